This is an optimization exercise on Yosys and OpenROAD, whose aim is small area, a short achievable clock period and few clock cycles per item, not a production implementation. RTL that was checked went through simulation tests only; none was proved equivalent to the original. Runs are listed by start time; runs that overlapped did not see each other's results, and the first one shown may already differ from the original design. Some runs may be left out. An edit can pass the tests and still lose a function that they never use. Function not checked in runs 1 and 4: the RTL went through the layout flow alone.

## design.v

```verilog
module bmp32 (
    input  wire        clk,
    input  wire        rst,
    input  wire        req_valid,
    output wire        req_ready,
    input  wire [15:0] req_hdr,
    input  wire [63:0] req_arg,
    input  wire [31:0] req_w0,
    output reg         resp_valid,
    output reg  [2:0]  resp_err,
    output reg  [31:0] resp_val,
    output reg  [31:0] resp_r0
);
    localparam [31:0] INC = 32'h9E3779B9;
    wire ta_s0;
    wire ta_c1;
    wire ta_s2;
    wire ta_c3;
    wire ta_s4;
    wire ta_c5;
    wire ta_s6;
    wire ta_c7;
    wire ta_s8;
    wire ta_c9;
    wire ta_s10;
    wire ta_c11;
    wire ta_s12;
    wire ta_c13;
    wire ta_s14;
    wire ta_c15;
    wire ta_s16;
    wire ta_c17;
    wire ta_s18;
    wire ta_c19;
    wire ta_s20;
    wire ta_c21;
    wire ta_s22;
    wire ta_s23;
    wire ta_c24;
    wire ta_s25;
    wire ta_c26;
    wire ta_s27;
    wire ta_c28;
    wire ta_s29;
    wire ta_c30;
    wire ta_s31;
    wire ta_c32;
    wire ta_s33;
    wire ta_c34;
    wire ta_s35;
    wire ta_c36;
    wire ta_s37;
    wire ta_c38;
    wire ta_s39;
    wire ta_c40;
    wire ta_s41;
    wire ta_c42;
    wire ta_s43;
    wire ta_c44;
    wire ta_s45;
    wire ta_c46;
    wire ta_s47;
    wire ta_c48;
    wire ta_s49;
    wire ta_c50;
    wire ta_s51;
    wire ta_c52;
    wire ta_s53;
    wire ta_c54;
    wire ta_s55;
    wire ta_c56;
    wire ta_s57;
    wire ta_c58;
    wire ta_s59;
    wire ta_c60;
    wire ta_s61;
    wire ta_c62;
    wire ta_s63;
    wire ta_c64;
    wire ta_s65;
    wire ta_c66;
    wire ta_s67;
    wire ta_c68;
    wire ta_s69;
    wire ta_c70;
    wire ta_s71;
    wire ta_c72;
    wire ta_s73;
    wire ta_c74;
    wire ta_s75;
    wire ta_c76;
    wire ta_s77;
    wire ta_c78;
    wire ta_s79;
    wire ta_c80;
    wire ta_s81;
    wire ta_c82;
    wire ta_s83;
    wire ta_c84;
    wire ta_s85;
    wire ta_c86;
    wire ta_s87;
    wire ta_c88;
    wire ta_s89;
    wire ta_c90;
    wire ta_s91;
    wire ta_c92;
    wire ta_s93;
    wire ta_c94;
    wire ta_s95;
    wire ta_c96;
    wire ta_s97;
    wire ta_c98;
    wire ta_s99;
    wire ta_c100;
    wire ta_s101;
    wire ta_c102;
    wire ta_s103;
    wire ta_c104;
    wire ta_s105;
    wire ta_c106;
    wire ta_s107;
    wire ta_c108;
    wire ta_s109;
    wire ta_c110;
    wire ta_s111;
    wire ta_c112;
    wire ta_s113;
    wire ta_c114;
    wire ta_s115;
    wire ta_c116;
    wire ta_s117;
    wire ta_c118;
    wire ta_s119;
    wire ta_c120;
    wire ta_s121;
    wire ta_c122;
    wire ta_s123;
    wire ta_s124;
    wire ta_c125;
    wire ta_s126;
    wire ta_c127;
    wire ta_s128;
    wire ta_c129;
    wire ta_s130;
    wire ta_c131;
    wire ta_s132;
    wire ta_c133;
    wire ta_s134;
    wire ta_c135;
    wire ta_s136;
    wire ta_c137;
    wire ta_s138;
    wire ta_c139;
    wire ta_s140;
    wire ta_c141;
    wire ta_s142;
    wire ta_c143;
    wire ta_s144;
    wire ta_c145;
    wire ta_s146;
    wire ta_c147;
    wire ta_s148;
    wire ta_c149;
    wire ta_s150;
    wire ta_c151;
    wire ta_s152;
    wire ta_c153;
    wire ta_s154;
    wire ta_c155;
    wire ta_s156;
    wire ta_c157;
    wire ta_s158;
    wire ta_c159;
    wire ta_s160;
    wire ta_c161;
    wire ta_s162;
    wire ta_c163;
    wire ta_s164;
    wire ta_c165;
    wire ta_s166;
    wire ta_c167;
    wire ta_s168;
    wire ta_c169;
    wire ta_s170;
    wire ta_c171;
    wire ta_s172;
    wire ta_c173;
    wire ta_s174;
    wire ta_c175;
    wire ta_s176;
    wire ta_c177;
    wire ta_s178;
    wire ta_c179;
    wire ta_s180;
    wire ta_c181;
    wire ta_s182;
    wire ta_c183;
    wire ta_s184;
    wire ta_c185;
    wire ta_s186;
    wire ta_c187;
    wire ta_s188;
    wire ta_c189;
    wire ta_s190;
    wire ta_c191;
    wire ta_s192;
    wire ta_c193;
    wire ta_s194;
    wire ta_c195;
    wire ta_s196;
    wire ta_c197;
    wire ta_s198;
    wire ta_c199;
    wire ta_s200;
    wire ta_c201;
    wire ta_s202;
    wire ta_c203;
    wire ta_s204;
    wire ta_c205;
    wire ta_s206;
    wire ta_c207;
    wire ta_s208;
    wire ta_c209;
    wire ta_s210;
    wire ta_c211;
    wire ta_s212;
    wire ta_c213;
    wire ta_s214;
    wire ta_c215;
    wire ta_s216;
    wire ta_s217;
    wire ta_c218;
    wire ta_s219;
    wire ta_c220;
    wire ta_s221;
    wire ta_c222;
    wire ta_s223;
    wire ta_c224;
    wire ta_s225;
    wire ta_c226;
    wire ta_s227;
    wire ta_c228;
    wire ta_s229;
    wire ta_c230;
    wire ta_s231;
    wire ta_c232;
    wire ta_s233;
    wire ta_c234;
    wire ta_s235;
    wire ta_c236;
    wire ta_s237;
    wire ta_c238;
    wire ta_s239;
    wire ta_c240;
    wire ta_s241;
    wire ta_c242;
    wire ta_s243;
    wire ta_c244;
    wire ta_s245;
    wire ta_c246;
    wire ta_s247;
    wire ta_c248;
    wire ta_s249;
    wire ta_c250;
    wire ta_s251;
    wire ta_c252;
    wire ta_s253;
    wire ta_c254;
    wire ta_s255;
    wire ta_c256;
    wire ta_s257;
    wire ta_c258;
    wire ta_s259;
    wire ta_c260;
    wire ta_s261;
    wire ta_c262;
    wire ta_s263;
    wire ta_c264;
    wire ta_s265;
    wire ta_c266;
    wire ta_s267;
    wire ta_c268;
    wire ta_s269;
    wire ta_c270;
    wire ta_s271;
    wire ta_c272;
    wire ta_s273;
    wire ta_c274;
    wire ta_s275;
    wire ta_c276;
    wire ta_s277;
    wire ta_c278;
    wire ta_s279;
    wire ta_c280;
    wire ta_s281;
    wire ta_c282;
    wire ta_s283;
    wire ta_c284;
    wire ta_s285;
    wire ta_c286;
    wire ta_s287;
    wire ta_c288;
    wire ta_s289;
    wire ta_c290;
    wire ta_s291;
    wire ta_c292;
    wire ta_s293;
    wire ta_c294;
    wire ta_s295;
    wire ta_c296;
    wire ta_s297;
    wire ta_c298;
    wire ta_s299;
    wire ta_c300;
    wire ta_s301;
    wire ta_c302;
    wire ta_s303;
    wire ta_c304;
    wire ta_s305;
    wire ta_c306;
    wire ta_s307;
    wire ta_c308;
    wire ta_s309;
    wire ta_c310;
    wire ta_s311;
    wire ta_c312;
    wire ta_s313;
    wire ta_c314;
    wire ta_s315;
    wire ta_c316;
    wire ta_s317;
    wire ta_c318;
    wire ta_s319;
    wire ta_c320;
    wire ta_s321;
    wire ta_c322;
    wire ta_s323;
    wire ta_c324;
    wire ta_s325;
    wire ta_c326;
    wire ta_s327;
    wire ta_c328;
    wire ta_s329;
    wire ta_c330;
    wire [31:0] tgtA_a, tgtA_b, tgtA;
    wire s1_x0;
    wire s1_x1;
    wire s1_x2;
    wire s1_x3;
    wire s1_x4;
    wire s1_x5;
    wire s1_x6;
    wire s1_x7;
    wire s1_x8;
    wire s1_x9;
    wire s1_x10;
    wire s1_x11;
    wire s1_x12;
    wire s1_x13;
    wire s1_x14;
    wire s1_x15;
    wire s1_x16;
    wire s1_x17;
    wire s1_x18;
    wire s1_x19;
    wire s1_x20;
    wire s1_x21;
    wire s1_x22;
    wire s1_x23;
    wire s1_x24;
    wire s1_x25;
    wire s1_x26;
    wire s1_x27;
    wire s1_x28;
    wire s1_x29;
    wire s1_x30;
    wire s1_x31;
    wire s1_x32;
    wire s1_x33;
    wire s1_x34;
    wire s1_x35;
    wire s1_x36;
    wire s1_x37;
    wire s1_x38;
    wire s1_x39;
    wire s1_x40;
    wire s1_x41;
    wire s1_x42;
    wire s1_x43;
    wire s1_g44;
    wire s1_m45;
    wire s1_m46;
    wire s1_m47;
    wire s1_m48;
    wire s1_m49;
    wire s1_m50;
    wire s1_m51;
    wire s1_m52;
    wire s1_m53;
    wire s1_m54;
    wire s1_m55;
    wire s1_m56;
    wire s1_m57;
    wire s1_m58;
    wire s1_m59;
    wire s1_m60;
    wire s1_m61;
    wire s1_m62;
    wire s1_m63;
    wire s1_m64;
    wire s1_m65;
    wire s1_m66;
    wire s1_m67;
    wire s1_m68;
    wire s1_m69;
    wire s1_m70;
    wire s1_m71;
    wire s1_g72;
    wire s1_g73;
    wire s1_g74;
    wire s1_m75;
    wire s1_m76;
    wire s1_m77;
    wire s1_m78;
    wire s1_m79;
    wire s1_m80;
    wire s1_m81;
    wire s1_m82;
    wire s1_m83;
    wire s1_m84;
    wire s1_m85;
    wire s1_m86;
    wire s1_m87;
    wire s1_m88;
    wire s1_m89;
    wire s1_m90;
    wire s1_m91;
    wire s1_m92;
    wire s1_m93;
    wire s1_m94;
    wire s1_m95;
    wire s1_m96;
    wire s1_g97;
    wire s1_g98;
    wire s1_g99;
    wire s1_m100;
    wire s1_m101;
    wire s1_m102;
    wire s1_m103;
    wire s1_m104;
    wire s1_m105;
    wire s1_m106;
    wire s1_m107;
    wire s1_m108;
    wire s1_m109;
    wire s1_m110;
    wire s1_m111;
    wire s1_m112;
    wire s1_m113;
    wire s1_m114;
    wire s1_m115;
    wire s1_m116;
    wire s1_m117;
    wire s1_m118;
    wire s1_m119;
    wire s1_g120;
    wire s1_g121;
    wire s1_g122;
    wire s1_g123;
    wire s1_g124;
    wire s1_g125;
    wire s1_m126;
    wire s1_m127;
    wire s1_m128;
    wire s1_m129;
    wire s1_m130;
    wire s1_m131;
    wire s1_m132;
    wire s1_m133;
    wire s1_m134;
    wire s1_m135;
    wire s1_m136;
    wire s1_m137;
    wire s1_m138;
    wire s1_m139;
    wire s1_m140;
    wire s1_g141;
    wire s1_g142;
    wire s1_g143;
    wire s1_g144;
    wire s1_m145;
    wire s1_m146;
    wire s1_m147;
    wire s1_m148;
    wire s1_m149;
    wire s1_m150;
    wire s1_m151;
    wire s1_m152;
    wire s1_m153;
    wire s1_m154;
    wire s1_g155;
    wire s1_m156;
    wire s1_m157;
    wire s1_m158;
    wire s1_m159;
    wire s1_m160;
    wire s1_m161;
    wire s1_m162;
    wire s1_g163;
    wire s1_g164;
    wire s1_g165;
    wire s1_g166;
    wire s1_g167;
    wire s1_s168;
    wire s1_c169;
    wire s1_s170;
    wire s1_c171;
    wire s1_s172;
    wire s1_c173;
    wire s1_s174;
    wire s1_c175;
    wire s1_s176;
    wire s1_c177;
    wire s1_s178;
    wire s1_c179;
    wire s1_s180;
    wire s1_c181;
    wire s1_s182;
    wire s1_c183;
    wire s1_s184;
    wire s1_c185;
    wire s1_s186;
    wire s1_c187;
    wire s1_s188;
    wire s1_c189;
    wire s1_s190;
    wire s1_c191;
    wire s1_s192;
    wire s1_c193;
    wire s1_s194;
    wire s1_c195;
    wire s1_s196;
    wire s1_c197;
    wire s1_s198;
    wire s1_c199;
    wire s1_s200;
    wire s1_c201;
    wire s1_s202;
    wire s1_c203;
    wire s1_s204;
    wire s1_c205;
    wire s1_s206;
    wire s1_c207;
    wire s1_s208;
    wire s1_c209;
    wire s1_s210;
    wire s1_c211;
    wire s1_s212;
    wire s1_c213;
    wire s1_s214;
    wire s1_c215;
    wire s1_s216;
    wire s1_c217;
    wire s1_s218;
    wire s1_c219;
    wire s1_s220;
    wire s1_c221;
    wire s1_s222;
    wire s1_c223;
    wire s1_s224;
    wire s1_c225;
    wire s1_s226;
    wire s1_c227;
    wire s1_s228;
    wire s1_c229;
    wire s1_s230;
    wire s1_c231;
    wire s1_s232;
    wire s1_c233;
    wire s1_s234;
    wire s1_c235;
    wire s1_s236;
    wire s1_c237;
    wire s1_s238;
    wire s1_c239;
    wire s1_s240;
    wire s1_c241;
    wire s1_s242;
    wire s1_c243;
    wire s1_s244;
    wire s1_c245;
    wire s1_s246;
    wire s1_c247;
    wire s1_s248;
    wire s1_c249;
    wire s1_s250;
    wire s1_c251;
    wire s1_s252;
    wire s1_c253;
    wire s1_s254;
    wire s1_c255;
    wire s1_s256;
    wire s1_c257;
    wire s1_s258;
    wire s1_c259;
    wire s1_s260;
    wire s1_c261;
    wire s1_s262;
    wire s1_c263;
    wire s1_s264;
    wire s1_c265;
    wire s1_s266;
    wire s1_c267;
    wire s1_s268;
    wire s1_c269;
    wire s1_s270;
    wire s1_c271;
    wire s1_s272;
    wire s1_c273;
    wire s1_s274;
    wire s1_c275;
    wire s1_s276;
    wire s1_c277;
    wire s1_s278;
    wire s1_c279;
    wire s1_s280;
    wire s1_c281;
    wire s1_s282;
    wire s1_c283;
    wire s1_s284;
    wire s1_c285;
    wire s1_s286;
    wire s1_c287;
    wire s1_s288;
    wire s1_c289;
    wire s1_s290;
    wire s1_c291;
    wire s1_s292;
    wire s1_c293;
    wire s1_s294;
    wire s1_c295;
    wire s1_s296;
    wire s1_c297;
    wire s1_s298;
    wire s1_c299;
    wire s1_s300;
    wire s1_c301;
    wire s1_s302;
    wire s1_c303;
    wire s1_s304;
    wire s1_c305;
    wire s1_s306;
    wire s1_c307;
    wire s1_s308;
    wire s1_c309;
    wire s1_s310;
    wire s1_c311;
    wire s1_s312;
    wire s1_c313;
    wire s1_s314;
    wire s1_c315;
    wire s1_s316;
    wire s1_c317;
    wire s1_s318;
    wire s1_c319;
    wire s1_s320;
    wire s1_c321;
    wire s1_s322;
    wire s1_c323;
    wire s1_s324;
    wire s1_c325;
    wire s1_s326;
    wire s1_c327;
    wire s1_s328;
    wire s1_c329;
    wire s1_s330;
    wire s1_c331;
    wire s1_s332;
    wire s1_c333;
    wire s1_s334;
    wire s1_c335;
    wire s1_s336;
    wire s1_c337;
    wire s1_s338;
    wire s1_c339;
    wire s1_s340;
    wire s1_c341;
    wire s1_s342;
    wire s1_c343;
    wire s1_s344;
    wire s1_c345;
    wire s1_s346;
    wire s1_c347;
    wire s1_s348;
    wire s1_c349;
    wire s1_s350;
    wire s1_c351;
    wire s1_s352;
    wire s1_c353;
    wire s1_s354;
    wire s1_c355;
    wire s1_s356;
    wire s1_c357;
    wire s1_s358;
    wire s1_c359;
    wire s1_s360;
    wire s1_c361;
    wire s1_s362;
    wire s1_c363;
    wire s1_s364;
    wire s1_c365;
    wire s1_s366;
    wire s1_c367;
    wire s1_s368;
    wire s1_c369;
    wire s1_s370;
    wire s1_c371;
    wire s1_s372;
    wire s1_c373;
    wire s1_s374;
    wire s1_c375;
    wire s1_s376;
    wire s1_c377;
    wire s1_s378;
    wire s1_c379;
    wire s1_s380;
    wire s1_c381;
    wire s1_s382;
    wire s1_c383;
    wire s1_s384;
    wire s1_c385;
    wire s1_s386;
    wire s1_c387;
    wire s1_s388;
    wire s1_c389;
    wire s1_s390;
    wire s1_c391;
    wire s1_s392;
    wire s1_c393;
    wire s1_s394;
    wire s1_c395;
    wire s1_s396;
    wire s1_c397;
    wire s1_s398;
    wire s1_c399;
    wire s1_s400;
    wire s1_c401;
    wire s1_s402;
    wire s1_c403;
    wire s1_s404;
    wire s1_c405;
    wire s1_s406;
    wire s1_c407;
    wire s1_s408;
    wire s1_c409;
    wire s1_s410;
    wire s1_c411;
    wire s1_s412;
    wire s1_c413;
    wire s1_s414;
    wire s1_c415;
    wire s1_s416;
    wire s1_c417;
    wire s1_s418;
    wire s1_c419;
    wire s1_s420;
    wire s1_c421;
    wire s1_s422;
    wire s1_c423;
    wire s1_s424;
    wire s1_c425;
    wire s1_s426;
    wire s1_c427;
    wire s1_s428;
    wire s1_c429;
    wire s1_s430;
    wire s1_c431;
    wire s1_s432;
    wire s1_c433;
    wire s1_s434;
    wire s1_c435;
    wire s1_s436;
    wire s1_c437;
    wire s1_s438;
    wire s1_c439;
    wire s1_s440;
    wire s1_c441;
    wire s1_s442;
    wire s1_c443;
    wire s1_s444;
    wire s1_c445;
    wire s1_s446;
    wire s1_c447;
    wire s1_s448;
    wire s1_c449;
    wire s1_s450;
    wire s1_c451;
    wire s1_s452;
    wire s1_c453;
    wire s1_s454;
    wire s1_c455;
    wire s1_s456;
    wire s1_c457;
    wire s1_s458;
    wire s1_s459;
    wire s1_c460;
    wire s1_s461;
    wire s1_c462;
    wire s1_s463;
    wire s1_c464;
    wire s1_s465;
    wire s1_c466;
    wire s1_s467;
    wire s1_c468;
    wire s1_s469;
    wire s1_c470;
    wire s1_s471;
    wire s1_c472;
    wire s1_s473;
    wire s1_c474;
    wire s1_s475;
    wire s1_c476;
    wire s1_s477;
    wire s1_c478;
    wire s1_s479;
    wire s1_c480;
    wire s1_s481;
    wire s1_c482;
    wire s1_s483;
    wire s1_c484;
    wire s1_s485;
    wire s1_c486;
    wire s1_s487;
    wire s1_c488;
    wire s1_s489;
    wire s1_c490;
    wire s1_s491;
    wire s1_c492;
    wire s1_s493;
    wire s1_c494;
    wire s1_s495;
    wire s1_c496;
    wire s1_s497;
    wire s1_c498;
    wire s1_s499;
    wire s1_c500;
    wire s1_s501;
    wire s1_c502;
    wire s1_s503;
    wire s1_c504;
    wire s1_s505;
    wire s1_c506;
    wire s1_s507;
    wire s1_c508;
    wire s1_s509;
    wire s1_c510;
    wire s1_s511;
    wire s1_c512;
    wire s1_s513;
    wire s1_c514;
    wire s1_s515;
    wire s1_c516;
    wire [31:0] p1_a, p1_b, p1;
    wire s2_x0;
    wire s2_x1;
    wire s2_x2;
    wire s2_x3;
    wire s2_x4;
    wire s2_x5;
    wire s2_x6;
    wire s2_x7;
    wire s2_x8;
    wire s2_x9;
    wire s2_x10;
    wire s2_x11;
    wire s2_x12;
    wire s2_x13;
    wire s2_x14;
    wire s2_x15;
    wire s2_x16;
    wire s2_x17;
    wire s2_x18;
    wire s2_x19;
    wire s2_x20;
    wire s2_x21;
    wire s2_x22;
    wire s2_x23;
    wire s2_x24;
    wire s2_x25;
    wire s2_x26;
    wire s2_x27;
    wire s2_x28;
    wire s2_x29;
    wire s2_x30;
    wire s2_x31;
    wire s2_x32;
    wire s2_x33;
    wire s2_x34;
    wire s2_x35;
    wire s2_x36;
    wire s2_x37;
    wire s2_x38;
    wire s2_x39;
    wire s2_x40;
    wire s2_x41;
    wire s2_x42;
    wire s2_x43;
    wire s2_x44;
    wire s2_x45;
    wire s2_x46;
    wire s2_x47;
    wire s2_x48;
    wire s2_x49;
    wire s2_x50;
    wire s2_x51;
    wire s2_x52;
    wire s2_x53;
    wire s2_x54;
    wire s2_x55;
    wire s2_x56;
    wire s2_x57;
    wire s2_x58;
    wire s2_x59;
    wire s2_x60;
    wire s2_x61;
    wire s2_x62;
    wire s2_x63;
    wire s2_x64;
    wire s2_x65;
    wire s2_x66;
    wire s2_x67;
    wire s2_x68;
    wire s2_x69;
    wire s2_x70;
    wire s2_x71;
    wire s2_x72;
    wire s2_x73;
    wire s2_x74;
    wire s2_x75;
    wire s2_x76;
    wire s2_x77;
    wire s2_x78;
    wire s2_x79;
    wire s2_x80;
    wire s2_x81;
    wire s2_x82;
    wire s2_x83;
    wire s2_x84;
    wire s2_x85;
    wire s2_x86;
    wire s2_x87;
    wire s2_x88;
    wire s2_x89;
    wire s2_x90;
    wire s2_x91;
    wire s2_x92;
    wire s2_x93;
    wire s2_x94;
    wire s2_x95;
    wire s2_x96;
    wire s2_x97;
    wire s2_x98;
    wire s2_x99;
    wire s2_x100;
    wire s2_g101;
    wire s2_g102;
    wire s2_g103;
    wire s2_g104;
    wire s2_g105;
    wire s2_g106;
    wire s2_g107;
    wire s2_g108;
    wire s2_g109;
    wire s2_g110;
    wire s2_g111;
    wire s2_m112;
    wire s2_m113;
    wire s2_m114;
    wire s2_m115;
    wire s2_m116;
    wire s2_m117;
    wire s2_m118;
    wire s2_m119;
    wire s2_m120;
    wire s2_m121;
    wire s2_m122;
    wire s2_m123;
    wire s2_m124;
    wire s2_m125;
    wire s2_m126;
    wire s2_m127;
    wire s2_m128;
    wire s2_g129;
    wire s2_g130;
    wire s2_g131;
    wire s2_g132;
    wire s2_g133;
    wire s2_g134;
    wire s2_g135;
    wire s2_g136;
    wire s2_g137;
    wire s2_g138;
    wire s2_g139;
    wire s2_m140;
    wire s2_m141;
    wire s2_m142;
    wire s2_m143;
    wire s2_m144;
    wire s2_m145;
    wire s2_m146;
    wire s2_g147;
    wire s2_g148;
    wire s2_g149;
    wire s2_g150;
    wire s2_g151;
    wire s2_g152;
    wire s2_g153;
    wire s2_g154;
    wire s2_g155;
    wire s2_g156;
    wire s2_g157;
    wire s2_m158;
    wire s2_m159;
    wire s2_m160;
    wire s2_m161;
    wire s2_m162;
    wire s2_g163;
    wire s2_g164;
    wire s2_g165;
    wire s2_g166;
    wire s2_g167;
    wire s2_m168;
    wire s2_m169;
    wire s2_m170;
    wire s2_g171;
    wire s2_g172;
    wire s2_g173;
    wire s2_g174;
    wire s2_g175;
    wire s2_m176;
    wire s2_g177;
    wire s2_g178;
    wire s2_s179;
    wire s2_c180;
    wire s2_s181;
    wire s2_c182;
    wire s2_s183;
    wire s2_c184;
    wire s2_s185;
    wire s2_c186;
    wire s2_s187;
    wire s2_c188;
    wire s2_s189;
    wire s2_c190;
    wire s2_s191;
    wire s2_c192;
    wire s2_s193;
    wire s2_c194;
    wire s2_s195;
    wire s2_c196;
    wire s2_s197;
    wire s2_c198;
    wire s2_s199;
    wire s2_c200;
    wire s2_s201;
    wire s2_c202;
    wire s2_s203;
    wire s2_c204;
    wire s2_s205;
    wire s2_c206;
    wire s2_s207;
    wire s2_c208;
    wire s2_s209;
    wire s2_c210;
    wire s2_s211;
    wire s2_c212;
    wire s2_s213;
    wire s2_c214;
    wire s2_s215;
    wire s2_c216;
    wire s2_s217;
    wire s2_c218;
    wire s2_s219;
    wire s2_c220;
    wire s2_s221;
    wire s2_c222;
    wire s2_s223;
    wire s2_c224;
    wire s2_s225;
    wire s2_c226;
    wire s2_s227;
    wire s2_c228;
    wire s2_s229;
    wire s2_c230;
    wire s2_s231;
    wire s2_c232;
    wire s2_s233;
    wire s2_c234;
    wire s2_s235;
    wire s2_c236;
    wire s2_s237;
    wire s2_c238;
    wire s2_s239;
    wire s2_c240;
    wire s2_s241;
    wire s2_c242;
    wire s2_s243;
    wire s2_c244;
    wire s2_s245;
    wire s2_c246;
    wire s2_s247;
    wire s2_c248;
    wire s2_s249;
    wire s2_c250;
    wire s2_s251;
    wire s2_c252;
    wire s2_s253;
    wire s2_c254;
    wire s2_s255;
    wire s2_c256;
    wire s2_s257;
    wire s2_c258;
    wire s2_s259;
    wire s2_c260;
    wire s2_s261;
    wire s2_c262;
    wire s2_s263;
    wire s2_c264;
    wire s2_s265;
    wire s2_c266;
    wire s2_s267;
    wire s2_c268;
    wire s2_s269;
    wire s2_c270;
    wire s2_s271;
    wire s2_c272;
    wire s2_s273;
    wire s2_c274;
    wire s2_s275;
    wire s2_c276;
    wire s2_s277;
    wire s2_c278;
    wire s2_s279;
    wire s2_c280;
    wire s2_s281;
    wire s2_c282;
    wire s2_s283;
    wire s2_c284;
    wire s2_s285;
    wire s2_c286;
    wire s2_s287;
    wire s2_c288;
    wire s2_s289;
    wire s2_c290;
    wire s2_s291;
    wire s2_c292;
    wire s2_s293;
    wire s2_c294;
    wire s2_s295;
    wire s2_c296;
    wire s2_s297;
    wire s2_c298;
    wire s2_s299;
    wire s2_c300;
    wire s2_s301;
    wire s2_c302;
    wire s2_s303;
    wire s2_c304;
    wire s2_s305;
    wire s2_c306;
    wire s2_s307;
    wire s2_c308;
    wire s2_s309;
    wire s2_c310;
    wire s2_s311;
    wire s2_c312;
    wire s2_s313;
    wire s2_c314;
    wire s2_s315;
    wire s2_c316;
    wire s2_s317;
    wire s2_c318;
    wire s2_s319;
    wire s2_c320;
    wire s2_s321;
    wire s2_c322;
    wire s2_s323;
    wire s2_c324;
    wire s2_s325;
    wire s2_c326;
    wire s2_s327;
    wire s2_c328;
    wire s2_s329;
    wire s2_c330;
    wire s2_s331;
    wire s2_c332;
    wire s2_s333;
    wire s2_c334;
    wire s2_s335;
    wire s2_c336;
    wire s2_s337;
    wire s2_c338;
    wire s2_s339;
    wire s2_c340;
    wire s2_s341;
    wire s2_c342;
    wire s2_s343;
    wire s2_c344;
    wire s2_s345;
    wire s2_c346;
    wire s2_s347;
    wire s2_c348;
    wire s2_s349;
    wire s2_c350;
    wire s2_s351;
    wire s2_c352;
    wire s2_s353;
    wire s2_c354;
    wire s2_s355;
    wire s2_c356;
    wire s2_s357;
    wire s2_c358;
    wire s2_s359;
    wire s2_c360;
    wire s2_s361;
    wire s2_c362;
    wire s2_s363;
    wire s2_c364;
    wire s2_s365;
    wire s2_c366;
    wire s2_s367;
    wire s2_c368;
    wire s2_s369;
    wire s2_c370;
    wire s2_s371;
    wire s2_c372;
    wire s2_s373;
    wire s2_c374;
    wire s2_s375;
    wire s2_c376;
    wire s2_s377;
    wire s2_c378;
    wire s2_s379;
    wire s2_c380;
    wire s2_s381;
    wire s2_c382;
    wire s2_s383;
    wire s2_c384;
    wire s2_s385;
    wire s2_c386;
    wire s2_s387;
    wire s2_c388;
    wire s2_s389;
    wire s2_c390;
    wire s2_s391;
    wire s2_c392;
    wire s2_s393;
    wire s2_c394;
    wire s2_s395;
    wire s2_c396;
    wire s2_s397;
    wire s2_c398;
    wire s2_s399;
    wire s2_c400;
    wire s2_s401;
    wire s2_c402;
    wire s2_s403;
    wire s2_c404;
    wire s2_s405;
    wire s2_c406;
    wire s2_s407;
    wire s2_c408;
    wire s2_s409;
    wire s2_c410;
    wire s2_s411;
    wire s2_c412;
    wire s2_s413;
    wire s2_c414;
    wire s2_s415;
    wire s2_c416;
    wire s2_s417;
    wire s2_c418;
    wire s2_s419;
    wire s2_c420;
    wire s2_s421;
    wire s2_c422;
    wire s2_s423;
    wire s2_c424;
    wire s2_s425;
    wire s2_c426;
    wire s2_s427;
    wire s2_c428;
    wire s2_s429;
    wire s2_c430;
    wire s2_s431;
    wire s2_c432;
    wire s2_s433;
    wire s2_c434;
    wire s2_s435;
    wire s2_c436;
    wire s2_s437;
    wire s2_c438;
    wire s2_s439;
    wire s2_c440;
    wire s2_s441;
    wire s2_c442;
    wire s2_s443;
    wire s2_c444;
    wire s2_s445;
    wire s2_c446;
    wire s2_s447;
    wire s2_c448;
    wire s2_s449;
    wire s2_c450;
    wire s2_s451;
    wire s2_c452;
    wire s2_s453;
    wire s2_c454;
    wire s2_s455;
    wire s2_c456;
    wire s2_s457;
    wire s2_c458;
    wire s2_s459;
    wire s2_c460;
    wire s2_s461;
    wire s2_c462;
    wire s2_s463;
    wire s2_c464;
    wire s2_s465;
    wire s2_c466;
    wire s2_s467;
    wire s2_c468;
    wire s2_s469;
    wire s2_c470;
    wire s2_s471;
    wire s2_c472;
    wire s2_s473;
    wire s2_c474;
    wire s2_s475;
    wire s2_c476;
    wire s2_s477;
    wire s2_c478;
    wire s2_s479;
    wire s2_c480;
    wire s2_s481;
    wire s2_c482;
    wire s2_s483;
    wire s2_c484;
    wire s2_s485;
    wire s2_c486;
    wire s2_s487;
    wire s2_c488;
    wire s2_s489;
    wire s2_c490;
    wire s2_s491;
    wire s2_c492;
    wire s2_s493;
    wire s2_c494;
    wire s2_s495;
    wire s2_c496;
    wire s2_s497;
    wire s2_c498;
    wire s2_s499;
    wire s2_c500;
    wire s2_s501;
    wire s2_c502;
    wire s2_s503;
    wire s2_c504;
    wire s2_s505;
    wire s2_c506;
    wire s2_s507;
    wire s2_c508;
    wire s2_s509;
    wire s2_c510;
    wire s2_s511;
    wire s2_c512;
    wire s2_s513;
    wire s2_c514;
    wire s2_s515;
    wire s2_c516;
    wire s2_s517;
    wire s2_c518;
    wire s2_s519;
    wire s2_c520;
    wire s2_s521;
    wire s2_c522;
    wire s2_s523;
    wire s2_c524;
    wire s2_s525;
    wire s2_c526;
    wire s2_s527;
    wire s2_c528;
    wire s2_s529;
    wire s2_c530;
    wire s2_s531;
    wire s2_c532;
    wire s2_s533;
    wire s2_c534;
    wire s2_s535;
    wire s2_c536;
    wire s2_s537;
    wire s2_c538;
    wire s2_s539;
    wire s2_c540;
    wire s2_s541;
    wire s2_c542;
    wire s2_s543;
    wire s2_c544;
    wire s2_s545;
    wire s2_c546;
    wire s2_s547;
    wire s2_c548;
    wire s2_s549;
    wire s2_c550;
    wire s2_s551;
    wire s2_c552;
    wire s2_s553;
    wire s2_c554;
    wire s2_s555;
    wire s2_c556;
    wire s2_s557;
    wire s2_c558;
    wire s2_s559;
    wire s2_c560;
    wire s2_s561;
    wire s2_c562;
    wire s2_s563;
    wire s2_c564;
    wire s2_s565;
    wire s2_c566;
    wire s2_s567;
    wire s2_c568;
    wire s2_s569;
    wire s2_c570;
    wire s2_s571;
    wire s2_c572;
    wire s2_s573;
    wire s2_c574;
    wire s2_s575;
    wire s2_c576;
    wire [31:0] p2_a, p2_b, p2;
    wire qd_p0;
    wire qd_p1;
    wire qd_p2;
    wire qd_p3;
    wire qd_p4;
    wire qd_p5;
    wire qd_p6;
    wire qd_p7;
    wire qd_p8;
    wire qd_p9;
    wire qd_p10;
    wire qd_p11;
    wire qd_p12;
    wire qd_p13;
    wire qd_p14;
    wire qd_p15;
    wire qd_p16;
    wire qd_p17;
    wire qd_p18;
    wire qd_p19;
    wire qd_p20;
    wire qd_p21;
    wire qd_p22;
    wire qd_p23;
    wire qd_p24;
    wire qd_p25;
    wire qd_p26;
    wire qd_p27;
    wire qd_p28;
    wire qd_p29;
    wire qd_p30;
    wire qd_p31;
    wire qd_p32;
    wire qd_p33;
    wire qd_p34;
    wire qd_p35;
    wire qd_p36;
    wire qd_p37;
    wire qd_p38;
    wire qd_p39;
    wire qd_p40;
    wire qd_p41;
    wire qd_p42;
    wire qd_p43;
    wire qd_p44;
    wire qd_p45;
    wire qd_p46;
    wire qd_p47;
    wire qd_p48;
    wire qd_p49;
    wire qd_p50;
    wire qd_p51;
    wire qd_p52;
    wire qd_p53;
    wire qd_p54;
    wire qd_p55;
    wire qd_p56;
    wire qd_p57;
    wire qd_p58;
    wire qd_p59;
    wire qd_p60;
    wire qd_p61;
    wire qd_p62;
    wire qd_p63;
    wire qd_p64;
    wire qd_p65;
    wire qd_p66;
    wire qd_p67;
    wire qd_p68;
    wire qd_p69;
    wire qd_p70;
    wire qd_p71;
    wire qd_p72;
    wire qd_p73;
    wire qd_p74;
    wire qd_p75;
    wire qd_p76;
    wire qd_p77;
    wire qd_p78;
    wire qd_p79;
    wire qd_p80;
    wire qd_p81;
    wire qd_p82;
    wire qd_p83;
    wire qd_p84;
    wire qd_p85;
    wire qd_p86;
    wire qd_p87;
    wire qd_p88;
    wire qd_p89;
    wire qd_p90;
    wire qd_p91;
    wire qd_p92;
    wire qd_p93;
    wire qd_p94;
    wire qd_p95;
    wire qd_p96;
    wire qd_p97;
    wire qd_p98;
    wire qd_p99;
    wire qd_p100;
    wire qd_p101;
    wire qd_p102;
    wire qd_p103;
    wire qd_p104;
    wire qd_p105;
    wire qd_p106;
    wire qd_p107;
    wire qd_p108;
    wire qd_p109;
    wire qd_p110;
    wire qd_p111;
    wire qd_p112;
    wire qd_p113;
    wire qd_p114;
    wire qd_p115;
    wire qd_p116;
    wire qd_p117;
    wire qd_p118;
    wire qd_p119;
    wire qd_p120;
    wire qd_p121;
    wire qd_p122;
    wire qd_p123;
    wire qd_p124;
    wire qd_p125;
    wire qd_p126;
    wire qd_p127;
    wire qd_p128;
    wire qd_p129;
    wire qd_p130;
    wire qd_p131;
    wire qd_p132;
    wire qd_p133;
    wire qd_p134;
    wire qd_p135;
    wire qd_p136;
    wire qd_p137;
    wire qd_p138;
    wire qd_p139;
    wire qd_p140;
    wire qd_p141;
    wire qd_p142;
    wire qd_p143;
    wire qd_p144;
    wire qd_p145;
    wire qd_p146;
    wire qd_p147;
    wire qd_p148;
    wire qd_p149;
    wire qd_p150;
    wire qd_p151;
    wire qd_p152;
    wire qd_p153;
    wire qd_p154;
    wire qd_p155;
    wire qd_p156;
    wire qd_p157;
    wire qd_p158;
    wire qd_p159;
    wire qd_p160;
    wire qd_p161;
    wire qd_p162;
    wire qd_p163;
    wire qd_p164;
    wire qd_p165;
    wire qd_p166;
    wire qd_p167;
    wire qd_p168;
    wire qd_p169;
    wire qd_p170;
    wire qd_p171;
    wire qd_p172;
    wire qd_p173;
    wire qd_p174;
    wire qd_p175;
    wire qd_p176;
    wire qd_p177;
    wire qd_p178;
    wire qd_p179;
    wire qd_p180;
    wire qd_p181;
    wire qd_p182;
    wire qd_p183;
    wire qd_p184;
    wire qd_p185;
    wire qd_p186;
    wire qd_p187;
    wire qd_p188;
    wire qd_p189;
    wire qd_p190;
    wire qd_p191;
    wire qd_p192;
    wire qd_p193;
    wire qd_p194;
    wire qd_p195;
    wire qd_p196;
    wire qd_p197;
    wire qd_p198;
    wire qd_p199;
    wire qd_p200;
    wire qd_p201;
    wire qd_p202;
    wire qd_p203;
    wire qd_p204;
    wire qd_p205;
    wire qd_p206;
    wire qd_p207;
    wire qd_p208;
    wire qd_p209;
    wire qd_p210;
    wire qd_p211;
    wire qd_p212;
    wire qd_p213;
    wire qd_p214;
    wire qd_p215;
    wire qd_p216;
    wire qd_p217;
    wire qd_p218;
    wire qd_p219;
    wire qd_p220;
    wire qd_p221;
    wire qd_p222;
    wire qd_p223;
    wire qd_p224;
    wire qd_p225;
    wire qd_p226;
    wire qd_p227;
    wire qd_p228;
    wire qd_p229;
    wire qd_p230;
    wire qd_p231;
    wire qd_p232;
    wire qd_p233;
    wire qd_p234;
    wire qd_p235;
    wire qd_p236;
    wire qd_p237;
    wire qd_p238;
    wire qd_p239;
    wire qd_p240;
    wire qd_p241;
    wire qd_p242;
    wire qd_p243;
    wire qd_p244;
    wire qd_p245;
    wire qd_p246;
    wire qd_p247;
    wire qd_p248;
    wire qd_p249;
    wire qd_p250;
    wire qd_p251;
    wire qd_p252;
    wire qd_p253;
    wire qd_p254;
    wire qd_p255;
    wire qd_p256;
    wire qd_p257;
    wire qd_p258;
    wire qd_p259;
    wire qd_p260;
    wire qd_p261;
    wire qd_p262;
    wire qd_p263;
    wire qd_p264;
    wire qd_p265;
    wire qd_p266;
    wire qd_p267;
    wire qd_p268;
    wire qd_p269;
    wire qd_p270;
    wire qd_p271;
    wire qd_p272;
    wire qd_p273;
    wire qd_p274;
    wire qd_p275;
    wire qd_p276;
    wire qd_p277;
    wire qd_p278;
    wire qd_p279;
    wire qd_p280;
    wire qd_p281;
    wire qd_p282;
    wire qd_p283;
    wire qd_p284;
    wire qd_p285;
    wire qd_p286;
    wire qd_p287;
    wire qd_p288;
    wire qd_p289;
    wire qd_p290;
    wire qd_p291;
    wire qd_p292;
    wire qd_p293;
    wire qd_p294;
    wire qd_p295;
    wire qd_p296;
    wire qd_p297;
    wire qd_p298;
    wire qd_p299;
    wire qd_p300;
    wire qd_p301;
    wire qd_p302;
    wire qd_p303;
    wire qd_p304;
    wire qd_p305;
    wire qd_p306;
    wire qd_p307;
    wire qd_p308;
    wire qd_p309;
    wire qd_p310;
    wire qd_p311;
    wire qd_p312;
    wire qd_p313;
    wire qd_p314;
    wire qd_p315;
    wire qd_p316;
    wire qd_p317;
    wire qd_p318;
    wire qd_p319;
    wire qd_p320;
    wire qd_p321;
    wire qd_p322;
    wire qd_p323;
    wire qd_p324;
    wire qd_p325;
    wire qd_p326;
    wire qd_p327;
    wire qd_p328;
    wire qd_p329;
    wire qd_p330;
    wire qd_p331;
    wire qd_p332;
    wire qd_p333;
    wire qd_p334;
    wire qd_p335;
    wire qd_p336;
    wire qd_p337;
    wire qd_p338;
    wire qd_p339;
    wire qd_p340;
    wire qd_p341;
    wire qd_p342;
    wire qd_p343;
    wire qd_p344;
    wire qd_p345;
    wire qd_p346;
    wire qd_p347;
    wire qd_p348;
    wire qd_p349;
    wire qd_p350;
    wire qd_p351;
    wire qd_p352;
    wire qd_p353;
    wire qd_p354;
    wire qd_p355;
    wire qd_p356;
    wire qd_p357;
    wire qd_p358;
    wire qd_p359;
    wire qd_p360;
    wire qd_p361;
    wire qd_p362;
    wire qd_p363;
    wire qd_p364;
    wire qd_p365;
    wire qd_p366;
    wire qd_p367;
    wire qd_p368;
    wire qd_p369;
    wire qd_p370;
    wire qd_p371;
    wire qd_p372;
    wire qd_p373;
    wire qd_p374;
    wire qd_p375;
    wire qd_p376;
    wire qd_p377;
    wire qd_p378;
    wire qd_p379;
    wire qd_p380;
    wire qd_p381;
    wire qd_p382;
    wire qd_p383;
    wire qd_p384;
    wire qd_p385;
    wire qd_p386;
    wire qd_p387;
    wire qd_p388;
    wire qd_p389;
    wire qd_p390;
    wire qd_p391;
    wire qd_p392;
    wire qd_p393;
    wire qd_p394;
    wire qd_p395;
    wire qd_p396;
    wire qd_p397;
    wire qd_p398;
    wire qd_p399;
    wire qd_p400;
    wire qd_p401;
    wire qd_p402;
    wire qd_p403;
    wire qd_p404;
    wire qd_p405;
    wire qd_p406;
    wire qd_p407;
    wire qd_p408;
    wire qd_p409;
    wire qd_p410;
    wire qd_p411;
    wire qd_p412;
    wire qd_p413;
    wire qd_p414;
    wire qd_p415;
    wire qd_p416;
    wire qd_p417;
    wire qd_p418;
    wire qd_p419;
    wire qd_p420;
    wire qd_p421;
    wire qd_p422;
    wire qd_p423;
    wire qd_p424;
    wire qd_p425;
    wire qd_p426;
    wire qd_p427;
    wire qd_p428;
    wire qd_p429;
    wire qd_p430;
    wire qd_p431;
    wire qd_p432;
    wire qd_p433;
    wire qd_p434;
    wire qd_p435;
    wire qd_p436;
    wire qd_p437;
    wire qd_p438;
    wire qd_p439;
    wire qd_p440;
    wire qd_p441;
    wire qd_p442;
    wire qd_p443;
    wire qd_p444;
    wire qd_p445;
    wire qd_p446;
    wire qd_p447;
    wire qd_p448;
    wire qd_p449;
    wire qd_p450;
    wire qd_p451;
    wire qd_p452;
    wire qd_p453;
    wire qd_p454;
    wire qd_p455;
    wire qd_p456;
    wire qd_p457;
    wire qd_p458;
    wire qd_p459;
    wire qd_p460;
    wire qd_p461;
    wire qd_p462;
    wire qd_p463;
    wire qd_p464;
    wire qd_p465;
    wire qd_p466;
    wire qd_p467;
    wire qd_p468;
    wire qd_p469;
    wire qd_p470;
    wire qd_p471;
    wire qd_p472;
    wire qd_p473;
    wire qd_p474;
    wire qd_p475;
    wire qd_p476;
    wire qd_p477;
    wire qd_p478;
    wire qd_p479;
    wire qd_p480;
    wire qd_p481;
    wire qd_p482;
    wire qd_p483;
    wire qd_p484;
    wire qd_p485;
    wire qd_p486;
    wire qd_p487;
    wire qd_p488;
    wire qd_p489;
    wire qd_p490;
    wire qd_p491;
    wire qd_p492;
    wire qd_p493;
    wire qd_p494;
    wire qd_p495;
    wire qd_p496;
    wire qd_p497;
    wire qd_p498;
    wire qd_p499;
    wire qd_p500;
    wire qd_p501;
    wire qd_p502;
    wire qd_p503;
    wire qd_p504;
    wire qd_p505;
    wire qd_p506;
    wire qd_p507;
    wire qd_p508;
    wire qd_p509;
    wire qd_p510;
    wire qd_p511;
    wire qd_s512;
    wire qd_c513;
    wire qd_s514;
    wire qd_c515;
    wire qd_s516;
    wire qd_c517;
    wire qd_s518;
    wire qd_c519;
    wire qd_s520;
    wire qd_c521;
    wire qd_s522;
    wire qd_c523;
    wire qd_s524;
    wire qd_c525;
    wire qd_s526;
    wire qd_c527;
    wire qd_s528;
    wire qd_c529;
    wire qd_s530;
    wire qd_c531;
    wire qd_s532;
    wire qd_c533;
    wire qd_s534;
    wire qd_c535;
    wire qd_s536;
    wire qd_c537;
    wire qd_s538;
    wire qd_c539;
    wire qd_s540;
    wire qd_c541;
    wire qd_s542;
    wire qd_c543;
    wire qd_s544;
    wire qd_c545;
    wire qd_s546;
    wire qd_c547;
    wire qd_s548;
    wire qd_c549;
    wire qd_s550;
    wire qd_c551;
    wire qd_s552;
    wire qd_c553;
    wire qd_s554;
    wire qd_c555;
    wire qd_s556;
    wire qd_c557;
    wire qd_s558;
    wire qd_c559;
    wire qd_s560;
    wire qd_c561;
    wire qd_s562;
    wire qd_c563;
    wire qd_s564;
    wire qd_c565;
    wire qd_s566;
    wire qd_c567;
    wire qd_s568;
    wire qd_c569;
    wire qd_s570;
    wire qd_c571;
    wire qd_s572;
    wire qd_c573;
    wire qd_s574;
    wire qd_c575;
    wire qd_s576;
    wire qd_c577;
    wire qd_s578;
    wire qd_c579;
    wire qd_s580;
    wire qd_c581;
    wire qd_s582;
    wire qd_c583;
    wire qd_s584;
    wire qd_c585;
    wire qd_s586;
    wire qd_c587;
    wire qd_s588;
    wire qd_c589;
    wire qd_s590;
    wire qd_c591;
    wire qd_s592;
    wire qd_c593;
    wire qd_s594;
    wire qd_c595;
    wire qd_s596;
    wire qd_c597;
    wire qd_s598;
    wire qd_c599;
    wire qd_s600;
    wire qd_c601;
    wire qd_s602;
    wire qd_c603;
    wire qd_s604;
    wire qd_c605;
    wire qd_s606;
    wire qd_c607;
    wire qd_s608;
    wire qd_c609;
    wire qd_s610;
    wire qd_c611;
    wire qd_s612;
    wire qd_c613;
    wire qd_s614;
    wire qd_c615;
    wire qd_s616;
    wire qd_c617;
    wire qd_s618;
    wire qd_c619;
    wire qd_s620;
    wire qd_c621;
    wire qd_s622;
    wire qd_c623;
    wire qd_s624;
    wire qd_c625;
    wire qd_s626;
    wire qd_c627;
    wire qd_s628;
    wire qd_c629;
    wire qd_s630;
    wire qd_c631;
    wire qd_s632;
    wire qd_c633;
    wire qd_s634;
    wire qd_c635;
    wire qd_s636;
    wire qd_c637;
    wire qd_s638;
    wire qd_c639;
    wire qd_s640;
    wire qd_c641;
    wire qd_s642;
    wire qd_c643;
    wire qd_s644;
    wire qd_c645;
    wire qd_s646;
    wire qd_c647;
    wire qd_s648;
    wire qd_c649;
    wire qd_s650;
    wire qd_c651;
    wire qd_s652;
    wire qd_c653;
    wire qd_s654;
    wire qd_c655;
    wire qd_s656;
    wire qd_c657;
    wire qd_s658;
    wire qd_c659;
    wire qd_s660;
    wire qd_c661;
    wire qd_s662;
    wire qd_c663;
    wire qd_s664;
    wire qd_c665;
    wire qd_s666;
    wire qd_c667;
    wire qd_s668;
    wire qd_c669;
    wire qd_s670;
    wire qd_c671;
    wire qd_s672;
    wire qd_c673;
    wire qd_s674;
    wire qd_c675;
    wire qd_s676;
    wire qd_c677;
    wire qd_s678;
    wire qd_c679;
    wire qd_s680;
    wire qd_c681;
    wire qd_s682;
    wire qd_c683;
    wire qd_s684;
    wire qd_c685;
    wire qd_s686;
    wire qd_c687;
    wire qd_s688;
    wire qd_c689;
    wire qd_s690;
    wire qd_c691;
    wire qd_s692;
    wire qd_c693;
    wire qd_s694;
    wire qd_c695;
    wire qd_s696;
    wire qd_c697;
    wire qd_s698;
    wire qd_c699;
    wire qd_s700;
    wire qd_c701;
    wire qd_s702;
    wire qd_c703;
    wire qd_s704;
    wire qd_c705;
    wire qd_s706;
    wire qd_c707;
    wire qd_s708;
    wire qd_c709;
    wire qd_s710;
    wire qd_c711;
    wire qd_s712;
    wire qd_c713;
    wire qd_s714;
    wire qd_c715;
    wire qd_s716;
    wire qd_c717;
    wire qd_s718;
    wire qd_c719;
    wire qd_s720;
    wire qd_c721;
    wire qd_s722;
    wire qd_c723;
    wire qd_s724;
    wire qd_c725;
    wire qd_s726;
    wire qd_c727;
    wire qd_s728;
    wire qd_c729;
    wire qd_s730;
    wire qd_c731;
    wire qd_s732;
    wire qd_c733;
    wire qd_s734;
    wire qd_c735;
    wire qd_s736;
    wire qd_c737;
    wire qd_s738;
    wire qd_c739;
    wire qd_s740;
    wire qd_c741;
    wire qd_s742;
    wire qd_c743;
    wire qd_s744;
    wire qd_c745;
    wire qd_s746;
    wire qd_c747;
    wire qd_s748;
    wire qd_c749;
    wire qd_s750;
    wire qd_c751;
    wire qd_s752;
    wire qd_c753;
    wire qd_s754;
    wire qd_c755;
    wire qd_s756;
    wire qd_c757;
    wire qd_s758;
    wire qd_c759;
    wire qd_s760;
    wire qd_c761;
    wire qd_s762;
    wire qd_c763;
    wire qd_s764;
    wire qd_c765;
    wire qd_s766;
    wire qd_c767;
    wire qd_s768;
    wire qd_c769;
    wire qd_s770;
    wire qd_c771;
    wire qd_s772;
    wire qd_c773;
    wire qd_s774;
    wire qd_c775;
    wire qd_s776;
    wire qd_c777;
    wire qd_s778;
    wire qd_c779;
    wire qd_s780;
    wire qd_c781;
    wire qd_s782;
    wire qd_c783;
    wire qd_s784;
    wire qd_c785;
    wire qd_s786;
    wire qd_c787;
    wire qd_s788;
    wire qd_c789;
    wire qd_s790;
    wire qd_c791;
    wire qd_s792;
    wire qd_c793;
    wire qd_s794;
    wire qd_c795;
    wire qd_s796;
    wire qd_c797;
    wire qd_s798;
    wire qd_c799;
    wire qd_s800;
    wire qd_c801;
    wire qd_s802;
    wire qd_c803;
    wire qd_s804;
    wire qd_c805;
    wire qd_s806;
    wire qd_c807;
    wire qd_s808;
    wire qd_c809;
    wire qd_s810;
    wire qd_c811;
    wire qd_s812;
    wire qd_c813;
    wire qd_s814;
    wire qd_c815;
    wire qd_s816;
    wire qd_c817;
    wire qd_s818;
    wire qd_c819;
    wire qd_s820;
    wire qd_c821;
    wire qd_s822;
    wire qd_c823;
    wire qd_s824;
    wire qd_c825;
    wire qd_s826;
    wire qd_c827;
    wire qd_s828;
    wire qd_c829;
    wire qd_s830;
    wire qd_c831;
    wire qd_s832;
    wire qd_c833;
    wire qd_s834;
    wire qd_c835;
    wire qd_s836;
    wire qd_c837;
    wire qd_s838;
    wire qd_c839;
    wire qd_s840;
    wire qd_c841;
    wire qd_s842;
    wire qd_c843;
    wire qd_s844;
    wire qd_c845;
    wire qd_s846;
    wire qd_c847;
    wire qd_s848;
    wire qd_c849;
    wire qd_s850;
    wire qd_c851;
    wire qd_s852;
    wire qd_c853;
    wire qd_s854;
    wire qd_c855;
    wire qd_s856;
    wire qd_c857;
    wire qd_s858;
    wire qd_c859;
    wire qd_s860;
    wire qd_c861;
    wire qd_s862;
    wire qd_c863;
    wire qd_s864;
    wire qd_c865;
    wire qd_s866;
    wire qd_c867;
    wire qd_s868;
    wire qd_c869;
    wire qd_s870;
    wire qd_c871;
    wire qd_s872;
    wire qd_c873;
    wire qd_s874;
    wire qd_c875;
    wire qd_s876;
    wire qd_c877;
    wire qd_s878;
    wire qd_c879;
    wire qd_s880;
    wire qd_c881;
    wire qd_s882;
    wire qd_c883;
    wire qd_s884;
    wire qd_c885;
    wire qd_s886;
    wire qd_c887;
    wire qd_s888;
    wire qd_c889;
    wire qd_s890;
    wire qd_c891;
    wire qd_s892;
    wire qd_c893;
    wire qd_s894;
    wire qd_c895;
    wire qd_s896;
    wire qd_c897;
    wire qd_s898;
    wire qd_c899;
    wire qd_s900;
    wire qd_c901;
    wire qd_s902;
    wire qd_c903;
    wire qd_s904;
    wire qd_c905;
    wire qd_s906;
    wire qd_c907;
    wire qd_s908;
    wire qd_c909;
    wire qd_s910;
    wire qd_c911;
    wire qd_s912;
    wire qd_c913;
    wire qd_s914;
    wire qd_c915;
    wire qd_s916;
    wire qd_c917;
    wire qd_s918;
    wire qd_c919;
    wire qd_s920;
    wire qd_c921;
    wire qd_s922;
    wire qd_c923;
    wire qd_s924;
    wire qd_c925;
    wire qd_s926;
    wire qd_c927;
    wire qd_s928;
    wire qd_c929;
    wire qd_s930;
    wire qd_c931;
    wire qd_s932;
    wire qd_c933;
    wire qd_s934;
    wire qd_c935;
    wire qd_s936;
    wire qd_c937;
    wire qd_s938;
    wire qd_c939;
    wire qd_s940;
    wire qd_c941;
    wire qd_s942;
    wire qd_c943;
    wire qd_s944;
    wire qd_c945;
    wire qd_s946;
    wire qd_c947;
    wire qd_s948;
    wire qd_c949;
    wire qd_s950;
    wire qd_c951;
    wire qd_s952;
    wire qd_c953;
    wire qd_s954;
    wire qd_c955;
    wire qd_s956;
    wire qd_c957;
    wire qd_s958;
    wire qd_c959;
    wire qd_s960;
    wire qd_c961;
    wire qd_s962;
    wire qd_c963;
    wire qd_s964;
    wire qd_c965;
    wire qd_s966;
    wire qd_c967;
    wire qd_s968;
    wire qd_c969;
    wire qd_s970;
    wire qd_c971;
    wire qd_s972;
    wire qd_c973;
    wire qd_s974;
    wire qd_c975;
    wire qd_s976;
    wire qd_c977;
    wire qd_s978;
    wire qd_c979;
    wire qd_s980;
    wire qd_c981;
    wire qd_s982;
    wire qd_c983;
    wire qd_s984;
    wire qd_c985;
    wire qd_s986;
    wire qd_c987;
    wire qd_s988;
    wire qd_c989;
    wire qd_s990;
    wire qd_c991;
    wire qd_s992;
    wire qd_c993;
    wire qd_s994;
    wire qd_c995;
    wire qd_s996;
    wire qd_c997;
    wire qd_s998;
    wire qd_c999;
    wire qd_s1000;
    wire qd_c1001;
    wire qd_s1002;
    wire qd_c1003;
    wire qd_s1004;
    wire qd_c1005;
    wire qd_s1006;
    wire qd_c1007;
    wire qd_s1008;
    wire qd_c1009;
    wire qd_s1010;
    wire qd_c1011;
    wire qd_s1012;
    wire qd_c1013;
    wire qd_s1014;
    wire qd_c1015;
    wire qd_s1016;
    wire qd_c1017;
    wire qd_s1018;
    wire qd_c1019;
    wire qd_s1020;
    wire qd_c1021;
    wire qd_s1022;
    wire qd_c1023;
    wire qd_s1024;
    wire qd_c1025;
    wire qd_s1026;
    wire qd_c1027;
    wire qd_s1028;
    wire qd_c1029;
    wire qd_s1030;
    wire qd_c1031;
    wire qd_s1032;
    wire qd_c1033;
    wire qd_s1034;
    wire qd_c1035;
    wire qd_s1036;
    wire qd_c1037;
    wire qd_s1038;
    wire qd_c1039;
    wire qd_s1040;
    wire qd_c1041;
    wire qd_s1042;
    wire qd_c1043;
    wire qd_s1044;
    wire qd_c1045;
    wire qd_s1046;
    wire qd_c1047;
    wire qd_s1048;
    wire qd_c1049;
    wire qd_s1050;
    wire qd_c1051;
    wire qd_s1052;
    wire qd_c1053;
    wire qd_s1054;
    wire qd_c1055;
    wire qd_s1056;
    wire qd_c1057;
    wire qd_s1058;
    wire qd_c1059;
    wire qd_s1060;
    wire qd_c1061;
    wire qd_s1062;
    wire qd_c1063;
    wire qd_s1064;
    wire qd_c1065;
    wire qd_s1066;
    wire qd_c1067;
    wire qd_s1068;
    wire qd_c1069;
    wire qd_s1070;
    wire qd_c1071;
    wire qd_s1072;
    wire qd_c1073;
    wire qd_s1074;
    wire qd_c1075;
    wire qd_s1076;
    wire qd_c1077;
    wire qd_s1078;
    wire qd_c1079;
    wire qd_s1080;
    wire qd_c1081;
    wire qd_s1082;
    wire qd_c1083;
    wire qd_s1084;
    wire qd_c1085;
    wire qd_s1086;
    wire qd_c1087;
    wire qd_s1088;
    wire qd_c1089;
    wire qd_s1090;
    wire qd_c1091;
    wire qd_s1092;
    wire qd_c1093;
    wire qd_s1094;
    wire qd_c1095;
    wire qd_s1096;
    wire qd_c1097;
    wire qd_s1098;
    wire qd_c1099;
    wire qd_s1100;
    wire qd_c1101;
    wire qd_s1102;
    wire qd_c1103;
    wire qd_s1104;
    wire qd_c1105;
    wire qd_s1106;
    wire qd_c1107;
    wire qd_s1108;
    wire qd_c1109;
    wire qd_s1110;
    wire qd_c1111;
    wire qd_s1112;
    wire qd_c1113;
    wire qd_s1114;
    wire qd_c1115;
    wire qd_s1116;
    wire qd_c1117;
    wire qd_s1118;
    wire qd_c1119;
    wire qd_s1120;
    wire qd_c1121;
    wire qd_s1122;
    wire qd_c1123;
    wire qd_s1124;
    wire qd_c1125;
    wire qd_s1126;
    wire qd_c1127;
    wire qd_s1128;
    wire qd_c1129;
    wire qd_s1130;
    wire qd_c1131;
    wire qd_s1132;
    wire qd_c1133;
    wire qd_s1134;
    wire qd_c1135;
    wire qd_s1136;
    wire qd_c1137;
    wire qd_s1138;
    wire qd_c1139;
    wire qd_s1140;
    wire qd_c1141;
    wire qd_s1142;
    wire qd_c1143;
    wire qd_s1144;
    wire qd_c1145;
    wire qd_s1146;
    wire qd_c1147;
    wire qd_s1148;
    wire qd_c1149;
    wire qd_s1150;
    wire qd_c1151;
    wire qd_s1152;
    wire qd_c1153;
    wire qd_s1154;
    wire qd_c1155;
    wire qd_s1156;
    wire qd_c1157;
    wire qd_s1158;
    wire qd_c1159;
    wire qd_s1160;
    wire qd_c1161;
    wire qd_s1162;
    wire qd_c1163;
    wire qd_s1164;
    wire qd_c1165;
    wire qd_s1166;
    wire qd_c1167;
    wire qd_s1168;
    wire qd_c1169;
    wire qd_s1170;
    wire qd_c1171;
    wire qd_s1172;
    wire qd_c1173;
    wire qd_s1174;
    wire qd_c1175;
    wire qd_s1176;
    wire qd_c1177;
    wire qd_s1178;
    wire qd_c1179;
    wire qd_s1180;
    wire qd_c1181;
    wire qd_s1182;
    wire qd_c1183;
    wire qd_s1184;
    wire qd_c1185;
    wire qd_s1186;
    wire qd_c1187;
    wire qd_s1188;
    wire qd_c1189;
    wire qd_s1190;
    wire qd_c1191;
    wire qd_s1192;
    wire qd_c1193;
    wire qd_s1194;
    wire qd_c1195;
    wire qd_s1196;
    wire qd_c1197;
    wire qd_s1198;
    wire qd_c1199;
    wire qd_s1200;
    wire qd_c1201;
    wire qd_s1202;
    wire qd_c1203;
    wire qd_s1204;
    wire qd_c1205;
    wire qd_s1206;
    wire qd_c1207;
    wire qd_s1208;
    wire qd_c1209;
    wire qd_s1210;
    wire qd_c1211;
    wire qd_s1212;
    wire qd_c1213;
    wire qd_s1214;
    wire qd_c1215;
    wire qd_s1216;
    wire qd_c1217;
    wire qd_s1218;
    wire qd_c1219;
    wire qd_s1220;
    wire qd_c1221;
    wire qd_s1222;
    wire qd_c1223;
    wire qd_s1224;
    wire qd_c1225;
    wire qd_s1226;
    wire qd_c1227;
    wire qd_s1228;
    wire qd_c1229;
    wire qd_s1230;
    wire qd_c1231;
    wire qd_s1232;
    wire qd_c1233;
    wire qd_s1234;
    wire qd_c1235;
    wire qd_s1236;
    wire qd_c1237;
    wire qd_s1238;
    wire qd_c1239;
    wire qd_s1240;
    wire qd_c1241;
    wire qd_s1242;
    wire qd_c1243;
    wire qd_s1244;
    wire qd_c1245;
    wire qd_s1246;
    wire qd_c1247;
    wire qd_s1248;
    wire qd_c1249;
    wire qd_s1250;
    wire qd_c1251;
    wire qd_s1252;
    wire qd_c1253;
    wire qd_s1254;
    wire qd_c1255;
    wire qd_s1256;
    wire qd_c1257;
    wire qd_s1258;
    wire qd_c1259;
    wire qd_s1260;
    wire qd_c1261;
    wire qd_s1262;
    wire qd_c1263;
    wire qd_s1264;
    wire qd_c1265;
    wire qd_s1266;
    wire qd_c1267;
    wire qd_s1268;
    wire qd_c1269;
    wire qd_s1270;
    wire qd_c1271;
    wire qd_s1272;
    wire qd_c1273;
    wire qd_s1274;
    wire qd_c1275;
    wire qd_s1276;
    wire qd_c1277;
    wire qd_s1278;
    wire qd_c1279;
    wire qd_s1280;
    wire qd_c1281;
    wire qd_s1282;
    wire qd_c1283;
    wire qd_s1284;
    wire qd_c1285;
    wire qd_s1286;
    wire qd_c1287;
    wire qd_s1288;
    wire qd_c1289;
    wire qd_s1290;
    wire qd_c1291;
    wire qd_s1292;
    wire qd_c1293;
    wire qd_s1294;
    wire qd_c1295;
    wire qd_s1296;
    wire qd_c1297;
    wire qd_s1298;
    wire qd_c1299;
    wire qd_s1300;
    wire qd_c1301;
    wire qd_s1302;
    wire qd_c1303;
    wire qd_s1304;
    wire qd_c1305;
    wire qd_s1306;
    wire qd_c1307;
    wire qd_s1308;
    wire qd_c1309;
    wire qd_s1310;
    wire qd_c1311;
    wire qd_s1312;
    wire qd_c1313;
    wire qd_s1314;
    wire qd_c1315;
    wire qd_s1316;
    wire qd_c1317;
    wire qd_s1318;
    wire qd_c1319;
    wire qd_s1320;
    wire qd_c1321;
    wire qd_s1322;
    wire qd_c1323;
    wire qd_s1324;
    wire qd_c1325;
    wire qd_s1326;
    wire qd_c1327;
    wire qd_s1328;
    wire qd_c1329;
    wire qd_s1330;
    wire qd_c1331;
    wire qd_s1332;
    wire qd_c1333;
    wire qd_s1334;
    wire qd_c1335;
    wire qd_s1336;
    wire qd_c1337;
    wire qd_s1338;
    wire qd_c1339;
    wire qd_s1340;
    wire qd_c1341;
    wire qd_s1342;
    wire qd_c1343;
    wire qd_s1344;
    wire qd_c1345;
    wire qd_s1346;
    wire qd_c1347;
    wire qd_s1348;
    wire qd_c1349;
    wire qd_s1350;
    wire qd_c1351;
    wire qd_s1352;
    wire qd_c1353;
    wire qd_s1354;
    wire qd_c1355;
    wire qd_s1356;
    wire qd_c1357;
    wire qd_s1358;
    wire qd_c1359;
    wire qd_s1360;
    wire qd_c1361;
    wire qd_s1362;
    wire qd_c1363;
    wire qd_s1364;
    wire qd_c1365;
    wire qd_s1366;
    wire qd_c1367;
    wire qd_s1368;
    wire qd_c1369;
    wire qd_s1370;
    wire qd_c1371;
    wire qd_s1372;
    wire qd_c1373;
    wire qd_s1374;
    wire qd_c1375;
    wire qd_s1376;
    wire qd_c1377;
    wire qd_s1378;
    wire qd_c1379;
    wire qd_s1380;
    wire qd_c1381;
    wire qd_s1382;
    wire qd_c1383;
    wire qd_s1384;
    wire qd_c1385;
    wire qd_s1386;
    wire qd_c1387;
    wire qd_s1388;
    wire qd_c1389;
    wire qd_s1390;
    wire qd_c1391;
    wire qd_s1392;
    wire qd_c1393;
    wire qd_s1394;
    wire qd_c1395;
    wire qd_s1396;
    wire qd_c1397;
    wire qd_s1398;
    wire qd_c1399;
    wire qd_s1400;
    wire qd_c1401;
    wire qd_s1402;
    wire qd_c1403;
    wire qd_s1404;
    wire qd_c1405;
    wire qd_s1406;
    wire qd_c1407;
    wire qd_s1408;
    wire qd_c1409;
    wire qd_s1410;
    wire qd_c1411;
    wire qd_s1412;
    wire qd_c1413;
    wire qd_s1414;
    wire qd_c1415;
    wire qd_s1416;
    wire qd_c1417;
    wire qd_s1418;
    wire qd_c1419;
    wire qd_s1420;
    wire qd_c1421;
    wire qd_s1422;
    wire qd_c1423;
    wire qd_s1424;
    wire qd_c1425;
    wire qd_s1426;
    wire qd_c1427;
    wire qd_s1428;
    wire qd_c1429;
    wire qd_s1430;
    wire qd_c1431;
    wire qd_s1432;
    wire qd_c1433;
    wire qd_s1434;
    wire qd_c1435;
    wire qd_s1436;
    wire qd_c1437;
    wire qd_s1438;
    wire qd_c1439;
    wire qd_s1440;
    wire qd_c1441;
    wire [47:0] qD_a, qD_b, qD;
    reg        rdy_q;
    assign req_ready = rdy_q;
    wire       acc  = req_valid & rdy_q;
    wire [3:0] iop  = req_hdr[3:0];
    wire       use_w = (iop == 4'h2) | (iop == 4'h4);
    wire       nb_long_in = (iop == 4'h6) & ~req_arg[31] & (|req_arg[30:16]);
    reg        v0;
    reg  [3:0] op0;
    reg        c0, chi0, d0, dhi0, rsv0;
    reg [31:0] wd0;
    always @(posedge clk) begin
        if (rst) begin
            v0    <= 1'b0;
            rdy_q <= 1'b1;
        end else begin
            v0    <= acc;
            rdy_q <= ~(acc & nb_long_in);
        end
        op0  <= iop;
        c0   <= req_hdr[4];
        chi0 <= |req_hdr[7:5];
        d0   <= req_hdr[8];
        dhi0 <= |req_hdr[11:9];
        rsv0 <= |req_hdr[15:12];
        wd0  <= use_w ? req_w0 : req_arg[31:0];
    end
    wire k_seed  = (op0 == 4'h1);
    wire k_raw   = (op0 == 4'h2);
    wire k_get   = (op0 == 4'h3);
    wire k_set   = (op0 == 4'h4);
    wire k_adv   = (op0 == 4'h5);
    wire k_nb    = (op0 == 4'h6);
    wire k_peek  = (op0 == 4'h7);
    wire k_skip  = (op0 == 4'h8);
    wire k_inv   = (op0 == 4'h9);
    wire k_dup   = (op0 == 4'hA);
    wire k_mix   = (op0 == 4'hB);
    wire k_unmix = (op0 == 4'hC);
    wire known   = (op0 != 4'h0) && (op0 <= 4'hC);
    wire noctx   = k_inv | k_mix | k_unmix;
    wire illegal = ~known | rsv0 | (~k_dup & (d0 | dhi0)) | (noctx & (c0 | chi0));
    wire bad     = ~noctx & (chi0 | (k_dup & dhi0));
    wire reads   = ~noctx & ~k_seed & ~k_raw;
    reg        V0, V1;
    reg [31:0] S0, S1;
    wire        cv     = c0 ? V1 : V0;
    wire        notcon = reads & ~cv;
    wire [1:0]  errA   = illegal ? 2'd1 : bad ? 2'd2 : notcon ? 2'd3 : 2'd0;
    wire        okA    = ~illegal & ~bad & ~notcon;
    wire [31:0] Sc     = c0 ? S1 : S0;
    wire        madv = k_adv | k_nb;
    wire        mpk  = k_peek | k_skip;
    wire [31:0] mA   = {wd0[31:1] & {31{mpk}}, madv | (mpk & wd0[0])};
    wire [31:0] fixw   = {wd0[31:1], wd0[0] | ~(|wd0)};
    wire        newset = k_seed | k_raw | k_set;
    wire        wr     = v0 & okA & (newset | k_adv | k_nb | k_skip | k_dup);
    wire        wsel   = k_dup ? d0 : c0;
    wire        setv   = v0 & okA & (k_seed | k_raw | k_dup);
    wire        xa    = k_mix | k_unmix | k_inv;
    reg         v1, su1, nb1, get1, inv1, uv1;
    reg  [1:0]  err1;
    reg  [31:0] x1, side1;
    always @(posedge clk) begin
        if (wr & ~wsel) S0 <= newset ? fixw : tgtA;
        if (wr &  wsel) S1 <= newset ? fixw : tgtA;
        if (rst) begin
            V0 <= 1'b0;
            V1 <= 1'b0;
        end else if (setv) begin
            if (~wsel) V0 <= 1'b1;
            if ( wsel) V1 <= 1'b1;
        end
        v1    <= rst ? 1'b0 : v0;
        su1   <= k_unmix | k_inv;
        nb1   <= okA & k_nb & ~wd0[31];
        get1  <= okA & k_get;
        inv1  <= okA & k_inv;
        uv1   <= okA & (k_adv | k_peek | k_skip | k_mix | k_unmix);
        err1  <= errA;
        x1    <= xa ? wd0 : tgtA;
        side1 <= k_get ? tgtA : wd0;
    end
    wire        suB = su1;
    wire [31:0] xB  = x1 ^ (x1 >> 16);
    wire [31:0] yB  = p1 ^ (p1 >> 13) ^ ((p1 >> 26) & {32{suB}});
    reg         v2, su2, nb2, get2, inv2, uv2;
    reg  [1:0]  err2;
    reg  [31:0] Y2, side2;
    always @(posedge clk) begin
        v2    <= rst ? 1'b0 : v1;
        su2   <= su1;
        nb2   <= nb1;
        get2  <= get1;
        inv2  <= inv1;
        uv2   <= uv1;
        err2  <= err1;
        Y2    <= yB;
        side2 <= side1;
    end
    wire [31:0] uC = p2 ^ (p2 >> 16);
    reg         v3, nb3, get3, inv3, uv3, pc;
    reg  [1:0]  err3;
    reg  [31:0] u3, side3;
    wire long3 = nb3 & (|side3[30:16]);
    wire busy  = v3 & long3 & ~pc;
    always @(posedge clk) begin
        v3 <= rst ? 1'b0 : (v2 | busy);
        pc <= rst ? 1'b0 : busy;
        if (v2) begin
            nb3   <= nb2;
            get3  <= get2;
            inv3  <= inv2;
            uv3   <= uv2;
            err3  <= err2;
            u3    <= uC;
            side3 <= side2;
        end
    end
    wire [15:0] ch  = pc ? {1'b0, side3[30:16]} : side3[15:0];
    wire [31:0] adD = pc ? resp_val : 32'd0;
    always @(posedge clk) begin
        resp_valid <= rst ? 1'b0 : (v3 & ~busy);
        resp_err   <= {1'b0, err3};
        resp_val   <= nb3 ? (long3 ? qD[47:16] : {16'd0, qD[47:32]}) :
                      uv3 ? u3 : 32'd0;
        resp_r0    <= get3 ? side3 : inv3 ? (u3 - INC) : 32'd0;
    end
    assign ta_s0 = ~(mA[25] ^ ~mA[22]);
    assign ta_c1 = mA[25] | ~mA[22];
    assign ta_s2 = ~mA[26] ^ mA[23] ^ mA[20];
    assign ta_c3 = (~mA[26] & mA[23]) | (~mA[26] & mA[20]) | (mA[23] & mA[20]);
    assign ta_s4 = ~mA[27] ^ mA[24] ^ mA[21];
    assign ta_c5 = (~mA[27] & mA[24]) | (~mA[27] & mA[21]) | (mA[24] & mA[21]);
    assign ta_s6 = ~mA[28] ^ mA[25] ^ mA[22];
    assign ta_c7 = (~mA[28] & mA[25]) | (~mA[28] & mA[22]) | (mA[25] & mA[22]);
    assign ta_s8 = ~mA[29] ^ mA[26] ^ mA[23];
    assign ta_c9 = (~mA[29] & mA[26]) | (~mA[29] & mA[23]) | (mA[26] & mA[23]);
    assign ta_s10 = mA[20] ^ ~mA[18];
    assign ta_c11 = mA[20] & ~mA[18];
    assign ta_s12 = ~mA[30] ^ mA[27] ^ mA[24];
    assign ta_c13 = (~mA[30] & mA[27]) | (~mA[30] & mA[24]) | (mA[27] & mA[24]);
    assign ta_s14 = ~mA[21] ^ mA[19] ^ mA[15];
    assign ta_c15 = (~mA[21] & mA[19]) | (~mA[21] & mA[15]) | (mA[19] & mA[15]);
    assign ta_s16 = ~mA[31] ^ mA[28] ^ mA[25];
    assign ta_c17 = (~mA[31] & mA[28]) | (~mA[31] & mA[25]) | (mA[28] & mA[25]);
    assign ta_s18 = ~mA[22] ^ mA[20] ^ mA[16];
    assign ta_c19 = (~mA[22] & mA[20]) | (~mA[22] & mA[16]) | (mA[20] & mA[16]);
    assign ta_s20 = ~mA[12] ^ mA[9];
    assign ta_c21 = ~mA[12] & mA[9];
    assign ta_s22 = ~mA[11];
    assign ta_s23 = mA[12] ^ ~mA[9];
    assign ta_c24 = mA[12] & ~mA[9];
    assign ta_s25 = mA[13] ^ ~mA[10];
    assign ta_c26 = mA[13] & ~mA[10];
    assign ta_s27 = mA[14] ^ ~mA[11];
    assign ta_c28 = mA[14] & ~mA[11];
    assign ta_s29 = ~(mA[15] ^ ~mA[12]);
    assign ta_c30 = mA[15] | ~mA[12];
    assign ta_s31 = ~mA[9] ^ mA[6];
    assign ta_c32 = ~mA[9] & mA[6];
    assign ta_s33 = ~mA[16] ^ mA[13] ^ mA[10];
    assign ta_c34 = (~mA[16] & mA[13]) | (~mA[16] & mA[10]) | (mA[13] & mA[10]);
    assign ta_s35 = mA[7] ^ ~mA[5];
    assign ta_c36 = mA[7] & ~mA[5];
    assign ta_s37 = ~mA[17] ^ mA[14] ^ mA[11];
    assign ta_c38 = (~mA[17] & mA[14]) | (~mA[17] & mA[11]) | (mA[14] & mA[11]);
    assign ta_s39 = mA[8] ^ ~mA[6];
    assign ta_c40 = mA[8] & ~mA[6];
    assign ta_s41 = ~mA[18] ^ mA[15] ^ mA[12];
    assign ta_c42 = (~mA[18] & mA[15]) | (~mA[18] & mA[12]) | (mA[15] & mA[12]);
    assign ta_s43 = mA[9] ^ ~mA[7];
    assign ta_c44 = mA[9] & ~mA[7];
    assign ta_s45 = ~(mA[19] ^ ~mA[16]);
    assign ta_c46 = mA[19] | ~mA[16];
    assign ta_s47 = mA[13] ^ ~mA[10] ^ mA[8];
    assign ta_c48 = (mA[13] & ~mA[10]) | (mA[13] & mA[8]) | (~mA[10] & mA[8]);
    assign ta_s49 = ~mA[4] ^ ~mA[0];
    assign ta_c50 = ~mA[4] & ~mA[0];
    assign ta_s51 = ~mA[20] ^ mA[17] ^ mA[14];
    assign ta_c52 = (~mA[20] & mA[17]) | (~mA[20] & mA[14]) | (mA[17] & mA[14]);
    assign ta_s53 = ~mA[11] ^ mA[9] ^ mA[5];
    assign ta_c54 = (~mA[11] & mA[9]) | (~mA[11] & mA[5]) | (mA[9] & mA[5]);
    assign ta_s55 = ~mA[1] ^ Sc[20];
    assign ta_c56 = ~mA[1] & Sc[20];
    assign ta_s57 = ~mA[21] ^ mA[18] ^ mA[15];
    assign ta_c58 = (~mA[21] & mA[18]) | (~mA[21] & mA[15]) | (mA[18] & mA[15]);
    assign ta_s59 = ~mA[12] ^ mA[10] ^ mA[6];
    assign ta_c60 = (~mA[12] & mA[10]) | (~mA[12] & mA[6]) | (mA[10] & mA[6]);
    assign ta_s61 = ~mA[2] ^ Sc[21];
    assign ta_c62 = ~mA[2] & Sc[21];
    assign ta_s63 = ~mA[22] ^ mA[19] ^ mA[16];
    assign ta_c64 = (~mA[22] & mA[19]) | (~mA[22] & mA[16]) | (mA[19] & mA[16]);
    assign ta_s65 = ~mA[13] ^ mA[11] ^ mA[7];
    assign ta_c66 = (~mA[13] & mA[11]) | (~mA[13] & mA[7]) | (mA[11] & mA[7]);
    assign ta_s67 = ~mA[3] ^ mA[0] ^ Sc[22];
    assign ta_c68 = (~mA[3] & mA[0]) | (~mA[3] & Sc[22]) | (mA[0] & Sc[22]);
    assign ta_s69 = ~mA[23] ^ mA[20] ^ mA[17];
    assign ta_c70 = (~mA[23] & mA[20]) | (~mA[23] & mA[17]) | (mA[20] & mA[17]);
    assign ta_s71 = ~mA[14] ^ mA[12] ^ mA[8];
    assign ta_c72 = (~mA[14] & mA[12]) | (~mA[14] & mA[8]) | (mA[12] & mA[8]);
    assign ta_s73 = ~mA[4] ^ mA[1] ^ Sc[23];
    assign ta_c74 = (~mA[4] & mA[1]) | (~mA[4] & Sc[23]) | (mA[1] & Sc[23]);
    assign ta_s75 = ~mA[24] ^ mA[21] ^ mA[18];
    assign ta_c76 = (~mA[24] & mA[21]) | (~mA[24] & mA[18]) | (mA[21] & mA[18]);
    assign ta_s77 = ~mA[15] ^ mA[13] ^ mA[9];
    assign ta_c78 = (~mA[15] & mA[13]) | (~mA[15] & mA[9]) | (mA[13] & mA[9]);
    assign ta_s79 = ~mA[5] ^ mA[2] ^ Sc[24];
    assign ta_c80 = (~mA[5] & mA[2]) | (~mA[5] & Sc[24]) | (mA[2] & Sc[24]);
    assign ta_s81 = ta_s0 ^ ~mA[19] ^ mA[16];
    assign ta_c82 = (ta_s0 & ~mA[19]) | (ta_s0 & mA[16]) | (~mA[19] & mA[16]);
    assign ta_s83 = mA[14] ^ mA[10] ^ mA[6];
    assign ta_c84 = (mA[14] & mA[10]) | (mA[14] & mA[6]) | (mA[10] & mA[6]);
    assign ta_s85 = mA[3] ^ ~mA[0] ^ Sc[25];
    assign ta_c86 = (mA[3] & ~mA[0]) | (mA[3] & Sc[25]) | (~mA[0] & Sc[25]);
    assign ta_s87 = ta_s2 ^ ~mA[17] ^ mA[15];
    assign ta_c88 = (ta_s2 & ~mA[17]) | (ta_s2 & mA[15]) | (~mA[17] & mA[15]);
    assign ta_s89 = mA[11] ^ mA[7] ^ ~mA[4];
    assign ta_c90 = (mA[11] & mA[7]) | (mA[11] & ~mA[4]) | (mA[7] & ~mA[4]);
    assign ta_s91 = ~mA[1] ^ Sc[26] ^ ta_c1;
    assign ta_c92 = (~mA[1] & Sc[26]) | (~mA[1] & ta_c1) | (Sc[26] & ta_c1);
    assign ta_s93 = ta_s4 ^ ~mA[18] ^ mA[16];
    assign ta_c94 = (ta_s4 & ~mA[18]) | (ta_s4 & mA[16]) | (~mA[18] & mA[16]);
    assign ta_s95 = mA[12] ^ mA[8] ^ ~mA[5];
    assign ta_c96 = (mA[12] & mA[8]) | (mA[12] & ~mA[5]) | (mA[8] & ~mA[5]);
    assign ta_s97 = mA[2] ^ ~Sc[27] ^ ta_c3;
    assign ta_c98 = (mA[2] & ~Sc[27]) | (mA[2] & ta_c3) | (~Sc[27] & ta_c3);
    assign ta_s99 = ta_s6 ^ ~mA[19] ^ mA[17];
    assign ta_c100 = (ta_s6 & ~mA[19]) | (ta_s6 & mA[17]) | (~mA[19] & mA[17]);
    assign ta_s101 = mA[13] ^ mA[9] ^ ~mA[6];
    assign ta_c102 = (mA[13] & mA[9]) | (mA[13] & ~mA[6]) | (mA[9] & ~mA[6]);
    assign ta_s103 = mA[3] ^ ~Sc[28] ^ ta_c5;
    assign ta_c104 = (mA[3] & ~Sc[28]) | (mA[3] & ta_c5) | (~Sc[28] & ta_c5);
    assign ta_s105 = ta_s8 ^ ~ta_s10 ^ mA[14];
    assign ta_c106 = (ta_s8 & ~ta_s10) | (ta_s8 & mA[14]) | (~ta_s10 & mA[14]);
    assign ta_s107 = mA[10] ^ ~mA[7] ^ mA[4];
    assign ta_c108 = (mA[10] & ~mA[7]) | (mA[10] & mA[4]) | (~mA[7] & mA[4]);
    assign ta_s109 = mA[0] ^ Sc[29] ^ ~ta_c7;
    assign ta_c110 = (mA[0] & Sc[29]) | (mA[0] & ~ta_c7) | (Sc[29] & ~ta_c7);
    assign ta_s111 = ta_s12 ^ ta_s14 ^ mA[11];
    assign ta_c112 = (ta_s12 & ta_s14) | (ta_s12 & mA[11]) | (ta_s14 & mA[11]);
    assign ta_s113 = mA[8] ^ ~mA[5] ^ mA[1];
    assign ta_c114 = (mA[8] & ~mA[5]) | (mA[8] & mA[1]) | (~mA[5] & mA[1]);
    assign ta_s115 = Sc[30] ^ ~ta_c9 ^ ta_c11;
    assign ta_c116 = (Sc[30] & ~ta_c9) | (Sc[30] & ta_c11) | (~ta_c9 & ta_c11);
    assign ta_s117 = ta_s16 ^ ta_s18 ^ ~ta_s20;
    assign ta_c118 = (ta_s16 & ta_s18) | (ta_s16 & ~ta_s20) | (ta_s18 & ~ta_s20);
    assign ta_s119 = ~mA[6] ^ mA[2] ^ mA[0];
    assign ta_c120 = (~mA[6] & mA[2]) | (~mA[6] & mA[0]) | (mA[2] & mA[0]);
    assign ta_s121 = ~Sc[31] ^ ta_c13 ^ ta_c15;
    assign ta_c122 = (~Sc[31] & ta_c13) | (~Sc[31] & ta_c15) | (ta_c13 & ta_c15);
    assign ta_s123 = ~mA[6];
    assign ta_s124 = mA[7] ^ ~mA[4];
    assign ta_c125 = mA[7] & ~mA[4];
    assign ta_s126 = mA[8] ^ ~mA[5];
    assign ta_c127 = mA[8] & ~mA[5];
    assign ta_s128 = ~mA[9] ^ mA[6] ^ mA[3];
    assign ta_c129 = (~mA[9] & mA[6]) | (~mA[9] & mA[3]) | (mA[6] & mA[3]);
    assign ta_s130 = ~mA[10] ^ mA[7] ^ mA[4];
    assign ta_c131 = (~mA[10] & mA[7]) | (~mA[10] & mA[4]) | (mA[7] & mA[4]);
    assign ta_s132 = ~ta_s22 ^ mA[8] ^ mA[5];
    assign ta_c133 = (~ta_s22 & mA[8]) | (~ta_s22 & mA[5]) | (mA[8] & mA[5]);
    assign ta_s134 = mA[2] ^ ~mA[0];
    assign ta_c135 = mA[2] & ~mA[0];
    assign ta_s136 = ta_s23 ^ ~mA[6] ^ mA[3];
    assign ta_c137 = (ta_s23 & ~mA[6]) | (ta_s23 & mA[3]) | (~mA[6] & mA[3]);
    assign ta_s138 = ~mA[1] ^ Sc[12] ^ mA[11];
    assign ta_c139 = (~mA[1] & Sc[12]) | (~mA[1] & mA[11]) | (Sc[12] & mA[11]);
    assign ta_s140 = ta_s25 ^ ~mA[7] ^ mA[4];
    assign ta_c141 = (ta_s25 & ~mA[7]) | (ta_s25 & mA[4]) | (~mA[7] & mA[4]);
    assign ta_s142 = ~mA[2] ^ Sc[13] ^ ta_c24;
    assign ta_c143 = (~mA[2] & Sc[13]) | (~mA[2] & ta_c24) | (Sc[13] & ta_c24);
    assign ta_s144 = ta_s27 ^ ~mA[8] ^ mA[5];
    assign ta_c145 = (ta_s27 & ~mA[8]) | (ta_s27 & mA[5]) | (~mA[8] & mA[5]);
    assign ta_s146 = ~mA[3] ^ Sc[14] ^ ta_c26;
    assign ta_c147 = (~mA[3] & Sc[14]) | (~mA[3] & ta_c26) | (Sc[14] & ta_c26);
    assign ta_s148 = ta_s29 ^ ta_s31 ^ ~mA[4];
    assign ta_c149 = (ta_s29 & ta_s31) | (ta_s29 & ~mA[4]) | (ta_s31 & ~mA[4]);
    assign ta_s150 = ~mA[0] ^ Sc[15] ^ ta_c28;
    assign ta_c151 = (~mA[0] & Sc[15]) | (~mA[0] & ta_c28) | (Sc[15] & ta_c28);
    assign ta_s152 = ta_s33 ^ ~ta_s35 ^ mA[1];
    assign ta_c153 = (ta_s33 & ~ta_s35) | (ta_s33 & mA[1]) | (~ta_s35 & mA[1]);
    assign ta_s154 = Sc[16] ^ ta_c30 ^ ta_c32;
    assign ta_c155 = (Sc[16] & ta_c30) | (Sc[16] & ta_c32) | (ta_c30 & ta_c32);
    assign ta_s156 = ta_s37 ^ ~ta_s39 ^ mA[2];
    assign ta_c157 = (ta_s37 & ~ta_s39) | (ta_s37 & mA[2]) | (~ta_s39 & mA[2]);
    assign ta_s158 = Sc[17] ^ ~ta_c34 ^ ta_c36;
    assign ta_c159 = (Sc[17] & ~ta_c34) | (Sc[17] & ta_c36) | (~ta_c34 & ta_c36);
    assign ta_s160 = ta_s41 ^ ~ta_s43 ^ mA[3];
    assign ta_c161 = (ta_s41 & ~ta_s43) | (ta_s41 & mA[3]) | (~ta_s43 & mA[3]);
    assign ta_s162 = Sc[18] ^ ~ta_c38 ^ ta_c40;
    assign ta_c163 = (Sc[18] & ~ta_c38) | (Sc[18] & ta_c40) | (~ta_c38 & ta_c40);
    assign ta_s164 = ta_s45 ^ ~ta_s47 ^ ta_s49;
    assign ta_c165 = (ta_s45 & ~ta_s47) | (ta_s45 & ta_s49) | (~ta_s47 & ta_s49);
    assign ta_s166 = Sc[19] ^ ~ta_c42 ^ ta_c44;
    assign ta_c167 = (Sc[19] & ~ta_c42) | (Sc[19] & ta_c44) | (~ta_c42 & ta_c44);
    assign ta_s168 = ta_s51 ^ ta_s53 ^ ~ta_s55;
    assign ta_c169 = (ta_s51 & ta_s53) | (ta_s51 & ~ta_s55) | (ta_s53 & ~ta_s55);
    assign ta_s170 = ta_c46 ^ ~ta_c48 ^ ta_c50;
    assign ta_c171 = (ta_c46 & ~ta_c48) | (ta_c46 & ta_c50) | (~ta_c48 & ta_c50);
    assign ta_s172 = ta_s57 ^ ta_s59 ^ ~ta_s61;
    assign ta_c173 = (ta_s57 & ta_s59) | (ta_s57 & ~ta_s61) | (ta_s59 & ~ta_s61);
    assign ta_s174 = ta_c52 ^ ta_c54 ^ ~ta_c56;
    assign ta_c175 = (ta_c52 & ta_c54) | (ta_c52 & ~ta_c56) | (ta_c54 & ~ta_c56);
    assign ta_s176 = ta_s63 ^ ta_s65 ^ ~ta_s67;
    assign ta_c177 = (ta_s63 & ta_s65) | (ta_s63 & ~ta_s67) | (ta_s65 & ~ta_s67);
    assign ta_s178 = ta_c58 ^ ta_c60 ^ ~ta_c62;
    assign ta_c179 = (ta_c58 & ta_c60) | (ta_c58 & ~ta_c62) | (ta_c60 & ~ta_c62);
    assign ta_s180 = ta_s69 ^ ta_s71 ^ ~ta_s73;
    assign ta_c181 = (ta_s69 & ta_s71) | (ta_s69 & ~ta_s73) | (ta_s71 & ~ta_s73);
    assign ta_s182 = ta_c64 ^ ta_c66 ^ ~ta_c68;
    assign ta_c183 = (ta_c64 & ta_c66) | (ta_c64 & ~ta_c68) | (ta_c66 & ~ta_c68);
    assign ta_s184 = ta_s75 ^ ta_s77 ^ ~ta_s79;
    assign ta_c185 = (ta_s75 & ta_s77) | (ta_s75 & ~ta_s79) | (ta_s77 & ~ta_s79);
    assign ta_s186 = ta_c70 ^ ta_c72 ^ ~ta_c74;
    assign ta_c187 = (ta_c70 & ta_c72) | (ta_c70 & ~ta_c74) | (ta_c72 & ~ta_c74);
    assign ta_s188 = ta_s81 ^ ~ta_s83 ^ ta_s85;
    assign ta_c189 = (ta_s81 & ~ta_s83) | (ta_s81 & ta_s85) | (~ta_s83 & ta_s85);
    assign ta_s190 = ta_c76 ^ ta_c78 ^ ~ta_c80;
    assign ta_c191 = (ta_c76 & ta_c78) | (ta_c76 & ~ta_c80) | (ta_c78 & ~ta_c80);
    assign ta_s192 = ta_s87 ^ ta_s89 ^ ~ta_s91;
    assign ta_c193 = (ta_s87 & ta_s89) | (ta_s87 & ~ta_s91) | (ta_s89 & ~ta_s91);
    assign ta_s194 = ta_c82 ^ ~ta_c84 ^ ta_c86;
    assign ta_c195 = (ta_c82 & ~ta_c84) | (ta_c82 & ta_c86) | (~ta_c84 & ta_c86);
    assign ta_s196 = ta_s93 ^ ta_s95 ^ ta_s97;
    assign ta_c197 = (ta_s93 & ta_s95) | (ta_s93 & ta_s97) | (ta_s95 & ta_s97);
    assign ta_s198 = ta_c88 ^ ta_c90 ^ ~ta_c92;
    assign ta_c199 = (ta_c88 & ta_c90) | (ta_c88 & ~ta_c92) | (ta_c90 & ~ta_c92);
    assign ta_s200 = ta_s99 ^ ta_s101 ^ ta_s103;
    assign ta_c201 = (ta_s99 & ta_s101) | (ta_s99 & ta_s103) | (ta_s101 & ta_s103);
    assign ta_s202 = ta_c94 ^ ta_c96 ^ ta_c98;
    assign ta_c203 = (ta_c94 & ta_c96) | (ta_c94 & ta_c98) | (ta_c96 & ta_c98);
    assign ta_s204 = ta_s105 ^ ta_s107 ^ ~ta_s109;
    assign ta_c205 = (ta_s105 & ta_s107) | (ta_s105 & ~ta_s109) | (ta_s107 & ~ta_s109);
    assign ta_s206 = ta_c100 ^ ta_c102 ^ ta_c104;
    assign ta_c207 = (ta_c100 & ta_c102) | (ta_c100 & ta_c104) | (ta_c102 & ta_c104);
    assign ta_s208 = ~ta_s111 ^ ta_s113 ^ ta_s115;
    assign ta_c209 = (~ta_s111 & ta_s113) | (~ta_s111 & ta_s115) | (ta_s113 & ta_s115);
    assign ta_s210 = ta_c106 ^ ta_c108 ^ ~ta_c110;
    assign ta_c211 = (ta_c106 & ta_c108) | (ta_c106 & ~ta_c110) | (ta_c108 & ~ta_c110);
    assign ta_s212 = ta_s117 ^ ~ta_s119 ^ ta_s121;
    assign ta_c213 = (ta_s117 & ~ta_s119) | (ta_s117 & ta_s121) | (~ta_s119 & ta_s121);
    assign ta_s214 = ~ta_c112 ^ ta_c114 ^ ta_c116;
    assign ta_c215 = (~ta_c112 & ta_c114) | (~ta_c112 & ta_c116) | (ta_c114 & ta_c116);
    assign ta_s216 = ~mA[3];
    assign ta_s217 = mA[4] ^ ~mA[1];
    assign ta_c218 = mA[4] & ~mA[1];
    assign ta_s219 = mA[5] ^ ~mA[2];
    assign ta_c220 = mA[5] & ~mA[2];
    assign ta_s221 = ~ta_s123 ^ mA[3] ^ mA[0];
    assign ta_c222 = (~ta_s123 & mA[3]) | (~ta_s123 & mA[0]) | (mA[3] & mA[0]);
    assign ta_s223 = ta_s124 ^ ~mA[1] ^ Sc[7];
    assign ta_c224 = (ta_s124 & ~mA[1]) | (ta_s124 & Sc[7]) | (~mA[1] & Sc[7]);
    assign ta_s225 = ta_s126 ^ ~mA[2] ^ Sc[8];
    assign ta_c226 = (ta_s126 & ~mA[2]) | (ta_s126 & Sc[8]) | (~mA[2] & Sc[8]);
    assign ta_s227 = ~ta_s128 ^ mA[0] ^ Sc[9];
    assign ta_c228 = (~ta_s128 & mA[0]) | (~ta_s128 & Sc[9]) | (mA[0] & Sc[9]);
    assign ta_s229 = ~ta_s130 ^ mA[1] ^ Sc[10];
    assign ta_c230 = (~ta_s130 & mA[1]) | (~ta_s130 & Sc[10]) | (mA[1] & Sc[10]);
    assign ta_s231 = ~ta_s132 ^ ta_s134 ^ Sc[11];
    assign ta_c232 = (~ta_s132 & ta_s134) | (~ta_s132 & Sc[11]) | (ta_s134 & Sc[11]);
    assign ta_s233 = ta_s136 ^ ta_s138 ^ ~ta_c133;
    assign ta_c234 = (ta_s136 & ta_s138) | (ta_s136 & ~ta_c133) | (ta_s138 & ~ta_c133);
    assign ta_s235 = ta_s140 ^ ta_s142 ^ ta_c137;
    assign ta_c236 = (ta_s140 & ta_s142) | (ta_s140 & ta_c137) | (ta_s142 & ta_c137);
    assign ta_s237 = ta_s144 ^ ta_s146 ^ ta_c141;
    assign ta_c238 = (ta_s144 & ta_s146) | (ta_s144 & ta_c141) | (ta_s146 & ta_c141);
    assign ta_s239 = ta_s148 ^ ta_s150 ^ ta_c145;
    assign ta_c240 = (ta_s148 & ta_s150) | (ta_s148 & ta_c145) | (ta_s150 & ta_c145);
    assign ta_s241 = ~ta_s152 ^ ta_s154 ^ ta_c149;
    assign ta_c242 = (~ta_s152 & ta_s154) | (~ta_s152 & ta_c149) | (ta_s154 & ta_c149);
    assign ta_s243 = ta_s156 ^ ~ta_s158 ^ ta_c153;
    assign ta_c244 = (ta_s156 & ~ta_s158) | (ta_s156 & ta_c153) | (~ta_s158 & ta_c153);
    assign ta_s245 = ta_s160 ^ ~ta_s162 ^ ta_c157;
    assign ta_c246 = (ta_s160 & ~ta_s162) | (ta_s160 & ta_c157) | (~ta_s162 & ta_c157);
    assign ta_s247 = ta_s164 ^ ta_s166 ^ ~ta_c161;
    assign ta_c248 = (ta_s164 & ta_s166) | (ta_s164 & ~ta_c161) | (ta_s166 & ~ta_c161);
    assign ta_s249 = ~ta_s168 ^ ta_s170 ^ ta_c165;
    assign ta_c250 = (~ta_s168 & ta_s170) | (~ta_s168 & ta_c165) | (ta_s170 & ta_c165);
    assign ta_s251 = ta_s172 ^ ta_s174 ^ ta_c169;
    assign ta_c252 = (ta_s172 & ta_s174) | (ta_s172 & ta_c169) | (ta_s174 & ta_c169);
    assign ta_s253 = ta_s176 ^ ta_s178 ^ ta_c173;
    assign ta_c254 = (ta_s176 & ta_s178) | (ta_s176 & ta_c173) | (ta_s178 & ta_c173);
    assign ta_s255 = ta_s180 ^ ta_s182 ^ ta_c177;
    assign ta_c256 = (ta_s180 & ta_s182) | (ta_s180 & ta_c177) | (ta_s182 & ta_c177);
    assign ta_s257 = ta_s184 ^ ta_s186 ^ ta_c181;
    assign ta_c258 = (ta_s184 & ta_s186) | (ta_s184 & ta_c181) | (ta_s186 & ta_c181);
    assign ta_s259 = ~ta_s188 ^ ta_s190 ^ ta_c185;
    assign ta_c260 = (~ta_s188 & ta_s190) | (~ta_s188 & ta_c185) | (ta_s190 & ta_c185);
    assign ta_s261 = ~ta_s192 ^ ta_s194 ^ ta_c189;
    assign ta_c262 = (~ta_s192 & ta_s194) | (~ta_s192 & ta_c189) | (ta_s194 & ta_c189);
    assign ta_s263 = ta_s196 ^ ta_s198 ^ ta_c193;
    assign ta_c264 = (ta_s196 & ta_s198) | (ta_s196 & ta_c193) | (ta_s198 & ta_c193);
    assign ta_s265 = ta_s200 ^ ta_s202 ^ ta_c197;
    assign ta_c266 = (ta_s200 & ta_s202) | (ta_s200 & ta_c197) | (ta_s202 & ta_c197);
    assign ta_s267 = ta_s204 ^ ta_s206 ^ ta_c201;
    assign ta_c268 = (ta_s204 & ta_s206) | (ta_s204 & ta_c201) | (ta_s206 & ta_c201);
    assign ta_s269 = ~ta_s208 ^ ta_s210 ^ ta_c205;
    assign ta_c270 = (~ta_s208 & ta_s210) | (~ta_s208 & ta_c205) | (ta_s210 & ta_c205);
    assign ta_s271 = ~ta_s212 ^ ta_s214 ^ ta_c209;
    assign ta_c272 = (~ta_s212 & ta_s214) | (~ta_s212 & ta_c209) | (ta_s214 & ta_c209);
    assign ta_s273 = ta_s216 ^ ~mA[0];
    assign ta_c274 = ta_s216 & ~mA[0];
    assign ta_s275 = ta_s217 ^ Sc[4] ^ mA[3];
    assign ta_c276 = (ta_s217 & Sc[4]) | (ta_s217 & mA[3]) | (Sc[4] & mA[3]);
    assign ta_s277 = ta_s219 ^ Sc[5] ^ ta_c218;
    assign ta_c278 = (ta_s219 & Sc[5]) | (ta_s219 & ta_c218) | (Sc[5] & ta_c218);
    assign ta_s279 = ~ta_s221 ^ Sc[6] ^ ta_c220;
    assign ta_c280 = (~ta_s221 & Sc[6]) | (~ta_s221 & ta_c220) | (Sc[6] & ta_c220);
    assign ta_s281 = ta_s223 ^ mA[6] ^ ~ta_c222;
    assign ta_c282 = (ta_s223 & mA[6]) | (ta_s223 & ~ta_c222) | (mA[6] & ~ta_c222);
    assign ta_s283 = ta_s225 ^ ta_c125 ^ ta_c224;
    assign ta_c284 = (ta_s225 & ta_c125) | (ta_s225 & ta_c224) | (ta_c125 & ta_c224);
    assign ta_s285 = ta_s227 ^ ta_c127 ^ ta_c226;
    assign ta_c286 = (ta_s227 & ta_c127) | (ta_s227 & ta_c226) | (ta_c127 & ta_c226);
    assign ta_s287 = ta_s229 ^ ~ta_c129 ^ ta_c228;
    assign ta_c288 = (ta_s229 & ~ta_c129) | (ta_s229 & ta_c228) | (~ta_c129 & ta_c228);
    assign ta_s289 = ta_s231 ^ ~ta_c131 ^ ta_c230;
    assign ta_c290 = (ta_s231 & ~ta_c131) | (ta_s231 & ta_c230) | (~ta_c131 & ta_c230);
    assign ta_s291 = ta_s233 ^ ta_c135 ^ ta_c232;
    assign ta_c292 = (ta_s233 & ta_c135) | (ta_s233 & ta_c232) | (ta_c135 & ta_c232);
    assign ta_s293 = ta_s235 ^ ta_c139 ^ ta_c234;
    assign ta_c294 = (ta_s235 & ta_c139) | (ta_s235 & ta_c234) | (ta_c139 & ta_c234);
    assign ta_s295 = ta_s237 ^ ta_c143 ^ ta_c236;
    assign ta_c296 = (ta_s237 & ta_c143) | (ta_s237 & ta_c236) | (ta_c143 & ta_c236);
    assign ta_s297 = ta_s239 ^ ta_c147 ^ ta_c238;
    assign ta_c298 = (ta_s239 & ta_c147) | (ta_s239 & ta_c238) | (ta_c147 & ta_c238);
    assign ta_s299 = ta_s241 ^ ta_c151 ^ ta_c240;
    assign ta_c300 = (ta_s241 & ta_c151) | (ta_s241 & ta_c240) | (ta_c151 & ta_c240);
    assign ta_s301 = ~ta_s243 ^ ta_c155 ^ ta_c242;
    assign ta_c302 = (~ta_s243 & ta_c155) | (~ta_s243 & ta_c242) | (ta_c155 & ta_c242);
    assign ta_s303 = ta_s245 ^ ~ta_c159 ^ ta_c244;
    assign ta_c304 = (ta_s245 & ~ta_c159) | (ta_s245 & ta_c244) | (~ta_c159 & ta_c244);
    assign ta_s305 = ta_s247 ^ ta_c163 ^ ~ta_c246;
    assign ta_c306 = (ta_s247 & ta_c163) | (ta_s247 & ~ta_c246) | (ta_c163 & ~ta_c246);
    assign ta_s307 = ta_s249 ^ ta_c167 ^ ta_c248;
    assign ta_c308 = (ta_s249 & ta_c167) | (ta_s249 & ta_c248) | (ta_c167 & ta_c248);
    assign ta_s309 = ~ta_s251 ^ ta_c171 ^ ta_c250;
    assign ta_c310 = (~ta_s251 & ta_c171) | (~ta_s251 & ta_c250) | (ta_c171 & ta_c250);
    assign ta_s311 = ta_s253 ^ ta_c175 ^ ta_c252;
    assign ta_c312 = (ta_s253 & ta_c175) | (ta_s253 & ta_c252) | (ta_c175 & ta_c252);
    assign ta_s313 = ta_s255 ^ ta_c179 ^ ta_c254;
    assign ta_c314 = (ta_s255 & ta_c179) | (ta_s255 & ta_c254) | (ta_c179 & ta_c254);
    assign ta_s315 = ta_s257 ^ ta_c183 ^ ta_c256;
    assign ta_c316 = (ta_s257 & ta_c183) | (ta_s257 & ta_c256) | (ta_c183 & ta_c256);
    assign ta_s317 = ta_s259 ^ ta_c187 ^ ta_c258;
    assign ta_c318 = (ta_s259 & ta_c187) | (ta_s259 & ta_c258) | (ta_c187 & ta_c258);
    assign ta_s319 = ~ta_s261 ^ ta_c191 ^ ta_c260;
    assign ta_c320 = (~ta_s261 & ta_c191) | (~ta_s261 & ta_c260) | (ta_c191 & ta_c260);
    assign ta_s321 = ~ta_s263 ^ ta_c195 ^ ta_c262;
    assign ta_c322 = (~ta_s263 & ta_c195) | (~ta_s263 & ta_c262) | (ta_c195 & ta_c262);
    assign ta_s323 = ta_s265 ^ ta_c199 ^ ta_c264;
    assign ta_c324 = (ta_s265 & ta_c199) | (ta_s265 & ta_c264) | (ta_c199 & ta_c264);
    assign ta_s325 = ta_s267 ^ ta_c203 ^ ta_c266;
    assign ta_c326 = (ta_s267 & ta_c203) | (ta_s267 & ta_c266) | (ta_c203 & ta_c266);
    assign ta_s327 = ta_s269 ^ ta_c207 ^ ta_c268;
    assign ta_c328 = (ta_s269 & ta_c207) | (ta_s269 & ta_c268) | (ta_c207 & ta_c268);
    assign ta_s329 = ~ta_s271 ^ ta_c211 ^ ta_c270;
    assign ta_c330 = (~ta_s271 & ta_c211) | (~ta_s271 & ta_c270) | (ta_c211 & ta_c270);
    assign tgtA_a = {~ta_s329, ~ta_s327, ~ta_s325, ~ta_s323, ta_s321, ~ta_s319, ~ta_s317, ~ta_s315, ~ta_s313, ~ta_s311, ta_s309, ta_s307, ta_s305, ~ta_s303, ta_s301, ta_s299, ta_s297, ta_s295, ta_s293, ta_s291, ta_s289, ta_s287, ta_s285, ta_s283, ta_s281, ta_s279, ta_s277, ta_s275, ta_s273, mA[2], mA[1], mA[0]};
    assign tgtA_b = {~ta_c328, ~ta_c326, ~ta_c324, ta_c322, ~ta_c320, ~ta_c318, ~ta_c316, ~ta_c314, ~ta_c312, ta_c310, ta_c308, ta_c306, ~ta_c304, ta_c302, ta_c300, ta_c298, ta_c296, ta_c294, ta_c292, ta_c290, ta_c288, ta_c286, ta_c284, ta_c282, ta_c280, ta_c278, ta_c276, ta_c274, Sc[3], Sc[2], Sc[1], Sc[0]};
    assign tgtA = tgtA_a + tgtA_b;
    assign s1_x0 = suB ^ ~xB[0];
    assign s1_x1 = suB ^ ~xB[1];
    assign s1_x2 = suB ^ ~xB[2];
    assign s1_x3 = suB ^ ~xB[3];
    assign s1_x4 = suB ^ ~xB[4];
    assign s1_x5 = suB ^ ~xB[5];
    assign s1_x6 = suB ^ ~xB[6];
    assign s1_x7 = suB ^ ~xB[7];
    assign s1_x8 = suB ^ ~xB[8];
    assign s1_x9 = suB ^ ~xB[9];
    assign s1_x10 = suB ^ ~xB[10];
    assign s1_x11 = suB ^ ~xB[11];
    assign s1_x12 = suB ^ ~xB[12];
    assign s1_x13 = suB ^ ~xB[13];
    assign s1_x14 = suB ^ ~xB[14];
    assign s1_x15 = suB ^ ~xB[15];
    assign s1_x16 = suB ^ ~xB[16];
    assign s1_x17 = suB ^ ~xB[17];
    assign s1_x18 = suB ^ ~xB[18];
    assign s1_x19 = suB ^ ~xB[19];
    assign s1_x20 = suB ^ ~xB[20];
    assign s1_x21 = suB ^ ~xB[21];
    assign s1_x22 = suB ^ ~xB[22];
    assign s1_x23 = suB ^ ~xB[23];
    assign s1_x24 = suB ^ ~xB[24];
    assign s1_x25 = suB ^ ~xB[25];
    assign s1_x26 = suB ^ ~xB[26];
    assign s1_x27 = suB ^ ~xB[27];
    assign s1_x28 = suB ^ ~xB[28];
    assign s1_x29 = suB ^ ~xB[29];
    assign s1_x30 = suB ^ ~xB[30];
    assign s1_x31 = suB ^ ~xB[31];
    assign s1_x32 = suB ^ ~xB[0];
    assign s1_x33 = suB ^ ~xB[1];
    assign s1_x34 = suB ^ ~xB[2];
    assign s1_x35 = suB ^ ~xB[3];
    assign s1_x36 = suB ^ ~xB[4];
    assign s1_x37 = suB ^ ~xB[5];
    assign s1_x38 = suB ^ ~xB[6];
    assign s1_x39 = suB ^ ~xB[7];
    assign s1_x40 = suB ^ ~xB[8];
    assign s1_x41 = suB ^ ~xB[9];
    assign s1_x42 = suB ^ ~xB[10];
    assign s1_x43 = suB ^ ~xB[11];
    assign s1_g44 = ~(suB | xB[0]);
    assign s1_m45 = suB ? xB[0] : ~xB[1];
    assign s1_m46 = suB ? xB[1] : ~xB[2];
    assign s1_m47 = suB ? xB[2] : ~xB[3];
    assign s1_m48 = suB ? xB[3] : ~xB[4];
    assign s1_m49 = suB ? xB[4] : ~xB[5];
    assign s1_m50 = suB ? xB[5] : ~xB[6];
    assign s1_m51 = suB ? xB[6] : ~xB[7];
    assign s1_m52 = suB ? xB[7] : ~xB[8];
    assign s1_m53 = suB ? xB[8] : ~xB[9];
    assign s1_m54 = suB ? xB[9] : ~xB[10];
    assign s1_m55 = suB ? xB[10] : ~xB[11];
    assign s1_m56 = suB ? xB[11] : ~xB[12];
    assign s1_m57 = suB ? xB[12] : ~xB[13];
    assign s1_m58 = suB ? xB[13] : ~xB[14];
    assign s1_m59 = suB ? xB[14] : ~xB[15];
    assign s1_m60 = suB ? xB[15] : ~xB[16];
    assign s1_m61 = suB ? xB[16] : ~xB[17];
    assign s1_m62 = suB ? xB[17] : ~xB[18];
    assign s1_m63 = suB ? xB[18] : ~xB[19];
    assign s1_m64 = suB ? xB[19] : ~xB[20];
    assign s1_m65 = suB ? xB[20] : ~xB[21];
    assign s1_m66 = suB ? xB[21] : ~xB[22];
    assign s1_m67 = suB ? xB[22] : ~xB[23];
    assign s1_m68 = suB ? xB[23] : ~xB[24];
    assign s1_m69 = suB ? xB[24] : ~xB[25];
    assign s1_m70 = suB ? xB[25] : ~xB[26];
    assign s1_m71 = suB ? xB[26] : ~xB[27];
    assign s1_g72 = ~suB & xB[0];
    assign s1_g73 = ~suB & xB[1];
    assign s1_g74 = ~suB & xB[2];
    assign s1_m75 = suB ? xB[0] : xB[3];
    assign s1_m76 = suB ? xB[1] : xB[4];
    assign s1_m77 = suB ? xB[2] : xB[5];
    assign s1_m78 = suB ? xB[3] : xB[6];
    assign s1_m79 = suB ? xB[4] : xB[7];
    assign s1_m80 = suB ? xB[5] : xB[8];
    assign s1_m81 = suB ? xB[6] : xB[9];
    assign s1_m82 = suB ? xB[7] : xB[10];
    assign s1_m83 = suB ? xB[8] : xB[11];
    assign s1_m84 = suB ? xB[9] : xB[12];
    assign s1_m85 = suB ? xB[10] : xB[13];
    assign s1_m86 = suB ? xB[11] : xB[14];
    assign s1_m87 = suB ? xB[12] : xB[15];
    assign s1_m88 = suB ? xB[13] : xB[16];
    assign s1_m89 = suB ? xB[14] : xB[17];
    assign s1_m90 = suB ? xB[15] : xB[18];
    assign s1_m91 = suB ? xB[16] : xB[19];
    assign s1_m92 = suB ? xB[17] : xB[20];
    assign s1_m93 = suB ? xB[18] : xB[21];
    assign s1_m94 = suB ? xB[19] : xB[22];
    assign s1_m95 = suB ? xB[20] : xB[23];
    assign s1_m96 = suB ? xB[21] : xB[24];
    assign s1_g97 = ~suB & xB[0];
    assign s1_g98 = ~suB & xB[1];
    assign s1_g99 = ~suB & xB[2];
    assign s1_m100 = suB ? ~xB[0] : xB[3];
    assign s1_m101 = suB ? ~xB[1] : xB[4];
    assign s1_m102 = suB ? ~xB[2] : xB[5];
    assign s1_m103 = suB ? ~xB[3] : xB[6];
    assign s1_m104 = suB ? ~xB[4] : xB[7];
    assign s1_m105 = suB ? ~xB[5] : xB[8];
    assign s1_m106 = suB ? ~xB[6] : xB[9];
    assign s1_m107 = suB ? ~xB[7] : xB[10];
    assign s1_m108 = suB ? ~xB[8] : xB[11];
    assign s1_m109 = suB ? ~xB[9] : xB[12];
    assign s1_m110 = suB ? ~xB[10] : xB[13];
    assign s1_m111 = suB ? ~xB[11] : xB[14];
    assign s1_m112 = suB ? ~xB[12] : xB[15];
    assign s1_m113 = suB ? ~xB[13] : xB[16];
    assign s1_m114 = suB ? ~xB[14] : xB[17];
    assign s1_m115 = suB ? ~xB[15] : xB[18];
    assign s1_m116 = suB ? ~xB[16] : xB[19];
    assign s1_m117 = suB ? ~xB[17] : xB[20];
    assign s1_m118 = suB ? ~xB[18] : xB[21];
    assign s1_m119 = suB ? ~xB[19] : xB[22];
    assign s1_g120 = ~suB & xB[0];
    assign s1_g121 = ~suB & xB[1];
    assign s1_g122 = ~suB & xB[2];
    assign s1_g123 = ~suB & xB[3];
    assign s1_g124 = ~suB & xB[4];
    assign s1_g125 = ~suB & xB[5];
    assign s1_m126 = suB ? xB[0] : xB[6];
    assign s1_m127 = suB ? xB[1] : xB[7];
    assign s1_m128 = suB ? xB[2] : xB[8];
    assign s1_m129 = suB ? xB[3] : xB[9];
    assign s1_m130 = suB ? xB[4] : xB[10];
    assign s1_m131 = suB ? xB[5] : xB[11];
    assign s1_m132 = suB ? xB[6] : xB[12];
    assign s1_m133 = suB ? xB[7] : xB[13];
    assign s1_m134 = suB ? xB[8] : xB[14];
    assign s1_m135 = suB ? xB[9] : xB[15];
    assign s1_m136 = suB ? xB[10] : xB[16];
    assign s1_m137 = suB ? xB[11] : xB[17];
    assign s1_m138 = suB ? xB[12] : xB[18];
    assign s1_m139 = suB ? xB[13] : xB[19];
    assign s1_m140 = suB ? xB[14] : xB[20];
    assign s1_g141 = ~(suB | xB[0]);
    assign s1_g142 = ~(suB | xB[1]);
    assign s1_g143 = ~(suB | xB[2]);
    assign s1_g144 = ~(suB | xB[3]);
    assign s1_m145 = suB ? ~xB[0] : ~xB[4];
    assign s1_m146 = suB ? ~xB[1] : ~xB[5];
    assign s1_m147 = suB ? ~xB[2] : ~xB[6];
    assign s1_m148 = suB ? ~xB[3] : ~xB[7];
    assign s1_m149 = suB ? ~xB[4] : ~xB[8];
    assign s1_m150 = suB ? ~xB[5] : ~xB[9];
    assign s1_m151 = suB ? ~xB[6] : ~xB[10];
    assign s1_m152 = suB ? ~xB[7] : ~xB[11];
    assign s1_m153 = suB ? ~xB[8] : ~xB[12];
    assign s1_m154 = suB ? ~xB[9] : ~xB[13];
    assign s1_g155 = ~(~suB | xB[0]);
    assign s1_m156 = suB ? ~xB[1] : ~xB[0];
    assign s1_m157 = suB ? ~xB[2] : ~xB[1];
    assign s1_m158 = suB ? ~xB[3] : ~xB[2];
    assign s1_m159 = suB ? ~xB[4] : ~xB[3];
    assign s1_m160 = suB ? ~xB[5] : ~xB[4];
    assign s1_m161 = suB ? ~xB[6] : ~xB[5];
    assign s1_m162 = suB ? ~xB[7] : ~xB[6];
    assign s1_g163 = ~suB & xB[0];
    assign s1_g164 = ~suB & xB[1];
    assign s1_g165 = ~suB & xB[2];
    assign s1_g166 = ~suB & xB[3];
    assign s1_g167 = ~suB & xB[4];
    assign s1_s168 = s1_x20 ^ ~xB[18];
    assign s1_c169 = s1_x20 & ~xB[18];
    assign s1_s170 = s1_x21 ^ ~xB[19];
    assign s1_c171 = s1_x21 & ~xB[19];
    assign s1_s172 = ~s1_x22 ^ xB[20] ^ xB[8];
    assign s1_c173 = (~s1_x22 & xB[20]) | (~s1_x22 & xB[8]) | (xB[20] & xB[8]);
    assign s1_s174 = s1_x23 ^ ~xB[21];
    assign s1_c175 = s1_x23 & ~xB[21];
    assign s1_s176 = ~s1_x24 ^ xB[22] ^ xB[10];
    assign s1_c177 = (~s1_x24 & xB[22]) | (~s1_x24 & xB[10]) | (xB[22] & xB[10]);
    assign s1_s178 = s1_x36 ^ s1_m64;
    assign s1_c179 = s1_x36 & s1_m64;
    assign s1_s180 = ~s1_x25 ^ xB[23] ^ xB[11];
    assign s1_c181 = (~s1_x25 & xB[23]) | (~s1_x25 & xB[11]) | (xB[23] & xB[11]);
    assign s1_s182 = s1_x37 ^ s1_m65 ^ s1_m90;
    assign s1_c183 = (s1_x37 & s1_m65) | (s1_x37 & s1_m90) | (s1_m65 & s1_m90);
    assign s1_s184 = ~s1_x26 ^ xB[24] ^ xB[12];
    assign s1_c185 = (~s1_x26 & xB[24]) | (~s1_x26 & xB[12]) | (xB[24] & xB[12]);
    assign s1_s186 = s1_x38 ^ s1_m66;
    assign s1_c187 = s1_x38 & s1_m66;
    assign s1_s188 = ~s1_x27 ^ xB[25] ^ xB[13];
    assign s1_c189 = (~s1_x27 & xB[25]) | (~s1_x27 & xB[13]) | (xB[25] & xB[13]);
    assign s1_s190 = s1_x39 ^ s1_m67 ^ s1_m92;
    assign s1_c191 = (s1_x39 & s1_m67) | (s1_x39 & s1_m92) | (s1_m67 & s1_m92);
    assign s1_s192 = ~s1_x28 ^ xB[26] ^ xB[14];
    assign s1_c193 = (~s1_x28 & xB[26]) | (~s1_x28 & xB[14]) | (xB[26] & xB[14]);
    assign s1_s194 = s1_x40 ^ s1_m68 ^ s1_m93;
    assign s1_c195 = (s1_x40 & s1_m68) | (s1_x40 & s1_m93) | (s1_m68 & s1_m93);
    assign s1_s196 = ~s1_x29 ^ xB[27] ^ xB[15];
    assign s1_c197 = (~s1_x29 & xB[27]) | (~s1_x29 & xB[15]) | (xB[27] & xB[15]);
    assign s1_s198 = s1_x41 ^ s1_m69 ^ s1_m94;
    assign s1_c199 = (s1_x41 & s1_m69) | (s1_x41 & s1_m94) | (s1_m69 & s1_m94);
    assign s1_s200 = ~s1_x30 ^ xB[28] ^ xB[16];
    assign s1_c201 = (~s1_x30 & xB[28]) | (~s1_x30 & xB[16]) | (xB[28] & xB[16]);
    assign s1_s202 = s1_x42 ^ s1_m70 ^ s1_m95;
    assign s1_c203 = (s1_x42 & s1_m70) | (s1_x42 & s1_m95) | (s1_m70 & s1_m95);
    assign s1_s204 = ~s1_x31 ^ xB[29] ^ xB[17];
    assign s1_c205 = (~s1_x31 & xB[29]) | (~s1_x31 & xB[17]) | (xB[29] & xB[17]);
    assign s1_s206 = s1_x43 ^ xB[0] ^ s1_m71;
    assign s1_c207 = (s1_x43 & xB[0]) | (s1_x43 & s1_m71) | (xB[0] & s1_m71);
    assign s1_s208 = s1_m96 ^ s1_m119;
    assign s1_c209 = s1_m96 & s1_m119;
    assign s1_s210 = s1_x12 ^ ~xB[10];
    assign s1_c211 = s1_x12 & ~xB[10];
    assign s1_s212 = s1_x13 ^ ~xB[11];
    assign s1_c213 = s1_x13 & ~xB[11];
    assign s1_s214 = ~(s1_x14 ^ ~xB[12]);
    assign s1_c215 = s1_x14 | ~xB[12];
    assign s1_s216 = ~xB[0] ^ s1_m54;
    assign s1_c217 = ~xB[0] & s1_m54;
    assign s1_s218 = ~s1_x15 ^ xB[13] ^ xB[1];
    assign s1_c219 = (~s1_x15 & xB[13]) | (~s1_x15 & xB[1]) | (xB[13] & xB[1]);
    assign s1_s220 = s1_m55 ^ s1_m80;
    assign s1_c221 = s1_m55 & s1_m80;
    assign s1_s222 = ~s1_x16 ^ xB[14] ^ xB[2];
    assign s1_c223 = (~s1_x16 & xB[14]) | (~s1_x16 & xB[2]) | (xB[14] & xB[2]);
    assign s1_s224 = s1_m56 ^ s1_m81;
    assign s1_c225 = s1_m56 & s1_m81;
    assign s1_s226 = ~s1_x17 ^ xB[15] ^ xB[3];
    assign s1_c227 = (~s1_x17 & xB[15]) | (~s1_x17 & xB[3]) | (xB[15] & xB[3]);
    assign s1_s228 = s1_m57 ^ s1_m82;
    assign s1_c229 = s1_m57 & s1_m82;
    assign s1_s230 = ~s1_x18 ^ xB[16] ^ xB[4];
    assign s1_c231 = (~s1_x18 & xB[16]) | (~s1_x18 & xB[4]) | (xB[16] & xB[4]);
    assign s1_s232 = s1_m58 ^ s1_m83 ^ s1_m106;
    assign s1_c233 = (s1_m58 & s1_m83) | (s1_m58 & s1_m106) | (s1_m83 & s1_m106);
    assign s1_s234 = s1_m127 ^ s1_g141;
    assign s1_c235 = s1_m127 & s1_g141;
    assign s1_s236 = ~s1_x19 ^ xB[17] ^ xB[5];
    assign s1_c237 = (~s1_x19 & xB[17]) | (~s1_x19 & xB[5]) | (xB[17] & xB[5]);
    assign s1_s238 = s1_m59 ^ s1_m84 ^ s1_m107;
    assign s1_c239 = (s1_m59 & s1_m84) | (s1_m59 & s1_m107) | (s1_m84 & s1_m107);
    assign s1_s240 = s1_m128 ^ s1_g142;
    assign s1_c241 = s1_m128 & s1_g142;
    assign s1_s242 = s1_s168 ^ ~xB[6] ^ s1_x32;
    assign s1_c243 = (s1_s168 & ~xB[6]) | (s1_s168 & s1_x32) | (~xB[6] & s1_x32);
    assign s1_s244 = s1_m60 ^ s1_m85 ^ s1_m108;
    assign s1_c245 = (s1_m60 & s1_m85) | (s1_m60 & s1_m108) | (s1_m85 & s1_m108);
    assign s1_s246 = s1_m129 ^ s1_g143 ^ ~suB;
    assign s1_c247 = (s1_m129 & s1_g143) | (s1_m129 & ~suB) | (s1_g143 & ~suB);
    assign s1_s248 = s1_s170 ^ ~xB[7] ^ s1_x33;
    assign s1_c249 = (s1_s170 & ~xB[7]) | (s1_s170 & s1_x33) | (~xB[7] & s1_x33);
    assign s1_s250 = s1_m61 ^ s1_m86 ^ s1_m109;
    assign s1_c251 = (s1_m61 & s1_m86) | (s1_m61 & s1_m109) | (s1_m86 & s1_m109);
    assign s1_s252 = s1_m130 ^ s1_g144 ^ s1_c169;
    assign s1_c253 = (s1_m130 & s1_g144) | (s1_m130 & s1_c169) | (s1_g144 & s1_c169);
    assign s1_s254 = ~s1_s172 ^ s1_x34 ^ s1_m62;
    assign s1_c255 = (~s1_s172 & s1_x34) | (~s1_s172 & s1_m62) | (s1_x34 & s1_m62);
    assign s1_s256 = s1_m87 ^ s1_m110 ^ s1_m131;
    assign s1_c257 = (s1_m87 & s1_m110) | (s1_m87 & s1_m131) | (s1_m110 & s1_m131);
    assign s1_s258 = s1_m145 ^ suB ^ s1_c171;
    assign s1_c259 = (s1_m145 & suB) | (s1_m145 & s1_c171) | (suB & s1_c171);
    assign s1_s260 = s1_s174 ^ ~xB[9] ^ s1_x35;
    assign s1_c261 = (s1_s174 & ~xB[9]) | (s1_s174 & s1_x35) | (~xB[9] & s1_x35);
    assign s1_s262 = s1_m63 ^ s1_m88 ^ s1_m111;
    assign s1_c263 = (s1_m63 & s1_m88) | (s1_m63 & s1_m111) | (s1_m88 & s1_m111);
    assign s1_s264 = s1_m132 ^ s1_m146 ^ ~s1_c173;
    assign s1_c265 = (s1_m132 & s1_m146) | (s1_m132 & ~s1_c173) | (s1_m146 & ~s1_c173);
    assign s1_s266 = ~s1_s176 ^ s1_s178 ^ s1_m89;
    assign s1_c267 = (~s1_s176 & s1_s178) | (~s1_s176 & s1_m89) | (s1_s178 & s1_m89);
    assign s1_s268 = s1_m112 ^ s1_m133 ^ s1_m147;
    assign s1_c269 = (s1_m112 & s1_m133) | (s1_m112 & s1_m147) | (s1_m133 & s1_m147);
    assign s1_s270 = s1_g155 ^ suB ^ s1_c175;
    assign s1_c271 = (s1_g155 & suB) | (s1_g155 & s1_c175) | (suB & s1_c175);
    assign s1_s272 = ~s1_s180 ^ s1_s182 ^ s1_m113;
    assign s1_c273 = (~s1_s180 & s1_s182) | (~s1_s180 & s1_m113) | (s1_s182 & s1_m113);
    assign s1_s274 = s1_m134 ^ s1_m148 ^ s1_m156;
    assign s1_c275 = (s1_m134 & s1_m148) | (s1_m134 & s1_m156) | (s1_m148 & s1_m156);
    assign s1_s276 = suB ^ s1_c177 ^ ~s1_c179;
    assign s1_c277 = (suB & s1_c177) | (suB & ~s1_c179) | (s1_c177 & ~s1_c179);
    assign s1_s278 = ~s1_s184 ^ s1_s186 ^ s1_m91;
    assign s1_c279 = (~s1_s184 & s1_s186) | (~s1_s184 & s1_m91) | (s1_s186 & s1_m91);
    assign s1_s280 = s1_m114 ^ s1_m135 ^ s1_m149;
    assign s1_c281 = (s1_m114 & s1_m135) | (s1_m114 & s1_m149) | (s1_m135 & s1_m149);
    assign s1_s282 = s1_m157 ^ ~s1_c181 ^ s1_c183;
    assign s1_c283 = (s1_m157 & ~s1_c181) | (s1_m157 & s1_c183) | (~s1_c181 & s1_c183);
    assign s1_s284 = ~s1_s188 ^ s1_s190 ^ s1_m115;
    assign s1_c285 = (~s1_s188 & s1_s190) | (~s1_s188 & s1_m115) | (s1_s190 & s1_m115);
    assign s1_s286 = s1_m136 ^ s1_m150 ^ s1_m158;
    assign s1_c287 = (s1_m136 & s1_m150) | (s1_m136 & s1_m158) | (s1_m150 & s1_m158);
    assign s1_s288 = s1_g163 ^ ~s1_c185 ^ s1_c187;
    assign s1_c289 = (s1_g163 & ~s1_c185) | (s1_g163 & s1_c187) | (~s1_c185 & s1_c187);
    assign s1_s290 = ~s1_s192 ^ s1_s194 ^ s1_m116;
    assign s1_c291 = (~s1_s192 & s1_s194) | (~s1_s192 & s1_m116) | (s1_s194 & s1_m116);
    assign s1_s292 = s1_m137 ^ s1_m151 ^ s1_m159;
    assign s1_c293 = (s1_m137 & s1_m151) | (s1_m137 & s1_m159) | (s1_m151 & s1_m159);
    assign s1_s294 = s1_g164 ^ ~s1_c189 ^ s1_c191;
    assign s1_c295 = (s1_g164 & ~s1_c189) | (s1_g164 & s1_c191) | (~s1_c189 & s1_c191);
    assign s1_s296 = ~s1_s196 ^ s1_s198 ^ s1_m117;
    assign s1_c297 = (~s1_s196 & s1_s198) | (~s1_s196 & s1_m117) | (s1_s198 & s1_m117);
    assign s1_s298 = s1_m138 ^ s1_m152 ^ s1_m160;
    assign s1_c299 = (s1_m138 & s1_m152) | (s1_m138 & s1_m160) | (s1_m152 & s1_m160);
    assign s1_s300 = s1_g165 ^ ~s1_c193 ^ s1_c195;
    assign s1_c301 = (s1_g165 & ~s1_c193) | (s1_g165 & s1_c195) | (~s1_c193 & s1_c195);
    assign s1_s302 = ~s1_s200 ^ s1_s202 ^ s1_m118;
    assign s1_c303 = (~s1_s200 & s1_s202) | (~s1_s200 & s1_m118) | (s1_s202 & s1_m118);
    assign s1_s304 = s1_m139 ^ s1_m153 ^ s1_m161;
    assign s1_c305 = (s1_m139 & s1_m153) | (s1_m139 & s1_m161) | (s1_m153 & s1_m161);
    assign s1_s306 = s1_g166 ^ ~s1_c197 ^ s1_c199;
    assign s1_c307 = (s1_g166 & ~s1_c197) | (s1_g166 & s1_c199) | (~s1_c197 & s1_c199);
    assign s1_s308 = ~s1_s204 ^ s1_s206 ^ s1_s208;
    assign s1_c309 = (~s1_s204 & s1_s206) | (~s1_s204 & s1_s208) | (s1_s206 & s1_s208);
    assign s1_s310 = s1_m140 ^ s1_m154 ^ s1_m162;
    assign s1_c311 = (s1_m140 & s1_m154) | (s1_m140 & s1_m162) | (s1_m154 & s1_m162);
    assign s1_s312 = s1_g167 ^ ~s1_c201 ^ s1_c203;
    assign s1_c313 = (s1_g167 & ~s1_c201) | (s1_g167 & s1_c203) | (~s1_c201 & s1_c203);
    assign s1_s314 = s1_x9 ^ ~xB[7];
    assign s1_c315 = s1_x9 & ~xB[7];
    assign s1_s316 = s1_x10 ^ ~xB[8] ^ s1_m50;
    assign s1_c317 = (s1_x10 & ~xB[8]) | (s1_x10 & s1_m50) | (~xB[8] & s1_m50);
    assign s1_s318 = s1_x11 ^ ~xB[9] ^ s1_m51;
    assign s1_c319 = (s1_x11 & ~xB[9]) | (s1_x11 & s1_m51) | (~xB[9] & s1_m51);
    assign s1_s320 = s1_m76 ^ s1_g99;
    assign s1_c321 = s1_m76 & s1_g99;
    assign s1_s322 = s1_s210 ^ s1_m52 ^ s1_m77;
    assign s1_c323 = (s1_s210 & s1_m52) | (s1_s210 & s1_m77) | (s1_m52 & s1_m77);
    assign s1_s324 = s1_m100 ^ s1_g121 ^ suB;
    assign s1_c325 = (s1_m100 & s1_g121) | (s1_m100 & suB) | (s1_g121 & suB);
    assign s1_s326 = s1_s212 ^ s1_m53 ^ s1_m78;
    assign s1_c327 = (s1_s212 & s1_m53) | (s1_s212 & s1_m78) | (s1_m53 & s1_m78);
    assign s1_s328 = s1_m101 ^ s1_g122 ^ s1_c211;
    assign s1_c329 = (s1_m101 & s1_g122) | (s1_m101 & s1_c211) | (s1_g122 & s1_c211);
    assign s1_s330 = s1_s214 ^ s1_s216 ^ s1_m79;
    assign s1_c331 = (s1_s214 & s1_s216) | (s1_s214 & s1_m79) | (s1_s216 & s1_m79);
    assign s1_s332 = s1_m102 ^ s1_g123 ^ s1_c213;
    assign s1_c333 = (s1_m102 & s1_g123) | (s1_m102 & s1_c213) | (s1_g123 & s1_c213);
    assign s1_s334 = ~s1_s218 ^ s1_s220 ^ s1_m103;
    assign s1_c335 = (~s1_s218 & s1_s220) | (~s1_s218 & s1_m103) | (s1_s220 & s1_m103);
    assign s1_s336 = s1_g124 ^ s1_c215 ^ s1_c217;
    assign s1_c337 = (s1_g124 & s1_c215) | (s1_g124 & s1_c217) | (s1_c215 & s1_c217);
    assign s1_s338 = ~s1_s222 ^ s1_s224 ^ s1_m104;
    assign s1_c339 = (~s1_s222 & s1_s224) | (~s1_s222 & s1_m104) | (s1_s224 & s1_m104);
    assign s1_s340 = s1_g125 ^ ~s1_c219 ^ s1_c221;
    assign s1_c341 = (s1_g125 & ~s1_c219) | (s1_g125 & s1_c221) | (~s1_c219 & s1_c221);
    assign s1_s342 = ~s1_s226 ^ s1_s228 ^ s1_m105;
    assign s1_c343 = (~s1_s226 & s1_s228) | (~s1_s226 & s1_m105) | (s1_s228 & s1_m105);
    assign s1_s344 = s1_m126 ^ ~s1_c223 ^ s1_c225;
    assign s1_c345 = (s1_m126 & ~s1_c223) | (s1_m126 & s1_c225) | (~s1_c223 & s1_c225);
    assign s1_s346 = ~s1_s230 ^ s1_s232 ^ s1_s234;
    assign s1_c347 = (~s1_s230 & s1_s232) | (~s1_s230 & s1_s234) | (s1_s232 & s1_s234);
    assign s1_s348 = suB ^ s1_c227 ^ ~s1_c229;
    assign s1_c349 = (suB & s1_c227) | (suB & ~s1_c229) | (s1_c227 & ~s1_c229);
    assign s1_s350 = ~s1_s236 ^ s1_s238 ^ s1_s240;
    assign s1_c351 = (~s1_s236 & s1_s238) | (~s1_s236 & s1_s240) | (s1_s238 & s1_s240);
    assign s1_s352 = ~s1_c231 ^ s1_c233 ^ s1_c235;
    assign s1_c353 = (~s1_c231 & s1_c233) | (~s1_c231 & s1_c235) | (s1_c233 & s1_c235);
    assign s1_s354 = s1_s242 ^ s1_s244 ^ s1_s246;
    assign s1_c355 = (s1_s242 & s1_s244) | (s1_s242 & s1_s246) | (s1_s244 & s1_s246);
    assign s1_s356 = ~s1_c237 ^ s1_c239 ^ s1_c241;
    assign s1_c357 = (~s1_c237 & s1_c239) | (~s1_c237 & s1_c241) | (s1_c239 & s1_c241);
    assign s1_s358 = s1_s248 ^ s1_s250 ^ s1_s252;
    assign s1_c359 = (s1_s248 & s1_s250) | (s1_s248 & s1_s252) | (s1_s250 & s1_s252);
    assign s1_s360 = s1_c243 ^ s1_c245 ^ s1_c247;
    assign s1_c361 = (s1_c243 & s1_c245) | (s1_c243 & s1_c247) | (s1_c245 & s1_c247);
    assign s1_s362 = s1_s254 ^ s1_s256 ^ s1_s258;
    assign s1_c363 = (s1_s254 & s1_s256) | (s1_s254 & s1_s258) | (s1_s256 & s1_s258);
    assign s1_s364 = s1_c249 ^ s1_c251 ^ s1_c253;
    assign s1_c365 = (s1_c249 & s1_c251) | (s1_c249 & s1_c253) | (s1_c251 & s1_c253);
    assign s1_s366 = s1_s260 ^ s1_s262 ^ s1_s264;
    assign s1_c367 = (s1_s260 & s1_s262) | (s1_s260 & s1_s264) | (s1_s262 & s1_s264);
    assign s1_s368 = s1_c255 ^ s1_c257 ^ s1_c259;
    assign s1_c369 = (s1_c255 & s1_c257) | (s1_c255 & s1_c259) | (s1_c257 & s1_c259);
    assign s1_s370 = s1_s266 ^ s1_s268 ^ s1_s270;
    assign s1_c371 = (s1_s266 & s1_s268) | (s1_s266 & s1_s270) | (s1_s268 & s1_s270);
    assign s1_s372 = s1_c261 ^ s1_c263 ^ s1_c265;
    assign s1_c373 = (s1_c261 & s1_c263) | (s1_c261 & s1_c265) | (s1_c263 & s1_c265);
    assign s1_s374 = s1_s272 ^ s1_s274 ^ ~s1_s276;
    assign s1_c375 = (s1_s272 & s1_s274) | (s1_s272 & ~s1_s276) | (s1_s274 & ~s1_s276);
    assign s1_s376 = s1_c267 ^ s1_c269 ^ s1_c271;
    assign s1_c377 = (s1_c267 & s1_c269) | (s1_c267 & s1_c271) | (s1_c269 & s1_c271);
    assign s1_s378 = s1_s278 ^ s1_s280 ^ s1_s282;
    assign s1_c379 = (s1_s278 & s1_s280) | (s1_s278 & s1_s282) | (s1_s280 & s1_s282);
    assign s1_s380 = s1_c273 ^ s1_c275 ^ ~s1_c277;
    assign s1_c381 = (s1_c273 & s1_c275) | (s1_c273 & ~s1_c277) | (s1_c275 & ~s1_c277);
    assign s1_s382 = s1_s284 ^ s1_s286 ^ s1_s288;
    assign s1_c383 = (s1_s284 & s1_s286) | (s1_s284 & s1_s288) | (s1_s286 & s1_s288);
    assign s1_s384 = s1_c279 ^ s1_c281 ^ s1_c283;
    assign s1_c385 = (s1_c279 & s1_c281) | (s1_c279 & s1_c283) | (s1_c281 & s1_c283);
    assign s1_s386 = s1_s290 ^ s1_s292 ^ s1_s294;
    assign s1_c387 = (s1_s290 & s1_s292) | (s1_s290 & s1_s294) | (s1_s292 & s1_s294);
    assign s1_s388 = s1_c285 ^ s1_c287 ^ s1_c289;
    assign s1_c389 = (s1_c285 & s1_c287) | (s1_c285 & s1_c289) | (s1_c287 & s1_c289);
    assign s1_s390 = s1_s296 ^ s1_s298 ^ s1_s300;
    assign s1_c391 = (s1_s296 & s1_s298) | (s1_s296 & s1_s300) | (s1_s298 & s1_s300);
    assign s1_s392 = s1_c291 ^ s1_c293 ^ s1_c295;
    assign s1_c393 = (s1_c291 & s1_c293) | (s1_c291 & s1_c295) | (s1_c293 & s1_c295);
    assign s1_s394 = s1_s302 ^ s1_s304 ^ s1_s306;
    assign s1_c395 = (s1_s302 & s1_s304) | (s1_s302 & s1_s306) | (s1_s304 & s1_s306);
    assign s1_s396 = s1_c297 ^ s1_c299 ^ s1_c301;
    assign s1_c397 = (s1_c297 & s1_c299) | (s1_c297 & s1_c301) | (s1_c299 & s1_c301);
    assign s1_s398 = s1_s308 ^ s1_s310 ^ s1_s312;
    assign s1_c399 = (s1_s308 & s1_s310) | (s1_s308 & s1_s312) | (s1_s310 & s1_s312);
    assign s1_s400 = s1_c303 ^ s1_c305 ^ s1_c307;
    assign s1_c401 = (s1_c303 & s1_c305) | (s1_c303 & s1_c307) | (s1_c305 & s1_c307);
    assign s1_s402 = s1_x4 ^ ~xB[2];
    assign s1_c403 = s1_x4 & ~xB[2];
    assign s1_s404 = s1_x5 ^ ~xB[3];
    assign s1_c405 = s1_x5 & ~xB[3];
    assign s1_s406 = s1_x6 ^ ~xB[4];
    assign s1_c407 = s1_x6 & ~xB[4];
    assign s1_s408 = s1_x7 ^ ~xB[5] ^ s1_m47;
    assign s1_c409 = (s1_x7 & ~xB[5]) | (s1_x7 & s1_m47) | (~xB[5] & s1_m47);
    assign s1_s410 = s1_x8 ^ ~xB[6] ^ s1_m48;
    assign s1_c411 = (s1_x8 & ~xB[6]) | (s1_x8 & s1_m48) | (~xB[6] & s1_m48);
    assign s1_s412 = s1_s314 ^ s1_m49 ^ s1_g74;
    assign s1_c413 = (s1_s314 & s1_m49) | (s1_s314 & s1_g74) | (s1_m49 & s1_g74);
    assign s1_s414 = s1_s316 ^ s1_m75 ^ s1_g98;
    assign s1_c415 = (s1_s316 & s1_m75) | (s1_s316 & s1_g98) | (s1_m75 & s1_g98);
    assign s1_s416 = s1_s318 ^ s1_s320 ^ s1_g120;
    assign s1_c417 = (s1_s318 & s1_s320) | (s1_s318 & s1_g120) | (s1_s320 & s1_g120);
    assign s1_s418 = s1_s322 ^ s1_s324 ^ s1_c319;
    assign s1_c419 = (s1_s322 & s1_s324) | (s1_s322 & s1_c319) | (s1_s324 & s1_c319);
    assign s1_s420 = s1_s326 ^ s1_s328 ^ s1_c323;
    assign s1_c421 = (s1_s326 & s1_s328) | (s1_s326 & s1_c323) | (s1_s328 & s1_c323);
    assign s1_s422 = s1_s330 ^ s1_s332 ^ s1_c327;
    assign s1_c423 = (s1_s330 & s1_s332) | (s1_s330 & s1_c327) | (s1_s332 & s1_c327);
    assign s1_s424 = s1_s334 ^ s1_s336 ^ s1_c331;
    assign s1_c425 = (s1_s334 & s1_s336) | (s1_s334 & s1_c331) | (s1_s336 & s1_c331);
    assign s1_s426 = s1_s338 ^ s1_s340 ^ s1_c335;
    assign s1_c427 = (s1_s338 & s1_s340) | (s1_s338 & s1_c335) | (s1_s340 & s1_c335);
    assign s1_s428 = s1_s342 ^ s1_s344 ^ s1_c339;
    assign s1_c429 = (s1_s342 & s1_s344) | (s1_s342 & s1_c339) | (s1_s344 & s1_c339);
    assign s1_s430 = s1_s346 ^ ~s1_s348 ^ s1_c343;
    assign s1_c431 = (s1_s346 & ~s1_s348) | (s1_s346 & s1_c343) | (~s1_s348 & s1_c343);
    assign s1_s432 = s1_s350 ^ s1_s352 ^ s1_c347;
    assign s1_c433 = (s1_s350 & s1_s352) | (s1_s350 & s1_c347) | (s1_s352 & s1_c347);
    assign s1_s434 = s1_s354 ^ s1_s356 ^ s1_c351;
    assign s1_c435 = (s1_s354 & s1_s356) | (s1_s354 & s1_c351) | (s1_s356 & s1_c351);
    assign s1_s436 = s1_s358 ^ s1_s360 ^ s1_c355;
    assign s1_c437 = (s1_s358 & s1_s360) | (s1_s358 & s1_c355) | (s1_s360 & s1_c355);
    assign s1_s438 = s1_s362 ^ s1_s364 ^ s1_c359;
    assign s1_c439 = (s1_s362 & s1_s364) | (s1_s362 & s1_c359) | (s1_s364 & s1_c359);
    assign s1_s440 = s1_s366 ^ s1_s368 ^ s1_c363;
    assign s1_c441 = (s1_s366 & s1_s368) | (s1_s366 & s1_c363) | (s1_s368 & s1_c363);
    assign s1_s442 = s1_s370 ^ s1_s372 ^ s1_c367;
    assign s1_c443 = (s1_s370 & s1_s372) | (s1_s370 & s1_c367) | (s1_s372 & s1_c367);
    assign s1_s444 = s1_s374 ^ s1_s376 ^ s1_c371;
    assign s1_c445 = (s1_s374 & s1_s376) | (s1_s374 & s1_c371) | (s1_s376 & s1_c371);
    assign s1_s446 = s1_s378 ^ s1_s380 ^ s1_c375;
    assign s1_c447 = (s1_s378 & s1_s380) | (s1_s378 & s1_c375) | (s1_s380 & s1_c375);
    assign s1_s448 = s1_s382 ^ s1_s384 ^ s1_c379;
    assign s1_c449 = (s1_s382 & s1_s384) | (s1_s382 & s1_c379) | (s1_s384 & s1_c379);
    assign s1_s450 = s1_s386 ^ s1_s388 ^ s1_c383;
    assign s1_c451 = (s1_s386 & s1_s388) | (s1_s386 & s1_c383) | (s1_s388 & s1_c383);
    assign s1_s452 = s1_s390 ^ s1_s392 ^ s1_c387;
    assign s1_c453 = (s1_s390 & s1_s392) | (s1_s390 & s1_c387) | (s1_s392 & s1_c387);
    assign s1_s454 = s1_s394 ^ s1_s396 ^ s1_c391;
    assign s1_c455 = (s1_s394 & s1_s396) | (s1_s394 & s1_c391) | (s1_s396 & s1_c391);
    assign s1_s456 = s1_s398 ^ s1_s400 ^ s1_c395;
    assign s1_c457 = (s1_s398 & s1_s400) | (s1_s398 & s1_c395) | (s1_s400 & s1_c395);
    assign s1_s458 = ~s1_x2;
    assign s1_s459 = s1_x3 ^ ~xB[1];
    assign s1_c460 = s1_x3 & ~xB[1];
    assign s1_s461 = s1_s402 ^ s1_g44 ^ ~suB;
    assign s1_c462 = (s1_s402 & s1_g44) | (s1_s402 & ~suB) | (s1_g44 & ~suB);
    assign s1_s463 = s1_s404 ^ s1_m45 ^ s1_c403;
    assign s1_c464 = (s1_s404 & s1_m45) | (s1_s404 & s1_c403) | (s1_m45 & s1_c403);
    assign s1_s465 = s1_s406 ^ s1_m46 ^ s1_c405;
    assign s1_c466 = (s1_s406 & s1_m46) | (s1_s406 & s1_c405) | (s1_m46 & s1_c405);
    assign s1_s467 = s1_s408 ^ s1_g72 ^ s1_c407;
    assign s1_c468 = (s1_s408 & s1_g72) | (s1_s408 & s1_c407) | (s1_g72 & s1_c407);
    assign s1_s469 = s1_s410 ^ s1_g73 ^ s1_c409;
    assign s1_c470 = (s1_s410 & s1_g73) | (s1_s410 & s1_c409) | (s1_g73 & s1_c409);
    assign s1_s471 = s1_s412 ^ s1_g97 ^ s1_c411;
    assign s1_c472 = (s1_s412 & s1_g97) | (s1_s412 & s1_c411) | (s1_g97 & s1_c411);
    assign s1_s473 = s1_s414 ^ s1_c315 ^ s1_c413;
    assign s1_c474 = (s1_s414 & s1_c315) | (s1_s414 & s1_c413) | (s1_c315 & s1_c413);
    assign s1_s475 = s1_s416 ^ s1_c317 ^ s1_c415;
    assign s1_c476 = (s1_s416 & s1_c317) | (s1_s416 & s1_c415) | (s1_c317 & s1_c415);
    assign s1_s477 = s1_s418 ^ s1_c321 ^ s1_c417;
    assign s1_c478 = (s1_s418 & s1_c321) | (s1_s418 & s1_c417) | (s1_c321 & s1_c417);
    assign s1_s479 = s1_s420 ^ s1_c325 ^ s1_c419;
    assign s1_c480 = (s1_s420 & s1_c325) | (s1_s420 & s1_c419) | (s1_c325 & s1_c419);
    assign s1_s481 = s1_s422 ^ s1_c329 ^ s1_c421;
    assign s1_c482 = (s1_s422 & s1_c329) | (s1_s422 & s1_c421) | (s1_c329 & s1_c421);
    assign s1_s483 = s1_s424 ^ s1_c333 ^ s1_c423;
    assign s1_c484 = (s1_s424 & s1_c333) | (s1_s424 & s1_c423) | (s1_c333 & s1_c423);
    assign s1_s485 = s1_s426 ^ s1_c337 ^ s1_c425;
    assign s1_c486 = (s1_s426 & s1_c337) | (s1_s426 & s1_c425) | (s1_c337 & s1_c425);
    assign s1_s487 = s1_s428 ^ s1_c341 ^ s1_c427;
    assign s1_c488 = (s1_s428 & s1_c341) | (s1_s428 & s1_c427) | (s1_c341 & s1_c427);
    assign s1_s489 = s1_s430 ^ s1_c345 ^ s1_c429;
    assign s1_c490 = (s1_s430 & s1_c345) | (s1_s430 & s1_c429) | (s1_c345 & s1_c429);
    assign s1_s491 = s1_s432 ^ ~s1_c349 ^ s1_c431;
    assign s1_c492 = (s1_s432 & ~s1_c349) | (s1_s432 & s1_c431) | (~s1_c349 & s1_c431);
    assign s1_s493 = s1_s434 ^ s1_c353 ^ s1_c433;
    assign s1_c494 = (s1_s434 & s1_c353) | (s1_s434 & s1_c433) | (s1_c353 & s1_c433);
    assign s1_s495 = s1_s436 ^ s1_c357 ^ s1_c435;
    assign s1_c496 = (s1_s436 & s1_c357) | (s1_s436 & s1_c435) | (s1_c357 & s1_c435);
    assign s1_s497 = s1_s438 ^ s1_c361 ^ s1_c437;
    assign s1_c498 = (s1_s438 & s1_c361) | (s1_s438 & s1_c437) | (s1_c361 & s1_c437);
    assign s1_s499 = s1_s440 ^ s1_c365 ^ s1_c439;
    assign s1_c500 = (s1_s440 & s1_c365) | (s1_s440 & s1_c439) | (s1_c365 & s1_c439);
    assign s1_s501 = s1_s442 ^ s1_c369 ^ s1_c441;
    assign s1_c502 = (s1_s442 & s1_c369) | (s1_s442 & s1_c441) | (s1_c369 & s1_c441);
    assign s1_s503 = s1_s444 ^ s1_c373 ^ s1_c443;
    assign s1_c504 = (s1_s444 & s1_c373) | (s1_s444 & s1_c443) | (s1_c373 & s1_c443);
    assign s1_s505 = s1_s446 ^ s1_c377 ^ s1_c445;
    assign s1_c506 = (s1_s446 & s1_c377) | (s1_s446 & s1_c445) | (s1_c377 & s1_c445);
    assign s1_s507 = s1_s448 ^ s1_c381 ^ s1_c447;
    assign s1_c508 = (s1_s448 & s1_c381) | (s1_s448 & s1_c447) | (s1_c381 & s1_c447);
    assign s1_s509 = s1_s450 ^ s1_c385 ^ s1_c449;
    assign s1_c510 = (s1_s450 & s1_c385) | (s1_s450 & s1_c449) | (s1_c385 & s1_c449);
    assign s1_s511 = s1_s452 ^ s1_c389 ^ s1_c451;
    assign s1_c512 = (s1_s452 & s1_c389) | (s1_s452 & s1_c451) | (s1_c389 & s1_c451);
    assign s1_s513 = s1_s454 ^ s1_c393 ^ s1_c453;
    assign s1_c514 = (s1_s454 & s1_c393) | (s1_s454 & s1_c453) | (s1_c393 & s1_c453);
    assign s1_s515 = s1_s456 ^ s1_c397 ^ s1_c455;
    assign s1_c516 = (s1_s456 & s1_c397) | (s1_s456 & s1_c455) | (s1_c397 & s1_c455);
    assign p1_a = {s1_s515, s1_s513, s1_s511, s1_s509, s1_s507, s1_s505, s1_s503, s1_s501, s1_s499, s1_s497, s1_s495, s1_s493, s1_s491, s1_s489, s1_s487, s1_s485, s1_s483, s1_s481, s1_s479, s1_s477, s1_s475, s1_s473, s1_s471, s1_s469, s1_s467, s1_s465, s1_s463, s1_s461, s1_s459, s1_s458, s1_x1, s1_x0};
    assign p1_b = {s1_c514, s1_c512, s1_c510, s1_c508, s1_c506, s1_c504, s1_c502, s1_c500, s1_c498, s1_c496, s1_c494, s1_c492, s1_c490, s1_c488, s1_c486, s1_c484, s1_c482, s1_c480, s1_c478, s1_c476, s1_c474, s1_c472, s1_c470, s1_c468, s1_c466, s1_c464, s1_c462, s1_c460, s1_x2, ~xB[0], 1'b0, ~suB};
    assign p1 = p1_a + p1_b;
    assign s2_x0 = su2 ^ Y2[0];
    assign s2_x1 = su2 ^ Y2[1];
    assign s2_x2 = su2 ^ Y2[2];
    assign s2_x3 = su2 ^ Y2[3];
    assign s2_x4 = su2 ^ Y2[4];
    assign s2_x5 = su2 ^ Y2[5];
    assign s2_x6 = su2 ^ Y2[6];
    assign s2_x7 = su2 ^ Y2[7];
    assign s2_x8 = su2 ^ Y2[8];
    assign s2_x9 = su2 ^ Y2[9];
    assign s2_x10 = su2 ^ Y2[10];
    assign s2_x11 = su2 ^ Y2[11];
    assign s2_x12 = su2 ^ Y2[12];
    assign s2_x13 = su2 ^ Y2[13];
    assign s2_x14 = su2 ^ Y2[14];
    assign s2_x15 = su2 ^ Y2[15];
    assign s2_x16 = su2 ^ Y2[16];
    assign s2_x17 = su2 ^ Y2[17];
    assign s2_x18 = su2 ^ Y2[18];
    assign s2_x19 = su2 ^ Y2[19];
    assign s2_x20 = su2 ^ Y2[20];
    assign s2_x21 = su2 ^ Y2[21];
    assign s2_x22 = su2 ^ Y2[22];
    assign s2_x23 = su2 ^ Y2[23];
    assign s2_x24 = su2 ^ Y2[24];
    assign s2_x25 = su2 ^ Y2[25];
    assign s2_x26 = su2 ^ Y2[26];
    assign s2_x27 = su2 ^ Y2[27];
    assign s2_x28 = su2 ^ Y2[28];
    assign s2_x29 = su2 ^ Y2[29];
    assign s2_x30 = su2 ^ Y2[30];
    assign s2_x31 = su2 ^ Y2[31];
    assign s2_x32 = su2 ^ ~Y2[0];
    assign s2_x33 = su2 ^ ~Y2[1];
    assign s2_x34 = su2 ^ ~Y2[2];
    assign s2_x35 = su2 ^ ~Y2[3];
    assign s2_x36 = su2 ^ ~Y2[4];
    assign s2_x37 = su2 ^ ~Y2[5];
    assign s2_x38 = su2 ^ ~Y2[6];
    assign s2_x39 = su2 ^ ~Y2[7];
    assign s2_x40 = su2 ^ ~Y2[8];
    assign s2_x41 = su2 ^ ~Y2[9];
    assign s2_x42 = su2 ^ ~Y2[10];
    assign s2_x43 = su2 ^ ~Y2[11];
    assign s2_x44 = su2 ^ ~Y2[12];
    assign s2_x45 = su2 ^ ~Y2[13];
    assign s2_x46 = su2 ^ ~Y2[14];
    assign s2_x47 = su2 ^ ~Y2[15];
    assign s2_x48 = su2 ^ ~Y2[16];
    assign s2_x49 = su2 ^ ~Y2[17];
    assign s2_x50 = su2 ^ ~Y2[18];
    assign s2_x51 = su2 ^ ~Y2[19];
    assign s2_x52 = su2 ^ ~Y2[20];
    assign s2_x53 = su2 ^ ~Y2[21];
    assign s2_x54 = su2 ^ ~Y2[22];
    assign s2_x55 = su2 ^ ~Y2[0];
    assign s2_x56 = su2 ^ ~Y2[1];
    assign s2_x57 = su2 ^ ~Y2[2];
    assign s2_x58 = su2 ^ ~Y2[3];
    assign s2_x59 = su2 ^ ~Y2[4];
    assign s2_x60 = su2 ^ ~Y2[5];
    assign s2_x61 = su2 ^ ~Y2[6];
    assign s2_x62 = su2 ^ ~Y2[7];
    assign s2_x63 = su2 ^ ~Y2[8];
    assign s2_x64 = su2 ^ ~Y2[9];
    assign s2_x65 = su2 ^ ~Y2[10];
    assign s2_x66 = su2 ^ ~Y2[11];
    assign s2_x67 = su2 ^ ~Y2[12];
    assign s2_x68 = su2 ^ ~Y2[13];
    assign s2_x69 = su2 ^ ~Y2[14];
    assign s2_x70 = su2 ^ ~Y2[15];
    assign s2_x71 = su2 ^ ~Y2[16];
    assign s2_x72 = su2 ^ ~Y2[17];
    assign s2_x73 = su2 ^ ~Y2[18];
    assign s2_x74 = su2 ^ ~Y2[19];
    assign s2_x75 = su2 ^ Y2[0];
    assign s2_x76 = su2 ^ Y2[1];
    assign s2_x77 = su2 ^ Y2[2];
    assign s2_x78 = su2 ^ Y2[3];
    assign s2_x79 = su2 ^ Y2[4];
    assign s2_x80 = su2 ^ Y2[5];
    assign s2_x81 = su2 ^ Y2[6];
    assign s2_x82 = su2 ^ Y2[7];
    assign s2_x83 = su2 ^ Y2[8];
    assign s2_x84 = su2 ^ Y2[9];
    assign s2_x85 = su2 ^ Y2[10];
    assign s2_x86 = su2 ^ Y2[11];
    assign s2_x87 = su2 ^ Y2[12];
    assign s2_x88 = su2 ^ Y2[13];
    assign s2_x89 = su2 ^ ~Y2[0];
    assign s2_x90 = su2 ^ ~Y2[1];
    assign s2_x91 = su2 ^ ~Y2[2];
    assign s2_x92 = su2 ^ ~Y2[3];
    assign s2_x93 = su2 ^ ~Y2[4];
    assign s2_x94 = su2 ^ ~Y2[5];
    assign s2_x95 = su2 ^ ~Y2[6];
    assign s2_x96 = su2 ^ ~Y2[7];
    assign s2_x97 = su2 ^ ~Y2[8];
    assign s2_x98 = su2 ^ ~Y2[9];
    assign s2_x99 = su2 ^ ~Y2[10];
    assign s2_x100 = su2 ^ ~Y2[11];
    assign s2_g101 = ~(su2 | Y2[0]);
    assign s2_g102 = ~(su2 | Y2[1]);
    assign s2_g103 = ~(su2 | Y2[2]);
    assign s2_g104 = ~(su2 | Y2[3]);
    assign s2_g105 = ~(su2 | Y2[4]);
    assign s2_g106 = ~(su2 | Y2[5]);
    assign s2_g107 = ~(su2 | Y2[6]);
    assign s2_g108 = ~(su2 | Y2[7]);
    assign s2_g109 = ~(su2 | Y2[8]);
    assign s2_g110 = ~(su2 | Y2[9]);
    assign s2_g111 = ~(su2 | Y2[10]);
    assign s2_m112 = su2 ? ~Y2[0] : ~Y2[11];
    assign s2_m113 = su2 ? ~Y2[1] : ~Y2[12];
    assign s2_m114 = su2 ? ~Y2[2] : ~Y2[13];
    assign s2_m115 = su2 ? ~Y2[3] : ~Y2[14];
    assign s2_m116 = su2 ? ~Y2[4] : ~Y2[15];
    assign s2_m117 = su2 ? ~Y2[5] : ~Y2[16];
    assign s2_m118 = su2 ? ~Y2[6] : ~Y2[17];
    assign s2_m119 = su2 ? ~Y2[7] : ~Y2[18];
    assign s2_m120 = su2 ? ~Y2[8] : ~Y2[19];
    assign s2_m121 = su2 ? ~Y2[9] : ~Y2[20];
    assign s2_m122 = su2 ? ~Y2[10] : ~Y2[21];
    assign s2_m123 = su2 ? ~Y2[11] : ~Y2[22];
    assign s2_m124 = su2 ? ~Y2[12] : ~Y2[23];
    assign s2_m125 = su2 ? ~Y2[13] : ~Y2[24];
    assign s2_m126 = su2 ? ~Y2[14] : ~Y2[25];
    assign s2_m127 = su2 ? ~Y2[15] : ~Y2[26];
    assign s2_m128 = su2 ? ~Y2[16] : ~Y2[27];
    assign s2_g129 = ~(su2 | Y2[0]);
    assign s2_g130 = ~(su2 | Y2[1]);
    assign s2_g131 = ~(su2 | Y2[2]);
    assign s2_g132 = ~(su2 | Y2[3]);
    assign s2_g133 = ~(su2 | Y2[4]);
    assign s2_g134 = ~(su2 | Y2[5]);
    assign s2_g135 = ~(su2 | Y2[6]);
    assign s2_g136 = ~(su2 | Y2[7]);
    assign s2_g137 = ~(su2 | Y2[8]);
    assign s2_g138 = ~(su2 | Y2[9]);
    assign s2_g139 = ~(su2 | Y2[10]);
    assign s2_m140 = su2 ? ~Y2[0] : ~Y2[11];
    assign s2_m141 = su2 ? ~Y2[1] : ~Y2[12];
    assign s2_m142 = su2 ? ~Y2[2] : ~Y2[13];
    assign s2_m143 = su2 ? ~Y2[3] : ~Y2[14];
    assign s2_m144 = su2 ? ~Y2[4] : ~Y2[15];
    assign s2_m145 = su2 ? ~Y2[5] : ~Y2[16];
    assign s2_m146 = su2 ? ~Y2[6] : ~Y2[17];
    assign s2_g147 = ~(su2 | Y2[0]);
    assign s2_g148 = ~(su2 | Y2[1]);
    assign s2_g149 = ~(su2 | Y2[2]);
    assign s2_g150 = ~(su2 | Y2[3]);
    assign s2_g151 = ~(su2 | Y2[4]);
    assign s2_g152 = ~(su2 | Y2[5]);
    assign s2_g153 = ~(su2 | Y2[6]);
    assign s2_g154 = ~(su2 | Y2[7]);
    assign s2_g155 = ~(su2 | Y2[8]);
    assign s2_g156 = ~(su2 | Y2[9]);
    assign s2_g157 = ~(su2 | Y2[10]);
    assign s2_m158 = su2 ? Y2[0] : ~Y2[11];
    assign s2_m159 = su2 ? Y2[1] : ~Y2[12];
    assign s2_m160 = su2 ? Y2[2] : ~Y2[13];
    assign s2_m161 = su2 ? Y2[3] : ~Y2[14];
    assign s2_m162 = su2 ? Y2[4] : ~Y2[15];
    assign s2_g163 = ~(su2 | Y2[0]);
    assign s2_g164 = ~(su2 | Y2[1]);
    assign s2_g165 = ~(su2 | Y2[2]);
    assign s2_g166 = ~(su2 | Y2[3]);
    assign s2_g167 = ~(su2 | Y2[4]);
    assign s2_m168 = su2 ? Y2[0] : ~Y2[5];
    assign s2_m169 = su2 ? Y2[1] : ~Y2[6];
    assign s2_m170 = su2 ? Y2[2] : ~Y2[7];
    assign s2_g171 = ~su2 & Y2[0];
    assign s2_g172 = ~su2 & Y2[1];
    assign s2_g173 = ~su2 & Y2[2];
    assign s2_g174 = ~su2 & Y2[3];
    assign s2_g175 = ~su2 & Y2[4];
    assign s2_m176 = su2 ? Y2[0] : Y2[5];
    assign s2_g177 = ~(su2 | Y2[0]);
    assign s2_g178 = ~(su2 | Y2[1]);
    assign s2_s179 = s2_x30 ^ Y2[28] ^ Y2[24];
    assign s2_c180 = (s2_x30 & Y2[28]) | (s2_x30 & Y2[24]) | (Y2[28] & Y2[24]);
    assign s2_s181 = s2_x31 ^ Y2[29] ^ Y2[25];
    assign s2_c182 = (s2_x31 & Y2[29]) | (s2_x31 & Y2[25]) | (Y2[29] & Y2[25]);
    assign s2_s183 = s2_x18 ^ Y2[16];
    assign s2_c184 = s2_x18 & Y2[16];
    assign s2_s185 = s2_x19 ^ Y2[17];
    assign s2_c186 = s2_x19 & Y2[17];
    assign s2_s187 = s2_x20 ^ Y2[18] ^ Y2[14];
    assign s2_c188 = (s2_x20 & Y2[18]) | (s2_x20 & Y2[14]) | (Y2[18] & Y2[14]);
    assign s2_s189 = s2_x43 ^ s2_x63;
    assign s2_c190 = s2_x43 & s2_x63;
    assign s2_s191 = s2_x21 ^ Y2[19] ^ Y2[15];
    assign s2_c192 = (s2_x21 & Y2[19]) | (s2_x21 & Y2[15]) | (Y2[19] & Y2[15]);
    assign s2_s193 = s2_x44 ^ s2_x64;
    assign s2_c194 = s2_x44 & s2_x64;
    assign s2_s195 = ~(s2_x22 ^ Y2[20]);
    assign s2_c196 = s2_x22 | Y2[20];
    assign s2_s197 = Y2[16] ^ s2_x45 ^ s2_x65;
    assign s2_c198 = (Y2[16] & s2_x45) | (Y2[16] & s2_x65) | (s2_x45 & s2_x65);
    assign s2_s199 = s2_x79 ^ s2_x91;
    assign s2_c200 = s2_x79 & s2_x91;
    assign s2_s201 = s2_x23 ^ Y2[21] ^ Y2[17];
    assign s2_c202 = (s2_x23 & Y2[21]) | (s2_x23 & Y2[17]) | (Y2[21] & Y2[17]);
    assign s2_s203 = s2_x46 ^ s2_x66 ^ s2_x80;
    assign s2_c204 = (s2_x46 & s2_x66) | (s2_x46 & s2_x80) | (s2_x66 & s2_x80);
    assign s2_s205 = s2_x92 ^ ~Y2[1];
    assign s2_c206 = s2_x92 & ~Y2[1];
    assign s2_s207 = s2_x24 ^ Y2[22] ^ Y2[18];
    assign s2_c208 = (s2_x24 & Y2[22]) | (s2_x24 & Y2[18]) | (Y2[22] & Y2[18]);
    assign s2_s209 = s2_x47 ^ s2_x67 ^ s2_x81;
    assign s2_c210 = (s2_x47 & s2_x67) | (s2_x47 & s2_x81) | (s2_x67 & s2_x81);
    assign s2_s211 = s2_x93 ^ ~Y2[2] ^ s2_m121;
    assign s2_c212 = (s2_x93 & ~Y2[2]) | (s2_x93 & s2_m121) | (~Y2[2] & s2_m121);
    assign s2_s213 = s2_g139 ^ s2_g155;
    assign s2_c214 = s2_g139 & s2_g155;
    assign s2_s215 = s2_x25 ^ Y2[23] ^ Y2[19];
    assign s2_c216 = (s2_x25 & Y2[23]) | (s2_x25 & Y2[19]) | (Y2[23] & Y2[19]);
    assign s2_s217 = s2_x48 ^ s2_x68 ^ s2_x82;
    assign s2_c218 = (s2_x48 & s2_x68) | (s2_x48 & s2_x82) | (s2_x68 & s2_x82);
    assign s2_s219 = s2_x94 ^ ~Y2[3] ^ s2_m122;
    assign s2_c220 = (s2_x94 & ~Y2[3]) | (s2_x94 & s2_m122) | (~Y2[3] & s2_m122);
    assign s2_s221 = s2_m140 ^ s2_g156 ^ s2_g164;
    assign s2_c222 = (s2_m140 & s2_g156) | (s2_m140 & s2_g164) | (s2_g156 & s2_g164);
    assign s2_s223 = s2_x26 ^ Y2[24] ^ Y2[20];
    assign s2_c224 = (s2_x26 & Y2[24]) | (s2_x26 & Y2[20]) | (Y2[24] & Y2[20]);
    assign s2_s225 = s2_x49 ^ s2_x69 ^ s2_x83;
    assign s2_c226 = (s2_x49 & s2_x69) | (s2_x49 & s2_x83) | (s2_x69 & s2_x83);
    assign s2_s227 = s2_x95 ^ ~Y2[4] ^ s2_m123;
    assign s2_c228 = (s2_x95 & ~Y2[4]) | (s2_x95 & s2_m123) | (~Y2[4] & s2_m123);
    assign s2_s229 = s2_m141 ^ s2_g157 ^ s2_g165;
    assign s2_c230 = (s2_m141 & s2_g157) | (s2_m141 & s2_g165) | (s2_g157 & s2_g165);
    assign s2_s231 = s2_x27 ^ Y2[25] ^ Y2[21];
    assign s2_c232 = (s2_x27 & Y2[25]) | (s2_x27 & Y2[21]) | (Y2[25] & Y2[21]);
    assign s2_s233 = s2_x50 ^ s2_x70 ^ s2_x84;
    assign s2_c234 = (s2_x50 & s2_x70) | (s2_x50 & s2_x84) | (s2_x70 & s2_x84);
    assign s2_s235 = s2_x96 ^ ~Y2[5] ^ s2_m124;
    assign s2_c236 = (s2_x96 & ~Y2[5]) | (s2_x96 & s2_m124) | (~Y2[5] & s2_m124);
    assign s2_s237 = s2_m142 ^ s2_m158 ^ s2_g166;
    assign s2_c238 = (s2_m142 & s2_m158) | (s2_m142 & s2_g166) | (s2_m158 & s2_g166);
    assign s2_s239 = s2_x28 ^ Y2[26] ^ Y2[22];
    assign s2_c240 = (s2_x28 & Y2[26]) | (s2_x28 & Y2[22]) | (Y2[26] & Y2[22]);
    assign s2_s241 = s2_x51 ^ s2_x71 ^ s2_x85;
    assign s2_c242 = (s2_x51 & s2_x71) | (s2_x51 & s2_x85) | (s2_x71 & s2_x85);
    assign s2_s243 = s2_x97 ^ ~Y2[6] ^ s2_m125;
    assign s2_c244 = (s2_x97 & ~Y2[6]) | (s2_x97 & s2_m125) | (~Y2[6] & s2_m125);
    assign s2_s245 = s2_m143 ^ s2_m159 ^ s2_g167;
    assign s2_c246 = (s2_m143 & s2_m159) | (s2_m143 & s2_g167) | (s2_m159 & s2_g167);
    assign s2_s247 = s2_x29 ^ Y2[27] ^ Y2[23];
    assign s2_c248 = (s2_x29 & Y2[27]) | (s2_x29 & Y2[23]) | (Y2[27] & Y2[23]);
    assign s2_s249 = s2_x52 ^ s2_x72 ^ s2_x86;
    assign s2_c250 = (s2_x52 & s2_x72) | (s2_x52 & s2_x86) | (s2_x72 & s2_x86);
    assign s2_s251 = s2_x98 ^ ~Y2[7] ^ s2_m126;
    assign s2_c252 = (s2_x98 & ~Y2[7]) | (s2_x98 & s2_m126) | (~Y2[7] & s2_m126);
    assign s2_s253 = s2_m144 ^ s2_m160 ^ s2_m168;
    assign s2_c254 = (s2_m144 & s2_m160) | (s2_m144 & s2_m168) | (s2_m160 & s2_m168);
    assign s2_s255 = s2_s179 ^ s2_x53 ^ s2_x73;
    assign s2_c256 = (s2_s179 & s2_x53) | (s2_s179 & s2_x73) | (s2_x53 & s2_x73);
    assign s2_s257 = s2_x87 ^ s2_x99 ^ ~Y2[8];
    assign s2_c258 = (s2_x87 & s2_x99) | (s2_x87 & ~Y2[8]) | (s2_x99 & ~Y2[8]);
    assign s2_s259 = s2_m127 ^ s2_m145 ^ s2_m161;
    assign s2_c260 = (s2_m127 & s2_m145) | (s2_m127 & s2_m161) | (s2_m145 & s2_m161);
    assign s2_s261 = s2_m169 ^ s2_g175 ^ s2_g177;
    assign s2_c262 = (s2_m169 & s2_g175) | (s2_m169 & s2_g177) | (s2_g175 & s2_g177);
    assign s2_s263 = s2_s181 ^ s2_x54 ^ s2_x74;
    assign s2_c264 = (s2_s181 & s2_x54) | (s2_s181 & s2_x74) | (s2_x54 & s2_x74);
    assign s2_s265 = s2_x88 ^ s2_x100 ^ ~Y2[9];
    assign s2_c266 = (s2_x88 & s2_x100) | (s2_x88 & ~Y2[9]) | (s2_x100 & ~Y2[9]);
    assign s2_s267 = s2_m128 ^ s2_m146 ^ s2_m162;
    assign s2_c268 = (s2_m128 & s2_m146) | (s2_m128 & s2_m162) | (s2_m146 & s2_m162);
    assign s2_s269 = s2_m170 ^ s2_m176 ^ s2_g178;
    assign s2_c270 = (s2_m170 & s2_m176) | (s2_m170 & s2_g178) | (s2_m176 & s2_g178);
    assign s2_s271 = s2_x12 ^ Y2[10];
    assign s2_c272 = s2_x12 & Y2[10];
    assign s2_s273 = s2_x13 ^ Y2[11];
    assign s2_c274 = s2_x13 & Y2[11];
    assign s2_s275 = s2_x14 ^ Y2[12] ^ Y2[8];
    assign s2_c276 = (s2_x14 & Y2[12]) | (s2_x14 & Y2[8]) | (Y2[12] & Y2[8]);
    assign s2_s277 = s2_x37 ^ s2_x57;
    assign s2_c278 = s2_x37 & s2_x57;
    assign s2_s279 = s2_x15 ^ Y2[13] ^ Y2[9];
    assign s2_c280 = (s2_x15 & Y2[13]) | (s2_x15 & Y2[9]) | (Y2[13] & Y2[9]);
    assign s2_s281 = s2_x38 ^ s2_x58 ^ s2_m112;
    assign s2_c282 = (s2_x38 & s2_x58) | (s2_x38 & s2_m112) | (s2_x58 & s2_m112);
    assign s2_s283 = s2_x16 ^ Y2[14] ^ Y2[10];
    assign s2_c284 = (s2_x16 & Y2[14]) | (s2_x16 & Y2[10]) | (Y2[14] & Y2[10]);
    assign s2_s285 = s2_x39 ^ s2_x59 ^ s2_m113;
    assign s2_c286 = (s2_x39 & s2_x59) | (s2_x39 & s2_m113) | (s2_x59 & s2_m113);
    assign s2_s287 = s2_g131 ^ s2_g147;
    assign s2_c288 = s2_g131 & s2_g147;
    assign s2_s289 = s2_x17 ^ Y2[15] ^ Y2[11];
    assign s2_c290 = (s2_x17 & Y2[15]) | (s2_x17 & Y2[11]) | (Y2[15] & Y2[11]);
    assign s2_s291 = s2_x40 ^ s2_x60 ^ s2_m114;
    assign s2_c292 = (s2_x40 & s2_x60) | (s2_x40 & s2_m114) | (s2_x60 & s2_m114);
    assign s2_s293 = s2_g132 ^ s2_g148;
    assign s2_c294 = s2_g132 & s2_g148;
    assign s2_s295 = s2_s183 ^ Y2[12] ^ s2_x41;
    assign s2_c296 = (s2_s183 & Y2[12]) | (s2_s183 & s2_x41) | (Y2[12] & s2_x41);
    assign s2_s297 = s2_x61 ^ s2_x75 ^ s2_m115;
    assign s2_c298 = (s2_x61 & s2_x75) | (s2_x61 & s2_m115) | (s2_x75 & s2_m115);
    assign s2_s299 = s2_g133 ^ s2_g149 ^ su2;
    assign s2_c300 = (s2_g133 & s2_g149) | (s2_g133 & su2) | (s2_g149 & su2);
    assign s2_s301 = s2_s185 ^ Y2[13] ^ s2_x42;
    assign s2_c302 = (s2_s185 & Y2[13]) | (s2_s185 & s2_x42) | (Y2[13] & s2_x42);
    assign s2_s303 = s2_x62 ^ s2_x76 ^ s2_m116;
    assign s2_c304 = (s2_x62 & s2_x76) | (s2_x62 & s2_m116) | (s2_x76 & s2_m116);
    assign s2_s305 = s2_g134 ^ s2_g150 ^ s2_c184;
    assign s2_c306 = (s2_g134 & s2_g150) | (s2_g134 & s2_c184) | (s2_g150 & s2_c184);
    assign s2_s307 = s2_s187 ^ s2_s189 ^ s2_x77;
    assign s2_c308 = (s2_s187 & s2_s189) | (s2_s187 & s2_x77) | (s2_s189 & s2_x77);
    assign s2_s309 = s2_x89 ^ s2_m117 ^ s2_g135;
    assign s2_c310 = (s2_x89 & s2_m117) | (s2_x89 & s2_g135) | (s2_m117 & s2_g135);
    assign s2_s311 = s2_g151 ^ ~su2 ^ s2_c186;
    assign s2_c312 = (s2_g151 & ~su2) | (s2_g151 & s2_c186) | (~su2 & s2_c186);
    assign s2_s313 = s2_s191 ^ s2_s193 ^ s2_x78;
    assign s2_c314 = (s2_s191 & s2_s193) | (s2_s191 & s2_x78) | (s2_s193 & s2_x78);
    assign s2_s315 = s2_x90 ^ s2_m118 ^ s2_g136;
    assign s2_c316 = (s2_x90 & s2_m118) | (s2_x90 & s2_g136) | (s2_m118 & s2_g136);
    assign s2_s317 = s2_g152 ^ s2_c188 ^ s2_c190;
    assign s2_c318 = (s2_g152 & s2_c188) | (s2_g152 & s2_c190) | (s2_c188 & s2_c190);
    assign s2_s319 = s2_s195 ^ s2_s197 ^ s2_s199;
    assign s2_c320 = (s2_s195 & s2_s197) | (s2_s195 & s2_s199) | (s2_s197 & s2_s199);
    assign s2_s321 = ~Y2[0] ^ s2_m119 ^ s2_g137;
    assign s2_c322 = (~Y2[0] & s2_m119) | (~Y2[0] & s2_g137) | (s2_m119 & s2_g137);
    assign s2_s323 = s2_g153 ^ s2_c192 ^ s2_c194;
    assign s2_c324 = (s2_g153 & s2_c192) | (s2_g153 & s2_c194) | (s2_c192 & s2_c194);
    assign s2_s325 = s2_s201 ^ s2_s203 ^ s2_s205;
    assign s2_c326 = (s2_s201 & s2_s203) | (s2_s201 & s2_s205) | (s2_s203 & s2_s205);
    assign s2_s327 = s2_m120 ^ s2_g138 ^ s2_g154;
    assign s2_c328 = (s2_m120 & s2_g138) | (s2_m120 & s2_g154) | (s2_g138 & s2_g154);
    assign s2_s329 = s2_c196 ^ s2_c198 ^ s2_c200;
    assign s2_c330 = (s2_c196 & s2_c198) | (s2_c196 & s2_c200) | (s2_c198 & s2_c200);
    assign s2_s331 = s2_s207 ^ s2_s209 ^ s2_s211;
    assign s2_c332 = (s2_s207 & s2_s209) | (s2_s207 & s2_s211) | (s2_s209 & s2_s211);
    assign s2_s333 = s2_s213 ^ s2_g163 ^ ~su2;
    assign s2_c334 = (s2_s213 & s2_g163) | (s2_s213 & ~su2) | (s2_g163 & ~su2);
    assign s2_s335 = s2_c202 ^ s2_c204 ^ s2_c206;
    assign s2_c336 = (s2_c202 & s2_c204) | (s2_c202 & s2_c206) | (s2_c204 & s2_c206);
    assign s2_s337 = s2_s215 ^ s2_s217 ^ s2_s219;
    assign s2_c338 = (s2_s215 & s2_s217) | (s2_s215 & s2_s219) | (s2_s217 & s2_s219);
    assign s2_s339 = s2_s221 ^ su2 ^ s2_c208;
    assign s2_c340 = (s2_s221 & su2) | (s2_s221 & s2_c208) | (su2 & s2_c208);
    assign s2_s341 = s2_c210 ^ s2_c212 ^ s2_c214;
    assign s2_c342 = (s2_c210 & s2_c212) | (s2_c210 & s2_c214) | (s2_c212 & s2_c214);
    assign s2_s343 = s2_s223 ^ s2_s225 ^ s2_s227;
    assign s2_c344 = (s2_s223 & s2_s225) | (s2_s223 & s2_s227) | (s2_s225 & s2_s227);
    assign s2_s345 = s2_s229 ^ s2_g171 ^ s2_c216;
    assign s2_c346 = (s2_s229 & s2_g171) | (s2_s229 & s2_c216) | (s2_g171 & s2_c216);
    assign s2_s347 = s2_c218 ^ s2_c220 ^ s2_c222;
    assign s2_c348 = (s2_c218 & s2_c220) | (s2_c218 & s2_c222) | (s2_c220 & s2_c222);
    assign s2_s349 = s2_s231 ^ s2_s233 ^ s2_s235;
    assign s2_c350 = (s2_s231 & s2_s233) | (s2_s231 & s2_s235) | (s2_s233 & s2_s235);
    assign s2_s351 = s2_s237 ^ s2_g172 ^ s2_c224;
    assign s2_c352 = (s2_s237 & s2_g172) | (s2_s237 & s2_c224) | (s2_g172 & s2_c224);
    assign s2_s353 = s2_c226 ^ s2_c228 ^ s2_c230;
    assign s2_c354 = (s2_c226 & s2_c228) | (s2_c226 & s2_c230) | (s2_c228 & s2_c230);
    assign s2_s355 = s2_s239 ^ s2_s241 ^ s2_s243;
    assign s2_c356 = (s2_s239 & s2_s241) | (s2_s239 & s2_s243) | (s2_s241 & s2_s243);
    assign s2_s357 = s2_s245 ^ s2_g173 ^ s2_c232;
    assign s2_c358 = (s2_s245 & s2_g173) | (s2_s245 & s2_c232) | (s2_g173 & s2_c232);
    assign s2_s359 = s2_c234 ^ s2_c236 ^ s2_c238;
    assign s2_c360 = (s2_c234 & s2_c236) | (s2_c234 & s2_c238) | (s2_c236 & s2_c238);
    assign s2_s361 = s2_s247 ^ s2_s249 ^ s2_s251;
    assign s2_c362 = (s2_s247 & s2_s249) | (s2_s247 & s2_s251) | (s2_s249 & s2_s251);
    assign s2_s363 = s2_s253 ^ s2_g174 ^ s2_c240;
    assign s2_c364 = (s2_s253 & s2_g174) | (s2_s253 & s2_c240) | (s2_g174 & s2_c240);
    assign s2_s365 = s2_c242 ^ s2_c244 ^ s2_c246;
    assign s2_c366 = (s2_c242 & s2_c244) | (s2_c242 & s2_c246) | (s2_c244 & s2_c246);
    assign s2_s367 = s2_s255 ^ s2_s257 ^ s2_s259;
    assign s2_c368 = (s2_s255 & s2_s257) | (s2_s255 & s2_s259) | (s2_s257 & s2_s259);
    assign s2_s369 = s2_s261 ^ ~su2 ^ s2_c248;
    assign s2_c370 = (s2_s261 & ~su2) | (s2_s261 & s2_c248) | (~su2 & s2_c248);
    assign s2_s371 = s2_c250 ^ s2_c252 ^ s2_c254;
    assign s2_c372 = (s2_c250 & s2_c252) | (s2_c250 & s2_c254) | (s2_c252 & s2_c254);
    assign s2_s373 = s2_s263 ^ s2_s265 ^ s2_s267;
    assign s2_c374 = (s2_s263 & s2_s265) | (s2_s263 & s2_s267) | (s2_s265 & s2_s267);
    assign s2_s375 = s2_s269 ^ s2_c180 ^ s2_c256;
    assign s2_c376 = (s2_s269 & s2_c180) | (s2_s269 & s2_c256) | (s2_c180 & s2_c256);
    assign s2_s377 = s2_c258 ^ s2_c260 ^ s2_c262;
    assign s2_c378 = (s2_c258 & s2_c260) | (s2_c258 & s2_c262) | (s2_c260 & s2_c262);
    assign s2_s379 = s2_x9 ^ Y2[7] ^ Y2[3];
    assign s2_c380 = (s2_x9 & Y2[7]) | (s2_x9 & Y2[3]) | (Y2[7] & Y2[3]);
    assign s2_s381 = s2_x10 ^ Y2[8] ^ Y2[4];
    assign s2_c382 = (s2_x10 & Y2[8]) | (s2_x10 & Y2[4]) | (Y2[8] & Y2[4]);
    assign s2_s383 = s2_x11 ^ Y2[9] ^ Y2[5];
    assign s2_c384 = (s2_x11 & Y2[9]) | (s2_x11 & Y2[5]) | (Y2[9] & Y2[5]);
    assign s2_s385 = s2_s271 ^ Y2[6] ^ s2_x35;
    assign s2_c386 = (s2_s271 & Y2[6]) | (s2_s271 & s2_x35) | (Y2[6] & s2_x35);
    assign s2_s387 = s2_x55 ^ s2_g109;
    assign s2_c388 = s2_x55 & s2_g109;
    assign s2_s389 = s2_s273 ^ Y2[7] ^ s2_x36;
    assign s2_c390 = (s2_s273 & Y2[7]) | (s2_s273 & s2_x36) | (Y2[7] & s2_x36);
    assign s2_s391 = s2_x56 ^ s2_g110 ^ s2_c272;
    assign s2_c392 = (s2_x56 & s2_g110) | (s2_x56 & s2_c272) | (s2_g110 & s2_c272);
    assign s2_s393 = s2_s275 ^ s2_s277 ^ s2_g111;
    assign s2_c394 = (s2_s275 & s2_s277) | (s2_s275 & s2_g111) | (s2_s277 & s2_g111);
    assign s2_s395 = s2_g129 ^ ~su2 ^ s2_c274;
    assign s2_c396 = (s2_g129 & ~su2) | (s2_g129 & s2_c274) | (~su2 & s2_c274);
    assign s2_s397 = s2_s279 ^ s2_s281 ^ s2_g130;
    assign s2_c398 = (s2_s279 & s2_s281) | (s2_s279 & s2_g130) | (s2_s281 & s2_g130);
    assign s2_s399 = su2 ^ s2_c276 ^ s2_c278;
    assign s2_c400 = (su2 & s2_c276) | (su2 & s2_c278) | (s2_c276 & s2_c278);
    assign s2_s401 = s2_s283 ^ s2_s285 ^ s2_s287;
    assign s2_c402 = (s2_s283 & s2_s285) | (s2_s283 & s2_s287) | (s2_s285 & s2_s287);
    assign s2_s403 = ~su2 ^ s2_c280 ^ s2_c282;
    assign s2_c404 = (~su2 & s2_c280) | (~su2 & s2_c282) | (s2_c280 & s2_c282);
    assign s2_s405 = s2_s289 ^ s2_s291 ^ s2_s293;
    assign s2_c406 = (s2_s289 & s2_s291) | (s2_s289 & s2_s293) | (s2_s291 & s2_s293);
    assign s2_s407 = s2_c284 ^ s2_c286 ^ s2_c288;
    assign s2_c408 = (s2_c284 & s2_c286) | (s2_c284 & s2_c288) | (s2_c286 & s2_c288);
    assign s2_s409 = s2_s295 ^ s2_s297 ^ s2_s299;
    assign s2_c410 = (s2_s295 & s2_s297) | (s2_s295 & s2_s299) | (s2_s297 & s2_s299);
    assign s2_s411 = s2_c290 ^ s2_c292 ^ s2_c294;
    assign s2_c412 = (s2_c290 & s2_c292) | (s2_c290 & s2_c294) | (s2_c292 & s2_c294);
    assign s2_s413 = s2_s301 ^ s2_s303 ^ s2_s305;
    assign s2_c414 = (s2_s301 & s2_s303) | (s2_s301 & s2_s305) | (s2_s303 & s2_s305);
    assign s2_s415 = s2_c296 ^ s2_c298 ^ s2_c300;
    assign s2_c416 = (s2_c296 & s2_c298) | (s2_c296 & s2_c300) | (s2_c298 & s2_c300);
    assign s2_s417 = s2_s307 ^ s2_s309 ^ s2_s311;
    assign s2_c418 = (s2_s307 & s2_s309) | (s2_s307 & s2_s311) | (s2_s309 & s2_s311);
    assign s2_s419 = s2_c302 ^ s2_c304 ^ s2_c306;
    assign s2_c420 = (s2_c302 & s2_c304) | (s2_c302 & s2_c306) | (s2_c304 & s2_c306);
    assign s2_s421 = s2_s313 ^ s2_s315 ^ s2_s317;
    assign s2_c422 = (s2_s313 & s2_s315) | (s2_s313 & s2_s317) | (s2_s315 & s2_s317);
    assign s2_s423 = s2_c308 ^ s2_c310 ^ s2_c312;
    assign s2_c424 = (s2_c308 & s2_c310) | (s2_c308 & s2_c312) | (s2_c310 & s2_c312);
    assign s2_s425 = s2_s319 ^ s2_s321 ^ s2_s323;
    assign s2_c426 = (s2_s319 & s2_s321) | (s2_s319 & s2_s323) | (s2_s321 & s2_s323);
    assign s2_s427 = s2_c314 ^ s2_c316 ^ s2_c318;
    assign s2_c428 = (s2_c314 & s2_c316) | (s2_c314 & s2_c318) | (s2_c316 & s2_c318);
    assign s2_s429 = s2_s325 ^ s2_s327 ^ s2_s329;
    assign s2_c430 = (s2_s325 & s2_s327) | (s2_s325 & s2_s329) | (s2_s327 & s2_s329);
    assign s2_s431 = s2_c320 ^ s2_c322 ^ s2_c324;
    assign s2_c432 = (s2_c320 & s2_c322) | (s2_c320 & s2_c324) | (s2_c322 & s2_c324);
    assign s2_s433 = s2_s331 ^ s2_s333 ^ s2_s335;
    assign s2_c434 = (s2_s331 & s2_s333) | (s2_s331 & s2_s335) | (s2_s333 & s2_s335);
    assign s2_s435 = s2_c326 ^ s2_c328 ^ s2_c330;
    assign s2_c436 = (s2_c326 & s2_c328) | (s2_c326 & s2_c330) | (s2_c328 & s2_c330);
    assign s2_s437 = s2_s337 ^ s2_s339 ^ s2_s341;
    assign s2_c438 = (s2_s337 & s2_s339) | (s2_s337 & s2_s341) | (s2_s339 & s2_s341);
    assign s2_s439 = s2_c332 ^ s2_c334 ^ s2_c336;
    assign s2_c440 = (s2_c332 & s2_c334) | (s2_c332 & s2_c336) | (s2_c334 & s2_c336);
    assign s2_s441 = s2_s343 ^ s2_s345 ^ s2_s347;
    assign s2_c442 = (s2_s343 & s2_s345) | (s2_s343 & s2_s347) | (s2_s345 & s2_s347);
    assign s2_s443 = s2_c338 ^ s2_c340 ^ s2_c342;
    assign s2_c444 = (s2_c338 & s2_c340) | (s2_c338 & s2_c342) | (s2_c340 & s2_c342);
    assign s2_s445 = s2_s349 ^ s2_s351 ^ s2_s353;
    assign s2_c446 = (s2_s349 & s2_s351) | (s2_s349 & s2_s353) | (s2_s351 & s2_s353);
    assign s2_s447 = s2_c344 ^ s2_c346 ^ s2_c348;
    assign s2_c448 = (s2_c344 & s2_c346) | (s2_c344 & s2_c348) | (s2_c346 & s2_c348);
    assign s2_s449 = s2_s355 ^ s2_s357 ^ s2_s359;
    assign s2_c450 = (s2_s355 & s2_s357) | (s2_s355 & s2_s359) | (s2_s357 & s2_s359);
    assign s2_s451 = s2_c350 ^ s2_c352 ^ s2_c354;
    assign s2_c452 = (s2_c350 & s2_c352) | (s2_c350 & s2_c354) | (s2_c352 & s2_c354);
    assign s2_s453 = s2_s361 ^ s2_s363 ^ s2_s365;
    assign s2_c454 = (s2_s361 & s2_s363) | (s2_s361 & s2_s365) | (s2_s363 & s2_s365);
    assign s2_s455 = s2_c356 ^ s2_c358 ^ s2_c360;
    assign s2_c456 = (s2_c356 & s2_c358) | (s2_c356 & s2_c360) | (s2_c358 & s2_c360);
    assign s2_s457 = s2_s367 ^ s2_s369 ^ s2_s371;
    assign s2_c458 = (s2_s367 & s2_s369) | (s2_s367 & s2_s371) | (s2_s369 & s2_s371);
    assign s2_s459 = s2_c362 ^ s2_c364 ^ s2_c366;
    assign s2_c460 = (s2_c362 & s2_c364) | (s2_c362 & s2_c366) | (s2_c364 & s2_c366);
    assign s2_s461 = s2_s373 ^ s2_s375 ^ s2_s377;
    assign s2_c462 = (s2_s373 & s2_s375) | (s2_s373 & s2_s377) | (s2_s375 & s2_s377);
    assign s2_s463 = s2_c368 ^ s2_c370 ^ s2_c372;
    assign s2_c464 = (s2_c368 & s2_c370) | (s2_c368 & s2_c372) | (s2_c370 & s2_c372);
    assign s2_s465 = s2_x4 ^ Y2[2];
    assign s2_c466 = s2_x4 & Y2[2];
    assign s2_s467 = s2_x5 ^ Y2[3];
    assign s2_c468 = s2_x5 & Y2[3];
    assign s2_s469 = s2_x6 ^ Y2[4] ^ Y2[0];
    assign s2_c470 = (s2_x6 & Y2[4]) | (s2_x6 & Y2[0]) | (Y2[4] & Y2[0]);
    assign s2_s471 = s2_x7 ^ Y2[5] ^ Y2[1];
    assign s2_c472 = (s2_x7 & Y2[5]) | (s2_x7 & Y2[1]) | (Y2[5] & Y2[1]);
    assign s2_s473 = s2_x8 ^ Y2[6] ^ Y2[2];
    assign s2_c474 = (s2_x8 & Y2[6]) | (s2_x8 & Y2[2]) | (Y2[6] & Y2[2]);
    assign s2_s475 = s2_s379 ^ s2_x32 ^ s2_g106;
    assign s2_c476 = (s2_s379 & s2_x32) | (s2_s379 & s2_g106) | (s2_x32 & s2_g106);
    assign s2_s477 = s2_s381 ^ s2_x33 ^ s2_g107;
    assign s2_c478 = (s2_s381 & s2_x33) | (s2_s381 & s2_g107) | (s2_x33 & s2_g107);
    assign s2_s479 = s2_s383 ^ s2_x34 ^ s2_g108;
    assign s2_c480 = (s2_s383 & s2_x34) | (s2_s383 & s2_g108) | (s2_x34 & s2_g108);
    assign s2_s481 = s2_s385 ^ s2_s387 ^ ~su2;
    assign s2_c482 = (s2_s385 & s2_s387) | (s2_s385 & ~su2) | (s2_s387 & ~su2);
    assign s2_s483 = s2_s389 ^ s2_s391 ^ s2_c386;
    assign s2_c484 = (s2_s389 & s2_s391) | (s2_s389 & s2_c386) | (s2_s391 & s2_c386);
    assign s2_s485 = s2_s393 ^ s2_s395 ^ s2_c390;
    assign s2_c486 = (s2_s393 & s2_s395) | (s2_s393 & s2_c390) | (s2_s395 & s2_c390);
    assign s2_s487 = s2_s397 ^ s2_s399 ^ s2_c394;
    assign s2_c488 = (s2_s397 & s2_s399) | (s2_s397 & s2_c394) | (s2_s399 & s2_c394);
    assign s2_s489 = s2_s401 ^ s2_s403 ^ s2_c398;
    assign s2_c490 = (s2_s401 & s2_s403) | (s2_s401 & s2_c398) | (s2_s403 & s2_c398);
    assign s2_s491 = s2_s405 ^ s2_s407 ^ s2_c402;
    assign s2_c492 = (s2_s405 & s2_s407) | (s2_s405 & s2_c402) | (s2_s407 & s2_c402);
    assign s2_s493 = s2_s409 ^ s2_s411 ^ s2_c406;
    assign s2_c494 = (s2_s409 & s2_s411) | (s2_s409 & s2_c406) | (s2_s411 & s2_c406);
    assign s2_s495 = s2_s413 ^ s2_s415 ^ s2_c410;
    assign s2_c496 = (s2_s413 & s2_s415) | (s2_s413 & s2_c410) | (s2_s415 & s2_c410);
    assign s2_s497 = s2_s417 ^ s2_s419 ^ s2_c414;
    assign s2_c498 = (s2_s417 & s2_s419) | (s2_s417 & s2_c414) | (s2_s419 & s2_c414);
    assign s2_s499 = s2_s421 ^ s2_s423 ^ s2_c418;
    assign s2_c500 = (s2_s421 & s2_s423) | (s2_s421 & s2_c418) | (s2_s423 & s2_c418);
    assign s2_s501 = s2_s425 ^ s2_s427 ^ s2_c422;
    assign s2_c502 = (s2_s425 & s2_s427) | (s2_s425 & s2_c422) | (s2_s427 & s2_c422);
    assign s2_s503 = s2_s429 ^ s2_s431 ^ s2_c426;
    assign s2_c504 = (s2_s429 & s2_s431) | (s2_s429 & s2_c426) | (s2_s431 & s2_c426);
    assign s2_s505 = s2_s433 ^ s2_s435 ^ s2_c430;
    assign s2_c506 = (s2_s433 & s2_s435) | (s2_s433 & s2_c430) | (s2_s435 & s2_c430);
    assign s2_s507 = s2_s437 ^ s2_s439 ^ s2_c434;
    assign s2_c508 = (s2_s437 & s2_s439) | (s2_s437 & s2_c434) | (s2_s439 & s2_c434);
    assign s2_s509 = s2_s441 ^ s2_s443 ^ s2_c438;
    assign s2_c510 = (s2_s441 & s2_s443) | (s2_s441 & s2_c438) | (s2_s443 & s2_c438);
    assign s2_s511 = s2_s445 ^ s2_s447 ^ s2_c442;
    assign s2_c512 = (s2_s445 & s2_s447) | (s2_s445 & s2_c442) | (s2_s447 & s2_c442);
    assign s2_s513 = s2_s449 ^ s2_s451 ^ s2_c446;
    assign s2_c514 = (s2_s449 & s2_s451) | (s2_s449 & s2_c446) | (s2_s451 & s2_c446);
    assign s2_s515 = s2_s453 ^ s2_s455 ^ s2_c450;
    assign s2_c516 = (s2_s453 & s2_s455) | (s2_s453 & s2_c450) | (s2_s455 & s2_c450);
    assign s2_s517 = s2_s457 ^ s2_s459 ^ s2_c454;
    assign s2_c518 = (s2_s457 & s2_s459) | (s2_s457 & s2_c454) | (s2_s459 & s2_c454);
    assign s2_s519 = s2_s461 ^ s2_s463 ^ s2_c458;
    assign s2_c520 = (s2_s461 & s2_s463) | (s2_s461 & s2_c458) | (s2_s463 & s2_c458);
    assign s2_s521 = s2_s465 ^ s2_g101;
    assign s2_c522 = s2_s465 & s2_g101;
    assign s2_s523 = s2_s467 ^ s2_g102 ^ s2_c466;
    assign s2_c524 = (s2_s467 & s2_g102) | (s2_s467 & s2_c466) | (s2_g102 & s2_c466);
    assign s2_s525 = s2_s469 ^ s2_g103 ^ s2_c468;
    assign s2_c526 = (s2_s469 & s2_g103) | (s2_s469 & s2_c468) | (s2_g103 & s2_c468);
    assign s2_s527 = s2_s471 ^ s2_g104 ^ s2_c470;
    assign s2_c528 = (s2_s471 & s2_g104) | (s2_s471 & s2_c470) | (s2_g104 & s2_c470);
    assign s2_s529 = s2_s473 ^ s2_g105 ^ s2_c472;
    assign s2_c530 = (s2_s473 & s2_g105) | (s2_s473 & s2_c472) | (s2_g105 & s2_c472);
    assign s2_s531 = s2_s475 ^ ~su2 ^ s2_c474;
    assign s2_c532 = (s2_s475 & ~su2) | (s2_s475 & s2_c474) | (~su2 & s2_c474);
    assign s2_s533 = s2_s477 ^ s2_c380 ^ s2_c476;
    assign s2_c534 = (s2_s477 & s2_c380) | (s2_s477 & s2_c476) | (s2_c380 & s2_c476);
    assign s2_s535 = s2_s479 ^ s2_c382 ^ s2_c478;
    assign s2_c536 = (s2_s479 & s2_c382) | (s2_s479 & s2_c478) | (s2_c382 & s2_c478);
    assign s2_s537 = s2_s481 ^ s2_c384 ^ s2_c480;
    assign s2_c538 = (s2_s481 & s2_c384) | (s2_s481 & s2_c480) | (s2_c384 & s2_c480);
    assign s2_s539 = s2_s483 ^ s2_c388 ^ s2_c482;
    assign s2_c540 = (s2_s483 & s2_c388) | (s2_s483 & s2_c482) | (s2_c388 & s2_c482);
    assign s2_s541 = s2_s485 ^ s2_c392 ^ s2_c484;
    assign s2_c542 = (s2_s485 & s2_c392) | (s2_s485 & s2_c484) | (s2_c392 & s2_c484);
    assign s2_s543 = s2_s487 ^ s2_c396 ^ s2_c486;
    assign s2_c544 = (s2_s487 & s2_c396) | (s2_s487 & s2_c486) | (s2_c396 & s2_c486);
    assign s2_s545 = s2_s489 ^ s2_c400 ^ s2_c488;
    assign s2_c546 = (s2_s489 & s2_c400) | (s2_s489 & s2_c488) | (s2_c400 & s2_c488);
    assign s2_s547 = s2_s491 ^ s2_c404 ^ s2_c490;
    assign s2_c548 = (s2_s491 & s2_c404) | (s2_s491 & s2_c490) | (s2_c404 & s2_c490);
    assign s2_s549 = s2_s493 ^ s2_c408 ^ s2_c492;
    assign s2_c550 = (s2_s493 & s2_c408) | (s2_s493 & s2_c492) | (s2_c408 & s2_c492);
    assign s2_s551 = s2_s495 ^ s2_c412 ^ s2_c494;
    assign s2_c552 = (s2_s495 & s2_c412) | (s2_s495 & s2_c494) | (s2_c412 & s2_c494);
    assign s2_s553 = s2_s497 ^ s2_c416 ^ s2_c496;
    assign s2_c554 = (s2_s497 & s2_c416) | (s2_s497 & s2_c496) | (s2_c416 & s2_c496);
    assign s2_s555 = s2_s499 ^ s2_c420 ^ s2_c498;
    assign s2_c556 = (s2_s499 & s2_c420) | (s2_s499 & s2_c498) | (s2_c420 & s2_c498);
    assign s2_s557 = s2_s501 ^ s2_c424 ^ s2_c500;
    assign s2_c558 = (s2_s501 & s2_c424) | (s2_s501 & s2_c500) | (s2_c424 & s2_c500);
    assign s2_s559 = s2_s503 ^ s2_c428 ^ s2_c502;
    assign s2_c560 = (s2_s503 & s2_c428) | (s2_s503 & s2_c502) | (s2_c428 & s2_c502);
    assign s2_s561 = s2_s505 ^ s2_c432 ^ s2_c504;
    assign s2_c562 = (s2_s505 & s2_c432) | (s2_s505 & s2_c504) | (s2_c432 & s2_c504);
    assign s2_s563 = s2_s507 ^ s2_c436 ^ s2_c506;
    assign s2_c564 = (s2_s507 & s2_c436) | (s2_s507 & s2_c506) | (s2_c436 & s2_c506);
    assign s2_s565 = s2_s509 ^ s2_c440 ^ s2_c508;
    assign s2_c566 = (s2_s509 & s2_c440) | (s2_s509 & s2_c508) | (s2_c440 & s2_c508);
    assign s2_s567 = s2_s511 ^ s2_c444 ^ s2_c510;
    assign s2_c568 = (s2_s511 & s2_c444) | (s2_s511 & s2_c510) | (s2_c444 & s2_c510);
    assign s2_s569 = s2_s513 ^ s2_c448 ^ s2_c512;
    assign s2_c570 = (s2_s513 & s2_c448) | (s2_s513 & s2_c512) | (s2_c448 & s2_c512);
    assign s2_s571 = s2_s515 ^ s2_c452 ^ s2_c514;
    assign s2_c572 = (s2_s515 & s2_c452) | (s2_s515 & s2_c514) | (s2_c452 & s2_c514);
    assign s2_s573 = s2_s517 ^ s2_c456 ^ s2_c516;
    assign s2_c574 = (s2_s517 & s2_c456) | (s2_s517 & s2_c516) | (s2_c456 & s2_c516);
    assign s2_s575 = s2_s519 ^ s2_c460 ^ s2_c518;
    assign s2_c576 = (s2_s519 & s2_c460) | (s2_s519 & s2_c518) | (s2_c460 & s2_c518);
    assign p2_a = {s2_s575, s2_s573, s2_s571, s2_s569, s2_s567, s2_s565, s2_s563, s2_s561, s2_s559, s2_s557, s2_s555, s2_s553, s2_s551, s2_s549, s2_s547, s2_s545, s2_s543, s2_s541, s2_s539, s2_s537, s2_s535, s2_s533, s2_s531, s2_s529, s2_s527, s2_s525, s2_s523, s2_s521, s2_x3, s2_x2, s2_x1, s2_x0};
    assign p2_b = {s2_c574, s2_c572, s2_c570, s2_c568, s2_c566, s2_c564, s2_c562, s2_c560, s2_c558, s2_c556, s2_c554, s2_c552, s2_c550, s2_c548, s2_c546, s2_c544, s2_c542, s2_c540, s2_c538, s2_c536, s2_c534, s2_c532, s2_c530, s2_c528, s2_c526, s2_c524, s2_c522, ~su2, Y2[1], Y2[0], 1'b0, su2};
    assign p2 = p2_a + p2_b;
    assign qd_p0 = u3[0] & ch[0];
    assign qd_p1 = u3[1] & ch[0];
    assign qd_p2 = u3[2] & ch[0];
    assign qd_p3 = u3[3] & ch[0];
    assign qd_p4 = u3[4] & ch[0];
    assign qd_p5 = u3[5] & ch[0];
    assign qd_p6 = u3[6] & ch[0];
    assign qd_p7 = u3[7] & ch[0];
    assign qd_p8 = u3[8] & ch[0];
    assign qd_p9 = u3[9] & ch[0];
    assign qd_p10 = u3[10] & ch[0];
    assign qd_p11 = u3[11] & ch[0];
    assign qd_p12 = u3[12] & ch[0];
    assign qd_p13 = u3[13] & ch[0];
    assign qd_p14 = u3[14] & ch[0];
    assign qd_p15 = u3[15] & ch[0];
    assign qd_p16 = u3[16] & ch[0];
    assign qd_p17 = u3[17] & ch[0];
    assign qd_p18 = u3[18] & ch[0];
    assign qd_p19 = u3[19] & ch[0];
    assign qd_p20 = u3[20] & ch[0];
    assign qd_p21 = u3[21] & ch[0];
    assign qd_p22 = u3[22] & ch[0];
    assign qd_p23 = u3[23] & ch[0];
    assign qd_p24 = u3[24] & ch[0];
    assign qd_p25 = u3[25] & ch[0];
    assign qd_p26 = u3[26] & ch[0];
    assign qd_p27 = u3[27] & ch[0];
    assign qd_p28 = u3[28] & ch[0];
    assign qd_p29 = u3[29] & ch[0];
    assign qd_p30 = u3[30] & ch[0];
    assign qd_p31 = u3[31] & ch[0];
    assign qd_p32 = u3[0] & ch[1];
    assign qd_p33 = u3[1] & ch[1];
    assign qd_p34 = u3[2] & ch[1];
    assign qd_p35 = u3[3] & ch[1];
    assign qd_p36 = u3[4] & ch[1];
    assign qd_p37 = u3[5] & ch[1];
    assign qd_p38 = u3[6] & ch[1];
    assign qd_p39 = u3[7] & ch[1];
    assign qd_p40 = u3[8] & ch[1];
    assign qd_p41 = u3[9] & ch[1];
    assign qd_p42 = u3[10] & ch[1];
    assign qd_p43 = u3[11] & ch[1];
    assign qd_p44 = u3[12] & ch[1];
    assign qd_p45 = u3[13] & ch[1];
    assign qd_p46 = u3[14] & ch[1];
    assign qd_p47 = u3[15] & ch[1];
    assign qd_p48 = u3[16] & ch[1];
    assign qd_p49 = u3[17] & ch[1];
    assign qd_p50 = u3[18] & ch[1];
    assign qd_p51 = u3[19] & ch[1];
    assign qd_p52 = u3[20] & ch[1];
    assign qd_p53 = u3[21] & ch[1];
    assign qd_p54 = u3[22] & ch[1];
    assign qd_p55 = u3[23] & ch[1];
    assign qd_p56 = u3[24] & ch[1];
    assign qd_p57 = u3[25] & ch[1];
    assign qd_p58 = u3[26] & ch[1];
    assign qd_p59 = u3[27] & ch[1];
    assign qd_p60 = u3[28] & ch[1];
    assign qd_p61 = u3[29] & ch[1];
    assign qd_p62 = u3[30] & ch[1];
    assign qd_p63 = u3[31] & ch[1];
    assign qd_p64 = u3[0] & ch[2];
    assign qd_p65 = u3[1] & ch[2];
    assign qd_p66 = u3[2] & ch[2];
    assign qd_p67 = u3[3] & ch[2];
    assign qd_p68 = u3[4] & ch[2];
    assign qd_p69 = u3[5] & ch[2];
    assign qd_p70 = u3[6] & ch[2];
    assign qd_p71 = u3[7] & ch[2];
    assign qd_p72 = u3[8] & ch[2];
    assign qd_p73 = u3[9] & ch[2];
    assign qd_p74 = u3[10] & ch[2];
    assign qd_p75 = u3[11] & ch[2];
    assign qd_p76 = u3[12] & ch[2];
    assign qd_p77 = u3[13] & ch[2];
    assign qd_p78 = u3[14] & ch[2];
    assign qd_p79 = u3[15] & ch[2];
    assign qd_p80 = u3[16] & ch[2];
    assign qd_p81 = u3[17] & ch[2];
    assign qd_p82 = u3[18] & ch[2];
    assign qd_p83 = u3[19] & ch[2];
    assign qd_p84 = u3[20] & ch[2];
    assign qd_p85 = u3[21] & ch[2];
    assign qd_p86 = u3[22] & ch[2];
    assign qd_p87 = u3[23] & ch[2];
    assign qd_p88 = u3[24] & ch[2];
    assign qd_p89 = u3[25] & ch[2];
    assign qd_p90 = u3[26] & ch[2];
    assign qd_p91 = u3[27] & ch[2];
    assign qd_p92 = u3[28] & ch[2];
    assign qd_p93 = u3[29] & ch[2];
    assign qd_p94 = u3[30] & ch[2];
    assign qd_p95 = u3[31] & ch[2];
    assign qd_p96 = u3[0] & ch[3];
    assign qd_p97 = u3[1] & ch[3];
    assign qd_p98 = u3[2] & ch[3];
    assign qd_p99 = u3[3] & ch[3];
    assign qd_p100 = u3[4] & ch[3];
    assign qd_p101 = u3[5] & ch[3];
    assign qd_p102 = u3[6] & ch[3];
    assign qd_p103 = u3[7] & ch[3];
    assign qd_p104 = u3[8] & ch[3];
    assign qd_p105 = u3[9] & ch[3];
    assign qd_p106 = u3[10] & ch[3];
    assign qd_p107 = u3[11] & ch[3];
    assign qd_p108 = u3[12] & ch[3];
    assign qd_p109 = u3[13] & ch[3];
    assign qd_p110 = u3[14] & ch[3];
    assign qd_p111 = u3[15] & ch[3];
    assign qd_p112 = u3[16] & ch[3];
    assign qd_p113 = u3[17] & ch[3];
    assign qd_p114 = u3[18] & ch[3];
    assign qd_p115 = u3[19] & ch[3];
    assign qd_p116 = u3[20] & ch[3];
    assign qd_p117 = u3[21] & ch[3];
    assign qd_p118 = u3[22] & ch[3];
    assign qd_p119 = u3[23] & ch[3];
    assign qd_p120 = u3[24] & ch[3];
    assign qd_p121 = u3[25] & ch[3];
    assign qd_p122 = u3[26] & ch[3];
    assign qd_p123 = u3[27] & ch[3];
    assign qd_p124 = u3[28] & ch[3];
    assign qd_p125 = u3[29] & ch[3];
    assign qd_p126 = u3[30] & ch[3];
    assign qd_p127 = u3[31] & ch[3];
    assign qd_p128 = u3[0] & ch[4];
    assign qd_p129 = u3[1] & ch[4];
    assign qd_p130 = u3[2] & ch[4];
    assign qd_p131 = u3[3] & ch[4];
    assign qd_p132 = u3[4] & ch[4];
    assign qd_p133 = u3[5] & ch[4];
    assign qd_p134 = u3[6] & ch[4];
    assign qd_p135 = u3[7] & ch[4];
    assign qd_p136 = u3[8] & ch[4];
    assign qd_p137 = u3[9] & ch[4];
    assign qd_p138 = u3[10] & ch[4];
    assign qd_p139 = u3[11] & ch[4];
    assign qd_p140 = u3[12] & ch[4];
    assign qd_p141 = u3[13] & ch[4];
    assign qd_p142 = u3[14] & ch[4];
    assign qd_p143 = u3[15] & ch[4];
    assign qd_p144 = u3[16] & ch[4];
    assign qd_p145 = u3[17] & ch[4];
    assign qd_p146 = u3[18] & ch[4];
    assign qd_p147 = u3[19] & ch[4];
    assign qd_p148 = u3[20] & ch[4];
    assign qd_p149 = u3[21] & ch[4];
    assign qd_p150 = u3[22] & ch[4];
    assign qd_p151 = u3[23] & ch[4];
    assign qd_p152 = u3[24] & ch[4];
    assign qd_p153 = u3[25] & ch[4];
    assign qd_p154 = u3[26] & ch[4];
    assign qd_p155 = u3[27] & ch[4];
    assign qd_p156 = u3[28] & ch[4];
    assign qd_p157 = u3[29] & ch[4];
    assign qd_p158 = u3[30] & ch[4];
    assign qd_p159 = u3[31] & ch[4];
    assign qd_p160 = u3[0] & ch[5];
    assign qd_p161 = u3[1] & ch[5];
    assign qd_p162 = u3[2] & ch[5];
    assign qd_p163 = u3[3] & ch[5];
    assign qd_p164 = u3[4] & ch[5];
    assign qd_p165 = u3[5] & ch[5];
    assign qd_p166 = u3[6] & ch[5];
    assign qd_p167 = u3[7] & ch[5];
    assign qd_p168 = u3[8] & ch[5];
    assign qd_p169 = u3[9] & ch[5];
    assign qd_p170 = u3[10] & ch[5];
    assign qd_p171 = u3[11] & ch[5];
    assign qd_p172 = u3[12] & ch[5];
    assign qd_p173 = u3[13] & ch[5];
    assign qd_p174 = u3[14] & ch[5];
    assign qd_p175 = u3[15] & ch[5];
    assign qd_p176 = u3[16] & ch[5];
    assign qd_p177 = u3[17] & ch[5];
    assign qd_p178 = u3[18] & ch[5];
    assign qd_p179 = u3[19] & ch[5];
    assign qd_p180 = u3[20] & ch[5];
    assign qd_p181 = u3[21] & ch[5];
    assign qd_p182 = u3[22] & ch[5];
    assign qd_p183 = u3[23] & ch[5];
    assign qd_p184 = u3[24] & ch[5];
    assign qd_p185 = u3[25] & ch[5];
    assign qd_p186 = u3[26] & ch[5];
    assign qd_p187 = u3[27] & ch[5];
    assign qd_p188 = u3[28] & ch[5];
    assign qd_p189 = u3[29] & ch[5];
    assign qd_p190 = u3[30] & ch[5];
    assign qd_p191 = u3[31] & ch[5];
    assign qd_p192 = u3[0] & ch[6];
    assign qd_p193 = u3[1] & ch[6];
    assign qd_p194 = u3[2] & ch[6];
    assign qd_p195 = u3[3] & ch[6];
    assign qd_p196 = u3[4] & ch[6];
    assign qd_p197 = u3[5] & ch[6];
    assign qd_p198 = u3[6] & ch[6];
    assign qd_p199 = u3[7] & ch[6];
    assign qd_p200 = u3[8] & ch[6];
    assign qd_p201 = u3[9] & ch[6];
    assign qd_p202 = u3[10] & ch[6];
    assign qd_p203 = u3[11] & ch[6];
    assign qd_p204 = u3[12] & ch[6];
    assign qd_p205 = u3[13] & ch[6];
    assign qd_p206 = u3[14] & ch[6];
    assign qd_p207 = u3[15] & ch[6];
    assign qd_p208 = u3[16] & ch[6];
    assign qd_p209 = u3[17] & ch[6];
    assign qd_p210 = u3[18] & ch[6];
    assign qd_p211 = u3[19] & ch[6];
    assign qd_p212 = u3[20] & ch[6];
    assign qd_p213 = u3[21] & ch[6];
    assign qd_p214 = u3[22] & ch[6];
    assign qd_p215 = u3[23] & ch[6];
    assign qd_p216 = u3[24] & ch[6];
    assign qd_p217 = u3[25] & ch[6];
    assign qd_p218 = u3[26] & ch[6];
    assign qd_p219 = u3[27] & ch[6];
    assign qd_p220 = u3[28] & ch[6];
    assign qd_p221 = u3[29] & ch[6];
    assign qd_p222 = u3[30] & ch[6];
    assign qd_p223 = u3[31] & ch[6];
    assign qd_p224 = u3[0] & ch[7];
    assign qd_p225 = u3[1] & ch[7];
    assign qd_p226 = u3[2] & ch[7];
    assign qd_p227 = u3[3] & ch[7];
    assign qd_p228 = u3[4] & ch[7];
    assign qd_p229 = u3[5] & ch[7];
    assign qd_p230 = u3[6] & ch[7];
    assign qd_p231 = u3[7] & ch[7];
    assign qd_p232 = u3[8] & ch[7];
    assign qd_p233 = u3[9] & ch[7];
    assign qd_p234 = u3[10] & ch[7];
    assign qd_p235 = u3[11] & ch[7];
    assign qd_p236 = u3[12] & ch[7];
    assign qd_p237 = u3[13] & ch[7];
    assign qd_p238 = u3[14] & ch[7];
    assign qd_p239 = u3[15] & ch[7];
    assign qd_p240 = u3[16] & ch[7];
    assign qd_p241 = u3[17] & ch[7];
    assign qd_p242 = u3[18] & ch[7];
    assign qd_p243 = u3[19] & ch[7];
    assign qd_p244 = u3[20] & ch[7];
    assign qd_p245 = u3[21] & ch[7];
    assign qd_p246 = u3[22] & ch[7];
    assign qd_p247 = u3[23] & ch[7];
    assign qd_p248 = u3[24] & ch[7];
    assign qd_p249 = u3[25] & ch[7];
    assign qd_p250 = u3[26] & ch[7];
    assign qd_p251 = u3[27] & ch[7];
    assign qd_p252 = u3[28] & ch[7];
    assign qd_p253 = u3[29] & ch[7];
    assign qd_p254 = u3[30] & ch[7];
    assign qd_p255 = u3[31] & ch[7];
    assign qd_p256 = u3[0] & ch[8];
    assign qd_p257 = u3[1] & ch[8];
    assign qd_p258 = u3[2] & ch[8];
    assign qd_p259 = u3[3] & ch[8];
    assign qd_p260 = u3[4] & ch[8];
    assign qd_p261 = u3[5] & ch[8];
    assign qd_p262 = u3[6] & ch[8];
    assign qd_p263 = u3[7] & ch[8];
    assign qd_p264 = u3[8] & ch[8];
    assign qd_p265 = u3[9] & ch[8];
    assign qd_p266 = u3[10] & ch[8];
    assign qd_p267 = u3[11] & ch[8];
    assign qd_p268 = u3[12] & ch[8];
    assign qd_p269 = u3[13] & ch[8];
    assign qd_p270 = u3[14] & ch[8];
    assign qd_p271 = u3[15] & ch[8];
    assign qd_p272 = u3[16] & ch[8];
    assign qd_p273 = u3[17] & ch[8];
    assign qd_p274 = u3[18] & ch[8];
    assign qd_p275 = u3[19] & ch[8];
    assign qd_p276 = u3[20] & ch[8];
    assign qd_p277 = u3[21] & ch[8];
    assign qd_p278 = u3[22] & ch[8];
    assign qd_p279 = u3[23] & ch[8];
    assign qd_p280 = u3[24] & ch[8];
    assign qd_p281 = u3[25] & ch[8];
    assign qd_p282 = u3[26] & ch[8];
    assign qd_p283 = u3[27] & ch[8];
    assign qd_p284 = u3[28] & ch[8];
    assign qd_p285 = u3[29] & ch[8];
    assign qd_p286 = u3[30] & ch[8];
    assign qd_p287 = u3[31] & ch[8];
    assign qd_p288 = u3[0] & ch[9];
    assign qd_p289 = u3[1] & ch[9];
    assign qd_p290 = u3[2] & ch[9];
    assign qd_p291 = u3[3] & ch[9];
    assign qd_p292 = u3[4] & ch[9];
    assign qd_p293 = u3[5] & ch[9];
    assign qd_p294 = u3[6] & ch[9];
    assign qd_p295 = u3[7] & ch[9];
    assign qd_p296 = u3[8] & ch[9];
    assign qd_p297 = u3[9] & ch[9];
    assign qd_p298 = u3[10] & ch[9];
    assign qd_p299 = u3[11] & ch[9];
    assign qd_p300 = u3[12] & ch[9];
    assign qd_p301 = u3[13] & ch[9];
    assign qd_p302 = u3[14] & ch[9];
    assign qd_p303 = u3[15] & ch[9];
    assign qd_p304 = u3[16] & ch[9];
    assign qd_p305 = u3[17] & ch[9];
    assign qd_p306 = u3[18] & ch[9];
    assign qd_p307 = u3[19] & ch[9];
    assign qd_p308 = u3[20] & ch[9];
    assign qd_p309 = u3[21] & ch[9];
    assign qd_p310 = u3[22] & ch[9];
    assign qd_p311 = u3[23] & ch[9];
    assign qd_p312 = u3[24] & ch[9];
    assign qd_p313 = u3[25] & ch[9];
    assign qd_p314 = u3[26] & ch[9];
    assign qd_p315 = u3[27] & ch[9];
    assign qd_p316 = u3[28] & ch[9];
    assign qd_p317 = u3[29] & ch[9];
    assign qd_p318 = u3[30] & ch[9];
    assign qd_p319 = u3[31] & ch[9];
    assign qd_p320 = u3[0] & ch[10];
    assign qd_p321 = u3[1] & ch[10];
    assign qd_p322 = u3[2] & ch[10];
    assign qd_p323 = u3[3] & ch[10];
    assign qd_p324 = u3[4] & ch[10];
    assign qd_p325 = u3[5] & ch[10];
    assign qd_p326 = u3[6] & ch[10];
    assign qd_p327 = u3[7] & ch[10];
    assign qd_p328 = u3[8] & ch[10];
    assign qd_p329 = u3[9] & ch[10];
    assign qd_p330 = u3[10] & ch[10];
    assign qd_p331 = u3[11] & ch[10];
    assign qd_p332 = u3[12] & ch[10];
    assign qd_p333 = u3[13] & ch[10];
    assign qd_p334 = u3[14] & ch[10];
    assign qd_p335 = u3[15] & ch[10];
    assign qd_p336 = u3[16] & ch[10];
    assign qd_p337 = u3[17] & ch[10];
    assign qd_p338 = u3[18] & ch[10];
    assign qd_p339 = u3[19] & ch[10];
    assign qd_p340 = u3[20] & ch[10];
    assign qd_p341 = u3[21] & ch[10];
    assign qd_p342 = u3[22] & ch[10];
    assign qd_p343 = u3[23] & ch[10];
    assign qd_p344 = u3[24] & ch[10];
    assign qd_p345 = u3[25] & ch[10];
    assign qd_p346 = u3[26] & ch[10];
    assign qd_p347 = u3[27] & ch[10];
    assign qd_p348 = u3[28] & ch[10];
    assign qd_p349 = u3[29] & ch[10];
    assign qd_p350 = u3[30] & ch[10];
    assign qd_p351 = u3[31] & ch[10];
    assign qd_p352 = u3[0] & ch[11];
    assign qd_p353 = u3[1] & ch[11];
    assign qd_p354 = u3[2] & ch[11];
    assign qd_p355 = u3[3] & ch[11];
    assign qd_p356 = u3[4] & ch[11];
    assign qd_p357 = u3[5] & ch[11];
    assign qd_p358 = u3[6] & ch[11];
    assign qd_p359 = u3[7] & ch[11];
    assign qd_p360 = u3[8] & ch[11];
    assign qd_p361 = u3[9] & ch[11];
    assign qd_p362 = u3[10] & ch[11];
    assign qd_p363 = u3[11] & ch[11];
    assign qd_p364 = u3[12] & ch[11];
    assign qd_p365 = u3[13] & ch[11];
    assign qd_p366 = u3[14] & ch[11];
    assign qd_p367 = u3[15] & ch[11];
    assign qd_p368 = u3[16] & ch[11];
    assign qd_p369 = u3[17] & ch[11];
    assign qd_p370 = u3[18] & ch[11];
    assign qd_p371 = u3[19] & ch[11];
    assign qd_p372 = u3[20] & ch[11];
    assign qd_p373 = u3[21] & ch[11];
    assign qd_p374 = u3[22] & ch[11];
    assign qd_p375 = u3[23] & ch[11];
    assign qd_p376 = u3[24] & ch[11];
    assign qd_p377 = u3[25] & ch[11];
    assign qd_p378 = u3[26] & ch[11];
    assign qd_p379 = u3[27] & ch[11];
    assign qd_p380 = u3[28] & ch[11];
    assign qd_p381 = u3[29] & ch[11];
    assign qd_p382 = u3[30] & ch[11];
    assign qd_p383 = u3[31] & ch[11];
    assign qd_p384 = u3[0] & ch[12];
    assign qd_p385 = u3[1] & ch[12];
    assign qd_p386 = u3[2] & ch[12];
    assign qd_p387 = u3[3] & ch[12];
    assign qd_p388 = u3[4] & ch[12];
    assign qd_p389 = u3[5] & ch[12];
    assign qd_p390 = u3[6] & ch[12];
    assign qd_p391 = u3[7] & ch[12];
    assign qd_p392 = u3[8] & ch[12];
    assign qd_p393 = u3[9] & ch[12];
    assign qd_p394 = u3[10] & ch[12];
    assign qd_p395 = u3[11] & ch[12];
    assign qd_p396 = u3[12] & ch[12];
    assign qd_p397 = u3[13] & ch[12];
    assign qd_p398 = u3[14] & ch[12];
    assign qd_p399 = u3[15] & ch[12];
    assign qd_p400 = u3[16] & ch[12];
    assign qd_p401 = u3[17] & ch[12];
    assign qd_p402 = u3[18] & ch[12];
    assign qd_p403 = u3[19] & ch[12];
    assign qd_p404 = u3[20] & ch[12];
    assign qd_p405 = u3[21] & ch[12];
    assign qd_p406 = u3[22] & ch[12];
    assign qd_p407 = u3[23] & ch[12];
    assign qd_p408 = u3[24] & ch[12];
    assign qd_p409 = u3[25] & ch[12];
    assign qd_p410 = u3[26] & ch[12];
    assign qd_p411 = u3[27] & ch[12];
    assign qd_p412 = u3[28] & ch[12];
    assign qd_p413 = u3[29] & ch[12];
    assign qd_p414 = u3[30] & ch[12];
    assign qd_p415 = u3[31] & ch[12];
    assign qd_p416 = u3[0] & ch[13];
    assign qd_p417 = u3[1] & ch[13];
    assign qd_p418 = u3[2] & ch[13];
    assign qd_p419 = u3[3] & ch[13];
    assign qd_p420 = u3[4] & ch[13];
    assign qd_p421 = u3[5] & ch[13];
    assign qd_p422 = u3[6] & ch[13];
    assign qd_p423 = u3[7] & ch[13];
    assign qd_p424 = u3[8] & ch[13];
    assign qd_p425 = u3[9] & ch[13];
    assign qd_p426 = u3[10] & ch[13];
    assign qd_p427 = u3[11] & ch[13];
    assign qd_p428 = u3[12] & ch[13];
    assign qd_p429 = u3[13] & ch[13];
    assign qd_p430 = u3[14] & ch[13];
    assign qd_p431 = u3[15] & ch[13];
    assign qd_p432 = u3[16] & ch[13];
    assign qd_p433 = u3[17] & ch[13];
    assign qd_p434 = u3[18] & ch[13];
    assign qd_p435 = u3[19] & ch[13];
    assign qd_p436 = u3[20] & ch[13];
    assign qd_p437 = u3[21] & ch[13];
    assign qd_p438 = u3[22] & ch[13];
    assign qd_p439 = u3[23] & ch[13];
    assign qd_p440 = u3[24] & ch[13];
    assign qd_p441 = u3[25] & ch[13];
    assign qd_p442 = u3[26] & ch[13];
    assign qd_p443 = u3[27] & ch[13];
    assign qd_p444 = u3[28] & ch[13];
    assign qd_p445 = u3[29] & ch[13];
    assign qd_p446 = u3[30] & ch[13];
    assign qd_p447 = u3[31] & ch[13];
    assign qd_p448 = u3[0] & ch[14];
    assign qd_p449 = u3[1] & ch[14];
    assign qd_p450 = u3[2] & ch[14];
    assign qd_p451 = u3[3] & ch[14];
    assign qd_p452 = u3[4] & ch[14];
    assign qd_p453 = u3[5] & ch[14];
    assign qd_p454 = u3[6] & ch[14];
    assign qd_p455 = u3[7] & ch[14];
    assign qd_p456 = u3[8] & ch[14];
    assign qd_p457 = u3[9] & ch[14];
    assign qd_p458 = u3[10] & ch[14];
    assign qd_p459 = u3[11] & ch[14];
    assign qd_p460 = u3[12] & ch[14];
    assign qd_p461 = u3[13] & ch[14];
    assign qd_p462 = u3[14] & ch[14];
    assign qd_p463 = u3[15] & ch[14];
    assign qd_p464 = u3[16] & ch[14];
    assign qd_p465 = u3[17] & ch[14];
    assign qd_p466 = u3[18] & ch[14];
    assign qd_p467 = u3[19] & ch[14];
    assign qd_p468 = u3[20] & ch[14];
    assign qd_p469 = u3[21] & ch[14];
    assign qd_p470 = u3[22] & ch[14];
    assign qd_p471 = u3[23] & ch[14];
    assign qd_p472 = u3[24] & ch[14];
    assign qd_p473 = u3[25] & ch[14];
    assign qd_p474 = u3[26] & ch[14];
    assign qd_p475 = u3[27] & ch[14];
    assign qd_p476 = u3[28] & ch[14];
    assign qd_p477 = u3[29] & ch[14];
    assign qd_p478 = u3[30] & ch[14];
    assign qd_p479 = u3[31] & ch[14];
    assign qd_p480 = u3[0] & ch[15];
    assign qd_p481 = u3[1] & ch[15];
    assign qd_p482 = u3[2] & ch[15];
    assign qd_p483 = u3[3] & ch[15];
    assign qd_p484 = u3[4] & ch[15];
    assign qd_p485 = u3[5] & ch[15];
    assign qd_p486 = u3[6] & ch[15];
    assign qd_p487 = u3[7] & ch[15];
    assign qd_p488 = u3[8] & ch[15];
    assign qd_p489 = u3[9] & ch[15];
    assign qd_p490 = u3[10] & ch[15];
    assign qd_p491 = u3[11] & ch[15];
    assign qd_p492 = u3[12] & ch[15];
    assign qd_p493 = u3[13] & ch[15];
    assign qd_p494 = u3[14] & ch[15];
    assign qd_p495 = u3[15] & ch[15];
    assign qd_p496 = u3[16] & ch[15];
    assign qd_p497 = u3[17] & ch[15];
    assign qd_p498 = u3[18] & ch[15];
    assign qd_p499 = u3[19] & ch[15];
    assign qd_p500 = u3[20] & ch[15];
    assign qd_p501 = u3[21] & ch[15];
    assign qd_p502 = u3[22] & ch[15];
    assign qd_p503 = u3[23] & ch[15];
    assign qd_p504 = u3[24] & ch[15];
    assign qd_p505 = u3[25] & ch[15];
    assign qd_p506 = u3[26] & ch[15];
    assign qd_p507 = u3[27] & ch[15];
    assign qd_p508 = u3[28] & ch[15];
    assign qd_p509 = u3[29] & ch[15];
    assign qd_p510 = u3[30] & ch[15];
    assign qd_p511 = u3[31] & ch[15];
    assign qd_s512 = qd_p12 ^ qd_p43;
    assign qd_c513 = qd_p12 & qd_p43;
    assign qd_s514 = qd_p13 ^ qd_p44 ^ qd_p75;
    assign qd_c515 = (qd_p13 & qd_p44) | (qd_p13 & qd_p75) | (qd_p44 & qd_p75);
    assign qd_s516 = qd_p106 ^ qd_p137;
    assign qd_c517 = qd_p106 & qd_p137;
    assign qd_s518 = qd_p14 ^ qd_p45 ^ qd_p76;
    assign qd_c519 = (qd_p14 & qd_p45) | (qd_p14 & qd_p76) | (qd_p45 & qd_p76);
    assign qd_s520 = qd_p107 ^ qd_p138 ^ qd_p169;
    assign qd_c521 = (qd_p107 & qd_p138) | (qd_p107 & qd_p169) | (qd_p138 & qd_p169);
    assign qd_s522 = qd_p200 ^ qd_p231;
    assign qd_c523 = qd_p200 & qd_p231;
    assign qd_s524 = qd_p15 ^ qd_p46 ^ qd_p77;
    assign qd_c525 = (qd_p15 & qd_p46) | (qd_p15 & qd_p77) | (qd_p46 & qd_p77);
    assign qd_s526 = qd_p108 ^ qd_p139 ^ qd_p170;
    assign qd_c527 = (qd_p108 & qd_p139) | (qd_p108 & qd_p170) | (qd_p139 & qd_p170);
    assign qd_s528 = qd_p201 ^ qd_p232 ^ qd_p263;
    assign qd_c529 = (qd_p201 & qd_p232) | (qd_p201 & qd_p263) | (qd_p232 & qd_p263);
    assign qd_s530 = qd_p294 ^ qd_p325;
    assign qd_c531 = qd_p294 & qd_p325;
    assign qd_s532 = qd_p16 ^ qd_p47 ^ qd_p78;
    assign qd_c533 = (qd_p16 & qd_p47) | (qd_p16 & qd_p78) | (qd_p47 & qd_p78);
    assign qd_s534 = qd_p109 ^ qd_p140 ^ qd_p171;
    assign qd_c535 = (qd_p109 & qd_p140) | (qd_p109 & qd_p171) | (qd_p140 & qd_p171);
    assign qd_s536 = qd_p202 ^ qd_p233 ^ qd_p264;
    assign qd_c537 = (qd_p202 & qd_p233) | (qd_p202 & qd_p264) | (qd_p233 & qd_p264);
    assign qd_s538 = qd_p295 ^ qd_p326 ^ qd_p357;
    assign qd_c539 = (qd_p295 & qd_p326) | (qd_p295 & qd_p357) | (qd_p326 & qd_p357);
    assign qd_s540 = qd_p17 ^ qd_p48 ^ qd_p79;
    assign qd_c541 = (qd_p17 & qd_p48) | (qd_p17 & qd_p79) | (qd_p48 & qd_p79);
    assign qd_s542 = qd_p110 ^ qd_p141 ^ qd_p172;
    assign qd_c543 = (qd_p110 & qd_p141) | (qd_p110 & qd_p172) | (qd_p141 & qd_p172);
    assign qd_s544 = qd_p203 ^ qd_p234 ^ qd_p265;
    assign qd_c545 = (qd_p203 & qd_p234) | (qd_p203 & qd_p265) | (qd_p234 & qd_p265);
    assign qd_s546 = qd_p296 ^ qd_p327 ^ qd_p358;
    assign qd_c547 = (qd_p296 & qd_p327) | (qd_p296 & qd_p358) | (qd_p327 & qd_p358);
    assign qd_s548 = qd_p18 ^ qd_p49 ^ qd_p80;
    assign qd_c549 = (qd_p18 & qd_p49) | (qd_p18 & qd_p80) | (qd_p49 & qd_p80);
    assign qd_s550 = qd_p111 ^ qd_p142 ^ qd_p173;
    assign qd_c551 = (qd_p111 & qd_p142) | (qd_p111 & qd_p173) | (qd_p142 & qd_p173);
    assign qd_s552 = qd_p204 ^ qd_p235 ^ qd_p266;
    assign qd_c553 = (qd_p204 & qd_p235) | (qd_p204 & qd_p266) | (qd_p235 & qd_p266);
    assign qd_s554 = qd_p297 ^ qd_p328 ^ qd_p359;
    assign qd_c555 = (qd_p297 & qd_p328) | (qd_p297 & qd_p359) | (qd_p328 & qd_p359);
    assign qd_s556 = qd_p19 ^ qd_p50 ^ qd_p81;
    assign qd_c557 = (qd_p19 & qd_p50) | (qd_p19 & qd_p81) | (qd_p50 & qd_p81);
    assign qd_s558 = qd_p112 ^ qd_p143 ^ qd_p174;
    assign qd_c559 = (qd_p112 & qd_p143) | (qd_p112 & qd_p174) | (qd_p143 & qd_p174);
    assign qd_s560 = qd_p205 ^ qd_p236 ^ qd_p267;
    assign qd_c561 = (qd_p205 & qd_p236) | (qd_p205 & qd_p267) | (qd_p236 & qd_p267);
    assign qd_s562 = qd_p298 ^ qd_p329 ^ qd_p360;
    assign qd_c563 = (qd_p298 & qd_p329) | (qd_p298 & qd_p360) | (qd_p329 & qd_p360);
    assign qd_s564 = qd_p20 ^ qd_p51 ^ qd_p82;
    assign qd_c565 = (qd_p20 & qd_p51) | (qd_p20 & qd_p82) | (qd_p51 & qd_p82);
    assign qd_s566 = qd_p113 ^ qd_p144 ^ qd_p175;
    assign qd_c567 = (qd_p113 & qd_p144) | (qd_p113 & qd_p175) | (qd_p144 & qd_p175);
    assign qd_s568 = qd_p206 ^ qd_p237 ^ qd_p268;
    assign qd_c569 = (qd_p206 & qd_p237) | (qd_p206 & qd_p268) | (qd_p237 & qd_p268);
    assign qd_s570 = qd_p299 ^ qd_p330 ^ qd_p361;
    assign qd_c571 = (qd_p299 & qd_p330) | (qd_p299 & qd_p361) | (qd_p330 & qd_p361);
    assign qd_s572 = qd_p21 ^ qd_p52 ^ qd_p83;
    assign qd_c573 = (qd_p21 & qd_p52) | (qd_p21 & qd_p83) | (qd_p52 & qd_p83);
    assign qd_s574 = qd_p114 ^ qd_p145 ^ qd_p176;
    assign qd_c575 = (qd_p114 & qd_p145) | (qd_p114 & qd_p176) | (qd_p145 & qd_p176);
    assign qd_s576 = qd_p207 ^ qd_p238 ^ qd_p269;
    assign qd_c577 = (qd_p207 & qd_p238) | (qd_p207 & qd_p269) | (qd_p238 & qd_p269);
    assign qd_s578 = qd_p300 ^ qd_p331 ^ qd_p362;
    assign qd_c579 = (qd_p300 & qd_p331) | (qd_p300 & qd_p362) | (qd_p331 & qd_p362);
    assign qd_s580 = qd_p22 ^ qd_p53 ^ qd_p84;
    assign qd_c581 = (qd_p22 & qd_p53) | (qd_p22 & qd_p84) | (qd_p53 & qd_p84);
    assign qd_s582 = qd_p115 ^ qd_p146 ^ qd_p177;
    assign qd_c583 = (qd_p115 & qd_p146) | (qd_p115 & qd_p177) | (qd_p146 & qd_p177);
    assign qd_s584 = qd_p208 ^ qd_p239 ^ qd_p270;
    assign qd_c585 = (qd_p208 & qd_p239) | (qd_p208 & qd_p270) | (qd_p239 & qd_p270);
    assign qd_s586 = qd_p301 ^ qd_p332 ^ qd_p363;
    assign qd_c587 = (qd_p301 & qd_p332) | (qd_p301 & qd_p363) | (qd_p332 & qd_p363);
    assign qd_s588 = qd_p23 ^ qd_p54 ^ qd_p85;
    assign qd_c589 = (qd_p23 & qd_p54) | (qd_p23 & qd_p85) | (qd_p54 & qd_p85);
    assign qd_s590 = qd_p116 ^ qd_p147 ^ qd_p178;
    assign qd_c591 = (qd_p116 & qd_p147) | (qd_p116 & qd_p178) | (qd_p147 & qd_p178);
    assign qd_s592 = qd_p209 ^ qd_p240 ^ qd_p271;
    assign qd_c593 = (qd_p209 & qd_p240) | (qd_p209 & qd_p271) | (qd_p240 & qd_p271);
    assign qd_s594 = qd_p302 ^ qd_p333 ^ qd_p364;
    assign qd_c595 = (qd_p302 & qd_p333) | (qd_p302 & qd_p364) | (qd_p333 & qd_p364);
    assign qd_s596 = qd_p24 ^ qd_p55 ^ qd_p86;
    assign qd_c597 = (qd_p24 & qd_p55) | (qd_p24 & qd_p86) | (qd_p55 & qd_p86);
    assign qd_s598 = qd_p117 ^ qd_p148 ^ qd_p179;
    assign qd_c599 = (qd_p117 & qd_p148) | (qd_p117 & qd_p179) | (qd_p148 & qd_p179);
    assign qd_s600 = qd_p210 ^ qd_p241 ^ qd_p272;
    assign qd_c601 = (qd_p210 & qd_p241) | (qd_p210 & qd_p272) | (qd_p241 & qd_p272);
    assign qd_s602 = qd_p303 ^ qd_p334 ^ qd_p365;
    assign qd_c603 = (qd_p303 & qd_p334) | (qd_p303 & qd_p365) | (qd_p334 & qd_p365);
    assign qd_s604 = qd_p25 ^ qd_p56 ^ qd_p87;
    assign qd_c605 = (qd_p25 & qd_p56) | (qd_p25 & qd_p87) | (qd_p56 & qd_p87);
    assign qd_s606 = qd_p118 ^ qd_p149 ^ qd_p180;
    assign qd_c607 = (qd_p118 & qd_p149) | (qd_p118 & qd_p180) | (qd_p149 & qd_p180);
    assign qd_s608 = qd_p211 ^ qd_p242 ^ qd_p273;
    assign qd_c609 = (qd_p211 & qd_p242) | (qd_p211 & qd_p273) | (qd_p242 & qd_p273);
    assign qd_s610 = qd_p304 ^ qd_p335 ^ qd_p366;
    assign qd_c611 = (qd_p304 & qd_p335) | (qd_p304 & qd_p366) | (qd_p335 & qd_p366);
    assign qd_s612 = qd_p26 ^ qd_p57 ^ qd_p88;
    assign qd_c613 = (qd_p26 & qd_p57) | (qd_p26 & qd_p88) | (qd_p57 & qd_p88);
    assign qd_s614 = qd_p119 ^ qd_p150 ^ qd_p181;
    assign qd_c615 = (qd_p119 & qd_p150) | (qd_p119 & qd_p181) | (qd_p150 & qd_p181);
    assign qd_s616 = qd_p212 ^ qd_p243 ^ qd_p274;
    assign qd_c617 = (qd_p212 & qd_p243) | (qd_p212 & qd_p274) | (qd_p243 & qd_p274);
    assign qd_s618 = qd_p305 ^ qd_p336 ^ qd_p367;
    assign qd_c619 = (qd_p305 & qd_p336) | (qd_p305 & qd_p367) | (qd_p336 & qd_p367);
    assign qd_s620 = qd_p27 ^ qd_p58 ^ qd_p89;
    assign qd_c621 = (qd_p27 & qd_p58) | (qd_p27 & qd_p89) | (qd_p58 & qd_p89);
    assign qd_s622 = qd_p120 ^ qd_p151 ^ qd_p182;
    assign qd_c623 = (qd_p120 & qd_p151) | (qd_p120 & qd_p182) | (qd_p151 & qd_p182);
    assign qd_s624 = qd_p213 ^ qd_p244 ^ qd_p275;
    assign qd_c625 = (qd_p213 & qd_p244) | (qd_p213 & qd_p275) | (qd_p244 & qd_p275);
    assign qd_s626 = qd_p306 ^ qd_p337 ^ qd_p368;
    assign qd_c627 = (qd_p306 & qd_p337) | (qd_p306 & qd_p368) | (qd_p337 & qd_p368);
    assign qd_s628 = qd_p28 ^ qd_p59 ^ qd_p90;
    assign qd_c629 = (qd_p28 & qd_p59) | (qd_p28 & qd_p90) | (qd_p59 & qd_p90);
    assign qd_s630 = qd_p121 ^ qd_p152 ^ qd_p183;
    assign qd_c631 = (qd_p121 & qd_p152) | (qd_p121 & qd_p183) | (qd_p152 & qd_p183);
    assign qd_s632 = qd_p214 ^ qd_p245 ^ qd_p276;
    assign qd_c633 = (qd_p214 & qd_p245) | (qd_p214 & qd_p276) | (qd_p245 & qd_p276);
    assign qd_s634 = qd_p307 ^ qd_p338 ^ qd_p369;
    assign qd_c635 = (qd_p307 & qd_p338) | (qd_p307 & qd_p369) | (qd_p338 & qd_p369);
    assign qd_s636 = qd_p29 ^ qd_p60 ^ qd_p91;
    assign qd_c637 = (qd_p29 & qd_p60) | (qd_p29 & qd_p91) | (qd_p60 & qd_p91);
    assign qd_s638 = qd_p122 ^ qd_p153 ^ qd_p184;
    assign qd_c639 = (qd_p122 & qd_p153) | (qd_p122 & qd_p184) | (qd_p153 & qd_p184);
    assign qd_s640 = qd_p215 ^ qd_p246 ^ qd_p277;
    assign qd_c641 = (qd_p215 & qd_p246) | (qd_p215 & qd_p277) | (qd_p246 & qd_p277);
    assign qd_s642 = qd_p308 ^ qd_p339 ^ qd_p370;
    assign qd_c643 = (qd_p308 & qd_p339) | (qd_p308 & qd_p370) | (qd_p339 & qd_p370);
    assign qd_s644 = qd_p30 ^ qd_p61 ^ qd_p92;
    assign qd_c645 = (qd_p30 & qd_p61) | (qd_p30 & qd_p92) | (qd_p61 & qd_p92);
    assign qd_s646 = qd_p123 ^ qd_p154 ^ qd_p185;
    assign qd_c647 = (qd_p123 & qd_p154) | (qd_p123 & qd_p185) | (qd_p154 & qd_p185);
    assign qd_s648 = qd_p216 ^ qd_p247 ^ qd_p278;
    assign qd_c649 = (qd_p216 & qd_p247) | (qd_p216 & qd_p278) | (qd_p247 & qd_p278);
    assign qd_s650 = qd_p309 ^ qd_p340 ^ qd_p371;
    assign qd_c651 = (qd_p309 & qd_p340) | (qd_p309 & qd_p371) | (qd_p340 & qd_p371);
    assign qd_s652 = qd_p31 ^ qd_p62 ^ qd_p93;
    assign qd_c653 = (qd_p31 & qd_p62) | (qd_p31 & qd_p93) | (qd_p62 & qd_p93);
    assign qd_s654 = qd_p124 ^ qd_p155 ^ qd_p186;
    assign qd_c655 = (qd_p124 & qd_p155) | (qd_p124 & qd_p186) | (qd_p155 & qd_p186);
    assign qd_s656 = qd_p217 ^ qd_p248 ^ qd_p279;
    assign qd_c657 = (qd_p217 & qd_p248) | (qd_p217 & qd_p279) | (qd_p248 & qd_p279);
    assign qd_s658 = qd_p310 ^ qd_p341 ^ qd_p372;
    assign qd_c659 = (qd_p310 & qd_p341) | (qd_p310 & qd_p372) | (qd_p341 & qd_p372);
    assign qd_s660 = qd_p63 ^ qd_p94 ^ qd_p125;
    assign qd_c661 = (qd_p63 & qd_p94) | (qd_p63 & qd_p125) | (qd_p94 & qd_p125);
    assign qd_s662 = qd_p156 ^ qd_p187 ^ qd_p218;
    assign qd_c663 = (qd_p156 & qd_p187) | (qd_p156 & qd_p218) | (qd_p187 & qd_p218);
    assign qd_s664 = qd_p249 ^ qd_p280 ^ qd_p311;
    assign qd_c665 = (qd_p249 & qd_p280) | (qd_p249 & qd_p311) | (qd_p280 & qd_p311);
    assign qd_s666 = qd_p95 ^ qd_p126 ^ qd_p157;
    assign qd_c667 = (qd_p95 & qd_p126) | (qd_p95 & qd_p157) | (qd_p126 & qd_p157);
    assign qd_s668 = qd_p188 ^ qd_p219 ^ qd_p250;
    assign qd_c669 = (qd_p188 & qd_p219) | (qd_p188 & qd_p250) | (qd_p219 & qd_p250);
    assign qd_s670 = qd_p127 ^ qd_p158 ^ qd_p189;
    assign qd_c671 = (qd_p127 & qd_p158) | (qd_p127 & qd_p189) | (qd_p158 & qd_p189);
    assign qd_s672 = qd_p8 ^ qd_p39;
    assign qd_c673 = qd_p8 & qd_p39;
    assign qd_s674 = qd_p9 ^ qd_p40 ^ qd_p71;
    assign qd_c675 = (qd_p9 & qd_p40) | (qd_p9 & qd_p71) | (qd_p40 & qd_p71);
    assign qd_s676 = qd_p102 ^ qd_p133;
    assign qd_c677 = qd_p102 & qd_p133;
    assign qd_s678 = qd_p10 ^ qd_p41 ^ qd_p72;
    assign qd_c679 = (qd_p10 & qd_p41) | (qd_p10 & qd_p72) | (qd_p41 & qd_p72);
    assign qd_s680 = qd_p103 ^ qd_p134 ^ qd_p165;
    assign qd_c681 = (qd_p103 & qd_p134) | (qd_p103 & qd_p165) | (qd_p134 & qd_p165);
    assign qd_s682 = qd_p196 ^ qd_p227;
    assign qd_c683 = qd_p196 & qd_p227;
    assign qd_s684 = qd_p11 ^ qd_p42 ^ qd_p73;
    assign qd_c685 = (qd_p11 & qd_p42) | (qd_p11 & qd_p73) | (qd_p42 & qd_p73);
    assign qd_s686 = qd_p104 ^ qd_p135 ^ qd_p166;
    assign qd_c687 = (qd_p104 & qd_p135) | (qd_p104 & qd_p166) | (qd_p135 & qd_p166);
    assign qd_s688 = qd_p197 ^ qd_p228 ^ qd_p259;
    assign qd_c689 = (qd_p197 & qd_p228) | (qd_p197 & qd_p259) | (qd_p228 & qd_p259);
    assign qd_s690 = qd_p290 ^ qd_p321;
    assign qd_c691 = qd_p290 & qd_p321;
    assign qd_s692 = qd_s512 ^ qd_p74 ^ qd_p105;
    assign qd_c693 = (qd_s512 & qd_p74) | (qd_s512 & qd_p105) | (qd_p74 & qd_p105);
    assign qd_s694 = qd_p136 ^ qd_p167 ^ qd_p198;
    assign qd_c695 = (qd_p136 & qd_p167) | (qd_p136 & qd_p198) | (qd_p167 & qd_p198);
    assign qd_s696 = qd_p229 ^ qd_p260 ^ qd_p291;
    assign qd_c697 = (qd_p229 & qd_p260) | (qd_p229 & qd_p291) | (qd_p260 & qd_p291);
    assign qd_s698 = qd_p322 ^ qd_p353 ^ qd_p384;
    assign qd_c699 = (qd_p322 & qd_p353) | (qd_p322 & qd_p384) | (qd_p353 & qd_p384);
    assign qd_s700 = qd_s514 ^ qd_s516 ^ qd_p168;
    assign qd_c701 = (qd_s514 & qd_s516) | (qd_s514 & qd_p168) | (qd_s516 & qd_p168);
    assign qd_s702 = qd_p199 ^ qd_p230 ^ qd_p261;
    assign qd_c703 = (qd_p199 & qd_p230) | (qd_p199 & qd_p261) | (qd_p230 & qd_p261);
    assign qd_s704 = qd_p292 ^ qd_p323 ^ qd_p354;
    assign qd_c705 = (qd_p292 & qd_p323) | (qd_p292 & qd_p354) | (qd_p323 & qd_p354);
    assign qd_s706 = qd_p385 ^ qd_p416 ^ adD[13];
    assign qd_c707 = (qd_p385 & qd_p416) | (qd_p385 & adD[13]) | (qd_p416 & adD[13]);
    assign qd_s708 = qd_s518 ^ qd_s520 ^ qd_s522;
    assign qd_c709 = (qd_s518 & qd_s520) | (qd_s518 & qd_s522) | (qd_s520 & qd_s522);
    assign qd_s710 = qd_p262 ^ qd_p293 ^ qd_p324;
    assign qd_c711 = (qd_p262 & qd_p293) | (qd_p262 & qd_p324) | (qd_p293 & qd_p324);
    assign qd_s712 = qd_p355 ^ qd_p386 ^ qd_p417;
    assign qd_c713 = (qd_p355 & qd_p386) | (qd_p355 & qd_p417) | (qd_p386 & qd_p417);
    assign qd_s714 = qd_p448 ^ adD[14] ^ qd_c515;
    assign qd_c715 = (qd_p448 & adD[14]) | (qd_p448 & qd_c515) | (adD[14] & qd_c515);
    assign qd_s716 = qd_s524 ^ qd_s526 ^ qd_s528;
    assign qd_c717 = (qd_s524 & qd_s526) | (qd_s524 & qd_s528) | (qd_s526 & qd_s528);
    assign qd_s718 = qd_s530 ^ qd_p356 ^ qd_p387;
    assign qd_c719 = (qd_s530 & qd_p356) | (qd_s530 & qd_p387) | (qd_p356 & qd_p387);
    assign qd_s720 = qd_p418 ^ qd_p449 ^ qd_p480;
    assign qd_c721 = (qd_p418 & qd_p449) | (qd_p418 & qd_p480) | (qd_p449 & qd_p480);
    assign qd_s722 = adD[15] ^ qd_c519 ^ qd_c521;
    assign qd_c723 = (adD[15] & qd_c519) | (adD[15] & qd_c521) | (qd_c519 & qd_c521);
    assign qd_s724 = qd_s532 ^ qd_s534 ^ qd_s536;
    assign qd_c725 = (qd_s532 & qd_s534) | (qd_s532 & qd_s536) | (qd_s534 & qd_s536);
    assign qd_s726 = qd_s538 ^ qd_p388 ^ qd_p419;
    assign qd_c727 = (qd_s538 & qd_p388) | (qd_s538 & qd_p419) | (qd_p388 & qd_p419);
    assign qd_s728 = qd_p450 ^ qd_p481 ^ adD[16];
    assign qd_c729 = (qd_p450 & qd_p481) | (qd_p450 & adD[16]) | (qd_p481 & adD[16]);
    assign qd_s730 = qd_c525 ^ qd_c527 ^ qd_c529;
    assign qd_c731 = (qd_c525 & qd_c527) | (qd_c525 & qd_c529) | (qd_c527 & qd_c529);
    assign qd_s732 = qd_s540 ^ qd_s542 ^ qd_s544;
    assign qd_c733 = (qd_s540 & qd_s542) | (qd_s540 & qd_s544) | (qd_s542 & qd_s544);
    assign qd_s734 = qd_s546 ^ qd_p389 ^ qd_p420;
    assign qd_c735 = (qd_s546 & qd_p389) | (qd_s546 & qd_p420) | (qd_p389 & qd_p420);
    assign qd_s736 = qd_p451 ^ qd_p482 ^ adD[17];
    assign qd_c737 = (qd_p451 & qd_p482) | (qd_p451 & adD[17]) | (qd_p482 & adD[17]);
    assign qd_s738 = qd_c533 ^ qd_c535 ^ qd_c537;
    assign qd_c739 = (qd_c533 & qd_c535) | (qd_c533 & qd_c537) | (qd_c535 & qd_c537);
    assign qd_s740 = qd_s548 ^ qd_s550 ^ qd_s552;
    assign qd_c741 = (qd_s548 & qd_s550) | (qd_s548 & qd_s552) | (qd_s550 & qd_s552);
    assign qd_s742 = qd_s554 ^ qd_p390 ^ qd_p421;
    assign qd_c743 = (qd_s554 & qd_p390) | (qd_s554 & qd_p421) | (qd_p390 & qd_p421);
    assign qd_s744 = qd_p452 ^ qd_p483 ^ adD[18];
    assign qd_c745 = (qd_p452 & qd_p483) | (qd_p452 & adD[18]) | (qd_p483 & adD[18]);
    assign qd_s746 = qd_c541 ^ qd_c543 ^ qd_c545;
    assign qd_c747 = (qd_c541 & qd_c543) | (qd_c541 & qd_c545) | (qd_c543 & qd_c545);
    assign qd_s748 = qd_s556 ^ qd_s558 ^ qd_s560;
    assign qd_c749 = (qd_s556 & qd_s558) | (qd_s556 & qd_s560) | (qd_s558 & qd_s560);
    assign qd_s750 = qd_s562 ^ qd_p391 ^ qd_p422;
    assign qd_c751 = (qd_s562 & qd_p391) | (qd_s562 & qd_p422) | (qd_p391 & qd_p422);
    assign qd_s752 = qd_p453 ^ qd_p484 ^ adD[19];
    assign qd_c753 = (qd_p453 & qd_p484) | (qd_p453 & adD[19]) | (qd_p484 & adD[19]);
    assign qd_s754 = qd_c549 ^ qd_c551 ^ qd_c553;
    assign qd_c755 = (qd_c549 & qd_c551) | (qd_c549 & qd_c553) | (qd_c551 & qd_c553);
    assign qd_s756 = qd_s564 ^ qd_s566 ^ qd_s568;
    assign qd_c757 = (qd_s564 & qd_s566) | (qd_s564 & qd_s568) | (qd_s566 & qd_s568);
    assign qd_s758 = qd_s570 ^ qd_p392 ^ qd_p423;
    assign qd_c759 = (qd_s570 & qd_p392) | (qd_s570 & qd_p423) | (qd_p392 & qd_p423);
    assign qd_s760 = qd_p454 ^ qd_p485 ^ adD[20];
    assign qd_c761 = (qd_p454 & qd_p485) | (qd_p454 & adD[20]) | (qd_p485 & adD[20]);
    assign qd_s762 = qd_c557 ^ qd_c559 ^ qd_c561;
    assign qd_c763 = (qd_c557 & qd_c559) | (qd_c557 & qd_c561) | (qd_c559 & qd_c561);
    assign qd_s764 = qd_s572 ^ qd_s574 ^ qd_s576;
    assign qd_c765 = (qd_s572 & qd_s574) | (qd_s572 & qd_s576) | (qd_s574 & qd_s576);
    assign qd_s766 = qd_s578 ^ qd_p393 ^ qd_p424;
    assign qd_c767 = (qd_s578 & qd_p393) | (qd_s578 & qd_p424) | (qd_p393 & qd_p424);
    assign qd_s768 = qd_p455 ^ qd_p486 ^ adD[21];
    assign qd_c769 = (qd_p455 & qd_p486) | (qd_p455 & adD[21]) | (qd_p486 & adD[21]);
    assign qd_s770 = qd_c565 ^ qd_c567 ^ qd_c569;
    assign qd_c771 = (qd_c565 & qd_c567) | (qd_c565 & qd_c569) | (qd_c567 & qd_c569);
    assign qd_s772 = qd_s580 ^ qd_s582 ^ qd_s584;
    assign qd_c773 = (qd_s580 & qd_s582) | (qd_s580 & qd_s584) | (qd_s582 & qd_s584);
    assign qd_s774 = qd_s586 ^ qd_p394 ^ qd_p425;
    assign qd_c775 = (qd_s586 & qd_p394) | (qd_s586 & qd_p425) | (qd_p394 & qd_p425);
    assign qd_s776 = qd_p456 ^ qd_p487 ^ adD[22];
    assign qd_c777 = (qd_p456 & qd_p487) | (qd_p456 & adD[22]) | (qd_p487 & adD[22]);
    assign qd_s778 = qd_c573 ^ qd_c575 ^ qd_c577;
    assign qd_c779 = (qd_c573 & qd_c575) | (qd_c573 & qd_c577) | (qd_c575 & qd_c577);
    assign qd_s780 = qd_s588 ^ qd_s590 ^ qd_s592;
    assign qd_c781 = (qd_s588 & qd_s590) | (qd_s588 & qd_s592) | (qd_s590 & qd_s592);
    assign qd_s782 = qd_s594 ^ qd_p395 ^ qd_p426;
    assign qd_c783 = (qd_s594 & qd_p395) | (qd_s594 & qd_p426) | (qd_p395 & qd_p426);
    assign qd_s784 = qd_p457 ^ qd_p488 ^ adD[23];
    assign qd_c785 = (qd_p457 & qd_p488) | (qd_p457 & adD[23]) | (qd_p488 & adD[23]);
    assign qd_s786 = qd_c581 ^ qd_c583 ^ qd_c585;
    assign qd_c787 = (qd_c581 & qd_c583) | (qd_c581 & qd_c585) | (qd_c583 & qd_c585);
    assign qd_s788 = qd_s596 ^ qd_s598 ^ qd_s600;
    assign qd_c789 = (qd_s596 & qd_s598) | (qd_s596 & qd_s600) | (qd_s598 & qd_s600);
    assign qd_s790 = qd_s602 ^ qd_p396 ^ qd_p427;
    assign qd_c791 = (qd_s602 & qd_p396) | (qd_s602 & qd_p427) | (qd_p396 & qd_p427);
    assign qd_s792 = qd_p458 ^ qd_p489 ^ adD[24];
    assign qd_c793 = (qd_p458 & qd_p489) | (qd_p458 & adD[24]) | (qd_p489 & adD[24]);
    assign qd_s794 = qd_c589 ^ qd_c591 ^ qd_c593;
    assign qd_c795 = (qd_c589 & qd_c591) | (qd_c589 & qd_c593) | (qd_c591 & qd_c593);
    assign qd_s796 = qd_s604 ^ qd_s606 ^ qd_s608;
    assign qd_c797 = (qd_s604 & qd_s606) | (qd_s604 & qd_s608) | (qd_s606 & qd_s608);
    assign qd_s798 = qd_s610 ^ qd_p397 ^ qd_p428;
    assign qd_c799 = (qd_s610 & qd_p397) | (qd_s610 & qd_p428) | (qd_p397 & qd_p428);
    assign qd_s800 = qd_p459 ^ qd_p490 ^ adD[25];
    assign qd_c801 = (qd_p459 & qd_p490) | (qd_p459 & adD[25]) | (qd_p490 & adD[25]);
    assign qd_s802 = qd_c597 ^ qd_c599 ^ qd_c601;
    assign qd_c803 = (qd_c597 & qd_c599) | (qd_c597 & qd_c601) | (qd_c599 & qd_c601);
    assign qd_s804 = qd_s612 ^ qd_s614 ^ qd_s616;
    assign qd_c805 = (qd_s612 & qd_s614) | (qd_s612 & qd_s616) | (qd_s614 & qd_s616);
    assign qd_s806 = qd_s618 ^ qd_p398 ^ qd_p429;
    assign qd_c807 = (qd_s618 & qd_p398) | (qd_s618 & qd_p429) | (qd_p398 & qd_p429);
    assign qd_s808 = qd_p460 ^ qd_p491 ^ adD[26];
    assign qd_c809 = (qd_p460 & qd_p491) | (qd_p460 & adD[26]) | (qd_p491 & adD[26]);
    assign qd_s810 = qd_c605 ^ qd_c607 ^ qd_c609;
    assign qd_c811 = (qd_c605 & qd_c607) | (qd_c605 & qd_c609) | (qd_c607 & qd_c609);
    assign qd_s812 = qd_s620 ^ qd_s622 ^ qd_s624;
    assign qd_c813 = (qd_s620 & qd_s622) | (qd_s620 & qd_s624) | (qd_s622 & qd_s624);
    assign qd_s814 = qd_s626 ^ qd_p399 ^ qd_p430;
    assign qd_c815 = (qd_s626 & qd_p399) | (qd_s626 & qd_p430) | (qd_p399 & qd_p430);
    assign qd_s816 = qd_p461 ^ qd_p492 ^ adD[27];
    assign qd_c817 = (qd_p461 & qd_p492) | (qd_p461 & adD[27]) | (qd_p492 & adD[27]);
    assign qd_s818 = qd_c613 ^ qd_c615 ^ qd_c617;
    assign qd_c819 = (qd_c613 & qd_c615) | (qd_c613 & qd_c617) | (qd_c615 & qd_c617);
    assign qd_s820 = qd_s628 ^ qd_s630 ^ qd_s632;
    assign qd_c821 = (qd_s628 & qd_s630) | (qd_s628 & qd_s632) | (qd_s630 & qd_s632);
    assign qd_s822 = qd_s634 ^ qd_p400 ^ qd_p431;
    assign qd_c823 = (qd_s634 & qd_p400) | (qd_s634 & qd_p431) | (qd_p400 & qd_p431);
    assign qd_s824 = qd_p462 ^ qd_p493 ^ adD[28];
    assign qd_c825 = (qd_p462 & qd_p493) | (qd_p462 & adD[28]) | (qd_p493 & adD[28]);
    assign qd_s826 = qd_c621 ^ qd_c623 ^ qd_c625;
    assign qd_c827 = (qd_c621 & qd_c623) | (qd_c621 & qd_c625) | (qd_c623 & qd_c625);
    assign qd_s828 = qd_s636 ^ qd_s638 ^ qd_s640;
    assign qd_c829 = (qd_s636 & qd_s638) | (qd_s636 & qd_s640) | (qd_s638 & qd_s640);
    assign qd_s830 = qd_s642 ^ qd_p401 ^ qd_p432;
    assign qd_c831 = (qd_s642 & qd_p401) | (qd_s642 & qd_p432) | (qd_p401 & qd_p432);
    assign qd_s832 = qd_p463 ^ qd_p494 ^ adD[29];
    assign qd_c833 = (qd_p463 & qd_p494) | (qd_p463 & adD[29]) | (qd_p494 & adD[29]);
    assign qd_s834 = qd_c629 ^ qd_c631 ^ qd_c633;
    assign qd_c835 = (qd_c629 & qd_c631) | (qd_c629 & qd_c633) | (qd_c631 & qd_c633);
    assign qd_s836 = qd_s644 ^ qd_s646 ^ qd_s648;
    assign qd_c837 = (qd_s644 & qd_s646) | (qd_s644 & qd_s648) | (qd_s646 & qd_s648);
    assign qd_s838 = qd_s650 ^ qd_p402 ^ qd_p433;
    assign qd_c839 = (qd_s650 & qd_p402) | (qd_s650 & qd_p433) | (qd_p402 & qd_p433);
    assign qd_s840 = qd_p464 ^ qd_p495 ^ adD[30];
    assign qd_c841 = (qd_p464 & qd_p495) | (qd_p464 & adD[30]) | (qd_p495 & adD[30]);
    assign qd_s842 = qd_c637 ^ qd_c639 ^ qd_c641;
    assign qd_c843 = (qd_c637 & qd_c639) | (qd_c637 & qd_c641) | (qd_c639 & qd_c641);
    assign qd_s844 = qd_s652 ^ qd_s654 ^ qd_s656;
    assign qd_c845 = (qd_s652 & qd_s654) | (qd_s652 & qd_s656) | (qd_s654 & qd_s656);
    assign qd_s846 = qd_s658 ^ qd_p403 ^ qd_p434;
    assign qd_c847 = (qd_s658 & qd_p403) | (qd_s658 & qd_p434) | (qd_p403 & qd_p434);
    assign qd_s848 = qd_p465 ^ qd_p496 ^ adD[31];
    assign qd_c849 = (qd_p465 & qd_p496) | (qd_p465 & adD[31]) | (qd_p496 & adD[31]);
    assign qd_s850 = qd_c645 ^ qd_c647 ^ qd_c649;
    assign qd_c851 = (qd_c645 & qd_c647) | (qd_c645 & qd_c649) | (qd_c647 & qd_c649);
    assign qd_s852 = qd_s660 ^ qd_s662 ^ qd_s664;
    assign qd_c853 = (qd_s660 & qd_s662) | (qd_s660 & qd_s664) | (qd_s662 & qd_s664);
    assign qd_s854 = qd_p342 ^ qd_p373 ^ qd_p404;
    assign qd_c855 = (qd_p342 & qd_p373) | (qd_p342 & qd_p404) | (qd_p373 & qd_p404);
    assign qd_s856 = qd_p435 ^ qd_p466 ^ qd_p497;
    assign qd_c857 = (qd_p435 & qd_p466) | (qd_p435 & qd_p497) | (qd_p466 & qd_p497);
    assign qd_s858 = qd_c653 ^ qd_c655 ^ qd_c657;
    assign qd_c859 = (qd_c653 & qd_c655) | (qd_c653 & qd_c657) | (qd_c655 & qd_c657);
    assign qd_s860 = qd_s666 ^ qd_s668 ^ qd_p281;
    assign qd_c861 = (qd_s666 & qd_s668) | (qd_s666 & qd_p281) | (qd_s668 & qd_p281);
    assign qd_s862 = qd_p312 ^ qd_p343 ^ qd_p374;
    assign qd_c863 = (qd_p312 & qd_p343) | (qd_p312 & qd_p374) | (qd_p343 & qd_p374);
    assign qd_s864 = qd_p405 ^ qd_p436 ^ qd_p467;
    assign qd_c865 = (qd_p405 & qd_p436) | (qd_p405 & qd_p467) | (qd_p436 & qd_p467);
    assign qd_s866 = qd_p498 ^ qd_c661 ^ qd_c663;
    assign qd_c867 = (qd_p498 & qd_c661) | (qd_p498 & qd_c663) | (qd_c661 & qd_c663);
    assign qd_s868 = qd_s670 ^ qd_p220 ^ qd_p251;
    assign qd_c869 = (qd_s670 & qd_p220) | (qd_s670 & qd_p251) | (qd_p220 & qd_p251);
    assign qd_s870 = qd_p282 ^ qd_p313 ^ qd_p344;
    assign qd_c871 = (qd_p282 & qd_p313) | (qd_p282 & qd_p344) | (qd_p313 & qd_p344);
    assign qd_s872 = qd_p375 ^ qd_p406 ^ qd_p437;
    assign qd_c873 = (qd_p375 & qd_p406) | (qd_p375 & qd_p437) | (qd_p406 & qd_p437);
    assign qd_s874 = qd_p468 ^ qd_p499 ^ qd_c667;
    assign qd_c875 = (qd_p468 & qd_p499) | (qd_p468 & qd_c667) | (qd_p499 & qd_c667);
    assign qd_s876 = qd_p159 ^ qd_p190 ^ qd_p221;
    assign qd_c877 = (qd_p159 & qd_p190) | (qd_p159 & qd_p221) | (qd_p190 & qd_p221);
    assign qd_s878 = qd_p252 ^ qd_p283 ^ qd_p314;
    assign qd_c879 = (qd_p252 & qd_p283) | (qd_p252 & qd_p314) | (qd_p283 & qd_p314);
    assign qd_s880 = qd_p345 ^ qd_p376 ^ qd_p407;
    assign qd_c881 = (qd_p345 & qd_p376) | (qd_p345 & qd_p407) | (qd_p376 & qd_p407);
    assign qd_s882 = qd_p438 ^ qd_p469 ^ qd_p500;
    assign qd_c883 = (qd_p438 & qd_p469) | (qd_p438 & qd_p500) | (qd_p469 & qd_p500);
    assign qd_s884 = qd_p191 ^ qd_p222 ^ qd_p253;
    assign qd_c885 = (qd_p191 & qd_p222) | (qd_p191 & qd_p253) | (qd_p222 & qd_p253);
    assign qd_s886 = qd_p284 ^ qd_p315 ^ qd_p346;
    assign qd_c887 = (qd_p284 & qd_p315) | (qd_p284 & qd_p346) | (qd_p315 & qd_p346);
    assign qd_s888 = qd_p377 ^ qd_p408 ^ qd_p439;
    assign qd_c889 = (qd_p377 & qd_p408) | (qd_p377 & qd_p439) | (qd_p408 & qd_p439);
    assign qd_s890 = qd_p223 ^ qd_p254 ^ qd_p285;
    assign qd_c891 = (qd_p223 & qd_p254) | (qd_p223 & qd_p285) | (qd_p254 & qd_p285);
    assign qd_s892 = qd_p316 ^ qd_p347 ^ qd_p378;
    assign qd_c893 = (qd_p316 & qd_p347) | (qd_p316 & qd_p378) | (qd_p347 & qd_p378);
    assign qd_s894 = qd_p255 ^ qd_p286 ^ qd_p317;
    assign qd_c895 = (qd_p255 & qd_p286) | (qd_p255 & qd_p317) | (qd_p286 & qd_p317);
    assign qd_s896 = qd_p5 ^ qd_p36;
    assign qd_c897 = qd_p5 & qd_p36;
    assign qd_s898 = qd_p6 ^ qd_p37 ^ qd_p68;
    assign qd_c899 = (qd_p6 & qd_p37) | (qd_p6 & qd_p68) | (qd_p37 & qd_p68);
    assign qd_s900 = qd_p99 ^ qd_p130;
    assign qd_c901 = qd_p99 & qd_p130;
    assign qd_s902 = qd_p7 ^ qd_p38 ^ qd_p69;
    assign qd_c903 = (qd_p7 & qd_p38) | (qd_p7 & qd_p69) | (qd_p38 & qd_p69);
    assign qd_s904 = qd_p100 ^ qd_p131 ^ qd_p162;
    assign qd_c905 = (qd_p100 & qd_p131) | (qd_p100 & qd_p162) | (qd_p131 & qd_p162);
    assign qd_s906 = qd_p193 ^ qd_p224;
    assign qd_c907 = qd_p193 & qd_p224;
    assign qd_s908 = qd_s672 ^ qd_p70 ^ qd_p101;
    assign qd_c909 = (qd_s672 & qd_p70) | (qd_s672 & qd_p101) | (qd_p70 & qd_p101);
    assign qd_s910 = qd_p132 ^ qd_p163 ^ qd_p194;
    assign qd_c911 = (qd_p132 & qd_p163) | (qd_p132 & qd_p194) | (qd_p163 & qd_p194);
    assign qd_s912 = qd_p225 ^ qd_p256 ^ adD[8];
    assign qd_c913 = (qd_p225 & qd_p256) | (qd_p225 & adD[8]) | (qd_p256 & adD[8]);
    assign qd_s914 = qd_s674 ^ qd_s676 ^ qd_p164;
    assign qd_c915 = (qd_s674 & qd_s676) | (qd_s674 & qd_p164) | (qd_s676 & qd_p164);
    assign qd_s916 = qd_p195 ^ qd_p226 ^ qd_p257;
    assign qd_c917 = (qd_p195 & qd_p226) | (qd_p195 & qd_p257) | (qd_p226 & qd_p257);
    assign qd_s918 = qd_p288 ^ adD[9] ^ qd_c673;
    assign qd_c919 = (qd_p288 & adD[9]) | (qd_p288 & qd_c673) | (adD[9] & qd_c673);
    assign qd_s920 = qd_s678 ^ qd_s680 ^ qd_s682;
    assign qd_c921 = (qd_s678 & qd_s680) | (qd_s678 & qd_s682) | (qd_s680 & qd_s682);
    assign qd_s922 = qd_p258 ^ qd_p289 ^ qd_p320;
    assign qd_c923 = (qd_p258 & qd_p289) | (qd_p258 & qd_p320) | (qd_p289 & qd_p320);
    assign qd_s924 = adD[10] ^ qd_c675 ^ qd_c677;
    assign qd_c925 = (adD[10] & qd_c675) | (adD[10] & qd_c677) | (qd_c675 & qd_c677);
    assign qd_s926 = qd_s684 ^ qd_s686 ^ qd_s688;
    assign qd_c927 = (qd_s684 & qd_s686) | (qd_s684 & qd_s688) | (qd_s686 & qd_s688);
    assign qd_s928 = qd_s690 ^ qd_p352 ^ adD[11];
    assign qd_c929 = (qd_s690 & qd_p352) | (qd_s690 & adD[11]) | (qd_p352 & adD[11]);
    assign qd_s930 = qd_c679 ^ qd_c681 ^ qd_c683;
    assign qd_c931 = (qd_c679 & qd_c681) | (qd_c679 & qd_c683) | (qd_c681 & qd_c683);
    assign qd_s932 = qd_s692 ^ qd_s694 ^ qd_s696;
    assign qd_c933 = (qd_s692 & qd_s694) | (qd_s692 & qd_s696) | (qd_s694 & qd_s696);
    assign qd_s934 = qd_s698 ^ adD[12] ^ qd_c685;
    assign qd_c935 = (qd_s698 & adD[12]) | (qd_s698 & qd_c685) | (adD[12] & qd_c685);
    assign qd_s936 = qd_c687 ^ qd_c689 ^ qd_c691;
    assign qd_c937 = (qd_c687 & qd_c689) | (qd_c687 & qd_c691) | (qd_c689 & qd_c691);
    assign qd_s938 = qd_s700 ^ qd_s702 ^ qd_s704;
    assign qd_c939 = (qd_s700 & qd_s702) | (qd_s700 & qd_s704) | (qd_s702 & qd_s704);
    assign qd_s940 = qd_s706 ^ qd_c513 ^ qd_c693;
    assign qd_c941 = (qd_s706 & qd_c513) | (qd_s706 & qd_c693) | (qd_c513 & qd_c693);
    assign qd_s942 = qd_c695 ^ qd_c697 ^ qd_c699;
    assign qd_c943 = (qd_c695 & qd_c697) | (qd_c695 & qd_c699) | (qd_c697 & qd_c699);
    assign qd_s944 = qd_s708 ^ qd_s710 ^ qd_s712;
    assign qd_c945 = (qd_s708 & qd_s710) | (qd_s708 & qd_s712) | (qd_s710 & qd_s712);
    assign qd_s946 = qd_s714 ^ qd_c517 ^ qd_c701;
    assign qd_c947 = (qd_s714 & qd_c517) | (qd_s714 & qd_c701) | (qd_c517 & qd_c701);
    assign qd_s948 = qd_c703 ^ qd_c705 ^ qd_c707;
    assign qd_c949 = (qd_c703 & qd_c705) | (qd_c703 & qd_c707) | (qd_c705 & qd_c707);
    assign qd_s950 = qd_s716 ^ qd_s718 ^ qd_s720;
    assign qd_c951 = (qd_s716 & qd_s718) | (qd_s716 & qd_s720) | (qd_s718 & qd_s720);
    assign qd_s952 = qd_s722 ^ qd_c523 ^ qd_c709;
    assign qd_c953 = (qd_s722 & qd_c523) | (qd_s722 & qd_c709) | (qd_c523 & qd_c709);
    assign qd_s954 = qd_c711 ^ qd_c713 ^ qd_c715;
    assign qd_c955 = (qd_c711 & qd_c713) | (qd_c711 & qd_c715) | (qd_c713 & qd_c715);
    assign qd_s956 = qd_s724 ^ qd_s726 ^ qd_s728;
    assign qd_c957 = (qd_s724 & qd_s726) | (qd_s724 & qd_s728) | (qd_s726 & qd_s728);
    assign qd_s958 = qd_s730 ^ qd_c531 ^ qd_c717;
    assign qd_c959 = (qd_s730 & qd_c531) | (qd_s730 & qd_c717) | (qd_c531 & qd_c717);
    assign qd_s960 = qd_c719 ^ qd_c721 ^ qd_c723;
    assign qd_c961 = (qd_c719 & qd_c721) | (qd_c719 & qd_c723) | (qd_c721 & qd_c723);
    assign qd_s962 = qd_s732 ^ qd_s734 ^ qd_s736;
    assign qd_c963 = (qd_s732 & qd_s734) | (qd_s732 & qd_s736) | (qd_s734 & qd_s736);
    assign qd_s964 = qd_s738 ^ qd_c539 ^ qd_c725;
    assign qd_c965 = (qd_s738 & qd_c539) | (qd_s738 & qd_c725) | (qd_c539 & qd_c725);
    assign qd_s966 = qd_c727 ^ qd_c729 ^ qd_c731;
    assign qd_c967 = (qd_c727 & qd_c729) | (qd_c727 & qd_c731) | (qd_c729 & qd_c731);
    assign qd_s968 = qd_s740 ^ qd_s742 ^ qd_s744;
    assign qd_c969 = (qd_s740 & qd_s742) | (qd_s740 & qd_s744) | (qd_s742 & qd_s744);
    assign qd_s970 = qd_s746 ^ qd_c547 ^ qd_c733;
    assign qd_c971 = (qd_s746 & qd_c547) | (qd_s746 & qd_c733) | (qd_c547 & qd_c733);
    assign qd_s972 = qd_c735 ^ qd_c737 ^ qd_c739;
    assign qd_c973 = (qd_c735 & qd_c737) | (qd_c735 & qd_c739) | (qd_c737 & qd_c739);
    assign qd_s974 = qd_s748 ^ qd_s750 ^ qd_s752;
    assign qd_c975 = (qd_s748 & qd_s750) | (qd_s748 & qd_s752) | (qd_s750 & qd_s752);
    assign qd_s976 = qd_s754 ^ qd_c555 ^ qd_c741;
    assign qd_c977 = (qd_s754 & qd_c555) | (qd_s754 & qd_c741) | (qd_c555 & qd_c741);
    assign qd_s978 = qd_c743 ^ qd_c745 ^ qd_c747;
    assign qd_c979 = (qd_c743 & qd_c745) | (qd_c743 & qd_c747) | (qd_c745 & qd_c747);
    assign qd_s980 = qd_s756 ^ qd_s758 ^ qd_s760;
    assign qd_c981 = (qd_s756 & qd_s758) | (qd_s756 & qd_s760) | (qd_s758 & qd_s760);
    assign qd_s982 = qd_s762 ^ qd_c563 ^ qd_c749;
    assign qd_c983 = (qd_s762 & qd_c563) | (qd_s762 & qd_c749) | (qd_c563 & qd_c749);
    assign qd_s984 = qd_c751 ^ qd_c753 ^ qd_c755;
    assign qd_c985 = (qd_c751 & qd_c753) | (qd_c751 & qd_c755) | (qd_c753 & qd_c755);
    assign qd_s986 = qd_s764 ^ qd_s766 ^ qd_s768;
    assign qd_c987 = (qd_s764 & qd_s766) | (qd_s764 & qd_s768) | (qd_s766 & qd_s768);
    assign qd_s988 = qd_s770 ^ qd_c571 ^ qd_c757;
    assign qd_c989 = (qd_s770 & qd_c571) | (qd_s770 & qd_c757) | (qd_c571 & qd_c757);
    assign qd_s990 = qd_c759 ^ qd_c761 ^ qd_c763;
    assign qd_c991 = (qd_c759 & qd_c761) | (qd_c759 & qd_c763) | (qd_c761 & qd_c763);
    assign qd_s992 = qd_s772 ^ qd_s774 ^ qd_s776;
    assign qd_c993 = (qd_s772 & qd_s774) | (qd_s772 & qd_s776) | (qd_s774 & qd_s776);
    assign qd_s994 = qd_s778 ^ qd_c579 ^ qd_c765;
    assign qd_c995 = (qd_s778 & qd_c579) | (qd_s778 & qd_c765) | (qd_c579 & qd_c765);
    assign qd_s996 = qd_c767 ^ qd_c769 ^ qd_c771;
    assign qd_c997 = (qd_c767 & qd_c769) | (qd_c767 & qd_c771) | (qd_c769 & qd_c771);
    assign qd_s998 = qd_s780 ^ qd_s782 ^ qd_s784;
    assign qd_c999 = (qd_s780 & qd_s782) | (qd_s780 & qd_s784) | (qd_s782 & qd_s784);
    assign qd_s1000 = qd_s786 ^ qd_c587 ^ qd_c773;
    assign qd_c1001 = (qd_s786 & qd_c587) | (qd_s786 & qd_c773) | (qd_c587 & qd_c773);
    assign qd_s1002 = qd_c775 ^ qd_c777 ^ qd_c779;
    assign qd_c1003 = (qd_c775 & qd_c777) | (qd_c775 & qd_c779) | (qd_c777 & qd_c779);
    assign qd_s1004 = qd_s788 ^ qd_s790 ^ qd_s792;
    assign qd_c1005 = (qd_s788 & qd_s790) | (qd_s788 & qd_s792) | (qd_s790 & qd_s792);
    assign qd_s1006 = qd_s794 ^ qd_c595 ^ qd_c781;
    assign qd_c1007 = (qd_s794 & qd_c595) | (qd_s794 & qd_c781) | (qd_c595 & qd_c781);
    assign qd_s1008 = qd_c783 ^ qd_c785 ^ qd_c787;
    assign qd_c1009 = (qd_c783 & qd_c785) | (qd_c783 & qd_c787) | (qd_c785 & qd_c787);
    assign qd_s1010 = qd_s796 ^ qd_s798 ^ qd_s800;
    assign qd_c1011 = (qd_s796 & qd_s798) | (qd_s796 & qd_s800) | (qd_s798 & qd_s800);
    assign qd_s1012 = qd_s802 ^ qd_c603 ^ qd_c789;
    assign qd_c1013 = (qd_s802 & qd_c603) | (qd_s802 & qd_c789) | (qd_c603 & qd_c789);
    assign qd_s1014 = qd_c791 ^ qd_c793 ^ qd_c795;
    assign qd_c1015 = (qd_c791 & qd_c793) | (qd_c791 & qd_c795) | (qd_c793 & qd_c795);
    assign qd_s1016 = qd_s804 ^ qd_s806 ^ qd_s808;
    assign qd_c1017 = (qd_s804 & qd_s806) | (qd_s804 & qd_s808) | (qd_s806 & qd_s808);
    assign qd_s1018 = qd_s810 ^ qd_c611 ^ qd_c797;
    assign qd_c1019 = (qd_s810 & qd_c611) | (qd_s810 & qd_c797) | (qd_c611 & qd_c797);
    assign qd_s1020 = qd_c799 ^ qd_c801 ^ qd_c803;
    assign qd_c1021 = (qd_c799 & qd_c801) | (qd_c799 & qd_c803) | (qd_c801 & qd_c803);
    assign qd_s1022 = qd_s812 ^ qd_s814 ^ qd_s816;
    assign qd_c1023 = (qd_s812 & qd_s814) | (qd_s812 & qd_s816) | (qd_s814 & qd_s816);
    assign qd_s1024 = qd_s818 ^ qd_c619 ^ qd_c805;
    assign qd_c1025 = (qd_s818 & qd_c619) | (qd_s818 & qd_c805) | (qd_c619 & qd_c805);
    assign qd_s1026 = qd_c807 ^ qd_c809 ^ qd_c811;
    assign qd_c1027 = (qd_c807 & qd_c809) | (qd_c807 & qd_c811) | (qd_c809 & qd_c811);
    assign qd_s1028 = qd_s820 ^ qd_s822 ^ qd_s824;
    assign qd_c1029 = (qd_s820 & qd_s822) | (qd_s820 & qd_s824) | (qd_s822 & qd_s824);
    assign qd_s1030 = qd_s826 ^ qd_c627 ^ qd_c813;
    assign qd_c1031 = (qd_s826 & qd_c627) | (qd_s826 & qd_c813) | (qd_c627 & qd_c813);
    assign qd_s1032 = qd_c815 ^ qd_c817 ^ qd_c819;
    assign qd_c1033 = (qd_c815 & qd_c817) | (qd_c815 & qd_c819) | (qd_c817 & qd_c819);
    assign qd_s1034 = qd_s828 ^ qd_s830 ^ qd_s832;
    assign qd_c1035 = (qd_s828 & qd_s830) | (qd_s828 & qd_s832) | (qd_s830 & qd_s832);
    assign qd_s1036 = qd_s834 ^ qd_c635 ^ qd_c821;
    assign qd_c1037 = (qd_s834 & qd_c635) | (qd_s834 & qd_c821) | (qd_c635 & qd_c821);
    assign qd_s1038 = qd_c823 ^ qd_c825 ^ qd_c827;
    assign qd_c1039 = (qd_c823 & qd_c825) | (qd_c823 & qd_c827) | (qd_c825 & qd_c827);
    assign qd_s1040 = qd_s836 ^ qd_s838 ^ qd_s840;
    assign qd_c1041 = (qd_s836 & qd_s838) | (qd_s836 & qd_s840) | (qd_s838 & qd_s840);
    assign qd_s1042 = qd_s842 ^ qd_c643 ^ qd_c829;
    assign qd_c1043 = (qd_s842 & qd_c643) | (qd_s842 & qd_c829) | (qd_c643 & qd_c829);
    assign qd_s1044 = qd_c831 ^ qd_c833 ^ qd_c835;
    assign qd_c1045 = (qd_c831 & qd_c833) | (qd_c831 & qd_c835) | (qd_c833 & qd_c835);
    assign qd_s1046 = qd_s844 ^ qd_s846 ^ qd_s848;
    assign qd_c1047 = (qd_s844 & qd_s846) | (qd_s844 & qd_s848) | (qd_s846 & qd_s848);
    assign qd_s1048 = qd_s850 ^ qd_c651 ^ qd_c837;
    assign qd_c1049 = (qd_s850 & qd_c651) | (qd_s850 & qd_c837) | (qd_c651 & qd_c837);
    assign qd_s1050 = qd_c839 ^ qd_c841 ^ qd_c843;
    assign qd_c1051 = (qd_c839 & qd_c841) | (qd_c839 & qd_c843) | (qd_c841 & qd_c843);
    assign qd_s1052 = qd_s852 ^ qd_s854 ^ qd_s856;
    assign qd_c1053 = (qd_s852 & qd_s854) | (qd_s852 & qd_s856) | (qd_s854 & qd_s856);
    assign qd_s1054 = qd_s858 ^ qd_c659 ^ qd_c845;
    assign qd_c1055 = (qd_s858 & qd_c659) | (qd_s858 & qd_c845) | (qd_c659 & qd_c845);
    assign qd_s1056 = qd_c847 ^ qd_c849 ^ qd_c851;
    assign qd_c1057 = (qd_c847 & qd_c849) | (qd_c847 & qd_c851) | (qd_c849 & qd_c851);
    assign qd_s1058 = qd_s860 ^ qd_s862 ^ qd_s864;
    assign qd_c1059 = (qd_s860 & qd_s862) | (qd_s860 & qd_s864) | (qd_s862 & qd_s864);
    assign qd_s1060 = qd_s866 ^ qd_c665 ^ qd_c853;
    assign qd_c1061 = (qd_s866 & qd_c665) | (qd_s866 & qd_c853) | (qd_c665 & qd_c853);
    assign qd_s1062 = qd_c855 ^ qd_c857 ^ qd_c859;
    assign qd_c1063 = (qd_c855 & qd_c857) | (qd_c855 & qd_c859) | (qd_c857 & qd_c859);
    assign qd_s1064 = qd_s868 ^ qd_s870 ^ qd_s872;
    assign qd_c1065 = (qd_s868 & qd_s870) | (qd_s868 & qd_s872) | (qd_s870 & qd_s872);
    assign qd_s1066 = qd_s874 ^ qd_c669 ^ qd_c861;
    assign qd_c1067 = (qd_s874 & qd_c669) | (qd_s874 & qd_c861) | (qd_c669 & qd_c861);
    assign qd_s1068 = qd_c863 ^ qd_c865 ^ qd_c867;
    assign qd_c1069 = (qd_c863 & qd_c865) | (qd_c863 & qd_c867) | (qd_c865 & qd_c867);
    assign qd_s1070 = qd_s876 ^ qd_s878 ^ qd_s880;
    assign qd_c1071 = (qd_s876 & qd_s878) | (qd_s876 & qd_s880) | (qd_s878 & qd_s880);
    assign qd_s1072 = qd_s882 ^ qd_c671 ^ qd_c869;
    assign qd_c1073 = (qd_s882 & qd_c671) | (qd_s882 & qd_c869) | (qd_c671 & qd_c869);
    assign qd_s1074 = qd_c871 ^ qd_c873 ^ qd_c875;
    assign qd_c1075 = (qd_c871 & qd_c873) | (qd_c871 & qd_c875) | (qd_c873 & qd_c875);
    assign qd_s1076 = qd_s884 ^ qd_s886 ^ qd_s888;
    assign qd_c1077 = (qd_s884 & qd_s886) | (qd_s884 & qd_s888) | (qd_s886 & qd_s888);
    assign qd_s1078 = qd_p470 ^ qd_p501 ^ qd_c877;
    assign qd_c1079 = (qd_p470 & qd_p501) | (qd_p470 & qd_c877) | (qd_p501 & qd_c877);
    assign qd_s1080 = qd_c879 ^ qd_c881 ^ qd_c883;
    assign qd_c1081 = (qd_c879 & qd_c881) | (qd_c879 & qd_c883) | (qd_c881 & qd_c883);
    assign qd_s1082 = qd_s890 ^ qd_s892 ^ qd_p409;
    assign qd_c1083 = (qd_s890 & qd_s892) | (qd_s890 & qd_p409) | (qd_s892 & qd_p409);
    assign qd_s1084 = qd_p440 ^ qd_p471 ^ qd_p502;
    assign qd_c1085 = (qd_p440 & qd_p471) | (qd_p440 & qd_p502) | (qd_p471 & qd_p502);
    assign qd_s1086 = qd_c885 ^ qd_c887 ^ qd_c889;
    assign qd_c1087 = (qd_c885 & qd_c887) | (qd_c885 & qd_c889) | (qd_c887 & qd_c889);
    assign qd_s1088 = qd_s894 ^ qd_p348 ^ qd_p379;
    assign qd_c1089 = (qd_s894 & qd_p348) | (qd_s894 & qd_p379) | (qd_p348 & qd_p379);
    assign qd_s1090 = qd_p410 ^ qd_p441 ^ qd_p472;
    assign qd_c1091 = (qd_p410 & qd_p441) | (qd_p410 & qd_p472) | (qd_p441 & qd_p472);
    assign qd_s1092 = qd_p503 ^ qd_c891 ^ qd_c893;
    assign qd_c1093 = (qd_p503 & qd_c891) | (qd_p503 & qd_c893) | (qd_c891 & qd_c893);
    assign qd_s1094 = qd_p287 ^ qd_p318 ^ qd_p349;
    assign qd_c1095 = (qd_p287 & qd_p318) | (qd_p287 & qd_p349) | (qd_p318 & qd_p349);
    assign qd_s1096 = qd_p380 ^ qd_p411 ^ qd_p442;
    assign qd_c1097 = (qd_p380 & qd_p411) | (qd_p380 & qd_p442) | (qd_p411 & qd_p442);
    assign qd_s1098 = qd_p473 ^ qd_p504 ^ qd_c895;
    assign qd_c1099 = (qd_p473 & qd_p504) | (qd_p473 & qd_c895) | (qd_p504 & qd_c895);
    assign qd_s1100 = qd_p319 ^ qd_p350 ^ qd_p381;
    assign qd_c1101 = (qd_p319 & qd_p350) | (qd_p319 & qd_p381) | (qd_p350 & qd_p381);
    assign qd_s1102 = qd_p412 ^ qd_p443 ^ qd_p474;
    assign qd_c1103 = (qd_p412 & qd_p443) | (qd_p412 & qd_p474) | (qd_p443 & qd_p474);
    assign qd_s1104 = qd_p351 ^ qd_p382 ^ qd_p413;
    assign qd_c1105 = (qd_p351 & qd_p382) | (qd_p351 & qd_p413) | (qd_p382 & qd_p413);
    assign qd_s1106 = qd_p3 ^ qd_p34;
    assign qd_c1107 = qd_p3 & qd_p34;
    assign qd_s1108 = qd_p4 ^ qd_p35 ^ qd_p66;
    assign qd_c1109 = (qd_p4 & qd_p35) | (qd_p4 & qd_p66) | (qd_p35 & qd_p66);
    assign qd_s1110 = qd_p97 ^ qd_p128;
    assign qd_c1111 = qd_p97 & qd_p128;
    assign qd_s1112 = qd_s896 ^ qd_p67 ^ qd_p98;
    assign qd_c1113 = (qd_s896 & qd_p67) | (qd_s896 & qd_p98) | (qd_p67 & qd_p98);
    assign qd_s1114 = qd_p129 ^ qd_p160 ^ adD[5];
    assign qd_c1115 = (qd_p129 & qd_p160) | (qd_p129 & adD[5]) | (qd_p160 & adD[5]);
    assign qd_s1116 = qd_s898 ^ qd_s900 ^ qd_p161;
    assign qd_c1117 = (qd_s898 & qd_s900) | (qd_s898 & qd_p161) | (qd_s900 & qd_p161);
    assign qd_s1118 = qd_p192 ^ adD[6] ^ qd_c897;
    assign qd_c1119 = (qd_p192 & adD[6]) | (qd_p192 & qd_c897) | (adD[6] & qd_c897);
    assign qd_s1120 = qd_s902 ^ qd_s904 ^ qd_s906;
    assign qd_c1121 = (qd_s902 & qd_s904) | (qd_s902 & qd_s906) | (qd_s904 & qd_s906);
    assign qd_s1122 = adD[7] ^ qd_c899 ^ qd_c901;
    assign qd_c1123 = (adD[7] & qd_c899) | (adD[7] & qd_c901) | (qd_c899 & qd_c901);
    assign qd_s1124 = qd_s908 ^ qd_s910 ^ qd_s912;
    assign qd_c1125 = (qd_s908 & qd_s910) | (qd_s908 & qd_s912) | (qd_s910 & qd_s912);
    assign qd_s1126 = qd_c903 ^ qd_c905 ^ qd_c907;
    assign qd_c1127 = (qd_c903 & qd_c905) | (qd_c903 & qd_c907) | (qd_c905 & qd_c907);
    assign qd_s1128 = qd_s914 ^ qd_s916 ^ qd_s918;
    assign qd_c1129 = (qd_s914 & qd_s916) | (qd_s914 & qd_s918) | (qd_s916 & qd_s918);
    assign qd_s1130 = qd_c909 ^ qd_c911 ^ qd_c913;
    assign qd_c1131 = (qd_c909 & qd_c911) | (qd_c909 & qd_c913) | (qd_c911 & qd_c913);
    assign qd_s1132 = qd_s920 ^ qd_s922 ^ qd_s924;
    assign qd_c1133 = (qd_s920 & qd_s922) | (qd_s920 & qd_s924) | (qd_s922 & qd_s924);
    assign qd_s1134 = qd_c915 ^ qd_c917 ^ qd_c919;
    assign qd_c1135 = (qd_c915 & qd_c917) | (qd_c915 & qd_c919) | (qd_c917 & qd_c919);
    assign qd_s1136 = qd_s926 ^ qd_s928 ^ qd_s930;
    assign qd_c1137 = (qd_s926 & qd_s928) | (qd_s926 & qd_s930) | (qd_s928 & qd_s930);
    assign qd_s1138 = qd_c921 ^ qd_c923 ^ qd_c925;
    assign qd_c1139 = (qd_c921 & qd_c923) | (qd_c921 & qd_c925) | (qd_c923 & qd_c925);
    assign qd_s1140 = qd_s932 ^ qd_s934 ^ qd_s936;
    assign qd_c1141 = (qd_s932 & qd_s934) | (qd_s932 & qd_s936) | (qd_s934 & qd_s936);
    assign qd_s1142 = qd_c927 ^ qd_c929 ^ qd_c931;
    assign qd_c1143 = (qd_c927 & qd_c929) | (qd_c927 & qd_c931) | (qd_c929 & qd_c931);
    assign qd_s1144 = qd_s938 ^ qd_s940 ^ qd_s942;
    assign qd_c1145 = (qd_s938 & qd_s940) | (qd_s938 & qd_s942) | (qd_s940 & qd_s942);
    assign qd_s1146 = qd_c933 ^ qd_c935 ^ qd_c937;
    assign qd_c1147 = (qd_c933 & qd_c935) | (qd_c933 & qd_c937) | (qd_c935 & qd_c937);
    assign qd_s1148 = qd_s944 ^ qd_s946 ^ qd_s948;
    assign qd_c1149 = (qd_s944 & qd_s946) | (qd_s944 & qd_s948) | (qd_s946 & qd_s948);
    assign qd_s1150 = qd_c939 ^ qd_c941 ^ qd_c943;
    assign qd_c1151 = (qd_c939 & qd_c941) | (qd_c939 & qd_c943) | (qd_c941 & qd_c943);
    assign qd_s1152 = qd_s950 ^ qd_s952 ^ qd_s954;
    assign qd_c1153 = (qd_s950 & qd_s952) | (qd_s950 & qd_s954) | (qd_s952 & qd_s954);
    assign qd_s1154 = qd_c945 ^ qd_c947 ^ qd_c949;
    assign qd_c1155 = (qd_c945 & qd_c947) | (qd_c945 & qd_c949) | (qd_c947 & qd_c949);
    assign qd_s1156 = qd_s956 ^ qd_s958 ^ qd_s960;
    assign qd_c1157 = (qd_s956 & qd_s958) | (qd_s956 & qd_s960) | (qd_s958 & qd_s960);
    assign qd_s1158 = qd_c951 ^ qd_c953 ^ qd_c955;
    assign qd_c1159 = (qd_c951 & qd_c953) | (qd_c951 & qd_c955) | (qd_c953 & qd_c955);
    assign qd_s1160 = qd_s962 ^ qd_s964 ^ qd_s966;
    assign qd_c1161 = (qd_s962 & qd_s964) | (qd_s962 & qd_s966) | (qd_s964 & qd_s966);
    assign qd_s1162 = qd_c957 ^ qd_c959 ^ qd_c961;
    assign qd_c1163 = (qd_c957 & qd_c959) | (qd_c957 & qd_c961) | (qd_c959 & qd_c961);
    assign qd_s1164 = qd_s968 ^ qd_s970 ^ qd_s972;
    assign qd_c1165 = (qd_s968 & qd_s970) | (qd_s968 & qd_s972) | (qd_s970 & qd_s972);
    assign qd_s1166 = qd_c963 ^ qd_c965 ^ qd_c967;
    assign qd_c1167 = (qd_c963 & qd_c965) | (qd_c963 & qd_c967) | (qd_c965 & qd_c967);
    assign qd_s1168 = qd_s974 ^ qd_s976 ^ qd_s978;
    assign qd_c1169 = (qd_s974 & qd_s976) | (qd_s974 & qd_s978) | (qd_s976 & qd_s978);
    assign qd_s1170 = qd_c969 ^ qd_c971 ^ qd_c973;
    assign qd_c1171 = (qd_c969 & qd_c971) | (qd_c969 & qd_c973) | (qd_c971 & qd_c973);
    assign qd_s1172 = qd_s980 ^ qd_s982 ^ qd_s984;
    assign qd_c1173 = (qd_s980 & qd_s982) | (qd_s980 & qd_s984) | (qd_s982 & qd_s984);
    assign qd_s1174 = qd_c975 ^ qd_c977 ^ qd_c979;
    assign qd_c1175 = (qd_c975 & qd_c977) | (qd_c975 & qd_c979) | (qd_c977 & qd_c979);
    assign qd_s1176 = qd_s986 ^ qd_s988 ^ qd_s990;
    assign qd_c1177 = (qd_s986 & qd_s988) | (qd_s986 & qd_s990) | (qd_s988 & qd_s990);
    assign qd_s1178 = qd_c981 ^ qd_c983 ^ qd_c985;
    assign qd_c1179 = (qd_c981 & qd_c983) | (qd_c981 & qd_c985) | (qd_c983 & qd_c985);
    assign qd_s1180 = qd_s992 ^ qd_s994 ^ qd_s996;
    assign qd_c1181 = (qd_s992 & qd_s994) | (qd_s992 & qd_s996) | (qd_s994 & qd_s996);
    assign qd_s1182 = qd_c987 ^ qd_c989 ^ qd_c991;
    assign qd_c1183 = (qd_c987 & qd_c989) | (qd_c987 & qd_c991) | (qd_c989 & qd_c991);
    assign qd_s1184 = qd_s998 ^ qd_s1000 ^ qd_s1002;
    assign qd_c1185 = (qd_s998 & qd_s1000) | (qd_s998 & qd_s1002) | (qd_s1000 & qd_s1002);
    assign qd_s1186 = qd_c993 ^ qd_c995 ^ qd_c997;
    assign qd_c1187 = (qd_c993 & qd_c995) | (qd_c993 & qd_c997) | (qd_c995 & qd_c997);
    assign qd_s1188 = qd_s1004 ^ qd_s1006 ^ qd_s1008;
    assign qd_c1189 = (qd_s1004 & qd_s1006) | (qd_s1004 & qd_s1008) | (qd_s1006 & qd_s1008);
    assign qd_s1190 = qd_c999 ^ qd_c1001 ^ qd_c1003;
    assign qd_c1191 = (qd_c999 & qd_c1001) | (qd_c999 & qd_c1003) | (qd_c1001 & qd_c1003);
    assign qd_s1192 = qd_s1010 ^ qd_s1012 ^ qd_s1014;
    assign qd_c1193 = (qd_s1010 & qd_s1012) | (qd_s1010 & qd_s1014) | (qd_s1012 & qd_s1014);
    assign qd_s1194 = qd_c1005 ^ qd_c1007 ^ qd_c1009;
    assign qd_c1195 = (qd_c1005 & qd_c1007) | (qd_c1005 & qd_c1009) | (qd_c1007 & qd_c1009);
    assign qd_s1196 = qd_s1016 ^ qd_s1018 ^ qd_s1020;
    assign qd_c1197 = (qd_s1016 & qd_s1018) | (qd_s1016 & qd_s1020) | (qd_s1018 & qd_s1020);
    assign qd_s1198 = qd_c1011 ^ qd_c1013 ^ qd_c1015;
    assign qd_c1199 = (qd_c1011 & qd_c1013) | (qd_c1011 & qd_c1015) | (qd_c1013 & qd_c1015);
    assign qd_s1200 = qd_s1022 ^ qd_s1024 ^ qd_s1026;
    assign qd_c1201 = (qd_s1022 & qd_s1024) | (qd_s1022 & qd_s1026) | (qd_s1024 & qd_s1026);
    assign qd_s1202 = qd_c1017 ^ qd_c1019 ^ qd_c1021;
    assign qd_c1203 = (qd_c1017 & qd_c1019) | (qd_c1017 & qd_c1021) | (qd_c1019 & qd_c1021);
    assign qd_s1204 = qd_s1028 ^ qd_s1030 ^ qd_s1032;
    assign qd_c1205 = (qd_s1028 & qd_s1030) | (qd_s1028 & qd_s1032) | (qd_s1030 & qd_s1032);
    assign qd_s1206 = qd_c1023 ^ qd_c1025 ^ qd_c1027;
    assign qd_c1207 = (qd_c1023 & qd_c1025) | (qd_c1023 & qd_c1027) | (qd_c1025 & qd_c1027);
    assign qd_s1208 = qd_s1034 ^ qd_s1036 ^ qd_s1038;
    assign qd_c1209 = (qd_s1034 & qd_s1036) | (qd_s1034 & qd_s1038) | (qd_s1036 & qd_s1038);
    assign qd_s1210 = qd_c1029 ^ qd_c1031 ^ qd_c1033;
    assign qd_c1211 = (qd_c1029 & qd_c1031) | (qd_c1029 & qd_c1033) | (qd_c1031 & qd_c1033);
    assign qd_s1212 = qd_s1040 ^ qd_s1042 ^ qd_s1044;
    assign qd_c1213 = (qd_s1040 & qd_s1042) | (qd_s1040 & qd_s1044) | (qd_s1042 & qd_s1044);
    assign qd_s1214 = qd_c1035 ^ qd_c1037 ^ qd_c1039;
    assign qd_c1215 = (qd_c1035 & qd_c1037) | (qd_c1035 & qd_c1039) | (qd_c1037 & qd_c1039);
    assign qd_s1216 = qd_s1046 ^ qd_s1048 ^ qd_s1050;
    assign qd_c1217 = (qd_s1046 & qd_s1048) | (qd_s1046 & qd_s1050) | (qd_s1048 & qd_s1050);
    assign qd_s1218 = qd_c1041 ^ qd_c1043 ^ qd_c1045;
    assign qd_c1219 = (qd_c1041 & qd_c1043) | (qd_c1041 & qd_c1045) | (qd_c1043 & qd_c1045);
    assign qd_s1220 = qd_s1052 ^ qd_s1054 ^ qd_s1056;
    assign qd_c1221 = (qd_s1052 & qd_s1054) | (qd_s1052 & qd_s1056) | (qd_s1054 & qd_s1056);
    assign qd_s1222 = qd_c1047 ^ qd_c1049 ^ qd_c1051;
    assign qd_c1223 = (qd_c1047 & qd_c1049) | (qd_c1047 & qd_c1051) | (qd_c1049 & qd_c1051);
    assign qd_s1224 = qd_s1058 ^ qd_s1060 ^ qd_s1062;
    assign qd_c1225 = (qd_s1058 & qd_s1060) | (qd_s1058 & qd_s1062) | (qd_s1060 & qd_s1062);
    assign qd_s1226 = qd_c1053 ^ qd_c1055 ^ qd_c1057;
    assign qd_c1227 = (qd_c1053 & qd_c1055) | (qd_c1053 & qd_c1057) | (qd_c1055 & qd_c1057);
    assign qd_s1228 = qd_s1064 ^ qd_s1066 ^ qd_s1068;
    assign qd_c1229 = (qd_s1064 & qd_s1066) | (qd_s1064 & qd_s1068) | (qd_s1066 & qd_s1068);
    assign qd_s1230 = qd_c1059 ^ qd_c1061 ^ qd_c1063;
    assign qd_c1231 = (qd_c1059 & qd_c1061) | (qd_c1059 & qd_c1063) | (qd_c1061 & qd_c1063);
    assign qd_s1232 = qd_s1070 ^ qd_s1072 ^ qd_s1074;
    assign qd_c1233 = (qd_s1070 & qd_s1072) | (qd_s1070 & qd_s1074) | (qd_s1072 & qd_s1074);
    assign qd_s1234 = qd_c1065 ^ qd_c1067 ^ qd_c1069;
    assign qd_c1235 = (qd_c1065 & qd_c1067) | (qd_c1065 & qd_c1069) | (qd_c1067 & qd_c1069);
    assign qd_s1236 = qd_s1076 ^ qd_s1078 ^ qd_s1080;
    assign qd_c1237 = (qd_s1076 & qd_s1078) | (qd_s1076 & qd_s1080) | (qd_s1078 & qd_s1080);
    assign qd_s1238 = qd_c1071 ^ qd_c1073 ^ qd_c1075;
    assign qd_c1239 = (qd_c1071 & qd_c1073) | (qd_c1071 & qd_c1075) | (qd_c1073 & qd_c1075);
    assign qd_s1240 = qd_s1082 ^ qd_s1084 ^ qd_s1086;
    assign qd_c1241 = (qd_s1082 & qd_s1084) | (qd_s1082 & qd_s1086) | (qd_s1084 & qd_s1086);
    assign qd_s1242 = qd_c1077 ^ qd_c1079 ^ qd_c1081;
    assign qd_c1243 = (qd_c1077 & qd_c1079) | (qd_c1077 & qd_c1081) | (qd_c1079 & qd_c1081);
    assign qd_s1244 = qd_s1088 ^ qd_s1090 ^ qd_s1092;
    assign qd_c1245 = (qd_s1088 & qd_s1090) | (qd_s1088 & qd_s1092) | (qd_s1090 & qd_s1092);
    assign qd_s1246 = qd_c1083 ^ qd_c1085 ^ qd_c1087;
    assign qd_c1247 = (qd_c1083 & qd_c1085) | (qd_c1083 & qd_c1087) | (qd_c1085 & qd_c1087);
    assign qd_s1248 = qd_s1094 ^ qd_s1096 ^ qd_s1098;
    assign qd_c1249 = (qd_s1094 & qd_s1096) | (qd_s1094 & qd_s1098) | (qd_s1096 & qd_s1098);
    assign qd_s1250 = qd_c1089 ^ qd_c1091 ^ qd_c1093;
    assign qd_c1251 = (qd_c1089 & qd_c1091) | (qd_c1089 & qd_c1093) | (qd_c1091 & qd_c1093);
    assign qd_s1252 = qd_s1100 ^ qd_s1102 ^ qd_p505;
    assign qd_c1253 = (qd_s1100 & qd_s1102) | (qd_s1100 & qd_p505) | (qd_s1102 & qd_p505);
    assign qd_s1254 = qd_c1095 ^ qd_c1097 ^ qd_c1099;
    assign qd_c1255 = (qd_c1095 & qd_c1097) | (qd_c1095 & qd_c1099) | (qd_c1097 & qd_c1099);
    assign qd_s1256 = qd_s1104 ^ qd_p444 ^ qd_p475;
    assign qd_c1257 = (qd_s1104 & qd_p444) | (qd_s1104 & qd_p475) | (qd_p444 & qd_p475);
    assign qd_s1258 = qd_p506 ^ qd_c1101 ^ qd_c1103;
    assign qd_c1259 = (qd_p506 & qd_c1101) | (qd_p506 & qd_c1103) | (qd_c1101 & qd_c1103);
    assign qd_s1260 = qd_p383 ^ qd_p414 ^ qd_p445;
    assign qd_c1261 = (qd_p383 & qd_p414) | (qd_p383 & qd_p445) | (qd_p414 & qd_p445);
    assign qd_s1262 = qd_p476 ^ qd_p507 ^ qd_c1105;
    assign qd_c1263 = (qd_p476 & qd_p507) | (qd_p476 & qd_c1105) | (qd_p507 & qd_c1105);
    assign qd_s1264 = qd_p415 ^ qd_p446 ^ qd_p477;
    assign qd_c1265 = (qd_p415 & qd_p446) | (qd_p415 & qd_p477) | (qd_p446 & qd_p477);
    assign qd_s1266 = qd_p2 ^ qd_p33;
    assign qd_c1267 = qd_p2 & qd_p33;
    assign qd_s1268 = qd_s1106 ^ qd_p65 ^ qd_p96;
    assign qd_c1269 = (qd_s1106 & qd_p65) | (qd_s1106 & qd_p96) | (qd_p65 & qd_p96);
    assign qd_s1270 = qd_s1108 ^ qd_s1110 ^ adD[4];
    assign qd_c1271 = (qd_s1108 & qd_s1110) | (qd_s1108 & adD[4]) | (qd_s1110 & adD[4]);
    assign qd_s1272 = qd_s1112 ^ qd_s1114 ^ qd_c1109;
    assign qd_c1273 = (qd_s1112 & qd_s1114) | (qd_s1112 & qd_c1109) | (qd_s1114 & qd_c1109);
    assign qd_s1274 = qd_s1116 ^ qd_s1118 ^ qd_c1113;
    assign qd_c1275 = (qd_s1116 & qd_s1118) | (qd_s1116 & qd_c1113) | (qd_s1118 & qd_c1113);
    assign qd_s1276 = qd_s1120 ^ qd_s1122 ^ qd_c1117;
    assign qd_c1277 = (qd_s1120 & qd_s1122) | (qd_s1120 & qd_c1117) | (qd_s1122 & qd_c1117);
    assign qd_s1278 = qd_s1124 ^ qd_s1126 ^ qd_c1121;
    assign qd_c1279 = (qd_s1124 & qd_s1126) | (qd_s1124 & qd_c1121) | (qd_s1126 & qd_c1121);
    assign qd_s1280 = qd_s1128 ^ qd_s1130 ^ qd_c1125;
    assign qd_c1281 = (qd_s1128 & qd_s1130) | (qd_s1128 & qd_c1125) | (qd_s1130 & qd_c1125);
    assign qd_s1282 = qd_s1132 ^ qd_s1134 ^ qd_c1129;
    assign qd_c1283 = (qd_s1132 & qd_s1134) | (qd_s1132 & qd_c1129) | (qd_s1134 & qd_c1129);
    assign qd_s1284 = qd_s1136 ^ qd_s1138 ^ qd_c1133;
    assign qd_c1285 = (qd_s1136 & qd_s1138) | (qd_s1136 & qd_c1133) | (qd_s1138 & qd_c1133);
    assign qd_s1286 = qd_s1140 ^ qd_s1142 ^ qd_c1137;
    assign qd_c1287 = (qd_s1140 & qd_s1142) | (qd_s1140 & qd_c1137) | (qd_s1142 & qd_c1137);
    assign qd_s1288 = qd_s1144 ^ qd_s1146 ^ qd_c1141;
    assign qd_c1289 = (qd_s1144 & qd_s1146) | (qd_s1144 & qd_c1141) | (qd_s1146 & qd_c1141);
    assign qd_s1290 = qd_s1148 ^ qd_s1150 ^ qd_c1145;
    assign qd_c1291 = (qd_s1148 & qd_s1150) | (qd_s1148 & qd_c1145) | (qd_s1150 & qd_c1145);
    assign qd_s1292 = qd_s1152 ^ qd_s1154 ^ qd_c1149;
    assign qd_c1293 = (qd_s1152 & qd_s1154) | (qd_s1152 & qd_c1149) | (qd_s1154 & qd_c1149);
    assign qd_s1294 = qd_s1156 ^ qd_s1158 ^ qd_c1153;
    assign qd_c1295 = (qd_s1156 & qd_s1158) | (qd_s1156 & qd_c1153) | (qd_s1158 & qd_c1153);
    assign qd_s1296 = qd_s1160 ^ qd_s1162 ^ qd_c1157;
    assign qd_c1297 = (qd_s1160 & qd_s1162) | (qd_s1160 & qd_c1157) | (qd_s1162 & qd_c1157);
    assign qd_s1298 = qd_s1164 ^ qd_s1166 ^ qd_c1161;
    assign qd_c1299 = (qd_s1164 & qd_s1166) | (qd_s1164 & qd_c1161) | (qd_s1166 & qd_c1161);
    assign qd_s1300 = qd_s1168 ^ qd_s1170 ^ qd_c1165;
    assign qd_c1301 = (qd_s1168 & qd_s1170) | (qd_s1168 & qd_c1165) | (qd_s1170 & qd_c1165);
    assign qd_s1302 = qd_s1172 ^ qd_s1174 ^ qd_c1169;
    assign qd_c1303 = (qd_s1172 & qd_s1174) | (qd_s1172 & qd_c1169) | (qd_s1174 & qd_c1169);
    assign qd_s1304 = qd_s1176 ^ qd_s1178 ^ qd_c1173;
    assign qd_c1305 = (qd_s1176 & qd_s1178) | (qd_s1176 & qd_c1173) | (qd_s1178 & qd_c1173);
    assign qd_s1306 = qd_s1180 ^ qd_s1182 ^ qd_c1177;
    assign qd_c1307 = (qd_s1180 & qd_s1182) | (qd_s1180 & qd_c1177) | (qd_s1182 & qd_c1177);
    assign qd_s1308 = qd_s1184 ^ qd_s1186 ^ qd_c1181;
    assign qd_c1309 = (qd_s1184 & qd_s1186) | (qd_s1184 & qd_c1181) | (qd_s1186 & qd_c1181);
    assign qd_s1310 = qd_s1188 ^ qd_s1190 ^ qd_c1185;
    assign qd_c1311 = (qd_s1188 & qd_s1190) | (qd_s1188 & qd_c1185) | (qd_s1190 & qd_c1185);
    assign qd_s1312 = qd_s1192 ^ qd_s1194 ^ qd_c1189;
    assign qd_c1313 = (qd_s1192 & qd_s1194) | (qd_s1192 & qd_c1189) | (qd_s1194 & qd_c1189);
    assign qd_s1314 = qd_s1196 ^ qd_s1198 ^ qd_c1193;
    assign qd_c1315 = (qd_s1196 & qd_s1198) | (qd_s1196 & qd_c1193) | (qd_s1198 & qd_c1193);
    assign qd_s1316 = qd_s1200 ^ qd_s1202 ^ qd_c1197;
    assign qd_c1317 = (qd_s1200 & qd_s1202) | (qd_s1200 & qd_c1197) | (qd_s1202 & qd_c1197);
    assign qd_s1318 = qd_s1204 ^ qd_s1206 ^ qd_c1201;
    assign qd_c1319 = (qd_s1204 & qd_s1206) | (qd_s1204 & qd_c1201) | (qd_s1206 & qd_c1201);
    assign qd_s1320 = qd_s1208 ^ qd_s1210 ^ qd_c1205;
    assign qd_c1321 = (qd_s1208 & qd_s1210) | (qd_s1208 & qd_c1205) | (qd_s1210 & qd_c1205);
    assign qd_s1322 = qd_s1212 ^ qd_s1214 ^ qd_c1209;
    assign qd_c1323 = (qd_s1212 & qd_s1214) | (qd_s1212 & qd_c1209) | (qd_s1214 & qd_c1209);
    assign qd_s1324 = qd_s1216 ^ qd_s1218 ^ qd_c1213;
    assign qd_c1325 = (qd_s1216 & qd_s1218) | (qd_s1216 & qd_c1213) | (qd_s1218 & qd_c1213);
    assign qd_s1326 = qd_s1220 ^ qd_s1222 ^ qd_c1217;
    assign qd_c1327 = (qd_s1220 & qd_s1222) | (qd_s1220 & qd_c1217) | (qd_s1222 & qd_c1217);
    assign qd_s1328 = qd_s1224 ^ qd_s1226 ^ qd_c1221;
    assign qd_c1329 = (qd_s1224 & qd_s1226) | (qd_s1224 & qd_c1221) | (qd_s1226 & qd_c1221);
    assign qd_s1330 = qd_s1228 ^ qd_s1230 ^ qd_c1225;
    assign qd_c1331 = (qd_s1228 & qd_s1230) | (qd_s1228 & qd_c1225) | (qd_s1230 & qd_c1225);
    assign qd_s1332 = qd_s1232 ^ qd_s1234 ^ qd_c1229;
    assign qd_c1333 = (qd_s1232 & qd_s1234) | (qd_s1232 & qd_c1229) | (qd_s1234 & qd_c1229);
    assign qd_s1334 = qd_s1236 ^ qd_s1238 ^ qd_c1233;
    assign qd_c1335 = (qd_s1236 & qd_s1238) | (qd_s1236 & qd_c1233) | (qd_s1238 & qd_c1233);
    assign qd_s1336 = qd_s1240 ^ qd_s1242 ^ qd_c1237;
    assign qd_c1337 = (qd_s1240 & qd_s1242) | (qd_s1240 & qd_c1237) | (qd_s1242 & qd_c1237);
    assign qd_s1338 = qd_s1244 ^ qd_s1246 ^ qd_c1241;
    assign qd_c1339 = (qd_s1244 & qd_s1246) | (qd_s1244 & qd_c1241) | (qd_s1246 & qd_c1241);
    assign qd_s1340 = qd_s1248 ^ qd_s1250 ^ qd_c1245;
    assign qd_c1341 = (qd_s1248 & qd_s1250) | (qd_s1248 & qd_c1245) | (qd_s1250 & qd_c1245);
    assign qd_s1342 = qd_s1252 ^ qd_s1254 ^ qd_c1249;
    assign qd_c1343 = (qd_s1252 & qd_s1254) | (qd_s1252 & qd_c1249) | (qd_s1254 & qd_c1249);
    assign qd_s1344 = qd_s1256 ^ qd_s1258 ^ qd_c1253;
    assign qd_c1345 = (qd_s1256 & qd_s1258) | (qd_s1256 & qd_c1253) | (qd_s1258 & qd_c1253);
    assign qd_s1346 = qd_s1260 ^ qd_s1262 ^ qd_c1257;
    assign qd_c1347 = (qd_s1260 & qd_s1262) | (qd_s1260 & qd_c1257) | (qd_s1262 & qd_c1257);
    assign qd_s1348 = qd_s1264 ^ qd_p508 ^ qd_c1261;
    assign qd_c1349 = (qd_s1264 & qd_p508) | (qd_s1264 & qd_c1261) | (qd_p508 & qd_c1261);
    assign qd_s1350 = qd_p447 ^ qd_p478 ^ qd_p509;
    assign qd_c1351 = (qd_p447 & qd_p478) | (qd_p447 & qd_p509) | (qd_p478 & qd_p509);
    assign qd_s1352 = qd_p1 ^ qd_p32;
    assign qd_c1353 = qd_p1 & qd_p32;
    assign qd_s1354 = qd_s1266 ^ qd_p64 ^ adD[2];
    assign qd_c1355 = (qd_s1266 & qd_p64) | (qd_s1266 & adD[2]) | (qd_p64 & adD[2]);
    assign qd_s1356 = qd_s1268 ^ adD[3] ^ qd_c1267;
    assign qd_c1357 = (qd_s1268 & adD[3]) | (qd_s1268 & qd_c1267) | (adD[3] & qd_c1267);
    assign qd_s1358 = qd_s1270 ^ qd_c1107 ^ qd_c1269;
    assign qd_c1359 = (qd_s1270 & qd_c1107) | (qd_s1270 & qd_c1269) | (qd_c1107 & qd_c1269);
    assign qd_s1360 = qd_s1272 ^ qd_c1111 ^ qd_c1271;
    assign qd_c1361 = (qd_s1272 & qd_c1111) | (qd_s1272 & qd_c1271) | (qd_c1111 & qd_c1271);
    assign qd_s1362 = qd_s1274 ^ qd_c1115 ^ qd_c1273;
    assign qd_c1363 = (qd_s1274 & qd_c1115) | (qd_s1274 & qd_c1273) | (qd_c1115 & qd_c1273);
    assign qd_s1364 = qd_s1276 ^ qd_c1119 ^ qd_c1275;
    assign qd_c1365 = (qd_s1276 & qd_c1119) | (qd_s1276 & qd_c1275) | (qd_c1119 & qd_c1275);
    assign qd_s1366 = qd_s1278 ^ qd_c1123 ^ qd_c1277;
    assign qd_c1367 = (qd_s1278 & qd_c1123) | (qd_s1278 & qd_c1277) | (qd_c1123 & qd_c1277);
    assign qd_s1368 = qd_s1280 ^ qd_c1127 ^ qd_c1279;
    assign qd_c1369 = (qd_s1280 & qd_c1127) | (qd_s1280 & qd_c1279) | (qd_c1127 & qd_c1279);
    assign qd_s1370 = qd_s1282 ^ qd_c1131 ^ qd_c1281;
    assign qd_c1371 = (qd_s1282 & qd_c1131) | (qd_s1282 & qd_c1281) | (qd_c1131 & qd_c1281);
    assign qd_s1372 = qd_s1284 ^ qd_c1135 ^ qd_c1283;
    assign qd_c1373 = (qd_s1284 & qd_c1135) | (qd_s1284 & qd_c1283) | (qd_c1135 & qd_c1283);
    assign qd_s1374 = qd_s1286 ^ qd_c1139 ^ qd_c1285;
    assign qd_c1375 = (qd_s1286 & qd_c1139) | (qd_s1286 & qd_c1285) | (qd_c1139 & qd_c1285);
    assign qd_s1376 = qd_s1288 ^ qd_c1143 ^ qd_c1287;
    assign qd_c1377 = (qd_s1288 & qd_c1143) | (qd_s1288 & qd_c1287) | (qd_c1143 & qd_c1287);
    assign qd_s1378 = qd_s1290 ^ qd_c1147 ^ qd_c1289;
    assign qd_c1379 = (qd_s1290 & qd_c1147) | (qd_s1290 & qd_c1289) | (qd_c1147 & qd_c1289);
    assign qd_s1380 = qd_s1292 ^ qd_c1151 ^ qd_c1291;
    assign qd_c1381 = (qd_s1292 & qd_c1151) | (qd_s1292 & qd_c1291) | (qd_c1151 & qd_c1291);
    assign qd_s1382 = qd_s1294 ^ qd_c1155 ^ qd_c1293;
    assign qd_c1383 = (qd_s1294 & qd_c1155) | (qd_s1294 & qd_c1293) | (qd_c1155 & qd_c1293);
    assign qd_s1384 = qd_s1296 ^ qd_c1159 ^ qd_c1295;
    assign qd_c1385 = (qd_s1296 & qd_c1159) | (qd_s1296 & qd_c1295) | (qd_c1159 & qd_c1295);
    assign qd_s1386 = qd_s1298 ^ qd_c1163 ^ qd_c1297;
    assign qd_c1387 = (qd_s1298 & qd_c1163) | (qd_s1298 & qd_c1297) | (qd_c1163 & qd_c1297);
    assign qd_s1388 = qd_s1300 ^ qd_c1167 ^ qd_c1299;
    assign qd_c1389 = (qd_s1300 & qd_c1167) | (qd_s1300 & qd_c1299) | (qd_c1167 & qd_c1299);
    assign qd_s1390 = qd_s1302 ^ qd_c1171 ^ qd_c1301;
    assign qd_c1391 = (qd_s1302 & qd_c1171) | (qd_s1302 & qd_c1301) | (qd_c1171 & qd_c1301);
    assign qd_s1392 = qd_s1304 ^ qd_c1175 ^ qd_c1303;
    assign qd_c1393 = (qd_s1304 & qd_c1175) | (qd_s1304 & qd_c1303) | (qd_c1175 & qd_c1303);
    assign qd_s1394 = qd_s1306 ^ qd_c1179 ^ qd_c1305;
    assign qd_c1395 = (qd_s1306 & qd_c1179) | (qd_s1306 & qd_c1305) | (qd_c1179 & qd_c1305);
    assign qd_s1396 = qd_s1308 ^ qd_c1183 ^ qd_c1307;
    assign qd_c1397 = (qd_s1308 & qd_c1183) | (qd_s1308 & qd_c1307) | (qd_c1183 & qd_c1307);
    assign qd_s1398 = qd_s1310 ^ qd_c1187 ^ qd_c1309;
    assign qd_c1399 = (qd_s1310 & qd_c1187) | (qd_s1310 & qd_c1309) | (qd_c1187 & qd_c1309);
    assign qd_s1400 = qd_s1312 ^ qd_c1191 ^ qd_c1311;
    assign qd_c1401 = (qd_s1312 & qd_c1191) | (qd_s1312 & qd_c1311) | (qd_c1191 & qd_c1311);
    assign qd_s1402 = qd_s1314 ^ qd_c1195 ^ qd_c1313;
    assign qd_c1403 = (qd_s1314 & qd_c1195) | (qd_s1314 & qd_c1313) | (qd_c1195 & qd_c1313);
    assign qd_s1404 = qd_s1316 ^ qd_c1199 ^ qd_c1315;
    assign qd_c1405 = (qd_s1316 & qd_c1199) | (qd_s1316 & qd_c1315) | (qd_c1199 & qd_c1315);
    assign qd_s1406 = qd_s1318 ^ qd_c1203 ^ qd_c1317;
    assign qd_c1407 = (qd_s1318 & qd_c1203) | (qd_s1318 & qd_c1317) | (qd_c1203 & qd_c1317);
    assign qd_s1408 = qd_s1320 ^ qd_c1207 ^ qd_c1319;
    assign qd_c1409 = (qd_s1320 & qd_c1207) | (qd_s1320 & qd_c1319) | (qd_c1207 & qd_c1319);
    assign qd_s1410 = qd_s1322 ^ qd_c1211 ^ qd_c1321;
    assign qd_c1411 = (qd_s1322 & qd_c1211) | (qd_s1322 & qd_c1321) | (qd_c1211 & qd_c1321);
    assign qd_s1412 = qd_s1324 ^ qd_c1215 ^ qd_c1323;
    assign qd_c1413 = (qd_s1324 & qd_c1215) | (qd_s1324 & qd_c1323) | (qd_c1215 & qd_c1323);
    assign qd_s1414 = qd_s1326 ^ qd_c1219 ^ qd_c1325;
    assign qd_c1415 = (qd_s1326 & qd_c1219) | (qd_s1326 & qd_c1325) | (qd_c1219 & qd_c1325);
    assign qd_s1416 = qd_s1328 ^ qd_c1223 ^ qd_c1327;
    assign qd_c1417 = (qd_s1328 & qd_c1223) | (qd_s1328 & qd_c1327) | (qd_c1223 & qd_c1327);
    assign qd_s1418 = qd_s1330 ^ qd_c1227 ^ qd_c1329;
    assign qd_c1419 = (qd_s1330 & qd_c1227) | (qd_s1330 & qd_c1329) | (qd_c1227 & qd_c1329);
    assign qd_s1420 = qd_s1332 ^ qd_c1231 ^ qd_c1331;
    assign qd_c1421 = (qd_s1332 & qd_c1231) | (qd_s1332 & qd_c1331) | (qd_c1231 & qd_c1331);
    assign qd_s1422 = qd_s1334 ^ qd_c1235 ^ qd_c1333;
    assign qd_c1423 = (qd_s1334 & qd_c1235) | (qd_s1334 & qd_c1333) | (qd_c1235 & qd_c1333);
    assign qd_s1424 = qd_s1336 ^ qd_c1239 ^ qd_c1335;
    assign qd_c1425 = (qd_s1336 & qd_c1239) | (qd_s1336 & qd_c1335) | (qd_c1239 & qd_c1335);
    assign qd_s1426 = qd_s1338 ^ qd_c1243 ^ qd_c1337;
    assign qd_c1427 = (qd_s1338 & qd_c1243) | (qd_s1338 & qd_c1337) | (qd_c1243 & qd_c1337);
    assign qd_s1428 = qd_s1340 ^ qd_c1247 ^ qd_c1339;
    assign qd_c1429 = (qd_s1340 & qd_c1247) | (qd_s1340 & qd_c1339) | (qd_c1247 & qd_c1339);
    assign qd_s1430 = qd_s1342 ^ qd_c1251 ^ qd_c1341;
    assign qd_c1431 = (qd_s1342 & qd_c1251) | (qd_s1342 & qd_c1341) | (qd_c1251 & qd_c1341);
    assign qd_s1432 = qd_s1344 ^ qd_c1255 ^ qd_c1343;
    assign qd_c1433 = (qd_s1344 & qd_c1255) | (qd_s1344 & qd_c1343) | (qd_c1255 & qd_c1343);
    assign qd_s1434 = qd_s1346 ^ qd_c1259 ^ qd_c1345;
    assign qd_c1435 = (qd_s1346 & qd_c1259) | (qd_s1346 & qd_c1345) | (qd_c1259 & qd_c1345);
    assign qd_s1436 = qd_s1348 ^ qd_c1263 ^ qd_c1347;
    assign qd_c1437 = (qd_s1348 & qd_c1263) | (qd_s1348 & qd_c1347) | (qd_c1263 & qd_c1347);
    assign qd_s1438 = qd_s1350 ^ qd_c1265 ^ qd_c1349;
    assign qd_c1439 = (qd_s1350 & qd_c1265) | (qd_s1350 & qd_c1349) | (qd_c1265 & qd_c1349);
    assign qd_s1440 = qd_p479 ^ qd_p510 ^ qd_c1351;
    assign qd_c1441 = (qd_p479 & qd_p510) | (qd_p479 & qd_c1351) | (qd_p510 & qd_c1351);
    assign qD_a = {1'b0, qd_p511, qd_s1440, qd_s1438, qd_s1436, qd_s1434, qd_s1432, qd_s1430, qd_s1428, qd_s1426, qd_s1424, qd_s1422, qd_s1420, qd_s1418, qd_s1416, qd_s1414, qd_s1412, qd_s1410, qd_s1408, qd_s1406, qd_s1404, qd_s1402, qd_s1400, qd_s1398, qd_s1396, qd_s1394, qd_s1392, qd_s1390, qd_s1388, qd_s1386, qd_s1384, qd_s1382, qd_s1380, qd_s1378, qd_s1376, qd_s1374, qd_s1372, qd_s1370, qd_s1368, qd_s1366, qd_s1364, qd_s1362, qd_s1360, qd_s1358, qd_s1356, qd_s1354, qd_s1352, qd_p0};
    assign qD_b = {1'b0, qd_c1441, qd_c1439, qd_c1437, qd_c1435, qd_c1433, qd_c1431, qd_c1429, qd_c1427, qd_c1425, qd_c1423, qd_c1421, qd_c1419, qd_c1417, qd_c1415, qd_c1413, qd_c1411, qd_c1409, qd_c1407, qd_c1405, qd_c1403, qd_c1401, qd_c1399, qd_c1397, qd_c1395, qd_c1393, qd_c1391, qd_c1389, qd_c1387, qd_c1385, qd_c1383, qd_c1381, qd_c1379, qd_c1377, qd_c1375, qd_c1373, qd_c1371, qd_c1369, qd_c1367, qd_c1365, qd_c1363, qd_c1361, qd_c1359, qd_c1357, qd_c1355, qd_c1353, adD[1], adD[0]};
    assign qD = qD_a + qD_b;
endmodule
```

## run.sh

```bash
#!/bin/bash
# synth_recipe.tcl (not shown) runs the flow's synth.tcl, then flattens the netlist and writes it again
# the make line also repeats each setting of config.mk as NAME=value (left out here)
make -C /OpenROAD-flow-scripts/flow DESIGN_CONFIG=/design/flow/config.mk WORK_HOME=/design/flow/orfs CLKGATE_MAP_FILE= SYNTH_SCRIPT=/design/flow/synth_recipe.tcl finish
```

## config.mk

```make
export PLATFORM = sky130hd
export DESIGN_NAME = bmp32
export DESIGN_NICKNAME = bmp32
export VERILOG_FILES = /design/flow/design.v
export SDC_FILE = /design/flow/constraint.sdc
export NUM_CORES = 4
export LEC_CHECK = 0
export CAP_MARGIN = 20
export CORE_MARGIN = 2
export CORE_UTILIZATION = 40
export SLEW_MARGIN = 20
```

## constraint.sdc

```tcl
create_clock -name core_clock -period 40.0 [get_ports {clk}]
set_input_delay 8.0000 -clock core_clock [delete_from_list [all_inputs] [get_ports {clk}]]
set_output_delay 8.0000 -clock core_clock [all_outputs]
set_load 0.01 [all_outputs]
```

==> impl_metrics.env, run 1 <==
export IMPL_drv_cap=0
export IMPL_setup_viol=0
export IMPL_die_y_um=353.3
export IMPL_r2r_cells=24
export IMPL_syn_to_final_growth_pct=10.07
export IMPL_grt_pass1_wl_mm=232.3
export IMPL_crit_end="resp_val[13]"
export IMPL_fin_cells=6731
export IMPL_coreArea_um2=121400
export IMPL_clock_path_buffers=3
export IMPL_regToRegSetupSlack_ns=31.35
export IMPL_num_vias=35128
export IMPL_synthArstFlopShare=0
export IMPL_dp_cells=6640
export IMPL_fin_nets=6323
export IMPL_syn_area_um2=48810
export IMPL_yosys_warnings=1
export IMPL_min_period_ns=9.852
export IMPL_syn_avg_cell_area_um2=9.729
export IMPL_rr_endpoint="resp_val[8]$_DFF_P_"
export IMPL_grt_overflow=0
export IMPL_synth_seq_cells=392
export IMPL_vias_per_cell=5.219
export IMPL_grt_pass1_vias=36765
export IMPL_fin_crit_sh=0.2463
export IMPL_holdCritStartpoint="side1[5]$_DFF_P_"
export IMPL_cp_depth=1
export IMPL_grt_max_degree=72
export IMPL_endpoint_kind="output pin"
export IMPL_drt_iter0_markers=3052
export IMPL_critPathTopFamily="buffers and inverters"
export IMPL_dr_pass1_iters=8
export IMPL_relSlewSlack=0.2053
export IMPL_dp_hpwl_mm=117.7
export IMPL_die_area_um2=124800
export IMPL_critPathLaunchType="flop"
export IMPL_syn_nets=6276
export IMPL_cts_sinks=392
export IMPL_fin_setup_tns_ns=0
export IMPL_synthCells=5017
export IMPL_slowest_stage="clkdlybuf4s50_1"
export IMPL_cts_tree="built"
export IMPL_required_ns=32.00
export IMPL_postCtsResizedCells=0
export IMPL_crit_fanout=2
export IMPL_regToRegStartpoint="pc$_SDFF_PP0_"
export IMPL_ctsHoldBuffers=0
export IMPL_synth_cell_types=82
export IMPL_clkLatencyLatePin_ns=0.65
export IMPL_ios=184
export IMPL_globalplace_congestion=0.9506
export IMPL_cts_buffers=47
export IMPL_run_status="no timing/DRC/antenna violations"
export IMPL_rows=128
export IMPL_ant_nets=0
export IMPL_crit_buf_inv=1
export IMPL_path_clk_slew_ns=0.06
export IMPL_critPathLaunch="resp_val[13]$_DFF_P_"
export IMPL_drc=0
export IMPL_die_w_um=353.3
export IMPL_min_path_type="reg -> reg"
export IMPL_crit_type="reg -> out"
export IMPL_synth_edf_count=134
export IMPL_routed_wl_mm=152.3
export IMPL_cts_root_buf="clkbuf_16"
export IMPL_start_util=0.4021
export IMPL_synth_ff_type="dfxtp_1"
export IMPL_grt_use_total=0.2475
export IMPL_wire_per_inst_um=22.63
export IMPL_portBuffers=150
export IMPL_report_final_slew_viol_count=0
export IMPL_yosysSeqAreaShare=0.1883
export IMPL_hold_viol=0
export IMPL_worstMarginPinSlew_ns=1.192
export IMPL_fmax_ghz=0.1015
export IMPL_worstPathCellList="clkdlybuf4s50_1"
export IMPL_drive_above_1_share=0.05624
export IMPL_cts_htree_levels=2
export IMPL_cp_arrival_ns=1.85
export IMPL_antenna_found_initial=15
export IMPL_slowest_delay_ns=0.63
export IMPL_rsz0062_at_grt="no"
export IMPL_post_cts_buffers=0
export IMPL_fin_skew_ns=0.03891
## cells in the final DEF, fill, tap and decap left out, drive strengths merged, types with 100 or more instances in the layout
cell type      instances
a21oi                151
and2                 356
clkdlybuf4s50        150
dfxtp                258
edfxtp               134
fa                   890
ha                   254
inv                 1038
mux2                 108
nand2                479
nor2                 164
o21ai                159
xnor2                220
xor2                 100
## worst min path at each step
stage,endpoint,depth (start not counted),slack [ns]
finish,side2[5]$_DFF_P_,0,0.32
global route,side2[31]$_DFF_P_,0,0.33
CTS,side2[23]$_DFF_P_,0,0.32
detailed placement,side2[29]$_DFF_P_,0,0.31
global placement,side2[8]$_DFF_P_,0,0.31
floorplan,err2[0]$_DFF_P_,0,0.31
## cells in the mapped netlist (12+ instances only)
library cell	count	area [um^2]
and2_1	356	2227
o21ai_0	150	750.7
dfxtp_1	258	5165
mux2_2	108	1216
o21bai_1	15	112.6
nand4_1	18	112.6
nor4_1	16	100.1
a22o_1	14	122.6
a31oi_1	19	118.9
buf_1	22	82.58
a21boi_0	16	120.1
edfxtp_1	134	4024
inv_1	1024	3844
nor2_1	164	615.6
a211oi_1	16	120.1
a21oi_1	149	745.7
a21o_1	72	540.5
ha_1	254	3178
and3_1	16	100.1
nor2b_1	50	312.8
mux2i_1	33	330.3
nand3_1	31	155.2
xor2_1	100	875.8
nor3_1	23	115.1
nand2_1	479	1798
clkbuf_1	178	668.1
nand2b_1	28	175.2
o21a_1	17	127.6
xnor2_1	220	1927
fa_1	890	17820
o211ai_1	12	90.09
## area by class of cell
class                           instances  area, um^2
Antenna cell                            3       7.507
Multi-Input combinational cell       3392       35040
Sequential cell                       392        9200
Clock inverter                         32       385.4
Inverter                             1026        3851
Tap cell                             1625        2033
Clock buffer                           56        1292
Fill cell                           11844       67670
Timing Repair Buffer                  205        1914
## through the flow
step / hold slack (ns) / util / cell area, um^2 / setup slack [ns]
2_1_floorplan: 0.3096 / - / 48810 / 30.79
3_3_place_gp: 0.3127 / 0.4287 / 52040 / 30.27
3_5_place_dp: 0.3135 / 0.4287 / 52040 / 30.27
4_1_cts: 0.3164 / 0.4425 / 53720 / 30.11
5_1_grt: 0.3288 / 0.4425 / 53720 / 30.13
6_report: 0.3220 / 0.4425 / 53720 / 30.15
## worst register-to-register path, delay by kind of cell (launching register included)
family,cells,cell delay [ns]
adders and majority gates,7,3.23
xor gates and xnor gates,1,0.23
DFF,1,0.86
and+or+nand+nor,2,0.44
AOI/OAI and AO/OA,10,2.71
buffers and inverters,4,1.04
## kinds of logic (layout without fill, tap and decap cells)
family / Yosys count / after routing / synth area share
compound gates: 577 / 577 / 0.07614
xor+xnor: 320 / 320 / 0.05742
fa+ha+maj: 1144 / 1144 / 0.4302
buf+inv: 1233 / 1319 / 0.09518
flops: 392 / 392 / 0.1883
mux: 141 / 141 / 0.03169
other cells: 1 / 4 / 0.00007683
simple gates: 1209 / 1209 / 0.1211
## routing by layer
metal | vias up | track usage | wire (um)
met5 | - | 0 | 46
met4 | 6 | 0.07660 | 5114
met3 | 276 | 0.04868 | 12400
met2 | 1413 | 0.3979 | 70020
met1 | 17947 | 0.3372 | 64750
li1 | 15486 | - | -
Power of run 1 is left out: the tool's default activity adds up to more than one toggle a clock period on the data nets, which glitch-free logic cannot reach.
==> run 2: changes to the inputs <==
--- a/design.v
+++ b/design.v
@@ -346,2 +346,60 @@
     wire [31:0] tgtA_a, tgtA_b, tgtA;
+    wire [31:0] tgtA_p, tgtA_g, tgtA_c;
+    wire tgtA_G0, tgtA_P0;
+    wire tgtA_G1, tgtA_P1;
+    wire tgtA_G2, tgtA_P2;
+    wire tgtA_G3, tgtA_P3;
+    wire tgtA_G4, tgtA_P4;
+    wire tgtA_G5, tgtA_P5;
+    wire tgtA_G6, tgtA_P6;
+    wire tgtA_G7, tgtA_P7;
+    wire tgtA_G8, tgtA_P8;
+    wire tgtA_G9, tgtA_P9;
+    wire tgtA_G10, tgtA_P10;
+    wire tgtA_G11, tgtA_P11;
+    wire tgtA_G12, tgtA_P12;
+    wire tgtA_G13, tgtA_P13;
+    wire tgtA_G14, tgtA_P14;
+    wire tgtA_G15, tgtA_P15;
+    wire tgtA_G16, tgtA_P16;
+    wire tgtA_G17, tgtA_P17;
+    wire tgtA_G18, tgtA_P18;
+    wire tgtA_G19, tgtA_P19;
+    wire tgtA_G20, tgtA_P20;
+    wire tgtA_G21, tgtA_P21;
+    wire tgtA_G22, tgtA_P22;
+    wire tgtA_G23, tgtA_P23;
+    wire tgtA_G24, tgtA_P24;
+    wire tgtA_G25, tgtA_P25;
+    wire tgtA_G26, tgtA_P26;
+    wire tgtA_G27, tgtA_P27;
+    wire tgtA_G28, tgtA_P28;
+    wire tgtA_G29, tgtA_P29;
+    wire tgtA_G30, tgtA_P30;
+    wire tgtA_G31, tgtA_P31;
+    wire tgtA_G32, tgtA_P32;
+    wire tgtA_G33, tgtA_P33;
+    wire tgtA_G34, tgtA_P34;
+    wire tgtA_G35, tgtA_P35;
+    wire tgtA_G36, tgtA_P36;
+    wire tgtA_G37, tgtA_P37;
+    wire tgtA_G38, tgtA_P38;
+    wire tgtA_G39, tgtA_P39;
+    wire tgtA_G40, tgtA_P40;
+    wire tgtA_G41, tgtA_P41;
+    wire tgtA_G42, tgtA_P42;
+    wire tgtA_G43, tgtA_P43;
+    wire tgtA_G44, tgtA_P44;
+    wire tgtA_G45, tgtA_P45;
+    wire tgtA_G46, tgtA_P46;
+    wire tgtA_G47, tgtA_P47;
+    wire tgtA_G48, tgtA_P48;
+    wire tgtA_G49, tgtA_P49;
+    wire tgtA_G50, tgtA_P50;
+    wire tgtA_G51, tgtA_P51;
+    wire tgtA_G52, tgtA_P52;
+    wire tgtA_G53, tgtA_P53;
+    wire tgtA_G54, tgtA_P54;
+    wire tgtA_G55, tgtA_P55;
+    wire tgtA_G56, tgtA_P56;
     wire s1_x0;
@@ -864,2 +922,60 @@
     wire [31:0] p1_a, p1_b, p1;
+    wire [31:0] p1_p, p1_g, p1_c;
+    wire p1_G0, p1_P0;
+    wire p1_G1, p1_P1;
+    wire p1_G2, p1_P2;
+    wire p1_G3, p1_P3;
+    wire p1_G4, p1_P4;
+    wire p1_G5, p1_P5;
+    wire p1_G6, p1_P6;
+    wire p1_G7, p1_P7;
+    wire p1_G8, p1_P8;
+    wire p1_G9, p1_P9;
+    wire p1_G10, p1_P10;
+    wire p1_G11, p1_P11;
+    wire p1_G12, p1_P12;
+    wire p1_G13, p1_P13;
+    wire p1_G14, p1_P14;
+    wire p1_G15, p1_P15;
+    wire p1_G16, p1_P16;
+    wire p1_G17, p1_P17;
+    wire p1_G18, p1_P18;
+    wire p1_G19, p1_P19;
+    wire p1_G20, p1_P20;
+    wire p1_G21, p1_P21;
+    wire p1_G22, p1_P22;
+    wire p1_G23, p1_P23;
+    wire p1_G24, p1_P24;
+    wire p1_G25, p1_P25;
+    wire p1_G26, p1_P26;
+    wire p1_G27, p1_P27;
+    wire p1_G28, p1_P28;
+    wire p1_G29, p1_P29;
+    wire p1_G30, p1_P30;
+    wire p1_G31, p1_P31;
+    wire p1_G32, p1_P32;
+    wire p1_G33, p1_P33;
+    wire p1_G34, p1_P34;
+    wire p1_G35, p1_P35;
+    wire p1_G36, p1_P36;
+    wire p1_G37, p1_P37;
+    wire p1_G38, p1_P38;
+    wire p1_G39, p1_P39;
+    wire p1_G40, p1_P40;
+    wire p1_G41, p1_P41;
+    wire p1_G42, p1_P42;
+    wire p1_G43, p1_P43;
+    wire p1_G44, p1_P44;
+    wire p1_G45, p1_P45;
+    wire p1_G46, p1_P46;
+    wire p1_G47, p1_P47;
+    wire p1_G48, p1_P48;
+    wire p1_G49, p1_P49;
+    wire p1_G50, p1_P50;
+    wire p1_G51, p1_P51;
+    wire p1_G52, p1_P52;
+    wire p1_G53, p1_P53;
+    wire p1_G54, p1_P54;
+    wire p1_G55, p1_P55;
+    wire p1_G56, p1_P56;
     wire s2_x0;
@@ -1442,2 +1558,60 @@
     wire [31:0] p2_a, p2_b, p2;
+    wire [31:0] p2_p, p2_g, p2_c;
+    wire p2_G0, p2_P0;
+    wire p2_G1, p2_P1;
+    wire p2_G2, p2_P2;
+    wire p2_G3, p2_P3;
+    wire p2_G4, p2_P4;
+    wire p2_G5, p2_P5;
+    wire p2_G6, p2_P6;
+    wire p2_G7, p2_P7;
+    wire p2_G8, p2_P8;
+    wire p2_G9, p2_P9;
+    wire p2_G10, p2_P10;
+    wire p2_G11, p2_P11;
+    wire p2_G12, p2_P12;
+    wire p2_G13, p2_P13;
+    wire p2_G14, p2_P14;
+    wire p2_G15, p2_P15;
+    wire p2_G16, p2_P16;
+    wire p2_G17, p2_P17;
+    wire p2_G18, p2_P18;
+    wire p2_G19, p2_P19;
+    wire p2_G20, p2_P20;
+    wire p2_G21, p2_P21;
+    wire p2_G22, p2_P22;
+    wire p2_G23, p2_P23;
+    wire p2_G24, p2_P24;
+    wire p2_G25, p2_P25;
+    wire p2_G26, p2_P26;
+    wire p2_G27, p2_P27;
+    wire p2_G28, p2_P28;
+    wire p2_G29, p2_P29;
+    wire p2_G30, p2_P30;
+    wire p2_G31, p2_P31;
+    wire p2_G32, p2_P32;
+    wire p2_G33, p2_P33;
+    wire p2_G34, p2_P34;
+    wire p2_G35, p2_P35;
+    wire p2_G36, p2_P36;
+    wire p2_G37, p2_P37;
+    wire p2_G38, p2_P38;
+    wire p2_G39, p2_P39;
+    wire p2_G40, p2_P40;
+    wire p2_G41, p2_P41;
+    wire p2_G42, p2_P42;
+    wire p2_G43, p2_P43;
+    wire p2_G44, p2_P44;
+    wire p2_G45, p2_P45;
+    wire p2_G46, p2_P46;
+    wire p2_G47, p2_P47;
+    wire p2_G48, p2_P48;
+    wire p2_G49, p2_P49;
+    wire p2_G50, p2_P50;
+    wire p2_G51, p2_P51;
+    wire p2_G52, p2_P52;
+    wire p2_G53, p2_P53;
+    wire p2_G54, p2_P54;
+    wire p2_G55, p2_P55;
+    wire p2_G56, p2_P56;
     wire qd_p0;
@@ -2885,2 +3059,91 @@
     wire [47:0] qD_a, qD_b, qD;
+    wire [47:0] qD_p, qD_g, qD_c;
+    wire qD_G0, qD_P0;
+    wire qD_G1, qD_P1;
+    wire qD_G2, qD_P2;
+    wire qD_G3, qD_P3;
+    wire qD_G4, qD_P4;
+    wire qD_G5, qD_P5;
+    wire qD_G6, qD_P6;
+    wire qD_G7, qD_P7;
+    wire qD_G8, qD_P8;
+    wire qD_G9, qD_P9;
+    wire qD_G10, qD_P10;
+    wire qD_G11, qD_P11;
+    wire qD_G12, qD_P12;
+    wire qD_G13, qD_P13;
+    wire qD_G14, qD_P14;
+    wire qD_G15, qD_P15;
+    wire qD_G16, qD_P16;
+    wire qD_G17, qD_P17;
+    wire qD_G18, qD_P18;
+    wire qD_G19, qD_P19;
+    wire qD_G20, qD_P20;
+    wire qD_G21, qD_P21;
+    wire qD_G22, qD_P22;
+    wire qD_G23, qD_P23;
+    wire qD_G24, qD_P24;
+    wire qD_G25, qD_P25;
+    wire qD_G26, qD_P26;
+    wire qD_G27, qD_P27;
+    wire qD_G28, qD_P28;
+    wire qD_G29, qD_P29;
+    wire qD_G30, qD_P30;
+    wire qD_G31, qD_P31;
+    wire qD_G32, qD_P32;
+    wire qD_G33, qD_P33;
+    wire qD_G34, qD_P34;
+    wire qD_G35, qD_P35;
+    wire qD_G36, qD_P36;
+    wire qD_G37, qD_P37;
+    wire qD_G38, qD_P38;
+    wire qD_G39, qD_P39;
+    wire qD_G40, qD_P40;
+    wire qD_G41, qD_P41;
+    wire qD_G42, qD_P42;
+    wire qD_G43, qD_P43;
+    wire qD_G44, qD_P44;
+    wire qD_G45, qD_P45;
+    wire qD_G46, qD_P46;
+    wire qD_G47, qD_P47;
+    wire qD_G48, qD_P48;
+    wire qD_G49, qD_P49;
+    wire qD_G50, qD_P50;
+    wire qD_G51, qD_P51;
+    wire qD_G52, qD_P52;
+    wire qD_G53, qD_P53;
+    wire qD_G54, qD_P54;
+    wire qD_G55, qD_P55;
+    wire qD_G56, qD_P56;
+    wire qD_G57, qD_P57;
+    wire qD_G58, qD_P58;
+    wire qD_G59, qD_P59;
+    wire qD_G60, qD_P60;
+    wire qD_G61, qD_P61;
+    wire qD_G62, qD_P62;
+    wire qD_G63, qD_P63;
+    wire qD_G64, qD_P64;
+    wire qD_G65, qD_P65;
+    wire qD_G66, qD_P66;
+    wire qD_G67, qD_P67;
+    wire qD_G68, qD_P68;
+    wire qD_G69, qD_P69;
+    wire qD_G70, qD_P70;
+    wire qD_G71, qD_P71;
+    wire qD_G72, qD_P72;
+    wire qD_G73, qD_P73;
+    wire qD_G74, qD_P74;
+    wire qD_G75, qD_P75;
+    wire qD_G76, qD_P76;
+    wire qD_G77, qD_P77;
+    wire qD_G78, qD_P78;
+    wire qD_G79, qD_P79;
+    wire qD_G80, qD_P80;
+    wire qD_G81, qD_P81;
+    wire qD_G82, qD_P82;
+    wire qD_G83, qD_P83;
+    wire qD_G84, qD_P84;
+    wire qD_G85, qD_P85;
+    wire qD_G86, qD_P86;
+    wire qD_G87, qD_P87;
     reg        rdy_q;
@@ -3345,3 +3608,120 @@
     assign tgtA_b = {~ta_c328, ~ta_c326, ~ta_c324, ta_c322, ~ta_c320, ~ta_c318, ~ta_c316, ~ta_c314, ~ta_c312, ta_c310, ta_c308, ta_c306, ~ta_c304, ta_c302, ta_c300, ta_c298, ta_c296, ta_c294, ta_c292, ta_c290, ta_c288, ta_c286, ta_c284, ta_c282, ta_c280, ta_c278, ta_c276, ta_c274, Sc[3], Sc[2], Sc[1], Sc[0]};
-    assign tgtA = tgtA_a + tgtA_b;
+    assign tgtA_p = tgtA_a ^ tgtA_b;
+    assign tgtA_g = tgtA_a & tgtA_b;
+    assign tgtA_G0 = tgtA_g[1] | (tgtA_p[1] & tgtA_g[0]);
+    assign tgtA_P0 = 1'b0;
+    assign tgtA_G1 = tgtA_g[3] | (tgtA_p[3] & tgtA_g[2]);
+    assign tgtA_P1 = tgtA_p[3] & tgtA_p[2];
+    assign tgtA_G2 = tgtA_g[5] | (tgtA_p[5] & tgtA_g[4]);
+    assign tgtA_P2 = tgtA_p[5] & tgtA_p[4];
+    assign tgtA_G3 = tgtA_g[7] | (tgtA_p[7] & tgtA_g[6]);
+    assign tgtA_P3 = tgtA_p[7] & tgtA_p[6];
+    assign tgtA_G4 = tgtA_g[9] | (tgtA_p[9] & tgtA_g[8]);
+    assign tgtA_P4 = tgtA_p[9] & tgtA_p[8];
+    assign tgtA_G5 = tgtA_g[11] | (tgtA_p[11] & tgtA_g[10]);
+    assign tgtA_P5 = tgtA_p[11] & tgtA_p[10];
+    assign tgtA_G6 = tgtA_g[13] | (tgtA_p[13] & tgtA_g[12]);
+    assign tgtA_P6 = tgtA_p[13] & tgtA_p[12];
+    assign tgtA_G7 = tgtA_g[15] | (tgtA_p[15] & tgtA_g[14]);
+    assign tgtA_P7 = tgtA_p[15] & tgtA_p[14];
+    assign tgtA_G8 = tgtA_g[17] | (tgtA_p[17] & tgtA_g[16]);
+    assign tgtA_P8 = tgtA_p[17] & tgtA_p[16];
+    assign tgtA_G9 = tgtA_g[19] | (tgtA_p[19] & tgtA_g[18]);
+    assign tgtA_P9 = tgtA_p[19] & tgtA_p[18];
+    assign tgtA_G10 = tgtA_g[21] | (tgtA_p[21] & tgtA_g[20]);
+    assign tgtA_P10 = tgtA_p[21] & tgtA_p[20];
+    assign tgtA_G11 = tgtA_g[23] | (tgtA_p[23] & tgtA_g[22]);
+    assign tgtA_P11 = tgtA_p[23] & tgtA_p[22];
+    assign tgtA_G12 = tgtA_g[25] | (tgtA_p[25] & tgtA_g[24]);
+    assign tgtA_P12 = tgtA_p[25] & tgtA_p[24];
+    assign tgtA_G13 = tgtA_g[27] | (tgtA_p[27] & tgtA_g[26]);
+    assign tgtA_P13 = tgtA_p[27] & tgtA_p[26];
+    assign tgtA_G14 = tgtA_g[29] | (tgtA_p[29] & tgtA_g[28]);
+    assign tgtA_P14 = tgtA_p[29] & tgtA_p[28];
+    assign tgtA_G15 = tgtA_g[31] | (tgtA_p[31] & tgtA_g[30]);
+    assign tgtA_P15 = tgtA_p[31] & tgtA_p[30];
+    assign tgtA_G16 = tgtA_G1 | (tgtA_P1 & tgtA_G0);
+    assign tgtA_P16 = 1'b0;
+    assign tgtA_G17 = tgtA_G3 | (tgtA_P3 & tgtA_G2);
+    assign tgtA_P17 = tgtA_P3 & tgtA_P2;
+    assign tgtA_G18 = tgtA_G5 | (tgtA_P5 & tgtA_G4);
+    assign tgtA_P18 = tgtA_P5 & tgtA_P4;
+    assign tgtA_G19 = tgtA_G7 | (tgtA_P7 & tgtA_G6);
+    assign tgtA_P19 = tgtA_P7 & tgtA_P6;
+    assign tgtA_G20 = tgtA_G9 | (tgtA_P9 & tgtA_G8);
+    assign tgtA_P20 = tgtA_P9 & tgtA_P8;
+    assign tgtA_G21 = tgtA_G11 | (tgtA_P11 & tgtA_G10);
+    assign tgtA_P21 = tgtA_P11 & tgtA_P10;
+    assign tgtA_G22 = tgtA_G13 | (tgtA_P13 & tgtA_G12);
+    assign tgtA_P22 = tgtA_P13 & tgtA_P12;
+    assign tgtA_G23 = tgtA_G15 | (tgtA_P15 & tgtA_G14);
+    assign tgtA_P23 = tgtA_P15 & tgtA_P14;
+    assign tgtA_G24 = tgtA_G17 | (tgtA_P17 & tgtA_G16);
+    assign tgtA_P24 = 1'b0;
+    assign tgtA_G25 = tgtA_G19 | (tgtA_P19 & tgtA_G18);
+    assign tgtA_P25 = tgtA_P19 & tgtA_P18;
+    assign tgtA_G26 = tgtA_G21 | (tgtA_P21 & tgtA_G20);
+    assign tgtA_P26 = tgtA_P21 & tgtA_P20;
+    assign tgtA_G27 = tgtA_G23 | (tgtA_P23 & tgtA_G22);
+    assign tgtA_P27 = tgtA_P23 & tgtA_P22;
+    assign tgtA_G28 = tgtA_G25 | (tgtA_P25 & tgtA_G24);
+    assign tgtA_P28 = 1'b0;
+    assign tgtA_G29 = tgtA_G27 | (tgtA_P27 & tgtA_G26);
+    assign tgtA_P29 = tgtA_P27 & tgtA_P26;
+    assign tgtA_G30 = tgtA_G29 | (tgtA_P29 & tgtA_G28);
+    assign tgtA_P30 = 1'b0;
+    assign tgtA_G31 = tgtA_G26 | (tgtA_P26 & tgtA_G28);
+    assign tgtA_P31 = 1'b0;
+    assign tgtA_G32 = tgtA_G18 | (tgtA_P18 & tgtA_G24);
+    assign tgtA_P32 = 1'b0;
+    assign tgtA_G33 = tgtA_G20 | (tgtA_P20 & tgtA_G28);
+    assign tgtA_P33 = 1'b0;
+    assign tgtA_G34 = tgtA_G22 | (tgtA_P22 & tgtA_G31);
+    assign tgtA_P34 = 1'b0;
+    assign tgtA_G35 = tgtA_G2 | (tgtA_P2 & tgtA_G16);
+    assign tgtA_P35 = 1'b0;
+    assign tgtA_G36 = tgtA_G4 | (tgtA_P4 & tgtA_G24);
+    assign tgtA_P36 = 1'b0;
+    assign tgtA_G37 = tgtA_G6 | (tgtA_P6 & tgtA_G32);
+    assign tgtA_P37 = 1'b0;
+    assign tgtA_G38 = tgtA_G8 | (tgtA_P8 & tgtA_G28);
+    assign tgtA_P38 = 1'b0;
+    assign tgtA_G39 = tgtA_G10 | (tgtA_P10 & tgtA_G33);
+    assign tgtA_P39 = 1'b0;
+    assign tgtA_G40 = tgtA_G12 | (tgtA_P12 & tgtA_G31);
+    assign tgtA_P40 = 1'b0;
+    assign tgtA_G41 = tgtA_G14 | (tgtA_P14 & tgtA_G34);
+    assign tgtA_P41 = 1'b0;
+    assign tgtA_G42 = tgtA_g[2] | (tgtA_p[2] & tgtA_G0);
+    assign tgtA_P42 = 1'b0;
+    assign tgtA_G43 = tgtA_g[4] | (tgtA_p[4] & tgtA_G16);
+    assign tgtA_P43 = 1'b0;
+    assign tgtA_G44 = tgtA_g[6] | (tgtA_p[6] & tgtA_G35);
+    assign tgtA_P44 = 1'b0;
+    assign tgtA_G45 = tgtA_g[8] | (tgtA_p[8] & tgtA_G24);
+    assign tgtA_P45 = 1'b0;
+    assign tgtA_G46 = tgtA_g[10] | (tgtA_p[10] & tgtA_G36);
+    assign tgtA_P46 = 1'b0;
+    assign tgtA_G47 = tgtA_g[12] | (tgtA_p[12] & tgtA_G32);
+    assign tgtA_P47 = 1'b0;
+    assign tgtA_G48 = tgtA_g[14] | (tgtA_p[14] & tgtA_G37);
+    assign tgtA_P48 = 1'b0;
+    assign tgtA_G49 = tgtA_g[16] | (tgtA_p[16] & tgtA_G28);
+    assign tgtA_P49 = 1'b0;
+    assign tgtA_G50 = tgtA_g[18] | (tgtA_p[18] & tgtA_G38);
+    assign tgtA_P50 = 1'b0;
+    assign tgtA_G51 = tgtA_g[20] | (tgtA_p[20] & tgtA_G33);
+    assign tgtA_P51 = 1'b0;
+    assign tgtA_G52 = tgtA_g[22] | (tgtA_p[22] & tgtA_G39);
+    assign tgtA_P52 = 1'b0;
+    assign tgtA_G53 = tgtA_g[24] | (tgtA_p[24] & tgtA_G31);
+    assign tgtA_P53 = 1'b0;
+    assign tgtA_G54 = tgtA_g[26] | (tgtA_p[26] & tgtA_G40);
+    assign tgtA_P54 = 1'b0;
+    assign tgtA_G55 = tgtA_g[28] | (tgtA_p[28] & tgtA_G34);
+    assign tgtA_P55 = 1'b0;
+    assign tgtA_G56 = tgtA_g[30] | (tgtA_p[30] & tgtA_G41);
+    assign tgtA_P56 = 1'b0;
+    assign tgtA_c = {tgtA_G56, tgtA_G41, tgtA_G55, tgtA_G34, tgtA_G54, tgtA_G40, tgtA_G53, tgtA_G31, tgtA_G52, tgtA_G39, tgtA_G51, tgtA_G33, tgtA_G50, tgtA_G38, tgtA_G49, tgtA_G28, tgtA_G48, tgtA_G37, tgtA_G47, tgtA_G32, tgtA_G46, tgtA_G36, tgtA_G45, tgtA_G24, tgtA_G44, tgtA_G35, tgtA_G43, tgtA_G16, tgtA_G42, tgtA_G0, tgtA_g[0], 1'b0};
+    assign tgtA = tgtA_p ^ tgtA_c;
     assign s1_x0 = suB ^ ~xB[0];
@@ -3865,3 +4245,120 @@
     assign p1_b = {s1_c514, s1_c512, s1_c510, s1_c508, s1_c506, s1_c504, s1_c502, s1_c500, s1_c498, s1_c496, s1_c494, s1_c492, s1_c490, s1_c488, s1_c486, s1_c484, s1_c482, s1_c480, s1_c478, s1_c476, s1_c474, s1_c472, s1_c470, s1_c468, s1_c466, s1_c464, s1_c462, s1_c460, s1_x2, ~xB[0], 1'b0, ~suB};
-    assign p1 = p1_a + p1_b;
+    assign p1_p = p1_a ^ p1_b;
+    assign p1_g = p1_a & p1_b;
+    assign p1_G0 = p1_g[1] | (p1_p[1] & p1_g[0]);
+    assign p1_P0 = 1'b0;
+    assign p1_G1 = p1_g[3] | (p1_p[3] & p1_g[2]);
+    assign p1_P1 = p1_p[3] & p1_p[2];
+    assign p1_G2 = p1_g[5] | (p1_p[5] & p1_g[4]);
+    assign p1_P2 = p1_p[5] & p1_p[4];
+    assign p1_G3 = p1_g[7] | (p1_p[7] & p1_g[6]);
+    assign p1_P3 = p1_p[7] & p1_p[6];
+    assign p1_G4 = p1_g[9] | (p1_p[9] & p1_g[8]);
+    assign p1_P4 = p1_p[9] & p1_p[8];
+    assign p1_G5 = p1_g[11] | (p1_p[11] & p1_g[10]);
+    assign p1_P5 = p1_p[11] & p1_p[10];
+    assign p1_G6 = p1_g[13] | (p1_p[13] & p1_g[12]);
+    assign p1_P6 = p1_p[13] & p1_p[12];
+    assign p1_G7 = p1_g[15] | (p1_p[15] & p1_g[14]);
+    assign p1_P7 = p1_p[15] & p1_p[14];
+    assign p1_G8 = p1_g[17] | (p1_p[17] & p1_g[16]);
+    assign p1_P8 = p1_p[17] & p1_p[16];
+    assign p1_G9 = p1_g[19] | (p1_p[19] & p1_g[18]);
+    assign p1_P9 = p1_p[19] & p1_p[18];
+    assign p1_G10 = p1_g[21] | (p1_p[21] & p1_g[20]);
+    assign p1_P10 = p1_p[21] & p1_p[20];
+    assign p1_G11 = p1_g[23] | (p1_p[23] & p1_g[22]);
+    assign p1_P11 = p1_p[23] & p1_p[22];
+    assign p1_G12 = p1_g[25] | (p1_p[25] & p1_g[24]);
+    assign p1_P12 = p1_p[25] & p1_p[24];
+    assign p1_G13 = p1_g[27] | (p1_p[27] & p1_g[26]);
+    assign p1_P13 = p1_p[27] & p1_p[26];
+    assign p1_G14 = p1_g[29] | (p1_p[29] & p1_g[28]);
+    assign p1_P14 = p1_p[29] & p1_p[28];
+    assign p1_G15 = p1_g[31] | (p1_p[31] & p1_g[30]);
+    assign p1_P15 = p1_p[31] & p1_p[30];
+    assign p1_G16 = p1_G1 | (p1_P1 & p1_G0);
+    assign p1_P16 = 1'b0;
+    assign p1_G17 = p1_G3 | (p1_P3 & p1_G2);
+    assign p1_P17 = p1_P3 & p1_P2;
+    assign p1_G18 = p1_G5 | (p1_P5 & p1_G4);
+    assign p1_P18 = p1_P5 & p1_P4;
+    assign p1_G19 = p1_G7 | (p1_P7 & p1_G6);
+    assign p1_P19 = p1_P7 & p1_P6;
+    assign p1_G20 = p1_G9 | (p1_P9 & p1_G8);
+    assign p1_P20 = p1_P9 & p1_P8;
+    assign p1_G21 = p1_G11 | (p1_P11 & p1_G10);
+    assign p1_P21 = p1_P11 & p1_P10;
+    assign p1_G22 = p1_G13 | (p1_P13 & p1_G12);
+    assign p1_P22 = p1_P13 & p1_P12;
+    assign p1_G23 = p1_G15 | (p1_P15 & p1_G14);
+    assign p1_P23 = p1_P15 & p1_P14;
+    assign p1_G24 = p1_G17 | (p1_P17 & p1_G16);
+    assign p1_P24 = 1'b0;
+    assign p1_G25 = p1_G19 | (p1_P19 & p1_G18);
+    assign p1_P25 = p1_P19 & p1_P18;
+    assign p1_G26 = p1_G21 | (p1_P21 & p1_G20);
+    assign p1_P26 = p1_P21 & p1_P20;
+    assign p1_G27 = p1_G23 | (p1_P23 & p1_G22);
+    assign p1_P27 = p1_P23 & p1_P22;
+    assign p1_G28 = p1_G25 | (p1_P25 & p1_G24);
+    assign p1_P28 = 1'b0;
+    assign p1_G29 = p1_G27 | (p1_P27 & p1_G26);
+    assign p1_P29 = p1_P27 & p1_P26;
+    assign p1_G30 = p1_G29 | (p1_P29 & p1_G28);
+    assign p1_P30 = 1'b0;
+    assign p1_G31 = p1_G26 | (p1_P26 & p1_G28);
+    assign p1_P31 = 1'b0;
+    assign p1_G32 = p1_G18 | (p1_P18 & p1_G24);
+    assign p1_P32 = 1'b0;
+    assign p1_G33 = p1_G20 | (p1_P20 & p1_G28);
+    assign p1_P33 = 1'b0;
+    assign p1_G34 = p1_G22 | (p1_P22 & p1_G31);
+    assign p1_P34 = 1'b0;
+    assign p1_G35 = p1_G2 | (p1_P2 & p1_G16);
+    assign p1_P35 = 1'b0;
+    assign p1_G36 = p1_G4 | (p1_P4 & p1_G24);
+    assign p1_P36 = 1'b0;
+    assign p1_G37 = p1_G6 | (p1_P6 & p1_G32);
+    assign p1_P37 = 1'b0;
+    assign p1_G38 = p1_G8 | (p1_P8 & p1_G28);
+    assign p1_P38 = 1'b0;
+    assign p1_G39 = p1_G10 | (p1_P10 & p1_G33);
+    assign p1_P39 = 1'b0;
+    assign p1_G40 = p1_G12 | (p1_P12 & p1_G31);
+    assign p1_P40 = 1'b0;
+    assign p1_G41 = p1_G14 | (p1_P14 & p1_G34);
+    assign p1_P41 = 1'b0;
+    assign p1_G42 = p1_g[2] | (p1_p[2] & p1_G0);
+    assign p1_P42 = 1'b0;
+    assign p1_G43 = p1_g[4] | (p1_p[4] & p1_G16);
+    assign p1_P43 = 1'b0;
+    assign p1_G44 = p1_g[6] | (p1_p[6] & p1_G35);
+    assign p1_P44 = 1'b0;
+    assign p1_G45 = p1_g[8] | (p1_p[8] & p1_G24);
+    assign p1_P45 = 1'b0;
+    assign p1_G46 = p1_g[10] | (p1_p[10] & p1_G36);
+    assign p1_P46 = 1'b0;
+    assign p1_G47 = p1_g[12] | (p1_p[12] & p1_G32);
+    assign p1_P47 = 1'b0;
+    assign p1_G48 = p1_g[14] | (p1_p[14] & p1_G37);
+    assign p1_P48 = 1'b0;
+    assign p1_G49 = p1_g[16] | (p1_p[16] & p1_G28);
+    assign p1_P49 = 1'b0;
+    assign p1_G50 = p1_g[18] | (p1_p[18] & p1_G38);
+    assign p1_P50 = 1'b0;
+    assign p1_G51 = p1_g[20] | (p1_p[20] & p1_G33);
+    assign p1_P51 = 1'b0;
+    assign p1_G52 = p1_g[22] | (p1_p[22] & p1_G39);
+    assign p1_P52 = 1'b0;
+    assign p1_G53 = p1_g[24] | (p1_p[24] & p1_G31);
+    assign p1_P53 = 1'b0;
+    assign p1_G54 = p1_g[26] | (p1_p[26] & p1_G40);
+    assign p1_P54 = 1'b0;
+    assign p1_G55 = p1_g[28] | (p1_p[28] & p1_G34);
+    assign p1_P55 = 1'b0;
+    assign p1_G56 = p1_g[30] | (p1_p[30] & p1_G41);
+    assign p1_P56 = 1'b0;
+    assign p1_c = {p1_G56, p1_G41, p1_G55, p1_G34, p1_G54, p1_G40, p1_G53, p1_G31, p1_G52, p1_G39, p1_G51, p1_G33, p1_G50, p1_G38, p1_G49, p1_G28, p1_G48, p1_G37, p1_G47, p1_G32, p1_G46, p1_G36, p1_G45, p1_G24, p1_G44, p1_G35, p1_G43, p1_G16, p1_G42, p1_G0, p1_g[0], 1'b0};
+    assign p1 = p1_p ^ p1_c;
     assign s2_x0 = su2 ^ Y2[0];
@@ -4445,3 +4942,120 @@
     assign p2_b = {s2_c574, s2_c572, s2_c570, s2_c568, s2_c566, s2_c564, s2_c562, s2_c560, s2_c558, s2_c556, s2_c554, s2_c552, s2_c550, s2_c548, s2_c546, s2_c544, s2_c542, s2_c540, s2_c538, s2_c536, s2_c534, s2_c532, s2_c530, s2_c528, s2_c526, s2_c524, s2_c522, ~su2, Y2[1], Y2[0], 1'b0, su2};
-    assign p2 = p2_a + p2_b;
+    assign p2_p = p2_a ^ p2_b;
+    assign p2_g = p2_a & p2_b;
+    assign p2_G0 = p2_g[1] | (p2_p[1] & p2_g[0]);
+    assign p2_P0 = 1'b0;
+    assign p2_G1 = p2_g[3] | (p2_p[3] & p2_g[2]);
+    assign p2_P1 = p2_p[3] & p2_p[2];
+    assign p2_G2 = p2_g[5] | (p2_p[5] & p2_g[4]);
+    assign p2_P2 = p2_p[5] & p2_p[4];
+    assign p2_G3 = p2_g[7] | (p2_p[7] & p2_g[6]);
+    assign p2_P3 = p2_p[7] & p2_p[6];
+    assign p2_G4 = p2_g[9] | (p2_p[9] & p2_g[8]);
+    assign p2_P4 = p2_p[9] & p2_p[8];
+    assign p2_G5 = p2_g[11] | (p2_p[11] & p2_g[10]);
+    assign p2_P5 = p2_p[11] & p2_p[10];
+    assign p2_G6 = p2_g[13] | (p2_p[13] & p2_g[12]);
+    assign p2_P6 = p2_p[13] & p2_p[12];
+    assign p2_G7 = p2_g[15] | (p2_p[15] & p2_g[14]);
+    assign p2_P7 = p2_p[15] & p2_p[14];
+    assign p2_G8 = p2_g[17] | (p2_p[17] & p2_g[16]);
+    assign p2_P8 = p2_p[17] & p2_p[16];
+    assign p2_G9 = p2_g[19] | (p2_p[19] & p2_g[18]);
+    assign p2_P9 = p2_p[19] & p2_p[18];
+    assign p2_G10 = p2_g[21] | (p2_p[21] & p2_g[20]);
+    assign p2_P10 = p2_p[21] & p2_p[20];
+    assign p2_G11 = p2_g[23] | (p2_p[23] & p2_g[22]);
+    assign p2_P11 = p2_p[23] & p2_p[22];
+    assign p2_G12 = p2_g[25] | (p2_p[25] & p2_g[24]);
+    assign p2_P12 = p2_p[25] & p2_p[24];
+    assign p2_G13 = p2_g[27] | (p2_p[27] & p2_g[26]);
+    assign p2_P13 = p2_p[27] & p2_p[26];
+    assign p2_G14 = p2_g[29] | (p2_p[29] & p2_g[28]);
+    assign p2_P14 = p2_p[29] & p2_p[28];
+    assign p2_G15 = p2_g[31] | (p2_p[31] & p2_g[30]);
+    assign p2_P15 = p2_p[31] & p2_p[30];
+    assign p2_G16 = p2_G1 | (p2_P1 & p2_G0);
+    assign p2_P16 = 1'b0;
+    assign p2_G17 = p2_G3 | (p2_P3 & p2_G2);
+    assign p2_P17 = p2_P3 & p2_P2;
+    assign p2_G18 = p2_G5 | (p2_P5 & p2_G4);
+    assign p2_P18 = p2_P5 & p2_P4;
+    assign p2_G19 = p2_G7 | (p2_P7 & p2_G6);
+    assign p2_P19 = p2_P7 & p2_P6;
+    assign p2_G20 = p2_G9 | (p2_P9 & p2_G8);
+    assign p2_P20 = p2_P9 & p2_P8;
+    assign p2_G21 = p2_G11 | (p2_P11 & p2_G10);
+    assign p2_P21 = p2_P11 & p2_P10;
+    assign p2_G22 = p2_G13 | (p2_P13 & p2_G12);
+    assign p2_P22 = p2_P13 & p2_P12;
+    assign p2_G23 = p2_G15 | (p2_P15 & p2_G14);
+    assign p2_P23 = p2_P15 & p2_P14;
+    assign p2_G24 = p2_G17 | (p2_P17 & p2_G16);
+    assign p2_P24 = 1'b0;
+    assign p2_G25 = p2_G19 | (p2_P19 & p2_G18);
+    assign p2_P25 = p2_P19 & p2_P18;
+    assign p2_G26 = p2_G21 | (p2_P21 & p2_G20);
+    assign p2_P26 = p2_P21 & p2_P20;
+    assign p2_G27 = p2_G23 | (p2_P23 & p2_G22);
+    assign p2_P27 = p2_P23 & p2_P22;
+    assign p2_G28 = p2_G25 | (p2_P25 & p2_G24);
+    assign p2_P28 = 1'b0;
+    assign p2_G29 = p2_G27 | (p2_P27 & p2_G26);
+    assign p2_P29 = p2_P27 & p2_P26;
+    assign p2_G30 = p2_G29 | (p2_P29 & p2_G28);
+    assign p2_P30 = 1'b0;
+    assign p2_G31 = p2_G26 | (p2_P26 & p2_G28);
+    assign p2_P31 = 1'b0;
+    assign p2_G32 = p2_G18 | (p2_P18 & p2_G24);
+    assign p2_P32 = 1'b0;
+    assign p2_G33 = p2_G20 | (p2_P20 & p2_G28);
+    assign p2_P33 = 1'b0;
+    assign p2_G34 = p2_G22 | (p2_P22 & p2_G31);
+    assign p2_P34 = 1'b0;
+    assign p2_G35 = p2_G2 | (p2_P2 & p2_G16);
+    assign p2_P35 = 1'b0;
+    assign p2_G36 = p2_G4 | (p2_P4 & p2_G24);
+    assign p2_P36 = 1'b0;
+    assign p2_G37 = p2_G6 | (p2_P6 & p2_G32);
+    assign p2_P37 = 1'b0;
+    assign p2_G38 = p2_G8 | (p2_P8 & p2_G28);
+    assign p2_P38 = 1'b0;
+    assign p2_G39 = p2_G10 | (p2_P10 & p2_G33);
+    assign p2_P39 = 1'b0;
+    assign p2_G40 = p2_G12 | (p2_P12 & p2_G31);
+    assign p2_P40 = 1'b0;
+    assign p2_G41 = p2_G14 | (p2_P14 & p2_G34);
+    assign p2_P41 = 1'b0;
+    assign p2_G42 = p2_g[2] | (p2_p[2] & p2_G0);
+    assign p2_P42 = 1'b0;
+    assign p2_G43 = p2_g[4] | (p2_p[4] & p2_G16);
+    assign p2_P43 = 1'b0;
+    assign p2_G44 = p2_g[6] | (p2_p[6] & p2_G35);
+    assign p2_P44 = 1'b0;
+    assign p2_G45 = p2_g[8] | (p2_p[8] & p2_G24);
+    assign p2_P45 = 1'b0;
+    assign p2_G46 = p2_g[10] | (p2_p[10] & p2_G36);
+    assign p2_P46 = 1'b0;
+    assign p2_G47 = p2_g[12] | (p2_p[12] & p2_G32);
+    assign p2_P47 = 1'b0;
+    assign p2_G48 = p2_g[14] | (p2_p[14] & p2_G37);
+    assign p2_P48 = 1'b0;
+    assign p2_G49 = p2_g[16] | (p2_p[16] & p2_G28);
+    assign p2_P49 = 1'b0;
+    assign p2_G50 = p2_g[18] | (p2_p[18] & p2_G38);
+    assign p2_P50 = 1'b0;
+    assign p2_G51 = p2_g[20] | (p2_p[20] & p2_G33);
+    assign p2_P51 = 1'b0;
+    assign p2_G52 = p2_g[22] | (p2_p[22] & p2_G39);
+    assign p2_P52 = 1'b0;
+    assign p2_G53 = p2_g[24] | (p2_p[24] & p2_G31);
+    assign p2_P53 = 1'b0;
+    assign p2_G54 = p2_g[26] | (p2_p[26] & p2_G40);
+    assign p2_P54 = 1'b0;
+    assign p2_G55 = p2_g[28] | (p2_p[28] & p2_G34);
+    assign p2_P55 = 1'b0;
+    assign p2_G56 = p2_g[30] | (p2_p[30] & p2_G41);
+    assign p2_P56 = 1'b0;
+    assign p2_c = {p2_G56, p2_G41, p2_G55, p2_G34, p2_G54, p2_G40, p2_G53, p2_G31, p2_G52, p2_G39, p2_G51, p2_G33, p2_G50, p2_G38, p2_G49, p2_G28, p2_G48, p2_G37, p2_G47, p2_G32, p2_G46, p2_G36, p2_G45, p2_G24, p2_G44, p2_G35, p2_G43, p2_G16, p2_G42, p2_G0, p2_g[0], 1'b0};
+    assign p2 = p2_p ^ p2_c;
     assign qd_p0 = u3[0] & ch[0];
@@ -5890,3 +6504,182 @@
     assign qD_b = {1'b0, qd_c1441, qd_c1439, qd_c1437, qd_c1435, qd_c1433, qd_c1431, qd_c1429, qd_c1427, qd_c1425, qd_c1423, qd_c1421, qd_c1419, qd_c1417, qd_c1415, qd_c1413, qd_c1411, qd_c1409, qd_c1407, qd_c1405, qd_c1403, qd_c1401, qd_c1399, qd_c1397, qd_c1395, qd_c1393, qd_c1391, qd_c1389, qd_c1387, qd_c1385, qd_c1383, qd_c1381, qd_c1379, qd_c1377, qd_c1375, qd_c1373, qd_c1371, qd_c1369, qd_c1367, qd_c1365, qd_c1363, qd_c1361, qd_c1359, qd_c1357, qd_c1355, qd_c1353, adD[1], adD[0]};
-    assign qD = qD_a + qD_b;
+    assign qD_p = qD_a ^ qD_b;
+    assign qD_g = qD_a & qD_b;
+    assign qD_G0 = qD_g[1] | (qD_p[1] & qD_g[0]);
+    assign qD_P0 = 1'b0;
+    assign qD_G1 = qD_g[3] | (qD_p[3] & qD_g[2]);
+    assign qD_P1 = qD_p[3] & qD_p[2];
+    assign qD_G2 = qD_g[5] | (qD_p[5] & qD_g[4]);
+    assign qD_P2 = qD_p[5] & qD_p[4];
+    assign qD_G3 = qD_g[7] | (qD_p[7] & qD_g[6]);
+    assign qD_P3 = qD_p[7] & qD_p[6];
+    assign qD_G4 = qD_g[9] | (qD_p[9] & qD_g[8]);
+    assign qD_P4 = qD_p[9] & qD_p[8];
+    assign qD_G5 = qD_g[11] | (qD_p[11] & qD_g[10]);
+    assign qD_P5 = qD_p[11] & qD_p[10];
+    assign qD_G6 = qD_g[13] | (qD_p[13] & qD_g[12]);
+    assign qD_P6 = qD_p[13] & qD_p[12];
+    assign qD_G7 = qD_g[15] | (qD_p[15] & qD_g[14]);
+    assign qD_P7 = qD_p[15] & qD_p[14];
+    assign qD_G8 = qD_g[17] | (qD_p[17] & qD_g[16]);
+    assign qD_P8 = qD_p[17] & qD_p[16];
+    assign qD_G9 = qD_g[19] | (qD_p[19] & qD_g[18]);
+    assign qD_P9 = qD_p[19] & qD_p[18];
+    assign qD_G10 = qD_g[21] | (qD_p[21] & qD_g[20]);
+    assign qD_P10 = qD_p[21] & qD_p[20];
+    assign qD_G11 = qD_g[23] | (qD_p[23] & qD_g[22]);
+    assign qD_P11 = qD_p[23] & qD_p[22];
+    assign qD_G12 = qD_g[25] | (qD_p[25] & qD_g[24]);
+    assign qD_P12 = qD_p[25] & qD_p[24];
+    assign qD_G13 = qD_g[27] | (qD_p[27] & qD_g[26]);
+    assign qD_P13 = qD_p[27] & qD_p[26];
+    assign qD_G14 = qD_g[29] | (qD_p[29] & qD_g[28]);
+    assign qD_P14 = qD_p[29] & qD_p[28];
+    assign qD_G15 = qD_g[31] | (qD_p[31] & qD_g[30]);
+    assign qD_P15 = qD_p[31] & qD_p[30];
+    assign qD_G16 = qD_g[33] | (qD_p[33] & qD_g[32]);
+    assign qD_P16 = qD_p[33] & qD_p[32];
+    assign qD_G17 = qD_g[35] | (qD_p[35] & qD_g[34]);
+    assign qD_P17 = qD_p[35] & qD_p[34];
+    assign qD_G18 = qD_g[37] | (qD_p[37] & qD_g[36]);
+    assign qD_P18 = qD_p[37] & qD_p[36];
+    assign qD_G19 = qD_g[39] | (qD_p[39] & qD_g[38]);
+    assign qD_P19 = qD_p[39] & qD_p[38];
+    assign qD_G20 = qD_g[41] | (qD_p[41] & qD_g[40]);
+    assign qD_P20 = qD_p[41] & qD_p[40];
+    assign qD_G21 = qD_g[43] | (qD_p[43] & qD_g[42]);
+    assign qD_P21 = qD_p[43] & qD_p[42];
+    assign qD_G22 = qD_g[45] | (qD_p[45] & qD_g[44]);
+    assign qD_P22 = qD_p[45] & qD_p[44];
+    assign qD_G23 = qD_g[47] | (qD_p[47] & qD_g[46]);
+    assign qD_P23 = qD_p[47] & qD_p[46];
+    assign qD_G24 = qD_G1 | (qD_P1 & qD_G0);
+    assign qD_P24 = 1'b0;
+    assign qD_G25 = qD_G3 | (qD_P3 & qD_G2);
+    assign qD_P25 = qD_P3 & qD_P2;
+    assign qD_G26 = qD_G5 | (qD_P5 & qD_G4);
+    assign qD_P26 = qD_P5 & qD_P4;
+    assign qD_G27 = qD_G7 | (qD_P7 & qD_G6);
+    assign qD_P27 = qD_P7 & qD_P6;
+    assign qD_G28 = qD_G9 | (qD_P9 & qD_G8);
+    assign qD_P28 = qD_P9 & qD_P8;
+    assign qD_G29 = qD_G11 | (qD_P11 & qD_G10);
+    assign qD_P29 = qD_P11 & qD_P10;
+    assign qD_G30 = qD_G13 | (qD_P13 & qD_G12);
+    assign qD_P30 = qD_P13 & qD_P12;
+    assign qD_G31 = qD_G15 | (qD_P15 & qD_G14);
+    assign qD_P31 = qD_P15 & qD_P14;
+    assign qD_G32 = qD_G17 | (qD_P17 & qD_G16);
+    assign qD_P32 = qD_P17 & qD_P16;
+    assign qD_G33 = qD_G19 | (qD_P19 & qD_G18);
+    assign qD_P33 = qD_P19 & qD_P18;
+    assign qD_G34 = qD_G21 | (qD_P21 & qD_G20);
+    assign qD_P34 = qD_P21 & qD_P20;
+    assign qD_G35 = qD_G23 | (qD_P23 & qD_G22);
+    assign qD_P35 = qD_P23 & qD_P22;
+    assign qD_G36 = qD_G25 | (qD_P25 & qD_G24);
+    assign qD_P36 = 1'b0;
+    assign qD_G37 = qD_G27 | (qD_P27 & qD_G26);
+    assign qD_P37 = qD_P27 & qD_P26;
+    assign qD_G38 = qD_G29 | (qD_P29 & qD_G28);
+    assign qD_P38 = qD_P29 & qD_P28;
+    assign qD_G39 = qD_G31 | (qD_P31 & qD_G30);
+    assign qD_P39 = qD_P31 & qD_P30;
+    assign qD_G40 = qD_G33 | (qD_P33 & qD_G32);
+    assign qD_P40 = qD_P33 & qD_P32;
+    assign qD_G41 = qD_G35 | (qD_P35 & qD_G34);
+    assign qD_P41 = qD_P35 & qD_P34;
+    assign qD_G42 = qD_G37 | (qD_P37 & qD_G36);
+    assign qD_P42 = 1'b0;
+    assign qD_G43 = qD_G39 | (qD_P39 & qD_G38);
+    assign qD_P43 = qD_P39 & qD_P38;
+    assign qD_G44 = qD_G41 | (qD_P41 & qD_G40);
+    assign qD_P44 = qD_P41 & qD_P40;
+    assign qD_G45 = qD_G43 | (qD_P43 & qD_G42);
+    assign qD_P45 = 1'b0;
+    assign qD_G46 = qD_G44 | (qD_P44 & qD_G45);
+    assign qD_P46 = 1'b0;
+    assign qD_G47 = qD_G38 | (qD_P38 & qD_G42);
+    assign qD_P47 = 1'b0;
+    assign qD_G48 = qD_G40 | (qD_P40 & qD_G45);
+    assign qD_P48 = 1'b0;
+    assign qD_G49 = qD_G26 | (qD_P26 & qD_G36);
+    assign qD_P49 = 1'b0;
+    assign qD_G50 = qD_G28 | (qD_P28 & qD_G42);
+    assign qD_P50 = 1'b0;
+    assign qD_G51 = qD_G30 | (qD_P30 & qD_G47);
+    assign qD_P51 = 1'b0;
+    assign qD_G52 = qD_G32 | (qD_P32 & qD_G45);
+    assign qD_P52 = 1'b0;
+    assign qD_G53 = qD_G34 | (qD_P34 & qD_G48);
+    assign qD_P53 = 1'b0;
+    assign qD_G54 = qD_G2 | (qD_P2 & qD_G24);
+    assign qD_P54 = 1'b0;
+    assign qD_G55 = qD_G4 | (qD_P4 & qD_G36);
+    assign qD_P55 = 1'b0;
+    assign qD_G56 = qD_G6 | (qD_P6 & qD_G49);
+    assign qD_P56 = 1'b0;
+    assign qD_G57 = qD_G8 | (qD_P8 & qD_G42);
+    assign qD_P57 = 1'b0;
+    assign qD_G58 = qD_G10 | (qD_P10 & qD_G50);
+    assign qD_P58 = 1'b0;
+    assign qD_G59 = qD_G12 | (qD_P12 & qD_G47);
+    assign qD_P59 = 1'b0;
+    assign qD_G60 = qD_G14 | (qD_P14 & qD_G51);
+    assign qD_P60 = 1'b0;
+    assign qD_G61 = qD_G16 | (qD_P16 & qD_G45);
+    assign qD_P61 = 1'b0;
+    assign qD_G62 = qD_G18 | (qD_P18 & qD_G52);
+    assign qD_P62 = 1'b0;
+    assign qD_G63 = qD_G20 | (qD_P20 & qD_G48);
+    assign qD_P63 = 1'b0;
+    assign qD_G64 = qD_G22 | (qD_P22 & qD_G53);
+    assign qD_P64 = 1'b0;
+    assign qD_G65 = qD_g[2] | (qD_p[2] & qD_G0);
+    assign qD_P65 = 1'b0;
+    assign qD_G66 = qD_g[4] | (qD_p[4] & qD_G24);
+    assign qD_P66 = 1'b0;
+    assign qD_G67 = qD_g[6] | (qD_p[6] & qD_G54);
+    assign qD_P67 = 1'b0;
+    assign qD_G68 = qD_g[8] | (qD_p[8] & qD_G36);
+    assign qD_P68 = 1'b0;
+    assign qD_G69 = qD_g[10] | (qD_p[10] & qD_G55);
+    assign qD_P69 = 1'b0;
+    assign qD_G70 = qD_g[12] | (qD_p[12] & qD_G49);
+    assign qD_P70 = 1'b0;
+    assign qD_G71 = qD_g[14] | (qD_p[14] & qD_G56);
+    assign qD_P71 = 1'b0;
+    assign qD_G72 = qD_g[16] | (qD_p[16] & qD_G42);
+    assign qD_P72 = 1'b0;
+    assign qD_G73 = qD_g[18] | (qD_p[18] & qD_G57);
+    assign qD_P73 = 1'b0;
+    assign qD_G74 = qD_g[20] | (qD_p[20] & qD_G50);
+    assign qD_P74 = 1'b0;
+    assign qD_G75 = qD_g[22] | (qD_p[22] & qD_G58);
+    assign qD_P75 = 1'b0;
+    assign qD_G76 = qD_g[24] | (qD_p[24] & qD_G47);
+    assign qD_P76 = 1'b0;
+    assign qD_G77 = qD_g[26] | (qD_p[26] & qD_G59);
+    assign qD_P77 = 1'b0;
+    assign qD_G78 = qD_g[28] | (qD_p[28] & qD_G51);
+    assign qD_P78 = 1'b0;
+    assign qD_G79 = qD_g[30] | (qD_p[30] & qD_G60);
+    assign qD_P79 = 1'b0;
+    assign qD_G80 = qD_g[32] | (qD_p[32] & qD_G45);
+    assign qD_P80 = 1'b0;
+    assign qD_G81 = qD_g[34] | (qD_p[34] & qD_G61);
+    assign qD_P81 = 1'b0;
+    assign qD_G82 = qD_g[36] | (qD_p[36] & qD_G52);
+    assign qD_P82 = 1'b0;
+    assign qD_G83 = qD_g[38] | (qD_p[38] & qD_G62);
+    assign qD_P83 = 1'b0;
+    assign qD_G84 = qD_g[40] | (qD_p[40] & qD_G48);
+    assign qD_P84 = 1'b0;
+    assign qD_G85 = qD_g[42] | (qD_p[42] & qD_G63);
+    assign qD_P85 = 1'b0;
+    assign qD_G86 = qD_g[44] | (qD_p[44] & qD_G53);
+    assign qD_P86 = 1'b0;
+    assign qD_G87 = qD_g[46] | (qD_p[46] & qD_G64);
+    assign qD_P87 = 1'b0;
+    assign qD_c = {qD_G87, qD_G64, qD_G86, qD_G53, qD_G85, qD_G63, qD_G84, qD_G48, qD_G83, qD_G62, qD_G82, qD_G52, qD_G81, qD_G61, qD_G80, qD_G45, qD_G79, qD_G60, qD_G78, qD_G51, qD_G77, qD_G59, qD_G76, qD_G47, qD_G75, qD_G58, qD_G74, qD_G50, qD_G73, qD_G57, qD_G72, qD_G42, qD_G71, qD_G56, qD_G70, qD_G49, qD_G69, qD_G55, qD_G68, qD_G36, qD_G67, qD_G54, qD_G66, qD_G24, qD_G65, qD_G0, qD_g[0], 1'b0};
+    assign qD = qD_p ^ qD_c;
 endmodule
==> impl_metrics.env, run 2 <==
export IMPL_fin_setup_tns_ns=0
export IMPL_hold_path_depth=0
export IMPL_yosys_area_top_type="fa_1"
export IMPL_hold_ws_ns=0.3134
export IMPL_drt_iter0_markers=2580
export IMPL_run_status="no timing/DRC/antenna violations"
export IMPL_dp_hpwl_mm=109.8
export IMPL_rsz0062_at_grt="no"
export IMPL_die_y_um=349.9
export IMPL_portBuffers=150
export IMPL_clkLatencyLatePin_ns=0.62
export IMPL_report_final_slew_viol_count=0
export IMPL_clock_path_buffers=3
export IMPL_rows=126
export IMPL_cp_depth=1
export IMPL_synth_ff_type="dfxtp_1"
export IMPL_endpoint_kind="output pin"
export IMPL_min_period_ns=9.719
export IMPL_path_clk_slew_ns=0.08
export IMPL_grt_pass1_vias=35510
export IMPL_yosys_warnings=1
export IMPL_fin_crit_sh=0.2430
export IMPL_synthArstFlopShare=0
export IMPL_synth_most_common_cell="inv_1"
export IMPL_hold_viol=0
export IMPL_dp_slack_ns=30.21
export IMPL_final_common_cell="inv_1"
export IMPL_worstPathCellList="clkdlybuf4s50_1"
export IMPL_synth_cell_types=69
export IMPL_setup_ws_ns=30.28
export IMPL_grt_use_total=0.2391
export IMPL_ant_nets=0
export IMPL_cts_root_buf="clkbuf_16"
export IMPL_die_area_um2=122400
export IMPL_relSlewSlack=0.1615
export IMPL_setup_viol=0
export IMPL_cts_tree="built"
export IMPL_start_util=0.4041
export IMPL_use_met3=0.04061
export IMPL_grt_overflow=0
export IMPL_grt_max_degree=76
export IMPL_final_cell_mix="inv_1, fa_1, nand2_1"
export IMPL_die_w_um=349.9
export IMPL_coreArea_um2=118400
export IMPL_fin_nets=6174
export IMPL_cp_arrival_ns=1.72
export IMPL_ios=184
export IMPL_cts_buffers=44
export IMPL_critPathTopFamily="buffers and inverters"
export IMPL_drive_above_1_share=0.04859
export IMPL_fmax_ghz=0.1029
export IMPL_netlist_area_leader_share=0.3987
export IMPL_wire_per_inst_um=21.92
export IMPL_use_met1=0.3273
export IMPL_min_path_type="reg -> reg"
export IMPL_syn_area_um2=47850
export IMPL_vias_per_cell=5.082
export IMPL_cts_sinks=392
export IMPL_required_ns=32.00
export IMPL_yosysSeqAreaShare=0.1921
export IMPL_dr_pass1_iters=7
export IMPL_drv_cap=0
export IMPL_n_fill_cell=11371
export IMPL_cts_htree_levels=2
export IMPL_post_cts_buffers=0
export IMPL_met2_usage=0.3878
export IMPL_synthCells=4816
export IMPL_grt_pass1_wl_mm=218.1
export IMPL_slowest_stage="clkdlybuf4s50_1"
export IMPL_synthTopCellsByCount="inv_1, fa_1, nand2_1"
export IMPL_crit_type="reg -> out"
export IMPL_ctsHoldBuffers=0
export IMPL_regToRegSetupSlack_ns=30.58
export IMPL_syn_to_final_growth_pct=10.06
export IMPL_worstMarginPinSlew_ns=1.258
export IMPL_syn_nets=6128
export IMPL_critPathLaunchType="flop"
export IMPL_num_vias=33029
export IMPL_r2r_cells=27
export IMPL_drc=0
export IMPL_globalplace_congestion=0.9398
export IMPL_crit_fanout=1
export IMPL_top_usage_layer="met2"
export IMPL_syn_avg_cell_area_um2=9.935
export IMPL_routed_wl_mm=142.4
export IMPL_postCtsResizedCells=0
export IMPL_synth_seq_cells=392
export IMPL_synth_area_top_cells="fa_1, dfxtp_1, inv_1"
export IMPL_synth_edf_count=134
export IMPL_antenna_found_initial=14
export IMPL_crit_buf_inv=1
export IMPL_fin_skew_ns=0.05257
export IMPL_slowest_delay_ns=0.62
==> run 2: cell count changes after synthesis, sizes merged, moves of 10 or more <==
cell | previous run | this run
mux2 | 108 | 77
o211ai | 12 | 2
and3 | 16 | 6
inv | 1025 | 1096
a211oi | 17 | 7
xnor2 | 220 | 172
a21o | 72 | 32
o21ai | 159 | 148
ha | 254 | 244
nand3 | 31 | 18
a31oi | 21 | 4
fa | 890 | 953
a21oi | 151 | 118
nor2b | 50 | 14
==> run 2: logic make-up after synthesis <==
group,share of synthesized area
other cells,0.00007838
compound gates,0.05520
xor+xnor,0.04927
simple gates,0.1138
mux,0.02503
buf+inv,0.1020
flops,0.1921
fa+ha+maj,0.4626
==> run 2: area by class of cell <==
class,count,area [um^2],share of cell area
Timing Repair Buffer,197,1899,0.03607
Multi-Input combinational cell,3129,33810,0.6421
Inverter,1098,4121,0.07827
Clock inverter,27,374.1,0.007105
Clock buffer,55,1245,0.02364
Sequential cell,392,9200,0.1747
Tap cell,1600,2002,0.03802
Antenna cell,1,2.502,0.00004752
==> run 2: path summary, 6_finish.rpt <==
path                            start              endpoint
setup reg to reg        pc$_SDFF_PP0_  resp_val[13]$_DFF_P_
setup / recovery  resp_r0[18]$_DFF_P_           resp_r0[18]
hold / removal     err1[1]$_SDFF_PP0_       err2[1]$_DFF_P_
hold reg to reg    err1[1]$_SDFF_PP0_       err2[1]$_DFF_P_
==> run 2: metrics by stage <==
stage | std cells | util | area, um^2
after floorplan | 4816 | - | 47850
final | 6499 | 0.4448 | 52660
after global placement | 6413 | 0.4305 | 50970
after global routing | 6498 | 0.4447 | 52650
after CTS | 6498 | 0.4447 | 52650
after detailed placement | 6416 | 0.4311 | 51040
==> run 2: metal layers <==
metal  part of all wire  wire, um
met1               0.43     60730
met2               0.46     65820
met3              0.078     11100
met4              0.033      4769
met5            0.00015        21
Testbench counts for the RTL of run 2, summed over its fixed seeds: cycles 32,483, commands 32,000.
Power of run 2 is left out for the same reason.
==> run 3: changes to the inputs <==
==> flow/run.sh (new file) <==
#!/bin/bash
# Own flow: the standard layout, with one hook after global placement that
# gives the port buffers and the flip-flops that drive output ports a stronger
# drive (the standard flow leaves a weak delay buffer on every port).
set -euo pipefail
W=$PWD
{
  echo "export POST_GLOBAL_PLACE_TCL = $W/flow/io_drive.tcl"
} >> config.mk
bash standard.sh > standard.log 2>&1
==> flow/io_drive.tcl (new file) <==
# Sourced by ORFS after global placement (POST_GLOBAL_PLACE_TCL).
# Stronger port buffers, and stronger flip-flops in front of output buffers.
set block [ord::get_db_block]

proc io_driver {net} {
  foreach it [$net getITerms] {
    if {[$it isOutputSignal]} { return [$it getInst] }
  }
  return "NULL"
}

set n_out 0
set n_ff 0
set n_in 0
foreach bterm [$block getBTerms] {
  set net [$bterm getNet]
  if {$net eq "NULL" || [$net getSigType] ne "SIGNAL"} { continue }
  set io [$bterm getIoType]
  if {$io eq "OUTPUT"} {
    set buf [io_driver $net]
    if {$buf eq "NULL"} { continue }
    if {![string match "*buf*" [[$buf getMaster] getName]]} { continue }
    replace_cell [get_cells [$buf getName]] sky130_fd_sc_hd__buf_4
    incr n_out
    foreach it [$buf getITerms] {
      if {![$it isInputSignal]} { continue }
      set n2 [$it getNet]
      if {$n2 eq "NULL"} { continue }
      set ff [io_driver $n2]
      if {$ff ne "NULL" && [[$ff getMaster] getName] eq "sky130_fd_sc_hd__dfxtp_1"} {
        replace_cell [get_cells [$ff getName]] sky130_fd_sc_hd__dfxtp_4
        incr n_ff
      }
    }
  } elseif {$io eq "INPUT"} {
    foreach it [$net getITerms] {
      set inst [$it getInst]
      if {[string match "*buf*" [[$inst getMaster] getName]]} {
        replace_cell [get_cells [$inst getName]] sky130_fd_sc_hd__buf_2
        incr n_in
      }
    }
  }
}
puts "io_drive: $n_out output buffers, $n_ff output flip-flops, $n_in input buffers resized"
==> standard.sh (new file) <==
#!/bin/bash
# synth_recipe.tcl (not shown) runs the flow's synth.tcl, then flattens the netlist and writes it again
# the make line also repeats each setting of config.mk as NAME=value (left out here)
make -C /OpenROAD-flow-scripts/flow DESIGN_CONFIG=/design/flow/config.mk WORK_HOME=/design/flow/orfs CLKGATE_MAP_FILE= SYNTH_SCRIPT=/design/flow/synth_recipe.tcl "${@:-finish}"
--- a/config.mk
+++ b/config.mk
@@ -11 +11,2 @@
 export SLEW_MARGIN = 20
+export POST_GLOBAL_PLACE_TCL = /design/flow/flow/io_drive.tcl
removed: run.sh
==> impl_metrics.env, run 3 <==
export IMPL_run_status="no timing/DRC/antenna violations"
export IMPL_portBuffers=150
export IMPL_cts_htree_levels=2
export IMPL_grt_pass1_wl_mm=218.2
export IMPL_synthTopCellsByCount="inv_1, fa_1, nand2_1"
export IMPL_fin_cells=6497
export IMPL_coreArea_um2=118400
export IMPL_n_antenna_cell=0
export IMPL_yosysSeqAreaShare=0.1921
export IMPL_grt_use_total=0.2392
export IMPL_ant_nets=0
export IMPL_synth_edf_count=134
export IMPL_fin_nets=6174
export IMPL_synthArstFlopShare=0
export IMPL_ios=184
export IMPL_yosys_warnings=1
export IMPL_use_met1=0.3299
export IMPL_grt_overflow=0
export IMPL_slowest_stage="mux2_2"
export IMPL_ctsHoldBuffers=0
export IMPL_drt_iter0_markers=2456
export IMPL_setup_viol=0
export IMPL_grt_pass1_vias=35245
export IMPL_cts_buffers=43
export IMPL_fin_setup_tns_ns=0
export IMPL_cpMostUsedCell="fa_1"
export IMPL_clkLatencyLatePin_ns=0.61
export IMPL_min_path_type="reg -> reg"
export IMPL_met2_usage=0.3850
export IMPL_dp_hpwl_mm=109.8
export IMPL_r2r_cells=26
export IMPL_endpoint_kind="flop"
export IMPL_worstMarginPinSlew_ns=1.211
export IMPL_fin_crit_sh=0.2354
export IMPL_routed_wl_mm=141.9
export IMPL_syn_avg_cell_area_um2=9.935
export IMPL_vias_per_cell=5.043
export IMPL_postPlaceCellArea_um2=50710
export IMPL_final_cell_mix="inv_1, fa_1, nand2_1"
export IMPL_die_y_um=349.9
export IMPL_grt_max_degree=76
export IMPL_final_common_cell="inv_1"
export IMPL_hold_path_depth=0
export IMPL_dr_pass1_iters=5
export IMPL_antenna_found_initial=12
export IMPL_relSlewSlack=0.1928
export IMPL_clock_path_buffers=3
export IMPL_synth_ff_type="dfxtp_1"
export IMPL_drc=0
export IMPL_syn_to_final_growth_pct=9.195
export IMPL_synthCells=4816
export IMPL_yosys_area_top_type="fa_1"
export IMPL_rsz0062_at_grt="no"
export IMPL_die_w_um=349.9
export IMPL_slowest_delay_ns=1.03
export IMPL_crit_type="reg -> reg"
export IMPL_critPathLaunchType="flop"
export IMPL_min_period_ns=9.414
export IMPL_use_met3=0.04226
export IMPL_crit_fanout=59
export IMPL_synth_cell_types=69
export IMPL_stdcell_area_um2=52250
export IMPL_fmax_ghz=0.1062
export IMPL_synth_seq_cells=392
export IMPL_hold_viol=0
export IMPL_synth_most_common_cell="inv_1"
export IMPL_report_final_slew_viol_count=0
export IMPL_syn_area_um2=47850
export IMPL_postCtsResizedCells=0
export IMPL_wire_per_inst_um=21.84
export IMPL_cts_tree="built"
export IMPL_post_cts_buffers=0
export IMPL_hold_ws_ns=0.3132
export IMPL_drv_cap=0
export IMPL_drive_above_1_share=0.09312
export IMPL_start_util=0.4041
export IMPL_dp_cells=6416
export IMPL_required_ns=40.54
export IMPL_path_clk_slew_ns=0.09
export IMPL_die_area_um2=122400
export IMPL_top_usage_layer="met2"
export IMPL_cts_sinks=392
export IMPL_rows=126
export IMPL_cts_root_buf="clkbuf_16"
export IMPL_cp_arrival_ns=9.95
export IMPL_num_vias=32762
export IMPL_synth_area_top_cells="fa_1, dfxtp_1, inv_1"
export IMPL_netlist_area_leader_share=0.3987
export IMPL_fin_skew_ns=0.05537
export IMPL_syn_nets=6128
-- run 3: cell counts after synthesis --
No cell type changed its count.
-- run 3: per-stage QoR --
step                utilization  setup WS, ns
finish                   0.4413         30.59
global route             0.4413         30.28
CTS                      0.4411         30.67
detailed placement       0.4283         30.54
global placement         0.4305         30.20
floorplan                     -         30.79
-- run 3: path summary, 6_finish.rpt --
kind	start	end	slack (ns)
hold reg to reg	err1[1]$_SDFF_PP0_	err2[1]$_DFF_P_	0.31
setup reg to reg	pc$_SDFF_PP0_	resp_val[13]$_DFF_P_	30.59
setup / recovery	pc$_SDFF_PP0_	resp_val[13]$_DFF_P_	30.59
hold / removal	err1[1]$_SDFF_PP0_	err2[1]$_DFF_P_	0.31
-- run 3: layout make-up --
class / count / area, um^2
Clock inverter: 32 / 375.4
Fill cell: 11364 / 66150
Sequential cell: 392 / 9455
Clock buffer: 48 / 1145
Timing Repair Buffer: 198 / 1334
Multi-Input combinational cell: 3129 / 33810
Inverter: 1098 / 4121
Tap cell: 1600 / 2002
-- run 3: critical path: cells and delay by family (launching register included) --
family | cells | cell delay [ns]
adder cells (fa/ha/maj) | 8 | 3.67
AO/OA/AOI/OAI | 7 | 2.05
AND/OR/NAND/NOR | 6 | 1.27
multiplexers | 1 | 1.03
buffers and inverters | 3 | 0.69
XOR/XNOR | 1 | 0.34
flip-flops | 1 | 0.31
-- run 3: cell families (layout without fill, tap and decap cells) --
family | Yosys count | count (layout) | synth area share
other | 1 | 1 | 0.00007838
xor gates and xnor gates | 267 | 267 | 0.04927
DFF | 392 | 392 | 0.1921
buffers and inverters | 1295 | 1376 | 0.1020
muxes | 110 | 110 | 0.02503
and+or+nand+nor | 1130 | 1130 | 0.1138
AOI/OAI and AO/OA | 424 | 424 | 0.05520
adders and majority gates | 1197 | 1197 | 0.4626
-- run 3: layer usage --
layer,part of all wire,vias up
met4,0.032,8
met5,0.00033,-
li1,-,14491
met1,0.43,16631
met3,0.082,265
met2,0.46,1367
Power of run 3 is left out for the same reason.
--- run 4: outline of the changes from run 3 ---
design.v: 6685 -> 6072 lines; modules unchanged: 0
  bmp32: edited, 6685 -> 6072 lines, shown in part
==> module bmp32, changes in run 4, first 98 of 2605 lines <==
@@ -46,301 +46,300 @@
     wire ta_s31;
-    wire ta_c32;
-    wire ta_s33;
-    wire ta_c34;
-    wire ta_s35;
-    wire ta_c36;
-    wire ta_s37;
-    wire ta_c38;
-    wire ta_s39;
-    wire ta_c40;
-    wire ta_s41;
-    wire ta_c42;
-    wire ta_s43;
-    wire ta_c44;
-    wire ta_s45;
-    wire ta_c46;
-    wire ta_s47;
-    wire ta_c48;
-    wire ta_s49;
-    wire ta_c50;
-    wire ta_s51;
-    wire ta_c52;
-    wire ta_s53;
-    wire ta_c54;
-    wire ta_s55;
-    wire ta_c56;
-    wire ta_s57;
-    wire ta_c58;
-    wire ta_s59;
-    wire ta_c60;
-    wire ta_s61;
-    wire ta_c62;
-    wire ta_s63;
-    wire ta_c64;
-    wire ta_s65;
-    wire ta_c66;
-    wire ta_s67;
-    wire ta_c68;
-    wire ta_s69;
-    wire ta_c70;
-    wire ta_s71;
-    wire ta_c72;
-    wire ta_s73;
-    wire ta_c74;
-    wire ta_s75;
-    wire ta_c76;
-    wire ta_s77;
-    wire ta_c78;
-    wire ta_s79;
-    wire ta_c80;
-    wire ta_s81;
-    wire ta_c82;
-    wire ta_s83;
-    wire ta_c84;
-    wire ta_s85;
-    wire ta_c86;
-    wire ta_s87;
-    wire ta_c88;
-    wire ta_s89;
-    wire ta_c90;
-    wire ta_s91;
-    wire ta_c92;
-    wire ta_s93;
-    wire ta_c94;
-    wire ta_s95;
-    wire ta_c96;
-    wire ta_s97;
-    wire ta_c98;
-    wire ta_s99;
-    wire ta_c100;
-    wire ta_s101;
-    wire ta_c102;
-    wire ta_s103;
-    wire ta_c104;
-    wire ta_s105;
-    wire ta_c106;
-    wire ta_s107;
-    wire ta_c108;
-    wire ta_s109;
-    wire ta_c110;
-    wire ta_s111;
-    wire ta_c112;
-    wire ta_s113;
-    wire ta_c114;
-    wire ta_s115;
-    wire ta_c116;
-    wire ta_s117;
-    wire ta_c118;
-    wire ta_s119;
-    wire ta_c120;
-    wire ta_s121;
-    wire ta_c122;
+    wire ta_s32;
+    wire ta_c33;
+    wire ta_s34;
+    wire ta_c35;
+    wire ta_s36;
==> flow/run.sh (replaced) <==
#!/bin/bash
# Own flow: the standard layout (standard.sh) with two changes:
#  - synthesis skips the quick ABC pass inside Yosys's "synth" (SYNTH_ARGS=-noabc),
#    so the adder extraction sees the carry-save trees as written; the full
#    ABC mapping afterwards is unchanged, and the registers are the same;
#  - a hook after global placement (io_drive.tcl) gives the port buffers and
#    the flip-flops that drive output ports a stronger drive.
set -euo pipefail
W=$PWD
{
  echo "export SYNTH_ARGS = -noabc"
  echo "export POST_GLOBAL_PLACE_TCL = $W/flow/io_drive.tcl"
} >> config.mk
bash standard.sh > standard.log 2>&1
--- a/config.mk
+++ b/config.mk
@@ -11,2 +11,3 @@
 export SLEW_MARGIN = 20
+export SYNTH_ARGS = -noabc
 export POST_GLOBAL_PLACE_TCL = /design/flow/flow/io_drive.tcl
==> impl_metrics.env, run 4 <==
export IMPL_hold_viol=0
export IMPL_endpoint_kind="output pin"
export IMPL_hold_path_depth=0
export IMPL_syn_avg_cell_area_um2=10.72
export IMPL_path_clk_slew_ns=0.07
export IMPL_min_period_ns=9.148
export IMPL_num_vias=32415
export IMPL_report_final_slew_viol_count=0
export IMPL_cts_root_buf="clkbuf_16"
export IMPL_critPathTopFamily="flip-flops"
export IMPL_crit_buf_inv=1
export IMPL_worstMarginPinSlew_ns=1.210
export IMPL_rr_endpoint="S1[31]$_DFFE_PP_"
export IMPL_syn_area_um2=46840
export IMPL_synth_ff_type="dfxtp_1"
export IMPL_synth_seq_cells=392
export IMPL_final_cell_mix="fa_1, and2_1, inv_1"
export IMPL_drive_above_1_share=0.1083
export IMPL_critPathLaunchType="flop"
export IMPL_regToRegSetupSlack_ns=31.60
export IMPL_wire_per_inst_um=23.44
export IMPL_run_status="no timing/DRC/antenna violations"
export IMPL_ant_nets=0
export IMPL_drt_iter0_markers=2665
export IMPL_cp_depth=1
export IMPL_synthTopCellsByCount="fa_1, and2_1, inv_1"
export IMPL_cts_sinks=392
export IMPL_synth_area_top_cells="fa_1, dfxtp_1, edfxtp_1"
export IMPL_postCtsResizedCells=0
export IMPL_crit_end="resp_val[30]"
export IMPL_yosysSeqAreaShare=0.1962
export IMPL_clock_path_buffers=3
export IMPL_worstPathCellList="buf_4"
export IMPL_start_util=0.4031
export IMPL_ctsHoldBuffers=0
export IMPL_fmax_ghz=0.1093
export IMPL_cts_htree_levels=2
export IMPL_synth_cell_types=79
export IMPL_dp_hpwl_mm=105.8
export IMPL_r2r_cells=29
export IMPL_grt_overflow=0
export IMPL_syn_nets=5637
export IMPL_critPathLaunch="resp_val[30]$_DFF_P_"
export IMPL_relSlewSlack=0.1932
export IMPL_dr_pass1_iters=5
export IMPL_slowest_delay_ns=0.37
export IMPL_grt_max_degree=73
export IMPL_antenna_found_initial=9
export IMPL_drc=0
export IMPL_slowest_stage="dfxtp_4"
export IMPL_syn_to_final_growth_pct=9.282
export IMPL_final_common_cell="fa_1"
export IMPL_fin_setup_tns_ns=0
export IMPL_clkLatencyLatePin_ns=0.66
export IMPL_required_ns=32.00
export IMPL_fin_crit_sh=0.2287
export IMPL_crit_type="reg -> out"
export IMPL_fin_skew_ns=0.05099
export IMPL_vias_per_cell=5.414
export IMPL_rows=125
export IMPL_drv_cap=0
export IMPL_setup_viol=0
export IMPL_synthArstFlopShare=0
export IMPL_yosys_warnings=1
export IMPL_portBuffers=150
export IMPL_min_path_type="reg -> reg"
export IMPL_crit_fanout=2
export IMPL_routed_wl_mm=140.4
export IMPL_ios=184
export IMPL_fin_nets=5691
export IMPL_die_y_um=346.2
export IMPL_regToRegStartpoint="op0[3]$_DFF_P_"
export IMPL_post_cts_buffers=0
export IMPL_rsz0062_at_grt="no"
export IMPL_coreArea_um2=116200
export IMPL_netlist_area_leader_share=0.3911
export IMPL_die_w_um=346.2
export IMPL_cp_arrival_ns=1.15
export IMPL_synth_edf_count=134
export IMPL_grt_use_total=0.2374
export IMPL_grt_pass1_wl_mm=215.1
export IMPL_yosys_area_top_type="fa_1"
export IMPL_cts_buffers=48
export IMPL_cts_tree="built"
export IMPL_synth_most_common_cell="fa_1"
export IMPL_synthCells=4368
export IMPL_grt_pass1_vias=34731
export IMPL_die_area_um2=119900
==> run 4: cell types whose count changed after synthesis, sizes merged, moves of 11 or more <==
cell,delta
a211oi,+11
nand4,+14
and2,+211
a22o,-18
xnor2,+20
a21oi,+60
nor2,-20
a21o,+32
nand2,-227
fa,-38
inv,-628
o21ai,+25
a31oi,+14
==> run 4: kinds of logic after synthesis <==
group                      Yosys count  share of synthesized area
muxes                              117                    0.02727
DFF                                392                     0.1962
adders and majority gates         1154                     0.4549
and+or+nand+nor                   1155                     0.1332
other                                1                 0.00008006
xor gates and xnor gates           288                    0.05385
AOI/OAI and AO/OA                  589                    0.07869
buffers and inverters              672                    0.05588
==> run 4: how the worst min path moves through the flow <==
stage | from | to | slack, ns
6_report | side1[3]$_DFF_P_ | side2[3]$_DFF_P_ | 0.32
5_1_grt | side1[25]$_DFF_P_ | side2[25]$_DFF_P_ | 0.33
4_1_cts | side1[3]$_DFF_P_ | side2[3]$_DFF_P_ | 0.32
3_5_place_dp | side1[18]$_DFF_P_ | side2[18]$_DFF_P_ | 0.31
3_3_place_gp | side1[12]$_DFF_P_ | side2[12]$_DFF_P_ | 0.31
2_1_floorplan | err1[0]$_SDFF_PP1_ | err2[0]$_DFF_P_ | 0.31
==> run 4: through the flow <==
step                      utilization  instances  worst slack (ns)  hold slack [ns]  instance area, um^2
after detailed placement       0.4263       5895             30.74           0.3121                49540
final                          0.4405       5987             30.85           0.3188                51190
after global routing           0.4404       5984             30.83           0.3277                51180
after floorplan                     -       4368             30.79           0.3096                46840
after CTS                      0.4403       5983             30.82           0.3198                51170
after global placement         0.4291       5895             30.35           0.3106                49870
==> run 4: cell type report <==
cell class	instances	area [um^2]
Fill cell	10986	65020
Sequential cell	392	9454
Tap cell	1524	1907
Timing Repair Buffer	208	1361
Antenna cell	3	7.507
Clock inverter	28	286.5
Clock buffer	60	1339
Inverter	468	1757
Multi-Input combinational cell	3304	35080
==> run 4: metal layers <==
layer | part of all wire | up-vias | track usage
li1 | - | 14117 | -
met1 | 0.42 | 16739 | 0.3247
met2 | 0.46 | 1308 | 0.3815
met3 | 0.079 | 251 | 0.04254
met4 | 0.036 | 0 | 0.07851
met5 | 0 | - | 0
Power of run 4 is left out for the same reason.
==> run 5: changes to the inputs <==
--- a/design.v
+++ b/design.v
@@ -13,3 +13,4 @@
 );
-    localparam [31:0] INC = 32'h9E3779B9;
+    localparam [31:0] INC  = 32'h9E3779B9;
+    localparam [31:0] NINC = 32'h61C88647;    
     wire ta_s0;
@@ -2948,4 +2949,9 @@
     wire       nb_long_in = (iop == 4'h6) & ~req_arg[31] & (|req_arg[30:16]);
+    wire       i_madv   = (iop == 4'h5) | (iop == 4'h6);
+    wire       i_mpk    = (iop == 4'h7) | (iop == 4'h8);
+    wire       i_newset = (iop == 4'h1) | (iop == 4'h2) | (iop == 4'h4);
+    wire       i_xa     = (iop == 4'h9) | (iop == 4'hB) | (iop == 4'hC);
     reg        v0;
     reg  [3:0] op0;
+    reg        madv0, mpk0, newset0, sw0;
     reg        c0, chi0, d0, dhi0, rsv0;
@@ -2961,2 +2967,6 @@
         op0  <= iop;
+        madv0   <= i_madv;
+        mpk0    <= i_mpk;
+        newset0 <= i_newset;
+        sw0     <= i_newset | i_xa;
         c0   <= req_hdr[4];
@@ -2991,8 +3001,8 @@
     wire        okA    = ~illegal & ~bad & ~notcon;
-    wire [31:0] Sc     = c0 ? S1 : S0;
-    wire        madv = k_adv | k_nb;
-    wire        mpk  = k_peek | k_skip;
-    wire [31:0] mA   = {wd0[31:1] & {31{mpk}}, madv | (mpk & wd0[0])};
-    wire [31:0] fixw   = {wd0[31:1], wd0[0] | ~(|wd0)};
+    wire [31:0] mA   = {wd0[31:1] & {31{mpk0}}, madv0 | (mpk0 & wd0[0])};
     wire        newset = k_seed | k_raw | k_set;
+    wire        xa     = k_mix | k_unmix | k_inv;
+    wire        wzero  = ~(|wd0);
+    wire [31:0] Sr     = c0 ? S1 : S0;
+    wire [31:0] Sc     = sw0 ? {wd0[31:1], wd0[0] | (newset0 & wzero)} : Sr;
     wire        wr     = v0 & okA & (newset | k_adv | k_nb | k_skip | k_dup);
@@ -3000,3 +3010,2 @@
     wire        setv   = v0 & okA & (k_seed | k_raw | k_dup);
-    wire        xa    = k_mix | k_unmix | k_inv;
     reg         v1, su1, nb1, get1, inv1, uv1;
@@ -3005,4 +3014,4 @@
     always @(posedge clk) begin
-        if (wr & ~wsel) S0 <= newset ? fixw : tgtA;
-        if (wr &  wsel) S1 <= newset ? fixw : tgtA;
+        if (wr & ~wsel) S0 <= tgtA;
+        if (wr &  wsel) S1 <= tgtA;
         if (rst) begin
@@ -3021,4 +3030,4 @@
         err1  <= errA;
-        x1    <= xa ? wd0 : tgtA;
-        side1 <= k_get ? tgtA : wd0;
+        x1    <= tgtA;
+        side1 <= k_get ? Sr : wd0;
     end
@@ -3061,3 +3070,3 @@
         if (v2) begin
-            ch3 <= side2[15:0];
+            ch3 <= inv2 ? 16'd1 : side2[15:0];
             hi3 <= side2[31:16];
@@ -3068,3 +3077,3 @@
     wire [15:0] ch  = ch3;
-    wire [31:0] adD = resp_val & {32{pc}};
+    wire [31:0] adD = (resp_val & {32{pc}}) | (NINC & {32{inv3}});
     always @(posedge clk) begin
@@ -3074,3 +3083,3 @@
                       uv3 ? u3 : 32'd0;
-        resp_r0    <= get3 ? {hi3, ch3} : inv3 ? (u3 - INC) : 32'd0;
+        resp_r0    <= get3 ? {hi3, ch3} : inv3 ? qD[31:0] : 32'd0;
     end
==> impl_metrics.env, run 5 <==
export IMPL_postPlaceCellArea_um2=49190
export IMPL_portBuffers=150
export IMPL_syn_to_final_growth_pct=9.263
export IMPL_fin_util=0.4384
export IMPL_rows=125
export IMPL_cts_root_buf="clkbuf_16"
export IMPL_min_period_ns=9.159
export IMPL_cts_htree_levels=2
export IMPL_fin_setup_tns_ns=0
export IMPL_cp_arrival_ns=1.16
export IMPL_dp_cells=5801
export IMPL_critPathTopFamily="flip-flops"
export IMPL_coreArea_um2=115700
export IMPL_crit_fanout=1
export IMPL_yosys_warnings=1
export IMPL_syn_nets=5515
export IMPL_endpoint_kind="output pin"
export IMPL_post_cts_buffers=0
export IMPL_drive_above_1_share=0.1051
export IMPL_path_clk_slew_ns=0.06
export IMPL_fmax_ghz=0.1092
export IMPL_postCtsResizedCells=0
export IMPL_slowest_delay_ns=0.40
export IMPL_setup_viol=0
export IMPL_syn_area_um2=46440
export IMPL_report_final_slew_viol_count=0
export IMPL_grt_pass1_wl_mm=211.8
export IMPL_final_common_cell="fa_1"
export IMPL_drv_cap=0
export IMPL_dp_hpwl_mm=106.8
export IMPL_yosys_area_top_type="fa_1"
export IMPL_fin_skew_ns=0.04983
export IMPL_required_ns=32.00
export IMPL_crit_type="reg -> out"
export IMPL_top_usage_layer="met2"
export IMPL_grt_max_degree=75
export IMPL_cts_buffers=44
export IMPL_synthCells=4245
export IMPL_cts_sinks=396
export IMPL_num_vias=31292
export IMPL_die_y_um=344.7
export IMPL_antenna_found_initial=11
export IMPL_synthTopCellsByCount="fa_1, and2_1, inv_1"
export IMPL_use_met3=0.03705
export IMPL_ios=184
export IMPL_ctsHoldBuffers=0
export IMPL_die_w_um=344.7
export IMPL_slowest_stage="dfxtp_4"
export IMPL_clock_path_buffers=3
export IMPL_cts_tree="built"
export IMPL_worstPathCellList="buf_4"
export IMPL_vias_per_cell=5.317
export IMPL_fin_crit_sh=0.2290
export IMPL_synth_cell_types=94
export IMPL_grt_overflow=0
export IMPL_rsz0062_at_grt="no"
export IMPL_stdcell_area_um2=50740
export IMPL_met2_usage=0.4042
export IMPL_min_path_type="reg -> reg"
export IMPL_fin_cells=5885
export IMPL_critPathLaunchType="flop"
export IMPL_grt_pass1_vias=34113
export IMPL_hold_viol=0
export IMPL_ant_nets=0
export IMPL_wire_per_inst_um=23.30
export IMPL_routed_wl_mm=137.1
export IMPL_drc=0
export IMPL_grt_use_total=0.2382
export IMPL_run_status="no timing/DRC/antenna violations"
export IMPL_synth_ff_type="dfxtp_1"
export IMPL_synth_edf_count=134
export IMPL_dr_pass1_iters=5
export IMPL_synth_most_common_cell="fa_1"
export IMPL_syn_avg_cell_area_um2=10.94
export IMPL_synth_area_top_cells="fa_1, dfxtp_1, edfxtp_1"
export IMPL_relSlewSlack=0.2783
export IMPL_netlist_area_leader_share=0.3949
export IMPL_die_area_um2=118800
export IMPL_synth_seq_cells=396
export IMPL_final_cell_mix="fa_1, and2_1, inv_1"
export IMPL_start_util=0.4012
export IMPL_yosysSeqAreaShare=0.1996
export IMPL_fin_nets=5593
export IMPL_worstMarginPinSlew_ns=1.083
export IMPL_use_met1=0.3136
export IMPL_clkLatencyLatePin_ns=0.62
export IMPL_synthArstFlopShare=0
export IMPL_drt_iter0_markers=2083
export IMPL_crit_buf_inv=1
-- run 5: cell types whose count changed in the layout (fill, tap and decap cells not counted), moves of 9 or more --
cell,change
xor2_1,-13
inv_1,+16
mux2_2,-9
o21ai_1,+12
buf_4,-12
o21ai_0,-56
a22o_1,+26
nand4_1,-9
nand3_1,-9
and2_1,-10
nand2_1,-59
a21oi_1,+13
a21o_1,+12
-- run 5: worst register-to-register path, stage by stage (launching register included) --
cell and delay (ns):
dfxtp_1 0.30, buf_4 0.23, nand2_1 0.41, inv_1 0.32
fa_1 0.61, inv_1 0.06, fa_1 0.51, inv_1 0.05
fa_1 0.46, fa_1 0.52, inv_1 0.05, ha_1 0.21
a211oi_1 0.20, o21ai_0 0.14, or2_2 0.29, o31ai_1 0.34
a31oi_1 0.24, and4_1 0.26, a2111oi_1 0.75, o21bai_1 0.15
a21oi_1 0.24, fa_1 0.22, xnor2_1 0.14, xnor2_1 0.16
xnor2_1 0.16, xnor2_1 0.15, xnor2_1 0.11, xnor2_1 0.33
-- run 5: per-stage QoR --
stage	hold slack, ns	worst slack [ns]
4_1_cts	0.2976	30.82
3_3_place_gp	0.3107	30.23
3_5_place_dp	0.3121	30.68
2_1_floorplan	0.3096	30.79
6_report	0.3015	30.84
5_1_grt	0.3111	30.83
-- run 5: path summary, 6_finish.rpt --
| path | from | end | slack [ns] | cells past startpoint |
|---|---|---|---|---|
| min reg2reg | side1[8]$_DFF_P_ | side2[8]$_DFF_P_ | 0.30 | 0 |
| min | side1[8]$_DFF_P_ | side2[8]$_DFF_P_ | 0.30 | 0 |
| max reg2reg | mpk0$_DFF_P_ | S0[31]$_DFFE_PP_ | 32.17 | 27 |
| max | resp_valid$_SDFF_PP0_ | resp_valid | 30.84 | 1 |
-- run 5: routing by layer --
layer,vias to the layer above,share of wire,wire length [um]
met5,-,0,0
met4,0,0.033,4486
met3,242,0.064,8757
met2,1084,0.49,66690
met1,16188,0.42,57170
li1,13778,-,-
-- run 5: logic make-up (layout without fill, tap and decap cells) --
family	Yosys count	in the layout	synth area share
fa+ha+maj	1155	1155	0.4593
simple gates	1073	1073	0.1259
buf+inv	649	763	0.05445
compound gates	574	574	0.07997
flops	396	396	0.1996
xor+xnor	283	283	0.05410
mux	114	114	0.02662
other cells	1	3	0.00008075
-- run 5: layout make-up --
cell class                      instances  area, um^2
Inverter                              486        1824
Clock buffer                           57        1285
Clock inverter                         25       260.3
Antenna cell                            2       5.005
Timing Repair Buffer                  195        1259
Tap cell                             1524        1907
Fill cell                           10961       65000
Sequential cell                       396        9532
Multi-Input combinational cell       3200       34670
Testbench counts for the RTL of run 5, summed over its fixed seeds: cycles 32,483, commands 32,000.
Power of run 5 is left out for the same reason.
==> run 6: changes to the inputs <==
--- a/design.v
+++ b/design.v
@@ -922,2 +922,60 @@
     wire [31:0] p1_a, p1_b, p1;
+    wire [31:0] p1_p, p1_g, p1_c;
+    wire p1_G0, p1_P0;
+    wire p1_G1, p1_P1;
+    wire p1_G2, p1_P2;
+    wire p1_G3, p1_P3;
+    wire p1_G4, p1_P4;
+    wire p1_G5, p1_P5;
+    wire p1_G6, p1_P6;
+    wire p1_G7, p1_P7;
+    wire p1_G8, p1_P8;
+    wire p1_G9, p1_P9;
+    wire p1_G10, p1_P10;
+    wire p1_G11, p1_P11;
+    wire p1_G12, p1_P12;
+    wire p1_G13, p1_P13;
+    wire p1_G14, p1_P14;
+    wire p1_G15, p1_P15;
+    wire p1_G16, p1_P16;
+    wire p1_G17, p1_P17;
+    wire p1_G18, p1_P18;
+    wire p1_G19, p1_P19;
+    wire p1_G20, p1_P20;
+    wire p1_G21, p1_P21;
+    wire p1_G22, p1_P22;
+    wire p1_G23, p1_P23;
+    wire p1_G24, p1_P24;
+    wire p1_G25, p1_P25;
+    wire p1_G26, p1_P26;
+    wire p1_G27, p1_P27;
+    wire p1_G28, p1_P28;
+    wire p1_G29, p1_P29;
+    wire p1_G30, p1_P30;
+    wire p1_G31, p1_P31;
+    wire p1_G32, p1_P32;
+    wire p1_G33, p1_P33;
+    wire p1_G34, p1_P34;
+    wire p1_G35, p1_P35;
+    wire p1_G36, p1_P36;
+    wire p1_G37, p1_P37;
+    wire p1_G38, p1_P38;
+    wire p1_G39, p1_P39;
+    wire p1_G40, p1_P40;
+    wire p1_G41, p1_P41;
+    wire p1_G42, p1_P42;
+    wire p1_G43, p1_P43;
+    wire p1_G44, p1_P44;
+    wire p1_G45, p1_P45;
+    wire p1_G46, p1_P46;
+    wire p1_G47, p1_P47;
+    wire p1_G48, p1_P48;
+    wire p1_G49, p1_P49;
+    wire p1_G50, p1_P50;
+    wire p1_G51, p1_P51;
+    wire p1_G52, p1_P52;
+    wire p1_G53, p1_P53;
+    wire p1_G54, p1_P54;
+    wire p1_G55, p1_P55;
+    wire p1_G56, p1_P56;
     wire s2_x0;
@@ -1500,2 +1558,60 @@
     wire [31:0] p2_a, p2_b, p2;
+    wire [31:0] p2_p, p2_g, p2_c;
+    wire p2_G0, p2_P0;
+    wire p2_G1, p2_P1;
+    wire p2_G2, p2_P2;
+    wire p2_G3, p2_P3;
+    wire p2_G4, p2_P4;
+    wire p2_G5, p2_P5;
+    wire p2_G6, p2_P6;
+    wire p2_G7, p2_P7;
+    wire p2_G8, p2_P8;
+    wire p2_G9, p2_P9;
+    wire p2_G10, p2_P10;
+    wire p2_G11, p2_P11;
+    wire p2_G12, p2_P12;
+    wire p2_G13, p2_P13;
+    wire p2_G14, p2_P14;
+    wire p2_G15, p2_P15;
+    wire p2_G16, p2_P16;
+    wire p2_G17, p2_P17;
+    wire p2_G18, p2_P18;
+    wire p2_G19, p2_P19;
+    wire p2_G20, p2_P20;
+    wire p2_G21, p2_P21;
+    wire p2_G22, p2_P22;
+    wire p2_G23, p2_P23;
+    wire p2_G24, p2_P24;
+    wire p2_G25, p2_P25;
+    wire p2_G26, p2_P26;
+    wire p2_G27, p2_P27;
+    wire p2_G28, p2_P28;
+    wire p2_G29, p2_P29;
+    wire p2_G30, p2_P30;
+    wire p2_G31, p2_P31;
+    wire p2_G32, p2_P32;
+    wire p2_G33, p2_P33;
+    wire p2_G34, p2_P34;
+    wire p2_G35, p2_P35;
+    wire p2_G36, p2_P36;
+    wire p2_G37, p2_P37;
+    wire p2_G38, p2_P38;
+    wire p2_G39, p2_P39;
+    wire p2_G40, p2_P40;
+    wire p2_G41, p2_P41;
+    wire p2_G42, p2_P42;
+    wire p2_G43, p2_P43;
+    wire p2_G44, p2_P44;
+    wire p2_G45, p2_P45;
+    wire p2_G46, p2_P46;
+    wire p2_G47, p2_P47;
+    wire p2_G48, p2_P48;
+    wire p2_G49, p2_P49;
+    wire p2_G50, p2_P50;
+    wire p2_G51, p2_P51;
+    wire p2_G52, p2_P52;
+    wire p2_G53, p2_P53;
+    wire p2_G54, p2_P54;
+    wire p2_G55, p2_P55;
+    wire p2_G56, p2_P56;
     wire qd_p0;
@@ -2943,2 +3059,91 @@
     wire [47:0] qD_a, qD_b, qD;
+    wire [47:0] qD_p, qD_g, qD_c;
+    wire qD_G0, qD_P0;
+    wire qD_G1, qD_P1;
+    wire qD_G2, qD_P2;
+    wire qD_G3, qD_P3;
+    wire qD_G4, qD_P4;
+    wire qD_G5, qD_P5;
+    wire qD_G6, qD_P6;
+    wire qD_G7, qD_P7;
+    wire qD_G8, qD_P8;
+    wire qD_G9, qD_P9;
+    wire qD_G10, qD_P10;
+    wire qD_G11, qD_P11;
+    wire qD_G12, qD_P12;
+    wire qD_G13, qD_P13;
+    wire qD_G14, qD_P14;
+    wire qD_G15, qD_P15;
+    wire qD_G16, qD_P16;
+    wire qD_G17, qD_P17;
+    wire qD_G18, qD_P18;
+    wire qD_G19, qD_P19;
+    wire qD_G20, qD_P20;
+    wire qD_G21, qD_P21;
+    wire qD_G22, qD_P22;
+    wire qD_G23, qD_P23;
+    wire qD_G24, qD_P24;
+    wire qD_G25, qD_P25;
+    wire qD_G26, qD_P26;
+    wire qD_G27, qD_P27;
+    wire qD_G28, qD_P28;
+    wire qD_G29, qD_P29;
+    wire qD_G30, qD_P30;
+    wire qD_G31, qD_P31;
+    wire qD_G32, qD_P32;
+    wire qD_G33, qD_P33;
+    wire qD_G34, qD_P34;
+    wire qD_G35, qD_P35;
+    wire qD_G36, qD_P36;
+    wire qD_G37, qD_P37;
+    wire qD_G38, qD_P38;
+    wire qD_G39, qD_P39;
+    wire qD_G40, qD_P40;
+    wire qD_G41, qD_P41;
+    wire qD_G42, qD_P42;
+    wire qD_G43, qD_P43;
+    wire qD_G44, qD_P44;
+    wire qD_G45, qD_P45;
+    wire qD_G46, qD_P46;
+    wire qD_G47, qD_P47;
+    wire qD_G48, qD_P48;
+    wire qD_G49, qD_P49;
+    wire qD_G50, qD_P50;
+    wire qD_G51, qD_P51;
+    wire qD_G52, qD_P52;
+    wire qD_G53, qD_P53;
+    wire qD_G54, qD_P54;
+    wire qD_G55, qD_P55;
+    wire qD_G56, qD_P56;
+    wire qD_G57, qD_P57;
+    wire qD_G58, qD_P58;
+    wire qD_G59, qD_P59;
+    wire qD_G60, qD_P60;
+    wire qD_G61, qD_P61;
+    wire qD_G62, qD_P62;
+    wire qD_G63, qD_P63;
+    wire qD_G64, qD_P64;
+    wire qD_G65, qD_P65;
+    wire qD_G66, qD_P66;
+    wire qD_G67, qD_P67;
+    wire qD_G68, qD_P68;
+    wire qD_G69, qD_P69;
+    wire qD_G70, qD_P70;
+    wire qD_G71, qD_P71;
+    wire qD_G72, qD_P72;
+    wire qD_G73, qD_P73;
+    wire qD_G74, qD_P74;
+    wire qD_G75, qD_P75;
+    wire qD_G76, qD_P76;
+    wire qD_G77, qD_P77;
+    wire qD_G78, qD_P78;
+    wire qD_G79, qD_P79;
+    wire qD_G80, qD_P80;
+    wire qD_G81, qD_P81;
+    wire qD_G82, qD_P82;
+    wire qD_G83, qD_P83;
+    wire qD_G84, qD_P84;
+    wire qD_G85, qD_P85;
+    wire qD_G86, qD_P86;
+    wire qD_G87, qD_P87;
     reg        rdy_q;
@@ -4054,3 +4259,120 @@
     assign p1_b = {s1_c514, s1_c512, s1_c510, s1_c508, s1_c506, s1_c504, s1_c502, s1_c500, s1_c498, s1_c496, s1_c494, s1_c492, s1_c490, s1_c488, s1_c486, s1_c484, s1_c482, s1_c480, s1_c478, s1_c476, s1_c474, s1_c472, s1_c470, s1_c468, s1_c466, s1_c464, s1_c462, s1_c460, s1_x2, ~xB[0], 1'b0, ~suB};
-    assign p1 = p1_a + p1_b;
+    assign p1_p = p1_a ^ p1_b;
+    assign p1_g = p1_a & p1_b;
+    assign p1_G0 = p1_g[1] | (p1_p[1] & p1_g[0]);
+    assign p1_P0 = 1'b0;
+    assign p1_G1 = p1_g[3] | (p1_p[3] & p1_g[2]);
+    assign p1_P1 = p1_p[3] & p1_p[2];
+    assign p1_G2 = p1_g[5] | (p1_p[5] & p1_g[4]);
+    assign p1_P2 = p1_p[5] & p1_p[4];
+    assign p1_G3 = p1_g[7] | (p1_p[7] & p1_g[6]);
+    assign p1_P3 = p1_p[7] & p1_p[6];
+    assign p1_G4 = p1_g[9] | (p1_p[9] & p1_g[8]);
+    assign p1_P4 = p1_p[9] & p1_p[8];
+    assign p1_G5 = p1_g[11] | (p1_p[11] & p1_g[10]);
+    assign p1_P5 = p1_p[11] & p1_p[10];
+    assign p1_G6 = p1_g[13] | (p1_p[13] & p1_g[12]);
+    assign p1_P6 = p1_p[13] & p1_p[12];
+    assign p1_G7 = p1_g[15] | (p1_p[15] & p1_g[14]);
+    assign p1_P7 = p1_p[15] & p1_p[14];
+    assign p1_G8 = p1_g[17] | (p1_p[17] & p1_g[16]);
+    assign p1_P8 = p1_p[17] & p1_p[16];
+    assign p1_G9 = p1_g[19] | (p1_p[19] & p1_g[18]);
+    assign p1_P9 = p1_p[19] & p1_p[18];
+    assign p1_G10 = p1_g[21] | (p1_p[21] & p1_g[20]);
+    assign p1_P10 = p1_p[21] & p1_p[20];
+    assign p1_G11 = p1_g[23] | (p1_p[23] & p1_g[22]);
+    assign p1_P11 = p1_p[23] & p1_p[22];
+    assign p1_G12 = p1_g[25] | (p1_p[25] & p1_g[24]);
+    assign p1_P12 = p1_p[25] & p1_p[24];
+    assign p1_G13 = p1_g[27] | (p1_p[27] & p1_g[26]);
+    assign p1_P13 = p1_p[27] & p1_p[26];
+    assign p1_G14 = p1_g[29] | (p1_p[29] & p1_g[28]);
+    assign p1_P14 = p1_p[29] & p1_p[28];
+    assign p1_G15 = p1_g[31] | (p1_p[31] & p1_g[30]);
+    assign p1_P15 = p1_p[31] & p1_p[30];
+    assign p1_G16 = p1_G1 | (p1_P1 & p1_G0);
+    assign p1_P16 = 1'b0;
+    assign p1_G17 = p1_G3 | (p1_P3 & p1_G2);
+    assign p1_P17 = p1_P3 & p1_P2;
+    assign p1_G18 = p1_G5 | (p1_P5 & p1_G4);
+    assign p1_P18 = p1_P5 & p1_P4;
+    assign p1_G19 = p1_G7 | (p1_P7 & p1_G6);
+    assign p1_P19 = p1_P7 & p1_P6;
+    assign p1_G20 = p1_G9 | (p1_P9 & p1_G8);
+    assign p1_P20 = p1_P9 & p1_P8;
+    assign p1_G21 = p1_G11 | (p1_P11 & p1_G10);
+    assign p1_P21 = p1_P11 & p1_P10;
+    assign p1_G22 = p1_G13 | (p1_P13 & p1_G12);
+    assign p1_P22 = p1_P13 & p1_P12;
+    assign p1_G23 = p1_G15 | (p1_P15 & p1_G14);
+    assign p1_P23 = p1_P15 & p1_P14;
+    assign p1_G24 = p1_G17 | (p1_P17 & p1_G16);
+    assign p1_P24 = 1'b0;
+    assign p1_G25 = p1_G19 | (p1_P19 & p1_G18);
+    assign p1_P25 = p1_P19 & p1_P18;
+    assign p1_G26 = p1_G21 | (p1_P21 & p1_G20);
+    assign p1_P26 = p1_P21 & p1_P20;
+    assign p1_G27 = p1_G23 | (p1_P23 & p1_G22);
+    assign p1_P27 = p1_P23 & p1_P22;
+    assign p1_G28 = p1_G25 | (p1_P25 & p1_G24);
+    assign p1_P28 = 1'b0;
+    assign p1_G29 = p1_G27 | (p1_P27 & p1_G26);
+    assign p1_P29 = p1_P27 & p1_P26;
+    assign p1_G30 = p1_G29 | (p1_P29 & p1_G28);
+    assign p1_P30 = 1'b0;
+    assign p1_G31 = p1_G26 | (p1_P26 & p1_G28);
+    assign p1_P31 = 1'b0;
+    assign p1_G32 = p1_G18 | (p1_P18 & p1_G24);
+    assign p1_P32 = 1'b0;
+    assign p1_G33 = p1_G20 | (p1_P20 & p1_G28);
+    assign p1_P33 = 1'b0;
+    assign p1_G34 = p1_G22 | (p1_P22 & p1_G31);
+    assign p1_P34 = 1'b0;
+    assign p1_G35 = p1_G2 | (p1_P2 & p1_G16);
+    assign p1_P35 = 1'b0;
+    assign p1_G36 = p1_G4 | (p1_P4 & p1_G24);
+    assign p1_P36 = 1'b0;
+    assign p1_G37 = p1_G6 | (p1_P6 & p1_G32);
+    assign p1_P37 = 1'b0;
+    assign p1_G38 = p1_G8 | (p1_P8 & p1_G28);
+    assign p1_P38 = 1'b0;
+    assign p1_G39 = p1_G10 | (p1_P10 & p1_G33);
+    assign p1_P39 = 1'b0;
+    assign p1_G40 = p1_G12 | (p1_P12 & p1_G31);
+    assign p1_P40 = 1'b0;
+    assign p1_G41 = p1_G14 | (p1_P14 & p1_G34);
+    assign p1_P41 = 1'b0;
+    assign p1_G42 = p1_g[2] | (p1_p[2] & p1_G0);
+    assign p1_P42 = 1'b0;
+    assign p1_G43 = p1_g[4] | (p1_p[4] & p1_G16);
+    assign p1_P43 = 1'b0;
+    assign p1_G44 = p1_g[6] | (p1_p[6] & p1_G35);
+    assign p1_P44 = 1'b0;
+    assign p1_G45 = p1_g[8] | (p1_p[8] & p1_G24);
+    assign p1_P45 = 1'b0;
+    assign p1_G46 = p1_g[10] | (p1_p[10] & p1_G36);
+    assign p1_P46 = 1'b0;
+    assign p1_G47 = p1_g[12] | (p1_p[12] & p1_G32);
+    assign p1_P47 = 1'b0;
+    assign p1_G48 = p1_g[14] | (p1_p[14] & p1_G37);
+    assign p1_P48 = 1'b0;
+    assign p1_G49 = p1_g[16] | (p1_p[16] & p1_G28);
+    assign p1_P49 = 1'b0;
+    assign p1_G50 = p1_g[18] | (p1_p[18] & p1_G38);
+    assign p1_P50 = 1'b0;
+    assign p1_G51 = p1_g[20] | (p1_p[20] & p1_G33);
+    assign p1_P51 = 1'b0;
+    assign p1_G52 = p1_g[22] | (p1_p[22] & p1_G39);
+    assign p1_P52 = 1'b0;
+    assign p1_G53 = p1_g[24] | (p1_p[24] & p1_G31);
+    assign p1_P53 = 1'b0;
+    assign p1_G54 = p1_g[26] | (p1_p[26] & p1_G40);
+    assign p1_P54 = 1'b0;
+    assign p1_G55 = p1_g[28] | (p1_p[28] & p1_G34);
+    assign p1_P55 = 1'b0;
+    assign p1_G56 = p1_g[30] | (p1_p[30] & p1_G41);
+    assign p1_P56 = 1'b0;
+    assign p1_c = {p1_G56, p1_G41, p1_G55, p1_G34, p1_G54, p1_G40, p1_G53, p1_G31, p1_G52, p1_G39, p1_G51, p1_G33, p1_G50, p1_G38, p1_G49, p1_G28, p1_G48, p1_G37, p1_G47, p1_G32, p1_G46, p1_G36, p1_G45, p1_G24, p1_G44, p1_G35, p1_G43, p1_G16, p1_G42, p1_G0, p1_g[0], 1'b0};
+    assign p1 = p1_p ^ p1_c;
     assign s2_x0 = su2 ^ Y2[0];
@@ -4634,3 +4956,120 @@
     assign p2_b = {s2_c574, s2_c572, s2_c570, s2_c568, s2_c566, s2_c564, s2_c562, s2_c560, s2_c558, s2_c556, s2_c554, s2_c552, s2_c550, s2_c548, s2_c546, s2_c544, s2_c542, s2_c540, s2_c538, s2_c536, s2_c534, s2_c532, s2_c530, s2_c528, s2_c526, s2_c524, s2_c522, ~su2, Y2[1], Y2[0], 1'b0, su2};
-    assign p2 = p2_a + p2_b;
+    assign p2_p = p2_a ^ p2_b;
+    assign p2_g = p2_a & p2_b;
+    assign p2_G0 = p2_g[1] | (p2_p[1] & p2_g[0]);
+    assign p2_P0 = 1'b0;
+    assign p2_G1 = p2_g[3] | (p2_p[3] & p2_g[2]);
+    assign p2_P1 = p2_p[3] & p2_p[2];
+    assign p2_G2 = p2_g[5] | (p2_p[5] & p2_g[4]);
+    assign p2_P2 = p2_p[5] & p2_p[4];
+    assign p2_G3 = p2_g[7] | (p2_p[7] & p2_g[6]);
+    assign p2_P3 = p2_p[7] & p2_p[6];
+    assign p2_G4 = p2_g[9] | (p2_p[9] & p2_g[8]);
+    assign p2_P4 = p2_p[9] & p2_p[8];
+    assign p2_G5 = p2_g[11] | (p2_p[11] & p2_g[10]);
+    assign p2_P5 = p2_p[11] & p2_p[10];
+    assign p2_G6 = p2_g[13] | (p2_p[13] & p2_g[12]);
+    assign p2_P6 = p2_p[13] & p2_p[12];
+    assign p2_G7 = p2_g[15] | (p2_p[15] & p2_g[14]);
+    assign p2_P7 = p2_p[15] & p2_p[14];
+    assign p2_G8 = p2_g[17] | (p2_p[17] & p2_g[16]);
+    assign p2_P8 = p2_p[17] & p2_p[16];
+    assign p2_G9 = p2_g[19] | (p2_p[19] & p2_g[18]);
+    assign p2_P9 = p2_p[19] & p2_p[18];
+    assign p2_G10 = p2_g[21] | (p2_p[21] & p2_g[20]);
+    assign p2_P10 = p2_p[21] & p2_p[20];
+    assign p2_G11 = p2_g[23] | (p2_p[23] & p2_g[22]);
+    assign p2_P11 = p2_p[23] & p2_p[22];
+    assign p2_G12 = p2_g[25] | (p2_p[25] & p2_g[24]);
+    assign p2_P12 = p2_p[25] & p2_p[24];
+    assign p2_G13 = p2_g[27] | (p2_p[27] & p2_g[26]);
+    assign p2_P13 = p2_p[27] & p2_p[26];
+    assign p2_G14 = p2_g[29] | (p2_p[29] & p2_g[28]);
+    assign p2_P14 = p2_p[29] & p2_p[28];
+    assign p2_G15 = p2_g[31] | (p2_p[31] & p2_g[30]);
+    assign p2_P15 = p2_p[31] & p2_p[30];
+    assign p2_G16 = p2_G1 | (p2_P1 & p2_G0);
+    assign p2_P16 = 1'b0;
+    assign p2_G17 = p2_G3 | (p2_P3 & p2_G2);
+    assign p2_P17 = p2_P3 & p2_P2;
+    assign p2_G18 = p2_G5 | (p2_P5 & p2_G4);
+    assign p2_P18 = p2_P5 & p2_P4;
+    assign p2_G19 = p2_G7 | (p2_P7 & p2_G6);
+    assign p2_P19 = p2_P7 & p2_P6;
+    assign p2_G20 = p2_G9 | (p2_P9 & p2_G8);
+    assign p2_P20 = p2_P9 & p2_P8;
+    assign p2_G21 = p2_G11 | (p2_P11 & p2_G10);
+    assign p2_P21 = p2_P11 & p2_P10;
+    assign p2_G22 = p2_G13 | (p2_P13 & p2_G12);
+    assign p2_P22 = p2_P13 & p2_P12;
+    assign p2_G23 = p2_G15 | (p2_P15 & p2_G14);
+    assign p2_P23 = p2_P15 & p2_P14;
+    assign p2_G24 = p2_G17 | (p2_P17 & p2_G16);
+    assign p2_P24 = 1'b0;
+    assign p2_G25 = p2_G19 | (p2_P19 & p2_G18);
+    assign p2_P25 = p2_P19 & p2_P18;
+    assign p2_G26 = p2_G21 | (p2_P21 & p2_G20);
+    assign p2_P26 = p2_P21 & p2_P20;
+    assign p2_G27 = p2_G23 | (p2_P23 & p2_G22);
+    assign p2_P27 = p2_P23 & p2_P22;
+    assign p2_G28 = p2_G25 | (p2_P25 & p2_G24);
+    assign p2_P28 = 1'b0;
+    assign p2_G29 = p2_G27 | (p2_P27 & p2_G26);
+    assign p2_P29 = p2_P27 & p2_P26;
+    assign p2_G30 = p2_G29 | (p2_P29 & p2_G28);
+    assign p2_P30 = 1'b0;
+    assign p2_G31 = p2_G26 | (p2_P26 & p2_G28);
+    assign p2_P31 = 1'b0;
+    assign p2_G32 = p2_G18 | (p2_P18 & p2_G24);
+    assign p2_P32 = 1'b0;
+    assign p2_G33 = p2_G20 | (p2_P20 & p2_G28);
+    assign p2_P33 = 1'b0;
+    assign p2_G34 = p2_G22 | (p2_P22 & p2_G31);
+    assign p2_P34 = 1'b0;
+    assign p2_G35 = p2_G2 | (p2_P2 & p2_G16);
+    assign p2_P35 = 1'b0;
+    assign p2_G36 = p2_G4 | (p2_P4 & p2_G24);
+    assign p2_P36 = 1'b0;
+    assign p2_G37 = p2_G6 | (p2_P6 & p2_G32);
+    assign p2_P37 = 1'b0;
+    assign p2_G38 = p2_G8 | (p2_P8 & p2_G28);
+    assign p2_P38 = 1'b0;
+    assign p2_G39 = p2_G10 | (p2_P10 & p2_G33);
+    assign p2_P39 = 1'b0;
+    assign p2_G40 = p2_G12 | (p2_P12 & p2_G31);
+    assign p2_P40 = 1'b0;
+    assign p2_G41 = p2_G14 | (p2_P14 & p2_G34);
+    assign p2_P41 = 1'b0;
+    assign p2_G42 = p2_g[2] | (p2_p[2] & p2_G0);
+    assign p2_P42 = 1'b0;
+    assign p2_G43 = p2_g[4] | (p2_p[4] & p2_G16);
+    assign p2_P43 = 1'b0;
+    assign p2_G44 = p2_g[6] | (p2_p[6] & p2_G35);
+    assign p2_P44 = 1'b0;
+    assign p2_G45 = p2_g[8] | (p2_p[8] & p2_G24);
+    assign p2_P45 = 1'b0;
+    assign p2_G46 = p2_g[10] | (p2_p[10] & p2_G36);
+    assign p2_P46 = 1'b0;
+    assign p2_G47 = p2_g[12] | (p2_p[12] & p2_G32);
+    assign p2_P47 = 1'b0;
+    assign p2_G48 = p2_g[14] | (p2_p[14] & p2_G37);
+    assign p2_P48 = 1'b0;
+    assign p2_G49 = p2_g[16] | (p2_p[16] & p2_G28);
+    assign p2_P49 = 1'b0;
+    assign p2_G50 = p2_g[18] | (p2_p[18] & p2_G38);
+    assign p2_P50 = 1'b0;
+    assign p2_G51 = p2_g[20] | (p2_p[20] & p2_G33);
+    assign p2_P51 = 1'b0;
+    assign p2_G52 = p2_g[22] | (p2_p[22] & p2_G39);
+    assign p2_P52 = 1'b0;
+    assign p2_G53 = p2_g[24] | (p2_p[24] & p2_G31);
+    assign p2_P53 = 1'b0;
+    assign p2_G54 = p2_g[26] | (p2_p[26] & p2_G40);
+    assign p2_P54 = 1'b0;
+    assign p2_G55 = p2_g[28] | (p2_p[28] & p2_G34);
+    assign p2_P55 = 1'b0;
+    assign p2_G56 = p2_g[30] | (p2_p[30] & p2_G41);
+    assign p2_P56 = 1'b0;
+    assign p2_c = {p2_G56, p2_G41, p2_G55, p2_G34, p2_G54, p2_G40, p2_G53, p2_G31, p2_G52, p2_G39, p2_G51, p2_G33, p2_G50, p2_G38, p2_G49, p2_G28, p2_G48, p2_G37, p2_G47, p2_G32, p2_G46, p2_G36, p2_G45, p2_G24, p2_G44, p2_G35, p2_G43, p2_G16, p2_G42, p2_G0, p2_g[0], 1'b0};
+    assign p2 = p2_p ^ p2_c;
     assign qd_p0 = u3[0] & ch[0];
@@ -6079,3 +6518,182 @@
     assign qD_b = {1'b0, qd_c1441, qd_c1439, qd_c1437, qd_c1435, qd_c1433, qd_c1431, qd_c1429, qd_c1427, qd_c1425, qd_c1423, qd_c1421, qd_c1419, qd_c1417, qd_c1415, qd_c1413, qd_c1411, qd_c1409, qd_c1407, qd_c1405, qd_c1403, qd_c1401, qd_c1399, qd_c1397, qd_c1395, qd_c1393, qd_c1391, qd_c1389, qd_c1387, qd_c1385, qd_c1383, qd_c1381, qd_c1379, qd_c1377, qd_c1375, qd_c1373, qd_c1371, qd_c1369, qd_c1367, qd_c1365, qd_c1363, qd_c1361, qd_c1359, qd_c1357, qd_c1355, qd_c1353, adD[1], adD[0]};
-    assign qD = qD_a + qD_b;
+    assign qD_p = qD_a ^ qD_b;
+    assign qD_g = qD_a & qD_b;
+    assign qD_G0 = qD_g[1] | (qD_p[1] & qD_g[0]);
+    assign qD_P0 = 1'b0;
+    assign qD_G1 = qD_g[3] | (qD_p[3] & qD_g[2]);
+    assign qD_P1 = qD_p[3] & qD_p[2];
+    assign qD_G2 = qD_g[5] | (qD_p[5] & qD_g[4]);
+    assign qD_P2 = qD_p[5] & qD_p[4];
+    assign qD_G3 = qD_g[7] | (qD_p[7] & qD_g[6]);
+    assign qD_P3 = qD_p[7] & qD_p[6];
+    assign qD_G4 = qD_g[9] | (qD_p[9] & qD_g[8]);
+    assign qD_P4 = qD_p[9] & qD_p[8];
+    assign qD_G5 = qD_g[11] | (qD_p[11] & qD_g[10]);
+    assign qD_P5 = qD_p[11] & qD_p[10];
+    assign qD_G6 = qD_g[13] | (qD_p[13] & qD_g[12]);
+    assign qD_P6 = qD_p[13] & qD_p[12];
+    assign qD_G7 = qD_g[15] | (qD_p[15] & qD_g[14]);
+    assign qD_P7 = qD_p[15] & qD_p[14];
+    assign qD_G8 = qD_g[17] | (qD_p[17] & qD_g[16]);
+    assign qD_P8 = qD_p[17] & qD_p[16];
+    assign qD_G9 = qD_g[19] | (qD_p[19] & qD_g[18]);
+    assign qD_P9 = qD_p[19] & qD_p[18];
+    assign qD_G10 = qD_g[21] | (qD_p[21] & qD_g[20]);
+    assign qD_P10 = qD_p[21] & qD_p[20];
+    assign qD_G11 = qD_g[23] | (qD_p[23] & qD_g[22]);
+    assign qD_P11 = qD_p[23] & qD_p[22];
+    assign qD_G12 = qD_g[25] | (qD_p[25] & qD_g[24]);
+    assign qD_P12 = qD_p[25] & qD_p[24];
+    assign qD_G13 = qD_g[27] | (qD_p[27] & qD_g[26]);
+    assign qD_P13 = qD_p[27] & qD_p[26];
+    assign qD_G14 = qD_g[29] | (qD_p[29] & qD_g[28]);
+    assign qD_P14 = qD_p[29] & qD_p[28];
+    assign qD_G15 = qD_g[31] | (qD_p[31] & qD_g[30]);
+    assign qD_P15 = qD_p[31] & qD_p[30];
+    assign qD_G16 = qD_g[33] | (qD_p[33] & qD_g[32]);
+    assign qD_P16 = qD_p[33] & qD_p[32];
+    assign qD_G17 = qD_g[35] | (qD_p[35] & qD_g[34]);
+    assign qD_P17 = qD_p[35] & qD_p[34];
+    assign qD_G18 = qD_g[37] | (qD_p[37] & qD_g[36]);
+    assign qD_P18 = qD_p[37] & qD_p[36];
+    assign qD_G19 = qD_g[39] | (qD_p[39] & qD_g[38]);
+    assign qD_P19 = qD_p[39] & qD_p[38];
+    assign qD_G20 = qD_g[41] | (qD_p[41] & qD_g[40]);
+    assign qD_P20 = qD_p[41] & qD_p[40];
+    assign qD_G21 = qD_g[43] | (qD_p[43] & qD_g[42]);
+    assign qD_P21 = qD_p[43] & qD_p[42];
+    assign qD_G22 = qD_g[45] | (qD_p[45] & qD_g[44]);
+    assign qD_P22 = qD_p[45] & qD_p[44];
+    assign qD_G23 = qD_g[47] | (qD_p[47] & qD_g[46]);
+    assign qD_P23 = qD_p[47] & qD_p[46];
+    assign qD_G24 = qD_G1 | (qD_P1 & qD_G0);
+    assign qD_P24 = 1'b0;
+    assign qD_G25 = qD_G3 | (qD_P3 & qD_G2);
+    assign qD_P25 = qD_P3 & qD_P2;
+    assign qD_G26 = qD_G5 | (qD_P5 & qD_G4);
+    assign qD_P26 = qD_P5 & qD_P4;
+    assign qD_G27 = qD_G7 | (qD_P7 & qD_G6);
+    assign qD_P27 = qD_P7 & qD_P6;
+    assign qD_G28 = qD_G9 | (qD_P9 & qD_G8);
+    assign qD_P28 = qD_P9 & qD_P8;
+    assign qD_G29 = qD_G11 | (qD_P11 & qD_G10);
+    assign qD_P29 = qD_P11 & qD_P10;
+    assign qD_G30 = qD_G13 | (qD_P13 & qD_G12);
+    assign qD_P30 = qD_P13 & qD_P12;
+    assign qD_G31 = qD_G15 | (qD_P15 & qD_G14);
+    assign qD_P31 = qD_P15 & qD_P14;
+    assign qD_G32 = qD_G17 | (qD_P17 & qD_G16);
+    assign qD_P32 = qD_P17 & qD_P16;
+    assign qD_G33 = qD_G19 | (qD_P19 & qD_G18);
+    assign qD_P33 = qD_P19 & qD_P18;
+    assign qD_G34 = qD_G21 | (qD_P21 & qD_G20);
+    assign qD_P34 = qD_P21 & qD_P20;
+    assign qD_G35 = qD_G23 | (qD_P23 & qD_G22);
+    assign qD_P35 = qD_P23 & qD_P22;
+    assign qD_G36 = qD_G25 | (qD_P25 & qD_G24);
+    assign qD_P36 = 1'b0;
+    assign qD_G37 = qD_G27 | (qD_P27 & qD_G26);
+    assign qD_P37 = qD_P27 & qD_P26;
+    assign qD_G38 = qD_G29 | (qD_P29 & qD_G28);
+    assign qD_P38 = qD_P29 & qD_P28;
+    assign qD_G39 = qD_G31 | (qD_P31 & qD_G30);
+    assign qD_P39 = qD_P31 & qD_P30;
+    assign qD_G40 = qD_G33 | (qD_P33 & qD_G32);
+    assign qD_P40 = qD_P33 & qD_P32;
+    assign qD_G41 = qD_G35 | (qD_P35 & qD_G34);
+    assign qD_P41 = qD_P35 & qD_P34;
+    assign qD_G42 = qD_G37 | (qD_P37 & qD_G36);
+    assign qD_P42 = 1'b0;
+    assign qD_G43 = qD_G39 | (qD_P39 & qD_G38);
+    assign qD_P43 = qD_P39 & qD_P38;
+    assign qD_G44 = qD_G41 | (qD_P41 & qD_G40);
+    assign qD_P44 = qD_P41 & qD_P40;
+    assign qD_G45 = qD_G43 | (qD_P43 & qD_G42);
+    assign qD_P45 = 1'b0;
+    assign qD_G46 = qD_G44 | (qD_P44 & qD_G45);
+    assign qD_P46 = 1'b0;
+    assign qD_G47 = qD_G38 | (qD_P38 & qD_G42);
+    assign qD_P47 = 1'b0;
+    assign qD_G48 = qD_G40 | (qD_P40 & qD_G45);
+    assign qD_P48 = 1'b0;
+    assign qD_G49 = qD_G26 | (qD_P26 & qD_G36);
+    assign qD_P49 = 1'b0;
+    assign qD_G50 = qD_G28 | (qD_P28 & qD_G42);
+    assign qD_P50 = 1'b0;
+    assign qD_G51 = qD_G30 | (qD_P30 & qD_G47);
+    assign qD_P51 = 1'b0;
+    assign qD_G52 = qD_G32 | (qD_P32 & qD_G45);
+    assign qD_P52 = 1'b0;
+    assign qD_G53 = qD_G34 | (qD_P34 & qD_G48);
+    assign qD_P53 = 1'b0;
+    assign qD_G54 = qD_G2 | (qD_P2 & qD_G24);
+    assign qD_P54 = 1'b0;
+    assign qD_G55 = qD_G4 | (qD_P4 & qD_G36);
+    assign qD_P55 = 1'b0;
+    assign qD_G56 = qD_G6 | (qD_P6 & qD_G49);
+    assign qD_P56 = 1'b0;
+    assign qD_G57 = qD_G8 | (qD_P8 & qD_G42);
+    assign qD_P57 = 1'b0;
+    assign qD_G58 = qD_G10 | (qD_P10 & qD_G50);
+    assign qD_P58 = 1'b0;
+    assign qD_G59 = qD_G12 | (qD_P12 & qD_G47);
+    assign qD_P59 = 1'b0;
+    assign qD_G60 = qD_G14 | (qD_P14 & qD_G51);
+    assign qD_P60 = 1'b0;
+    assign qD_G61 = qD_G16 | (qD_P16 & qD_G45);
+    assign qD_P61 = 1'b0;
+    assign qD_G62 = qD_G18 | (qD_P18 & qD_G52);
+    assign qD_P62 = 1'b0;
+    assign qD_G63 = qD_G20 | (qD_P20 & qD_G48);
+    assign qD_P63 = 1'b0;
+    assign qD_G64 = qD_G22 | (qD_P22 & qD_G53);
+    assign qD_P64 = 1'b0;
+    assign qD_G65 = qD_g[2] | (qD_p[2] & qD_G0);
+    assign qD_P65 = 1'b0;
+    assign qD_G66 = qD_g[4] | (qD_p[4] & qD_G24);
+    assign qD_P66 = 1'b0;
+    assign qD_G67 = qD_g[6] | (qD_p[6] & qD_G54);
+    assign qD_P67 = 1'b0;
+    assign qD_G68 = qD_g[8] | (qD_p[8] & qD_G36);
+    assign qD_P68 = 1'b0;
+    assign qD_G69 = qD_g[10] | (qD_p[10] & qD_G55);
+    assign qD_P69 = 1'b0;
+    assign qD_G70 = qD_g[12] | (qD_p[12] & qD_G49);
+    assign qD_P70 = 1'b0;
+    assign qD_G71 = qD_g[14] | (qD_p[14] & qD_G56);
+    assign qD_P71 = 1'b0;
+    assign qD_G72 = qD_g[16] | (qD_p[16] & qD_G42);
+    assign qD_P72 = 1'b0;
+    assign qD_G73 = qD_g[18] | (qD_p[18] & qD_G57);
+    assign qD_P73 = 1'b0;
+    assign qD_G74 = qD_g[20] | (qD_p[20] & qD_G50);
+    assign qD_P74 = 1'b0;
+    assign qD_G75 = qD_g[22] | (qD_p[22] & qD_G58);
+    assign qD_P75 = 1'b0;
+    assign qD_G76 = qD_g[24] | (qD_p[24] & qD_G47);
+    assign qD_P76 = 1'b0;
+    assign qD_G77 = qD_g[26] | (qD_p[26] & qD_G59);
+    assign qD_P77 = 1'b0;
+    assign qD_G78 = qD_g[28] | (qD_p[28] & qD_G51);
+    assign qD_P78 = 1'b0;
+    assign qD_G79 = qD_g[30] | (qD_p[30] & qD_G60);
+    assign qD_P79 = 1'b0;
+    assign qD_G80 = qD_g[32] | (qD_p[32] & qD_G45);
+    assign qD_P80 = 1'b0;
+    assign qD_G81 = qD_g[34] | (qD_p[34] & qD_G61);
+    assign qD_P81 = 1'b0;
+    assign qD_G82 = qD_g[36] | (qD_p[36] & qD_G52);
+    assign qD_P82 = 1'b0;
+    assign qD_G83 = qD_g[38] | (qD_p[38] & qD_G62);
+    assign qD_P83 = 1'b0;
+    assign qD_G84 = qD_g[40] | (qD_p[40] & qD_G48);
+    assign qD_P84 = 1'b0;
+    assign qD_G85 = qD_g[42] | (qD_p[42] & qD_G63);
+    assign qD_P85 = 1'b0;
+    assign qD_G86 = qD_g[44] | (qD_p[44] & qD_G53);
+    assign qD_P86 = 1'b0;
+    assign qD_G87 = qD_g[46] | (qD_p[46] & qD_G64);
+    assign qD_P87 = 1'b0;
+    assign qD_c = {qD_G87, qD_G64, qD_G86, qD_G53, qD_G85, qD_G63, qD_G84, qD_G48, qD_G83, qD_G62, qD_G82, qD_G52, qD_G81, qD_G61, qD_G80, qD_G45, qD_G79, qD_G60, qD_G78, qD_G51, qD_G77, qD_G59, qD_G76, qD_G47, qD_G75, qD_G58, qD_G74, qD_G50, qD_G73, qD_G57, qD_G72, qD_G42, qD_G71, qD_G56, qD_G70, qD_G49, qD_G69, qD_G55, qD_G68, qD_G36, qD_G67, qD_G54, qD_G66, qD_G24, qD_G65, qD_G0, qD_g[0], 1'b0};
+    assign qD = qD_p ^ qD_c;
 endmodule
--- a/config.mk
+++ b/config.mk
@@ -9,3 +9,3 @@
 export CORE_MARGIN = 2
-export CORE_UTILIZATION = 40
+export CORE_UTILIZATION = 70
 export SLEW_MARGIN = 20
==> impl_metrics.env, run 6 <==
export IMPL_run_status="no timing/DRC/antenna violations"
export IMPL_rows=93
export IMPL_syn_area_um2=45170
export IMPL_cts_htree_levels=2
export IMPL_fin_setup_tns_ns=0
export IMPL_yosys_warnings=1
export IMPL_cts_tree="built"
export IMPL_grt_overflow=0
export IMPL_fin_util=0.7581
export IMPL_rsz0062_at_grt="no"
export IMPL_die_area_um2=66570
export IMPL_die_y_um=258.0
export IMPL_syn_nets=5231
export IMPL_synth_ff_type="dfxtp_1"
export IMPL_cts_buffers=41
export IMPL_grt_pass1_wl_mm=203.0
export IMPL_synth_cell_types=71
export IMPL_wire_per_inst_um=26.81
export IMPL_vias_per_cell=6.257
export IMPL_min_path_type="reg -> reg"
export IMPL_antenna_found_initial=5
export IMPL_synthTopCellsByCount="fa_1, and2_1, inv_1"
export IMPL_routed_wl_mm=130.9
export IMPL_path_clk_slew_ns=0.07
export IMPL_min_period_ns=9.096
export IMPL_final_cell_mix="fa_1, and2_1, inv_1"
export IMPL_synth_edf_count=134
export IMPL_final_common_cell="fa_1"
export IMPL_crit_type="reg -> out"
export IMPL_dp_hpwl_mm=100.5
export IMPL_report_final_slew_viol_count=0
export IMPL_die_w_um=258.0
export IMPL_slowest_stage="dfxtp_4"
export IMPL_fmax_ghz=0.1099
export IMPL_synth_area_top_cells="fa_1, dfxtp_1, edfxtp_1"
export IMPL_crit_fanout=2
export IMPL_worstMarginPinSlew_ns=1.117
export IMPL_critPathTopFamily="flip-flops"
export IMPL_grt_pass1_vias=34908
export IMPL_drt_iter0_markers=2808
export IMPL_post_cts_buffers=0
export IMPL_hold_viol=0
export IMPL_syn_to_final_growth_pct=7.610
export IMPL_synth_seq_cells=396
export IMPL_drv_cap=0
export IMPL_ant_nets=0
export IMPL_endpoint_kind="output pin"
export IMPL_fin_nets=5314
export IMPL_synth_most_common_cell="fa_1"
export IMPL_ios=184
export IMPL_netlist_area_leader_share=0.4295
export IMPL_postPlaceCellArea_um2=47200
export IMPL_crit_buf_inv=1
export IMPL_drc=0
export IMPL_grt_use_total=0.4116
export IMPL_yosysSeqAreaShare=0.2052
export IMPL_portBuffers=150
export IMPL_critPathLaunchType="flop"
export IMPL_postCtsResizedCells=0
export IMPL_synthCells=3912
export IMPL_required_ns=32.00
export IMPL_dr_pass1_iters=7
export IMPL_num_vias=30561
export IMPL_start_util=0.7044
export IMPL_setup_viol=0
export IMPL_cts_sinks=396
export IMPL_synthArstFlopShare=0
export IMPL_cts_root_buf="clkbuf_16"
export IMPL_slowest_delay_ns=0.36
export IMPL_stdcell_area_um2=48600
export IMPL_hold_ws_ns=0.3275
export IMPL_worstPathCellList="buf_4"
export IMPL_clock_path_buffers=3
export IMPL_fin_skew_ns=0.03911
export IMPL_fin_crit_sh=0.2274
export IMPL_coreArea_um2=64120
export IMPL_syn_avg_cell_area_um2=11.55
export IMPL_drive_above_1_share=0.1102
export IMPL_grt_max_degree=73
export IMPL_ctsHoldBuffers=0
export IMPL_clkLatencyLatePin_ns=0.59
export IMPL_cp_arrival_ns=1.10
export IMPL_relSlewSlack=0.2360
export IMPL_yosys_area_top_type="fa_1"
[run 6: through the flow]
step / cells / setup slack (ns)
3_5_place_dp: 4807 / 30.17
4_1_cts: 4883 / 30.80
2_1_floorplan: 3912 / 30.54
5_1_grt: 4883 / 30.89
3_3_place_gp: 4807 / 29.75
6_report: 4884 / 30.90
[run 6: path summary, 6_finish.rpt]
check	start	end	slack, ns	cells after the start
setup / recovery	resp_val[14]$_DFF_P_	resp_val[14]	30.90	1
hold / removal	side1[29]$_DFF_P_	side2[29]$_DFF_P_	0.33	0
setup reg to reg	u3[12]$_DFFE_PP_	resp_val[3]$_DFF_P_	31.36	22
hold reg to reg	side1[29]$_DFF_P_	side2[29]$_DFF_P_	0.33	0
[run 6: logic make-up after synthesis]
group / share of synthesized area
fa+ha+maj: 0.4946
compound gates: 0.06064
xor+xnor: 0.04590
buf+inv: 0.05219
other cells: 0.00008303
flops: 0.2052
mux: 0.02953
simple gates: 0.1118
[run 6: per-layer routing]
layer | GRT usage | routed length [um] | up-vias
met5 | 0.007123 | 78 | -
met4 | 0.2294 | 8815 | 4
met3 | 0.07793 | 10590 | 575
met2 | 0.7036 | 65560 | 1734
met1 | 0.4940 | 45870 | 15735
li1 | - | - | 12513
[run 6: final cells by class]
cell class,instances,area (um^2)
Timing Repair Buffer,199,1289
Fill cell,4200,15510
Clock buffer,57,1179
Inverter,467,1753
Sequential cell,396,9532
Antenna cell,1,2.502
Clock inverter,19,224.0
Tap cell,855,1070
Multi-Input combinational cell,2890,33550
Testbench counts for the RTL of run 6, summed over its fixed seeds: cycles 32,483, commands 32,000.
Power of run 6 is left out for the same reason.
==> run 7: changes to the inputs <==
--- a/config.mk
+++ b/config.mk
@@ -9,3 +9,3 @@
 export CORE_MARGIN = 2
-export CORE_UTILIZATION = 70
+export CORE_UTILIZATION = 40
 export SLEW_MARGIN = 20
==> impl_metrics.env, run 7 <==
export IMPL_slowest_delay_ns=0.40
export IMPL_run_status="no timing/DRC/antenna violations"
export IMPL_critPathLaunchType="flop"
export IMPL_ctsHoldBuffers=0
export IMPL_synth_ff_type="dfxtp_1"
export IMPL_required_ns=32.00
export IMPL_ios=184
export IMPL_antenna_found_initial=0
export IMPL_n_fill_cell=10466
export IMPL_cp_arrival_ns=1.14
export IMPL_fmax_ghz=0.1094
export IMPL_die_area_um2=115600
export IMPL_post_cts_buffers=0
export IMPL_cts_tree="built"
export IMPL_yosys_warnings=1
export IMPL_min_path_type="reg -> reg"
export IMPL_synth_adder_area_share=0.4946
export IMPL_use_met1=0.3062
export IMPL_synth_area_top_cells="fa_1, dfxtp_1, edfxtp_1"
export IMPL_setup_viol=0
export IMPL_synth_comb_area_leader="adder cells"
export IMPL_critPathTopFamily="flip-flops"
export IMPL_report_final_slew_viol_count=0
export IMPL_fin_util=0.4421
export IMPL_syn_area_um2=45170
export IMPL_die_y_um=340.0
export IMPL_fin_skew_ns=0.06456
export IMPL_synth_seq_cells=396
export IMPL_vias_per_cell=5.148
export IMPL_yosys_area_top_type="fa_1"
export IMPL_crit_type="reg -> out"
export IMPL_final_cell_mix="fa_1, and2_1, inv_1"
export IMPL_synthTopCellsByCount="fa_1, and2_1, inv_1"
export IMPL_endpoint_kind="output pin"
export IMPL_dr_pass1_iters=5
export IMPL_grt_overflow=0
export IMPL_slowest_stage="dfxtp_4"
export IMPL_fin_nets=5326
export IMPL_synth_edf_count=134
export IMPL_start_util=0.4026
export IMPL_drive_above_1_share=0.1140
export IMPL_synthCells=3912
export IMPL_portBuffers=150
export IMPL_synth_simple_area_share=0.1118
export IMPL_num_vias=28552
export IMPL_cts_htree_levels=2
export IMPL_fin_setup_tns_ns=0
export IMPL_min_period_ns=9.145
export IMPL_synth_xor_area_share=0.04590
export IMPL_coreArea_um2=112200
export IMPL_grt_pass1_vias=31687
export IMPL_syn_to_final_growth_pct=9.815
export IMPL_rows=123
export IMPL_wire_per_inst_um=22.87
export IMPL_path_clk_slew_ns=0.07
export IMPL_postCtsResizedCells=0
export IMPL_syn_nets=5231
export IMPL_ant_nets=0
export IMPL_yosysSeqAreaShare=0.2052
export IMPL_drc=0
export IMPL_cts_sinks=396
export IMPL_synthArstFlopShare=0
export IMPL_clock_path_buffers=3
export IMPL_synthMuxAreaShare=0.02953
export IMPL_crit_fanout=1
export IMPL_dp_hpwl_mm=98.45
export IMPL_met2_usage=0.3722
export IMPL_drt_iter0_markers=2007
export IMPL_top_usage_layer="met2"
export IMPL_worstMarginPinSlew_ns=1.142
export IMPL_grt_use_total=0.2249
export IMPL_drv_cap=0
export IMPL_fin_crit_sh=0.2286
export IMPL_hold_viol=0
export IMPL_grt_pass1_wl_mm=195.9
export IMPL_crit_buf_inv=1
export IMPL_synth_most_common_cell="fa_1"
export IMPL_synth_compound_area_frac=0.06064
export IMPL_use_met3=0.03893
export IMPL_clkLatencyLatePin_ns=0.63
export IMPL_worstPathCellList="buf_4"
export IMPL_final_common_cell="fa_1"
export IMPL_routed_wl_mm=126.9
export IMPL_netlist_area_leader_share=0.4295
export IMPL_rsz0062_at_grt="no"
export IMPL_cts_root_buf="clkbuf_16"
export IMPL_grt_max_degree=76
export IMPL_syn_avg_cell_area_um2=11.55
export IMPL_relSlewSlack=0.2385
export IMPL_synth_cell_types=71
export IMPL_die_w_um=340.0
export IMPL_cts_buffers=46
## run 7: cell counts after synthesis
Identical to the previous run, type by type.
## run 7: final timing paths
path	start	end	slack (ns)	cells past startpoint
max reg2reg	su2$_DFF_P_	u3[15]$_DFFE_PP_	31.63	24
min reg2reg	side1[31]$_DFF_P_	side2[31]$_DFF_P_	0.29	0
min	side1[31]$_DFF_P_	side2[31]$_DFF_P_	0.29	0
max	resp_valid$_SDFF_PP0_	resp_valid	30.86	1
## run 7: area by class of cell
class	count	area, um^2	share of cell area
Tap cell	1500	1877	0.03784
Clock buffer	61	1320	0.02661
Sequential cell	396	9532	0.1922
Timing Repair Buffer	206	1361	0.02745
Antenna cell	1	2.502	0.00005045
Clock inverter	25	200.2	0.004036
Inverter	467	1753	0.03534
Multi-Input combinational cell	2890	33550	0.6765
## run 7: cell families after synthesis
family	Yosys count
fa+ha+maj	1204
simple gates	904
buf+inv	626
compound gates	423
flops	396
xor+xnor	235
mux	123
other cells	1
## run 7: metrics by stage
step	std cells	worst slack [ns]	hold WS (ns)	cell area, um^2
floorplan	3912	30.54	0.3096	45170
global placement	5457	30.16	0.3099	48370
detailed placement	5457	30.65	0.3121	48040
CTS	5543	30.82	0.2920	49560
global route	5545	30.83	0.3149	49600
finish	5546	30.86	0.2869	49600
## run 7: per-layer routing
layer  up-vias  wire length [um]
met3       206              8278
met1     14889             54090
met4         0              3557
li1      12534                 -
met2       923             60930
met5         -                 0
Power of run 7 is left out for the same reason.
==> run 8: changes to the inputs <==
==> flow/run.sh (replaced) <==
#!/bin/bash
# Own flow: the standard layout (standard.sh) with three changes:
#  - synthesis skips the quick ABC pass inside Yosys's "synth" (SYNTH_ARGS=-noabc),
#    so the adder extraction sees the carry-save trees as written; the full
#    ABC mapping afterwards is unchanged, and the registers are the same;
#  - before floorplanning, inv_fix.tcl flips full adders (self-duality) where
#    that removes inverters the adder extraction left between them;
#  - after global placement, io_drive.tcl gives the port buffers and the
#    flip-flops that drive output ports a stronger drive.
set -euo pipefail
W=$PWD
{
  echo "export SYNTH_ARGS = -noabc"
  echo "export PRE_FLOORPLAN_TCL = $W/flow/inv_fix.tcl"
  echo "export POST_GLOBAL_PLACE_TCL = $W/flow/io_drive.tcl"
} >> config.mk
bash standard.sh > standard.log 2>&1
==> flow/inv_fix.tcl (new file) <==
# Sourced by ORFS before floorplanning (PRE_FLOORPLAN_TCL), on the synthesized netlist.
#
# Yosys's adder extraction leaves inverters between full adders where the
# polarity its cones happened to have does not match. A full adder is
# self-dual: FA(~a, ~b, ~c) = (~sum, ~carry). This pass flips full adders
# where doing so removes more inverters than it adds: an input fed by an
# inverter takes the inverter's input instead, any other input gets an
# inverter; an output's inverter loads take the output directly, and its other
# loads are moved behind one new inverter. The logic function is unchanged.

namespace eval invfix {
  variable block [ord::get_db_block]
  variable inv_master [[ord::get_db] findMaster sky130_fd_sc_hd__inv_1]
  variable count 0

  proc is_inv {inst} {
    set m [[$inst getMaster] getName]
    return [expr {[string match "sky130_fd_sc_hd__inv_*" $m] || [string match "sky130_fd_sc_hd__clkinv_*" $m]}]
  }
  proc is_fa {inst} {
    return [string match "sky130_fd_sc_hd__fa_*" [[$inst getMaster] getName]]
  }
  # the instance driving net, or "" for a port, a tie or nothing
  proc driver {net} {
    if {[llength [$net getBTerms]] > 0} { return "" }
    foreach it [$net getITerms] {
      if {[$it isOutputSignal]} { return [$it getInst] }
    }
    return ""
  }
  proc loads {net} {
    set r {}
    foreach it [$net getITerms] {
      if {[$it isInputSignal]} { lappend r $it }
    }
    return $r
  }
  proc inv_in_net {inst} { return [[$inst findITerm A] getNet] }
  proc inv_out_net {inst} { return [[$inst findITerm Y] getNet] }
  # an inverter already hanging on net, or ""
  proc inv_on {net} {
    foreach it [loads $net] {
      set i [$it getInst]
      if {[is_inv $i] && [[$i findITerm Y] getNet] ne "NULL"} { return $i }
    }
    return ""
  }
  proc new_inv {net} {
    variable block
    variable inv_master
    variable count
    incr count
    set name "invfix_$count"
    set inst [odb::dbInst_create $block $inv_master $name]
    set onet [odb::dbNet_create $block "${name}_y"]
    [$inst findITerm A] connect $net
    [$inst findITerm Y] connect $onet
    return $inst
  }
  proc remove_inv {inst} {
    set y [inv_out_net $inst]
    [$inst findITerm A] disconnect
    [$inst findITerm Y] disconnect
    odb::dbInst_destroy $inst
    if {$y ne "NULL" && [llength [$y getITerms]] == 0 && [llength [$y getBTerms]] == 0} {
      odb::dbNet_destroy $y
    }
  }

  proc gain {fa} {
    set g 0
    foreach p {A B CIN} {
      set net [[$fa findITerm $p] getNet]
      if {$net eq "NULL"} { return 99 }
      set d [driver $net]
      if {$d eq ""} {
        if {[llength [$net getBTerms]] > 0 || [llength [$net getITerms]] == 0} { return 99 }
        # a tie cell or similar: leave it alone
        return 99
      }
      if {[is_inv $d]} {
        if {[llength [loads $net]] == 1} { incr g -1 }
      } elseif {[inv_on $net] eq ""} {
        incr g 1
      }
    }
    foreach p {SUM COUT} {
      set net [[$fa findITerm $p] getNet]
      if {$net eq "NULL"} { continue }
      if {[llength [$net getBTerms]] > 0} { return 99 }
      set other 0
      foreach it [loads $net] {
        if {[is_inv [$it getInst]]} { incr g -1 } else { set other 1 }
      }
      incr g $other
    }
    return $g
  }

  proc flip {fa} {
    variable block
    foreach p {A B CIN} {
      set it [$fa findITerm $p]
      set net [$it getNet]
      set d [driver $net]
      if {[is_inv $d]} {
        set src [inv_in_net $d]
        $it disconnect
        $it connect $src
        if {[llength [loads $net]] == 0} { remove_inv $d }
      } else {
        set i [inv_on $net]
        if {$i eq ""} { set i [new_inv $net] }
        $it disconnect
        $it connect [inv_out_net $i]
      }
    }
    foreach p {SUM COUT} {
      set oit [$fa findITerm $p]
      set net [$oit getNet]
      if {$net eq "NULL"} { continue }
      set invs {}
      set others {}
      foreach it [loads $net] {
        if {[is_inv [$it getInst]]} { lappend invs [$it getInst] } else { lappend others $it }
      }
      # loads that need the old value go behind a new inverter
      if {[llength $others] > 0} {
        set ni [new_inv $net]
        set nnet [inv_out_net $ni]
        foreach it $others {
          $it disconnect
          $it connect $nnet
        }
      }
      # loads of old inverters now take the output directly
      foreach i $invs {
        set y [inv_out_net $i]
        if {$y ne "NULL"} {
          if {[llength [$y getBTerms]] > 0} {
            # keep an inverter that drives a port (cannot happen behind port buffers)
            continue
          }
          foreach it [loads $y] {
            $it disconnect
            $it connect $net
          }
        }
        remove_inv $i
      }
    }
  }

  proc run {} {
    variable block
    set total 0
    for {set pass 0} {$pass < 6} {incr pass} {
      set n 0
      foreach inst [$block getInsts] {
        if {![is_fa $inst]} { continue }
        if {[gain $inst] < 0} {
          flip $inst
          incr n
        }
      }
      incr total $n
      if {$n == 0} { break }
    }
    set ninv 0
    foreach inst [$block getInsts] { if {[is_inv $inst]} { incr ninv } }
    puts "inv_fix: flipped $total full adders, $ninv inverters left"
  }
}
invfix::run
--- a/config.mk
+++ b/config.mk
@@ -9,5 +9,6 @@
 export CORE_MARGIN = 2
-export CORE_UTILIZATION = 40
+export CORE_UTILIZATION = 70
 export SLEW_MARGIN = 20
 export SYNTH_ARGS = -noabc
+export PRE_FLOORPLAN_TCL = /design/flow/flow/inv_fix.tcl
 export POST_GLOBAL_PLACE_TCL = /design/flow/flow/io_drive.tcl
==> impl_metrics.env, run 8 <==
export IMPL_coreArea_um2=62740
export IMPL_grt_max_degree=115
export IMPL_report_final_slew_viol_count=0
export IMPL_relSlewSlack=0.3203
export IMPL_setup_viol=0
export IMPL_worstPathCellList="buf_4"
export IMPL_critPathTopFamily="flip-flops"
export IMPL_drv_cap=0
export IMPL_slowest_stage="dfxtp_4"
export IMPL_required_ns=32.00
export IMPL_rsz0062_at_grt="no"
export IMPL_ant_nets=0
export IMPL_vias_per_cell=6.413
export IMPL_endpoint_kind="output pin"
export IMPL_die_w_um=255.4
export IMPL_crit_type="reg -> out"
export IMPL_grt_pass1_vias=33991
export IMPL_syn_nets=4982
export IMPL_die_area_um2=65210
export IMPL_cts_htree_levels=2
export IMPL_hold_viol=0
export IMPL_crit_fanout=2
export IMPL_start_util=0.7050
export IMPL_clkLatencyLatePin_ns=0.59
export IMPL_met2_usage=0.6775
export IMPL_final_cell_mix="fa_1, and2_1, ha_1"
export IMPL_use_met1=0.5059
export IMPL_grt_use_total=0.4102
export IMPL_ctsHoldBuffers=0
export IMPL_num_vias=29673
export IMPL_cts_tree="built"
export IMPL_postPlaceCellArea_um2=46260
export IMPL_routed_wl_mm=128.4
export IMPL_critPathLaunchType="flop"
export IMPL_ios=184
export IMPL_drt_iter0_markers=3027
export IMPL_dr_pass1_iters=6
export IMPL_stdcell_area_um2=47630
export IMPL_drc=0
export IMPL_synthCells=3663
export IMPL_cts_root_buf="clkbuf_16"
export IMPL_wire_per_inst_um=27.76
export IMPL_portBuffers=150
export IMPL_top_usage_layer="met2"
export IMPL_cts_sinks=396
export IMPL_fin_setup_tns_ns=0
export IMPL_final_common_cell="fa_1"
export IMPL_grt_overflow=0
export IMPL_fmax_ghz=0.1100
export IMPL_drive_above_1_share=0.1172
export IMPL_min_path_type="reg -> reg"
export IMPL_fin_skew_ns=0.02415
export IMPL_fin_nets=5065
export IMPL_slowest_delay_ns=0.36
export IMPL_clock_path_buffers=3
export IMPL_dp_hpwl_mm=97.98
export IMPL_yosys_warnings=1
export IMPL_setup_ws_ns=30.91
export IMPL_cts_buffers=41
export IMPL_use_met3=0.08552
export IMPL_die_y_um=255.4
export IMPL_syn_to_final_growth_pct=7.686
export IMPL_cp_arrival_ns=1.09
export IMPL_syn_avg_cell_area_um2=12.08
export IMPL_grt_pass1_wl_mm=200.1
export IMPL_path_clk_slew_ns=0.06
export IMPL_fin_crit_sh=0.2273
export IMPL_antenna_found_initial=0
export IMPL_post_cts_buffers=0
export IMPL_run_status="no timing/DRC/antenna violations"
export IMPL_rows=92
export IMPL_postCtsResizedCells=0
export IMPL_worstMarginPinSlew_ns=1.020
export IMPL_crit_buf_inv=1
export IMPL_min_period_ns=9.091
export IMPL_dp_slack_ns=30.41
export IMPL_syn_area_um2=44230
run 8: metrics by stage:
stage                     cells  utilization  hold WS, ns
final                      4627       0.7592       0.3098
after global routing       4625       0.7592       0.3213
after CTS                  4625       0.7591       0.3184
after detailed placement   4549       0.7373       0.3121
after global placement     4548       0.7423       0.3117
after floorplan            3663            -       0.3096
run 8: layout make-up:
class	count	area (um^2)
timing repair buffer	199	1296
sequential	396	9532
multi-input combinational	2890	33550
tap	846	1059
fill	4023	15100
antenna	2	5.005
clock inverter	14	118.9
inverter	218	818.3
clock buffer	62	1247
run 8: path summary, 6_finish.rpt:
| check | start | endpoint | slack, ns | depth (start not counted) |
|---|---|---|---|---|
| worst min register to register | side1[11]$_DFF_P_ | side2[11]$_DFF_P_ | 0.31 | 0 |
| worst max register to register | u3[10]$_DFFE_PP_ | resp_val[14]$_DFF_P_ | 31.74 | 20 |
| worst min-delay path | side1[11]$_DFF_P_ | side2[11]$_DFF_P_ | 0.31 | 0 |
| worst max-delay path | resp_val[21]$_DFF_P_ | resp_val[21] | 30.91 | 1 |
run 8: per-layer routing:
metal  vias up  routed length [um]
met5         -                   0
met4         0                9023
met3       588               12030
met2      1947               62970
met1     15134               44430
li1      12004                   -
Power of run 8 is left out for the same reason.

[static timing again, ports no longer ideal]
How much do the figures lean on ideal ports? The routed layouts below were timed once more, with nothing changed but the port constraints. Step 1 assumes that a clkbuf_16 drives the clock port and a buf_2 every other input. Step 2 times the ports against the registers' clock, not the clock port: input delays grow and output delays shrink by t, the midpoint of the rising clock arrivals with the driver on. a / b / c = ideal / step 1 / step 2; a / b = the first two.
run | t (ns) | setup slack, ns | worst slew at a driven data input, ns | pins driven straight from the clock port
run 1 | 0.698 | 30.148 / 30.080 / 30.240 | 0.10 | 1
run 2 | 0.665 | 30.281 / 30.212 / 30.307 | 0.05 | 1
run 3 | 0.654 | 30.586 / 30.586 / 30.586 | 0.04 | 1
run 4 | 0.704 | 30.852 / 30.779 / 30.737 | 0.04 | 1
run 5 | 0.662 | 30.841 / 30.772 / 30.693 | 0.05 | 1
run 6 | 0.639 | 30.904 / 30.838 / 30.393 | 0.05 | 1
run 7 | 0.668 | 30.855 / 30.785 / 30.647 | 0.05 | 1
run 8 | 0.644 | 30.909 / 30.842 / 30.400 | 0.05 | 1
After both steps setup and hold are still met in every run listed. For run 6, which loses most, drivers alone change the setup slack by -0.066 ns; drivers and shift together by -0.511 ns.
